What follows belongs to an exercise in optimizing a design on an open flow for small area, a short achievable clock period and few clock cycles; a production flow would make more cautious choices. RTL that was checked went through simulation tests only; none was proved equivalent to the original. The runs stand in the order in which they began. Some may have run side by side, so a run need not build on the results above it, and the first need not be the original design. The series may have gaps, and a smaller design here may also do less where the tests do not look. Function not checked in runs 5 to 7, 9, 10, 12, 14 to 20, 22, 23, 30, 31, 33, 39 and 40: the RTL went through the layout flow alone. No activity file was given, so power comes from the tool's default toggle rates.

**flow/config.mk**
```make
export PLATFORM = sky130hd
export DESIGN_NAME = obd_rx
export DESIGN_NICKNAME = obd_rx
export VERILOG_FILES = /design/flow/design.v
export SDC_FILE = /design/flow/constraint.sdc
export NUM_CORES = 4
export LEC_CHECK = 0
export CAP_MARGIN = 20
export CORE_MARGIN = 2
export CORE_UTILIZATION = 40
export SLEW_MARGIN = 20
```
**flow/constraint.sdc**
```tcl
create_clock -name core_clock -period 10.0 [get_ports {clk}]
set_input_delay 2.0000 -clock core_clock [delete_from_list [all_inputs] [get_ports {clk}]]
set_output_delay 2.0000 -clock core_clock [all_outputs]
set_load 0.01 [all_outputs]
```
**flow/design.v**
```verilog
module obd_rx (
    input  wire        clk,
    input  wire        rst,
    input  wire        start,
    input  wire [1:0]  proto,     
    input  wire [7:0]  pid,
    input  wire [7:0]  mode,
    input  wire [7:0]  cap,       
    input  wire [17:0] per,       
    output wire        idle,
    input  wire        e_valid,
    output reg         e_ready,
    input  wire [31:0] e_time,
    input  wire        e_end,     
    output reg         o_valid,
    output reg  [7:0]  o_data,
    output reg         done,
    output reg  [7:0]  status,
    output reg  [7:0]  count,     
    output reg  [6:0]  nbytes,    
    output reg         framing    
);
    localparam BYTE_CAP = 64;
    localparam [7:0] ST_OK        = 8'h00;
    localparam [7:0] ST_NACK      = 8'h01;
    localparam [7:0] ST_ERR_TIMING = 8'h10;
    localparam [7:0] ST_ERR_SHORT = 8'h11;
    localparam [7:0] ST_ERR_SID   = 8'h12;
    localparam [7:0] ST_ERR_PID   = 8'h13;
    localparam [7:0] ST_ERR_TRUNC = 8'h14;
    localparam [7:0] ST_ERR_PROTO = 8'h15;
    localparam [2:0] S_IDLE  = 3'd0,
                     S_BYTE  = 3'd1,    
                     S_BIT   = 3'd2,    
                     S_DRAIN = 3'd3,    
                     S_HDR   = 3'd4,    
                     S_CHECK = 3'd5,    
                     S_OUT   = 3'd6,    
                     S_DONE  = 3'd7;
    reg [2:0]  state;
    reg [1:0]  r_proto;
    reg [7:0]  r_pid;
    reg [7:0]  r_mode;
    reg [7:0]  r_cap;
    reg [17:0] r_per;
    reg [7:0]  bytes [0:BYTE_CAP-1];
    reg [31:0] s_time;    
    reg [22:0] acc;       
    reg [3:0]  k;         
    reg        par;       
    reg [7:0]  data;
    reg [2:0]  h;
    reg [6:0]  p_idx;
    reg [6:0]  p_left;
    wire [31:0] t_sample = s_time + {10'd0, acc[22:1]};
    wire [31:0] diff     = e_time - t_sample;
    wire        e_before = diff[31];           
    wire        is_edge  = e_valid && !e_end;
    wire        lvl      = ~par;               
    always @(*) begin
        case (state)
            S_BYTE:  e_ready = e_valid && (e_end || nbytes != BYTE_CAP);
            S_BIT:   e_ready = is_edge && e_before;
            S_DRAIN: e_ready = e_valid;
            default: e_ready = 1'b0;
        endcase
    end
    wire [6:0] n = nbytes;
    wire [2:0] sfw      = (r_mode == 8'd3) ? 3'd0 : ((r_pid == 8'd0) ? 3'd1 : 3'd2);
    wire       has_pid  = (r_pid != 8'd0) || (r_mode == 8'd1);
    wire [7:0] b_sid    = bytes[h];
    wire [7:0] b_echo   = bytes[h + 3'd1];
    wire [6:0] d_start  = {4'd0, h} + 7'd1 + ((r_mode != 8'd3 && has_pid) ? 7'd1 : 7'd0);
    wire [6:0] d_end    = (r_mode == 8'd3) ? n : n - 7'd1;
    wire [6:0] r_len    = (d_end > d_start) ? d_end - d_start : 7'd0;
    wire [7:0] pci0     = bytes[d_start];
    wire [7:0] pci1     = bytes[d_start + 7'd1];
    wire [11:0] ff_len  = {pci0[3:0], pci1};
    reg  [7:0] c_status;
    reg  [6:0] c_first;     
    reg  [6:0] c_len;       
    reg  [6:0] c_count;
    always @(*) begin
        c_status = ST_OK;
        c_first  = d_start;
        c_len    = 7'd0;
        if (r_proto == 2'd0)
            c_status = ST_ERR_PROTO;
        else if (n < 7'd3)
            c_status = ST_ERR_TIMING;
        else if (n < {4'd0, h} + {4'd0, sfw} + 7'd1)
            c_status = ST_ERR_SHORT;
        else if (b_sid == 8'h7F)
            c_status = ST_NACK;
        else if (b_sid != r_mode + 8'h40)
            c_status = ST_ERR_SID;
        else if (r_mode == 8'd1 && b_echo != r_pid)
            c_status = ST_ERR_PID;
        else if (r_len == 7'd0) begin
            c_len = 7'd0;
        end else if (pci0[7:4] == 4'h0) begin
            c_first = d_start + 7'd1;
            c_len   = ({3'd0, pci0[3:0]} < r_len - 7'd1) ? {3'd0, pci0[3:0]} : r_len - 7'd1;
        end else if (pci0[7:4] == 4'h1) begin
            if (r_len < 7'd2)
                c_status = ST_ERR_TRUNC;
            c_first = d_start + 7'd2;
            c_len   = (ff_len < {5'd0, r_len - 7'd2}) ? ff_len[6:0] : r_len - 7'd2;
        end else begin
            c_len = r_len;
        end
        c_count = ({1'b0, c_len} < r_cap) ? c_len : r_cap[6:0];
    end
    assign idle = (state == S_IDLE);
    always @(posedge clk) begin
        o_valid <= 1'b0;
        done    <= 1'b0;
        if (rst) begin
            state   <= S_IDLE;
            nbytes  <= 7'd0;
            framing <= 1'b0;
            status  <= 8'd0;
            count   <= 8'd0;
            o_data  <= 8'd0;
            par     <= 1'b0;
        end else begin
            case (state)
                S_IDLE: begin
                    if (start) begin
                        r_proto <= proto;
                        r_pid   <= pid;
                        r_mode  <= mode;
                        r_cap   <= cap;
                        r_per   <= per;
                        nbytes  <= 7'd0;
                        framing <= 1'b0;
                        par     <= 1'b0;
                        state   <= S_BYTE;
                    end
                end
                S_BYTE: begin
                    if (e_valid) begin
                        if (e_end)
                            state <= S_HDR;
                        else if (nbytes == BYTE_CAP)
                            state <= S_DRAIN;
                        else begin
                            s_time <= e_time;
                            par    <= ~par;
                            acc    <= {5'd0, r_per};
                            k      <= 4'd0;
                            state  <= S_BIT;
                        end
                    end
                end
                S_BIT: begin
                    if (is_edge && e_before) begin
                        par <= ~par;
                    end else if (e_valid) begin
                        acc <= acc + {4'd0, r_per, 1'b0};
                        k   <= k + 4'd1;
                        if (k == 4'd0) begin
                            if (lvl != 1'b0) begin
                                framing <= 1'b1;
                                state   <= S_DRAIN;
                            end
                        end else if (k == 4'd9) begin
                            if (lvl != 1'b1) begin
                                framing <= 1'b1;
                                state   <= S_DRAIN;
                            end else begin
                                bytes[nbytes[5:0]] <= data;
                                nbytes <= nbytes + 7'd1;
                                state  <= S_BYTE;
                            end
                        end else begin
                            data <= {lvl, data[7:1]};
                        end
                    end
                end
                S_DRAIN: begin
                    if (e_valid && e_end)
                        state <= S_HDR;
                end
                S_HDR: begin
                    if (r_proto == 2'd1)
                        h <= 3'd3;
                    else
                        h <= 3'd1 + (bytes[0][7] ? 3'd2 : 3'd0)
                                  + ((bytes[0][5:0] == 6'd0) ? 3'd1 : 3'd0);
                    state <= S_CHECK;
                end
                S_CHECK: begin
                    status <= c_status;
                    p_idx  <= c_first;
                    if (c_status == ST_OK) begin
                        count  <= {1'b0, c_count};
                        p_left <= c_count;
                        state  <= (c_count == 7'd0) ? S_DONE : S_OUT;
                    end else begin
                        count  <= (c_status == ST_NACK) ? 8'd0 : 8'hFF;
                        state  <= S_DONE;
                    end
                end
                S_OUT: begin
                    o_valid <= 1'b1;
                    o_data  <= bytes[p_idx[5:0]];
                    p_idx   <= p_idx + 7'd1;
                    p_left  <= p_left - 7'd1;
                    if (p_left == 7'd1)
                        state <= S_DONE;
                end
                S_DONE: begin
                    done  <= 1'b1;
                    state <= S_IDLE;
                end
            endcase
        end
    end
endmodule
```
**flow/run.sh**
```bash
#!/bin/bash
# synth_recipe.tcl (not shown) runs the flow's synth.tcl, then flattens the netlist and writes it again
# the make line also repeats each setting of config.mk as NAME=value (left out here)
make -C /OpenROAD-flow-scripts/flow DESIGN_CONFIG=/design/flow/config.mk WORK_HOME=/design/flow/orfs CLKGATE_MAP_FILE= SYNTH_SCRIPT=/design/flow/synth_recipe.tcl finish
```
==> results of run 1 <==
[cell families after synthesis]
group           after synthesis  synth area share (%)
mux                         344                  20.1
other cells                   1                0.0108
fa+ha+maj                   125                  5.00
xor+xnor                     72                  1.88
compound gates              283                  5.59
flops                       675                  57.3
buf+inv                     250                  2.84
simple gates                518                  7.32
[cell type report]
type	instances	area (sq um)
Fill cell	7520	46800
Clock buffer	92	1930
Multi-Input combinational cell	1346	13900
Clock inverter	38	468
Tap cell	1155	1450
Sequential cell	675	19900
Timing Repair Buffer	143	1370
Inverter	132	495
[final timing paths]
check,cells past startpoint,to
setup / recovery,37,p_left[1]
hold / removal,2,o_data[5]
setup reg to reg,37,p_left[1]
hold reg to reg,2,o_data[5]
[metrics by stage]
| stage | instance area, sq um | hold WS (ns) | std cells | total power, uW |
|---|---|---|---|---|
| floorplan | 34700 | 0.481 | 2271 | 3820 |
| CTS | 39500 | 0.462 | 3580 | 6800 |
| detailed placement | 37100 | 0.454 | 3450 | 4080 |
| global route | 39500 | 0.482 | 3581 | 6990 |
| finish | 39500 | 0.459 | 3581 | 6730 |
| global placement | 37100 | 0.449 | 3450 | 4060 |
[worst max-delay path, delay by kind of cell (launching register included)]
| family | cells | cell delay (ns) |
|---|---|---|
| AND/OR/NAND/NOR | 15 | 3.50 |
| flip-flops | 1 | 0.45 |
| multiplexers | 1 | 0.25 |
| adder cells (fa/ha/maj) | 6 | 1.71 |
| XOR/XNOR | 1 | 0.16 |
| buffers and inverters | 4 | 0.61 |
| AO/OA/AOI/OAI | 10 | 1.83 |
[report_power, final]
group	internal, uW	total, uW	switching (uW)
clock	1530	2720	1190
combinational	350	808	458
sequential	3150	3210	61.3
[sequential cells by signal, indices dropped and copies added (netlist names), 7 cells and up, named ones only]
signal	cells
r_pid	8
o_data	8
r_per	18
r_mode	8
acc	22
p_left	7
r_cap	8
data	8
bytes	512
nbytes	7
count	8
s_time	32
[per-layer routing]
| layer | vias to the layer above | share of wire [%] | GRT usage [%] | routed length (um) |
|---|---|---|---|---|
| li1 | 9206 | - | - | - |
| met4 | 4 | 3.7 | 7.23 | 3540 |
| met5 | - | 0.022 | 0 | 21 |
| met3 | 209 | 7.3 | 4.33 | 6980 |
| met2 | 882 | 48 | 35.3 | 46100 |
| met1 | 10900 | 41 | 28.5 | 38700 |
[cells in the final DEF (no fill, tap or decap), types with 32 or more instances in the layout]
cell type and count:
edfxtp_1 638, nor2_1 170, dfxtp_1 37, nand2_1 123
o21ai_0 59, mux4_2 280, nand3_1 49, xor2_1 32
ha_1 100, a21oi_1 61, clkdlybuf4s50_1 112, mux2i_1 45
inv_1 129, clkbuf_16 74, xnor2_1 36, nor3_1 36
==> out/qor.yml, run 1 <==
grt_pass1_vias: 21600
wl_mm: 95.4
cts_sinks: 675
worstSetupStartpointType: "flop"
rows: 108
min_period_over_period_pct: 88.4
drive_gt1_share_pct: 19.3
synth_edf_count: 638
dp_hpwl_mm: 65.3
status: "complete, no violations"
io_buffers: 112
ys_seq_area_share_pct: 57.3
r2r_setup_slack_ns: 1.16
required_ns: 10.34
yosysMostFrequentCell: "edfxtp_1"
die_area_sq_um: 89200
min_path_type: "reg2reg"
crit_slowest_cell: "nor2b_1"
grt_pass1_wl_mm: 142
core_area_sq_um: 86300
io_pins: 117
crit_type: "reg2reg"
finalHoldViolCount: 0
via_per_inst: 5.93
fin_skew_ns: 0.0312
wl_per_cell_um: 26.6
grt_use_total_pct: 21.4
cts_max_level: 3
synth_top_area_cell: "edfxtp_1"
cts_tree: "done"
cp_max_fo: 9
rsz0062_at_grt: "no"
die_y_um: 299
synthTopCellsByArea: "edfxtp_1, mux4_2, ha_1"
grt_max_degree: 96
crit_arrival_ns: 9.18
root_buffer: "clkbuf_16"
cts.clk_slew.worst_paths_ns: 0.06
reg2reg_from: "r_mode[3]"
ir_drop_uv: 127
cts_resized: 0
drt_iter0_markers: 2073
max_freq_ghz: 0.113
drt_first_pass_iters: 7
area_growth_pct: 13.9
period_minus_slack_ns: 8.84
finalSetupTns_ns: 0
grt_overflow: 0
post-place-ws_ns: 1.24
syn_area_per_cell_sq_um: 15.3
worst_pin_slew_ns: 1.12
insertion_delay_ns: 0.65
layout_setup_ws_ns: 1.16
synth_area_sq_um: 34700
synth_warnings: 1
start_util_pct: 40.2
path_common_cell: "ha_1"
cts_setup_buffers: 0
synth_seq_cells: 675
synth_ff_type: "edfxtp_1"
hold_buffers: 0
final_core_util_pct: 45.8
slew_viol_final: 0
crit_start: "r_mode[3]"
ant_nets: 0
holdCritStartpoint: "o_data[5]"
synth_cells: 2268
synth_commonest_cells: "edfxtp_1, mux4_2, nor2_1"
end_kind: "flop"
setup_viol: 0
max_stage_delay_ns: 0.55
antenna_found_initial: 2
nNetsFinal: 2578
synthArstFlopShare_pct: 0
maxCapViolCount: 0
clockBufferDepth: 3
vias: 21200
die_x_um: 299
cts_buffers: 74
yosysTopAreaCellShare_pct: 55.2
antenna_cells: 0
drc: 0
p_per_area_nw_per_um2: 170
slew_headroom_pct: 25.4
leakagePower_uw: 0.0132
globalplace.congestion: 0.916
synth.distinct_cells: 92
Testbench counts, summed over its fixed seeds: cycles 51,786.
==> inputs of run 2 (changes only) <==
==> flow/design.v (replaced) <==
module obd_rx (
    input  wire        clk,
    input  wire        rst,
    input  wire        start,
    input  wire [1:0]  proto,     
    input  wire [7:0]  pid,
    input  wire [7:0]  mode,
    input  wire [7:0]  cap,       
    input  wire [17:0] per,       
    output wire        idle,
    input  wire        e_valid,
    output wire        e_ready,
    input  wire [31:0] e_time,
    input  wire        e_end,     
    output reg         o_valid,
    output reg  [7:0]  o_data,
    output reg         done,
    output reg  [7:0]  status,
    output reg  [7:0]  count,     
    output reg  [6:0]  nbytes,    
    output reg         framing    
);
    localparam [7:0] ST_OK         = 8'h00;
    localparam [7:0] ST_NACK       = 8'h01;
    localparam [7:0] ST_ERR_TIMING = 8'h10;
    localparam [7:0] ST_ERR_SHORT  = 8'h11;
    localparam [7:0] ST_ERR_SID    = 8'h12;
    localparam [7:0] ST_ERR_PID    = 8'h13;
    localparam [7:0] ST_ERR_TRUNC  = 8'h14;
    localparam [7:0] ST_ERR_PROTO  = 8'h15;
    reg        busy;      
    reg        rx;        
    reg [1:0]  r_proto;
    reg [7:0]  r_pid;
    reg [7:0]  r_mode;
    reg [6:0]  r_cap;     
    reg [17:0] r_per;
    reg [19:0] m3;
    reg [20:0] m5;
    reg [20:0] m7;
    reg [21:0] m9;
    reg        iv;        
    reg        ie;        
    reg [30:0] it;
    reg        act;       
    reg        stop;      
    reg [30:0] sh;        
    reg [9:0]  samp;      
    reg [2:0]  h;
    reg [2:0]  ds;        
    reg [2:0]  nmin;      
    reg        nack;
    reg        sid_ok;
    reg        pid_ok;
    reg [7:0]  hb;        
    reg [1:0]  tag;       
    reg        trunc;     
    reg [3:0]  lhi;       
    reg [6:0]  rem;       
    reg [6:0]  cnt;       
    assign idle    = ~busy;
    assign e_ready = rx;
    wire [30:0] d    = it - sh;
    wire        neg  = d[30];
    wire        big  = |d[29:22];
    wire [21:0] dl   = d[21:0];
    wire [21:0] mk1 = {4'd0, r_per};
    wire [21:0] mk2 = {3'd0, r_per, 1'b0};
    wire [21:0] mk3 = {2'd0, m3};
    wire [21:0] mk4 = {2'd0, r_per, 2'b0};
    wire [21:0] mk5 = {1'd0, m5};
    wire [21:0] mk6 = {1'd0, m3, 1'b0};
    wire [21:0] mk7 = {1'd0, m7};
    wire [21:0] mk8 = {1'd0, r_per, 3'b0};
    wire [21:0] mk9 = m9;
    wire [9:0] therm;
    assign therm[0] = ~neg;
    assign therm[1] = ~neg & (big | (dl >= mk1));
    assign therm[2] = ~neg & (big | (dl >= mk2));
    assign therm[3] = ~neg & (big | (dl >= mk3));
    assign therm[4] = ~neg & (big | (dl >= mk4));
    assign therm[5] = ~neg & (big | (dl >= mk5));
    assign therm[6] = ~neg & (big | (dl >= mk6));
    assign therm[7] = ~neg & (big | (dl >= mk7));
    assign therm[8] = ~neg & (big | (dl >= mk8));
    assign therm[9] = ~neg & (big | (dl >= mk9));
    wire [30:0] sh_new = it + {14'd0, r_per[17:1]};
    wire        fin_edge = iv & act & ~stop & therm[9];
    wire        fin_end  = ie & act & ~stop;
    wire        fin      = fin_edge | fin_end;
    wire        good     = ~samp[0] & samp[9];
    wire        store    = fin & good;
    wire [7:0]  b        = samp[8:1];
    wire [6:0]  n1       = nbytes + 7'd1;
    wire        is_m3     = (r_mode == 8'd3);
    wire        ok_so_far = (r_proto != 2'd0) & ~nack & sid_ok & (~(r_mode == 8'd1) | pid_ok);
    wire [7:0]  cb    = is_m3 ? b : hb;
    wire [6:0]  ci    = is_m3 ? nbytes : nbytes - 7'd1;
    wire        cv_ok = (is_m3 | (nbytes != 7'd0)) & ok_so_far;
    wire        at_ds = (ci == {4'd0, ds});
    wire [11:0] llen  = {lhi, cb};
    wire [6:0]  lim_s = ({3'd0, cb[3:0]} < r_cap) ? {3'd0, cb[3:0]} : r_cap;
    wire [6:0]  lim_l = (llen < {5'd0, r_cap}) ? llen[6:0] : r_cap;
    wire        p_short = at_ds & (cb[7:4] == 4'h0);
    wire        p_long  = at_ds & (cb[7:4] == 4'h1);
    wire        p_plain = at_ds & (cb[7:4] != 4'h0) & (cb[7:4] != 4'h1);
    wire        p_len   = ~at_ds & (tag == 2'd3);
    wire        p_emit  = p_plain ? (r_cap != 7'd0)
                        : (~at_ds & (tag == 2'd1 || tag == 2'd2) & (rem != 7'd0));
    wire        st_e    = ie & act & ~stop & good;
    wire        pe_e    = st_e & cv_ok & p_emit;
    wire        nack_f  = (st_e & (nbytes == {4'd0, h})) ? (b == 8'h7F) : nack;
    wire        sid_f   = (st_e & (nbytes == {4'd0, h})) ? (b == r_mode + 8'h40) : sid_ok;
    wire        pid_f   = (st_e & (nbytes == {4'd0, h} + 7'd1)) ? (b == r_pid) : pid_ok;
    wire        trunc_f = (st_e & cv_ok) ? (p_long | (trunc & ~p_len)) : trunc;
    wire [6:0]  nf      = st_e ? n1 : nbytes;
    wire [6:0]  cnt_f   = cnt + {6'd0, pe_e};
    always @(posedge clk) begin
        o_valid <= 1'b0;
        done    <= 1'b0;
        iv      <= 1'b0;
        ie      <= 1'b0;
        it      <= e_time[30:0];
        m3      <= {2'd0, r_per} + {1'd0, r_per, 1'b0};
        m5      <= {3'd0, r_per} + {1'd0, r_per, 2'b0};
        m7      <= {r_per, 3'b0} - {3'd0, r_per};
        m9      <= {4'd0, r_per} + {1'd0, r_per, 3'b0};
        if (rst) begin
            busy    <= 1'b0;
            rx      <= 1'b0;
        end else begin
            if (start & ~busy) begin
                busy    <= 1'b1;
                rx      <= 1'b1;
                r_proto <= proto;
                r_pid   <= pid;
                r_mode  <= mode;
                r_cap   <= (cap > 8'd64) ? 7'd64 : cap[6:0];
                r_per   <= per;
                nbytes  <= 7'd0;
                framing <= 1'b0;
                act     <= 1'b0;
                stop    <= 1'b0;
                nack    <= 1'b0;
                sid_ok  <= 1'b0;
                pid_ok  <= 1'b0;
                tag     <= 2'd0;
                trunc   <= 1'b0;
                cnt     <= 7'd0;
                rem     <= 7'd0;
                h       <= 3'd0;
                ds      <= 3'd7;
                nmin    <= 3'd0;
            end
            if (rx & e_valid) begin
                iv <= ~e_end;
                ie <= e_end;
                if (e_end)
                    rx <= 1'b0;
            end
            if (iv & ~stop) begin
                if (~act | therm[9]) begin
                    sh   <= sh_new;
                    samp <= 10'd0;
                    act  <= 1'b1;
                end else begin
                    samp <= (samp & therm) | ({10{~samp[9]}} & ~therm);
                end
            end
            if (fin) begin
                if (~good) begin
                    framing <= 1'b1;
                    stop    <= 1'b1;
                end else begin
                    nbytes <= n1;
                    if (n1 == 7'd64)
                        stop <= 1'b1;
                end
            end
            if (store) begin
                hb <= b;
                if (nbytes == 7'd0) begin
                    if (r_proto == 2'd1)
                        h <= 3'd3;
                    else
                        h <= 3'd1 + (b[7] ? 3'd2 : 3'd0) + ((b[5:0] == 6'd0) ? 3'd1 : 3'd0);
                end
                if (nbytes == 7'd1) begin
                    ds   <= h + 3'd1 + ((~is_m3 & ((r_pid != 8'd0) | (r_mode == 8'd1))) ? 3'd1 : 3'd0);
                    nmin <= h + 3'd1 + (is_m3 ? 3'd0 : (r_pid == 8'd0) ? 3'd1 : 3'd2);
                end
                if (nbytes == {4'd0, h}) begin
                    nack   <= (b == 8'h7F);
                    sid_ok <= (b == r_mode + 8'h40);
                end
                if (nbytes == {4'd0, h} + 7'd1)
                    pid_ok <= (b == r_pid);
                if (cv_ok) begin
                    if (p_short) begin
                        tag <= 2'd2;
                        rem <= lim_s;
                    end
                    if (p_long) begin
                        tag   <= 2'd3;
                        trunc <= 1'b1;
                        lhi   <= cb[3:0];
                    end
                    if (p_plain) begin
                        tag <= 2'd1;
                        rem <= r_cap;
                    end
                    if (p_len) begin
                        tag   <= 2'd2;
                        trunc <= 1'b0;
                        rem   <= lim_l;
                    end
                    if (p_emit) begin
                        o_valid <= 1'b1;
                        o_data  <= cb;
                        cnt     <= cnt + 7'd1;
                        rem     <= (p_plain ? r_cap : rem) - 7'd1;
                    end
                end
            end
            if (ie) begin
                done  <= 1'b1;
                busy  <= 1'b0;
                count <= 8'hFF;
                if (r_proto == 2'd0)
                    status <= ST_ERR_PROTO;
                else if (nf < 7'd3)
                    status <= ST_ERR_TIMING;
                else if (nf < {4'd0, nmin})
                    status <= ST_ERR_SHORT;
                else if (nack_f) begin
                    status <= ST_NACK;
                    count  <= 8'd0;
                end else if (~sid_f)
                    status <= ST_ERR_SID;
                else if (r_mode == 8'd1 && ~pid_f)
                    status <= ST_ERR_PID;
                else if (trunc_f)
                    status <= ST_ERR_TRUNC;
                else begin
                    status <= ST_OK;
                    count  <= {1'b0, cnt_f};
                end
            end
        end
    end
endmodule
==> run 2 against run 1 <==
Compared with the run above:
- routed wire length decreased by 49%
- worst hold slack gained 0.054 ns
- total power shrank 52%
- critical path depth down 14
- area after synthesis shrank 43%
- largest power group unchanged
- cell count down 19%
- fmax is 38% higher
- clock skew is 0.0036 ns higher
- first-iteration DRC count is 56% lower
- die area down 43%
==> out/qor.yml, run 2 <==
status: "complete, no violations"
synthTopCellsByArea: "edfxtp_1, ha_1, dfxtp_1"
yosysMostFrequentCell: "ha_1"
ys_seq_area_share_pct: 35.3  # -22 points
io_buffers: 111  # -0.89%
worst_pin_slew_ns: 0.922  # -0.197 ns
grt_max_degree: 40  # -58%
min_path_type: "reg2reg"
drc: 0  # unchanged
nNetsFinal: 2611  # +1.3%
cp_num_cells: 23  # -38%
crit_family: "compound AO/OA/AOI/OAI gates"
slew_headroom_pct: 37.9  # +12 points
setup_viol: 0  # unchanged
min_period_over_period_pct: 64.1  # -24 points
crit_arrival_ns: 6.70  # -2.48 ns
r2r_cells: 23  # -38%
ant_nets: 0  # unchanged
area_growth_pct: 15.3
period_minus_slack_ns: 6.41  # -2.43 ns
io_pins: 117  # unchanged
crit_path_end: "nmin[1]"
top_usage_layer: "met2"
drt_first_pass_iters: 5  # -2
cts_buffers: 35  # -53%
grt_pass1_wl_mm: 78.3  # -45%
whs_ns: 0.513  # +0.0537 ns
start_util_pct: 40.4  # +0.13 points
power_uw: 3230  # -52%
max_stage_delay_ns: 0.74  # +0.19 ns
synth_commonest_cells: "ha_1, inv_1, edfxtp_1"
antenna_cells: 0  # unchanged
reg2reg_from: "sh[1]"
synthArstFlopShare_pct: 0  # unchanged
max_freq_ghz: 0.156  # +38%
leakagePower_uw: 0.00986  # -25%
slew_viol_final: 0  # unchanged
drt_iter0_markers: 921  # -56%
grt_pass1_vias: 15400  # -29%
rows: 81  # -25%
synth.distinct_cells: 94  # +2.2%
post-place-ws_ns: 3.61  # +2.36 ns
synth_area_sq_um: 19700  # -43%
vias: 15400  # -28%
finalHoldViolCount: 0  # unchanged
yosysTopAreaCellShare_pct: 23.5  # -32 points
p_per_area_nw_per_um2: 143  # -16%
synth_top_area_cell: "edfxtp_1"
antenna_found_initial: 0  # -2
globalplace.congestion: 0.869  # -5.1%
required_ns: 10.29  # -0.05 ns
die_y_um: 226  # -24%
clockBufferDepth: 3  # unchanged
rsz0062_at_grt: "no"
grtUsageMet3_pct: 3.62  # -0.71 points
cts_sinks: 270  # -60%
crit_slowest_cell: "a2111oi_2"
cts_setup_buffers: 0  # unchanged
finalSetupTns_ns: 0  # unchanged
synth_cells: 2085  # -8.1%
dp_hpwl_mm: 36.7  # -44%
wl_per_cell_um: 16.6  # -37%
layout_setup_ws_ns: 3.59  # +2.43 ns
via_per_inst: 5.28  # -11%
r2r_setup_slack_ns: 3.59  # +2.43 ns
end_kind: "flop"
wl_mm: 48.4  # -49%
root_buffer: "clkbuf_16"
cts.clk_slew.worst_paths_ns: 0.06  # about the same
layout_common_cells: "ha_1, inv_1, edfxtp_1"
cts_resized: 0  # unchanged
final_common_cell: "ha_1"
insertion_delay_ns: 0.57  # -0.08 ns
worstSetupStartpointType: "flop"
path_cells: "inv_1 > ha_1 > nor2b_1 > o2111a_1 > nor3_1 > o31ai_1 > a2111oi_2 > or2_2 > o21ai_0 > xor2_1 > buf_4 > ha_1 > nand4_1 > nor2_1 > o221ai_1 > o21a_1 > o211a_1 > o2111ai_1 > o21ai_2 > o21ai_2 > buf_4 > and3_1 > mux2_1"
ir_drop_uv: 131  # +3.3%
core_area_sq_um: 48700  # -44%
synth_seq_cells: 270  # -60%
met2_usage_pct: 34.2  # -1.2 points
synth_edf_count: 154  # -76%
met1_usage_pct: 23.7  # -4.7 points
postLayoutCellArea_sq_um: 22700  # -43%
r2r-end: "nmin[1]"
cp_max_fo: 21  # +12
crit_type: "reg2reg"
grt_overflow: 0  # unchanged
fin_skew_ns: 0.0349  # +0.00364 ns
crit_start: "sh[1]"
drive_gt1_share_pct: 5.35  # -14 points
syn_area_per_cell_sq_um: 9.43  # -38%
maxCapViolCount: 0  # unchanged
die_x_um: 226  # -24%
cts_max_level: 2  # -1
hold_buffers: 0  # unchanged
die_area_sq_um: 51000  # -43%
cts_tree: "done"
path_buf_inv: 3  # -1
grt_use_total_pct: 19.3  # -2.1 points
placed_cell_area_sq_um: 21600  # -42%
synth_ff_type: "edfxtp_1"
synth_warnings: 1  # unchanged
-- run 2: final cells by class --
| class | instances | area (sq um) |
|---|---|---|
| Clock buffer | 55 | 1050 |
| Clock inverter | 9 | 58.8 |
| Fill cell | 4625 | 26100 |
| Inverter | 224 | 841 |
| Multi-Input combinational cell | 1551 | 11600 |
| Sequential cell | 270 | 6950 |
| Tap cell | 664 | 831 |
| Timing Repair Buffer | 135 | 1290 |
-- run 2: tightest hold or removal path, cell delays in order (launching register included) --
cell	delay [ns]
dfxtp_1	0.32
nor2_1	0.10
nor3_1	0.05
-- run 2: layer usage --
metal  wire [um]  part of all wire, %
met5           0                    0
met2       23000                   48
met4        1360                  2.8
met1       21700                   45
met3        2330                  4.8
-- run 2: power by group --
| part | leakage (uW) | internal, uW | switching [uW] |
|---|---|---|---|
| combinational | 0.00690 | 321 | 390 |
| sequential | 0.00242 | 1250 | 50.3 |
| clock | 0.000547 | 725 | 496 |
| total | 0.00986 | 2300 | 936 |
-- run 2: through the flow --
step                      std cells  util (%)
final                          2908      46.5
after global routing           2908      46.5
after CTS                      2908      46.5
after detailed placement       2844      44.2
after global placement         2843      44.2
after floorplan                2088         -
-- run 2: worst min-delay path by stage --
stage	startpoint	endpoint	slack, ns	cells past startpoint
after floorplan	samp[1]	hb[0]	0.42	0
after global routing	busy	busy	0.55	2
final	busy	busy	0.51	2
after detailed placement	busy	busy	0.50	2
after global placement	rx	rx	0.49	1
after CTS	busy	busy	0.51	2
-- run 2: kinds of logic after synthesis --
| kind of cell | synth area share (%) |
|---|---|
| buffers and inverters | 5.58 |
| other | 0.0191 |
| muxes | 2.34 |
| AOI/OAI and AO/OA | 16.4 |
| xor gates and xnor gates | 6.55 |
| DFF | 35.3 |
| and+or+nand+nor | 13.6 |
| adders and majority gates | 20.1 |
Testbench counts for the RTL of run 2, summed over its fixed seeds: cycles 18,116.
==> inputs of run 3 (changes only) <==
--- a/flow/config.mk
+++ b/flow/config.mk
@@ -5,6 +5,7 @@
 export SDC_FILE = /design/flow/constraint.sdc
 export NUM_CORES = 4
 export LEC_CHECK = 0
+export ABC_CLOCK_PERIOD_IN_PS = 4000
 export CAP_MARGIN = 20
 export CORE_MARGIN = 2
 export CORE_UTILIZATION = 40
==> run 3 against run 2 <==
Compared with the run above:
- still clean on timing, DRC and antenna
- clock power is essentially flat
- final area unchanged
- clock skew stayed put
- via count did not move
- worst hold slack stayed put
- area after synthesis unchanged
- die area stayed put
- total power is the same
- core utilization stayed put
- synthesized cell count unchanged
- register-to-register slack barely moved
- fmax is the same
==> out/qor.yml, run 3 <==
status: "complete, no violations"
leakagePower_uw: 0.00986  # unchanged
cts_max_level: 2  # unchanged
grt_pass1_vias: 15400  # unchanged
cp_max_fo: 21  # unchanged
layout_common_cells: "ha_1, inv_1, edfxtp_1"
stdcell_count: 2908  # unchanged
io_buffers: 111  # unchanged
min_path_type: "reg2reg"
hold_buffers: 0  # unchanged
synth.distinct_cells: 94  # unchanged
placed_cell_area_sq_um: 21600  # unchanged
vias: 15400  # unchanged
io_pins: 117  # unchanged
cts.clk_slew.worst_paths_ns: 0.06  # about the same
finalSetupTns_ns: 0  # unchanged
die_area_sq_um: 51000  # unchanged
synthTopCellsByArea: "edfxtp_1, ha_1, dfxtp_1"
cts_setup_buffers: 0  # unchanged
grt_overflow: 0  # unchanged
synth_cells: 2085  # unchanged
dp_hpwl_mm: 36.7  # unchanged
cts_tree: "done"
rsz0062_at_grt: "no"
drt_first_pass_iters: 5  # unchanged
drc: 0  # unchanged
drive_gt1_share_pct: 5.35  # unchanged
globalplace.congestion: 0.869  # unchanged
synth_edf_count: 154  # unchanged
postLayoutCellArea_sq_um: 22700  # unchanged
ir_drop_uv: 131  # unchanged
clockBufferDepth: 3  # unchanged
rows: 81  # unchanged
synth_warnings: 1  # unchanged
synth_seq_cells: 270  # unchanged
wl_mm: 48.4  # unchanged
die_y_um: 226  # unchanged
layout_setup_ws_ns: 3.59  # unchanged
crit_arrival_ns: 6.70  # about the same
core_area_sq_um: 48700  # unchanged
antenna_cells: 0  # unchanged
period_minus_slack_ns: 6.41  # unchanged
maxCapViolCount: 0  # unchanged
area_growth_pct: 15.3  # unchanged
insertion_delay_ns: 0.57  # about the same
synth_area_sq_um: 19700  # unchanged
setup_viol: 0  # unchanged
grt_pass1_wl_mm: 78.3  # unchanged
nNetsFinal: 2611  # unchanged
yosysMostFrequentCell: "ha_1"
root_buffer: "clkbuf_16"
cts_resized: 0  # unchanged
slew_headroom_pct: 37.9  # unchanged
nFillCells: 4625  # unchanged
finalHoldViolCount: 0  # unchanged
synth_ff_type: "edfxtp_1"
die_x_um: 226  # unchanged
worst_pin_slew_ns: 0.922  # unchanged
slew_viol_final: 0  # unchanged
worstSetupStartpointType: "flop"
synth_top_area_cell: "edfxtp_1"
antenna_found_initial: 0  # unchanged
synthArstFlopShare_pct: 0  # unchanged
grt_max_degree: 40  # unchanged
via_per_inst: 5.28  # unchanged
syn_area_per_cell_sq_um: 9.43  # unchanged
cts_sinks: 270  # unchanged
ys_seq_area_share_pct: 35.3  # unchanged
cts_buffers: 35  # unchanged
start_util_pct: 40.4  # unchanged
required_ns: 10.29  # about the same
crit_type: "reg2reg"
final_common_cell: "ha_1"
yosysTopAreaCellShare_pct: 23.5  # unchanged
min_period_over_period_pct: 64.1  # unchanged
ant_nets: 0  # unchanged
dp_cells: 2844  # unchanged
power_uw: 3230  # unchanged
post-place-ws_ns: 3.61  # unchanged
fin_skew_ns: 0.0349  # unchanged
grt_use_total_pct: 19.3  # unchanged
drt_iter0_markers: 921  # unchanged
synth_commonest_cells: "ha_1, inv_1, edfxtp_1"
wl_per_cell_um: 16.6  # unchanged
end_kind: "flop"
max_freq_ghz: 0.156  # unchanged
p_per_area_nw_per_um2: 143  # unchanged
run 3: cell counts after synthesis:
Identical to the previous run, type by type.
run 3: final timing paths:
| kind | start | end | slack, ns | depth (start not counted) |
|---|---|---|---|---|
| setup reg to reg | sh[1] | nmin[1] | 3.59 | 23 |
| hold / removal | busy | busy | 0.51 | 2 |
| setup / recovery | sh[1] | nmin[1] | 3.59 | 23 |
| hold reg to reg | busy | busy | 0.51 | 2 |
run 3: area by class of cell:
| type | count | area, sq um | area share (%) |
|---|---|---|---|
| repair buffers | 135 | 1290 | 5.70 |
| inverters | 224 | 841 | 3.71 |
| flip-flops and latches | 270 | 6950 | 30.6 |
| well taps | 664 | 831 | 3.66 |
| clock buffers | 55 | 1050 | 4.64 |
| multi-input cells | 1551 | 11600 | 51.4 |
| clock inverters | 9 | 58.8 | 0.259 |
run 3: stage by stage:
step,hold WS (ns),util (%)
detailed placement,0.499,44.2
global placement,0.488,44.2
floorplan,0.424,-
CTS,0.511,46.5
finish,0.513,46.5
global route,0.547,46.5
run 3: cells by family (layout without fill, tap and decap cells):
group           count (synthesis)  after routing  share of synthesized area (%)
simple gates                  543            543                           13.6
compound gates                499            499                           16.4
fa+ha+maj                     313            313                           20.1
flops                         270            270                           35.3
buf+inv                       267            423                           5.58
xor+xnor                      147            147                           6.55
mux                            45             45                           2.34
other cells                     1              4                         0.0191
run 3: where the power goes:
part	internal, uW	switching (uW)	leakage, uW
combinational	321	390	0.00690
sequential	1250	50.3	0.00242
clock	725	496	0.000547
run 3: routing by layer:
metal  routed length, um  GRT usage [%]  up-vias
li1                    -              -     7723
met1               21700           23.7     7227
met2               23000           34.2      330
met3                2330           3.62       86
met4                1360           6.07        0
met5                   0              0        -
run 3: critical path, stage by stage, from the launching register on:
cell       delay, ns
edfxtp_1        0.36
inv_1           0.11
ha_1            0.23
nor2b_1         0.14
o2111a_1        0.25
nor3_1          0.31
o31ai_1         0.21
a2111oi_2       0.74
or2_2           0.26
o21ai_0         0.10
xor2_1          0.18
buf_4           0.21
ha_1            0.33
nand4_1         0.09
nor2_1          0.21
o221ai_1        0.22
o21a_1          0.24
o211a_1         0.22
o2111ai_1       0.18
o21ai_2         0.18
o21ai_2         0.24
buf_4           0.29
and3_1          0.44
mux2_1          0.36
==> inputs of run 4 (changes only) <==
--- a/flow/config.mk
+++ b/flow/config.mk
@@ -5,7 +5,7 @@
 export SDC_FILE = /design/flow/constraint.sdc
 export NUM_CORES = 4
 export LEC_CHECK = 0
-export ABC_CLOCK_PERIOD_IN_PS = 4000
+export ABC_AREA = 1
 export CAP_MARGIN = 20
 export CORE_MARGIN = 2
 export CORE_UTILIZATION = 40
==> run 4 against run 3 <==
Compared with the run above:
- first-iteration DRC count is 11% higher
- area after synthesis is 7.8% higher
- critical endpoint is now sh[2]
- critical path type unchanged
- non-clock buffer count is 1 lower
- combinational power is 14% higher
- setup slack better by 1.1 ns
- core utilization is 0.19 points lower
- cell count is 23% higher
==> out/qor.yml, run 4 <==
period_minus_slack_ns: 5.35  # -1.06 ns
final_core_util_pct: 46.3  # -0.19 points
wl_mm: 56.7  # +17%
power_uw: 3360  # +4.1%
min_path_type: "reg2reg"
grt_pass1_wl_mm: 90.0  # +15%
ys_seq_area_share_pct: 32.8  # -2.5 points
r2r_cells: 28  # +22%
rows: 84  # +3.7%
hold_buffers: 0  # unchanged
synthArstFlopShare_pct: 0  # unchanged
globalplace.congestion: 0.904  # +4.0%
synth_ff_type: "edfxtp_1"
grt_pass1_vias: 18000  # +17%
drive_gt1_share_pct: 5.10  # -0.24 points
synthTopCellsByArea: "edfxtp_1, ha_1, nand2_1"
holdPathStages: 2  # unchanged
vias: 18400  # +20%
end_kind: "flop"
crit_family: "simple AND/OR/NAND/NOR gates"
area_growth_pct: 14.6
dp_hpwl_mm: 44.7  # +22%
cts_resized: 0  # unchanged
cts_setup_buffers: 0  # unchanged
multiInputGateArea_sq_um: 12500  # +7.2%
synth_cells: 2718  # +30%
cts_max_level: 2  # unchanged
layout_common_cells: "nand2_1, inv_1, ha_1"
finalHoldViolCount: 0  # unchanged
synth_area_sq_um: 21200  # +7.8%
slew_viol_final: 0  # unchanged
setup_viol: 0  # unchanged
antenna_found_initial: 0  # unchanged
synth.distinct_cells: 60  # -36%
die_x_um: 234  # +3.7%
grt_use_total_pct: 20.8  # +1.4 points
io_pins: 117  # unchanged
crit_slowest_cell: "nor2_4"
path_buf_inv: 4  # +1
grt_max_degree: 44  # +10%
drt_first_pass_iters: 7  # +2
final_common_cell: "nand2_1"
drt_iter0_markers: 1025  # +11%
status: "complete, no violations"
fin_skew_ns: 0.0165  # -0.0184 ns
synth_seq_cells: 270  # unchanged
max_freq_ghz: 0.187  # +20%
wl_per_cell_um: 15.9  # -4.6%
insertion_delay_ns: 0.56  # about the same
crit_arrival_ns: 5.52  # -1.18 ns
yosysTopAreaCellShare_pct: 21.8  # -1.7 points
nNetsFinal: 3249  # +24%
syn_area_per_cell_sq_um: 7.80  # -17%
cts_sinks: 270  # unchanged
antenna_cells: 0  # unchanged
seq_area_sq_um: 6950  # unchanged
nFillCells: 5069  # +9.6%
ant_nets: 0  # unchanged
post-place-ws_ns: 4.61  # +1.00 ns
maxCapViolCount: 0  # unchanged
drc: 0  # unchanged
cts_tree: "done"
core_area_sq_um: 52400  # +7.6%
max_stage_delay_ns: 0.71  # -0.03 ns
yosysMostFrequentCell: "nand2_1"
start_util_pct: 40.4  # +0.068 points
cp_max_fo: 31  # +48%
leakagePower_uw: 0.0118  # +20%
required_ns: 10.17  # -0.12 ns
slew_headroom_pct: 38.5  # +0.55 points
min_period_over_period_pct: 53.5  # -11 points
crit_type: "reg2reg"
cp_num_cells: 28  # +22%
finalSetupTns_ns: 0  # unchanged
synth_warnings: 1  # unchanged
grt_overflow: 0  # unchanged
io_buffers: 111  # unchanged
synth_commonest_cells: "nand2_1, inv_1, ha_1"
die_area_sq_um: 54900  # +7.6%
cts.clk_slew.worst_paths_ns: 0.06  # about the same
p_per_area_nw_per_um2: 139  # -2.8%
ir_drop_uv: 119  # -9.6%
rsz0062_at_grt: "no"
layout_setup_ws_ns: 4.65  # +1.06 ns
cts_buffers: 34  # -2.9%
r2r_setup_slack_ns: 4.65  # +1.06 ns
synth_top_area_cell: "edfxtp_1"
clockBufferDepth: 3  # unchanged
root_buffer: "clkbuf_16"
worst_pin_slew_ns: 0.921  # -0.000767 ns
die_y_um: 234  # +3.7%
worstSetupStartpointType: "flop"
path_common_cell: "nand2_1"
via_per_inst: 5.15  # -2.5%
synth_edf_count: 154  # unchanged
## run 4: cell types whose count changed in the layout (fill, tap and decap cells not counted), moves of 25 or more
cell	previous run	this run
a21o_1	44	10
a21oi_1	147	183
inv_1	223	406
mux2i_1	37	1
nand2_1	136	639
nand2b_1	25	0
nand3_1	47	127
nor2_1	143	201
nor2b_1	31	0
o21ai_0	118	85
o21ai_1	0	38
xnor2_1	99	37
xor2_1	48	111
## run 4: worst paths after layout
kind / start / endpoint
worst max register to register: it[0] / sh[2]
worst min-delay path: busy / busy
worst max-delay path: it[0] / sh[2]
worst min register to register: busy / busy
## run 4: area by class of cell
class | count | area share, %
clock buffer | 44 | 3.96
clock inverter | 17 | 0.701
inverter | 419 | 6.48
multi-input combinational | 1996 | 51.4
sequential | 270 | 28.6
tap | 688 | 3.54
timing repair buffer | 134 | 5.29
## run 4: cells by family (layout without fill, tap and decap cells)
group / after synthesis / in the layout / synth area share [%]
AOI/OAI and AO/OA: 404 / 404 / 10.9
xor gates and xnor gates: 148 / 148 / 6.11
adders and majority gates: 313 / 313 / 18.7
buffers and inverters: 455 / 614 / 8.42
DFF: 270 / 270 / 32.8
muxes: 1 / 1 / 0.0472
other: 1 / 4 / 0.0177
and+or+nand+nor: 1126 / 1126 / 23.1
## run 4: routing by layer
metal / global-route usage, % / routed length (um) / vias to the layer above
met5: 0 / 0 / -
met4: 7.83 / 1990 / 0
met3: 2.85 / 2360 / 120
met2: 34.8 / 25900 / 407
met1: 27.1 / 26400 / 8583
li1: - / - / 9280
## run 4: power breakdown
part           internal [uW]  switching [uW]
registers               1250            46.7
clock network            741             515
logic                    320             491
## run 4: per-stage QoR
step | instance area (sq um) | hold WS (ns) | instances
2_1_floorplan | 21200 | 0.445 | 2721
3_3_place_gp | 23200 | 0.479 | 3507
3_5_place_dp | 23200 | 0.480 | 3507
4_1_cts | 24300 | 0.489 | 3568
5_1_grt | 24300 | 0.520 | 3568
6_report | 24300 | 0.493 | 3568
## run 4: tightest hold or removal path: cells and delay by family (launching register included)
kind,cells,cell delay (ns)
flops,1,0.31
buf+inv,1,0.07
compound gates,1,0.06
==> inputs of run 5 (changes only) <==
--- a/flow/design.v
+++ b/flow/design.v
@@ -42,10 +42,18 @@
     reg        iv;        
     reg        ie;        
     reg [30:0] it;
+    reg        dv;        
+    reg        de;        
+    reg        sel;       
+    reg [23:0] dA;        
+    reg [23:0] dB;        
+    reg [30:0] th;        
     reg        act;       
     reg        stop;      
     reg [30:0] sh;        
     reg [9:0]  samp;      
+    reg        ps;        
+    reg [7:0]  pb;        
     reg [2:0]  h;
     reg [2:0]  ds;        
     reg [2:0]  nmin;      
@@ -60,10 +68,12 @@
     reg [6:0]  cnt;       
     assign idle    = ~busy;
     assign e_ready = rx;
-    wire [30:0] d    = it - sh;
-    wire        neg  = d[30];
-    wire        big  = |d[29:22];
-    wire [21:0] dl   = d[21:0];
+    wire [30:0] d_a  = it - sh;
+    wire [30:0] d_b  = it - th;
+    wire [23:0] dsel = sel ? dB : dA;
+    wire        neg  = dsel[23];
+    wire        big  = dsel[22];
+    wire [21:0] dl   = dsel[21:0];
     wire [21:0] mk1 = {4'd0, r_per};
     wire [21:0] mk2 = {3'd0, r_per, 1'b0};
     wire [21:0] mk3 = {2'd0, m3};
@@ -85,18 +95,21 @@
     assign therm[8] = ~neg & (big | (dl >= mk8));
     assign therm[9] = ~neg & (big | (dl >= mk9));
     wire [30:0] sh_new = it + {14'd0, r_per[17:1]};
-    wire        fin_edge = iv & act & ~stop & therm[9];
-    wire        fin_end  = ie & act & ~stop;
+    wire        fin_edge = dv & act & ~stop & therm[9];
+    wire        fin_end  = de & act & ~stop;
+    wire        newc     = dv & ~stop & (~act | therm[9]);
     wire        fin      = fin_edge | fin_end;
     wire        good     = ~samp[0] & samp[9];
-    wire        store    = fin & good;
-    wire [7:0]  b        = samp[8:1];
     wire [6:0]  n1       = nbytes + 7'd1;
+    wire        st_e  = fin_end & good;
+    wire        st    = ps | st_e;
+    wire [7:0]  b     = ps ? pb : samp[8:1];
+    wire [6:0]  pi    = ps ? nbytes - 7'd1 : nbytes;    
     wire        is_m3     = (r_mode == 8'd3);
     wire        ok_so_far = (r_proto != 2'd0) & ~nack & sid_ok & (~(r_mode == 8'd1) | pid_ok);
     wire [7:0]  cb    = is_m3 ? b : hb;
-    wire [6:0]  ci    = is_m3 ? nbytes : nbytes - 7'd1;
-    wire        cv_ok = (is_m3 | (nbytes != 7'd0)) & ok_so_far;
+    wire [6:0]  ci    = is_m3 ? pi : pi - 7'd1;
+    wire        cv_ok = (is_m3 | (pi != 7'd0)) & ok_so_far;
     wire        at_ds = (ci == {4'd0, ds});
     wire [11:0] llen  = {lhi, cb};
     wire [6:0]  lim_s = ({3'd0, cb[3:0]} < r_cap) ? {3'd0, cb[3:0]} : r_cap;
@@ -107,20 +120,30 @@
     wire        p_len   = ~at_ds & (tag == 2'd3);
     wire        p_emit  = p_plain ? (r_cap != 7'd0)
                         : (~at_ds & (tag == 2'd1 || tag == 2'd2) & (rem != 7'd0));
-    wire        st_e    = ie & act & ~stop & good;
-    wire        pe_e    = st_e & cv_ok & p_emit;
-    wire        nack_f  = (st_e & (nbytes == {4'd0, h})) ? (b == 8'h7F) : nack;
-    wire        sid_f   = (st_e & (nbytes == {4'd0, h})) ? (b == r_mode + 8'h40) : sid_ok;
-    wire        pid_f   = (st_e & (nbytes == {4'd0, h} + 7'd1)) ? (b == r_pid) : pid_ok;
-    wire        trunc_f = (st_e & cv_ok) ? (p_long | (trunc & ~p_len)) : trunc;
+    wire        at_h    = st & (pi == {4'd0, h});
+    wire        at_h1   = st & (pi == {4'd0, h} + 7'd1);
+    wire        pv      = st & cv_ok;
+    wire        nack_f  = at_h ? (b == 8'h7F) : nack;
+    wire        sid_f   = at_h ? (b == r_mode + 8'h40) : sid_ok;
+    wire        pid_f   = at_h1 ? (b == r_pid) : pid_ok;
+    wire        trunc_f = pv ? (p_long | (trunc & ~p_len)) : trunc;
     wire [6:0]  nf      = st_e ? n1 : nbytes;
-    wire [6:0]  cnt_f   = cnt + {6'd0, pe_e};
+    wire [6:0]  cnt_f   = cnt + {6'd0, pv & p_emit};
     always @(posedge clk) begin
         o_valid <= 1'b0;
         done    <= 1'b0;
         iv      <= 1'b0;
         ie      <= 1'b0;
+        ps      <= 1'b0;
+        dv      <= iv;
+        de      <= ie;
+        sel     <= newc;
         it      <= e_time[30:0];
+        dA      <= {d_a[30], |d_a[29:22], d_a[21:0]};
+        dB      <= {d_b[30], |d_b[29:22], d_b[21:0]};
+        if (iv)
+            th  <= sh_new;
+        pb      <= samp[8:1];
         m3      <= {2'd0, r_per} + {1'd0, r_per, 1'b0};
         m5      <= {3'd0, r_per} + {1'd0, r_per, 2'b0};
         m7      <= {r_per, 3'b0} - {3'd0, r_per};
@@ -128,6 +151,8 @@
         if (rst) begin
             busy    <= 1'b0;
             rx      <= 1'b0;
+            dv      <= 1'b0;
+            de      <= 1'b0;
         end else begin
             if (start & ~busy) begin
                 busy    <= 1'b1;
@@ -158,9 +183,9 @@
                 if (e_end)
                     rx <= 1'b0;
             end
-            if (iv & ~stop) begin
+            if (dv & ~stop) begin
                 if (~act | therm[9]) begin
-                    sh   <= sh_new;
+                    sh   <= th;
                     samp <= 10'd0;
                     act  <= 1'b1;
                 end else begin
@@ -177,52 +202,52 @@
                         stop <= 1'b1;
                 end
             end
-            if (store) begin
+            if (fin_edge & good)
+                ps <= 1'b1;
+            if (st) begin
                 hb <= b;
-                if (nbytes == 7'd0) begin
+                if (pi == 7'd0) begin
                     if (r_proto == 2'd1)
                         h <= 3'd3;
                     else
                         h <= 3'd1 + (b[7] ? 3'd2 : 3'd0) + ((b[5:0] == 6'd0) ? 3'd1 : 3'd0);
                 end
-                if (nbytes == 7'd1) begin
+                if (pi == 7'd1) begin
                     ds   <= h + 3'd1 + ((~is_m3 & ((r_pid != 8'd0) | (r_mode == 8'd1))) ? 3'd1 : 3'd0);
                     nmin <= h + 3'd1 + (is_m3 ? 3'd0 : (r_pid == 8'd0) ? 3'd1 : 3'd2);
                 end
-                if (nbytes == {4'd0, h}) begin
-                    nack   <= (b == 8'h7F);
-                    sid_ok <= (b == r_mode + 8'h40);
-                end
-                if (nbytes == {4'd0, h} + 7'd1)
-                    pid_ok <= (b == r_pid);
-                if (cv_ok) begin
-                    if (p_short) begin
-                        tag <= 2'd2;
-                        rem <= lim_s;
-                    end
-                    if (p_long) begin
-                        tag   <= 2'd3;
-                        trunc <= 1'b1;
-                        lhi   <= cb[3:0];
-                    end
-                    if (p_plain) begin
-                        tag <= 2'd1;
-                        rem <= r_cap;
-                    end
-                    if (p_len) begin
-                        tag   <= 2'd2;
-                        trunc <= 1'b0;
-                        rem   <= lim_l;
-                    end
-                    if (p_emit) begin
-                        o_valid <= 1'b1;
-                        o_data  <= cb;
-                        cnt     <= cnt + 7'd1;
-                        rem     <= (p_plain ? r_cap : rem) - 7'd1;
-                    end
-                end
-            end
-            if (ie) begin
+            end
+            if (st) begin
+                nack   <= nack_f;
+                sid_ok <= sid_f;
+                pid_ok <= pid_f;
+            end
+            if (pv) begin
+                if (p_short) begin
+                    tag <= 2'd2;
+                    rem <= lim_s;
+                end
+                if (p_long) begin
+                    tag   <= 2'd3;
+                    lhi   <= cb[3:0];
+                end
+                if (p_plain) begin
+                    tag <= 2'd1;
+                    rem <= r_cap;
+                end
+                if (p_len) begin
+                    tag   <= 2'd2;
+                    rem   <= lim_l;
+                end
+                trunc <= trunc_f;
+                if (p_emit) begin
+                    o_valid <= 1'b1;
+                    o_data  <= cb;
+                    cnt     <= cnt_f;
+                    rem     <= (p_plain ? r_cap : rem) - 7'd1;
+                end
+            end
+            if (de) begin
                 done  <= 1'b1;
                 busy  <= 1'b0;
                 count <= 8'hFF;
==> run 5 against run 4 <==
Compared with the run above:
- final area is 16% higher
- total power increased by 24%
- sequential power increased by 32%
- global-route usage decreased by 0.44 points
- still clean
- clock power up 29%
- clock skew grew 0.0062 ns
- count of clock-buffer cells in the layout increased by 11
- worst hold slack worse by 0.12 ns
- combinational power rose by 3.6%
- fmax grew 8.2%
- area after synthesis rose by 16%
==> out/qor.yml, run 5 <==
ir_drop_uv: 104  # -12%
cts.clk_slew.worst_paths_ns: 0.06  # about the same
ys_seq_area_share_pct: 36.8  # +4.0 points
crit_arrival_ns: 5.14  # -0.38 ns
clockBufferDepth: 3  # unchanged
yosysMostFrequentCell: "nand2_1"
pwr-share-comb_pct: 20.2  # -3.9 points
drt_first_pass_iters: 5  # -2
antenna_found_initial: 0  # unchanged
whs_ns: 0.376  # -0.117 ns
io_pins: 117  # unchanged
share_seq_of_total_power_pct: 41.0  # +2.4 points
wl_mm: 64.8  # +14%
synth_cells: 2992  # +10%
cts_buffers: 42  # +24%
area_growth_pct: 14.5  # about the same
die_x_um: 252  # +7.7%
syn_area_per_cell_sq_um: 8.25  # +5.7%
die_area_sq_um: 63700  # +16%
fin_skew_ns: 0.0226  # +0.00617 ns
synth_edf_count: 185  # +20%
synthTopCellsByArea: "edfxtp_1, ha_1, dfxtp_1"
leakagePower_uw: 0.0131  # +11%
nFillCells: 6040  # +19%
dp_hpwl_mm: 51.0  # +14%
layout_common_cells: "nand2_1, inv_1, ha_1"
cts_tree: "done"
synth_seq_cells: 361  # +34%
worst_pin_slew_ns: 1.06  # +0.141 ns
finalSetupTns_ns: 0  # unchanged
p_per_area_nw_per_um2: 147  # +6.3%
drive_gt1_share_pct: 5.13  # +0.028 points
antenna_cells: 0  # unchanged
insertion_delay_ns: 0.58  # +0.02 ns
cts_max_level: 2  # unchanged
die_y_um: 252  # +7.7%
ant_nets: 0  # unchanged
io_buffers: 111  # unchanged
globalplace.congestion: 0.920  # +1.7%
synth_commonest_cells: "nand2_1, inv_1, ha_1"
switching_power_uw: 1220  # +16%
crit_type: "reg2reg"
grt_pass1_vias: 19900  # +11%
grt_overflow: 0  # unchanged
min_period_over_period_pct: 49.5  # -4.1 points
grt_pass1_wl_mm: 103  # +14%
wl_per_cell_um: 16.3  # +2.9%
synth.distinct_cells: 61  # +1.7%
synth_top_area_cell: "edfxtp_1"
via_per_inst: 5.10  # -0.98%
core_area_sq_um: 61400  # +17%
final_common_cell: "nand2_1"
yosysTopAreaCellShare_pct: 22.5  # +0.70 points
hold_buffers: 0  # unchanged
synth_warnings: 1  # unchanged
cts_sinks: 361  # +34%
setup_viol: 0  # unchanged
rows: 91  # +8.3%
cts_setup_buffers: 0  # unchanged
nNetsFinal: 3568  # +9.8%
max_freq_ghz: 0.202  # +8.2%
drc: 0  # unchanged
finalHoldViolCount: 0  # unchanged
grt_max_degree: 44  # unchanged
slew_viol_final: 0  # unchanged
end_kind: "flop"
switching_share_pct: 29.3  # -2.0 points
period_minus_slack_ns: 4.95  # -0.406 ns
cp_max_fo: 31  # unchanged
grt_use_total_pct: 20.3  # -0.44 points
clkPwrFrac_pct: 38.8  # +1.5 points
required_ns: 10.19  # +0.02 ns
cts_resized: 0  # unchanged
synth_ff_type: "edfxtp_1"
synth_area_sq_um: 24700  # +16%
slew_headroom_pct: 29.0  # -9.5 points
root_buffer: "clkbuf_16"
maxCapViolCount: 0  # unchanged
worstSetupStartpointType: "flop"
vias: 20200  # +10%
status: "complete, no violations"
internal-power_uw: 2940  # +27%
synthArstFlopShare_pct: 0  # unchanged
rsz0062_at_grt: "no"
drt_iter0_markers: 1028  # +0.29%
start_util_pct: 40.2  # -0.22 points
min_path_type: "reg2reg"
run 5: cell count changes after synthesis, moves of 24 or more:
| cell | previous run | this run |
|---|---|---|
| o21ai_0 | 85 | 148 |
| inv_1 | 406 | 430 |
| a21oi_1 | 183 | 243 |
| nand2_1 | 639 | 579 |
| ha_1 | 307 | 338 |
| edfxtp_1 | 154 | 185 |
| dfxtp_1 | 116 | 176 |
| o21ai_1 | 38 | 12 |
run 5: layout make-up:
class	instances	area (sq um)	area share, %
Clock buffer	55	1130	4.00
Timing Repair Buffer	135	1290	4.57
Tap cell	790	988	3.50
Multi-Input combinational cell	2159	13800	48.7
Clock inverter	23	330	1.17
Inverter	443	1670	5.91
Sequential cell	361	9080	32.1
run 5: power groups by stage:
stage                     registers, uW  logic, uW  clock network (uW)
after CTS                          1710        840                1660
after detailed placement           1740        834                   0
after global routing               1720        959                1720
after floorplan                    1720        596                   0
after global placement             1740        822                   0
final                              1710        840                1620
run 5: layer usage:
| layer | routed length, um | vias up | track usage [%] |
|---|---|---|---|
| li1 | - | 10400 | - |
| met1 | 30000 | 9379 | 26.1 |
| met2 | 30800 | 354 | 35.9 |
| met3 | 2190 | 106 | 2.32 |
| met4 | 1770 | 0 | 6.07 |
| met5 | 0 | - | 0 |
run 5: worst max-delay path, stage by stage, from the launching register on:
cell      delay [ns]
dfxtp_1         0.31
buf_4           0.27
inv_1           0.07
buf_4           0.21
or2_2           0.28
o21ai_0         0.31
inv_1           0.24
ha_1            0.39
inv_1           0.05
o21bai_1        0.29
nand2_1         0.09
o211ai_1        0.10
nand2_1         0.08
nand2_1         0.11
nand2_1         0.06
a21oi_1         0.19
o21bai_1        0.09
nand4_1         0.09
nand2_1         0.10
nand2_1         0.17
inv_1           0.20
nor2_4          0.83
run 5: path summary, 6_finish.rpt:
| kind | start | end | slack [ns] | depth (start not counted) |
|---|---|---|---|---|
| worst max-delay path | sel | sh[7] | 5.05 | 21 |
| worst min-delay path | samp[7] | pb[6] | 0.38 | 0 |
| worst max register to register | sel | sh[7] | 5.05 | 21 |
| worst min register to register | samp[7] | pb[6] | 0.38 | 0 |
run 5: logic make-up (layout without fill, tap and decap cells):
| group | count (synthesis) | count (layout) | share of synthesized area [%] |
|---|---|---|---|
| and+or+nand+nor | 1100 | 1100 | 19.5 |
| AOI/OAI and AO/OA | 526 | 526 | 11.9 |
| buffers and inverters | 475 | 656 | 7.51 |
| DFF | 361 | 361 | 36.8 |
| adders and majority gates | 345 | 345 | 17.7 |
| xor gates and xnor gates | 182 | 182 | 6.46 |
| muxes | 2 | 2 | 0.0811 |
| other | 1 | 4 | 0.0152 |
run 5: metrics by stage:
step	power, uW	instance area [sq um]	utilization, %	setup slack (ns)	instances
2_1_floorplan	2320	24700	-	5.11	2995
3_3_place_gp	2560	26800	43.7	5.08	3888
3_5_place_dp	2570	26800	43.7	5.02	3888
4_1_cts	4210	28300	46.0	5.02	3966
5_1_grt	4390	28300	46.0	4.60	3966
6_report	4160	28300	46.0	5.05	3966
==> inputs of run 6 (changes only) <==
--- a/flow/config.mk
+++ b/flow/config.mk
@@ -9,4 +9,5 @@
 export CAP_MARGIN = 20
 export CORE_MARGIN = 2
 export CORE_UTILIZATION = 40
+export SETUP_SLACK_MARGIN = 5
 export SLEW_MARGIN = 20
==> run 6 against run 5 <==
Compared with the run above:
- still clean
- synthesized cell count is the same
- via count is essentially flat
- final area grew 0.18%
==> out/qor.yml, run 6 <==
synth_ff_type: "edfxtp_1"
synth_cells: 2992  # unchanged
share_seq_of_total_power_pct: 41.0  # about the same
rsz0062_at_grt: "no"
die_area_sq_um: 63700  # unchanged
synthArstFlopShare_pct: 0  # unchanged
syn_area_per_cell_sq_um: 8.25  # unchanged
antenna_found_initial: 0  # unchanged
root_buffer: "clkbuf_16"
synthTopCellsByArea: "edfxtp_1, ha_1, dfxtp_1"
pwr-share-comb_pct: 20.2  # about the same
grt_pass1_vias: 19900  # unchanged
rows: 91  # unchanged
synth_top_area_cell: "edfxtp_1"
synth_seq_cells: 361  # unchanged
end_kind: "flop"
clockBufferDepth: 3  # unchanged
setup_viol: 0  # unchanged
stdcell_count: 3969  # +0.076%
drc: 0  # unchanged
io_buffers: 111  # unchanged
switching_share_pct: 29.3  # about the same
slew_headroom_pct: 38.7  # +9.7 points
insertion_delay_ns: 0.58  # about the same
vias: 20200  # -0.099%
area_growth_pct: 14.7
period_minus_slack_ns: 4.46  # -0.490 ns
cts_max_level: 2  # unchanged
worst_pin_slew_ns: 0.917  # -0.146 ns
min_period_over_period_pct: 44.6  # -4.9 points
internal-power_uw: 2940  # about the same
cp_max_fo: 26  # -16%
via_per_inst: 5.09  # -0.17%
finalHoldViolCount: 0  # unchanged
wl_per_cell_um: 16.4  # +0.58%
finalSetupTns_ns: 0  # unchanged
drt_iter0_markers: 1103  # +7.3%
hold_buffers: 0  # unchanged
slew_viol_final: 0  # unchanged
whs_ns: 0.377  # +0.000766 ns
die_x_um: 252  # unchanged
globalplace.congestion: 0.920  # unchanged
yosysTopAreaCellShare_pct: 22.5  # unchanged
cts_tree: "done"
io_pins: 117  # unchanged
synth.distinct_cells: 61  # unchanged
synth_commonest_cells: "nand2_1, inv_1, ha_1"
cts_buffers: 42  # unchanged
crit_slowest_cell: "ha_1"
switching_power_uw: 1220  # about the same
dp_cells: 3888  # unchanged
path_common_cell: "nand2_1"
final_core_util_pct: 46.1  # +0.084 points
wl_mm: 65.2  # +0.65%
grt_overflow: 0  # unchanged
crit_type: "reg2reg"
ys_seq_area_share_pct: 36.8  # unchanged
required_ns: 10.28  # +0.09 ns
max_stage_delay_ns: 0.39  # -0.44 ns
status: "complete, no violations"
synth_edf_count: 185  # unchanged
yosysMostFrequentCell: "nand2_1"
fin_skew_ns: 0.0222  # -0.000389 ns
synth_area_sq_um: 24700  # unchanged
path_cells: "buf_4 > inv_1 > buf_4 > or2_2 > o21ai_0 > inv_1 > ha_1 > inv_1 > o21bai_1 > nand2_1 > o211ai_1 > nand2_1 > nand2_1 > nand2_1 > a21oi_1 > o21bai_1 > nand4_1 > nand2_1 > nand2_1 > inv_1 > nor2_4 > buf_12"
drt_first_pass_iters: 5  # unchanged
crit_arrival_ns: 4.74  # -0.40 ns
layout_common_cells: "nand2_1, inv_1, ha_1"
ant_nets: 0  # unchanged
maxCapViolCount: 0  # unchanged
ir_drop_uv: 103  # -0.78%
grt_pass1_wl_mm: 103  # unchanged
antenna_cells: 0  # unchanged
cts.clk_slew.worst_paths_ns: 0.06  # about the same
grt_use_total_pct: 20.3  # unchanged
start_util_pct: 40.2  # unchanged
drive_gt1_share_pct: 5.22  # +0.090 points
p_per_area_nw_per_um2: 147  # -0.15%
nNetsFinal: 3571  # +0.084%
max_freq_ghz: 0.224  # +11%
cts_sinks: 361  # unchanged
final_common_cell: "nand2_1"
leakagePower_uw: 0.0131  # +0.15%
core_area_sq_um: 61400  # unchanged
worstSetupStartpointType: "flop"
dp_hpwl_mm: 51.0  # unchanged
grt_max_degree: 44  # unchanged
min_path_type: "reg2reg"
clkPwrFrac_pct: 38.8  # about the same
die_y_um: 252  # unchanged
synth_warnings: 1  # unchanged
[run 6: cell counts after synthesis]
No cell type changed its count.
[run 6: cell type report]
cell class	instances	area, sq um
repair buffers	137	1330
fillers	6036	33100
well taps	790	988
multi-input cells	2160	13800
clock inverters	23	330
inverters	443	1670
clock buffers	55	1130
flip-flops and latches	361	9080
[run 6: per-stage QoR]
step | total power (uW) | worst slack, ns | instance area [sq um]
floorplan | 2320 | 5.11 | 24700
global placement | 2560 | 5.08 | 26800
detailed placement | 2570 | 5.02 | 26800
CTS | 4210 | 5.02 | 28300
global route | 4390 | 5.16 | 28300
finish | 4160 | 5.54 | 28300
[run 6: what timing repair did]
item,in CTS,in global routing
gates resized for setup,0,1
endpoints found under the setup margin,0,31
setup buffers,0,2
[run 6: power groups by stage]
stage | logic (uW) | clock network (uW) | registers [uW]
after CTS | 840 | 1660 | 1710
after global placement | 822 | 0 | 1740
after detailed placement | 834 | 0 | 1740
after floorplan | 596 | 0 | 1720
final | 841 | 1620 | 1710
after global routing | 960 | 1720 | 1720
[run 6: cell families after synthesis]
logic type	count (synthesis)	share of synthesized area, %
buf+inv	475	7.51
flops	361	36.8
xor+xnor	182	6.46
simple gates	1100	19.5
other cells	1	0.0152
compound gates	526	11.9
fa+ha+maj	345	17.7
mux	2	0.0811
[run 6: worst paths after layout]
| check | cells after the start | startpoint | slack, ns | end |
|---|---|---|---|---|
| setup / recovery | 22 | sel | 5.54 | sh[7] |
| hold / removal | 0 | samp[7] | 0.38 | pb[6] |
| setup reg to reg | 22 | sel | 5.54 | sh[7] |
| hold reg to reg | 0 | samp[7] | 0.38 | pb[6] |
[run 6: worst max-delay path: cells and delay by family, from the launching register on]
| family | cells | cell delay [ns] |
|---|---|---|
| AND/OR/NAND/NOR | 9 | 1.18 |
| buffers and inverters | 7 | 1.29 |
| flip-flops | 1 | 0.31 |
| AO/OA/AOI/OAI | 5 | 0.98 |
| adder cells (fa/ha/maj) | 1 | 0.39 |
[run 6: per-layer routing]
| layer | vias up | wire (um) | global-route usage [%] |
|---|---|---|---|
| met5 | - | 0 | 0 |
| met2 | 365 | 31100 | 35.9 |
| met1 | 9346 | 30000 | 26.1 |
| met3 | 108 | 2330 | 2.32 |
| li1 | 10400 | - | - |
| met4 | 0 | 1780 | 6.07 |
==> inputs of run 7 (changes only) <==
--- a/flow/design.v
+++ b/flow/design.v
@@ -42,12 +42,6 @@
     reg        iv;        
     reg        ie;        
     reg [30:0] it;
-    reg        dv;        
-    reg        de;        
-    reg        sel;       
-    reg [23:0] dA;        
-    reg [23:0] dB;        
-    reg [30:0] th;        
     reg        act;       
     reg        stop;      
     reg [30:0] sh;        
@@ -68,12 +62,10 @@
     reg [6:0]  cnt;       
     assign idle    = ~busy;
     assign e_ready = rx;
-    wire [30:0] d_a  = it - sh;
-    wire [30:0] d_b  = it - th;
-    wire [23:0] dsel = sel ? dB : dA;
-    wire        neg  = dsel[23];
-    wire        big  = dsel[22];
-    wire [21:0] dl   = dsel[21:0];
+    wire [30:0] d    = it - sh;
+    wire        neg  = d[30];
+    wire        big  = |d[29:22];
+    wire [21:0] dl   = d[21:0];
     wire [21:0] mk1 = {4'd0, r_per};
     wire [21:0] mk2 = {3'd0, r_per, 1'b0};
     wire [21:0] mk3 = {2'd0, m3};
@@ -95,9 +87,8 @@
     assign therm[8] = ~neg & (big | (dl >= mk8));
     assign therm[9] = ~neg & (big | (dl >= mk9));
     wire [30:0] sh_new = it + {14'd0, r_per[17:1]};
-    wire        fin_edge = dv & act & ~stop & therm[9];
-    wire        fin_end  = de & act & ~stop;
-    wire        newc     = dv & ~stop & (~act | therm[9]);
+    wire        fin_edge = iv & act & ~stop & therm[9];
+    wire        fin_end  = ie & act & ~stop;
     wire        fin      = fin_edge | fin_end;
     wire        good     = ~samp[0] & samp[9];
     wire [6:0]  n1       = nbytes + 7'd1;
@@ -135,14 +126,7 @@
         iv      <= 1'b0;
         ie      <= 1'b0;
         ps      <= 1'b0;
-        dv      <= iv;
-        de      <= ie;
-        sel     <= newc;
         it      <= e_time[30:0];
-        dA      <= {d_a[30], |d_a[29:22], d_a[21:0]};
-        dB      <= {d_b[30], |d_b[29:22], d_b[21:0]};
-        if (iv)
-            th  <= sh_new;
         pb      <= samp[8:1];
         m3      <= {2'd0, r_per} + {1'd0, r_per, 1'b0};
         m5      <= {3'd0, r_per} + {1'd0, r_per, 2'b0};
@@ -151,8 +135,6 @@
         if (rst) begin
             busy    <= 1'b0;
             rx      <= 1'b0;
-            dv      <= 1'b0;
-            de      <= 1'b0;
         end else begin
             if (start & ~busy) begin
                 busy    <= 1'b1;
@@ -183,9 +165,9 @@
                 if (e_end)
                     rx <= 1'b0;
             end
-            if (dv & ~stop) begin
+            if (iv & ~stop) begin
                 if (~act | therm[9]) begin
-                    sh   <= th;
+                    sh   <= sh_new;
                     samp <= 10'd0;
                     act  <= 1'b1;
                 end else begin
@@ -247,7 +229,7 @@
                     rem     <= (p_plain ? r_cap : rem) - 7'd1;
                 end
             end
-            if (de) begin
+            if (ie) begin
                 done  <= 1'b1;
                 busy  <= 1'b0;
                 count <= 8'hFF;
==> run 7 against run 6 <==
Compared with the run above:
- cell count is 13% lower
- worst hold slack lost 0.0061 ns
- sequential power is 22% lower
- still clean on timing, DRC and antenna
- core utilization up 0.86 points
- fmax shrank 3.4%
- flip-flop and latch count decreased by 82
- setup slack worse by 0.16 ns
- global-route usage rose by 0.36 points
- clock power shrank 18%
==> out/qor.yml, run 7 <==
grt_overflow: 0  # unchanged
leakagePower_uw: 0.0115  # -13%
antenna_cells: 0  # unchanged
dp_cells: 3405  # -12%
die_area_sq_um: 54300  # -15%
cts.clk_slew.worst_paths_ns: 0.06  # about the same
synth_cells: 2612  # -13%
synth_comb_area_leader: "simple AND/OR/NAND/NOR gates"
synth_ff_type: "edfxtp_1"
io_buffers: 111  # unchanged
synth_area_sq_um: 21000  # -15%
area_growth_pct: 15.6
drc: 0  # unchanged
setup_viol: 0  # unchanged
io_pins: 117  # unchanged
cts_tree: "done"
nNetsFinal: 3158  # -12%
synthSimpleGateAreaFrac_pct: 21.2  # +1.7 points
path_buf_inv: 5  # -2
synth.distinct_cells: 65  # +6.6%
grt_use_total_pct: 20.7  # +0.36 points
synth_compound_area_share_pct: 12.2  # +0.26 points
rows: 83  # -8.8%
grt_pass1_wl_mm: 89.4  # -13%
required_ns: 10.23  # -0.05 ns
grt_max_degree: 32  # -27%
max_freq_ghz: 0.217  # -3.4%
path_common_cell: "nand2_1"
antenna_found_initial: 0  # unchanged
synth_top_area_cell: "edfxtp_1"
die_x_um: 233  # -7.7%
cts_max_level: 2  # unchanged
finalHoldViolCount: 0  # unchanged
finalSetupTns_ns: 0  # unchanged
crit_type: "reg2reg"
min_path_type: "reg2reg"
fin_skew_ns: 0.0307  # +0.00849 ns
layout_common_cells: "nand2_1, inv_1, ha_1"
maxCapViolCount: 0  # unchanged
core_area_sq_um: 51600  # -16%
crit_arrival_ns: 4.84  # +0.10 ns
crit_family: "simple AND/OR/NAND/NOR gates"
drive_gt1_share_pct: 6.13  # +0.91 points
cts_sinks: 279  # -23%
min_period_over_period_pct: 46.1  # +1.6 points
slew_headroom_pct: 39.1  # +0.44 points
insertion_delay_ns: 0.55  # -0.03 ns
whs_ns: 0.371  # -0.00606 ns
status: "complete, no violations"
vias: 18000  # -11%
cts_setup_buffers: 0  # unchanged
end_kind: "flop"
synthTopCellsByArea: "edfxtp_1, ha_1, dfxtp_1"
rsz0062_at_grt: "no"
synth_edf_count: 154  # -17%
hold_buffers: 0  # unchanged
via_per_inst: 5.18  # +1.7%
drt_iter0_markers: 1024  # -7.2%
synthArstFlopShare_pct: 0  # unchanged
final_common_cell: "nand2_1"
synth_fa_ha_area_share_pct: 18.9  # +1.2 points
p_per_area_nw_per_um2: 142  # -3.1%
clockBufferDepth: 3  # unchanged
synth_warnings: 1  # unchanged
slew_viol_final: 0  # unchanged
stdcell_count: 3470  # -13%
synth_mux_area_share_pct: 0.0477  # -0.033 points
synth_xor_area_share_pct: 6.06  # -0.41 points
dp_hpwl_mm: 43.6  # -15%
period_minus_slack_ns: 4.61  # +0.158 ns
start_util_pct: 40.6  # +0.43 points
ant_nets: 0  # unchanged
worstSetupStartpointType: "flop"
worst_pin_slew_ns: 0.910  # -0.00661 ns
final_core_util_pct: 47.0  # +0.86 points
yosysTopAreaCellShare_pct: 22.1  # -0.47 points
cp_max_fo: 31  # +19%
crit_slowest_cell: "fa_1"
globalplace.congestion: 0.933  # +1.5%
yosysMostFrequentCell: "nand2_1"
drt_first_pass_iters: 6  # +1
synth_commonest_cells: "nand2_1, inv_1, ha_1"
ir_drop_uv: 132  # +27%
max_stage_delay_ns: 0.40  # about the same
r2r_setup_slack_ns: 5.39  # -0.16 ns
wl_per_cell_um: 16.0  # -2.6%
die_y_um: 233  # -7.7%
root_buffer: "clkbuf_16"
cts_buffers: 36  # -14%
syn_area_per_cell_sq_um: 8.03  # -2.6%
wl_mm: 55.5  # -15%
grt_pass1_vias: 18000  # -9.6%
ys_seq_area_share_pct: 34.0  # -2.8 points
synth_seq_cells: 279  # -23%
[run 7: changes by cell type after synthesis, sizes merged, moves of 8 or more]
| cell | previous run | this run |
|---|---|---|
| inv | 441 | 373 |
| dfxtp | 176 | 125 |
| nand2 | 599 | 555 |
| o21ai | 167 | 133 |
| edfxtp | 185 | 154 |
| ha | 338 | 308 |
| xor2 | 133 | 108 |
| a21oi | 243 | 220 |
| nor2 | 218 | 198 |
| a211oi | 21 | 7 |
| xnor2 | 49 | 37 |
| nor4 | 24 | 15 |
| nand3 | 135 | 143 |
[run 7: repair_timing]
action                     in CTS  in global routing
setup endpoints to repair      31                 41
gates cloned                    0                  0
gates resized for setup         2                  7
pin swaps                       0                  1
[run 7: per-stage QoR]
stage                     instance area [sq um]  setup slack, ns  power, uW
after floorplan                           21000             5.08       1900
after global placement                    23000             4.94       2110
after detailed placement                  23000             4.88       2140
after CTS                                 24200             5.02       3490
after global routing                      24300             5.01       3660
final                                     24300             5.39       3460
[run 7: final timing paths]
kind              startpoint     end  cells after the start
setup / recovery       it[0]  sh[23]                     27
hold reg to reg      samp[5]   pb[4]                      0
setup reg to reg       it[0]  sh[23]                     27
hold / removal       samp[5]   pb[4]                      0
[run 7: logic make-up after synthesis]
family,count (synthesis)
flip-flops,279
AO/OA/AOI/OAI,450
multiplexers,1
buffers and inverters,403
XOR/XNOR,145
AND/OR/NAND/NOR,1019
adder cells (fa/ha/maj),314
other,1
[run 7: cell type report]
cell class / instances / area [sq um]
Clock inverter: 18 / 223
Timing Repair Buffer: 140 / 1340
Multi-Input combinational cell: 1933 / 12300
Tap cell: 680 / 851
Inverter: 373 / 1410
Clock buffer: 47 / 992
Sequential cell: 279 / 7130
Fill cell: 4989 / 27400
[run 7: where the power goes]
group	leakage [uW]	internal, uW	switching (uW)
combinational	0.00837	314	483
sequential	0.00249	1290	44.0
clock	0.000594	809	520
total	0.0115	2410	1050
[run 7: metal layers]
layer,GRT usage [%],vias up,wire (um)
met4,7.90,0,1870
met1,26.7,8322,25400
met3,2.76,123,2650
met5,0,-,0
li1,-,9112,-
met2,35.1,430,25700
[run 7: worst register-to-register path, stage by stage (launching register included)]
cell and delay [ns]:
dfxtp_1 0.32, inv_1 0.06, ha_1 0.14, inv_1 0.06, fa_1 0.40, nand3_1 0.09
nand2_1 0.11, nand3_1 0.09, nand2_1 0.15, nand2_1 0.10, nand2_1 0.12, nand2_1 0.09
nand2_1 0.08, xor2_2 0.21, inv_2 0.15, ha_1 0.31, inv_1 0.05, nor3_1 0.25
nor3b_2 0.26, nand3_1 0.11, nand3_1 0.10, a31oi_1 0.12, nand2_2 0.22, nand2_1 0.09
nand2_2 0.15, nand2_1 0.10, nor2_2 0.14, buf_12 0.21
==> inputs of run 8 (changes only) <==
==> flow/design.v (replaced) <==
module obd_rx (
    input  wire        clk,
    input  wire        rst,
    input  wire        start,
    input  wire [1:0]  proto,     
    input  wire [7:0]  pid,
    input  wire [7:0]  mode,
    input  wire [7:0]  cap,       
    input  wire [17:0] per,       
    output wire        idle,
    input  wire        e_valid,
    output wire        e_ready,
    input  wire [31:0] e_time,
    input  wire        e_end,     
    output reg         o_valid,
    output reg  [7:0]  o_data,
    output reg         done,
    output reg  [7:0]  status,
    output reg  [7:0]  count,     
    output reg  [6:0]  nbytes,    
    output reg         framing    
);
    localparam [7:0] ST_OK         = 8'h00;
    localparam [7:0] ST_NACK       = 8'h01;
    localparam [7:0] ST_ERR_TIMING = 8'h10;
    localparam [7:0] ST_ERR_SHORT  = 8'h11;
    localparam [7:0] ST_ERR_SID    = 8'h12;
    localparam [7:0] ST_ERR_PID    = 8'h13;
    localparam [7:0] ST_ERR_TRUNC  = 8'h14;
    localparam [7:0] ST_ERR_PROTO  = 8'h15;
    reg        busy;      
    reg        rx;        
    reg [1:0]  r_proto;
    reg [7:0]  r_pid;
    reg [7:0]  r_mode;
    reg [6:0]  r_cap;     
    reg [17:0] r_per;
    reg [19:0] m3;        
    reg [20:0] m5;        
    reg [20:0] m7;        
    reg [21:0] m9;        
    reg [21:0] h9;        
    reg        iv;        
    reg        ie;        
    reg [30:0] it;
    reg        dv;
    reg        de;
    reg        sel;       
    reg [23:0] eA;        
    reg [23:0] eB;
    reg [30:0] th9;       
    reg        act;       
    reg        stop;      
    reg [30:0] sh9;       
    reg [9:0]  samp;      
    reg        ps;        
    reg [7:0]  pb;        
    reg [2:0]  h;
    reg [2:0]  ds;        
    reg [2:0]  nmin;      
    reg        nack;
    reg        sid_ok;
    reg        pid_ok;
    reg [7:0]  hb;        
    reg [1:0]  tag;       
    reg        trunc;     
    reg [3:0]  lhi;       
    reg [6:0]  rem;       
    reg [6:0]  cnt;       
    assign idle    = ~busy;
    assign e_ready = rx;
    wire [30:0] e_a = it - sh9;
    wire [30:0] e_b = it - th9;
    wire        en  = sel ? eB[23] : eA[23];
    wire [22:0] el  = sel ? eB[22:0] : eA[22:0];
    function past;
        input [22:0] x;
        input [21:0] m;
        reg   [23:0] s;
        begin
            s    = {1'b0, x} + {2'b0, m};
            past = s[23];
        end
    endfunction
    wire [9:0] therm;
    assign therm[9] = ~en;
    assign therm[8] = ~en | past(el, {4'd0, r_per});
    assign therm[7] = ~en | past(el, {3'd0, r_per, 1'b0});
    assign therm[6] = ~en | past(el, {2'd0, m3});
    assign therm[5] = ~en | past(el, {2'd0, r_per, 2'b0});
    assign therm[4] = ~en | past(el, {1'd0, m5});
    assign therm[3] = ~en | past(el, {1'd0, m3, 1'b0});
    assign therm[2] = ~en | past(el, {1'd0, m7});
    assign therm[1] = ~en | past(el, {1'd0, r_per, 3'b0});
    assign therm[0] = ~en | past(el, m9);
    wire        newc     = dv & ~stop & (~act | therm[9]);
    wire        fin_edge = dv & act & ~stop & therm[9];
    wire        fin_end  = de & act & ~stop;
    wire        fin      = fin_edge | fin_end;
    wire        good     = ~samp[0] & samp[9];
    wire [6:0]  n1       = nbytes + 7'd1;
    wire        st_e  = fin_end & good;
    wire        st    = ps | st_e;
    wire [7:0]  b     = ps ? pb : samp[8:1];
    wire [6:0]  pi    = ps ? nbytes - 7'd1 : nbytes;    
    wire        is_m3     = (r_mode == 8'd3);
    wire        ok_so_far = (r_proto != 2'd0) & ~nack & sid_ok & (~(r_mode == 8'd1) | pid_ok);
    wire [7:0]  cb    = is_m3 ? b : hb;
    wire [6:0]  ci    = is_m3 ? pi : pi - 7'd1;
    wire        cv_ok = (is_m3 | (pi != 7'd0)) & ok_so_far;
    wire        at_ds = (ci == {4'd0, ds});
    wire [11:0] llen  = {lhi, cb};
    wire [6:0]  lim_s = ({3'd0, cb[3:0]} < r_cap) ? {3'd0, cb[3:0]} : r_cap;
    wire [6:0]  lim_l = (llen < {5'd0, r_cap}) ? llen[6:0] : r_cap;
    wire        p_short = at_ds & (cb[7:4] == 4'h0);
    wire        p_long  = at_ds & (cb[7:4] == 4'h1);
    wire        p_plain = at_ds & (cb[7:4] != 4'h0) & (cb[7:4] != 4'h1);
    wire        p_len   = ~at_ds & (tag == 2'd3);
    wire        p_emit  = p_plain ? (r_cap != 7'd0)
                        : (~at_ds & (tag == 2'd1 || tag == 2'd2) & (rem != 7'd0));
    wire        at_h    = st & (pi == {4'd0, h});
    wire        at_h1   = st & (pi == {4'd0, h} + 7'd1);
    wire        pv      = st & cv_ok;
    wire        nack_f  = at_h ? (b == 8'h7F) : nack;
    wire        sid_f   = at_h ? (b == r_mode + 8'h40) : sid_ok;
    wire        pid_f   = at_h1 ? (b == r_pid) : pid_ok;
    wire        trunc_f = pv ? (p_long | (trunc & ~p_len)) : trunc;
    wire [6:0]  nf      = st_e ? n1 : nbytes;
    wire [6:0]  cnt_f   = cnt + {6'd0, pv & p_emit};
    always @(posedge clk) begin
        iv      <= 1'b0;
        ie      <= 1'b0;
        dv      <= iv;
        de      <= ie;
        ps      <= fin_edge & good;
        o_valid <= pv & p_emit;
        done    <= de;
        if (rst) begin
            busy    <= 1'b0;
            rx      <= 1'b0;
            dv      <= 1'b0;
            de      <= 1'b0;
            ps      <= 1'b0;
            o_valid <= 1'b0;
            done    <= 1'b0;
        end else begin
            if (start & ~busy) begin
                busy <= 1'b1;
                rx   <= 1'b1;
            end
            if (rx & e_valid) begin
                iv <= ~e_end;
                ie <= e_end;
                if (e_end)
                    rx <= 1'b0;
            end
            if (de)
                busy <= 1'b0;
        end
    end
    always @(posedge clk) begin
        it      <= e_time[30:0];
        eA      <= {e_a[30], e_a[22:0]};
        eB      <= {e_b[30], e_b[22:0]};
        sel     <= newc;
        pb      <= samp[8:1];
        m3      <= {2'd0, r_per} + {1'd0, r_per, 1'b0};
        m5      <= {3'd0, r_per} + {1'd0, r_per, 2'b0};
        m7      <= {r_per, 3'b0} - {3'd0, r_per};
        m9      <= {4'd0, r_per} + {1'd0, r_per, 3'b0};
        h9      <= {4'd0, r_per} + {1'd0, r_per, 3'b0} + {5'd0, r_per[17:1]};
        if (iv)
            th9 <= it + {9'd0, h9};
        if (start & ~busy) begin
            r_proto <= proto;
            r_pid   <= pid;
            r_mode  <= mode;
            r_cap   <= (cap > 8'd64) ? 7'd64 : cap[6:0];
            r_per   <= per;
            nbytes  <= 7'd0;
            framing <= 1'b0;
            act     <= 1'b0;
            stop    <= 1'b0;
            nack    <= 1'b0;
            sid_ok  <= 1'b0;
            pid_ok  <= 1'b0;
            tag     <= 2'd0;
            trunc   <= 1'b0;
            cnt     <= 7'd0;
            rem     <= 7'd0;
            h       <= 3'd0;
            ds      <= 3'd7;
            nmin    <= 3'd0;
        end
        if (newc) begin
            sh9  <= th9;
            samp <= 10'd0;
            act  <= 1'b1;
        end else if (dv & ~stop) begin
            samp <= (samp & therm) | ({10{~samp[9]}} & ~therm);
        end
        if (fin) begin
            if (~good) begin
                framing <= 1'b1;
                stop    <= 1'b1;
            end else begin
                nbytes <= n1;
                if (n1 == 7'd64)
                    stop <= 1'b1;
            end
        end
        if (st) begin
            hb     <= b;
            nack   <= nack_f;
            sid_ok <= sid_f;
            pid_ok <= pid_f;
            if (pi == 7'd0) begin
                if (r_proto == 2'd1)
                    h <= 3'd3;
                else
                    h <= 3'd1 + (b[7] ? 3'd2 : 3'd0) + ((b[5:0] == 6'd0) ? 3'd1 : 3'd0);
            end
            if (pi == 7'd1) begin
                ds   <= h + 3'd1 + ((~is_m3 & ((r_pid != 8'd0) | (r_mode == 8'd1))) ? 3'd1 : 3'd0);
                nmin <= h + 3'd1 + (is_m3 ? 3'd0 : (r_pid == 8'd0) ? 3'd1 : 3'd2);
            end
        end
        if (pv) begin
            if (p_short) begin
                tag <= 2'd2;
                rem <= lim_s;
            end
            if (p_long) begin
                tag <= 2'd3;
                lhi <= cb[3:0];
            end
            if (p_plain) begin
                tag <= 2'd1;
                rem <= r_cap;
            end
            if (p_len) begin
                tag <= 2'd2;
                rem <= lim_l;
            end
            trunc <= trunc_f;
            if (p_emit) begin
                o_data <= cb;
                cnt    <= cnt_f;
                rem    <= (p_plain ? r_cap : rem) - 7'd1;
            end
        end
        if (de) begin
            count <= 8'hFF;
            if (r_proto == 2'd0)
                status <= ST_ERR_PROTO;
            else if (nf < 7'd3)
                status <= ST_ERR_TIMING;
            else if (nf < {4'd0, nmin})
                status <= ST_ERR_SHORT;
            else if (nack_f) begin
                status <= ST_NACK;
                count  <= 8'd0;
            end else if (~sid_f)
                status <= ST_ERR_SID;
            else if (r_mode == 8'd1 && ~pid_f)
                status <= ST_ERR_PID;
            else if (trunc_f)
                status <= ST_ERR_TRUNC;
            else begin
                status <= ST_OK;
                count  <= {1'b0, cnt_f};
            end
        end
    end
endmodule
==> run 8 against run 7 <==
Compared with the run above:
- sequential share of layout area rose by 3.5 points
- cell count rose by 4.9%
- still clean
- clock power rose by 29%
- via count rose by 4.2%
- synthesized cell count rose by 2.2%
- largest power group unchanged
- area after synthesis rose by 13%
- fmax fell by 0.33%
- total power rose by 41%
==> out/qor.yml, run 8 <==
status: "complete, no violations"
vias: 18700  # +4.2%
power_uw: 4880  # +41%
finalSetupTns_ns: 0  # unchanged
cts_sinks: 380  # +36%
grt_max_degree: 53  # +66%
rows: 89  # +7.2%
path_common_cell: "nand2_1"
crit_start: "r_per[1]"
io_pins: 117  # unchanged
root_buffer: "clkbuf_16"
hold_buffers: 0  # unchanged
slew_headroom_pct: 38.1  # -1.0 points
r2r_cells: 20  # -26%
clockBufferDepth: 3  # unchanged
die_area_sq_um: 61000  # +12%
placed_cell_area_sq_um: 25600  # +11%
path_buf_inv: 1  # -4
ys_seq_area_share_pct: 38.2  # +4.2 points
post-place-ws_ns: 4.98  # +0.101 ns
cts_tree: "done"
synth_ff_type: "dfxtp_1"
p_per_area_nw_per_um2: 178  # +25%
via_per_inst: 5.15  # -0.64%
crit_slowest_cell: "edfxtp_1"
area_growth_pct: 15.9
antenna_found_initial: 0  # unchanged
setup_viol: 0  # unchanged
synth_area_sq_um: 23600  # +13%
grt_pass1_wl_mm: 94.0  # +5.1%
synth_seq_cells: 380  # +36%
pwr-share-comb_pct: 25.6  # +2.5 points
io_buffers: 111  # unchanged
synth_commonest_cells: "nand2_1, ha_1, inv_1"
synth_edf_count: 140  # -9.1%
crit_type: "reg2reg"
synthTopCellsByArea: "dfxtp_1, ha_1, edfxtp_1"
final_core_util_pct: 46.6  # -0.36 points
layout_setup_ws_ns: 5.37  # -0.0153 ns
die_x_um: 247  # +6.0%
synth_warnings: 1  # unchanged
min_path_type: "reg2reg"
share_seq_of_total_power_pct: 39.2  # +0.7 points
nNetsFinal: 3270  # +3.5%
period_minus_slack_ns: 4.63  # +0.0153 ns
antenna_cells: 0  # unchanged
max_stage_delay_ns: 0.63  # +0.23 ns
crit_path_end: "h9[21]"
drt_first_pass_iters: 7  # +1
grt_overflow: 0  # unchanged
grt_pass1_vias: 18400  # +2.2%
min_period_over_period_pct: 46.3  # +0.15 points
cts.clk_slew.worst_paths_ns: 0.06  # about the same
drive_gt1_share_pct: 6.31  # +0.18 points
max_freq_ghz: 0.216  # -0.33%
synth.distinct_cells: 68  # +4.6%
layout_common_cells: "nand2_1, ha_1, inv_1"
holdPathStages: 0  # unchanged
ant_nets: 0  # unchanged
rsz0062_at_grt: "no"
r2r_setup_slack_ns: 5.37  # -0.02 ns
yosysTopAreaCellShare_pct: 20.4  # -1.7 points
dp_hpwl_mm: 44.7  # +2.6%
syn_area_per_cell_sq_um: 8.84  # +10%
crit_arrival_ns: 5.12  # +0.28 ns
synth_top_area_cell: "dfxtp_1"
die_y_um: 247  # +6.0%
globalplace.congestion: 0.843  # -9.7%
cts_buffers: 45  # +25%
end_kind: "flop"
postLayoutCellArea_sq_um: 27400  # +13%
grt_use_total_pct: 19.1  # -1.5 points
final_common_cell: "nand2_1"
synthArstFlopShare_pct: 0  # unchanged
drt_iter0_markers: 1035  # +1.1%
cts_max_level: 2  # unchanged
maxCapViolCount: 0  # unchanged
required_ns: 10.49  # +0.26 ns
worstSetupStartpointType: "flop"
worst_pin_slew_ns: 0.919  # +0.00877 ns
start_util_pct: 40.2  # -0.42 points
drc: 0  # unchanged
insertion_delay_ns: 0.60  # +0.05 ns
fin_skew_ns: 0.0320  # +0.00122 ns
wl_mm: 58.1  # +4.7%
crit_family: "compound AO/OA/AOI/OAI gates"
cp_num_cells: 20  # -26%
switching_share_pct: 31.5  # +1.2 points
r2r-end: "h9[21]"
core_area_sq_um: 58700  # +14%
path_cells: "ha_1 > inv_1 > nand3_1 > nand2_1 > nand2_1 > nand2_1 > a21oi_1 > o21ai_0 > nand2_1 > a31oi_1 > nand2_1 > a31oi_1 > xor2_1 > ha_1 > nand2_1 > nor2_1 > nand4_1 > o221ai_1 > nand3_1 > o31ai_1"
reg2reg_from: "r_per[1]"
slew_viol_final: 0  # unchanged
switching_power_uw: 1540  # +47%
wl_per_cell_um: 16.0  # -0.23%
synth_cells: 2670  # +2.2%
finalHoldViolCount: 0  # unchanged
clkPwrFrac_pct: 35.2  # -3.2 points
yosysMostFrequentCell: "nand2_1"
leakagePower_uw: 0.0123  # +7.5%
cp_max_fo: 12  # -61%
ir_drop_uv: 126  # -4.6%
internal-power_uw: 3350  # +39%
run 8: cell types whose count changed after synthesis, sizes merged, moves of 32 or more:
cell	before	now
a21oi	220	252
nand2	555	460
inv	373	311
nor2	198	148
dfxtp	125	240
ha	308	352
run 8: cell type report:
cell class | instances | area [sq um]
clock buffer | 62 | 1310
clock inverter | 22 | 260
fill | 5552 | 31300
inverter | 313 | 1180
multi-input combinational | 1952 | 13300
sequential | 380 | 9010
tap | 773 | 967
timing repair buffer | 138 | 1350
run 8: power by group through the flow:
stage	clock (uW)	sequential, uW	combinational [uW]
4_1_cts	1770	1920	1230
3_3_place_gp	0	1950	1170
2_1_floorplan	0	1900	909
3_5_place_dp	0	1960	1220
5_1_grt	1830	1930	1420
6_report	1720	1910	1250
run 8: worst min path at each step:
stage / start / end / slack (ns)
floorplan: flop / pb[1] / 0.33
global placement: flop / pb[7] / 0.33
detailed placement: flop / pb[7] / 0.34
CTS: flop / pb[1] / 0.36
global route: flop / pb[1] / 0.36
finish: flop / pb[1] / 0.35
run 8: per-stage QoR:
step / instances / hold slack [ns]
after global placement: 3543 / 0.331
final: 3640 / 0.355
after CTS: 3627 / 0.358
after global routing: 3640 / 0.363
after floorplan: 2673 / 0.331
after detailed placement: 3543 / 0.340
run 8: routing by layer:
metal | wire, um | vias to the layer above | share of wire, % | global-route usage, %
met4 | 1510 | 0 | 2.6 | 6.47
met5 | 0 | - | 0 | 0
met3 | 2180 | 96 | 3.7 | 2.37
met1 | 26100 | 8707 | 45 | 23.7
li1 | - | 9571 | - | -
met2 | 28300 | 373 | 49 | 34.2
run 8: what timing repair did:
action | CTS | global route
hold endpoints to repair | 0 | 0
cloned | 0 | 0
setup endpoints to repair | 1 | 11
setup buffers | 0 | 13
gates resized for setup | 1 | 3
run 8: worst register-to-register path: stages, from the launching register on:
cell and delay (ns):
edfxtp_1 0.63, ha_1 0.46, inv_1 0.09, nand3_1 0.09
nand2_1 0.09, nand2_1 0.06, nand2_1 0.07, a21oi_1 0.08
o21ai_0 0.48, nand2_1 0.11, a31oi_1 0.25, nand2_1 0.12
a31oi_1 0.19, xor2_1 0.12, ha_1 0.36, nand2_1 0.10
nor2_1 0.23, nand4_1 0.12, o221ai_1 0.44, nand3_1 0.20
o31ai_1 0.27
run 8: cells by family after synthesis:
logic type	count (synthesis)	share of synthesized area, %
DFF	380	38.2
adders and majority gates	359	19.3
and+or+nand+nor	851	15.9
buffers and inverters	341	5.68
AOI/OAI and AO/OA	532	13.0
other	1	0.0159
muxes	20	0.986
xor gates and xnor gates	186	6.90
Testbench counts for the RTL of run 8, summed over its fixed seeds: cycles 18,436.
==> inputs of run 9 (changes only) <==
--- a/flow/design.v
+++ b/flow/design.v
@@ -40,9 +40,6 @@
     reg [20:0] m7;        
     reg [21:0] m9;        
     reg [21:0] h9;        
-    reg        iv;        
-    reg        ie;        
-    reg [30:0] it;
     reg        dv;
     reg        de;
     reg        sel;       
@@ -56,7 +53,9 @@
     reg        ps;        
     reg [7:0]  pb;        
     reg [2:0]  h;
-    reg [2:0]  ds;        
+    reg [6:0]  pn;        
+    reg        st0;       
+    reg [3:0]  dsx;       
     reg [2:0]  nmin;      
     reg        nack;
     reg        sid_ok;
@@ -69,8 +68,9 @@
     reg [6:0]  cnt;       
     assign idle    = ~busy;
     assign e_ready = rx;
-    wire [30:0] e_a = it - sh9;
-    wire [30:0] e_b = it - th9;
+    wire        take = rx & e_valid;
+    wire [30:0] e_a  = e_time[30:0] - sh9;
+    wire [30:0] e_b  = e_time[30:0] - th9;
     wire        en  = sel ? eB[23] : eA[23];
     wire [22:0] el  = sel ? eB[22:0] : eA[22:0];
     function past;
@@ -102,13 +102,12 @@
     wire        st_e  = fin_end & good;
     wire        st    = ps | st_e;
     wire [7:0]  b     = ps ? pb : samp[8:1];
-    wire [6:0]  pi    = ps ? nbytes - 7'd1 : nbytes;    
+    wire [6:0]  pi    = pn;                             
     wire        is_m3     = (r_mode == 8'd3);
     wire        ok_so_far = (r_proto != 2'd0) & ~nack & sid_ok & (~(r_mode == 8'd1) | pid_ok);
     wire [7:0]  cb    = is_m3 ? b : hb;
-    wire [6:0]  ci    = is_m3 ? pi : pi - 7'd1;
     wire        cv_ok = (is_m3 | (pi != 7'd0)) & ok_so_far;
-    wire        at_ds = (ci == {4'd0, ds});
+    wire        at_ds = (pi == {3'd0, dsx});
     wire [11:0] llen  = {lhi, cb};
     wire [6:0]  lim_s = ({3'd0, cb[3:0]} < r_cap) ? {3'd0, cb[3:0]} : r_cap;
     wire [6:0]  lim_l = (llen < {5'd0, r_cap}) ? llen[6:0] : r_cap;
@@ -128,10 +127,8 @@
     wire [6:0]  nf      = st_e ? n1 : nbytes;
     wire [6:0]  cnt_f   = cnt + {6'd0, pv & p_emit};
     always @(posedge clk) begin
-        iv      <= 1'b0;
-        ie      <= 1'b0;
-        dv      <= iv;
-        de      <= ie;
+        dv      <= take & ~e_end;
+        de      <= take & e_end;
         ps      <= fin_edge & good;
         o_valid <= pv & p_emit;
         done    <= de;
@@ -148,18 +145,13 @@
                 busy <= 1'b1;
                 rx   <= 1'b1;
             end
-            if (rx & e_valid) begin
-                iv <= ~e_end;
-                ie <= e_end;
-                if (e_end)
-                    rx <= 1'b0;
-            end
+            if (take & e_end)
+                rx <= 1'b0;
             if (de)
                 busy <= 1'b0;
         end
     end
     always @(posedge clk) begin
-        it      <= e_time[30:0];
         eA      <= {e_a[30], e_a[22:0]};
         eB      <= {e_b[30], e_b[22:0]};
         sel     <= newc;
@@ -168,15 +160,19 @@
         m5      <= {3'd0, r_per} + {1'd0, r_per, 2'b0};
         m7      <= {r_per, 3'b0} - {3'd0, r_per};
         m9      <= {4'd0, r_per} + {1'd0, r_per, 3'b0};
-        h9      <= {4'd0, r_per} + {1'd0, r_per, 3'b0} + {5'd0, r_per[17:1]};
-        if (iv)
-            th9 <= it + {9'd0, h9};
+        if (take)
+            th9 <= e_time[30:0] + {9'd0, h9};
+        st0 <= start & ~busy;
         if (start & ~busy) begin
             r_proto <= proto;
             r_pid   <= pid;
             r_mode  <= mode;
             r_cap   <= (cap > 8'd64) ? 7'd64 : cap[6:0];
             r_per   <= per;
+            h9      <= {4'd0, per} + {1'd0, per, 3'b0} + {5'd0, per[17:1]};
+        end
+        if (st0) begin
+            pn      <= 7'd0;
             nbytes  <= 7'd0;
             framing <= 1'b0;
             act     <= 1'b0;
@@ -189,7 +185,7 @@
             cnt     <= 7'd0;
             rem     <= 7'd0;
             h       <= 3'd0;
-            ds      <= 3'd7;
+            dsx     <= 4'd15;
             nmin    <= 3'd0;
         end
         if (newc) begin
@@ -210,6 +206,7 @@
             end
         end
         if (st) begin
+            pn     <= pn + 7'd1;
             hb     <= b;
             nack   <= nack_f;
             sid_ok <= sid_f;
@@ -221,7 +218,7 @@
                     h <= 3'd1 + (b[7] ? 3'd2 : 3'd0) + ((b[5:0] == 6'd0) ? 3'd1 : 3'd0);
             end
             if (pi == 7'd1) begin
-                ds   <= h + 3'd1 + ((~is_m3 & ((r_pid != 8'd0) | (r_mode == 8'd1))) ? 3'd1 : 3'd0);
+                dsx  <= {1'b0, h} + (is_m3 ? 4'd1 : ((r_pid != 8'd0) | (r_mode == 8'd1)) ? 4'd3 : 4'd2);
                 nmin <= h + 3'd1 + (is_m3 ? 3'd0 : (r_pid == 8'd0) ? 3'd1 : 3'd2);
             end
         end
==> flow/flow/run.sh (new file) <==
#!/bin/bash
# Standard layout, with timing repair aiming below the clock period.
export SETUP_SLACK_MARGIN=6.5
bash standard.sh > standard.log 2>&1
==> flow/standard.sh (new file) <==
#!/bin/bash
# synth_recipe.tcl (not shown) runs the flow's synth.tcl, then flattens the netlist and writes it again
# the make line also repeats each setting of config.mk as NAME=value (left out here)
make -C /OpenROAD-flow-scripts/flow DESIGN_CONFIG=/design/flow/config.mk WORK_HOME=/design/flow/orfs CLKGATE_MAP_FILE= SYNTH_SCRIPT=/design/flow/synth_recipe.tcl "${@:-finish}"
--- a/flow/config.mk
+++ b/flow/config.mk
@@ -9,5 +9,4 @@
 export CAP_MARGIN = 20
 export CORE_MARGIN = 2
 export CORE_UTILIZATION = 40
-export SETUP_SLACK_MARGIN = 5
 export SLEW_MARGIN = 20
removed: flow/run.sh
==> run 9 against run 8 <==
Compared with the run above:
- first-iteration DRC count fell by 0.29%
- core utilization rose by 2.5 points
- routed wire length grew 16%
- count of clock-buffer cells in the layout down 1
- clock power fell by 12%
- register-to-register slack improved by 1.3 ns
- clock skew shrank 0.0073 ns
- via count up 7.6%
- final area increased by 8.2%
- fmax up 21%
- critical path type is now in2reg
- critical endpoint is now h9[19]
- largest power group unchanged
==> out/qor.yml, run 9 <==
ant_nets: 0  # unchanged
grt_pass1_wl_mm: 107  # +14%
synthTopCellsByArea: "edfxtp_1, ha_1, dfxtp_1"
max_freq_ghz: 0.261  # +21%
final_core_util_pct: 49.2  # +2.5 points
internal-power_uw: 3250  # -2.8%
crit_type: "in2reg"
cp_max_fo: 4  # -8
max_stage_delay_ns: 0.58  # -0.05 ns
slew_headroom_pct: 35.0  # -3.1 points
grt_max_degree: 42  # -21%
die_area_sq_um: 62900  # +3.2%
io_pins: 117  # unchanged
synth_cells: 2795  # +4.7%
drc: 0  # unchanged
clockBufferDepth: 3  # unchanged
leakagePower_uw: 0.0130  # +5.9%
antenna_found_initial: 0  # unchanged
placed_cell_area_sq_um: 26900  # +5.1%
switching_share_pct: 32.8  # +1.3 points
nNetsFinal: 3470  # +6.1%
rsz0062_at_grt: "yes"
cts.clk_slew.worst_paths_ns: 0.06  # about the same
wl_mm: 67.7  # +16%
worstHoldEndpoint: "pb[7]"
dp_hpwl_mm: 51.0  # +14%
die_y_um: 251  # +1.6%
synth_edf_count: 169  # +21%
hold_buffers: 0  # unchanged
switching_power_uw: 1590  # +3.3%
worst_pin_slew_ns: 0.964  # +0.0457 ns
antenna_cells: 0  # unchanged
cts_max_level: 2  # unchanged
r2r_cells: 15  # -25%
min_path_type: "reg2reg"
path_cells: "buf_12 > fa_1 > ha_4 > a21oi_2 > o21a_1 > nand2_2 > a21boi_4 > o21ai_2 > a21boi_2 > o21ai_2 > xor2_2"
core_area_sq_um: 60200  # +2.7%
multiInputGateArea_sq_um: 15400  # +16%
ys_seq_area_share_pct: 36.5  # -1.7 points
finalHoldViolCount: 0  # unchanged
end_kind: "flop"
setup_viol: 0  # unchanged
required_ns: 10.30  # -0.19 ns
layout_common_cells: "nand2_1, inv_1, ha_1"
finalSetupTns_ns: 0  # unchanged
globalplace.congestion: 0.883  # +4.8%
pwr-share-comb_pct: 30.8  # +5.2 points
postLayoutCellArea_sq_um: 29600  # +8.2%
nFillCells: 5525  # -0.49%
min_period_over_period_pct: 38.3  # -8.0 points
synth.distinct_cells: 66  # -2.9%
syn_area_per_cell_sq_um: 8.71  # -1.4%
grt_overflow: 0  # unchanged
reg2reg_from: "r_per[3]"
maxCapViolCount: 0  # unchanged
grt_pass1_vias: 19900  # +8.1%
cts_sinks: 359  # -5.5%
p_per_area_nw_per_um2: 163  # -8.4%
synth_commonest_cells: "nand2_1, ha_1, inv_1"
vias: 20200  # +7.6%
synth_ff_type: "dfxtp_1"
die_x_um: 251  # +1.6%
seq_area_sq_um: 8880  # -1.4%
rows: 90  # +1.1%
drt_iter0_markers: 1032  # -0.29%
layout_setup_ws_ns: 6.17  # +0.796 ns
post-place-ws_ns: 4.88  # -0.102 ns
r2r_setup_slack_ns: 6.71  # +1.34 ns
path_common_cell: "o21ai_2"
holdPathStages: 0  # unchanged
crit_slowest_cell: "fa_1"
drive_gt1_share_pct: 13.8  # +7.5 points
synthArstFlopShare_pct: 0  # unchanged
yosysTopAreaCellShare_pct: 20.8  # +0.48 points
synth_top_area_cell: "edfxtp_1"
final_common_cell: "nand2_1"
slew_viol_final: 0  # unchanged
yosysMostFrequentCell: "nand2_1"
root_buffer: "clkbuf_16"
synth_warnings: 1  # unchanged
cts_tree: "done"
status: "complete, no violations"
cts_buffers: 42  # -6.7%
wl_per_cell_um: 17.7  # +11%
clkPwrFrac_pct: 31.2  # -4.0 points
crit_arrival_ns: 4.13  # -0.99 ns
via_per_inst: 5.28  # +2.5%
insertion_delay_ns: 0.57  # -0.03 ns
fin_skew_ns: 0.0246  # -0.00734 ns
start_util_pct: 40.4  # +0.22 points
io_buffers: 111  # unchanged
crit_family: "compound AO/OA/AOI/OAI gates"
ir_drop_uv: 104  # -17%
r2r-end: "m9[15]"
worstSetupStartpointType: "input port"
synth_seq_cells: 359  # -5.5%
path_buf_inv: 1  # unchanged
power_uw: 4840  # -0.87%
area_growth_pct: 21.6
share_seq_of_total_power_pct: 38.0  # -1.2 points
drt_first_pass_iters: 5  # -2
synth_area_sq_um: 24400  # +3.2%
grt_use_total_pct: 21.1  # +2.0 points
period_minus_slack_ns: 3.83  # -0.796 ns
[run 9: changes by cell type after synthesis, moves of 12 or more]
cell      change
edfxtp_1     +29
nor2_1       +33
nand3_1      +25
fa_1         +16
o211ai_1     -12
nand2_1      +37
dfxtp_1      -50
nand4_1      +13
[run 9: power groups by stage]
stage / clock [uW] / combinational (uW) / sequential (uW)
floorplan: 0 / 948 / 1830
global placement: 0 / 1270 / 1860
detailed placement: 0 / 1300 / 1870
CTS: 1550 / 1400 / 1840
global route: 1610 / 1670 / 1860
finish: 1510 / 1490 / 1840
[run 9: routing by layer]
| layer | vias up | GRT usage [%] | part of all wire (%) |
|---|---|---|---|
| li1 | 10100 | - | - |
| met1 | 9537 | 27.4 | 45 |
| met2 | 411 | 36.7 | 48 |
| met3 | 116 | 2.56 | 4.0 |
| met4 | 0 | 6.86 | 2.9 |
| met5 | - | 0 | 0 |
[run 9: worst max path at each step]
stage / startpoint / endpoint / slack (ns) / cells past startpoint
after global placement: per[4] / h9[19] / 4.92 / 12
after floorplan: per[1] / h9[19] / 5.92 / 11
after CTS: per[4] / h9[19] / 6.27 / 12
after detailed placement: per[4] / h9[19] / 4.88 / 12
final: per[8] / h9[19] / 6.17 / 11
after global routing: per[8] / h9[19] / 6.12 / 11
[run 9: logic make-up after synthesis]
logic type | count (synthesis) | synth area share [%]
buffers and inverters | 357 | 5.72
xor gates and xnor gates | 189 | 6.80
other | 1 | 0.0154
adders and majority gates | 382 | 20.3
DFF | 359 | 36.5
AOI/OAI and AO/OA | 527 | 12.3
and+or+nand+nor | 962 | 17.6
muxes | 18 | 0.822
[run 9: final cells by class]
cell class / instances / share of cell area (%)
multi-input combinational: 2083 / 52.1
sequential: 359 / 30.0
timing repair buffer: 193 / 5.83
inverter: 328 / 4.25
clock buffer: 61 / 4.06
tap: 782 / 3.30
clock inverter: 15 / 0.452
[run 9: what timing repair did]
action	in CTS	in global routing
pin swaps	64	64
gates cloned	0	1
setup endpoints to repair	143	91
hold endpoints to repair	0	0
resized for setup	257	121
setup buffers	38	32
[run 9: metrics by stage]
step	hold slack, ns	cells
3_5_place_dp	0.339	3674
2_1_floorplan	0.331	2798
3_3_place_gp	0.331	3674
4_1_cts	0.352	3788
5_1_grt	0.368	3821
6_report	0.350	3821
==> inputs of run 10 (changes only) <==
==> flow/flow/run.sh (replaced) <==
#!/bin/bash
# Standard layout, with timing repair aiming below the clock period.
export SETUP_SLACK_MARGIN=7.0
bash standard.sh > standard.log 2>&1
==> run 10 against run 9 <==
Compared with the run above:
- still clean on timing, DRC and antenna
- core utilization rose by 4.6 points
- cell count rose by 3.8%
- combinational power rose by 17%
- die area did not move
- fmax rose by 1.6%
- clock power rose by 8%
- final area rose by 9.4%
- non-clock buffer count rose by 141
- count of clock-buffer cells in the layout rose by 1
- worst hold slack improved by 0.011 ns
- area after synthesis did not move
- critical endpoint is now h9[18]
==> out/qor.yml, run 10 <==
status: "complete, no violations"
antenna_found_initial: 0  # unchanged
fin_skew_ns: 0.0265  # +0.00186 ns
layout_common_cells: "nand2_1, inv_1, ha_1"
synth_seq_cells: 359  # unchanged
drive_gt1_share_pct: 24.8  # +11 points
synth_area_sq_um: 24400  # unchanged
crit_arrival_ns: 4.13  # about the same
syn_area_per_cell_sq_um: 8.71  # unchanged
io_pins: 117  # unchanged
cts_sinks: 359  # unchanged
ir_drop_uv: 125  # +20%
grt_overflow: 0  # unchanged
finalSetupTns_ns: 0  # unchanged
io_buffers: 111  # unchanged
min_path_type: "reg2reg"
drt_first_pass_iters: 6  # +1
cts_max_level: 2  # unchanged
globalplace.congestion: 0.900  # +1.8%
drt_iter0_markers: 1182  # +15%
grt_max_degree: 42  # unchanged
final_common_cell: "nand2_1"
maxCapViolCount: 0  # unchanged
min_period_over_period_pct: 37.7  # -0.60 points
yosysMostFrequentCell: "nand2_1"
slew_viol_final: 0  # unchanged
die_y_um: 251  # unchanged
synthTopCellsByArea: "edfxtp_1, ha_1, dfxtp_1"
cts_buffers: 43  # +2.4%
max_freq_ghz: 0.265  # +1.6%
final_core_util_pct: 53.8  # +4.6 points
rsz0062_at_grt: "yes"
grt_pass1_wl_mm: 112  # +5.1%
rows: 90  # unchanged
worst_pin_slew_ns: 0.689  # -0.276 ns
synth_warnings: 1  # unchanged
cp_max_fo: 4  # unchanged
clockBufferDepth: 3  # unchanged
setup_viol: 0  # unchanged
finalHoldViolCount: 0  # unchanged
worstSetupStartpointType: "input port"
cts_tree: "done"
ant_nets: 0  # unchanged
yosysTopAreaCellShare_pct: 20.8  # unchanged
cts.clk_slew.worst_paths_ns: 0.07  # about the same
area_growth_pct: 33.1
p_per_area_nw_per_um2: 161  # -1.5%
insertion_delay_ns: 0.59  # +0.02 ns
synth_ff_type: "dfxtp_1"
synth.distinct_cells: 66  # unchanged
synth_cells: 2795  # unchanged
start_util_pct: 40.4  # unchanged
synth_top_area_cell: "edfxtp_1"
grt_use_total_pct: 22.3  # +1.2 points
wl_per_cell_um: 18.1  # +2.3%
wl_mm: 71.9  # +6.2%
crit_type: "in2reg"
antenna_cells: 0  # unchanged
dp_hpwl_mm: 51.5  # +0.93%
core_area_sq_um: 60200  # unchanged
grt_pass1_vias: 21200  # +6.3%
ys_seq_area_share_pct: 36.5  # unchanged
post-place-ws_ns: 4.93  # +0.0567 ns
leakagePower_uw: 0.0142  # +8.5%
nNetsFinal: 3614  # +4.1%
drc: 0  # unchanged
stdcell_count: 3968  # +3.8%
required_ns: 10.36  # +0.06 ns
synthArstFlopShare_pct: 0  # unchanged
vias: 21100  # +4.4%
via_per_inst: 5.31  # +0.57%
die_area_sq_um: 62900  # unchanged
synth_edf_count: 169  # unchanged
slew_headroom_pct: 54.1  # +19 points
end_kind: "flop"
root_buffer: "clkbuf_16"
hold_buffers: 0  # unchanged
period_minus_slack_ns: 3.77  # -0.0605 ns
die_x_um: 251  # unchanged
synth_commonest_cells: "nand2_1, ha_1, inv_1"
layout_setup_ws_ns: 6.23  # +0.0605 ns
dp_cells: 3669  # -0.14%
## run 10: cell counts after synthesis
No cell type changed its count.
## run 10: worst max-delay path, cell delays in order
cell and delay, ns:
buf_6 0.11, fa_1 0.52, ha_4 0.31, nand2_2 0.06
inv_2 0.08, nand3_4 0.08, nor3_4 0.20, nand4_1 0.16
nand3_2 0.14, buf_4 0.12, xor2_1 0.34
## run 10: layer usage
layer	up-vias	track usage [%]	routed length, um
li1	10400	-	-
met1	10000	28.1	31000
met2	490	39.0	35100
met3	152	2.60	3010
met4	0	8.90	2780
met5	-	0	0
## run 10: path summary, 6_finish.rpt
| check | from | to | slack (ns) | cells past startpoint |
|---|---|---|---|---|
| setup / recovery | per[10] | h9[18] | 6.23 | 11 |
| hold / removal | flop | pb[7] | 0.36 | 0 |
| setup reg to reg | r_mode[6] | count[6] | 6.94 | 24 |
| hold reg to reg | flop | pb[7] | 0.36 | 0 |
## run 10: area by class of cell
type	instances	area, sq um
flip-flops and latches	359	8910
clock inverters	18	218
fillers	5347	27800
inverters	328	1280
well taps	782	978
multi-input cells	2084	16700
clock buffers	62	1250
repair inverters	1	7.51
repair buffers	334	3020
## run 10: cells by family after synthesis
family	after synthesis	share of synthesized area, %
flops	359	36.5
simple gates	962	17.6
mux	18	0.822
fa+ha+maj	382	20.3
compound gates	527	12.3
xor+xnor	189	6.80
other cells	1	0.0154
buf+inv	357	5.72
## run 10: power breakdown
| group | internal, uW | switching, uW | total, uW |
|---|---|---|---|
| Combinational | 779 | 970 | 1750 |
| Sequential | 1730 | 95.2 | 1830 |
| Clock | 980 | 655 | 1630 |
## run 10: through the flow
step	power [uW]	hold WS, ns	area, sq um
4_1_cts	5100	0.364	31100
3_5_place_dp	3220	0.356	27500
6_report	5210	0.360	32400
3_3_place_gp	3170	0.333	27500
5_1_grt	5510	0.374	32400
2_1_floorplan	2810	0.331	25500
## run 10: what timing repair did
item	CTS	global route
pin swaps	177	130
gates cloned	2	1
setup endpoints to repair	257	163
gates resized for setup	629	172
setup buffers	138	78
hold endpoints to repair	0	0
==> inputs of run 11 (changes only) <==
--- a/flow/design.v
+++ b/flow/design.v
@@ -141,10 +141,10 @@
             o_valid <= 1'b0;
             done    <= 1'b0;
         end else begin
-            if (start & ~busy) begin
+            if (start & ~busy)
                 busy <= 1'b1;
+            if (st0)
                 rx   <= 1'b1;
-            end
             if (take & e_end)
                 rx <= 1'b0;
             if (de)
@@ -160,6 +160,7 @@
         m5      <= {3'd0, r_per} + {1'd0, r_per, 2'b0};
         m7      <= {r_per, 3'b0} - {3'd0, r_per};
         m9      <= {4'd0, r_per} + {1'd0, r_per, 3'b0};
+        h9      <= {4'd0, r_per} + {1'd0, r_per, 3'b0} + {5'd0, r_per[17:1]};
         if (take)
             th9 <= e_time[30:0] + {9'd0, h9};
         st0 <= start & ~busy;
@@ -169,7 +170,6 @@
             r_mode  <= mode;
             r_cap   <= (cap > 8'd64) ? 7'd64 : cap[6:0];
             r_per   <= per;
-            h9      <= {4'd0, per} + {1'd0, per, 3'b0} + {5'd0, per[17:1]};
         end
         if (st0) begin
             pn      <= 7'd0;
==> flow/flow/run.sh (replaced) <==
#!/bin/bash
# Standard layout, with timing repair aiming below the clock period.
export SETUP_SLACK_MARGIN=6.5
bash standard.sh > standard.log 2>&1
==> run 11 against run 10 <==
Compared with the run above:
- via count down 6.0%
- global-route usage down 0.98 points
- clock power about the same
- final area down 12%
- critical path depth down 1
- setup slack better by 0.23 ns
- area after synthesis down 3.1%
- core utilization down 5.0 points
- clock skew down 0.0042 ns
- die area down 3.0%
- routed wire length down 9.0%
- non-clock buffer count down 146
==> out/qor.yml, run 11 <==
status: "complete, no violations"
yosysMostFrequentCell: "nand2_1"
grt_pass1_vias: 19400  # -8.3%
slew_viol_final: 0  # unchanged
synth_edf_count: 147  # -13%
holdPathStages: 0  # unchanged
start_util_pct: 40.2  # -0.19 points
required_ns: 10.46  # +0.10 ns
crit_type: "in2reg"
synth_cells: 2773  # -0.79%
ant_nets: 0  # unchanged
vias: 19800  # -6.0%
cp_max_fo: 5  # +1
ir_drop_uv: 142  # +14%
synthTopCellsByArea: "edfxtp_1, ha_1, dfxtp_1"
max_stage_delay_ns: 0.40  # -0.12 ns
synth_commonest_cells: "nand2_1, ha_1, inv_1"
area_growth_pct: 21.3
r2r_setup_slack_ns: 6.64  # -0.30 ns
cts_sinks: 356  # -0.84%
worstSetupStartpointType: "input port"
grt_pass1_wl_mm: 103  # -7.9%
fin_skew_ns: 0.0223  # -0.00420 ns
insertion_delay_ns: 0.58  # about the same
r2r_cells: 20  # -17%
synth_ff_type: "dfxtp_1"
syn_area_per_cell_sq_um: 8.52  # -2.3%
wl_mm: 65.5  # -9.0%
via_per_inst: 5.23  # -1.5%
cp_num_cells: 10  # -1
synth_warnings: 1  # unchanged
nFillCells: 5520  # +3.2%
rsz0062_at_grt: "yes"
drt_iter0_markers: 1112  # -5.9%
die_area_sq_um: 61000  # -3.0%
drc: 0  # unchanged
leakagePower_uw: 0.0127  # -10%
end_kind: "flop"
io_pins: 117  # unchanged
io_buffers: 111  # unchanged
synth.distinct_cells: 67  # +1.5%
drt_first_pass_iters: 5  # -1
crit_arrival_ns: 4.00  # -0.13 ns
max_freq_ghz: 0.282  # +6.4%
layout_common_cells: "nand2_1, ha_1, inv_1"
antenna_cells: 0  # unchanged
root_buffer: "clkbuf_16"
p_per_area_nw_per_um2: 185  # +15%
cts.clk_slew.worst_paths_ns: 0.06  # about the same
synth_area_sq_um: 23600  # -3.1%
switching_share_pct: 34.0  # +1.0 points
clockBufferDepth: 3  # unchanged
share_seq_of_total_power_pct: 35.5  # +0.4 points
dp_hpwl_mm: 49.1  # -4.6%
clkPwrFrac_pct: 30.9  # -0.5 points
grt_overflow: 0  # unchanged
die_y_um: 247  # -1.5%
globalplace.congestion: 0.909  # +1.1%
switching_power_uw: 1800  # +4.8%
cts_tree: "done"
finalHoldViolCount: 0  # unchanged
min_period_over_period_pct: 35.5  # -2.3 points
slew_headroom_pct: 34.6  # -20 points
path_cells: "dlygate4sd2_1 > ha_1 > nand2_1 > nor4_4 > nand4_1 > nand3_1 > a21oi_1 > nor2_1 > nor2_1 > xnor2_1"
nNetsFinal: 3418  # -5.4%
final_common_cell: "nand2_1"
path_buf_inv: 1  # -2
ys_seq_area_share_pct: 36.4  # -0.040 points
period_minus_slack_ns: 3.55  # -0.228 ns
pwr-share-comb_pct: 33.5  # about the same
grt_use_total_pct: 21.4  # -0.98 points
worst_pin_slew_ns: 0.975  # +0.286 ns
crit_slowest_cell: "ha_1"
synth_seq_cells: 356  # -0.84%
placed_cell_area_sq_um: 25900  # -5.9%
antenna_found_initial: 0  # unchanged
setup_viol: 0  # unchanged
drive_gt1_share_pct: 12.4  # -12 points
finalSetupTns_ns: 0  # unchanged
wl_per_cell_um: 17.3  # -4.6%
cts_buffers: 42  # -2.3%
core_area_sq_um: 58700  # -2.6%
postLayoutCellArea_sq_um: 28600  # -12%
path_common_cell: "nor2_1"
internal-power_uw: 3490  # about the same
synthArstFlopShare_pct: 0  # unchanged
die_x_um: 247  # -1.5%
grt_max_degree: 45  # +7.1%
cts_max_level: 2  # unchanged
yosysTopAreaCellShare_pct: 18.7  # -2.1 points
min_path_type: "reg2reg"
crit_family: "simple AND/OR/NAND/NOR gates"
maxCapViolCount: 0  # unchanged
rows: 89  # -1.1%
synth_top_area_cell: "edfxtp_1"
-- run 11: area by class of cell --
| class | instances | area [sq um] | area share, % |
|---|---|---|---|
| multi-input combinational | 2063 | 14700 | 51.1 |
| sequential | 356 | 8610 | 30.0 |
| timing repair buffer | 188 | 1660 | 5.80 |
| tap | 773 | 967 | 3.38 |
| inverter | 327 | 1260 | 4.40 |
| clock inverter | 13 | 171 | 0.598 |
| clock buffer | 65 | 1330 | 4.63 |
-- run 11: layer usage --
| layer | track usage (%) | up-vias | share of wire [%] |
|---|---|---|---|
| met3 | 2.82 | 107 | 3.6 |
| met5 | 0 | - | 0 |
| met1 | 26.4 | 9331 | 44 |
| met2 | 38.0 | 365 | 49 |
| met4 | 7.42 | 0 | 3.2 |
| li1 | - | 9992 | - |
-- run 11: final timing paths --
kind | startpoint | to
max reg2reg | r_mode[6] | count[6]
min reg2reg | flop | pb[7]
min | flop | pb[7]
max | e_time[11] | eB[21]
-- run 11: power by group through the flow --
stage	Combinational, uW	Clock [uW]	Sequential [uW]
2_1_floorplan	1120	0	1850
4_1_cts	1670	1680	1890
3_3_place_gp	1490	0	1910
6_report	1780	1640	1880
5_1_grt	1980	1740	1900
3_5_place_dp	1520	0	1910
-- run 11: timing repair --
item | CTS | global route
gates resized for setup | 135 | 119
setup endpoints to repair | 94 | 63
cloned | 0 | 0
hold buffers | 0 | 0
setup buffers | 36 | 28
pin swaps | 24 | 40
-- run 11: cells by family (layout without fill, tap and decap cells) --
family | after synthesis | count (layout) | synth area share, %
xor+xnor | 187 | 187 | 6.94
compound gates | 543 | 543 | 13.0
fa+ha+maj | 359 | 359 | 19.3
flops | 356 | 356 | 36.4
other cells | 1 | 4 | 0.0159
buf+inv | 357 | 593 | 5.89
simple gates | 954 | 954 | 17.7
mux | 16 | 16 | 0.758
-- run 11: through the flow --
step	power [uW]	worst slack, ns	utilization [%]	hold WS, ns	std cells
after detailed placement	3430	5.13	44.1	0.336	3643
after global routing	5630	6.35	48.8	0.359	3785
after global placement	3400	5.12	44.1	0.333	3643
after floorplan	2970	6.33	-	0.331	2776
after CTS	5230	6.34	47.9	0.357	3757
final	5300	6.45	48.8	0.350	3785
Testbench counts for the RTL of run 11, summed over its fixed seeds: cycles 18,436.
==> inputs of run 12 (changes only) <==
--- a/flow/design.v
+++ b/flow/design.v
@@ -76,10 +76,13 @@
     function past;
         input [22:0] x;
         input [21:0] m;
-        reg   [23:0] s;
+        reg          c;
+        integer      i;
         begin
-            s    = {1'b0, x} + {2'b0, m};
-            past = s[23];
+            c = 1'b0;
+            for (i = 0; i < 23; i = i + 1)
+                c = (x[i] & ((i < 22) ? m[i] : 1'b0)) | (c & (x[i] | ((i < 22) ? m[i] : 1'b0)));
+            past = c;
         end
     endfunction
     wire [9:0] therm;
==> run 12 against run 11 <==
Compared with the run above:
- combinational power is 12% lower
- setup slack got worse by 0.83 ns
- global-route usage decreased by 2.2 points
- clock skew grew 0.011 ns
==> out/qor.yml, run 12 <==
io_pins: 117  # unchanged
cts_buffers: 42  # unchanged
rows: 84  # -5.6%
worst_pin_slew_ns: 1.01  # +0.0355 ns
synthTopCellsByArea: "edfxtp_1, dfxtp_1, ha_1"
seq_area_sq_um: 8600  # about the same
synth_ff_type: "dfxtp_1"
status: "complete, no violations"
grt_pass1_vias: 18200  # -6.4%
start_util_pct: 40.6  # +0.33 points
clockBufferDepth: 3  # unchanged
max_freq_ghz: 0.229  # -19%
insertion_delay_ns: 0.58  # about the same
drt_iter0_markers: 948  # -15%
final_common_cell: "nand2_1"
synth_edf_count: 147  # unchanged
yosysTopAreaCellShare_pct: 20.7  # +2.0 points
die_x_um: 235  # -4.8%
grt_use_total_pct: 19.2  # -2.2 points
fin_skew_ns: 0.0328  # +0.0106 ns
crit_slowest_cell: "fa_2"
path_cells: "buf_8 > ha_4 > inv_4 > fa_2 > inv_2 > a21o_1 > a21oi_2 > o21ai_2 > nand3_2 > nand2_2 > nand3_2 > nand2_2 > nand4_1 > nand2_2 > inv_2 > nor3_4 > nor2_2 > o221ai_2 > and3_4 > nand2_4 > nor2_4 > nand2_2 > nor3b_2 > xor2_1"
max_stage_delay_ns: 0.34  # -0.06 ns
crit_type: "in2reg"
ant_nets: 0  # unchanged
syn_area_per_cell_sq_um: 8.35  # -2.0%
cts_sinks: 356  # unchanged
cts_max_level: 2  # unchanged
drive_gt1_share_pct: 21.8  # +9.4 points
pwr-share-comb_pct: 31.0  # -2.5 points
min_period_over_period_pct: 43.7  # +8.3 points
finalSetupTns_ns: 0  # unchanged
synth_warnings: 1  # unchanged
worstSetupStartpointType: "input port"
period_minus_slack_ns: 4.37  # +0.828 ns
antenna_found_initial: 1  # +1
crit_arrival_ns: 4.67  # +0.67 ns
hold_buffers: 0  # unchanged
drt_first_pass_iters: 6  # +1
root_buffer: "clkbuf_16"
wl_mm: 54.6  # -17%
internal-power_uw: 3460  # -1.1%
synth_seq_cells: 356  # unchanged
globalplace.congestion: 0.833  # -8.4%
multiInputGateArea_sq_um: 12400  # -16%
dp_hpwl_mm: 37.9  # -23%
rsz0062_at_grt: "yes"
die_area_sq_um: 55300  # -9.4%
grt_overflow: 0  # unchanged
grt_pass1_wl_mm: 88.1  # -15%
finalHoldViolCount: 0  # unchanged
end_kind: "flop"
drc: 0  # unchanged
synth_cells: 2559  # -7.7%
synth.distinct_cells: 67  # unchanged
p_per_area_nw_per_um2: 185  # about the same
die_y_um: 235  # -4.8%
cts.clk_slew.worst_paths_ns: 0.06  # about the same
path_buf_inv: 4  # +3
switching_power_uw: 1600  # -11%
grt_max_degree: 45  # unchanged
path_common_cell: "nand2_2"
io_buffers: 111  # unchanged
yosysMostFrequentCell: "nand2_1"
layout_common_cells: "nand2_1, inv_1, dfxtp_1"
wl_per_cell_um: 15.3  # -12%
synth_area_sq_um: 21400  # -9.5%
min_path_type: "reg2reg"
leakagePower_uw: 0.0123  # -3.5%
required_ns: 10.30  # -0.16 ns
synth_top_area_cell: "edfxtp_1"
via_per_inst: 5.09  # -2.7%
core_area_sq_um: 52700  # -10%
ir_drop_uv: 122  # -14%
synthArstFlopShare_pct: 0  # unchanged
nNetsFinal: 3128  # -8.5%
slew_viol_final: 0  # unchanged
clkPwrFrac_pct: 31.9  # +1.0 points
power_uw: 5050  # -4.6%
vias: 18200  # -8.1%
maxCapViolCount: 0  # unchanged
nFillCells: 4716  # -15%
crit_family: "simple AND/OR/NAND/NOR gates"
cp_max_fo: 2  # -3
whs_ns: 0.375  # +0.0248 ns
cts_tree: "done"
synth_commonest_cells: "nand2_1, inv_1, dfxtp_1"
area_growth_pct: 28.0
ys_seq_area_share_pct: 40.2  # +3.8 points
switching_share_pct: 31.6  # -2.4 points
share_seq_of_total_power_pct: 37.1  # +1.6 points
setup_viol: 0  # unchanged
slew_headroom_pct: 32.4  # -2.2 points
[run 12: per-layer routing]
layer	GRT usage, %	part of all wire (%)	vias up
met3	2.83	4.1	71
li1	-	-	9127
met4	4.97	1.7	0
met2	33.5	48	325
met1	24.7	46	8672
met5	0	0	-
[run 12: cell type report]
| type | instances | area share, % |
|---|---|---|
| sequential | 356 | 31.5 |
| clock inverter | 12 | 0.700 |
| antenna | 1 | 0.00915 |
| tap | 688 | 3.15 |
| timing repair buffer | 292 | 9.30 |
| clock buffer | 63 | 4.67 |
| multi-input combinational | 1778 | 45.2 |
| inverter | 384 | 5.49 |
[run 12: path summary, 6_finish.rpt]
kind / slack [ns] / end / from / cells past startpoint
worst min register to register: 0.38 / pb[6] / flop / 0
worst max register to register: 6.45 / h9[21] / r_per[3] / 19
worst min-delay path: 0.38 / pb[6] / flop / 0
worst max-delay path: 5.63 / th9[30] / e_time[0] / 24
[run 12: cells by family after synthesis]
logic type	after synthesis	synth area share, %
AO/OA/AOI/OAI	441	12.4
XOR/XNOR	189	7.82
adder cells (fa/ha/maj)	193	11.6
buffers and inverters	428	7.80
flip-flops	356	40.2
other	1	0.0176
AND/OR/NAND/NOR	951	20.1
[run 12: timing repair]
action | CTS | global route
cloned | 0 | 0
pin swaps | 78 | 95
resized for setup | 187 | 149
endpoints found under the setup margin | 114 | 90
setup buffers | 98 | 72
[run 12: power groups by stage]
stage	registers [uW]	clock network, uW	logic [uW]
6_report	1880	1610	1570
3_5_place_dp	1900	0	1210
3_3_place_gp	1900	0	1180
4_1_cts	1870	1640	1420
5_1_grt	1900	1700	1740
2_1_floorplan	1850	0	943
[run 12: stage by stage]
| step | worst slack, ns | std cells | utilization (%) | cell area (sq um) |
|---|---|---|---|---|
| 3_5_place_dp | 3.94 | 3328 | 44.4 | 23400 |
| 2_1_floorplan | 5.29 | 2562 | - | 21500 |
| 5_1_grt | 5.47 | 3574 | 51.9 | 27300 |
| 3_3_place_gp | 3.99 | 3328 | 44.4 | 23400 |
| 6_report | 5.63 | 3574 | 51.9 | 27300 |
| 4_1_cts | 5.41 | 3501 | 49.8 | 26200 |
==> inputs of run 13 (changes only) <==
==> flow/design.v: back to that of run 8 <==
==> run 13 against run 12 <==
Compared with the run above:
- global-route usage is 0.63 points higher
- clock power increased by 9%
- sequential share of layout area grew 0.43 points
- synthesized cell count is 4.3% higher
- core utilization down 3.7 points
- worst hold slack lost 0.025 ns
- combinational power fell by 16%
- critical path type is now reg2reg
==> out/qor.yml, run 13 <==
die_y_um: 247  # +5.0%
final_common_cell: "nand2_1"
min_path_type: "reg2reg"
finalSetupTns_ns: 0  # unchanged
dp_hpwl_mm: 44.5  # +18%
drive_gt1_share_pct: 10.8  # -11 points
ant_nets: 0  # unchanged
worstSetupStartpointType: "flop"
reg2reg_from: "r_per[3]"
grt_pass1_vias: 18600  # +2.4%
io_buffers: 111  # unchanged
synth_ff_type: "dfxtp_1"
met1_usage_pct: 24.0  # -0.68 points
crit_arrival_ns: 3.97  # -0.70 ns
r2r_setup_slack_ns: 6.48  # +0.03 ns
synth_area_sq_um: 23600  # +10%
layout_common_cells: "nand2_1, ha_1, inv_1"
worst_pin_slew_ns: 0.998  # -0.0127 ns
io_pins: 117  # unchanged
cp_max_fo: 5  # +3
synthTopCellsByArea: "dfxtp_1, ha_1, edfxtp_1"
r2r_cells: 20  # +1
leakagePower_uw: 0.0128  # +4.1%
yosysMostFrequentCell: "nand2_1"
start_util_pct: 40.2  # -0.36 points
wl_mm: 60.6  # +11%
synth_commonest_cells: "nand2_1, ha_1, inv_1"
area_growth_pct: 20.0
rows: 89  # +6.0%
synthArstFlopShare_pct: 0  # unchanged
insertion_delay_ns: 0.58  # about the same
finalHoldViolCount: 0  # unchanged
required_ns: 10.45  # +0.15 ns
slew_headroom_pct: 32.8  # +0.40 points
core_area_sq_um: 58700  # +11%
power_uw: 4980  # -1.4%
drc: 0  # unchanged
synth_warnings: 1  # unchanged
grt_pass1_wl_mm: 96.6  # +9.6%
drt_first_pass_iters: 5  # -1
cts_max_level: 2  # unchanged
end_kind: "flop"
max_freq_ghz: 0.284  # +24%
slew_viol_final: 0  # unchanged
wl_per_cell_um: 16.4  # +7.4%
yosysTopAreaCellShare_pct: 20.4  # -0.30 points
synth.distinct_cells: 68  # +1.5%
period_minus_slack_ns: 3.52  # -0.853 ns
antenna_cells: 0  # -1
p_per_area_nw_per_um2: 176  # -4.8%
globalplace.congestion: 0.851  # +2.1%
crit_path_end: "h9[17]"
synth_edf_count: 140  # -4.8%
rsz0062_at_grt: "yes"
root_buffer: "clkbuf_16"
crit_type: "reg2reg"
min_period_over_period_pct: 35.2  # -8.5 points
status: "complete, no violations"
grtUsageMet3_pct: 2.96  # +0.14 points
fin_skew_ns: 0.00885  # -0.0240 ns
synth_cells: 2670  # +4.3%
drt_iter0_markers: 1173  # +24%
top_usage_layer: "met2"
whs_ns: 0.350  # -0.0252 ns
antenna_found_initial: 0  # -1
multiInputGateArea_sq_um: 13700  # +11%
grt_max_degree: 36  # -20%
die_area_sq_um: 61000  # +10%
cts_buffers: 45  # +7.1%
setup_viol: 0  # unchanged
nFillCells: 5516  # +17%
crit_start: "r_per[3]"
nNetsFinal: 3327  # +6.4%
cts_sinks: 380  # +6.7%
cts_tree: "done"
vias: 19100  # +4.9%
syn_area_per_cell_sq_um: 8.84  # +5.9%
r2r-end: "h9[17]"
placed_cell_area_sq_um: 25700  # +9.9%
maxCapViolCount: 0  # unchanged
met2_usage_pct: 35.9  # +2.4 points
synth_seq_cells: 380  # +6.7%
ir_drop_uv: 120  # -1.5%
clockBufferDepth: 3  # unchanged
via_per_inst: 5.16  # +1.5%
grt_use_total_pct: 19.8  # +0.63 points
postLayoutCellArea_sq_um: 28300  # +3.5%
ys_seq_area_share_pct: 38.2  # -2.1 points
seq_area_sq_um: 9030  # +5.0%
grt_overflow: 0  # unchanged
die_x_um: 247  # +5.0%
final_core_util_pct: 48.2  # -3.7 points
synth_top_area_cell: "dfxtp_1"
cts.clk_slew.worst_paths_ns: 0.06  # about the same
run 13: cell types whose count changed after synthesis, sizes merged, moves of 17 or more:
cell,change
or2,-83
o22ai,-17
ha,+167
dfxtp,+31
o211ai,+19
nand3,-74
a21oi,+69
nor2,+22
inv,-69
nand4,+30
run 13: area by class of cell:
class | count | share of cell area [%]
clock buffer | 56 | 4.38
clock inverter | 27 | 1.19
inverter | 313 | 4.30
multi-input combinational | 1953 | 48.4
sequential | 380 | 31.9
tap | 773 | 3.42
timing repair buffer | 194 | 6.43
run 13: per-layer routing:
metal  routed length (um)  up-vias
li1                     -     9690
met1                26100     8888
met2                30200      410
met3                 2690      101
met4                 1630        0
met5                    0        -
run 13: report_power, final:
group / total, uW / switching (uW) / internal, uW / leakage (uW)
combinational: 1320 / 774 / 543 / 0.00873
clock: 1750 / 688 / 1070 / 0.000782
sequential: 1910 / 103 / 1810 / 0.00329
total: 4980 / 1570 / 3420 / 0.0128
run 13: cell families (layout without fill, tap and decap cells):
logic type | Yosys count | after routing | synth area share [%]
fa+ha+maj | 359 | 359 | 19.3
buf+inv | 341 | 590 | 5.68
flops | 380 | 380 | 38.2
mux | 20 | 20 | 0.986
other cells | 1 | 4 | 0.0159
xor+xnor | 186 | 186 | 6.90
compound gates | 532 | 532 | 13.0
simple gates | 851 | 852 | 15.9
run 13: worst min-delay path by stage:
stage / slack (ns) / endpoint / cells after the start / from
2_1_floorplan: 0.33 / pb[1] / 0 / flop
3_3_place_gp: 0.33 / pb[7] / 0 / flop
3_5_place_dp: 0.34 / pb[7] / 0 / flop
4_1_cts: 0.35 / pb[7] / 0 / flop
5_1_grt: 0.35 / pb[7] / 0 / flop
6_report: 0.35 / pb[7] / 0 / flop
run 13: repair_timing:
action / 4_1_cts / 5_1_grt
setup buffers: 44 / 24
cloned: 1 / 1
pin swaps: 24 / 32
endpoints found under the setup margin: 77 / 50
hold buffers: 0 / 0
gates resized for setup: 85 / 74
run 13: critical path, cell delays in order, from the launching register on:
cell      delay (ns)
edfxtp_1        0.49
buf_6           0.18
ha_4            0.26
inv_4           0.09
nand2_2         0.06
nand2_2         0.06
a21oi_2         0.06
o21ai_2         0.19
nand2_2         0.08
a31oi_4         0.21
nand2_2         0.11
a31oi_4         0.19
xor2_1          0.20
ha_1            0.30
nand2_2         0.12
nor2_4          0.06
buf_4           0.14
a21oi_4         0.15
o221ai_4        0.14
buf_4           0.16
xor2_1          0.14
run 13: metrics by stage:
| step | cells | setup slack, ns |
|---|---|---|
| floorplan | 2673 | 6.42 |
| global placement | 3543 | 5.11 |
| detailed placement | 3543 | 5.08 |
| CTS | 3671 | 6.39 |
| global route | 3696 | 6.30 |
| finish | 3696 | 6.48 |
Testbench counts for the RTL of run 13, summed over its fixed seeds: cycles 18,436.
==> inputs of run 14 (changes only) <==
--- a/flow/design.v
+++ b/flow/design.v
@@ -40,23 +40,22 @@
     reg [20:0] m7;        
     reg [21:0] m9;        
     reg [21:0] h9;        
-    reg        iv;        
-    reg        ie;        
-    reg [30:0] it;
     reg        dv;
     reg        de;
     reg        sel;       
-    reg [23:0] eA;        
-    reg [23:0] eB;
+    reg [22:0] eA;        
+    reg [22:0] eB;
     reg [30:0] th9;       
     reg        act;       
     reg        stop;      
     reg [30:0] sh9;       
     reg [9:0]  samp;      
+    reg        fresh;     
     reg        ps;        
-    reg [7:0]  pb;        
     reg [2:0]  h;
-    reg [2:0]  ds;        
+    reg [6:0]  pn;        
+    reg        st0;       
+    reg [3:0]  dsx;       
     reg [2:0]  nmin;      
     reg        nack;
     reg        sid_ok;
@@ -69,17 +68,18 @@
     reg [6:0]  cnt;       
     assign idle    = ~busy;
     assign e_ready = rx;
-    wire [30:0] e_a = it - sh9;
-    wire [30:0] e_b = it - th9;
-    wire        en  = sel ? eB[23] : eA[23];
-    wire [22:0] el  = sel ? eB[22:0] : eA[22:0];
+    wire        take = rx & e_valid;
+    wire [30:0] e_a  = e_time[30:0] - sh9;
+    wire [30:0] e_b  = e_time[30:0] - th9;
+    wire        en  = sel ? eB[22] : eA[22];
+    wire [21:0] el  = sel ? eB[21:0] : eA[21:0];
     function past;
-        input [22:0] x;
+        input [21:0] x;
         input [21:0] m;
-        reg   [23:0] s;
+        reg   [22:0] s;
         begin
-            s    = {1'b0, x} + {2'b0, m};
-            past = s[23];
+            s    = {1'b0, x} + {1'b0, m};
+            past = s[22];
         end
     endfunction
     wire [9:0] therm;
@@ -97,18 +97,18 @@
     wire        fin_edge = dv & act & ~stop & therm[9];
     wire        fin_end  = de & act & ~stop;
     wire        fin      = fin_edge | fin_end;
-    wire        good     = ~samp[0] & samp[9];
+    wire        good     = ~fresh & ~samp[0] & samp[9];
+    wire [9:0]  sv       = fresh ? 10'd0 : samp;
     wire [6:0]  n1       = nbytes + 7'd1;
     wire        st_e  = fin_end & good;
     wire        st    = ps | st_e;
-    wire [7:0]  b     = ps ? pb : samp[8:1];
-    wire [6:0]  pi    = ps ? nbytes - 7'd1 : nbytes;    
+    wire [7:0]  b     = samp[8:1];
+    wire [6:0]  pi    = pn;                             
     wire        is_m3     = (r_mode == 8'd3);
     wire        ok_so_far = (r_proto != 2'd0) & ~nack & sid_ok & (~(r_mode == 8'd1) | pid_ok);
     wire [7:0]  cb    = is_m3 ? b : hb;
-    wire [6:0]  ci    = is_m3 ? pi : pi - 7'd1;
     wire        cv_ok = (is_m3 | (pi != 7'd0)) & ok_so_far;
-    wire        at_ds = (ci == {4'd0, ds});
+    wire        at_ds = (pi == {3'd0, dsx});
     wire [11:0] llen  = {lhi, cb};
     wire [6:0]  lim_s = ({3'd0, cb[3:0]} < r_cap) ? {3'd0, cb[3:0]} : r_cap;
     wire [6:0]  lim_l = (llen < {5'd0, r_cap}) ? llen[6:0] : r_cap;
@@ -128,10 +128,8 @@
     wire [6:0]  nf      = st_e ? n1 : nbytes;
     wire [6:0]  cnt_f   = cnt + {6'd0, pv & p_emit};
     always @(posedge clk) begin
-        iv      <= 1'b0;
-        ie      <= 1'b0;
-        dv      <= iv;
-        de      <= ie;
+        dv      <= take & ~e_end;
+        de      <= take & e_end;
         ps      <= fin_edge & good;
         o_valid <= pv & p_emit;
         done    <= de;
@@ -144,39 +142,37 @@
             o_valid <= 1'b0;
             done    <= 1'b0;
         end else begin
-            if (start & ~busy) begin
+            if (start & ~busy)
                 busy <= 1'b1;
+            if (st0)
                 rx   <= 1'b1;
-            end
-            if (rx & e_valid) begin
-                iv <= ~e_end;
-                ie <= e_end;
-                if (e_end)
-                    rx <= 1'b0;
-            end
+            if (take & e_end)
+                rx <= 1'b0;
             if (de)
                 busy <= 1'b0;
         end
     end
     always @(posedge clk) begin
-        it      <= e_time[30:0];
-        eA      <= {e_a[30], e_a[22:0]};
-        eB      <= {e_b[30], e_b[22:0]};
+        eA      <= {e_a[30], e_a[21:0]};
+        eB      <= {e_b[30], e_b[21:0]};
         sel     <= newc;
-        pb      <= samp[8:1];
         m3      <= {2'd0, r_per} + {1'd0, r_per, 1'b0};
         m5      <= {3'd0, r_per} + {1'd0, r_per, 2'b0};
         m7      <= {r_per, 3'b0} - {3'd0, r_per};
         m9      <= {4'd0, r_per} + {1'd0, r_per, 3'b0};
         h9      <= {4'd0, r_per} + {1'd0, r_per, 3'b0} + {5'd0, r_per[17:1]};
-        if (iv)
-            th9 <= it + {9'd0, h9};
+        if (take)
+            th9 <= e_time[30:0] + {9'd0, h9};
+        st0 <= start & ~busy;
         if (start & ~busy) begin
             r_proto <= proto;
             r_pid   <= pid;
             r_mode  <= mode;
             r_cap   <= (cap > 8'd64) ? 7'd64 : cap[6:0];
             r_per   <= per;
+        end
+        if (st0) begin
+            pn      <= 7'd0;
             nbytes  <= 7'd0;
             framing <= 1'b0;
             act     <= 1'b0;
@@ -189,15 +185,16 @@
             cnt     <= 7'd0;
             rem     <= 7'd0;
             h       <= 3'd0;
-            ds      <= 3'd7;
+            dsx     <= 4'd15;
             nmin    <= 3'd0;
         end
         if (newc) begin
-            sh9  <= th9;
-            samp <= 10'd0;
-            act  <= 1'b1;
+            sh9   <= th9;
+            fresh <= 1'b1;
+            act   <= 1'b1;
         end else if (dv & ~stop) begin
-            samp <= (samp & therm) | ({10{~samp[9]}} & ~therm);
+            samp  <= (sv & therm) | ({10{~sv[9]}} & ~therm);
+            fresh <= 1'b0;
         end
         if (fin) begin
             if (~good) begin
@@ -210,6 +207,7 @@
             end
         end
         if (st) begin
+            pn     <= pn + 7'd1;
             hb     <= b;
             nack   <= nack_f;
             sid_ok <= sid_f;
@@ -221,7 +219,7 @@
                     h <= 3'd1 + (b[7] ? 3'd2 : 3'd0) + ((b[5:0] == 6'd0) ? 3'd1 : 3'd0);
             end
             if (pi == 7'd1) begin
-                ds   <= h + 3'd1 + ((~is_m3 & ((r_pid != 8'd0) | (r_mode == 8'd1))) ? 3'd1 : 3'd0);
+                dsx  <= {1'b0, h} + (is_m3 ? 4'd1 : ((r_pid != 8'd0) | (r_mode == 8'd1)) ? 4'd3 : 4'd2);
                 nmin <= h + 3'd1 + (is_m3 ? 3'd0 : (r_pid == 8'd0) ? 3'd1 : 3'd2);
             end
         end
==> flow/flow/run.sh (replaced) <==
#!/bin/bash
# Standard layout, with timing repair aiming below the clock period and
# small port buffers (the repair upsizes those that need it).
export SETUP_SLACK_MARGIN=6.5
export BUFFER_PORTS_ARGS="-buffer_cell sky130_fd_sc_hd__buf_2"
bash standard.sh > standard.log 2>&1
--- a/flow/config.mk
+++ b/flow/config.mk
@@ -8,5 +8,6 @@
 export ABC_AREA = 1
 export CAP_MARGIN = 20
 export CORE_MARGIN = 2
-export CORE_UTILIZATION = 40
+export CORE_UTILIZATION = 60
+export CTS_BUF_LIST = sky130_fd_sc_hd__clkbuf_8
 export SLEW_MARGIN = 20
==> run 14 against run 13 <==
Compared with the run above:
- area after synthesis decreased by 1.3%
- flip-flop and latch count fell by 33
- via count increased by 4.4%
- total power decreased by 6.6%
- first-iteration DRC count is 2.1% higher
- critical endpoint is now eB[22]
- fmax is 2.1% higher
- core utilization up 21 points
- combinational power up 18%
==> out/qor.yml, run 14 <==
crit_type: "in2reg"
synth_seq_cells: 347  # -8.7%
wl_mm: 60.8  # +0.21%
cts_buffers: 60  # +33%
die_x_um: 201  # -19%
r2r_cells: 18  # -10%
synth_edf_count: 157  # +12%
worstHoldEndpoint: "sh9[15]"
grt_pass1_wl_mm: 96.5  # -0.12%
final_common_cell: "nand2_1"
grt_overflow: 0  # unchanged
yosysMostFrequentCell: "nand2_1"
hold_buffers: 0  # unchanged
final_core_util_pct: 69.5  # +21 points
ys_seq_area_share_pct: 36.6  # -1.6 points
holdCritStartpoint: "th9[15]"
slew_headroom_pct: 45.6  # +13 points
grt_max_degree: 45  # +25%
synth.distinct_cells: 65  # -4.4%
ant_nets: 0  # unchanged
wl_met3_mm: 3.22  # +20%
synth_mux_area_share_pct: 0.0859  # -0.90 points
ir_drop_uv: 147  # +23%
multiInputGateArea_sq_um: 14100  # +3.0%
cp_max_fo: 3  # -2
die_y_um: 201  # -19%
synth_commonest_cells: "nand2_1, ha_1, inv_1"
synth_fa_ha_area_share_pct: 19.5  # +0.23 points
placed_cell_area_sq_um: 24800  # -3.4%
dp_hpwl_mm: 45.7  # +2.7%
synth_top_area_cell: "edfxtp_1"
required_ns: 10.62  # +0.17 ns
synth_cells: 2738  # +2.5%
synth_compound_area_share_pct: 12.6  # -0.49 points
maxCapViolCount: 0  # unchanged
drc: 0  # unchanged
met1_length_mm: 27.0  # +3.6%
finalHoldViolCount: 0  # unchanged
fin_skew_ns: 0.0482  # +0.0393 ns
rows: 72  # -19%
nNetsFinal: 3390  # +1.9%
syn_area_per_cell_sq_um: 8.51  # -3.7%
cts_tree: "done"
globalplace.congestion: 0.942  # +11%
synth_comb_area_leader: "adder cells"
start_util_pct: 60.6  # +20 points
grt_use_total_pct: 29.6  # +9.8 points
postLayoutCellArea_sq_um: 26700  # -5.6%
synthSimpleGateAreaFrac_pct: 18.7  # +2.8 points
r2r-end: "h9[20]"
synth_xor_area_share_pct: 6.99  # +0.090 points
vias: 19900  # +4.4%
worst_pin_slew_ns: 0.807  # -0.191 ns
finalSetupTns_ns: 0  # unchanged
p_per_area_nw_per_um2: 174  # -1.1%
layout_common_cells: "nand2_1, ha_1, inv_1"
antenna_found_initial: 0  # unchanged
cts_max_level: 2  # unchanged
drt_iter0_markers: 1198  # +2.1%
clockBufferDepth: 3  # unchanged
synthArstFlopShare_pct: 0  # unchanged
wl_met2_mm: 28.6  # -5.5%
wl_per_cell_um: 17.3  # +5.3%
slew_viol_final: 0  # unchanged
worstSetupStartpointType: "input port"
grt_pass1_vias: 19000  # +2.2%
holdPathStages: 0  # unchanged
area_growth_pct: 14.8
rsz0062_at_grt: "yes"
yosysTopAreaCellShare_pct: 20.2  # -0.12 points
drt_first_pass_iters: 6  # +1
cts_sinks: 347  # -8.7%
synthTopCellsByArea: "edfxtp_1, ha_1, dfxtp_1"
end_kind: "flop"
via_per_inst: 5.67  # +9.7%
cts.clk_slew.worst_paths_ns: 0.06  # about the same
seq_area_sq_um: 8520  # -5.7%
io_buffers: 111  # unchanged
leakagePower_uw: 0.0123  # -4.0%
io_pins: 117  # unchanged
core_area_sq_um: 38500  # -34%
reg2reg_from: "r_per[7]"
min_period_over_period_pct: 34.5  # -0.72 points
nFillCells: 3208  # -42%
insertion_delay_ns: 0.70  # +0.12 ns
min_path_type: "reg2reg"
root_buffer: "clkbuf_8"
drive_gt1_share_pct: 13.3  # +2.5 points
synth_area_sq_um: 23300  # -1.3%
synth_warnings: 1  # unchanged
period_minus_slack_ns: 3.45  # -0.0718 ns
synth_ff_type: "dfxtp_1"
setup_viol: 0  # unchanged
die_area_sq_um: 40400  # -34%
top_layer: "met4"
r2r_setup_slack_ns: 6.61  # +0.13 ns
status: "complete, no violations"
max_freq_ghz: 0.290  # +2.1%
antenna_cells: 0  # unchanged
crit_arrival_ns: 4.07  # +0.10 ns
-- run 14: changes by cell type after synthesis, sizes merged, moves of 10 or more --
cell    change
nand2      +80
dfxtp      -50
nor2       +23
edfxtp     +17
mux2       -16
nand3      +15
o21ai      +14
inv        -12
xnor2      +11
xor2       -11
a21oi      +10
clkbuf     +10
-- run 14: power by group --
part | switching (uW) | internal [uW]
registers | 111 | 1700
clock network | 599 | 674
logic | 947 | 617
total | 1660 | 2990
-- run 14: layout make-up --
type                            count  share of cell area, %
Multi-Input combinational cell   2060                   52.8
Sequential cell                   347                   31.9
Inverter                          302                   4.40
Timing Repair Buffer              179                   4.10
Clock buffer                       68                   3.50
Tap cell                          518                   2.42
Clock inverter                     42                  0.899
Timing Repair inverter              1                 0.0328
-- run 14: metal layers --
layer  global-route usage, %  vias to the layer above
met5                       0                        -
met4                    11.4                        0
met3                    4.19                      131
met2                    49.5                      572
met1                    38.8                     9322
li1                        -                     9907
-- run 14: kinds of logic after synthesis --
family	count (synthesis)
and+or+nand+nor	987
AOI/OAI and AO/OA	523
adders and majority gates	358
DFF	347
buffers and inverters	334
xor gates and xnor gates	186
muxes	2
other	1
-- run 14: worst max path at each step --
stage / startpoint / end
after floorplan: e_time[0] / eA[18]
after global placement: e_time[0] / eA[22]
after detailed placement: e_time[0] / eA[22]
after CTS: r_per[3] / h9[18]
after global routing: r_per[7] / h9[20]
final: e_time[0] / eB[22]
-- run 14: worst max-delay path, stage by stage --
cell	delay, ns
buf_12	0.10
inv_12	0.03
ha_2	0.19
fa_2	0.42
o21ai_4	0.20
nand3_1	0.09
nand2_1	0.10
nand2_1	0.06
nand2_1	0.10
nand2_1	0.08
nand2_2	0.09
nand3_1	0.08
o211ai_1	0.21
nand2_1	0.11
nand2_1	0.08
xor2_1	0.13
-- run 14: metrics by stage --
stage	hold slack (ns)	cells	setup WS (ns)	total power, uW
after global routing	0.456	3517	6.40	4940
after detailed placement	0.435	3350	5.70	3320
after global placement	0.428	3350	5.71	3280
final	0.444	3517	6.55	4650
after floorplan	0.424	2741	6.29	2900
after CTS	0.443	3475	6.49	4620
-- run 14: what timing repair did --
item | in CTS | in global routing
cloned | 1 | 0
pin swaps | 3 | 28
setup endpoints to repair | 24 | 30
resized for setup | 16 | 51
setup buffers | 14 | 42
==> inputs of run 15 (changes only) <==
==> flow/flow/run.sh (replaced) <==
#!/bin/bash
# Standard layout, with timing repair aiming below the clock period and
# small port buffers (the repair upsizes those that need it).
export SETUP_SLACK_MARGIN=6.5
export BUFFER_PORTS_ARGS="-buffer_cell sky130_fd_sc_hd__buf_1"
bash standard.sh > standard.log 2>&1
--- a/flow/config.mk
+++ b/flow/config.mk
@@ -8,6 +8,7 @@
 export ABC_AREA = 1
 export CAP_MARGIN = 20
 export CORE_MARGIN = 2
-export CORE_UTILIZATION = 60
-export CTS_BUF_LIST = sky130_fd_sc_hd__clkbuf_8
+export CORE_UTILIZATION = 70
+export CTS_BUF_LIST = sky130_fd_sc_hd__clkbuf_4 sky130_fd_sc_hd__clkbuf_8
+export CTS_CLUSTER_SIZE = 30
 export SLEW_MARGIN = 20
==> run 15 against run 14 <==
Compared with the run above:
- first-iteration DRC count rose by 60%
- combinational power increased by 5%
- setup slack lost 0.21 ns
- core utilization is 12 points higher
- total power up 2.5%
- via count grew 4.7%
- cell count fell by 2.4%
- global-route usage grew 5.6 points
- critical path type unchanged
- critical endpoint is now th9[30]
==> out/qor.yml, run 15 <==
status: "complete, no violations"
ys_seq_area_share_pct: 36.6  # unchanged
synth_warnings: 1  # unchanged
reg2reg_from: "r_per[3]"
r2r_cells: 23  # +5
drc: 0  # unchanged
synth_seq_cells: 347  # unchanged
leakagePower_uw: 0.0119  # -2.8%
synth_area_sq_um: 23300  # unchanged
cts_sinks: 347  # unchanged
maxCapViolCount: 0  # unchanged
clockBufferDepth: 3  # unchanged
min_path_type: "reg2reg"
whs_ns: 0.457  # +0.0126 ns
finalSetupTns_ns: 0  # unchanged
worstHoldEndpoint: "sh9[23]"
synthTopCellsByArea: "edfxtp_1, ha_1, dfxtp_1"
synth_cells: 2738  # unchanged
cts_buffers: 56  # -6.7%
grt_overflow: 0  # unchanged
grt_pass1_wl_mm: 99.5  # +3.2%
hold_buffers: 0  # unchanged
drt_first_pass_iters: 6  # unchanged
ir_drop_uv: 190  # +29%
required_ns: 10.37  # -0.25 ns
crit_start: "e_time[3]"
synth_top_area_cell: "edfxtp_1"
root_buffer: "clkbuf_8"
finalHoldViolCount: 0  # unchanged
vias: 20900  # +4.7%
power_uw: 4770  # +2.5%
slew_viol_final: 0  # unchanged
worst_pin_slew_ns: 0.924  # +0.117 ns
cts_max_level: 2  # unchanged
globalplace.congestion: 0.977  # +3.7%
crit_arrival_ns: 4.02  # -0.05 ns
cp_max_fo: 5  # +2
worstSetupStartpointType: "input port"
area_growth_pct: 14.4
antenna_cells: 0  # unchanged
start_util_pct: 71.4  # +11 points
via_per_inst: 6.08  # +7.3%
ant_nets: 0  # unchanged
io_buffers: 111  # unchanged
dp_hpwl_mm: 46.0  # +0.55%
r2r_setup_slack_ns: 6.55  # -0.06 ns
synth.distinct_cells: 65  # unchanged
wl_mm: 64.6  # +6.3%
rsz0062_at_grt: "yes"
synth_ff_type: "dfxtp_1"
layout_common_cells: "nand2_1, ha_1, inv_1"
min_period_over_period_pct: 36.6  # +2.1 points
max_freq_ghz: 0.273  # -5.7%
period_minus_slack_ns: 3.66  # +0.210 ns
fin_skew_ns: 0.0246  # -0.0236 ns
end_kind: "flop"
drt_iter0_markers: 1920  # +60%
die_area_sq_um: 34800  # -14%
synth_edf_count: 157  # unchanged
die_x_um: 186  # -7.3%
final_common_cell: "nand2_1"
grt_max_degree: 45  # unchanged
crit_type: "in2reg"
slew_headroom_pct: 37.7  # -7.9 points
holdPathStages: 0  # unchanged
nFillCells: 2061  # -36%
yosysTopAreaCellShare_pct: 20.2  # unchanged
yosysMostFrequentCell: "nand2_1"
wl_per_cell_um: 18.8  # +8.9%
rows: 66  # -8.3%
grt_pass1_vias: 20000  # +5.4%
r2r-end: "h9[20]"
setup_viol: 0  # unchanged
p_per_area_nw_per_um2: 179  # +2.8%
drive_gt1_share_pct: 11.5  # -1.8 points
core_area_sq_um: 32600  # -15%
antenna_found_initial: 0  # unchanged
die_y_um: 186  # -7.3%
grt_use_total_pct: 35.2  # +5.6 points
cts.clk_slew.worst_paths_ns: 0.07  # about the same
nNetsFinal: 3382  # -0.24%
io_pins: 117  # unchanged
final_core_util_pct: 81.7  # +12 points
cts_tree: "done"
syn_area_per_cell_sq_um: 8.51  # unchanged
synthArstFlopShare_pct: 0  # unchanged
holdCritStartpoint: "th9[23]"
insertion_delay_ns: 0.62  # -0.08 ns
synth_commonest_cells: "nand2_1, ha_1, inv_1"
-- run 15: final cells by class --
class | instances | area, sq um | share of cell area (%)
tap | 442 | 553 | 2.08
timing repair buffer | 175 | 938 | 3.52
multi-input combinational | 2060 | 14300 | 53.6
clock inverter | 21 | 154 | 0.577
sequential | 347 | 8520 | 32.0
inverter | 302 | 1170 | 4.39
clock buffer | 84 | 1030 | 3.87
timing repair inverter | 1 | 8.76 | 0.0329
-- run 15: metal layers --
metal  wire, um  up-vias  global-route usage (%)
met3       4430      227                    5.27
met5          0        -                       0
li1           -     9875                       -
met1      25900     9787                    44.0
met4       3380        0                    17.4
met2      30900      982                    59.6
-- run 15: how the worst max path moves through the flow --
| stage | slack (ns) | cells past startpoint | to |
|---|---|---|---|
| 3_3_place_gp | 5.60 | 11 | eA[18] |
| 2_1_floorplan | 6.29 | 10 | eA[18] |
| 4_1_cts | 6.51 | 9 | eA[21] |
| 5_1_grt | 6.29 | 9 | th9[30] |
| 3_5_place_dp | 5.51 | 11 | eA[18] |
| 6_report | 6.34 | 9 | th9[30] |
-- run 15: critical path, stage by stage --
cell and delay, ns:
buf_1 0.15, ha_2 0.43, nand2_1 0.21, o31ai_4 0.40, nand3_2 0.15, nand3_4 0.14, nor3b_4 0.23, nand4_1 0.15
xnor2_1 0.16
-- run 15: kinds of logic (layout without fill, tap and decap cells) --
group | after synthesis | in the layout | share of synthesized area [%]
flip-flops | 347 | 347 | 36.6
AND/OR/NAND/NOR | 987 | 987 | 18.7
adder cells (fa/ha/maj) | 358 | 358 | 19.5
AO/OA/AOI/OAI | 523 | 523 | 12.6
other | 1 | 4 | 0.0161
multiplexers | 2 | 2 | 0.0859
buffers and inverters | 334 | 583 | 5.58
XOR/XNOR | 186 | 186 | 6.99
-- run 15: what timing repair did --
item	CTS	global route
setup buffers	26	29
gates cloned	1	0
pin swaps	12	25
setup endpoints to repair	82	49
gates resized for setup	36	71
-- run 15: power by group --
part	leakage, uW	internal (uW)	total, uW	switching [uW]
combinational	0.00828	635	1640	1010
clock	0.000643	713	1300	589
sequential	0.00302	1700	1820	120
-- run 15: per-stage QoR --
stage          instance area [sq um]  setup slack, ns  std cells
6_report                       26700             6.34       3432
5_1_grt                        26700             6.29       3432
4_1_cts                        26100             6.51       3402
3_5_place_dp                   24600             5.51       3270
3_3_place_gp                   24600             5.60       3270
2_1_floorplan                  23700             6.29       2741
==> inputs of run 16 (changes only) <==
--- a/flow/design.v
+++ b/flow/design.v
@@ -76,10 +76,13 @@
     function past;
         input [21:0] x;
         input [21:0] m;
-        reg   [22:0] s;
+        reg          c;
+        integer      i;
         begin
-            s    = {1'b0, x} + {1'b0, m};
-            past = s[22];
+            c = 1'b0;
+            for (i = 0; i < 22; i = i + 1)
+                c = (x[i] & m[i]) | (c & (x[i] | m[i]));
+            past = c;
         end
     endfunction
     wire [9:0] therm;
==> flow/flow/run.sh (replaced) <==
#!/bin/bash
# Standard layout, with timing repair aiming below the clock period and
# small port buffers (the repair upsizes those that need it).
export SETUP_SLACK_MARGIN=6.5
export BUFFER_PORTS_ARGS="-buffer_cell sky130_fd_sc_hd__buf_2"
bash standard.sh > standard.log 2>&1
--- a/flow/config.mk
+++ b/flow/config.mk
@@ -8,7 +8,6 @@
 export ABC_AREA = 1
 export CAP_MARGIN = 20
 export CORE_MARGIN = 2
-export CORE_UTILIZATION = 70
-export CTS_BUF_LIST = sky130_fd_sc_hd__clkbuf_4 sky130_fd_sc_hd__clkbuf_8
-export CTS_CLUSTER_SIZE = 30
+export CORE_UTILIZATION = 60
+export CTS_BUF_LIST = sky130_fd_sc_hd__clkbuf_8
 export SLEW_MARGIN = 20
==> run 16 against run 15 <==
Compared with the run above:
- total power decreased by 1.4%
- synthesized cell count decreased by 7.7%
- clock skew increased by 0.0017 ns
- die area increased by 6.1%
==> out/qor.yml, run 16 <==
postLayoutCellArea_sq_um: 26100  # -2.2%
synth_edf_count: 157  # unchanged
synth_seq_cells: 347  # unchanged
min_path_type: "reg2reg"
max_freq_ghz: 0.229  # -16%
p_per_area_nw_per_um2: 180  # +0.75%
die_x_um: 192  # +3.0%
synth_warnings: 1  # unchanged
stdcell_count: 3364  # -2.0%
period_minus_slack_ns: 4.37  # +0.708 ns
drt_first_pass_iters: 5  # -1
core_area_sq_um: 34700  # +6.4%
required_ns: 10.41  # +0.04 ns
slew_viol_final: 0  # unchanged
dp_cells: 3060  # -6.4%
final_common_cell: "nand2_1"
cts.clk_slew.worst_paths_ns: 0.07  # about the same
slew_headroom_pct: 38.9  # +1.1 points
cts_sinks: 347  # unchanged
cp_max_fo: 2  # -3
crit_type: "in2reg"
maxCapViolCount: 0  # unchanged
syn_area_per_cell_sq_um: 8.40  # -1.3%
synth_top_area_cell: "edfxtp_1"
seq_area_sq_um: 8520  # about the same
final_core_util_pct: 75.1  # -6.6 points
finalHoldViolCount: 0  # unchanged
wl_per_cell_um: 16.3  # -13%
dp_hpwl_mm: 36.8  # -20%
synth_ff_type: "dfxtp_1"
via_per_inst: 5.46  # -10%
die_y_um: 192  # +3.0%
area_growth_pct: 22.9
antenna_found_initial: 1  # +1
min_period_over_period_pct: 43.7  # +7.1 points
worst_pin_slew_ns: 0.907  # -0.0166 ns
finalSetupTns_ns: 0  # unchanged
wl_mm: 54.9  # -15%
grt_use_total_pct: 29.0  # -6.2 points
cts_tree: "done"
drc: 0  # unchanged
vias: 18400  # -12%
grt_pass1_wl_mm: 85.1  # -15%
die_area_sq_um: 36900  # +6.1%
rsz0062_at_grt: "yes"
synth_commonest_cells: "nand2_1, inv_1, nand3_1"
io_buffers: 111  # unchanged
yosysMostFrequentCell: "nand2_1"
fin_skew_ns: 0.0263  # +0.00169 ns
leakagePower_uw: 0.0122  # +1.7%
ys_seq_area_share_pct: 40.2  # +3.6 points
ant_nets: 0  # unchanged
synth.distinct_cells: 78  # +20%
grt_overflow: 0  # unchanged
end_kind: "flop"
setup_viol: 0  # unchanged
grt_max_degree: 45  # unchanged
start_util_pct: 61.1  # -10 points
synthArstFlopShare_pct: 0  # unchanged
ir_drop_uv: 230  # +21%
root_buffer: "clkbuf_8"
drt_iter0_markers: 1074  # -44%
clockBufferDepth: 3  # unchanged
nFillCells: 2549  # +24%
insertion_delay_ns: 0.67  # +0.05 ns
cts_max_level: 2  # unchanged
yosysTopAreaCellShare_pct: 22.2  # +2.0 points
placed_cell_area_sq_um: 22400  # -8.9%
drive_gt1_share_pct: 24.7  # +13 points
io_pins: 117  # unchanged
synthTopCellsByArea: "edfxtp_1, dfxtp_1, ha_1"
worstSetupStartpointType: "input port"
globalplace.congestion: 0.889  # -8.9%
rows: 68  # +3.0%
cts_buffers: 59  # +5.4%
nNetsFinal: 3131  # -7.4%
multiInputGateArea_sq_um: 12000  # -16%
status: "complete, no violations"
grt_pass1_vias: 17600  # -12%
layout_common_cells: "nand2_1, inv_1, nand3_1"
crit_arrival_ns: 4.77  # +0.75 ns
synth_area_sq_um: 21200  # -8.9%
synth_cells: 2526  # -7.7%
[run 16: logic make-up (layout without fill, tap and decap cells)]
group / count (synthesis) / count (layout) / share of synthesized area (%)
compound gates: 436 / 436 / 12.2
buf+inv: 416 / 793 / 7.88
mux: 2 / 2 / 0.0944
simple gates: 941 / 943 / 20.0
fa+ha+maj: 193 / 193 / 11.7
xor+xnor: 190 / 190 / 7.95
other cells: 1 / 5 / 0.0177
flops: 347 / 347 / 40.2
[run 16: layout make-up]
cell class | count | share of cell area [%]
clock inverters | 37 | 0.802
multi-input cells | 1768 | 46.1
repair buffers | 312 | 8.85
flip-flops and latches | 347 | 32.7
diodes | 1 | 0.00960
inverters | 369 | 5.37
well taps | 455 | 2.18
clock buffers | 75 | 3.96
[run 16: worst paths after layout]
path                            startpoint  endpoint  slack, ns  depth (start not counted)
worst max-delay path             e_time[0]   th9[30]       5.63                         23
worst min-delay path                th9[7]    sh9[7]       0.44                          0
worst max register to register    r_per[3]    h9[20]       6.22                         20
worst min register to register      th9[7]    sh9[7]       0.44                          0
[run 16: timing repair]
action / CTS / global route
setup buffers: 118 / 71
pin swaps: 99 / 110
setup endpoints to repair: 67 / 77
hold buffers: 0 / 0
gates cloned: 2 / 0
gates resized for setup: 97 / 149
[run 16: power breakdown]
| group | switching [uW] | internal [uW] |
|---|---|---|
| Sequential | 105 | 1700 |
| Combinational | 844 | 717 |
| Clock | 607 | 725 |
| Total | 1560 | 3140 |
[run 16: through the flow]
step	setup slack, ns	hold slack, ns	total power (uW)
final	5.63	0.437	4700
after global routing	5.50	0.450	4960
after CTS	5.66	0.442	4500
after detailed placement	4.68	0.432	2990
after global placement	4.73	0.428	2950
after floorplan	5.41	0.426	2710
[run 16: metal layers]
metal,vias to the layer above,share of wire (%),track usage (%)
li1,9120,-,-
met5,-,0,0
met4,0,2.0,7.19
met1,8655,44,39.0
met3,83,6.2,4.73
met2,504,48,48.8
[run 16: critical path, cell delays in order]
cell and delay [ns]:
buf_8 0.08, ha_4 0.14, inv_2 0.04, fa_2 0.39, inv_2 0.06, a21o_1 0.14
a21oi_2 0.07, o21ai_2 0.16, nand3_2 0.10, nand2_2 0.10, nand3_2 0.07, nand2_2 0.08
nand4_1 0.09, nand2_2 0.10, inv_2 0.04, nor3_2 0.12, nor2_2 0.08, o221ai_2 0.19
nand3_2 0.15, nor3b_4 0.24, nand2_1 0.09, nor2_1 0.12, xor2_1 0.08
==> inputs of run 17 (changes only) <==
--- a/flow/design.v
+++ b/flow/design.v
@@ -76,13 +76,10 @@
     function past;
         input [21:0] x;
         input [21:0] m;
-        reg          c;
-        integer      i;
+        reg   [22:0] s;
         begin
-            c = 1'b0;
-            for (i = 0; i < 22; i = i + 1)
-                c = (x[i] & m[i]) | (c & (x[i] | m[i]));
-            past = c;
+            s    = {1'b0, x} + {1'b0, m};
+            past = s[22];
         end
     endfunction
     wire [9:0] therm;
--- a/flow/config.mk
+++ b/flow/config.mk
@@ -5,7 +5,7 @@
 export SDC_FILE = /design/flow/constraint.sdc
 export NUM_CORES = 4
 export LEC_CHECK = 0
-export ABC_AREA = 1
+export ABC_AREA = 0
 export CAP_MARGIN = 20
 export CORE_MARGIN = 2
 export CORE_UTILIZATION = 60
==> run 17 against run 16 <==
Compared with the run above:
- non-clock buffer count is 68 lower
- worst hold slack better by 0.014 ns
- core utilization is 1.7 points lower
- critical path type unchanged
- combinational power is 6% higher
- clock skew is 0.0033 ns lower
- count of clock-buffer cells in the layout is 4 lower
- routed wire length is 4.1% higher
- sequential power hardly changed
- register-to-register slack better by 0.17 ns
==> out/qor.yml, run 17 <==
ant_nets: 0  # unchanged
r2r_cells: 13  # -35%
required_ns: 10.57  # +0.16 ns
crit_start: "e_time[0]"
rows: 71  # +4.4%
antenna_cells: 0  # -1
setup_viol: 0  # unchanged
synth_cells: 2354  # -6.8%
synth_commonest_cells: "ha_1, dfxtp_1, nor2_1"
final_common_cell: "ha_1"
cts_tree: "done"
crit_arrival_ns: 4.63  # -0.14 ns
grt_overflow: 0  # unchanged
area_growth_pct: 20.7
globalplace.congestion: 0.861  # -3.2%
hold_buffers: 0  # unchanged
layout_common_cells: "ha_1, dfxtp_1, nor2_1"
grt_pass1_wl_mm: 88.0  # +3.4%
synth_comb_area_leader: "adder cells"
die_x_um: 199  # +3.8%
power_uw: 4810  # +2.4%
stdcell_count: 3175  # -5.6%
syn_area_per_cell_sq_um: 9.73  # +16%
cts_max_level: 2  # unchanged
synthArstFlopShare_pct: 0  # unchanged
period_minus_slack_ns: 4.06  # -0.307 ns
synth.distinct_cells: 80  # +2.6%
cts_sinks: 347  # unchanged
io_pins: 117  # unchanged
min_path_type: "reg2reg"
reg2reg_from: "r_mode[6]"
multiInputGateArea_sq_um: 14900  # +24%
synth_fa_ha_area_share_pct: 19.8  # +8.1 points
min_period_over_period_pct: 40.6  # -3.1 points
dp_hpwl_mm: 40.7  # +11%
via_per_inst: 5.80  # +6.3%
synth_seq_cells: 347  # unchanged
crit_type: "in2reg"
r2r_setup_slack_ns: 6.39  # +0.17 ns
p_per_area_nw_per_um2: 174  # -3.5%
core_area_sq_um: 37700  # +8.5%
cp_max_fo: 3  # +1
synthTopCellsByArea: "edfxtp_1, ha_1, dfxtp_1"
leakagePower_uw: 0.0120  # -1.2%
fin_skew_ns: 0.0229  # -0.00334 ns
synthSimpleGateAreaFrac_pct: 13.2  # -6.8 points
wl_mm: 57.1  # +4.1%
nNetsFinal: 3054  # -2.5%
ir_drop_uv: 164  # -29%
ys_seq_area_share_pct: 37.2  # -3.0 points
insertion_delay_ns: 0.66  # about the same
synth_mux_area_share_pct: 2.46  # +2.4 points
io_buffers: 111  # unchanged
die_area_sq_um: 39800  # +7.8%
drive_gt1_share_pct: 21.0  # -3.7 points
status: "complete, no violations"
synth_area_sq_um: 22900  # +8.0%
yosysTopAreaCellShare_pct: 20.6  # -1.6 points
synth_top_area_cell: "edfxtp_1"
die_y_um: 199  # +3.8%
grt_pass1_vias: 17500  # -0.13%
seq_area_sq_um: 8520  # about the same
start_util_pct: 60.8  # -0.28 points
synth_ff_type: "dfxtp_1"
r2r-end: "rem[2]"
maxCapViolCount: 0  # unchanged
synth_xor_area_share_pct: 7.00  # -0.96 points
slew_headroom_pct: 42.0  # +3.1 points
wl_per_cell_um: 18.0  # +10%
antenna_found_initial: 0  # -1
drt_first_pass_iters: 7  # +2
root_buffer: "clkbuf_8"
nFillCells: 2828  # +11%
dp_cells: 2945  # -3.8%
worst_pin_slew_ns: 0.867  # -0.0406 ns
grt_use_total_pct: 28.0  # -0.96 points
vias: 18400  # +0.33%
cts.clk_slew.worst_paths_ns: 0.07  # about the same
synth_compound_area_share_pct: 16.8  # +4.6 points
crit_path_end: "eA[20]"
yosysMostFrequentCell: "ha_1"
cts_buffers: 60  # +1.7%
rsz0062_at_grt: "yes"
slew_viol_final: 0  # unchanged
finalHoldViolCount: 0  # unchanged
synth_warnings: 1  # unchanged
drc: 0  # unchanged
finalSetupTns_ns: 0  # unchanged
drt_iter0_markers: 898  # -16%
max_freq_ghz: 0.246  # +7.6%
worstSetupStartpointType: "input port"
end_kind: "flop"
synth_edf_count: 157  # unchanged
clockBufferDepth: 3  # unchanged
grt_max_degree: 45  # unchanged
[run 17: critical path, stage by stage]
cell	delay, ns
buf_12	0.10
buf_4	0.16
inv_16	0.05
ha_4	0.15
fa_2	0.22
nor2b_2	0.05
o31a_1	0.26
o41a_1	0.36
o221a_4	0.26
a2111oi_4	0.36
o21bai_2	0.12
a21oi_2	0.18
and3b_1	0.19
nor3_1	0.17
[run 17: kinds of logic after synthesis]
logic type | count (synthesis)
xor gates and xnor gates | 183
buffers and inverters | 208
DFF | 347
AOI/OAI and AO/OA | 598
and+or+nand+nor | 607
adders and majority gates | 358
other | 1
muxes | 52
[run 17: routing by layer]
| metal | wire length (um) | global-route usage, % | share of wire, % |
|---|---|---|---|
| met5 | 0 | 0 | 0 |
| met2 | 28200 | 49.7 | 49 |
| met1 | 24800 | 34.8 | 43 |
| met3 | 2450 | 3.93 | 4.3 |
| met4 | 1640 | 10.1 | 2.9 |
[run 17: power by group]
part	switching (uW)	leakage, uW	internal [uW]
Combinational	895	0.00823	766
Clock	597	0.000729	748
Sequential	104	0.00305	1700
Total	1600	0.0120	3210
[run 17: how the worst min path moves through the flow]
stage,from,to,slack [ns],cells after the start
floorplan,samp[1],hb[0],0.42,0
global placement,th9[2],sh9[2],0.43,0
detailed placement,th9[2],sh9[2],0.44,0
CTS,th9[2],sh9[2],0.45,0
global route,th9[19],sh9[19],0.46,0
finish,th9[29],sh9[29],0.45,0
[run 17: area by class of cell]
type | count | share of cell area (%)
clock buffers | 71 | 3.53
repair buffers | 244 | 6.13
multi-input cells | 1802 | 53.9
flip-flops and latches | 347 | 30.8
clock inverters | 40 | 1.01
inverters | 160 | 2.27
well taps | 511 | 2.31
[run 17: what timing repair did]
action | 4_1_cts | 5_1_grt
setup buffers | 54 | 62
gates cloned | 0 | 2
pin swaps | 33 | 54
gates resized for setup | 95 | 107
endpoints found under the setup margin | 64 | 59
[run 17: stage by stage]
stage	instance area [sq um]	util [%]	hold WS [ns]	setup slack, ns
detailed placement	24500	65.1	0.438	5.09
floorplan	23400	-	0.424	5.65
finish	27700	73.4	0.451	5.94
CTS	26600	70.6	0.450	5.97
global route	27700	73.4	0.462	5.87
global placement	24500	65.1	0.431	5.12
==> inputs of run 18 (changes only) <==
--- a/flow/design.v
+++ b/flow/design.v
@@ -76,10 +76,13 @@
     function past;
         input [21:0] x;
         input [21:0] m;
-        reg   [22:0] s;
+        reg          c;
+        integer      i;
         begin
-            s    = {1'b0, x} + {1'b0, m};
-            past = s[22];
+            c = 1'b0;
+            for (i = 0; i < 22; i = i + 1)
+                c = (x[i] & m[i]) | (c & (x[i] | m[i]));
+            past = c;
         end
     endfunction
     wire [9:0] therm;
==> run 18 against run 17 <==
Compared with the run above:
- total power grew 1.8%
- count of clock-buffer cells in the layout increased by 1
- largest power group unchanged
- non-clock buffer count rose by 141
- critical path type unchanged
==> out/qor.yml, run 18 <==
die_area_sq_um: 38200  # -3.9%
cp_max_fo: 2  # -1
share_seq_of_total_power_pct: 37.5  # about the same
stdcell_count: 3323  # +4.7%
worstSetupStartpointType: "input port"
grt_overflow: 0  # unchanged
cts_max_level: 2  # unchanged
cts.clk_slew.worst_paths_ns: 0.06  # about the same
crit_type: "in2reg"
ys_seq_area_share_pct: 38.7  # +1.5 points
synth_commonest_cells: "nor2_1, inv_1, dfxtp_1"
end_kind: "flop"
slew_headroom_pct: 37.6  # -4.4 points
max_freq_ghz: 0.215  # -13%
min_path_type: "reg2reg"
hold_buffers: 0  # unchanged
insertion_delay_ns: 0.68  # +0.02 ns
switching_power_uw: 1720  # +7.7%
finalSetupTns_ns: 0  # unchanged
clockBufferDepth: 3  # unchanged
dp_hpwl_mm: 39.0  # -4.3%
antenna_found_initial: 1  # +1
drt_iter0_markers: 1611  # +79%
via_per_inst: 6.23  # +7.4%
crit_arrival_ns: 5.19  # +0.56 ns
synthArstFlopShare_pct: 0  # unchanged
synth_warnings: 1  # unchanged
max_stage_delay_ns: 0.41  # +0.05 ns
grt_pass1_vias: 19400  # +11%
worstHoldEndpoint: "sh9[12]"
pwr-share-comb_pct: 36.2  # +1.7 points
holdCritStartpoint: "th9[12]"
drt_first_pass_iters: 9  # +2
start_util_pct: 60.5  # -0.28 points
path_common_cell: "o21ai_2"
ant_nets: 0  # unchanged
worst_pin_slew_ns: 0.937  # +0.0697 ns
setup_viol: 0  # unchanged
cts_buffers: 58  # -3.3%
rsz0062_at_grt: "yes"
synth_ff_type: "dfxtp_1"
placed_cell_area_sq_um: 23300  # -4.7%
cts_tree: "done"
synth_area_sq_um: 22000  # -3.9%
yosysMostFrequentCell: "nor2_1"
syn_area_per_cell_sq_um: 9.08  # -6.7%
wl_mm: 69.8  # +22%
final_common_cell: "inv_1"
clkPwrFrac_pct: 26.4  # -1.6 points
required_ns: 10.54  # -0.03 ns
postLayoutCellArea_sq_um: 28600  # +3.3%
dp_cells: 2947  # +0.068%
internal-power_uw: 3180  # -1.2%
ir_drop_uv: 187  # +14%
drive_gt1_share_pct: 29.4  # +8.4 points
die_y_um: 196  # -1.9%
io_pins: 117  # unchanged
root_buffer: "clkbuf_8"
p_per_area_nw_per_um2: 171  # -1.5%
synth.distinct_cells: 82  # +2.5%
r2r_cells: 15  # +2
die_x_um: 196  # -1.9%
reg2reg_from: "sel"
maxCapViolCount: 0  # unchanged
r2r_setup_slack_ns: 5.96  # -0.43 ns
wl_per_cell_um: 21.0  # +17%
drc: 0  # unchanged
core_area_sq_um: 36300  # -3.5%
nFillCells: 2314  # -18%
io_buffers: 111  # unchanged
area_growth_pct: 29.8
finalHoldViolCount: 0  # unchanged
path_cells: "buf_12 > buf_12 > inv_12 > ha_4 > fa_2 > nor2b_2 > o21ai_2 > a21boi_2 > o21ai_2 > a21boi_2 > o21ai_2 > a21boi_2 > o21ai_2 > a211o_1 > o21ai_4 > o41ai_4 > o211ai_1 > nand3_1 > nor3b_2"
holdPathStages: 0  # unchanged
nNetsFinal: 3080  # +0.85%
yosysTopAreaCellShare_pct: 21.4  # +0.84 points
synth_seq_cells: 347  # unchanged
r2r-end: "samp[2]"
synth_top_area_cell: "edfxtp_1"
crit_slowest_cell: "fa_2"
switching_share_pct: 35.1  # +1.9 points
rows: 70  # -1.4%
slew_viol_final: 0  # unchanged
leakagePower_uw: 0.0120  # +0.28%
fin_skew_ns: 0.0268  # +0.00392 ns
vias: 20700  # +12%
globalplace.congestion: 0.893  # +3.7%
grt_use_total_pct: 31.8  # +3.7 points
synth_cells: 2424  # +3.0%
synth_edf_count: 157  # unchanged
layout_common_cells: "inv_1, nor2_1, dfxtp_1"
status: "complete, no violations"
grt_pass1_wl_mm: 97.9  # +11%
period_minus_slack_ns: 4.65  # +0.591 ns
synthTopCellsByArea: "edfxtp_1, dfxtp_1, ha_1"
grt_max_degree: 45  # unchanged
cts_sinks: 347  # unchanged
min_period_over_period_pct: 46.5  # +5.9 points
==> run 18: changes by cell type after synthesis, sizes merged, moves of 39 or more <==
cell / previous run / this run
inv: 159 / 207
a21oi: 180 / 131
o21ai: 121 / 177
nand2: 112 / 159
nor2: 184 / 230
ha: 350 / 185
a21o: 73 / 34
==> run 18: layout make-up <==
| type | count | area, sq um | share of cell area (%) |
|---|---|---|---|
| antenna | 1 | 2.50 | 0.00876 |
| tap | 468 | 586 | 2.05 |
| clock buffer | 72 | 991 | 3.47 |
| timing repair buffer | 385 | 3120 | 10.9 |
| sequential | 347 | 8520 | 29.8 |
| inverter | 210 | 842 | 2.95 |
| multi-input combinational | 1804 | 14300 | 50.2 |
| clock inverter | 36 | 179 | 0.626 |
==> run 18: logic make-up after synthesis <==
group / Yosys count / share of synthesized area, %
xor+xnor: 149 / 5.93
fa+ha+maj: 217 / 12.4
compound gates: 665 / 19.8
mux: 61 / 3.09
flops: 347 / 38.7
other cells: 1 / 0.0170
simple gates: 700 / 15.0
buf+inv: 284 / 5.08
==> run 18: per-stage QoR <==
step           hold slack (ns)  total power (uW)  utilization [%]  worst slack [ns]
2_1_floorplan            0.424              2780                -              5.32
3_3_place_gp             0.430              3040             64.2              4.53
3_5_place_dp             0.436              3090             64.2              4.34
4_1_cts                  0.441              4600             74.0              5.43
5_1_grt                  0.455              5100             78.6              5.29
6_report                 0.452              4890             78.6              5.35
==> run 18: worst max-delay path by stage <==
stage | from | endpoint | slack (ns)
after global placement | e_time[1] | th9[30] | 4.53
after CTS | e_time[0] | th9[26] | 5.43
after floorplan | e_time[1] | th9[28] | 5.32
after global routing | e_time[0] | eB[22] | 5.29
after detailed placement | e_time[1] | th9[26] | 4.34
final | e_time[0] | eB[22] | 5.35
==> run 18: power by group through the flow <==
stage                     Combinational, uW  Sequential, uW  Clock [uW]
after floorplan                         994            1790           0
after detailed placement               1240            1840           0
after global routing                   1900            1840        1360
after CTS                              1490            1820        1290
after global placement                 1200            1840           0
final                                  1770            1830        1290
==> run 18: what timing repair did <==
| item | CTS | global route |
|---|---|---|
| cloned | 7 | 2 |
| endpoints found under the setup margin | 128 | 107 |
| pin swaps | 200 | 211 |
| setup buffers | 178 | 80 |
| gates resized for setup | 232 | 251 |
==> run 18: worst max-delay path, delay by kind of cell <==
family	cells	cell delay, ns
simple gates	3	0.44
compound gates	11	1.93
fa+ha+maj	2	0.58
buf+inv	3	0.22
==> run 18: layer usage <==
| layer | vias to the layer above | routed length (um) | global-route usage, % |
|---|---|---|---|
| li1 | 9587 | - | - |
| met1 | 9834 | 26100 | 35.5 |
| met2 | 904 | 34600 | 58.4 |
| met3 | 387 | 4080 | 4.72 |
| met4 | 0 | 5010 | 16.6 |
| met5 | - | 0 | 0 |
==> inputs of run 19 (changes only) <==
--- a/flow/design.v
+++ b/flow/design.v
@@ -39,7 +39,11 @@
     reg [20:0] m5;        
     reg [20:0] m7;        
     reg [21:0] m9;        
+    reg [18:0] p15;       
     reg [21:0] h9;        
+    reg        iv;
+    reg        ie;
+    reg [30:0] it;
     reg        dv;
     reg        de;
     reg        sel;       
@@ -69,8 +73,8 @@
     assign idle    = ~busy;
     assign e_ready = rx;
     wire        take = rx & e_valid;
-    wire [30:0] e_a  = e_time[30:0] - sh9;
-    wire [30:0] e_b  = e_time[30:0] - th9;
+    wire [30:0] e_a  = it - sh9;
+    wire [30:0] e_b  = it - th9;
     wire        en  = sel ? eB[22] : eA[22];
     wire [21:0] el  = sel ? eB[21:0] : eA[21:0];
     function past;
@@ -131,24 +135,28 @@
     wire [6:0]  nf      = st_e ? n1 : nbytes;
     wire [6:0]  cnt_f   = cnt + {6'd0, pv & p_emit};
     always @(posedge clk) begin
-        dv      <= take & ~e_end;
-        de      <= take & e_end;
+        iv      <= take & ~e_end;
+        ie      <= take & e_end;
+        dv      <= iv;
+        de      <= ie;
         ps      <= fin_edge & good;
         o_valid <= pv & p_emit;
         done    <= de;
         if (rst) begin
             busy    <= 1'b0;
             rx      <= 1'b0;
+            iv      <= 1'b0;
+            ie      <= 1'b0;
             dv      <= 1'b0;
             de      <= 1'b0;
             ps      <= 1'b0;
             o_valid <= 1'b0;
             done    <= 1'b0;
         end else begin
-            if (start & ~busy)
+            if (start & ~busy) begin
                 busy <= 1'b1;
-            if (st0)
                 rx   <= 1'b1;
+            end
             if (take & e_end)
                 rx <= 1'b0;
             if (de)
@@ -163,9 +171,10 @@
         m5      <= {3'd0, r_per} + {1'd0, r_per, 2'b0};
         m7      <= {r_per, 3'b0} - {3'd0, r_per};
         m9      <= {4'd0, r_per} + {1'd0, r_per, 3'b0};
-        h9      <= {4'd0, r_per} + {1'd0, r_per, 3'b0} + {5'd0, r_per[17:1]};
-        if (take)
-            th9 <= e_time[30:0] + {9'd0, h9};
+        h9      <= {1'd0, r_per, 3'b0} + {3'd0, p15};
+        it      <= e_time[30:0];
+        if (iv)
+            th9 <= it + {9'd0, h9};
         st0 <= start & ~busy;
         if (start & ~busy) begin
             r_proto <= proto;
@@ -173,6 +182,7 @@
             r_mode  <= mode;
             r_cap   <= (cap > 8'd64) ? 7'd64 : cap[6:0];
             r_per   <= per;
+            p15     <= {1'b0, per} + {2'b0, per[17:1]};
         end
         if (st0) begin
             pn      <= 7'd0;
--- a/flow/config.mk
+++ b/flow/config.mk
@@ -5,7 +5,7 @@
 export SDC_FILE = /design/flow/constraint.sdc
 export NUM_CORES = 4
 export LEC_CHECK = 0
-export ABC_AREA = 0
+export ABC_AREA = 1
 export CAP_MARGIN = 20
 export CORE_MARGIN = 2
 export CORE_UTILIZATION = 60
==> run 19 against run 18 <==
Compared with the run above:
- still clean
- routed wire length shrank 22%
- flip-flop and latch count grew 55
- count of clock-buffer cells in the layout grew 7
- core utilization shrank 8.0 points
- clock power grew 12%
- area after synthesis grew 5.2%
- critical path type unchanged
- largest power group unchanged
==> out/qor.yml, run 19 <==
status: "complete, no violations"
period_minus_slack_ns: 4.10  # -0.549 ns
min_path_type: "reg2reg"
layout_common_cells: "nand2_1, inv_1, dfxtp_1"
synth_cells: 2706  # +12%
grt_use_total_pct: 26.4  # -5.4 points
fin_skew_ns: 0.0324  # +0.00551 ns
crit_type: "in2reg"
drc: 0  # unchanged
synthTopCellsByArea: "edfxtp_1, dfxtp_1, ha_1"
min_period_over_period_pct: 41.0  # -5.5 points
synth_warnings: 1  # unchanged
cts_buffers: 69  # +19%
maxCapViolCount: 0  # unchanged
antenna_found_initial: 3  # +2
io_buffers: 111  # unchanged
yosysMostFrequentCell: "nand2_1"
grt_pass1_vias: 18300  # -5.6%
cts.clk_slew.worst_paths_ns: 0.06  # about the same
hold_buffers: 0  # unchanged
yosysTopAreaCellShare_pct: 22.8  # +1.4 points
die_x_um: 200  # +2.5%
drive_gt1_share_pct: 17.4  # -12 points
synth_seq_cells: 402  # +16%
ys_seq_area_share_pct: 42.4  # +3.6 points
p_per_area_nw_per_um2: 167  # -2.6%
r2r_setup_slack_ns: 6.66  # +0.70 ns
synth_commonest_cells: "nand2_1, inv_1, dfxtp_1"
crit_arrival_ns: 4.47  # -0.72 ns
whs_ns: 0.347  # -0.106 ns
ir_drop_uv: 173  # -7.2%
globalplace.congestion: 0.887  # -0.68%
via_per_inst: 5.42  # -13%
wl_mm: 54.3  # -22%
end_kind: "flop"
io_pins: 117  # unchanged
ant_nets: 0  # unchanged
grt_max_degree: 65  # +44%
core_area_sq_um: 37800  # +4.1%
slew_headroom_pct: 40.5  # +3.0 points
syn_area_per_cell_sq_um: 8.56  # -5.7%
dp_hpwl_mm: 38.4  # -1.4%
wl_per_cell_um: 15.5  # -26%
seq_area_sq_um: 9820  # +15%
setup_viol: 0  # unchanged
cts_max_level: 3  # +1
synth_edf_count: 176  # +12%
synth_area_sq_um: 23200  # +5.2%
insertion_delay_ns: 0.64  # -0.04 ns
clockBufferDepth: 3  # unchanged
worst_pin_slew_ns: 0.892  # -0.0446 ns
die_area_sq_um: 40200  # +5.1%
root_buffer: "clkbuf_8"
synth_top_area_cell: "edfxtp_1"
final_common_cell: "nand2_1"
worstSetupStartpointType: "input port"
grt_overflow: 0  # unchanged
start_util_pct: 61.2  # +0.65 points
max_freq_ghz: 0.244  # +13%
nNetsFinal: 3236  # +5.1%
cts_sinks: 402  # +16%
drt_iter0_markers: 1125  # -30%
leakagePower_uw: 0.0125  # +3.9%
finalSetupTns_ns: 0  # unchanged
slew_viol_final: 0  # unchanged
drt_first_pass_iters: 5  # -4
cts_tree: "done"
synth.distinct_cells: 66  # -20%
cp_max_fo: 2  # unchanged
synthArstFlopShare_pct: 0  # unchanged
grt_pass1_wl_mm: 86.4  # -12%
rows: 71  # +1.4%
rsz0062_at_grt: "yes"
finalHoldViolCount: 0  # unchanged
area_growth_pct: 15.4
multiInputGateArea_sq_um: 12000  # -16%
required_ns: 10.37  # -0.17 ns
synth_ff_type: "dfxtp_1"
vias: 19000  # -8.2%
nFillCells: 3008  # +30%
die_y_um: 200  # +2.5%
[run 19: report_power, final]
part | internal, uW | total, uW | switching (uW)
sequential | 1890 | 1980 | 88.7
combinational | 429 | 1040 | 609
clock | 775 | 1450 | 672
[run 19: worst paths after layout]
check                           depth (start not counted)      end      from
worst max register to register                         24   m3[19]  r_per[2]
worst min-delay path                                    0    h9[1]    p15[1]
worst min register to register                          0    h9[1]    p15[1]
worst max-delay path                                   19  p15[16]    per[0]
[run 19: final cells by class]
type | instances | area share (%)
Antenna cell | 2 | 0.0187
Clock inverter | 45 | 0.927
Clock buffer | 79 | 4.07
Sequential cell | 402 | 36.7
Timing Repair Buffer | 209 | 5.45
Inverter | 376 | 5.39
Tap cell | 511 | 2.39
Multi-Input combinational cell | 1881 | 45.0
[run 19: layer usage]
metal / share of wire [%] / track usage, % / vias to the layer above
met5: 0 / 0 / -
met4: 2.3 / 8.07 / 0
met3: 5.6 / 4.16 / 105
met2: 46 / 43.4 / 519
met1: 46 / 35.9 / 8875
li1: - / - / 9513
[run 19: kinds of logic (layout without fill, tap and decap cells)]
family	count (synthesis)	count (layout)	share of synthesized area (%)
other	1	6	0.0162
xor gates and xnor gates	202	202	7.64
DFF	402	402	42.4
adders and majority gates	216	216	12.0
AOI/OAI and AO/OA	441	441	11.1
and+or+nand+nor	1018	1018	19.6
buffers and inverters	426	709	7.25
[run 19: worst max-delay path, stage by stage]
cell and delay (ns):
buf_8 0.08, ha_4 0.14, inv_4 0.04, fa_2 0.37
o21ai_2 0.18, a21oi_2 0.08, o21bai_2 0.20, nand3_2 0.11
nand2_2 0.11, a21oi_2 0.07, o21bai_1 0.18, nand3_1 0.14
nor2_2 0.19, nor2_1 0.07, nor2_2 0.16, nor2_1 0.06
inv_1 0.06, a21oi_2 0.06, xor2_1 0.14
[run 19: per-stage QoR]
step	setup slack, ns	util (%)	cells	instance area (sq um)	power, uW
after CTS	6.12	69.0	3473	26100	4420
after global placement	5.31	64.0	3286	24200	2900
after detailed placement	5.27	64.0	3286	24200	2930
after global routing	5.78	70.6	3505	26700	4700
after floorplan	5.74	-	2709	23200	2710
final	5.90	70.6	3505	26700	4460
[run 19: repair_timing]
item                                    CTS  global route
endpoints found under the setup margin   78            55
setup buffers                            63            29
pin swaps                                20            34
gates resized for setup                  20            99
==> inputs of run 20 (changes only) <==
--- a/flow/design.v
+++ b/flow/design.v
@@ -80,13 +80,10 @@
     function past;
         input [21:0] x;
         input [21:0] m;
-        reg          c;
-        integer      i;
+        reg   [22:0] s;
         begin
-            c = 1'b0;
-            for (i = 0; i < 22; i = i + 1)
-                c = (x[i] & m[i]) | (c & (x[i] | m[i]));
-            past = c;
+            s    = {1'b0, x} + {1'b0, m};
+            past = s[22];
         end
     endfunction
     wire [9:0] therm;
==> run 20 against run 19 <==
Compared with the run above:
- flip-flop and latch count unchanged
- critical path type is now reg2reg
- sequential power about the same
- global-route usage increased by 3.4 points
==> out/qor.yml, run 20 <==
stdcell_count: 3691  # +5.3%
core_area_sq_um: 41900  # +11%
area_growth_pct: 11.0
rsz0062_at_grt: "yes"
cts_sinks: 402  # unchanged
grt_pass1_wl_mm: 104  # +20%
die_x_um: 210  # +4.8%
dp_cells: 3554  # +8.2%
synth_top_area_cell: "edfxtp_1"
via_per_inst: 5.69  # +4.9%
cts.clk_slew.worst_paths_ns: 0.06  # about the same
finalHoldViolCount: 0  # unchanged
cts_max_level: 3  # unchanged
maxCapViolCount: 0  # unchanged
die_y_um: 210  # +4.8%
cts_buffers: 70  # +1.4%
crit_family: "simple AND/OR/NAND/NOR gates"
leakagePower_uw: 0.0130  # +4.2%
worstSetupStartpointType: "flop"
yosysMostFrequentCell: "nand2_1"
min_period_over_period_pct: 33.7  # -7.3 points
max_stage_delay_ns: 0.54  # +0.17 ns
path_buf_inv: 1  # -2
syn_area_per_cell_sq_um: 8.72  # +1.9%
synth_warnings: 1  # unchanged
grt_max_degree: 39  # -40%
antenna_found_initial: 0  # -3
synth_ff_type: "dfxtp_1"
yosysTopAreaCellShare_pct: 20.7  # -2.1 points
crit_arrival_ns: 3.75  # -0.72 ns
synthArstFlopShare_pct: 0  # unchanged
setup_viol: 0  # unchanged
fin_skew_ns: 0.0299  # -0.00243 ns
synth_area_sq_um: 25500  # +10%
crit_slowest_cell: "nor3_4"
grt_pass1_vias: 20600  # +12%
rows: 75  # +5.6%
max_freq_ghz: 0.296  # +22%
p_per_area_nw_per_um2: 165  # -1.3%
required_ns: 10.37  # about the same
grt_use_total_pct: 29.7  # +3.4 points
vias: 21000  # +10%
status: "complete, no violations"
period_minus_slack_ns: 3.37  # -0.728 ns
antenna_cells: 0  # -2
insertion_delay_ns: 0.66  # +0.02 ns
root_buffer: "clkbuf_8"
die_area_sq_um: 44200  # +9.9%
io_pins: 117  # unchanged
drive_gt1_share_pct: 9.93  # -7.4 points
synth.distinct_cells: 65  # -1.5%
dp_hpwl_mm: 49.1  # +28%
drt_iter0_markers: 1359  # +21%
final_common_cell: "nand2_1"
io_buffers: 111  # unchanged
worst_pin_slew_ns: 1.05  # +0.156 ns
synth_edf_count: 176  # unchanged
drt_first_pass_iters: 7  # +2
start_util_pct: 60.8  # -0.43 points
ys_seq_area_share_pct: 38.5  # -3.9 points
ant_nets: 0  # unchanged
cp_max_fo: 21  # +19
min_path_type: "reg2reg"
slew_headroom_pct: 30.0  # -11 points
path_cells: "nor3_4 > nand2_2 > nor3_4 > nand2_8 > o21ai_4 > nand2_4 > clkinv_8 > ha_1 > ha_1 > nand3_1 > nor2_1 > nand2_1 > xor2_1 > nand2_1 > nand3_1"
ir_drop_uv: 143  # -18%
nNetsFinal: 3557  # +9.9%
crit_type: "reg2reg"
globalplace.congestion: 1.02  # +15%
synth_seq_cells: 402  # unchanged
synth_commonest_cells: "nand2_1, ha_1, inv_1"
end_kind: "flop"
layout_common_cells: "nand2_1, ha_1, inv_1"
grt_overflow: 0  # unchanged
slew_viol_final: 0  # unchanged
synthTopCellsByArea: "edfxtp_1, ha_1, dfxtp_1"
wl_mm: 65.4  # +20%
cts_tree: "done"
synth_cells: 2922  # +8.0%
finalSetupTns_ns: 0  # unchanged
drc: 0  # unchanged
clockBufferDepth: 3  # unchanged
wl_per_cell_um: 17.7  # +14%
[run 20: cell type report]
class	instances	area, sq um
clock buffer	80	1100
clock inverter	49	298
fill	3524	13700
inverter	309	1180
multi-input combinational	2179	14500
sequential	402	9810
tap	539	674
timing repair buffer	132	726
timing repair inverter	1	7.51
[run 20: final timing paths]
check | startpoint | endpoint | slack (ns) | cells past startpoint
max reg2reg | pn[4] | count[6] | 6.63 | 15
min | p15[0] | h9[0] | 0.34 | 0
min reg2reg | p15[0] | h9[0] | 0.34 | 0
max | pn[4] | count[6] | 6.63 | 15
[run 20: cells by family (layout without fill, tap and decap cells)]
group           after synthesis  in the layout  synth area share, %
flops                       402            402                 38.5
buf+inv                     344            571                 5.22
compound gates              547            547                 12.1
simple gates               1048           1048                 18.3
fa+ha+maj                   381            381                 19.0
other cells                   1              4               0.0147
mux                           3              3                0.118
xor+xnor                    196            196                 6.76
[run 20: where the power goes]
group / switching (uW) / total [uW] / internal (uW)
Sequential: 94.6 / 1990 / 1890
Combinational: 730 / 1180 / 445
Clock: 704 / 1500 / 794
Total: 1530 / 4660 / 3130
[run 20: routing by layer]
layer / GRT usage, % / vias to the layer above / wire length, um
li1: - / 10500 / -
met1: 37.2 / 9707 / 28100
met2: 51.6 / 683 / 31600
met3: 5.51 / 135 / 3960
met4: 10.2 / 0 / 1800
met5: 0 / - / 0
[run 20: repair_timing]
| item | 4_1_cts | 5_1_grt |
|---|---|---|
| endpoints found under the hold margin | 0 | 0 |
| gates resized for setup | 4 | 15 |
| pin swaps | 1 | 3 |
| hold buffers | 0 | 0 |
| cloned | 0 | 1 |
| endpoints found under the setup margin | 52 | 27 |
| setup buffers | 1 | 6 |
[run 20: stage by stage]
step | worst slack [ns] | area [sq um] | hold WS, ns | total power (uW) | utilization, %
2_1_floorplan | 6.37 | 25600 | 0.323 | 2830 | -
3_3_place_gp | 6.06 | 26700 | 0.330 | 3130 | 63.8
3_5_place_dp | 5.98 | 26700 | 0.334 | 3170 | 63.8
4_1_cts | 6.36 | 28200 | 0.346 | 4680 | 67.1
5_1_grt | 6.31 | 28300 | 0.350 | 4930 | 67.4
6_report | 6.63 | 28300 | 0.342 | 4660 | 67.4
==> inputs of run 21 (changes only) <==
==> flow/design.v: back to that of run 11 <==
==> run 21 against run 20 <==
Compared with the run above:
- critical path type is now in2reg
- critical endpoint is now th9[30]
- critical path depth fell by 5
- non-clock buffer count rose by 30
- die area fell by 7.2%
- highest routed layer unchanged
- area after synthesis fell by 7.4%
- worst hold slack better by 0.0012 ns
==> out/qor.yml, run 21 <==
io_buffers: 111  # unchanged
root_buffer: "clkbuf_8"
pwr-share-comb_pct: 33.4  # +8.2 points
cts_tree: "done"
ir_drop_uv: 160  # +12%
final_common_cell: "nand2_1"
globalplace.congestion: 0.944  # -7.3%
drt_first_pass_iters: 7  # unchanged
period_minus_slack_ns: 3.46  # +0.0814 ns
insertion_delay_ns: 0.66  # about the same
grt_overflow: 0  # unchanged
layout_setup_ws_ns: 6.54  # -0.0814 ns
hold_buffers: 0  # unchanged
worst_pin_slew_ns: 1.02  # -0.0250 ns
crit_path_end: "th9[30]"
wl_mm: 61.7  # -5.7%
crit_arrival_ns: 3.85  # +0.10 ns
setup_viol: 0  # unchanged
synth_ff_type: "dfxtp_1"
switching_share_pct: 35.2  # +2.4 points
r2r_cells: 18  # +3
max_stage_delay_ns: 0.43  # -0.11 ns
path_cells: "buf_4 > ha_4 > inv_2 > fa_2 > o31ai_4 > nand3_2 > nand3_4 > nor3b_4 > nand4_1 > xnor2_1"
core_area_sq_um: 38700  # -7.7%
synth_xor_area_share_pct: 6.94  # +0.17 points
ant_nets: 0  # unchanged
finalHoldViolCount: 0  # unchanged
crit_family: "simple AND/OR/NAND/NOR gates"
stdcell_count: 3537  # -4.2%
switching_power_uw: 1690  # +10%
cts_buffers: 59  # -16%
path_buf_inv: 2  # +1
reg2reg_from: "r_per[5]"
fin_skew_ns: 0.0330  # +0.00306 ns
cp_num_cells: 10  # -5
vias: 20200  # -3.8%
status: "complete, no violations"
r2r-end: "h9[21]"
synth_mux_area_share_pct: 0.758  # +0.64 points
maxCapViolCount: 0  # unchanged
grt_max_degree: 45  # +15%
final_core_util_pct: 69.4  # +2.0 points
synth_commonest_cells: "nand2_1, ha_1, inv_1"
layout_common_cells: "nand2_1, inv_1, ha_1"
min_period_over_period_pct: 34.6  # +0.81 points
syn_area_per_cell_sq_um: 8.52  # -2.4%
synthTopCellsByArea: "edfxtp_1, ha_1, dfxtp_1"
crit_slowest_cell: "fa_2"
finalSetupTns_ns: 0  # unchanged
clockBufferDepth: 3  # unchanged
area_growth_pct: 13.9
internal-power_uw: 3100  # -0.87%
required_ns: 10.39  # +0.02 ns
crit_start: "e_time[0]"
synthArstFlopShare_pct: 0  # unchanged
dp_hpwl_mm: 47.1  # -4.1%
synth_fa_ha_area_share_pct: 19.3  # +0.28 points
start_util_pct: 61.0  # +0.19 points
slew_viol_final: 0  # unchanged
nNetsFinal: 3410  # -4.1%
grt_pass1_wl_mm: 97.6  # -5.8%
end_kind: "flop"
slew_headroom_pct: 31.8  # +1.8 points
die_x_um: 202  # -3.7%
synth_compound_area_share_pct: 13.0  # +0.87 points
clkPwrFrac_pct: 27.6  # -4.5 points
via_per_inst: 5.71  # +0.37%
r2r_setup_slack_ns: 6.65  # +0.02 ns
synth_area_sq_um: 23600  # -7.4%
cts_sinks: 356  # -11%
cp_max_fo: 3  # -86%
synth.distinct_cells: 67  # +3.1%
drt_iter0_markers: 1273  # -6.3%
cts_max_level: 2  # -1
rows: 72  # -4.0%
die_area_sq_um: 41000  # -7.2%
yosysTopAreaCellShare_pct: 18.7  # -2.0 points
antenna_found_initial: 0  # unchanged
antenna_cells: 0  # unchanged
synth_warnings: 1  # unchanged
post-place-ws_ns: 5.70  # -0.279 ns
grt_use_total_pct: 29.7  # about the same
synth_top_area_cell: "edfxtp_1"
synth_comb_area_leader: "adder cells"
cts.clk_slew.worst_paths_ns: 0.06  # about the same
wl_per_cell_um: 17.5  # -1.6%
synth_edf_count: 147  # -16%
dp_cells: 3390  # -4.6%
whs_ns: 0.343  # +0.00122 ns
rsz0062_at_grt: "yes"
worstSetupStartpointType: "input port"
max_freq_ghz: 0.289  # -2.4%
io_pins: 117  # unchanged
crit_type: "in2reg"
die_y_um: 202  # -3.7%
synth_cells: 2773  # -5.1%
yosysMostFrequentCell: "nand2_1"
drive_gt1_share_pct: 13.2  # +3.3 points
leakagePower_uw: 0.0125  # -4.3%
synthSimpleGateAreaFrac_pct: 17.7  # -0.56 points
ys_seq_area_share_pct: 36.4  # -2.1 points
grt_pass1_vias: 19700  # -4.4%
synth_seq_cells: 356  # -11%
drc: 0  # unchanged
min_path_type: "reg2reg"
p_per_area_nw_per_um2: 178  # +8.1%
share_seq_of_total_power_pct: 39.0  # -3.6 points
==> run 21: cell count changes in the layout (fill, tap and decap cells not counted), sizes merged, moves of 15 or more <==
cell    change
nand2      -69
buf        +30
edfxtp     -29
inv        +26
ha         -20
clkinv     -18
dfxtp      -17
mux2       +15
==> run 21: what timing repair did <==
action	CTS	global route
setup buffers	18	18
endpoints found under the setup margin	27	32
pin swaps	3	17
gates resized for setup	18	64
cloned	0	1
endpoints found under the hold margin	0	0
==> run 21: worst min-delay path by stage <==
stage	cells past startpoint	slack (ns)	end
6_report	0	0.34	pb[7]
5_1_grt	0	0.35	pb[7]
4_1_cts	0	0.34	pb[7]
3_5_place_dp	0	0.33	pb[7]
3_3_place_gp	0	0.33	pb[7]
2_1_floorplan	0	0.33	pb[4]
==> run 21: power groups by stage <==
stage / sequential, uW / combinational [uW] / clock, uW
6_report: 1870 / 1600 / 1320
4_1_cts: 1870 / 1530 / 1350
3_5_place_dp: 1910 / 1500 / 0
5_1_grt: 1890 / 1790 / 1410
2_1_floorplan: 1850 / 1120 / 0
3_3_place_gp: 1900 / 1450 / 0
==> run 21: layout make-up <==
class	instances	area (sq um)
multi-input combinational	2063	14200
fill	3121	11800
sequential	356	8600
inverter	327	1260
clock buffer	75	1030
timing repair buffer	162	972
tap	518	648
clock inverter	35	208
timing repair inverter	1	8.76
==> run 21: stage by stage <==
stage,area (sq um),power [uW]
6_report,26900,4790
5_1_grt,26900,5090
3_5_place_dp,25000,3400
4_1_cts,26500,4760
3_3_place_gp,25000,3350
2_1_floorplan,23900,2970
==> run 21: cells by family (layout without fill, tap and decap cells) <==
| family | count (synthesis) | count (layout) |
|---|---|---|
| DFF | 356 | 356 |
| adders and majority gates | 359 | 359 |
| xor gates and xnor gates | 187 | 187 |
| and+or+nand+nor | 954 | 954 |
| other | 1 | 4 |
| muxes | 16 | 16 |
| buffers and inverters | 357 | 600 |
| AOI/OAI and AO/OA | 543 | 543 |
==> run 21: metal layers <==
| layer | track usage [%] | up-vias | share of wire, % | routed length (um) |
|---|---|---|---|---|
| met4 | 13.1 | 0 | 4.3 | 2680 |
| met2 | 52.0 | 626 | 48 | 29700 |
| met3 | 3.92 | 166 | 5.3 | 3240 |
| met1 | 36.6 | 9454 | 42 | 26100 |
| li1 | - | 9959 | - | - |
| met5 | 0 | - | 0 | 0 |
Testbench counts for the RTL of run 21, summed over its fixed seeds: cycles 18,436.
==> inputs of run 22 (changes only) <==
==> flow/design.v: back to that of run 14 <==
--- a/flow/config.mk
+++ b/flow/config.mk
@@ -11,3 +11,4 @@
 export CORE_UTILIZATION = 60
 export CTS_BUF_LIST = sky130_fd_sc_hd__clkbuf_8
 export SLEW_MARGIN = 20
+export TNS_END_PERCENT = 5
==> run 22 against run 21 <==
Compared with the run above:
- clock power rose by 5%
- via count fell by 1.3%
- setup slack got worse by 0.10 ns
- largest power group unchanged
- highest routed layer unchanged
==> out/qor.yml, run 22 <==
clkPwrFrac_pct: 29.2  # +1.6 points
globalplace.congestion: 0.942  # -0.17%
synthSimpleGateAreaFrac_pct: 18.7  # +1.0 points
synth_top_area_cell: "edfxtp_1"
final_core_util_pct: 69.1  # -0.35 points
cp_num_cells: 9  # -1
pwr-share-comb_pct: 32.3  # -1.1 points
synth_compound_area_share_pct: 12.6  # -0.45 points
ys_seq_area_share_pct: 36.6  # +0.16 points
final_common_cell: "nand2_1"
crit_path_end: "eB[21]"
synth_cells: 2738  # -1.3%
worst_pin_slew_ns: 0.939  # -0.0842 ns
die_x_um: 201  # -0.67%
cp_max_fo: 5  # +2
synthTopCellsByArea: "edfxtp_1, ha_1, dfxtp_1"
drc: 0  # unchanged
dp_cells: 3347  # -1.3%
synth_xor_area_share_pct: 6.99  # +0.058 points
synthArstFlopShare_pct: 0  # unchanged
slew_headroom_pct: 36.8  # +5.0 points
drt_first_pass_iters: 5  # -2
io_pins: 117  # unchanged
syn_area_per_cell_sq_um: 8.51  # about the same
period_minus_slack_ns: 3.56  # +0.104 ns
ant_nets: 0  # unchanged
root_buffer: "clkbuf_8"
end_kind: "flop"
slew_viol_final: 0  # unchanged
finalSetupTns_ns: 0  # unchanged
leakagePower_uw: 0.0123  # -1.7%
synth_commonest_cells: "nand2_1, ha_1, inv_1"
switching_share_pct: 35.7  # +0.50 points
synth_seq_cells: 347  # -2.5%
die_area_sq_um: 40400  # -1.3%
antenna_found_initial: 0  # unchanged
required_ns: 10.60  # +0.21 ns
cts_sinks: 347  # -2.5%
synth.distinct_cells: 65  # -3.0%
drive_gt1_share_pct: 13.3  # +0.048 points
reg2reg_from: "r_per[3]"
layout_common_cells: "nand2_1, ha_1, inv_1"
yosysMostFrequentCell: "nand2_1"
rows: 72  # unchanged
area_growth_pct: 14.1
power_uw: 4720  # -1.5%
whs_ns: 0.429  # +0.0866 ns
maxCapViolCount: 0  # unchanged
switching_power_uw: 1690  # -0.12%
clockBufferDepth: 3  # unchanged
yosysTopAreaCellShare_pct: 20.2  # +1.5 points
vias: 19900  # -1.3%
nFillCells: 3214  # +3.0%
status: "complete, no violations"
grt_max_degree: 45  # unchanged
ir_drop_uv: 156  # -2.5%
crit_start: "e_time[14]"
grt_overflow: 0  # unchanged
max_freq_ghz: 0.281  # -2.9%
cts.clk_slew.worst_paths_ns: 0.07  # about the same
wl_per_cell_um: 18.0  # +3.1%
r2r_setup_slack_ns: 6.54  # -0.11 ns
r2r-end: "h9[19]"
synth_area_sq_um: 23300  # -1.4%
grt_use_total_pct: 30.9  # +1.1 points
cts_buffers: 60  # +1.7%
rsz0062_at_grt: "yes"
path_buf_inv: 1  # -1
crit_arrival_ns: 4.16  # +0.31 ns
finalHoldViolCount: 0  # unchanged
crit_type: "in2reg"
die_y_um: 201  # -0.67%
worstSetupStartpointType: "input port"
drt_iter0_markers: 1469  # +15%
synth_comb_area_leader: "adder cells"
io_buffers: 111  # unchanged
synth_edf_count: 157  # +6.8%
grt_pass1_vias: 19300  # -1.7%
synth_ff_type: "dfxtp_1"
core_area_sq_um: 38500  # -0.70%
synth_warnings: 1  # unchanged
antenna_cells: 0  # unchanged
crit_slowest_cell: "nor4_1"
grt_pass1_wl_mm: 99.5  # +2.0%
cts_tree: "done"
stdcell_count: 3511  # -0.74%
via_per_inst: 5.68  # -0.54%
synth_fa_ha_area_share_pct: 19.5  # +0.21 points
insertion_delay_ns: 0.69  # +0.03 ns
holdCritStartpoint: "th9[8]"
min_path_type: "reg2reg"
min_period_over_period_pct: 35.6  # +1.0 points
nNetsFinal: 3381  # -0.85%
wl_mm: 63.2  # +2.3%
crit_family: "simple AND/OR/NAND/NOR gates"
internal-power_uw: 3030  # -2.3%
path_cells: "buf_2 > ha_1 > nand2_1 > nor4_1 > nand4_1 > nand3_1 > a21oi_1 > o21ai_0 > xor2_1"
cts_max_level: 2  # unchanged
start_util_pct: 60.6  # -0.40 points
setup_viol: 0  # unchanged
fin_skew_ns: 0.0337  # +0.000767 ns
share_seq_of_total_power_pct: 38.5  # -0.5 points
synth_mux_area_share_pct: 0.0859  # -0.67 points
p_per_area_nw_per_um2: 178  # -0.32%
dp_hpwl_mm: 47.1  # about the same
r2r_cells: 21  # +3
max_stage_delay_ns: 0.52  # +0.09 ns
==> run 22: changes by cell type after synthesis, moves of 15 or more <==
| cell | before | now |
|---|---|---|
| nand2_1 | 486 | 522 |
| inv_1 | 317 | 291 |
| dfxtp_1 | 209 | 190 |
| mux2_2 | 15 | 0 |
==> run 22: kinds of logic (layout without fill, tap and decap cells) <==
family	count (synthesis)	in the layout
compound gates	523	523
flops	347	347
simple gates	987	987
xor+xnor	186	186
mux	2	2
other cells	1	4
buf+inv	334	586
fa+ha+maj	358	358
==> run 22: worst min path at each step <==
stage,end,slack [ns],depth (start not counted)
floorplan,hb[0],0.42,0
global placement,sh9[26],0.43,0
detailed placement,sh9[13],0.44,0
CTS,sh9[8],0.43,0
global route,sh9[8],0.43,0
finish,sh9[8],0.43,0
==> run 22: layout make-up <==
| cell class | count | area [sq um] | area share, % |
|---|---|---|---|
| multi-input combinational | 2060 | 13900 | 52.3 |
| sequential | 347 | 8520 | 32.1 |
| inverter | 302 | 1170 | 4.42 |
| timing repair buffer | 170 | 1040 | 3.91 |
| clock buffer | 67 | 922 | 3.47 |
| tap | 518 | 648 | 2.44 |
| clock inverter | 46 | 348 | 1.31 |
| timing repair inverter | 1 | 8.76 | 0.0330 |
==> run 22: per-layer routing <==
metal  vias up  routed length (um)  share of wire (%)  global-route usage [%]
met1      9258               27000                 43                    39.1
li1       9883                   -                  -                       -
met5         -                   0                  0                       0
met2       656               29700                 47                    52.6
met3       151                3970                6.3                    5.23
met4         0                2510                4.0                    12.0
==> run 22: repair_timing <==
| item | CTS | global route |
|---|---|---|
| cloned | 1 | 0 |
| setup buffers | 19 | 30 |
| hold buffers | 0 | 0 |
| gates resized for setup | 18 | 93 |
| pin swaps | 5 | 29 |
| endpoints found under the setup margin | 41 | 54 |
==> run 22: metrics by stage <==
step | setup WS (ns) | instance area, sq um
2_1_floorplan | 6.29 | 23400
3_3_place_gp | 5.60 | 24500
3_5_place_dp | 5.61 | 24500
4_1_cts | 6.39 | 26000
5_1_grt | 6.38 | 26600
6_report | 6.44 | 26600
==> run 22: power groups by stage <==
stage                     Combinational (uW)  Sequential [uW]  Clock (uW)
final                                   1530             1820        1380
after global routing                    1710             1830        1470
after CTS                               1430             1820        1410
after detailed placement                1390             1850           0
after global placement                  1340             1850           0
after floorplan                         1040             1790           0
==> inputs of run 23 (changes only) <==
--- a/flow/design.v
+++ b/flow/design.v
@@ -53,7 +53,7 @@
     reg        fresh;     
     reg        ps;        
     reg [2:0]  h;
-    reg [6:0]  pn;        
+    reg [3:0]  pn;        
     reg        st0;       
     reg [3:0]  dsx;       
     reg [2:0]  nmin;      
@@ -65,7 +65,6 @@
     reg        trunc;     
     reg [3:0]  lhi;       
     reg [6:0]  rem;       
-    reg [6:0]  cnt;       
     assign idle    = ~busy;
     assign e_ready = rx;
     wire        take = rx & e_valid;
@@ -76,10 +75,13 @@
     function past;
         input [21:0] x;
         input [21:0] m;
-        reg   [22:0] s;
+        reg          c;
+        integer      i;
         begin
-            s    = {1'b0, x} + {1'b0, m};
-            past = s[22];
+            c = 1'b0;
+            for (i = 0; i < 22; i = i + 1)
+                c = (x[i] & m[i]) | (c & (x[i] | m[i]));
+            past = c;
         end
     endfunction
     wire [9:0] therm;
@@ -103,12 +105,12 @@
     wire        st_e  = fin_end & good;
     wire        st    = ps | st_e;
     wire [7:0]  b     = samp[8:1];
-    wire [6:0]  pi    = pn;                             
+    wire [3:0]  pi    = pn;                             
     wire        is_m3     = (r_mode == 8'd3);
     wire        ok_so_far = (r_proto != 2'd0) & ~nack & sid_ok & (~(r_mode == 8'd1) | pid_ok);
     wire [7:0]  cb    = is_m3 ? b : hb;
-    wire        cv_ok = (is_m3 | (pi != 7'd0)) & ok_so_far;
-    wire        at_ds = (pi == {3'd0, dsx});
+    wire        cv_ok = (is_m3 | (pi != 4'd0)) & ok_so_far;
+    wire        at_ds = (pi == dsx);
     wire [11:0] llen  = {lhi, cb};
     wire [6:0]  lim_s = ({3'd0, cb[3:0]} < r_cap) ? {3'd0, cb[3:0]} : r_cap;
     wire [6:0]  lim_l = (llen < {5'd0, r_cap}) ? llen[6:0] : r_cap;
@@ -118,15 +120,15 @@
     wire        p_len   = ~at_ds & (tag == 2'd3);
     wire        p_emit  = p_plain ? (r_cap != 7'd0)
                         : (~at_ds & (tag == 2'd1 || tag == 2'd2) & (rem != 7'd0));
-    wire        at_h    = st & (pi == {4'd0, h});
-    wire        at_h1   = st & (pi == {4'd0, h} + 7'd1);
+    wire        at_h    = st & (pi == {1'b0, h});
+    wire        at_h1   = st & (pi == {1'b0, h} + 4'd1);
     wire        pv      = st & cv_ok;
     wire        nack_f  = at_h ? (b == 8'h7F) : nack;
     wire        sid_f   = at_h ? (b == r_mode + 8'h40) : sid_ok;
     wire        pid_f   = at_h1 ? (b == r_pid) : pid_ok;
     wire        trunc_f = pv ? (p_long | (trunc & ~p_len)) : trunc;
     wire [6:0]  nf      = st_e ? n1 : nbytes;
-    wire [6:0]  cnt_f   = cnt + {6'd0, pv & p_emit};
+    wire [6:0]  cnt_f   = count[6:0] + {6'd0, pv & p_emit};
     always @(posedge clk) begin
         dv      <= take & ~e_end;
         de      <= take & e_end;
@@ -172,7 +174,7 @@
             r_per   <= per;
         end
         if (st0) begin
-            pn      <= 7'd0;
+            pn      <= 4'd0;
             nbytes  <= 7'd0;
             framing <= 1'b0;
             act     <= 1'b0;
@@ -182,7 +184,7 @@
             pid_ok  <= 1'b0;
             tag     <= 2'd0;
             trunc   <= 1'b0;
-            cnt     <= 7'd0;
+            count   <= 8'd0;         
             rem     <= 7'd0;
             h       <= 3'd0;
             dsx     <= 4'd15;
@@ -207,18 +209,19 @@
             end
         end
         if (st) begin
-            pn     <= pn + 7'd1;
+            if (pn != 4'd15)
+                pn <= pn + 4'd1;
             hb     <= b;
             nack   <= nack_f;
             sid_ok <= sid_f;
             pid_ok <= pid_f;
-            if (pi == 7'd0) begin
+            if (pi == 4'd0) begin
                 if (r_proto == 2'd1)
                     h <= 3'd3;
                 else
                     h <= 3'd1 + (b[7] ? 3'd2 : 3'd0) + ((b[5:0] == 6'd0) ? 3'd1 : 3'd0);
             end
-            if (pi == 7'd1) begin
+            if (pi == 4'd1) begin
                 dsx  <= {1'b0, h} + (is_m3 ? 4'd1 : ((r_pid != 8'd0) | (r_mode == 8'd1)) ? 4'd3 : 4'd2);
                 nmin <= h + 3'd1 + (is_m3 ? 3'd0 : (r_pid == 8'd0) ? 3'd1 : 3'd2);
             end
@@ -243,7 +246,7 @@
             trunc <= trunc_f;
             if (p_emit) begin
                 o_data <= cb;
-                cnt    <= cnt_f;
+                count  <= {1'b0, cnt_f};
                 rem    <= (p_plain ? r_cap : rem) - 7'd1;
             end
         end
--- a/flow/config.mk
+++ b/flow/config.mk
@@ -11,4 +11,3 @@
 export CORE_UTILIZATION = 60
 export CTS_BUF_LIST = sky130_fd_sc_hd__clkbuf_8
 export SLEW_MARGIN = 20
-export TNS_END_PERCENT = 5
==> run 23 against run 22 <==
Compared with the run above:
- critical endpoint is now th9[8]
- clock skew shrank 0.0021 ns
- total power is 0.43% higher
- largest power group unchanged
- critical path type unchanged
- worst hold slack better by 0.018 ns
==> out/qor.yml, run 23 <==
yosysMostFrequentCell: "nand2_1"
vias: 18500  # -7.0%
crit_slowest_cell: "fa_2"
grt_max_degree: 45  # unchanged
clkPwrFrac_pct: 28.2  # -1.0 points
grt_overflow: 0  # unchanged
synth_warnings: 1  # unchanged
rsz0062_at_grt: "yes"
ir_drop_uv: 214  # +38%
synth_ff_type: "dfxtp_1"
synth_commonest_cells: "nand2_1, inv_1, dfxtp_1, nand3_1, ha_1"
antenna_found_initial: 0  # unchanged
wl_mm: 55.1  # -13%
grt_use_total_pct: 28.9  # -2.0 points
synth.distinct_cells: 65  # unchanged
max_freq_ghz: 0.228  # -19%
setup_viol: 0  # unchanged
share_seq_of_total_power_pct: 37.2  # -1.3 points
nFillCells: 2533  # -21%
synthArstFlopShare_pct: 0  # unchanged
status: "complete, no violations"
worst_pin_slew_ns: 0.924  # -0.0143 ns
drt_iter0_markers: 1204  # -18%
pwr-share-comb_pct: 34.6  # +2.3 points
synth_area_sq_um: 20900  # -10%
ys_seq_area_share_pct: 39.2  # +2.6 points
cts_buffers: 59  # -1.7%
start_util_pct: 60.7  # +0.17 points
cts_sinks: 338  # -2.6%
finalSetupTns_ns: 0  # unchanged
clockBufferDepth: 3  # unchanged
syn_area_per_cell_sq_um: 8.24  # -3.1%
maxCapViolCount: 0  # unchanged
worstSetupStartpointType: "input port"
layout_common_cells: "nand2_1, inv_1, dfxtp_1"
crit_arrival_ns: 4.78  # +0.62 ns
path_common_cell: "buf_6"
insertion_delay_ns: 0.66  # -0.03 ns
io_buffers: 111  # unchanged
area_growth_pct: 24.0
max_stage_delay_ns: 0.22  # -0.30 ns
globalplace.congestion: 0.867  # -8.0%
drc: 0  # unchanged
drive_gt1_share_pct: 25.4  # +12 points
required_ns: 10.39  # -0.21 ns
leakagePower_uw: 0.0123  # +0.21%
period_minus_slack_ns: 4.38  # +0.823 ns
root_buffer: "clkbuf_8"
cp_max_fo: 2  # -3
die_area_sq_um: 36400  # -10%
min_period_over_period_pct: 43.8  # +8.2 points
slew_headroom_pct: 37.7  # +0.97 points
grt_pass1_vias: 17700  # -8.5%
synth_edf_count: 143  # -8.9%
io_pins: 117  # unchanged
grt_pass1_wl_mm: 84.6  # -15%
die_x_um: 191  # -5.1%
die_y_um: 191  # -5.1%
synth_top_area_cell: "edfxtp_1"
ant_nets: 0  # unchanged
synth_cells: 2539  # -7.3%
finalHoldViolCount: 0  # unchanged
final_common_cell: "nand2_1"
min_path_type: "reg2reg"
fin_skew_ns: 0.0316  # -0.00211 ns
core_area_sq_um: 34500  # -10%
dp_hpwl_mm: 36.7  # -22%
nNetsFinal: 3149  # -6.9%
cts_tree: "done"
via_per_inst: 5.48  # -3.5%
p_per_area_nw_per_um2: 183  # +2.8%
final_core_util_pct: 75.3  # +6.2 points
multiInputGateArea_sq_um: 12100  # -13%
end_kind: "flop"
slew_viol_final: 0  # unchanged
yosysTopAreaCellShare_pct: 20.5  # +0.28 points
cts_max_level: 2  # unchanged
crit_type: "in2reg"
wl_per_cell_um: 16.3  # -9.5%
internal-power_uw: 3160  # +4.2%
drt_first_pass_iters: 5  # unchanged
cts.clk_slew.worst_paths_ns: 0.06  # about the same
switching_power_uw: 1580  # -6.4%
rows: 68  # -5.6%
synth_seq_cells: 338  # -2.6%
seq_area_sq_um: 8200  # -3.8%
synthTopCellsByArea: "edfxtp_1, dfxtp_1, ha_1"
switching_share_pct: 33.3  # -2.4 points
hold_buffers: 0  # unchanged
[run 23: cell count changes after synthesis, sizes merged, moves of 60 or more]
cell	change
a21oi	-85
ha	-165
inv	+69
nand3	+60
nor2	-61
or2	+71
[run 23: power by group through the flow]
stage	Combinational (uW)	Clock [uW]	Sequential, uW
CTS	1390	1360	1760
finish	1640	1340	1760
detailed placement	1160	0	1790
global route	1800	1420	1780
global placement	1120	0	1790
floorplan	922	0	1750
[run 23: stage by stage]
stage	instance area [sq um]	hold WS, ns	cells	total power, uW	setup WS, ns
global placement	22100	0.428	3068	2910	4.66
detailed placement	22100	0.432	3068	2950	4.60
global route	25900	0.455	3380	5000	5.58
floorplan	21100	0.426	2542	2670	5.36
CTS	24600	0.444	3299	4510	5.55
finish	26000	0.447	3382	4740	5.62
[run 23: final timing paths]
kind | cells past startpoint | slack (ns) | end | start
setup reg to reg | 23 | 6.03 | h9[20] | r_per[4]
setup / recovery | 25 | 5.62 | th9[8] | e_time[0]
hold reg to reg | 0 | 0.45 | sh9[14] | th9[14]
hold / removal | 0 | 0.45 | sh9[14] | th9[14]
[run 23: area by class of cell]
| cell class | count | area share (%) |
|---|---|---|
| Multi-Input combinational cell | 1781 | 46.7 |
| Sequential cell | 338 | 31.6 |
| Timing Repair Buffer | 318 | 9.03 |
| Inverter | 375 | 5.61 |
| Clock buffer | 67 | 3.55 |
| Tap cell | 455 | 2.19 |
| Clock inverter | 44 | 1.21 |
| Timing Repair inverter | 2 | 0.0530 |
| Antenna cell | 2 | 0.0193 |
[run 23: cells by family (layout without fill, tap and decap cells)]
group,after synthesis,in the layout,share of synthesized area [%]
AO/OA/AOI/OAI,446,446,12.8
other,1,6,0.0179
buffers and inverters,423,806,8.01
XOR/XNOR,185,185,7.81
adder cells (fa/ha/maj),193,193,11.8
flip-flops,338,338,39.2
AND/OR/NAND/NOR,953,953,20.3
[run 23: timing repair]
item | CTS | global route
resized for setup | 107 | 184
setup endpoints to repair | 77 | 78
pin swaps | 63 | 135
cloned | 0 | 2
setup buffers | 120 | 79
[run 23: metal layers]
metal  up-vias  routed length (um)  part of all wire [%]  GRT usage (%)
li1       9152                   -                     -              -
met1      8768               24300                    44           39.2
met2       549               26300                    48           48.2
met3        80                3620                   6.6           4.60
met4         0                 871                   1.6           7.16
met5         -                   0                     0              0
[run 23: critical path: cells and delay by family]
family | cells | cell delay [ns]
adder cells (fa/ha/maj) | 2 | 0.37
XOR/XNOR | 1 | 0.13
buffers and inverters | 17 | 1.73
AO/OA/AOI/OAI | 3 | 0.42
AND/OR/NAND/NOR | 2 | 0.13
==> inputs of run 24 (changes only) <==
--- a/flow/design.v
+++ b/flow/design.v
@@ -75,13 +75,10 @@
     function past;
         input [21:0] x;
         input [21:0] m;
-        reg          c;
-        integer      i;
+        reg   [22:0] s;
         begin
-            c = 1'b0;
-            for (i = 0; i < 22; i = i + 1)
-                c = (x[i] & m[i]) | (c & (x[i] | m[i]));
-            past = c;
+            s    = {1'b0, x} + {1'b0, m};
+            past = s[22];
         end
     endfunction
     wire [9:0] therm;
--- a/flow/config.mk
+++ b/flow/config.mk
@@ -9,5 +9,7 @@
 export CAP_MARGIN = 20
 export CORE_MARGIN = 2
 export CORE_UTILIZATION = 60
-export CTS_BUF_LIST = sky130_fd_sc_hd__clkbuf_8
+export CTS_BUF_LIST = sky130_fd_sc_hd__clkbuf_16
+export CTS_CLUSTER_DIAMETER = 80
+export CTS_CLUSTER_SIZE = 30
 export SLEW_MARGIN = 20
==> run 24 against run 23 <==
Compared with the run above:
- largest cell class unchanged
- die area is 9.7% higher
- setup slack gained 0.87 ns
- critical path type unchanged
- sequential share of layout area shrank 0.21 points
- fmax increased by 25%
- register-to-register slack better by 0.54 ns
==> out/qor.yml, run 24 <==
holdCritStartpoint: "th9[14]"
path_buf_inv: 1  # -16
layout_common_cells: "nand2_1, ha_1, inv_1"
grt_pass1_vias: 18600  # +4.9%
slew_viol_final: 0  # unchanged
postLayoutCellArea_sq_um: 26100  # +0.63%
antenna_found_initial: 0  # unchanged
drc: 0  # unchanged
ant_nets: 0  # unchanged
r2r-end: "h9[20]"
grt_use_total_pct: 29.5  # +0.60 points
finalSetupTns_ns: 0  # unchanged
synthArstFlopShare_pct: 0  # unchanged
syn_area_per_cell_sq_um: 8.44  # +2.4%
insertion_delay_ns: 0.57  # -0.09 ns
io_buffers: 111  # unchanged
crit_start: "e_time[3]"
crit_arrival_ns: 3.84  # -0.94 ns
end_kind: "flop"
status: "complete, no violations"
placed_cell_area_sq_um: 24500  # +11%
crit_slowest_cell: "ha_1"
start_util_pct: 60.9  # +0.21 points
synth_top_area_cell: "ha_1"
worstSetupStartpointType: "input port"
grt_pass1_wl_mm: 93.8  # +11%
p_per_area_nw_per_um2: 168  # -7.9%
synth_edf_count: 143  # unchanged
cp_max_fo: 5  # +3
area_growth_pct: 13.5
drt_iter0_markers: 1323  # +9.9%
reg2reg_from: "r_per[3]"
yosysMostFrequentCell: "nand2_1"
nNetsFinal: 3348  # +6.3%
slew_headroom_pct: 43.7  # +6.0 points
synth_commonest_cells: "nand2_1, ha_1, inv_1"
rows: 71  # +4.4%
clockBufferDepth: 3  # unchanged
final_common_cell: "nand2_1"
core_area_sq_um: 37800  # +9.6%
wl_mm: 59.6  # +8.2%
min_period_over_period_pct: 35.1  # -8.7 points
top_usage_layer: "met2"
cts_max_level: 1  # -1
root_buffer: "clkbuf_16"
leakagePower_uw: 0.0121  # -1.3%
synth.distinct_cells: 66  # +1.5%
maxCapViolCount: 0  # unchanged
grt_overflow: 0  # unchanged
via_per_inst: 5.70  # +3.9%
cts.clk_slew.worst_paths_ns: 0.10  # +0.04 ns
drive_gt1_share_pct: 13.5  # -12 points
path_cells: "buf_2 > ha_1 > nand2_1 > o31ai_4 > nand3_1 > nand3_2 > nor3b_4 > nand4_1 > xnor2_1"
drt_first_pass_iters: 7  # +2
required_ns: 10.33  # -0.06 ns
die_y_um: 200  # +4.8%
die_x_um: 200  # +4.8%
globalplace.congestion: 0.921  # +6.2%
cts_buffers: 22  # -63%
dp_hpwl_mm: 45.3  # +23%
min_path_type: "reg2reg"
crit_family: "simple AND/OR/NAND/NOR gates"
whs_ns: 0.440  # -0.00770 ns
synth_area_sq_um: 23000  # +9.9%
max_stage_delay_ns: 0.39  # +0.17 ns
io_pins: 117  # unchanged
rsz0062_at_grt: "yes"
max_freq_ghz: 0.285  # +25%
fin_skew_ns: 0.0265  # -0.00517 ns
synth_warnings: 1  # unchanged
ys_seq_area_share_pct: 35.6  # -3.5 points
die_area_sq_um: 39900  # +9.7%
met1_usage_pct: 39.0  # -0.25 points
grt_max_degree: 45  # unchanged
synth_cells: 2726  # +7.4%
synth_ff_type: "dfxtp_1"
met2_usage_pct: 49.2  # +1.0 points
cts_tree: "done"
r2r_cells: 24  # +4.3%
grtUsageMet3_pct: 3.41  # -1.2 points
finalHoldViolCount: 0  # unchanged
worst_pin_slew_ns: 0.823  # -0.102 ns
antenna_cells: 0  # -2
synthTopCellsByArea: "ha_1, edfxtp_1, dfxtp_1"
period_minus_slack_ns: 3.51  # -0.870 ns
synth_seq_cells: 338  # unchanged
worstHoldEndpoint: "sh9[14]"
vias: 19600  # +5.6%
holdPathStages: 0  # unchanged
cts_sinks: 338  # unchanged
setup_viol: 0  # unchanged
ir_drop_uv: 126  # -41%
final_core_util_pct: 69.2  # -6.1 points
crit_type: "in2reg"
yosysTopAreaCellShare_pct: 19.0  # -1.5 points
power_uw: 4390  # -7.3%
wl_per_cell_um: 17.4  # +6.5%
r2r_setup_slack_ns: 6.57  # +0.54 ns
[run 24: worst max-delay path by stage]
stage          slack [ns]       to  depth (start not counted)
3_3_place_gp         5.64   eA[20]                         13
4_1_cts              6.50   h9[20]                         23
6_report             6.49  th9[30]                          9
5_1_grt              6.35   h9[20]                         25
2_1_floorplan        6.22   eA[20]                         12
3_5_place_dp         5.62   eA[20]                         13
[run 24: routing by layer]
layer | part of all wire, % | wire (um)
met5 | 0 | 0
met4 | 4.1 | 2430
met3 | 4.9 | 2950
met2 | 46 | 27600
met1 | 45 | 26700
[run 24: final cells by class]
| class | count | area, sq um |
|---|---|---|
| clock buffer | 24 | 601 |
| inverter | 317 | 1230 |
| sequential | 338 | 8200 |
| multi-input combinational | 2046 | 14100 |
| timing repair inverter | 1 | 7.51 |
| clock inverter | 16 | 193 |
| tap | 511 | 639 |
| timing repair buffer | 183 | 1140 |
| fill | 3121 | 11600 |
[run 24: kinds of logic (layout without fill, tap and decap cells)]
logic type	after synthesis	after routing	synth area share, %
XOR/XNOR	181	181	6.89
AO/OA/AOI/OAI	561	561	13.7
flip-flops	338	338	35.6
other	1	4	0.0163
buffers and inverters	345	541	5.90
multiplexers	2	2	0.0870
AND/OR/NAND/NOR	940	940	18.1
adder cells (fa/ha/maj)	358	358	19.7
[run 24: through the flow]
stage               setup slack, ns  instances
CTS                            6.50       3405
floorplan                      6.22       2729
global route                   6.35       3436
finish                         6.49       3436
global placement               5.64       3335
detailed placement             5.62       3335
[run 24: timing repair]
action                                  4_1_cts  5_1_grt
pin swaps                                    15       41
hold buffers                                  0        0
gates cloned                                  0        1
endpoints found under the setup margin       29       43
resized for setup                            17       77
setup buffers                                30       30
[run 24: power breakdown]
group          total, uW  internal (uW)  leakage, uW  switching, uW
clock               1040            492     0.000385            544
combinational       1590            635      0.00879            954
sequential          1770           1660      0.00295            109
total               4390           2780       0.0121           1610
Testbench counts for the RTL of run 24, summed over its fixed seeds: cycles 18,436.
==> inputs of run 25 (changes only) <==
--- a/flow/config.mk
+++ b/flow/config.mk
@@ -9,7 +9,5 @@
 export CAP_MARGIN = 20
 export CORE_MARGIN = 2
 export CORE_UTILIZATION = 60
-export CTS_BUF_LIST = sky130_fd_sc_hd__clkbuf_16
-export CTS_CLUSTER_DIAMETER = 80
-export CTS_CLUSTER_SIZE = 30
+export CTS_BUF_LIST = sky130_fd_sc_hd__clkbuf_8
 export SLEW_MARGIN = 20
==> run 25 against run 24 <==
Compared with the run above:
- count of clock-buffer cells in the layout increased by 49
- flip-flop and latch count unchanged
- total power increased by 5.3%
- core utilization increased by 0.62 points
- area after synthesis unchanged
- sequential share of layout area decreased by 0.28 points
- via count increased by 0.95%
==> out/qor.yml, run 25 <==
status: "complete, no violations"
drt_iter0_markers: 1213  # -8.3%
syn_area_per_cell_sq_um: 8.44  # unchanged
layout_common_cells: "nand2_1, ha_1, inv_1"
synth_warnings: 1  # unchanged
fin_skew_ns: 0.0393  # +0.0129 ns
stdcell_count: 3491  # +1.6%
nNetsFinal: 3371  # +0.69%
synth_edf_count: 143  # unchanged
synthTopCellsByArea: "ha_1, edfxtp_1, dfxtp_1"
post-place-ws_ns: 5.62  # unchanged
required_ns: 10.55  # +0.22 ns
grt_overflow: 0  # unchanged
pwr-share-comb_pct: 33.6  # -2.6 points
maxCapViolCount: 0  # unchanged
reg2reg_from: "r_per[3]"
globalplace.congestion: 0.921  # unchanged
area_growth_pct: 14.5
end_kind: "flop"
yosysMostFrequentCell: "nand2_1"
die_area_sq_um: 39900  # unchanged
p_per_area_nw_per_um2: 176  # +4.4%
core_area_sq_um: 37800  # unchanged
switching_power_uw: 1640  # +2.1%
max_freq_ghz: 0.292  # +2.5%
share_seq_of_total_power_pct: 38.2  # -2.0 points
die_y_um: 200  # unchanged
start_util_pct: 60.9  # unchanged
clkPwrFrac_pct: 28.2  # +4.6 points
dp_cells: 3335  # unchanged
wl_per_cell_um: 17.1  # -1.5%
internal-power_uw: 2980  # +7.2%
ys_seq_area_share_pct: 35.6  # unchanged
antenna_cells: 0  # unchanged
synth.distinct_cells: 66  # unchanged
rows: 71  # unchanged
r2r_cells: 24  # unchanged
worstSetupStartpointType: "flop"
synth_top_area_cell: "ha_1"
grt_pass1_vias: 18800  # +1.3%
die_x_um: 200  # unchanged
holdCritStartpoint: "th9[14]"
finalSetupTns_ns: 0  # unchanged
final_common_cell: "nand2_1"
insertion_delay_ns: 0.67  # +0.10 ns
min_period_over_period_pct: 34.3  # -0.87 points
synthArstFlopShare_pct: 0  # unchanged
crit_type: "reg2reg"
worstHoldEndpoint: "sh9[14]"
switching_share_pct: 35.5  # -1.1 points
antenna_found_initial: 0  # unchanged
cts_tree: "done"
slew_viol_final: 0  # unchanged
cts_buffers: 58  # +160%
hold_buffers: 0  # unchanged
synth_area_sq_um: 23000  # unchanged
synth_commonest_cells: "nand2_1, ha_1, inv_1"
cts.clk_slew.worst_paths_ns: 0.07  # -0.03 ns
multiInputGateArea_sq_um: 14000  # -0.50%
ant_nets: 0  # unchanged
cts_sinks: 338  # unchanged
crit_arrival_ns: 3.98  # +0.14 ns
grt_max_degree: 45  # unchanged
drc: 0  # unchanged
nFillCells: 3101  # -0.64%
slew_headroom_pct: 49.6  # +5.9 points
vias: 19800  # +0.95%
dp_hpwl_mm: 45.3  # unchanged
synth_ff_type: "dfxtp_1"
drt_first_pass_iters: 6  # -1
seq_area_sq_um: 8200  # unchanged
finalHoldViolCount: 0  # unchanged
ir_drop_uv: 146  # +16%
cts_max_level: 2  # +1
cp_max_fo: 5  # unchanged
yosysTopAreaCellShare_pct: 19.0  # unchanged
via_per_inst: 5.66  # -0.64%
r2r-end: "h9[20]"
worst_pin_slew_ns: 0.736  # -0.0861 ns
drive_gt1_share_pct: 14.0  # +0.45 points
setup_viol: 0  # unchanged
holdPathStages: 0  # unchanged
layout_setup_ws_ns: 6.57  # +0.0869 ns
min_path_type: "reg2reg"
r2r_setup_slack_ns: 6.57  # about the same
leakagePower_uw: 0.0124  # +2.0%
wl_mm: 59.7  # about the same
rsz0062_at_grt: "yes"
synth_seq_cells: 338  # unchanged
grt_pass1_wl_mm: 94.6  # +0.79%
synth_cells: 2726  # unchanged
io_buffers: 111  # unchanged
final_core_util_pct: 69.8  # +0.62 points
grt_use_total_pct: 29.9  # +0.38 points
period_minus_slack_ns: 3.43  # -0.0869 ns
io_pins: 117  # unchanged
clockBufferDepth: 3  # unchanged
root_buffer: "clkbuf_8"
==> run 25: cell counts after synthesis <==
No cell type changed its count.
==> run 25: worst max-delay path: stages, from the launching register on <==
cell	delay [ns]
edfxtp_1	0.43
ha_2	0.21
inv_2	0.04
fa_2	0.38
o21ai_2	0.15
nand2_1	0.08
nand2_1	0.06
nand2_1	0.06
nand2_1	0.06
nand2_1	0.06
nand2_2	0.11
nand2_2	0.07
nand2_4	0.10
nand2_4	0.06
nand2_1	0.09
xor2_1	0.22
ha_2	0.35
a21oi_2	0.16
o21ai_1	0.07
a21oi_1	0.15
nand2_2	0.09
nand4_1	0.09
nand2_2	0.08
nand3b_1	0.09
nand2_1	0.06
==> run 25: final cells by class <==
cell class / instances / share of cell area (%)
clock buffers: 73 / 3.81
well taps: 511 / 2.43
inverters: 317 / 4.65
flip-flops and latches: 338 / 31.1
multi-input cells: 2046 / 53.3
clock inverters: 35 / 0.803
repair buffers: 170 / 3.88
repair inverters: 1 / 0.0285
==> run 25: how the worst max path moves through the flow <==
stage | from | end | slack [ns] | cells after the start
2_1_floorplan | e_time[0] | eA[20] | 6.22 | 12
3_3_place_gp | e_time[0] | eA[20] | 5.64 | 13
3_5_place_dp | e_time[0] | eA[20] | 5.62 | 13
4_1_cts | r_per[3] | h9[20] | 6.50 | 24
5_1_grt | r_mode[6] | count[6] | 6.35 | 25
6_report | r_per[3] | h9[20] | 6.57 | 24
==> run 25: repair_timing <==
item	CTS	global route
gates resized for setup	8	57
setup buffers	28	19
gates cloned	0	1
pin swaps	9	29
setup endpoints to repair	21	39
==> run 25: cell families (layout without fill, tap and decap cells) <==
logic type	count (synthesis)	in the layout	share of synthesized area, %
xor+xnor	181	181	6.89
flops	338	338	35.6
fa+ha+maj	358	358	19.7
buf+inv	345	596	5.90
other cells	1	4	0.0163
mux	2	2	0.0870
simple gates	940	940	18.1
compound gates	561	561	13.7
==> run 25: metrics by stage <==
| step | cell area, sq um | hold slack (ns) | total power [uW] |
|---|---|---|---|
| 3_5_place_dp | 24500 | 0.432 | 3260 |
| 6_report | 26300 | 0.425 | 4620 |
| 4_1_cts | 26000 | 0.425 | 4590 |
| 3_3_place_gp | 24500 | 0.430 | 3200 |
| 5_1_grt | 26300 | 0.451 | 4910 |
| 2_1_floorplan | 23400 | 0.424 | 2850 |
==> run 25: metal layers <==
metal  vias up  part of all wire [%]  GRT usage [%]
li1       9840                     -              -
met1      9223                    45           39.4
met2       579                    46           48.9
met3       133                   5.3           3.73
met4         0                   4.2           14.3
met5         -                     0              0
==> run 25: power groups by stage <==
stage / registers [uW] / logic, uW / clock network (uW)
2_1_floorplan: 1760 / 1090 / 0
3_3_place_gp: 1800 / 1400 / 0
3_5_place_dp: 1810 / 1450 / 0
4_1_cts: 1770 / 1490 / 1330
5_1_grt: 1780 / 1740 / 1390
6_report: 1770 / 1550 / 1310
==> inputs of run 26 (changes only) <==
--- a/flow/design.v
+++ b/flow/design.v
@@ -126,6 +126,25 @@
     wire        trunc_f = pv ? (p_long | (trunc & ~p_len)) : trunc;
     wire [6:0]  nf      = st_e ? n1 : nbytes;
     wire [6:0]  cnt_f   = count[6:0] + {6'd0, pv & p_emit};
+    reg  [7:0]  res;
+    always @(*) begin
+        if (r_proto == 2'd0)
+            res = ST_ERR_PROTO;
+        else if (nf < 7'd3)
+            res = ST_ERR_TIMING;
+        else if (nf < {4'd0, nmin})
+            res = ST_ERR_SHORT;
+        else if (nack_f)
+            res = ST_NACK;
+        else if (~sid_f)
+            res = ST_ERR_SID;
+        else if (r_mode == 8'd1 && ~pid_f)
+            res = ST_ERR_PID;
+        else if (trunc_f)
+            res = ST_ERR_TRUNC;
+        else
+            res = ST_OK;
+    end
     always @(posedge clk) begin
         dv      <= take & ~e_end;
         de      <= take & e_end;
@@ -155,13 +174,14 @@
         eA      <= {e_a[30], e_a[21:0]};
         eB      <= {e_b[30], e_b[21:0]};
         sel     <= newc;
+        o_data  <= cb;       
+        status  <= res;      
         m3      <= {2'd0, r_per} + {1'd0, r_per, 1'b0};
         m5      <= {3'd0, r_per} + {1'd0, r_per, 2'b0};
         m7      <= {r_per, 3'b0} - {3'd0, r_per};
         m9      <= {4'd0, r_per} + {1'd0, r_per, 3'b0};
         h9      <= {4'd0, r_per} + {1'd0, r_per, 3'b0} + {5'd0, r_per[17:1]};
-        if (take)
-            th9 <= e_time[30:0] + {9'd0, h9};
+        th9     <= e_time[30:0] + {9'd0, h9};
         st0 <= start & ~busy;
         if (start & ~busy) begin
             r_proto <= proto;
@@ -242,32 +262,17 @@
             end
             trunc <= trunc_f;
             if (p_emit) begin
-                o_data <= cb;
                 count  <= {1'b0, cnt_f};
                 rem    <= (p_plain ? r_cap : rem) - 7'd1;
             end
         end
         if (de) begin
-            count <= 8'hFF;
-            if (r_proto == 2'd0)
-                status <= ST_ERR_PROTO;
-            else if (nf < 7'd3)
-                status <= ST_ERR_TIMING;
-            else if (nf < {4'd0, nmin})
-                status <= ST_ERR_SHORT;
-            else if (nack_f) begin
-                status <= ST_NACK;
-                count  <= 8'd0;
-            end else if (~sid_f)
-                status <= ST_ERR_SID;
-            else if (r_mode == 8'd1 && ~pid_f)
-                status <= ST_ERR_PID;
-            else if (trunc_f)
-                status <= ST_ERR_TRUNC;
-            else begin
-                status <= ST_OK;
-                count  <= {1'b0, cnt_f};
-            end
+            if (res == ST_OK)
+                count <= {1'b0, cnt_f};
+            else if (res == ST_NACK)
+                count <= 8'd0;
+            else
+                count <= 8'hFF;
         end
     end
 endmodule
==> run 26 against run 25 <==
Compared with the run above:
- synthesized cell count is 0.84% higher
- count of clock-buffer cells in the layout decreased by 6
- cell count rose by 0.11%
- critical endpoint is now eA[18]
- highest routed layer unchanged
==> out/qor.yml, run 26 <==
status: "complete, no violations"
crit_family: "compound AO/OA/AOI/OAI gates"
final_common_cell: "nand2_1"
maxCapViolCount: 0  # unchanged
cts_max_level: 2  # unchanged
synth_warnings: 1  # unchanged
path_buf_inv: 2  # +1
fin_skew_ns: 0.0338  # -0.00556 ns
antenna_found_initial: 0  # unchanged
cp_max_fo: 4  # -1
nNetsFinal: 3376  # +0.15%
synth_area_sq_um: 22700  # -1.4%
min_period_over_period_pct: 34.9  # +0.61 points
ir_drop_uv: 145  # -0.83%
wl_per_cell_um: 17.4  # +1.8%
io_pins: 117  # unchanged
crit_type: "in2reg"
synth_top_area_cell: "dfxtp_1"
crit_arrival_ns: 4.02  # +0.04 ns
grt_overflow: 0  # unchanged
cts.clk_slew.worst_paths_ns: 0.06  # about the same
synth_seq_cells: 338  # unchanged
multiInputGateArea_sq_um: 14100  # +0.51%
die_x_um: 198  # -0.68%
synth_cells: 2749  # +0.84%
drt_first_pass_iters: 6  # unchanged
end_kind: "flop"
ant_nets: 0  # unchanged
synth_edf_count: 100  # -30%
yosysTopAreaCellShare_pct: 21.0  # +2.0 points
start_util_pct: 60.5  # -0.42 points
grt_max_degree: 45  # unchanged
grt_pass1_vias: 19500  # +3.5%
via_per_inst: 5.67  # +0.11%
nFillCells: 3119  # +0.58%
io_buffers: 111  # unchanged
drt_iter0_markers: 1312  # +8.2%
synth_ff_type: "dfxtp_1"
die_area_sq_um: 39400  # -1.4%
slew_viol_final: 0  # unchanged
wl_mm: 60.8  # +2.0%
required_ns: 10.54  # about the same
ys_seq_area_share_pct: 34.2  # -1.4 points
leakagePower_uw: 0.0122  # -1.2%
yosysMostFrequentCell: "nand2_1"
postLayoutCellArea_sq_um: 25700  # -2.4%
grtUsageMet3_pct: 4.56  # +0.83 points
vias: 19800  # +0.23%
root_buffer: "clkbuf_8"
slew_headroom_pct: 47.4  # -2.2 points
worst_pin_slew_ns: 0.781  # +0.0443 ns
path_cells: "buf_2 > clkinvlp_4 > fa_2 > nor3_2 > nor2_1 > o21ai_2 > a31oi_2 > o21bai_4 > a21oi_1 > xor2_1"
finalSetupTns_ns: 0  # unchanged
max_stage_delay_ns: 0.47  # +0.04 ns
synthTopCellsByArea: "dfxtp_1, ha_1, edfxtp_1"
synthArstFlopShare_pct: 0  # unchanged
max_freq_ghz: 0.287  # -1.7%
finalHoldViolCount: 0  # unchanged
die_y_um: 198  # -0.68%
min_path_type: "reg2reg"
core_area_sq_um: 37500  # -0.71%
grt_use_total_pct: 30.9  # +1.0 points
p_per_area_nw_per_um2: 189  # +7.5%
globalplace.congestion: 1.01  # +9.4%
insertion_delay_ns: 0.68  # about the same
top_usage_layer: "met2"
layout_common_cells: "nand2_1, ha_1, inv_1"
worstSetupStartpointType: "input port"
rows: 71  # unchanged
hold_buffers: 0  # unchanged
crit_slowest_cell: "fa_2"
rsz0062_at_grt: "yes"
grt_pass1_wl_mm: 96.1  # +1.6%
drive_gt1_share_pct: 12.5  # -1.5 points
met1_usage_pct: 39.9  # +0.52 points
seq_area_sq_um: 7770  # -5.3%
synth_commonest_cells: "nand2_1, ha_1, inv_1"
met2_usage_pct: 52.4  # +3.6 points
clockBufferDepth: 3  # unchanged
drc: 0  # unchanged
area_growth_pct: 13.4
dp_hpwl_mm: 45.8  # +1.1%
placed_cell_area_sq_um: 24000  # -2.0%
cts_buffers: 58  # unchanged
syn_area_per_cell_sq_um: 8.25  # -2.2%
setup_viol: 0  # unchanged
antenna_cells: 0  # unchanged
cts_tree: "done"
period_minus_slack_ns: 3.49  # +0.0606 ns
cts_sinks: 338  # unchanged
synth.distinct_cells: 65  # -1.5%
[run 26: cell types whose count changed in the layout (fill, tap and decap cells not counted), sizes merged, moves of 6 or more]
cell	before	now
a31oi	21	14
nand3	138	162
clkbuf	74	68
inv	331	323
nand2	514	527
clkinv	16	8
xor2	134	126
dfxtp	195	238
buf	169	156
edfxtp	143	100
xnor2	47	56
a211oi	11	5
[run 26: worst paths after layout]
| check | startpoint | end | slack, ns | depth (start not counted) |
|---|---|---|---|---|
| setup / recovery | e_time[1] | eA[18] | 6.51 | 10 |
| hold / removal | th9[21] | sh9[21] | 0.42 | 0 |
| setup reg to reg | r_mode[6] | count[6] | 6.71 | 22 |
| hold reg to reg | th9[21] | sh9[21] | 0.42 | 0 |
[run 26: routing by layer]
metal | part of all wire [%] | up-vias
met5 | 0 | -
met2 | 47 | 604
met3 | 5.9 | 143
met1 | 45 | 9221
li1 | - | 9852
met4 | 3.0 | 0
[run 26: final cells by class]
type / instances / share of cell area (%)
Multi-Input combinational cell: 2086 / 54.9
Sequential cell: 338 / 30.2
Inverter: 296 / 4.43
Timing Repair Buffer: 157 / 3.59
Clock buffer: 67 / 3.58
Tap cell: 511 / 2.49
Clock inverter: 40 / 0.866
[run 26: kinds of logic after synthesis]
| group | synth area share, % |
|---|---|
| AO/OA/AOI/OAI | 13.3 |
| XOR/XNOR | 7.06 |
| adder cells (fa/ha/maj) | 20.0 |
| buffers and inverters | 5.63 |
| flip-flops | 34.2 |
| multiplexers | 0.0882 |
| other | 0.0165 |
| AND/OR/NAND/NOR | 19.6 |
[run 26: stage by stage]
step                setup slack [ns]  total power [uW]  hold slack (ns)  std cells  utilization [%]
global route                    6.38              5190            0.425       3495             68.6
finish                          6.51              4850            0.423       3495             68.6
floorplan                       6.28              3070            0.408       2752                -
CTS                             6.49              4820            0.423       3476             67.6
detailed placement              5.68              3560            0.414       3350             64.1
global placement                5.70              3500            0.411       3350             64.1
[run 26: repair_timing]
action                     4_1_cts  5_1_grt
hold endpoints to repair         0        0
setup buffers                   19       18
gates resized for setup          8       53
setup endpoints to repair       21       28
cloned                           0        0
pin swaps                        2       18
[run 26: power by group]
part | internal, uW | switching [uW]
Combinational | 691 | 1130
Sequential | 1670 | 130
Clock | 658 | 570
Testbench counts for the RTL of run 26, summed over its fixed seeds: cycles 18,436.
==> inputs of run 27 (changes only) <==
==> flow/flow/run.sh (replaced) <==
#!/bin/bash
# Standard layout, with timing repair aiming below the clock period and
# small port buffers (the repair upsizes those that need it).
export SETUP_SLACK_MARGIN=6.8
export BUFFER_PORTS_ARGS="-buffer_cell sky130_fd_sc_hd__buf_2"
bash standard.sh > standard.log 2>&1
==> run 27 against run 26 <==
Compared with the run above:
- still clean
- worst hold slack better by 0.0041 ns
- critical path depth grew 12
- flip-flop and latch count did not move
- first-iteration DRC count shrank 0.38%
- total power up 10%
- clock power grew 9%
- highest routed layer unchanged
==> out/qor.yml, run 27 <==
max_freq_ghz: 0.303  # +5.6%
status: "complete, no violations"
max_stage_delay_ns: 0.44  # -0.03 ns
layout_common_cells: "nand2_1, inv_1, ha_1"
die_y_um: 198  # unchanged
p_per_area_nw_per_um2: 194  # +3.0%
path_common_cell: "nand2_2"
finalHoldViolCount: 0  # unchanged
crit_type: "reg2reg"
leakagePower_uw: 0.0127  # +3.9%
drc: 0  # unchanged
grt_max_degree: 45  # unchanged
yosysTopAreaCellShare_pct: 21.0  # unchanged
required_ns: 10.52  # -0.02 ns
final_core_util_pct: 73.6  # +5.0 points
cts_max_level: 2  # unchanged
r2r_setup_slack_ns: 6.70  # about the same
synth.distinct_cells: 65  # unchanged
globalplace.congestion: 0.928  # -7.9%
area_growth_pct: 21.6
antenna_found_initial: 1  # +1
pwr-share-comb_pct: 41.2  # +3.7 points
wl_per_cell_um: 17.9  # +2.6%
cp_max_fo: 4  # unchanged
vias: 20300  # +2.3%
switching_share_pct: 37.9  # +0.21 points
core_area_sq_um: 37500  # unchanged
synth_seq_cells: 338  # unchanged
grt_pass1_vias: 19100  # -1.7%
ys_seq_area_share_pct: 34.2  # unchanged
dp_hpwl_mm: 46.1  # +0.69%
clockBufferDepth: 3  # unchanged
slew_viol_final: 0  # unchanged
synth_xor_area_share_pct: 7.06  # unchanged
cts_sinks: 338  # unchanged
io_pins: 117  # unchanged
start_util_pct: 60.5  # unchanged
synth_top_area_cell: "dfxtp_1"
synthTopCellsByArea: "dfxtp_1, ha_1, edfxtp_1"
die_x_um: 198  # unchanged
synth_compound_area_share_pct: 13.3  # unchanged
grt_overflow: 0  # unchanged
synth_cells: 2749  # unchanged
synth_mux_area_share_pct: 0.0882  # unchanged
synthArstFlopShare_pct: 0  # unchanged
clkPwrFrac_pct: 24.9  # -0.4 points
drt_iter0_markers: 1307  # -0.38%
synth_area_sq_um: 22700  # unchanged
maxCapViolCount: 0  # unchanged
grt_use_total_pct: 31.2  # +0.29 points
end_kind: "flop"
hold_buffers: 0  # unchanged
synth_warnings: 1  # unchanged
fin_skew_ns: 0.0272  # -0.00661 ns
slew_headroom_pct: 43.8  # -3.6 points
final_common_cell: "nand2_1"
path_cells: "ha_2 > inv_2 > fa_2 > nor2_2 > o21ai_1 > nand2_1 > nand3_2 > nand2_2 > nand2_2 > nand2_4 > nand3_2 > nand2_2 > xor2_1 > ha_1 > a21oi_2 > o21ai_1 > a21oi_1 > nand2_2 > nand3_2 > nand2_2 > nand3b_1 > nand2_1"
synth_fa_ha_area_share_pct: 20.0  # unchanged
ant_nets: 0  # unchanged
worst_pin_slew_ns: 0.834  # +0.0529 ns
io_buffers: 111  # unchanged
drt_first_pass_iters: 7  # +1
ir_drop_uv: 168  # +16%
cts.clk_slew.worst_paths_ns: 0.06  # about the same
finalSetupTns_ns: 0  # unchanged
share_seq_of_total_power_pct: 33.9  # -3.3 points
nNetsFinal: 3437  # +1.8%
min_period_over_period_pct: 33.0  # -1.8 points
rows: 71  # unchanged
drive_gt1_share_pct: 20.5  # +8.0 points
grt_pass1_wl_mm: 97.2  # +1.1%
crit_slowest_cell: "edfxtp_1"
period_minus_slack_ns: 3.30  # -0.184 ns
synth_comb_area_leader: "adder cells"
min_path_type: "reg2reg"
cts_buffers: 59  # +1.7%
worstSetupStartpointType: "flop"
cts_tree: "done"
wl_mm: 63.6  # +4.5%
via_per_inst: 5.70  # +0.43%
layout_setup_ws_ns: 6.70  # +0.184 ns
post-place-ws_ns: 5.65  # -0.0262 ns
whs_ns: 0.427  # +0.00409 ns
crit_arrival_ns: 3.83  # -0.19 ns
synth_edf_count: 100  # unchanged
synth_ff_type: "dfxtp_1"
rsz0062_at_grt: "yes"
synth_commonest_cells: "nand2_1, ha_1, inv_1"
syn_area_per_cell_sq_um: 8.25  # unchanged
setup_viol: 0  # unchanged
switching_power_uw: 2030  # +11%
insertion_delay_ns: 0.66  # -0.02 ns
synthSimpleGateAreaFrac_pct: 19.6  # unchanged
yosysMostFrequentCell: "nand2_1"
root_buffer: "clkbuf_8"
internal-power_uw: 3330  # +10%
die_area_sq_um: 39400  # unchanged
## run 27: cell count changes in the layout (fill, tap and decap cells not counted), moves of 16 or more
cell | before | now
a21oi_1 | 259 | 230
a21oi_2 | 13 | 41
buf_4 | 45 | 97
ha_1 | 333 | 281
ha_4 | 12 | 61
inv_1 | 302 | 285
nand2_1 | 501 | 477
nand2_2 | 20 | 41
nand3_1 | 158 | 142
## run 27: worst paths after layout
kind / start / to / depth (start not counted)
max: r_per[3] / h9[20] / 22
min: th9[28] / sh9[28] / 0
max reg2reg: r_per[3] / h9[20] / 22
min reg2reg: th9[28] / sh9[28] / 0
## run 27: power groups by stage
stage	Sequential, uW	Combinational, uW	Clock, uW
after floorplan	1790	1440	0
after global placement	1840	1840	0
after detailed placement	1850	1890	0
after CTS	1810	2000	1360
after global routing	1830	2420	1410
final	1810	2210	1340
## run 27: logic make-up (layout without fill, tap and decap cells)
logic type                 Yosys count  in the layout
AOI/OAI and AO/OA                  546            546
xor gates and xnor gates           182            182
adders and majority gates          358            358
buffers and inverters              328            623
DFF                                338            338
muxes                                2              2
other                                1              5
and+or+nand+nor                    994            995
## run 27: area by class of cell
class / instances / area, sq um
multi-input cells: 2087 / 15300
fillers: 2933 / 9910
flip-flops and latches: 338 / 7790
repair buffers: 216 / 1410
inverters: 296 / 1140
clock buffers: 72 / 991
well taps: 511 / 639
clock inverters: 39 / 262
diodes: 1 / 2.50
## run 27: routing by layer
metal / part of all wire (%) / wire length (um) / vias up / GRT usage (%)
met5: 0 / 0 / - / 0
met4: 4.1 / 2630 / 0 / 14.4
met3: 6.1 / 3900 / 146 / 4.76
met2: 46 / 29300 / 654 / 50.7
met1: 44 / 27700 / 9500 / 40.9
li1: - / - / 9976 / -
## run 27: worst max-delay path: cells and delay by family, from the launching register on
kind                       cells  cell delay [ns]
and+or+nand+nor               13             1.08
adders and majority gates      3             0.96
AOI/OAI and AO/OA              4             0.44
DFF                            1             0.44
xor gates and xnor gates       1             0.20
buffers and inverters          1             0.05
## run 27: repair_timing
item                       in CTS  in global routing
setup endpoints to repair      60                 56
pin swaps                      41                 74
gates resized for setup        72                126
cloned                          0                  1
setup buffers                  56                 42
## run 27: through the flow
stage               power, uW  std cells  instance area [sq um]
floorplan                3230       2752                  23600
global placement         3680       3349                  24700
detailed placement       3740       3349                  24700
CTS                      5180       3516                  26700
global route             5670       3560                  27600
finish                   5360       3560                  27600
==> inputs of run 28 (changes only) <==
==> flow/flow/run.sh (replaced) <==
#!/bin/bash
# Standard layout, with timing repair aiming below the clock period and
# small port buffers (the repair upsizes those that need it).
export SETUP_SLACK_MARGIN=6.3
export BUFFER_PORTS_ARGS="-buffer_cell sky130_fd_sc_hd__buf_2"
bash standard.sh > standard.log 2>&1
==> run 28 against run 27 <==
Compared with the run above:
- clock skew decreased by 0.0085 ns
- final area decreased by 7.7%
- worst hold slack about the same
- first-iteration DRC count decreased by 3.2%
- critical path type is now in2reg
- largest cell class unchanged
- highest routed layer unchanged
==> out/qor.yml, run 28 <==
status: "complete, no violations"
hold_buffers: 0  # unchanged
die_area_sq_um: 39400  # unchanged
synth_top_area_cell: "dfxtp_1"
final_common_cell: "nand2_1"
antenna_found_initial: 0  # -1
ir_drop_uv: 147  # -13%
nNetsFinal: 3364  # -2.1%
finalHoldViolCount: 0  # unchanged
wl_met2_mm: 27.3  # -6.9%
power_uw: 4910  # -8.3%
die_y_um: 198  # unchanged
dp_cells: 3351  # +0.060%
crit_arrival_ns: 4.18  # +0.35 ns
drive_gt1_share_pct: 11.3  # -9.2 points
slew_viol_final: 0  # unchanged
slew_headroom_pct: 40.1  # -3.7 points
end_kind: "flop"
synth_area_sq_um: 22700  # unchanged
switching_share_pct: 37.4  # -0.47 points
synthArstFlopShare_pct: 0  # unchanged
core_area_sq_um: 37500  # unchanged
ys_seq_area_share_pct: 34.2  # unchanged
drt_iter0_markers: 1265  # -3.2%
clockBufferDepth: 3  # unchanged
met1_length_mm: 26.7  # -3.7%
cts_buffers: 58  # -1.7%
grt_pass1_wl_mm: 95.3  # -1.9%
ant_nets: 0  # unchanged
cts_max_level: 2  # unchanged
synthTopCellsByArea: "dfxtp_1, ha_1, edfxtp_1"
switching_power_uw: 1840  # -9.5%
synth_ff_type: "dfxtp_1"
globalplace.congestion: 0.971  # +4.6%
dp_hpwl_mm: 45.0  # -2.4%
leakagePower_uw: 0.0122  # -4.3%
synth.distinct_cells: 65  # unchanged
cts_sinks: 338  # unchanged
p_per_area_nw_per_um2: 193  # -0.67%
pwr-share-comb_pct: 35.9  # -5.3 points
drt_first_pass_iters: 6  # -1
die_x_um: 198  # unchanged
yosysTopAreaCellShare_pct: 21.0  # unchanged
start_util_pct: 60.5  # unchanged
cts_tree: "done"
top_layer: "met4"
synth_edf_count: 100  # unchanged
worst_pin_slew_ns: 0.889  # +0.0555 ns
internal-power_uw: 3070  # -7.6%
cp_max_fo: 3  # -1
rows: 71  # unchanged
post-place-ws_ns: 5.54  # -0.116 ns
min_period_over_period_pct: 36.3  # +3.3 points
yosysMostFrequentCell: "nand2_1"
min_path_type: "reg2reg"
layout_common_cells: "nand2_1, ha_1, inv_1"
cts.clk_slew.worst_paths_ns: 0.06  # about the same
setup_viol: 0  # unchanged
placed_cell_area_sq_um: 23900  # -3.3%
share_seq_of_total_power_pct: 36.8  # +2.9 points
grt_max_degree: 45  # unchanged
synth_cells: 2749  # unchanged
max_freq_ghz: 0.275  # -9.1%
postLayoutCellArea_sq_um: 25500  # -7.7%
area_growth_pct: 12.2
layout_setup_ws_ns: 6.37  # -0.329 ns
vias: 19900  # -1.9%
stdcell_count: 3485  # -2.1%
syn_area_per_cell_sq_um: 8.25  # unchanged
insertion_delay_ns: 0.67  # about the same
antenna_cells: 0  # -1
synth_commonest_cells: "nand2_1, ha_1, inv_1"
io_buffers: 111  # unchanged
synth_seq_cells: 338  # unchanged
wl_per_cell_um: 17.1  # -4.1%
io_pins: 117  # unchanged
via_per_inst: 5.71  # +0.23%
grt_overflow: 0  # unchanged
wl_mm: 59.7  # -6.1%
grt_pass1_vias: 19400  # +1.5%
maxCapViolCount: 0  # unchanged
rsz0062_at_grt: "no"
clkPwrFrac_pct: 27.3  # +2.4 points
worstSetupStartpointType: "input port"
finalSetupTns_ns: 0  # unchanged
crit_type: "in2reg"
wl_met3_mm: 3.54  # -9.2%
period_minus_slack_ns: 3.63  # +0.329 ns
synth_warnings: 1  # unchanged
root_buffer: "clkbuf_8"
fin_skew_ns: 0.0187  # -0.00850 ns
required_ns: 10.55  # +0.03 ns
grt_use_total_pct: 30.4  # -0.72 points
drc: 0  # unchanged
## run 28: cells by family after synthesis
logic type,count (synthesis),share of synthesized area [%]
flops,338,34.2
mux,2,0.0882
buf+inv,328,5.63
xor+xnor,182,7.06
other cells,1,0.0165
fa+ha+maj,358,20.0
simple gates,994,19.6
compound gates,546,13.3
## run 28: worst max-delay path: stages
cell	delay, ns
buf_2	0.17
ha_1	0.22
inv_1	0.08
fa_1	0.47
o21ai_2	0.27
a21o_1	0.18
a31oi_1	0.17
o21ai_1	0.33
a21oi_1	0.14
xnor2_1	0.14
## run 28: what timing repair did
action | 4_1_cts | 5_1_grt
setup buffers | 17 | 7
endpoints found under the setup margin | 15 | 18
pin swaps | 1 | 11
resized for setup | 3 | 29
## run 28: routing by layer
metal | vias up | global-route usage, %
met1 | 9268 | 40.0
li1 | 9861 | -
met2 | 617 | 50.1
met4 | 0 | 12.1
met5 | - | 0
met3 | 148 | 5.02
## run 28: worst paths after layout
| check | from | to | slack [ns] | depth (start not counted) |
|---|---|---|---|---|
| hold reg to reg | th9[12] | sh9[12] | 0.43 | 0 |
| setup / recovery | e_time[0] | th9[18] | 6.37 | 10 |
| setup reg to reg | r_mode[6] | count[6] | 6.53 | 22 |
| hold / removal | th9[12] | sh9[12] | 0.43 | 0 |
## run 28: final cells by class
class / count / area, sq um
clock inverter: 44 / 354
tap: 511 / 639
inverter: 296 / 1130
sequential: 338 / 7770
clock buffer: 65 / 895
multi-input combinational: 2086 / 13800
fill: 3100 / 12000
timing repair buffer: 145 / 831
## run 28: power groups by stage
stage	logic [uW]	registers [uW]	clock network (uW)
global route	1980	1820	1430
finish	1760	1810	1340
global placement	1640	1830	0
CTS	1720	1800	1370
floorplan	1260	1780	0
detailed placement	1690	1830	0
## run 28: metrics by stage
stage | hold WS [ns] | util [%]
6_report | 0.427 | 67.9
5_1_grt | 0.438 | 67.9
4_1_cts | 0.429 | 67.4
3_5_place_dp | 0.414 | 63.7
3_3_place_gp | 0.412 | 63.7
2_1_floorplan | 0.408 | -
==> inputs of run 29 (changes only) <==
==> flow/flow/run.sh (replaced) <==
#!/bin/bash
# Standard layout, with timing repair aiming below the clock period and
# small port buffers (the repair upsizes those that need it).
export SETUP_SLACK_MARGIN=6.6
export BUFFER_PORTS_ARGS="-buffer_cell sky130_fd_sc_hd__buf_2"
bash standard.sh > standard.log 2>&1
==> run 29 against run 28 <==
Compared with the run above:
- still clean
- cell count is 1.4% higher
- global-route usage is 1.8 points higher
- fmax increased by 7.0%
- critical endpoint is now h9[19]
- highest routed layer unchanged
- largest cell class unchanged
- total power increased by 5.5%
- setup slack better by 0.24 ns
- largest power group is now combinational cells
- clock skew is 0.027 ns higher
- count of clock-buffer cells in the layout increased by 13
- area after synthesis is the same
- core utilization rose by 2.6 points
==> out/qor.yml, run 29 <==
via_per_inst: 5.71  # about the same
synth_top_area_cell: "dfxtp_1"
p_per_area_nw_per_um2: 196  # +1.7%
seq_area_sq_um: 7770  # about the same
die_x_um: 198  # unchanged
required_ns: 10.53  # -0.02 ns
grt_use_total_pct: 32.2  # +1.8 points
crit_arrival_ns: 3.92  # -0.26 ns
syn_area_per_cell_sq_um: 8.25  # unchanged
area_growth_pct: 16.4
status: "complete, no violations"
drt_first_pass_iters: 6  # unchanged
grt_pass1_vias: 19300  # -0.65%
grt_max_degree: 45  # unchanged
r2r_cells: 17  # -23%
drive_gt1_share_pct: 15.1  # +3.8 points
leakagePower_uw: 0.0125  # +2.6%
ys_seq_area_share_pct: 34.2  # unchanged
cts_tree: "done"
synth_edf_count: 100  # unchanged
slew_headroom_pct: 47.2  # +7.1 points
clockBufferDepth: 3  # unchanged
die_y_um: 198  # unchanged
stdcell_count: 3533  # +1.4%
synth_seq_cells: 338  # unchanged
die_area_sq_um: 39400  # unchanged
synth_area_sq_um: 22700  # unchanged
nNetsFinal: 3409  # +1.3%
slew_viol_final: 0  # unchanged
setup_viol: 0  # unchanged
drt_iter0_markers: 1334  # +5.5%
vias: 20200  # +1.4%
finalHoldViolCount: 0  # unchanged
synth_ff_type: "dfxtp_1"
io_pins: 117  # unchanged
synth_cells: 2749  # unchanged
io_buffers: 111  # unchanged
ir_drop_uv: 147  # about the same
cts_sinks: 338  # unchanged
top_usage_layer: "met2"
dp_cells: 3358  # +0.21%
cp_max_fo: 9  # +6
end_kind: "flop"
crit_slowest_cell: "edfxtp_1"
cp_num_cells: 17  # +7
min_period_over_period_pct: 33.9  # -2.4 points
path_cells: "buf_4 > buf_4 > ha_1 > a21oi_2 > nand2_2 > a21oi_4 > o21ai_4 > a21boi_2 > o21ai_2 > xor2_1 > ha_1 > buf_4 > nand2_1 > nor2_1 > a21o_1 > nand3_1 > xor2_1"
finalSetupTns_ns: 0  # unchanged
root_buffer: "clkbuf_8"
min_path_type: "reg2reg"
worstSetupStartpointType: "flop"
drc: 0  # unchanged
wl_per_cell_um: 18.2  # +6.1%
met1_usage_pct: 41.9  # +1.9 points
core_area_sq_um: 37500  # unchanged
crit_type: "reg2reg"
met2_usage_pct: 54.9  # +4.8 points
rsz0062_at_grt: "yes"
maxCapViolCount: 0  # unchanged
worst_pin_slew_ns: 0.784  # -0.105 ns
synth.distinct_cells: 65  # unchanged
grtUsageMet3_pct: 3.81  # -1.2 points
max_stage_delay_ns: 0.39  # -0.08 ns
cts_max_level: 2  # unchanged
synthArstFlopShare_pct: 0  # unchanged
period_minus_slack_ns: 3.39  # -0.239 ns
max_freq_ghz: 0.295  # +7.0%
insertion_delay_ns: 0.69  # +0.02 ns
yosysTopAreaCellShare_pct: 21.0  # unchanged
grt_overflow: 0  # unchanged
nFillCells: 3050  # -1.6%
fin_skew_ns: 0.0456  # +0.0270 ns
ant_nets: 0  # unchanged
cts.clk_slew.worst_paths_ns: 0.07  # about the same
multiInputGateArea_sq_um: 14400  # +3.7%
grt_pass1_wl_mm: 100  # +5.3%
synthTopCellsByArea: "dfxtp_1, ha_1, edfxtp_1"
path_common_cell: "buf_4"
globalplace.congestion: 0.952  # -1.9%
yosysMostFrequentCell: "nand2_1"
synth_commonest_cells: "nand2_1, ha_1, inv_1"
synth_warnings: 1  # unchanged
start_util_pct: 60.5  # unchanged
antenna_found_initial: 2  # +2
dp_hpwl_mm: 47.8  # +6.1%
layout_common_cells: "nand2_1, ha_1, inv_1"
rows: 71  # unchanged
final_common_cell: "nand2_1"
path_buf_inv: 3  # +1
crit_family: "compound AO/OA/AOI/OAI gates"
wl_mm: 64.2  # +7.5%
holdPathStages: 0  # unchanged
cts_buffers: 58  # unchanged
==> run 29: through the flow <==
stage          util [%]  setup WS, ns  hold slack, ns  total power [uW]  instance area [sq um]
2_1_floorplan         -          6.28           0.408              3110                  23100
3_3_place_gp       64.7          5.64           0.412              3570                  24200
3_5_place_dp       64.7          5.58           0.413              3630                  24200
4_1_cts            69.0          6.61           0.427              5090                  25900
5_1_grt            70.5          6.46           0.441              5500                  26400
6_report           70.5          6.61           0.426              5180                  26400
==> run 29: worst reg2reg max path, delay by kind of cell, from the launching register on <==
kind / cells / cell delay [ns]
XOR/XNOR: 2 / 0.36
AND/OR/NAND/NOR: 4 / 0.42
flip-flops: 1 / 0.39
adder cells (fa/ha/maj): 2 / 0.57
AO/OA/AOI/OAI: 6 / 0.99
buffers and inverters: 3 / 0.49
==> run 29: worst paths after layout <==
check / end / slack, ns / from
min: sh9[7] / 0.43 / th9[7]
min reg2reg: sh9[7] / 0.43 / th9[7]
max reg2reg: h9[19] / 6.61 / r_per[1]
max: h9[19] / 6.61 / r_per[1]
==> run 29: metal layers <==
| layer | part of all wire, % | wire [um] | vias to the layer above |
|---|---|---|---|
| met5 | 0 | 0 | - |
| li1 | - | - | 9917 |
| met3 | 4.8 | 3060 | 151 |
| met2 | 47 | 30300 | 589 |
| met1 | 45 | 28600 | 9514 |
| met4 | 3.5 | 2240 | 0 |
==> run 29: report_power, final <==
group | total, uW | internal, uW | switching [uW]
sequential | 1810 | 1670 | 138
combinational | 1950 | 764 | 1180
clock | 1420 | 804 | 619
==> run 29: cells by family after synthesis <==
kind of cell    after synthesis  share of synthesized area (%)
other cells                   1                         0.0165
simple gates                994                           19.6
fa+ha+maj                   358                           20.0
buf+inv                     328                           5.63
xor+xnor                    182                           7.06
compound gates              546                           13.3
mux                           2                         0.0882
flops                       338                           34.2
==> run 29: layout make-up <==
cell class	instances	area share [%]
multi-input cells	2086	54.3
flip-flops and latches	338	29.4
repair buffers	190	4.47
inverters	296	4.30
clock buffers	78	4.06
well taps	511	2.42
clock inverters	32	0.995
diodes	2	0.0189
==> run 29: timing repair <==
action / in CTS / in global routing
hold buffers: 0 / 0
setup endpoints to repair: 24 / 23
setup buffers: 23 / 40
resized for setup: 28 / 54
pin swaps: 12 / 35
==> inputs of run 30 (changes only) <==
--- a/flow/design.v
+++ b/flow/design.v
@@ -75,10 +75,41 @@
     function past;
         input [21:0] x;
         input [21:0] m;
-        reg   [22:0] s;
+        reg   [21:0] g0, p0;
+        reg   [10:0] g1, p1;
+        reg   [5:0] g2, p2;
+        reg   [2:0] g3, p3;
+        reg   [1:0] g4, p4;
+        reg   [0:0] g5, p5;
+        integer      i;
         begin
-            s    = {1'b0, x} + {1'b0, m};
-            past = s[22];
+            g0 = x & m;
+            p0 = x | m;
+            for (i = 0; i < 11; i = i + 1) begin
+                g1[i] = g0[2*i+1] | (p0[2*i+1] & g0[2*i]);
+                p1[i] = p0[2*i+1] & p0[2*i];
+            end
+            for (i = 0; i < 5; i = i + 1) begin
+                g2[i] = g1[2*i+1] | (p1[2*i+1] & g1[2*i]);
+                p2[i] = p1[2*i+1] & p1[2*i];
+            end
+            g2[5] = g1[10];
+            p2[5] = p1[10];
+            for (i = 0; i < 3; i = i + 1) begin
+                g3[i] = g2[2*i+1] | (p2[2*i+1] & g2[2*i]);
+                p3[i] = p2[2*i+1] & p2[2*i];
+            end
+            for (i = 0; i < 1; i = i + 1) begin
+                g4[i] = g3[2*i+1] | (p3[2*i+1] & g3[2*i]);
+                p4[i] = p3[2*i+1] & p3[2*i];
+            end
+            g4[1] = g3[2];
+            p4[1] = p3[2];
+            for (i = 0; i < 1; i = i + 1) begin
+                g5[i] = g4[2*i+1] | (p4[2*i+1] & g4[2*i]);
+                p5[i] = p4[2*i+1] & p4[2*i];
+            end
+            past = g5[0];
         end
     endfunction
     wire [9:0] therm;
==> flow/flow/run.sh (replaced) <==
#!/bin/bash
# Standard layout, with timing repair aiming below the clock period and
# small port buffers (the repair upsizes those that need it).
export SETUP_SLACK_MARGIN=6.5
export BUFFER_PORTS_ARGS="-buffer_cell sky130_fd_sc_hd__buf_2"
bash standard.sh > standard.log 2>&1
==> run 30 against run 29 <==
Compared with the run above:
- largest power group is now registers
- setup slack lost 0.085 ns
- critical endpoint is now eB[21]
- highest routed layer unchanged
- routed wire length down 1.7%
- worst hold slack better by 0.0051 ns
- fmax decreased by 2.4%
==> out/qor.yml, run 30 <==
synth_cells: 2877  # +4.7%
drt_first_pass_iters: 8  # +2
area_growth_pct: 13.8
yosysMostFrequentCell: "nand2_1"
setup_viol: 0  # unchanged
dp_hpwl_mm: 47.4  # -0.75%
multiInputGateArea_sq_um: 13200  # -8.4%
cp_num_cells: 9  # -8
min_path_type: "reg2reg"
postLayoutCellArea_sq_um: 25100  # -4.8%
synth_seq_cells: 338  # unchanged
root_buffer: "clkbuf_8"
rsz0062_at_grt: "yes"
leakagePower_uw: 0.0118  # -5.2%
final_common_cell: "nand2_1"
synth_edf_count: 100  # unchanged
r2r_cells: 15  # -2
synth_top_area_cell: "dfxtp_1"
seq_area_sq_um: 7770  # unchanged
crit_slowest_cell: "nor4_1"
ir_drop_uv: 140  # -4.3%
via_per_inst: 5.72  # +0.13%
synth.distinct_cells: 69  # +6.2%
path_buf_inv: 1  # -2
synthTopCellsByArea: "dfxtp_1, edfxtp_1, ha_1"
layout_common_cells: "nand2_1, inv_1, dfxtp_1"
start_util_pct: 60.6  # +0.084 points
nFillCells: 3060  # +0.33%
worst_pin_slew_ns: 0.866  # +0.0818 ns
globalplace.congestion: 0.959  # +0.70%
min_period_over_period_pct: 34.8  # +0.85 points
die_area_sq_um: 38400  # -2.6%
insertion_delay_ns: 0.68  # about the same
period_minus_slack_ns: 3.48  # +0.0848 ns
grt_pass1_vias: 19100  # -0.85%
holdPathStages: 0  # unchanged
die_x_um: 196  # -1.3%
worstSetupStartpointType: "input port"
end_kind: "flop"
grt_use_total_pct: 32.4  # +0.14 points
io_pins: 117  # unchanged
grt_max_degree: 45  # unchanged
die_y_um: 196  # -1.3%
slew_viol_final: 0  # unchanged
synthArstFlopShare_pct: 0  # unchanged
drc: 0  # unchanged
status: "complete, no violations"
wl_per_cell_um: 17.6  # -2.8%
crit_arrival_ns: 4.06  # +0.14 ns
rows: 70  # -1.4%
max_freq_ghz: 0.288  # -2.4%
slew_headroom_pct: 41.7  # -5.4 points
cts_sinks: 338  # unchanged
path_cells: "buf_2 > ha_1 > nand2_1 > nor4_1 > nand4_1 > nand3_1 > nand3_1 > nand2_1 > xor2_1"
required_ns: 10.58  # +0.05 ns
synth_commonest_cells: "nand2_1, inv_1, dfxtp_1"
cts_max_level: 2  # unchanged
crit_family: "simple AND/OR/NAND/NOR gates"
io_buffers: 111  # unchanged
max_stage_delay_ns: 0.59  # +0.20 ns
vias: 20400  # +1.3%
drive_gt1_share_pct: 13.0  # -2.1 points
clockBufferDepth: 3  # unchanged
grt_pass1_wl_mm: 98.6  # -1.8%
antenna_found_initial: 0  # -2
fin_skew_ns: 0.0454  # -0.000219 ns
p_per_area_nw_per_um2: 196  # about the same
synth_warnings: 1  # unchanged
ys_seq_area_share_pct: 35.2  # +0.94 points
core_area_sq_um: 36400  # -2.8%
synth_area_sq_um: 22100  # -2.7%
crit_type: "in2reg"
wl_mm: 63.1  # -1.7%
antenna_cells: 0  # -2
yosysTopAreaCellShare_pct: 21.6  # +0.58 points
cts_tree: "done"
cts.clk_slew.worst_paths_ns: 0.06  # about the same
finalHoldViolCount: 0  # unchanged
ant_nets: 0  # unchanged
drt_iter0_markers: 1690  # +27%
finalSetupTns_ns: 0  # unchanged
cp_max_fo: 5  # -4
grt_overflow: 0  # unchanged
placed_cell_area_sq_um: 23200  # -4.3%
cts_buffers: 58  # unchanged
nNetsFinal: 3338  # -2.1%
maxCapViolCount: 0  # unchanged
synth_ff_type: "dfxtp_1"
syn_area_per_cell_sq_um: 7.68  # -7.0%
run 30: changes by cell type in the layout (fill, tap and decap cells not counted), sizes merged, moves of 22 or more:
cell | before | now
o21ai | 170 | 232
a21oi | 273 | 224
inv | 310 | 362
nand2 | 527 | 604
buf | 190 | 168
ha | 350 | 187
o22ai | 3 | 28
nor2 | 169 | 205
nand3 | 162 | 188
run 30: kinds of logic after synthesis:
kind of cell,after synthesis,share of synthesized area [%]
multiplexers,1,0.0453
XOR/XNOR,189,7.50
other,1,0.0170
buffers and inverters,401,7.33
AND/OR/NAND/NOR,1136,22.8
flip-flops,338,35.2
AO/OA/AOI/OAI,616,15.8
adder cells (fa/ha/maj),195,11.3
run 30: report_power, final:
part | leakage, uW | internal (uW) | total, uW | switching [uW]
Clock | 0.000688 | 719 | 1310 | 593
Sequential | 0.00292 | 1670 | 1810 | 135
Combinational | 0.00822 | 667 | 1810 | 1140
Total | 0.0118 | 3060 | 4930 | 1870
run 30: metal layers:
layer	global-route usage, %	vias up	share of wire [%]
met2	54.0	692	47
met5	0	-	0
met1	41.1	9455	42
met4	14.7	0	4.3
li1	-	10100	-
met3	5.78	156	7.2
run 30: path summary, 6_finish.rpt:
check / startpoint / end / slack, ns
worst min-delay path: th9[25] / sh9[25] / 0.43
worst max register to register: r_per[0] / h9[19] / 6.56
worst max-delay path: e_time[18] / eB[21] / 6.52
worst min register to register: th9[25] / sh9[25] / 0.43
run 30: layout make-up:
class                      instances  area share [%]
clock buffer                      71            3.89
timing repair buffer             168            4.07
tap                              468            2.33
sequential                       338            30.9
multi-input combinational       2141            52.3
clock inverter                    34           0.951
inverter                         355            5.53
run 30: repair_timing:
action,in CTS,in global routing
gates cloned,0,0
pin swaps,3,21
hold buffers,0,0
resized for setup,32,52
setup buffers,20,28
setup endpoints to repair,23,34
run 30: metrics by stage:
step                      cells  hold slack (ns)  setup slack [ns]  util (%)  power [uW]
after detailed placement   3421            0.415              5.48      63.7        3500
final                      3575            0.431              6.52      69.0        4930
after global placement     3421            0.414              5.53      63.7        3470
after global routing       3575            0.437              6.46      69.0        5220
after CTS                  3546            0.432              6.48      67.8        4850
after floorplan            2880            0.408              6.32         -        3050
run 30: worst reg2reg max path, stage by stage (launching register included):
cell      delay (ns)
edfxtp_1        0.50
ha_2            0.27
fa_2            0.38
a31oi_4         0.22
buf_4           0.14
xor2_1          0.24
ha_1            0.35
nand2_1         0.15
nor2_2          0.06
o21ai_0         0.08
o211ai_1        0.12
nor2_2          0.26
o21bai_2        0.13
a21o_1          0.23
nand2_1         0.09
xnor2_1         0.11
==> inputs of run 31 (changes only) <==
==> flow/flow/run.sh (replaced) <==
#!/bin/bash
# Standard layout, with timing repair aiming below the clock period and
# small port buffers (the repair upsizes those that need it).
export SETUP_SLACK_MARGIN=6.5
export BUFFER_PORTS_ARGS="-buffer_cell sky130_fd_sc_hd__buf_1"
bash standard.sh > standard.log 2>&1
--- a/flow/config.mk
+++ b/flow/config.mk
@@ -8,6 +8,8 @@
 export ABC_AREA = 1
 export CAP_MARGIN = 20
 export CORE_MARGIN = 2
-export CORE_UTILIZATION = 60
-export CTS_BUF_LIST = sky130_fd_sc_hd__clkbuf_8
+export CORE_UTILIZATION = 70
+export CTS_BUF_LIST = sky130_fd_sc_hd__clkbuf_16
+export CTS_CLUSTER_DIAMETER = 80
+export CTS_CLUSTER_SIZE = 30
 export SLEW_MARGIN = 20
==> run 31 against run 30 <==
Compared with the run above:
- routed wire length grew 5.1%
- global-route usage grew 5.6 points
- critical path depth grew 12
- die area shrank 14%
- sequential power is essentially flat
- clock power shrank about 30%
- largest cell class unchanged
==> out/qor.yml, run 31 <==
area_growth_pct: 12.7
crit_arrival_ns: 4.06  # about the same
wl_mm: 66.3  # +5.1%
ir_drop_uv: 182  # +30%
clockBufferDepth: 3  # unchanged
syn_area_per_cell_sq_um: 7.68  # unchanged
finalSetupTns_ns: 0  # unchanged
maxCapViolCount: 0  # unchanged
cts_sinks: 338  # unchanged
yosysTopAreaCellShare_pct: 21.6  # unchanged
period_minus_slack_ns: 3.61  # +0.128 ns
min_path_type: "reg2reg"
cts_tree: "done"
finalHoldViolCount: 0  # unchanged
end_kind: "flop"
grt_use_total_pct: 37.9  # +5.6 points
status: "complete, no violations"
cts_max_level: 1  # -1
rsz0062_at_grt: "yes"
hold_buffers: 0  # unchanged
io_buffers: 111  # unchanged
root_buffer: "clkbuf_16"
synth_area_sq_um: 22100  # unchanged
grt_pass1_vias: 20000  # +4.3%
synth_seq_cells: 338  # unchanged
min_period_over_period_pct: 36.1  # +1.3 points
final_core_util_pct: 79.5  # +11 points
leakagePower_uw: 0.0113  # -4.6%
synth_cells: 2877  # unchanged
yosysMostFrequentCell: "nand2_1"
via_per_inst: 6.21  # +8.6%
antenna_found_initial: 0  # unchanged
antenna_cells: 0  # unchanged
grt_max_degree: 45  # unchanged
cts_buffers: 19  # -67%
core_area_sq_um: 31300  # -14%
grt_pass1_wl_mm: 101  # +2.2%
slew_viol_final: 0  # unchanged
worst_pin_slew_ns: 1.03  # +0.161 ns
vias: 21500  # +5.1%
dp_hpwl_mm: 47.8  # +0.83%
synthTopCellsByArea: "dfxtp_1, edfxtp_1, ha_1"
synth.distinct_cells: 69  # unchanged
max_freq_ghz: 0.277  # -3.6%
layout_common_cells: "nand2_1, inv_1, dfxtp_1"
slew_headroom_pct: 30.9  # -11 points
cp_max_fo: 4  # -1
ant_nets: 0  # unchanged
final_common_cell: "nand2_1"
synth_edf_count: 100  # unchanged
start_util_pct: 70.5  # +9.9 points
synth_top_area_cell: "dfxtp_1"
drt_first_pass_iters: 8  # unchanged
die_area_sq_um: 33000  # -14%
synth_commonest_cells: "nand2_1, inv_1, dfxtp_1"
fin_skew_ns: 0.0278  # -0.0176 ns
drt_iter0_markers: 2274  # +35%
wl_per_cell_um: 19.2  # +8.6%
synthArstFlopShare_pct: 0  # unchanged
required_ns: 10.45  # -0.13 ns
globalplace.congestion: 0.965  # +0.65%
ys_seq_area_share_pct: 35.2  # unchanged
p_per_area_nw_per_um2: 189  # -3.8%
die_x_um: 182  # -7.3%
drive_gt1_share_pct: 9.98  # -3.1 points
worstSetupStartpointType: "flop"
cts.clk_slew.worst_paths_ns: 0.11  # +0.05 ns
rows: 65  # -7.1%
setup_viol: 0  # unchanged
crit_type: "reg2reg"
die_y_um: 182  # -7.3%
io_pins: 117  # unchanged
synth_warnings: 1  # unchanged
nNetsFinal: 3321  # -0.51%
insertion_delay_ns: 0.55  # -0.13 ns
drc: 0  # unchanged
grt_overflow: 0  # unchanged
synth_ff_type: "dfxtp_1"
run 31: worst max-delay path, cell delays in order, from the launching register on:
cell and delay (ns):
edfxtp_1 0.49, buf_4 0.21, buf_4 0.16, ha_1 0.18
nand2_1 0.06, nand2_1 0.08, a31oi_4 0.20, nor2_1 0.07
o21ai_1 0.12, nand2_1 0.09, xor2_1 0.16, inv_1 0.10
ha_4 0.30, nand2_1 0.08, nor2_1 0.21, o21ai_0 0.17
o211ai_1 0.14, nor2_2 0.11, o21bai_2 0.16, a21o_1 0.23
nand2_1 0.09, xnor2_1 0.12
run 31: stage by stage:
step	hold slack (ns)	cells	instance area, sq um	setup WS [ns]	total power, uW
6_report	0.442	3459	24900	6.39	4690
4_1_cts	0.437	3408	23900	6.33	4460
3_3_place_gp	0.415	3355	23000	5.54	3450
2_1_floorplan	0.408	2880	22200	6.32	3050
3_5_place_dp	0.414	3355	23000	5.43	3510
5_1_grt	0.444	3459	24900	6.25	4930
run 31: final timing paths:
kind                               start      end  slack (ns)  cells past startpoint
worst max-delay path            r_per[4]   h9[19]        6.39                     21
worst min-delay path             th9[27]  sh9[27]        0.44                      0
worst max register to register  r_per[4]   h9[19]        6.39                     21
worst min register to register   th9[27]  sh9[27]        0.44                      0
run 31: layer usage:
| metal | up-vias | GRT usage, % | part of all wire, % |
|---|---|---|---|
| li1 | 10100 | - | - |
| met1 | 9930 | 47.3 | 38 |
| met2 | 1180 | 63.6 | 47 |
| met3 | 283 | 6.18 | 9.0 |
| met4 | 0 | 19.7 | 5.9 |
| met5 | - | 0 | 0 |
run 31: where the power goes:
group          internal, uW  switching [uW]
logic                   722            1220
registers              1670             156
clock network           388             535
run 31: repair_timing:
action / CTS / global route
gates cloned: 1 / 0
setup buffers: 19 / 51
gates resized for setup: 36 / 110
setup endpoints to repair: 90 / 54
pin swaps: 7 / 33
run 31: layout make-up:
class	count	area [sq um]
multi-input combinational	2142	13500
tap	402	503
timing repair buffer	189	1050
sequential	338	7770
inverter	355	1390
fill	2182	6410
clock buffer	19	475
clock inverter	14	189
run 31: cell families (layout without fill, tap and decap cells):
kind of cell               count (synthesis)  count (layout)  synth area share [%]
xor gates and xnor gates                 189             189                  7.50
muxes                                      1               1                0.0453
AOI/OAI and AO/OA                        616             617                  15.8
DFF                                      338             338                  35.2
adders and majority gates                195             195                  11.3
other                                      1               4                0.0170
buffers and inverters                    401             577                  7.33
and+or+nand+nor                         1136            1136                  22.8
==> inputs of run 32 (changes only) <==
--- a/flow/design.v
+++ b/flow/design.v
@@ -75,41 +75,10 @@
     function past;
         input [21:0] x;
         input [21:0] m;
-        reg   [21:0] g0, p0;
-        reg   [10:0] g1, p1;
-        reg   [5:0] g2, p2;
-        reg   [2:0] g3, p3;
-        reg   [1:0] g4, p4;
-        reg   [0:0] g5, p5;
-        integer      i;
+        reg   [22:0] s;
         begin
-            g0 = x & m;
-            p0 = x | m;
-            for (i = 0; i < 11; i = i + 1) begin
-                g1[i] = g0[2*i+1] | (p0[2*i+1] & g0[2*i]);
-                p1[i] = p0[2*i+1] & p0[2*i];
-            end
-            for (i = 0; i < 5; i = i + 1) begin
-                g2[i] = g1[2*i+1] | (p1[2*i+1] & g1[2*i]);
-                p2[i] = p1[2*i+1] & p1[2*i];
-            end
-            g2[5] = g1[10];
-            p2[5] = p1[10];
-            for (i = 0; i < 3; i = i + 1) begin
-                g3[i] = g2[2*i+1] | (p2[2*i+1] & g2[2*i]);
-                p3[i] = p2[2*i+1] & p2[2*i];
-            end
-            for (i = 0; i < 1; i = i + 1) begin
-                g4[i] = g3[2*i+1] | (p3[2*i+1] & g3[2*i]);
-                p4[i] = p3[2*i+1] & p3[2*i];
-            end
-            g4[1] = g3[2];
-            p4[1] = p3[2];
-            for (i = 0; i < 1; i = i + 1) begin
-                g5[i] = g4[2*i+1] | (p4[2*i+1] & g4[2*i]);
-                p5[i] = p4[2*i+1] & p4[2*i];
-            end
-            past = g5[0];
+            s    = {1'b0, x} + {1'b0, m};
+            past = s[22];
         end
     endfunction
     wire [9:0] therm;
==> run 32 against run 31 <==
Compared with the run above:
- clock skew shrank 0.00063 ns
- register-to-register slack improved by 0.19 ns
- synthesized cell count fell by 4.4%
- global-route usage is 2.8 points lower
- worst hold slack worse by 0.0015 ns
- still clean on timing, DRC and antenna
- highest routed layer unchanged
==> out/qor.yml, run 32 <==
layout_common_cells: "nand2_1, ha_1, inv_1"
nNetsFinal: 3349  # +0.84%
share_seq_of_total_power_pct: 39.2  # +0.3 points
p_per_area_nw_per_um2: 183  # -2.8%
antenna_found_initial: 0  # unchanged
period_minus_slack_ns: 3.56  # -0.0486 ns
drt_iter0_markers: 1907  # -16%
antenna_cells: 0  # unchanged
synthTopCellsByArea: "dfxtp_1, ha_1, edfxtp_1"
globalplace.congestion: 1.03  # +7.0%
synth_cells: 2749  # -4.4%
max_stage_delay_ns: 0.66  # +0.17 ns
met2_usage_pct: 59.7  # -3.9 points
grt_overflow: 0  # unchanged
die_y_um: 184  # +1.3%
placed_cell_area_sq_um: 23800  # +3.4%
grtUsageMet3_pct: 3.94  # -2.2 points
wl_per_cell_um: 18.3  # -4.3%
r2r-end: "h9[20]"
synth_ff_type: "dfxtp_1"
cts.clk_slew.worst_paths_ns: 0.10  # about the same
synth_commonest_cells: "nand2_1, ha_1, inv_1"
top_usage_layer: "met2"
synth_warnings: 1  # unchanged
cts_buffers: 19  # unchanged
required_ns: 10.49  # +0.04 ns
max_freq_ghz: 0.281  # +1.4%
insertion_delay_ns: 0.56  # about the same
grt_max_degree: 45  # unchanged
cts_sinks: 338  # unchanged
start_util_pct: 71.5  # +1.0 points
r2r_cells: 25  # +19%
maxCapViolCount: 0  # unchanged
vias: 20300  # -5.6%
area_growth_pct: 10.8
grt_pass1_vias: 19900  # -0.53%
r2r_setup_slack_ns: 6.58  # +0.19 ns
root_buffer: "clkbuf_16"
cts_max_level: 1  # unchanged
io_buffers: 111  # unchanged
rsz0062_at_grt: "no"
ys_seq_area_share_pct: 34.2  # -0.94 points
via_per_inst: 6.10  # -1.8%
crit_family: "simple AND/OR/NAND/NOR gates"
fin_skew_ns: 0.0272  # -0.000629 ns
wl_mm: 61.0  # -8.0%
reg2reg_from: "r_per[3]"
synth_top_area_cell: "dfxtp_1"
holdCritStartpoint: "th9[3]"
core_area_sq_um: 31700  # +1.3%
worstSetupStartpointType: "input port"
setup_viol: 0  # unchanged
ir_drop_uv: 233  # +28%
syn_area_per_cell_sq_um: 8.25  # +7.5%
rows: 65  # unchanged
synth.distinct_cells: 65  # -5.8%
grt_use_total_pct: 35.1  # -2.8 points
grt_pass1_wl_mm: 96.0  # -4.8%
cts_tree: "done"
final_common_cell: "nand2_1"
worstHoldEndpoint: "sh9[3]"
pwr-share-comb_pct: 40.8  # -0.6 points
postLayoutCellArea_sq_um: 25100  # +0.95%
clkPwrFrac_pct: 20.0  # +0.3 points
path_buf_inv: 1  # -2
hold_buffers: 0  # unchanged
crit_arrival_ns: 4.05  # about the same
finalSetupTns_ns: 0  # unchanged
switching_power_uw: 1810  # -5.2%
finalHoldViolCount: 0  # unchanged
status: "complete, no violations"
clockBufferDepth: 3  # unchanged
die_area_sq_um: 33900  # +2.7%
dp_hpwl_mm: 45.0  # -5.9%
synth_edf_count: 100  # unchanged
drt_first_pass_iters: 6  # -2
min_path_type: "reg2reg"
internal-power_uw: 2790  # +0.43%
die_x_um: 184  # +1.3%
stdcell_count: 3325  # -3.9%
worst_pin_slew_ns: 0.817  # -0.209 ns
path_cells: "buf_1 > ha_1 > nand2_1 > nor4_1 > nand4_1 > nand3_1 > xor2_1"
end_kind: "flop"
yosysTopAreaCellShare_pct: 21.0  # -0.58 points
cp_max_fo: 6  # +2
met1_usage_pct: 46.8  # -0.50 points
drc: 0  # unchanged
holdPathStages: 0  # unchanged
ant_nets: 0  # unchanged
synthArstFlopShare_pct: 0  # unchanged
switching_share_pct: 39.4  # -1.4 points
yosysMostFrequentCell: "nand2_1"
synth_seq_cells: 338  # unchanged
slew_viol_final: 0  # unchanged
drive_gt1_share_pct: 8.48  # -1.5 points
synth_area_sq_um: 22700  # +2.7%
slew_headroom_pct: 45.0  # +14 points
io_pins: 117  # unchanged
min_period_over_period_pct: 35.6  # -0.49 points
crit_slowest_cell: "nor4_1"
dp_cells: 3241  # -3.4%
leakagePower_uw: 0.0116  # +3.0%
crit_type: "in2reg"
## run 32: repair_timing
| item | CTS | global route |
|---|---|---|
| setup buffers | 22 | 27 |
| endpoints found under the setup margin | 42 | 34 |
| pin swaps | 6 | 28 |
| gates cloned | 0 | 0 |
| gates resized for setup | 24 | 56 |
## run 32: worst register-to-register path: stages (launching register included)
cell and delay (ns):
edfxtp_1 0.44, ha_2 0.21, inv_1 0.06, fa_2 0.39
nor2_1 0.09, o21ai_0 0.08, nand2_1 0.11, nand3_1 0.09
nand2_2 0.11, nand2_1 0.07, nand2_2 0.07, nand3_1 0.09
nand2_2 0.12, nand3_2 0.07, nand2_2 0.08, xnor2_2 0.09
ha_4 0.31, nand2_2 0.08, nor2_4 0.10, nand3_1 0.10
nand2_2 0.14, nand3_2 0.11, nand2_2 0.14, nand2_1 0.09
nand2_1 0.07, nand2_1 0.05
## run 32: logic make-up after synthesis
group / count (synthesis) / synth area share, %
xor gates and xnor gates: 182 / 7.06
and+or+nand+nor: 994 / 19.6
DFF: 338 / 34.2
other: 1 / 0.0165
adders and majority gates: 358 / 20.0
buffers and inverters: 328 / 5.63
AOI/OAI and AO/OA: 546 / 13.3
muxes: 2 / 0.0882
## run 32: worst max-delay path by stage
stage | from | to | slack, ns | cells after the start
3_3_place_gp | e_time[0] | eA[18] | 5.55 | 11
6_report | e_time[16] | eA[20] | 6.44 | 7
3_5_place_dp | e_time[0] | eA[18] | 5.53 | 11
2_1_floorplan | e_time[0] | eA[18] | 6.28 | 10
5_1_grt | r_per[3] | h9[20] | 6.36 | 25
4_1_cts | r_per[1] | h9[20] | 6.49 | 24
## run 32: layer usage
metal  part of all wire, %  wire length (um)
met1                    42             25900
met4                   3.0              1800
met2                    47             28700
met5                     0                 0
met3                   7.5              4590
## run 32: area by class of cell
type	instances	area, sq um
Timing Repair Buffer	169	887
Tap cell	402	503
Sequential cell	338	7770
Clock buffer	19	475
Clock inverter	15	185
Inverter	296	1130
Fill cell	2209	6580
Multi-Input combinational cell	2086	14200
## run 32: through the flow
step | hold slack (ns) | power (uW) | util [%] | setup WS [ns]
detailed placement | 0.414 | 3540 | 74.9 | 5.53
floorplan | 0.408 | 3070 | - | 6.28
finish | 0.440 | 4610 | 79.2 | 6.44
CTS | 0.439 | 4480 | 77.8 | 6.49
global placement | 0.411 | 3450 | 74.9 | 5.55
global route | 0.447 | 4870 | 79.2 | 6.36
## run 32: power by group through the flow
stage | sequential, uW | clock (uW) | combinational (uW)
floorplan | 1780 | 0 | 1290
global placement | 1830 | 0 | 1620
detailed placement | 1830 | 0 | 1700
CTS | 1800 | 925 | 1760
global route | 1820 | 974 | 2080
finish | 1800 | 923 | 1880
Testbench counts for the RTL of run 32, summed over its fixed seeds: cycles 18,436.
==> inputs of run 33 (changes only) <==
--- a/flow/design.v
+++ b/flow/design.v
@@ -45,10 +45,10 @@
     reg        sel;       
     reg [22:0] eA;        
     reg [22:0] eB;
-    reg [30:0] th9;       
+    reg [30:0] th9n;      
     reg        act;       
     reg        stop;      
-    reg [30:0] sh9;       
+    reg [30:0] sh9n;      
     reg [9:0]  samp;      
     reg        fresh;     
     reg        ps;        
@@ -68,17 +68,48 @@
     assign idle    = ~busy;
     assign e_ready = rx;
     wire        take = rx & e_valid;
-    wire [30:0] e_a  = e_time[30:0] - sh9;
-    wire [30:0] e_b  = e_time[30:0] - th9;
+    wire [30:0] e_a  = e_time[30:0] + sh9n + 31'd1;
+    wire [30:0] e_b  = e_time[30:0] + th9n + 31'd1;
     wire        en  = sel ? eB[22] : eA[22];
     wire [21:0] el  = sel ? eB[21:0] : eA[21:0];
     function past;
         input [21:0] x;
         input [21:0] m;
-        reg   [22:0] s;
+        reg   [21:0] g0, p0;
+        reg   [10:0] g1, p1;
+        reg   [5:0] g2, p2;
+        reg   [2:0] g3, p3;
+        reg   [1:0] g4, p4;
+        reg   [0:0] g5, p5;
+        integer      i;
         begin
-            s    = {1'b0, x} + {1'b0, m};
-            past = s[22];
+            g0 = x & m;
+            p0 = x | m;
+            for (i = 0; i < 11; i = i + 1) begin
+                g1[i] = g0[2*i+1] | (p0[2*i+1] & g0[2*i]);
+                p1[i] = p0[2*i+1] & p0[2*i];
+            end
+            for (i = 0; i < 5; i = i + 1) begin
+                g2[i] = g1[2*i+1] | (p1[2*i+1] & g1[2*i]);
+                p2[i] = p1[2*i+1] & p1[2*i];
+            end
+            g2[5] = g1[10];
+            p2[5] = p1[10];
+            for (i = 0; i < 3; i = i + 1) begin
+                g3[i] = g2[2*i+1] | (p2[2*i+1] & g2[2*i]);
+                p3[i] = p2[2*i+1] & p2[2*i];
+            end
+            for (i = 0; i < 1; i = i + 1) begin
+                g4[i] = g3[2*i+1] | (p3[2*i+1] & g3[2*i]);
+                p4[i] = p3[2*i+1] & p3[2*i];
+            end
+            g4[1] = g3[2];
+            p4[1] = p3[2];
+            for (i = 0; i < 1; i = i + 1) begin
+                g5[i] = g4[2*i+1] | (p4[2*i+1] & g4[2*i]);
+                p5[i] = p4[2*i+1] & p4[2*i];
+            end
+            past = g5[0];
         end
     endfunction
     wire [9:0] therm;
@@ -181,7 +212,7 @@
         m7      <= {r_per, 3'b0} - {3'd0, r_per};
         m9      <= {4'd0, r_per} + {1'd0, r_per, 3'b0};
         h9      <= {4'd0, r_per} + {1'd0, r_per, 3'b0} + {5'd0, r_per[17:1]};
-        th9     <= e_time[30:0] + {9'd0, h9};
+        th9n    <= ~(e_time[30:0] + {9'd0, h9});
         st0 <= start & ~busy;
         if (start & ~busy) begin
             r_proto <= proto;
@@ -208,7 +239,7 @@
             nmin    <= 3'd0;
         end
         if (newc) begin
-            sh9   <= th9;
+            sh9n  <= th9n;
             fresh <= 1'b1;
             act   <= 1'b1;
         end else if (dv & ~stop) begin
==> run 33 against run 32 <==
Compared with the run above:
- area after synthesis down 4.2%
- routed wire length up 2.4%
- critical path type is now reg2reg
- combinational power fell by 2%
- synthesized cell count is 1.8% higher
- cell count up 1.0%
- first-iteration DRC count is 14% higher
- core utilization increased by 0.12 points
- total power is 0.69% lower
- critical path depth increased by 13
- largest cell class unchanged
- clock skew fell by 0.0052 ns
- register-to-register slack lost 0.23 ns
==> out/qor.yml, run 33 <==
maxCapViolCount: 0  # unchanged
synth_mux_area_share_pct: 0.0921  # +0.0039 points
antenna_found_initial: 0  # unchanged
slew_headroom_pct: 45.8  # +0.81 points
yosysTopAreaCellShare_pct: 21.9  # +0.93 points
synth.distinct_cells: 66  # +1.5%
synth_edf_count: 100  # unchanged
slew_viol_final: 0  # unchanged
synth_seq_cells: 338  # unchanged
switching_power_uw: 1820  # +0.48%
switching_share_pct: 39.8  # +0.47 points
holdPathStages: 0  # unchanged
rsz0062_at_grt: "yes"
dp_cells: 3261  # +0.62%
finalHoldViolCount: 0  # unchanged
holdCritStartpoint: "th9n[6]"
p_per_area_nw_per_um2: 188  # +2.8%
internal-power_uw: 2750  # -1.5%
final_common_cell: "nand2_1"
grt_overflow: 0  # unchanged
clkPwrFrac_pct: 20.1  # about the same
r2r-end: "h9[18]"
synth_commonest_cells: "nand2_1, inv_1, dfxtp_1"
grt_max_degree: 34  # -24%
synthTopCellsByArea: "dfxtp_1, edfxtp_1, ha_1"
synth_comb_area_leader: "simple AND/OR/NAND/NOR gates"
period_minus_slack_ns: 3.65  # +0.0905 ns
power_uw: 4570  # -0.69%
ir_drop_uv: 206  # -12%
finalSetupTns_ns: 0  # unchanged
reg2reg_from: "r_per[3]"
worst_pin_slew_ns: 0.808  # -0.00891 ns
end_kind: "flop"
synth_xor_area_share_pct: 7.38  # +0.32 points
clockBufferDepth: 3  # unchanged
pwr-share-comb_pct: 40.1  # -0.7 points
synth_compound_area_share_pct: 15.6  # +2.2 points
r2r_cells: 20  # -20%
max_freq_ghz: 0.274  # -2.5%
synth_warnings: 1  # unchanged
leakagePower_uw: 0.0107  # -7.5%
worstHoldEndpoint: "sh9n[6]"
drt_first_pass_iters: 6  # unchanged
vias: 20800  # +2.8%
synth_top_area_cell: "dfxtp_1"
wl_mm: 62.5  # +2.4%
core_area_sq_um: 30600  # -3.6%
synth_ff_type: "dfxtp_1"
drive_gt1_share_pct: 9.65  # +1.2 points
status: "complete, no violations"
syn_area_per_cell_sq_um: 7.76  # -6.0%
insertion_delay_ns: 0.55  # about the same
synth_cells: 2799  # +1.8%
rows: 64  # -1.5%
final_core_util_pct: 79.4  # +0.12 points
grt_pass1_vias: 19700  # -0.98%
min_path_type: "reg2reg"
crit_arrival_ns: 4.06  # about the same
hold_buffers: 0  # unchanged
io_buffers: 111  # unchanged
globalplace.congestion: 0.963  # -6.8%
antenna_cells: 0  # unchanged
min_period_over_period_pct: 36.5  # +0.91 points
grt_use_total_pct: 36.2  # +1.1 points
synth_fa_ha_area_share_pct: 11.6  # -8.4 points
cts.clk_slew.worst_paths_ns: 0.11  # about the same
die_y_um: 180  # -2.1%
grt_pass1_wl_mm: 96.2  # +0.26%
drc: 0  # unchanged
layout_common_cells: "nand2_1, inv_1, dfxtp_1"
area_growth_pct: 11.7
cp_max_fo: 5  # -1
setup_viol: 0  # unchanged
cts_sinks: 338  # unchanged
synthSimpleGateAreaFrac_pct: 23.0  # +3.4 points
cts_max_level: 1  # unchanged
required_ns: 10.42  # -0.07 ns
nFillCells: 2137  # -3.3%
start_util_pct: 71.0  # -0.51 points
cts_tree: "done"
nNetsFinal: 3228  # -3.6%
stdcell_count: 3359  # +1.0%
ys_seq_area_share_pct: 35.8  # +1.5 points
root_buffer: "clkbuf_16"
die_x_um: 180  # -2.1%
synthArstFlopShare_pct: 0  # unchanged
yosysMostFrequentCell: "nand2_1"
die_area_sq_um: 32500  # -4.2%
fin_skew_ns: 0.0220  # -0.00523 ns
share_seq_of_total_power_pct: 39.8  # +0.6 points
wl_per_cell_um: 18.6  # +1.3%
dp_hpwl_mm: 45.2  # +0.51%
synth_area_sq_um: 21700  # -4.2%
via_per_inst: 6.21  # +1.8%
r2r_setup_slack_ns: 6.35  # -0.23 ns
worstSetupStartpointType: "flop"
crit_type: "reg2reg"
cts_buffers: 19  # unchanged
drt_iter0_markers: 2181  # +14%
ant_nets: 0  # unchanged
io_pins: 117  # unchanged
## run 33: cell types whose count changed after synthesis, sizes merged, moves of 30 or more
cell,before,now
o21ai,170,230
nand2,527,608
ha,350,188
nand3,162,192
a21oi,273,221
nor2,169,204
## run 33: worst max path at each step
stage                   start      to  cells after the start
finish               r_per[3]  h9[18]                     20
global route         r_per[3]  h9[19]                     20
CTS                  r_per[3]  h9[19]                     20
detailed placement   r_per[6]  h9[19]                     20
global placement     r_per[9]  h9[19]                     17
floorplan           e_time[0]  eB[20]                     16
## run 33: final cells by class
class	count	area (sq um)	area share [%]
Sequential cell	338	7770	32.0
Tap cell	396	495	2.04
Clock inverter	14	178	0.732
Multi-Input combinational cell	2120	13300	54.6
Timing Repair Buffer	181	976	4.02
Inverter	291	1130	4.65
Clock buffer	19	475	1.96
## run 33: what timing repair did
action	4_1_cts	5_1_grt
cloned	1	0
setup buffers	34	29
setup endpoints to repair	78	38
pin swaps	23	38
resized for setup	52	63
## run 33: metal layers
layer	up-vias	wire (um)	GRT usage [%]
met5	-	0	0
met4	0	1980	12.3
met3	163	6280	6.02
met2	1151	28400	58.8
met1	9697	25800	49.2
li1	9835	-	-
## run 33: kinds of logic after synthesis
kind of cell             count (synthesis)
AND/OR/NAND/NOR                       1135
AO/OA/AOI/OAI                          598
buffers and inverters                  345
flip-flops                             338
adder cells (fa/ha/maj)                197
XOR/XNOR                               183
multiplexers                             2
other                                    1
## run 33: through the flow
| stage | worst slack (ns) | instance area [sq um] | hold WS [ns] |
|---|---|---|---|
| global placement | 5.61 | 22600 | 0.415 |
| global route | 6.20 | 24300 | 0.443 |
| detailed placement | 5.56 | 22600 | 0.421 |
| floorplan | 6.25 | 21900 | 0.408 |
| CTS | 6.43 | 23700 | 0.434 |
| finish | 6.35 | 24300 | 0.433 |
## run 33: worst max-delay path: stages, from the launching register on
cell and delay, ns:
edfxtp_1 0.57, ha_4 0.39, clkinvlp_4 0.16, a21oi_4 0.20, nand2_1 0.09, nand2_2 0.08
a22oi_2 0.06, nand3_1 0.10, nand2_2 0.08, a21boi_2 0.19, o21ai_1 0.10, xor2_1 0.23
ha_1 0.30, buf_4 0.15, buf_6 0.12, a21oi_1 0.13, o21ai_1 0.08, o21bai_4 0.18
nand3_1 0.09, nand2_2 0.07, xnor2_1 0.13
## run 33: power groups by stage
| stage | Sequential (uW) | Combinational, uW | Clock (uW) |
|---|---|---|---|
| 2_1_floorplan | 1780 | 1230 | 0 |
| 3_3_place_gp | 1840 | 1530 | 0 |
| 3_5_place_dp | 1840 | 1590 | 0 |
| 4_1_cts | 1810 | 1670 | 918 |
| 5_1_grt | 1840 | 2010 | 965 |
| 6_report | 1820 | 1840 | 920 |
==> inputs of run 34 (changes only) <==
--- a/flow/design.v
+++ b/flow/design.v
@@ -210,8 +210,7 @@
         m3      <= {2'd0, r_per} + {1'd0, r_per, 1'b0};
         m5      <= {3'd0, r_per} + {1'd0, r_per, 2'b0};
         m7      <= {r_per, 3'b0} - {3'd0, r_per};
-        m9      <= {4'd0, r_per} + {1'd0, r_per, 3'b0};
-        h9      <= {4'd0, r_per} + {1'd0, r_per, 3'b0} + {5'd0, r_per[17:1]};
+        h9      <= m9 + {5'd0, r_per[17:1]};
         th9n    <= ~(e_time[30:0] + {9'd0, h9});
         st0 <= start & ~busy;
         if (start & ~busy) begin
@@ -220,6 +219,7 @@
             r_mode  <= mode;
             r_cap   <= (cap > 8'd64) ? 7'd64 : cap[6:0];
             r_per   <= per;
+            m9      <= {4'd0, per} + {1'd0, per, 3'b0};
         end
         if (st0) begin
             pn      <= 4'd0;
==> run 34 against run 33 <==
Compared with the run above:
- critical path type is now in2reg
- first-iteration DRC count decreased by 8.5%
- die area increased by 0.37%
- register-to-register slack improved by 0.27 ns
- worst hold slack improved by 0.017 ns
==> out/qor.yml, run 34 <==
crit_type: "in2reg"
drt_iter0_markers: 1996  # -8.5%
via_per_inst: 6.27  # +1.1%
r2r-end: "count[6]"
p_per_area_nw_per_um2: 178  # -5.6%
ant_nets: 0  # unchanged
synth_cells: 2771  # -1.0%
layout_setup_ws_ns: 6.35  # -0.00642 ns
crit_arrival_ns: 4.12  # +0.06 ns
cts.clk_slew.worst_paths_ns: 0.11  # about the same
period_minus_slack_ns: 3.65  # +0.00642 ns
synth.distinct_cells: 68  # +3.0%
fin_skew_ns: 0.0267  # +0.00472 ns
globalplace.congestion: 0.973  # +1.1%
insertion_delay_ns: 0.53  # -0.02 ns
setup_viol: 0  # unchanged
area_growth_pct: 10.5
maxCapViolCount: 0  # unchanged
synthArstFlopShare_pct: 0  # unchanged
synth_ff_type: "dfxtp_1"
antenna_cells: 0  # unchanged
grt_max_degree: 64  # +88%
post-place-ws_ns: 5.57  # +0.0138 ns
r2r_cells: 24  # +20%
dp_cells: 3244  # -0.52%
r2r_setup_slack_ns: 6.62  # +0.27 ns
die_y_um: 181  # +0.19%
cts_tree: "done"
syn_area_per_cell_sq_um: 7.87  # +1.4%
final_common_cell: "nand2_1"
grt_overflow: 0  # unchanged
stdcell_count: 3306  # -1.6%
synth_warnings: 1  # unchanged
clockBufferDepth: 3  # unchanged
worstHoldEndpoint: "sh9n[12]"
layout_common_cells: "nand2_1, inv_1, dfxtp_1"
slew_viol_final: 0  # unchanged
io_buffers: 111  # unchanged
finalSetupTns_ns: 0  # unchanged
antenna_found_initial: 1  # +1
synth_seq_cells: 337  # -0.30%
synth_commonest_cells: "nand2_1, inv_1, dfxtp_1"
max_freq_ghz: 0.274  # -0.18%
ys_seq_area_share_pct: 36.4  # +0.64 points
start_util_pct: 71.1  # +0.084 points
vias: 20700  # -0.53%
synth_top_area_cell: "dfxtp_1"
yosysMostFrequentCell: "nand2_1"
worstSetupStartpointType: "input port"
wl_per_cell_um: 19.2  # +3.1%
slew_headroom_pct: 32.6  # -13 points
grt_pass1_vias: 19700  # +0.24%
cts_max_level: 1  # unchanged
rsz0062_at_grt: "yes"
holdPathStages: 0  # unchanged
required_ns: 10.47  # +0.05 ns
yosysTopAreaCellShare_pct: 20.0  # -1.9 points
rows: 64  # unchanged
synth_edf_count: 119  # +19%
end_kind: "flop"
status: "complete, no violations"
min_period_over_period_pct: 36.5  # +0.064 points
grt_pass1_wl_mm: 96.6  # +0.40%
hold_buffers: 0  # unchanged
min_path_type: "reg2reg"
core_area_sq_um: 30700  # +0.26%
finalHoldViolCount: 0  # unchanged
grt_use_total_pct: 36.3  # +0.14 points
cts_buffers: 17  # -2
io_pins: 117  # unchanged
reg2reg_from: "r_mode[6]"
leakagePower_uw: 0.0105  # -2.1%
dp_hpwl_mm: 46.8  # +3.4%
nNetsFinal: 3174  # -1.7%
holdCritStartpoint: "th9n[12]"
ir_drop_uv: 180  # -13%
drive_gt1_share_pct: 9.18  # -0.48 points
synthTopCellsByArea: "dfxtp_1, edfxtp_1, ha_1"
wl_mm: 63.4  # +1.4%
die_x_um: 181  # +0.19%
synth_area_sq_um: 21800  # +0.38%
drc: 0  # unchanged
cp_max_fo: 5  # unchanged
worst_pin_slew_ns: 0.998  # +0.190 ns
root_buffer: "clkbuf_16"
cts_sinks: 337  # -0.30%
die_area_sq_um: 32600  # +0.37%
drt_first_pass_iters: 6  # unchanged
-- run 34: cell types whose count changed after synthesis, moves of 7 or more --
cell,previous run,this run
nand2_2,15,8
nand2_1,590,599
nand3_1,188,175
dfxtp_1,238,218
a21oi_1,215,207
edfxtp_1,100,119
nor3_1,36,44
o21ai_0,212,188
-- run 34: area by class of cell --
class	count	area [sq um]
Timing Repair Buffer	151	756
Tap cell	396	495
Fill cell	2116	6570
Clock buffer	17	425
Sequential cell	337	7940
Clock inverter	12	120
Multi-Input combinational cell	2110	13300
Inverter	283	1100
-- run 34: logic make-up after synthesis --
logic type	share of synthesized area, %
buffers and inverters	6.12
and+or+nand+nor	23.5
DFF	36.4
AOI/OAI and AO/OA	15.2
adders and majority gates	11.3
other	0.0172
muxes	0.0459
xor gates and xnor gates	7.39
-- run 34: how the worst max path moves through the flow --
| stage | endpoint | slack [ns] | cells after the start | start |
|---|---|---|---|---|
| final | th9n[30] | 6.35 | 10 | e_time[3] |
| after global routing | th9n[30] | 6.31 | 10 | e_time[3] |
| after CTS | th9n[20] | 6.40 | 12 | e_time[0] |
| after detailed placement | th9n[20] | 5.57 | 12 | e_time[0] |
| after global placement | th9n[20] | 5.66 | 12 | e_time[0] |
| after floorplan | m9[19] | 6.20 | 13 | per[0] |
-- run 34: metal layers --
metal	up-vias	track usage (%)	wire length, um	share of wire [%]
li1	9742	-	-	-
met1	9638	43.8	23800	38
met2	1105	63.1	30400	48
met3	251	4.26	5090	8.0
met4	0	20.3	4080	6.4
met5	-	0	0	0
-- run 34: per-stage QoR --
| step | cell area [sq um] | utilization, % | hold WS (ns) | total power [uW] |
|---|---|---|---|---|
| 2_1_floorplan | 22100 | - | 0.408 | 2870 |
| 6_report | 24100 | 78.6 | 0.450 | 4280 |
| 3_3_place_gp | 22800 | 74.5 | 0.417 | 3220 |
| 3_5_place_dp | 22800 | 74.5 | 0.422 | 3290 |
| 5_1_grt | 24100 | 78.6 | 0.454 | 4480 |
| 4_1_cts | 23500 | 76.7 | 0.441 | 4090 |
-- run 34: where the power goes --
part	switching [uW]	internal (uW)
Clock	478	333
Combinational	1030	623
Sequential	156	1660
Total	1670	2620
-- run 34: critical path, cell delays in order --
cell      delay (ns)
buf_1           0.28
ha_2            0.39
a21oi_2         0.27
o21ai_1         0.15
a21oi_2         0.24
nand3b_1        0.20
nand3_1         0.14
nor3b_2         0.20
nand2_1         0.10
xor2_1          0.16
-- run 34: timing repair --
action / CTS / global route
endpoints found under the setup margin: 58 / 33
gates cloned: 1 / 0
pin swaps: 6 / 35
gates resized for setup: 18 / 78
setup buffers: 3 / 29
Testbench counts for the RTL of run 34, summed over its fixed seeds: cycles 18,436.
==> inputs of run 35 (changes only) <==
==> flow/flow/run.sh (replaced) <==
#!/bin/bash
# Standard layout, with timing repair aiming below the clock period and
# small port buffers (the repair upsizes those that need it).
export SETUP_SLACK_MARGIN=6.7
export BUFFER_PORTS_ARGS="-buffer_cell sky130_fd_sc_hd__buf_1"
bash standard.sh > standard.log 2>&1
==> run 35 against run 34 <==
Compared with the run above:
- setup slack worse by 0.13 ns
- still clean
- routed wire length is 7.8% higher
- clock power is 15% higher
- count of clock-buffer cells in the layout is 2 higher
- fmax is 3.5% lower
- clock skew is 0.0049 ns higher
- non-clock buffer count is 59 higher
- total power is 11% higher
- highest routed layer is now met5
- final area is 5.3% higher
- largest power group is now combinational cells
- worst hold slack worse by 0.0048 ns
- largest cell class unchanged
==> out/qor.yml, run 35 <==
status: "complete, no violations"
start_util_pct: 71.1  # unchanged
stdcell_count: 3373  # +2.0%
rows: 64  # unchanged
crit_arrival_ns: 4.28  # +0.16 ns
multiInputGateArea_sq_um: 13900  # +4.6%
hold_buffers: 0  # unchanged
ys_seq_area_share_pct: 36.4  # unchanged
synth_ff_type: "dfxtp_1"
die_x_um: 181  # unchanged
synth_cells: 2771  # unchanged
drive_gt1_share_pct: 14.5  # +5.3 points
grt_overflow: 0  # unchanged
die_area_sq_um: 32600  # unchanged
grt_max_degree: 64  # unchanged
path_cells: "buf_2 > ha_1 > nand2_1 > nor4_4 > nand4_1 > nand3_2 > nand3_1 > nand2_1 > xor2_1"
ant_nets: 0  # unchanged
slew_headroom_pct: 23.0  # -9.6 points
internal-power_uw: 2820  # +7.8%
worst_pin_slew_ns: 1.15  # +0.154 ns
crit_family: "simple AND/OR/NAND/NOR gates"
finalHoldViolCount: 0  # unchanged
vias: 21700  # +4.6%
synth_seq_cells: 337  # unchanged
root_buffer: "clkbuf_16"
synth_top_area_cell: "dfxtp_1"
leakagePower_uw: 0.0111  # +5.1%
crit_type: "in2reg"
path_buf_inv: 1  # unchanged
min_path_type: "reg2reg"
synthTopCellsByArea: "dfxtp_1, edfxtp_1, ha_1"
crit_slowest_cell: "nor4_4"
slew_viol_final: 0  # unchanged
r2r_cells: 10  # -58%
synth_warnings: 1  # unchanged
synth_area_sq_um: 21800  # unchanged
cts_sinks: 337  # unchanged
period_minus_slack_ns: 3.79  # +0.134 ns
insertion_delay_ns: 0.56  # +0.03 ns
cts.clk_slew.worst_paths_ns: 0.12  # about the same
dp_cells: 3241  # -0.092%
maxCapViolCount: 0  # unchanged
via_per_inst: 6.43  # +2.5%
synth_edf_count: 119  # unchanged
wl_mm: 68.3  # +7.8%
switching_share_pct: 40.4  # +1.5 points
grt_pass1_wl_mm: 95.2  # -1.5%
finalSetupTns_ns: 0  # unchanged
drt_first_pass_iters: 11  # +5
synth.distinct_cells: 68  # unchanged
core_area_sq_um: 30700  # unchanged
setup_viol: 0  # unchanged
clkPwrFrac_pct: 19.7  # +0.8 points
reg2reg_from: "m9[1]"
drt_iter0_markers: 2375  # +19%
worstSetupStartpointType: "input port"
worstHoldEndpoint: "sh9n[3]"
synthArstFlopShare_pct: 0  # unchanged
wl_per_cell_um: 20.2  # +5.6%
max_freq_ghz: 0.264  # -3.5%
yosysMostFrequentCell: "nand2_1"
cts_tree: "done"
final_common_cell: "nand2_1"
globalplace.congestion: 0.979  # +0.57%
rsz0062_at_grt: "yes"
antenna_found_initial: 4  # +3
io_pins: 117  # unchanged
share_seq_of_total_power_pct: 38.6  # -3.8 points
drc: 0  # unchanged
pwr-share-comb_pct: 41.7  # +3.0 points
area_growth_pct: 16.4
grt_use_total_pct: 35.3  # -0.97 points
path_common_cell: "nand2_1"
r2r_setup_slack_ns: 6.81  # +0.19 ns
switching_power_uw: 1910  # +15%
required_ns: 10.49  # +0.02 ns
holdCritStartpoint: "th9n[3]"
nFillCells: 1815  # -14%
postLayoutCellArea_sq_um: 25400  # +5.3%
syn_area_per_cell_sq_um: 7.87  # unchanged
io_buffers: 111  # unchanged
synth_commonest_cells: "nand2_1, inv_1, dfxtp_1"
seq_area_sq_um: 7940  # unchanged
layout_common_cells: "nand2_1, inv_1, dfxtp_1"
p_per_area_nw_per_um2: 187  # +4.9%
placed_cell_area_sq_um: 23200  # +1.7%
min_period_over_period_pct: 37.9  # +1.3 points
ir_drop_uv: 219  # +22%
cp_max_fo: 4  # -1
grt_pass1_vias: 19900  # +0.89%
nNetsFinal: 3235  # +1.9%
max_stage_delay_ns: 0.63  # +0.24 ns
r2r-end: "m3[15]"
holdPathStages: 0  # unchanged
cts_buffers: 19  # +2
cts_max_level: 1  # unchanged
die_y_um: 181  # unchanged
fin_skew_ns: 0.0316  # +0.00494 ns
yosysTopAreaCellShare_pct: 20.0  # unchanged
end_kind: "flop"
clockBufferDepth: 3  # unchanged
dp_hpwl_mm: 44.3  # -5.2%
## run 35: cell counts after synthesis
No cell type changed its count.
## run 35: layout make-up
| type | instances | share of cell area (%) |
|---|---|---|
| Sequential cell | 337 | 31.3 |
| Clock buffer | 19 | 1.87 |
| Clock inverter | 15 | 0.705 |
| Multi-Input combinational cell | 2110 | 54.6 |
| Tap cell | 396 | 1.95 |
| Antenna cell | 3 | 0.0296 |
| Timing Repair Buffer | 210 | 5.11 |
| Inverter | 283 | 4.43 |
## run 35: how the worst max path moves through the flow
stage / startpoint / slack [ns] / depth (start not counted) / endpoint
global placement: e_time[0] / 5.61 / 12 / th9n[20]
CTS: per[3] / 6.66 / 14 / m9[19]
floorplan: per[0] / 6.20 / 13 / m9[19]
finish: e_time[17] / 6.21 / 9 / eB[21]
global route: e_time[17] / 6.13 / 9 / eB[21]
detailed placement: e_time[0] / 5.58 / 12 / th9n[20]
## run 35: logic make-up after synthesis
kind of cell / Yosys count / share of synthesized area (%)
other: 1 / 0.0172
multiplexers: 1 / 0.0459
adder cells (fa/ha/maj): 193 / 11.3
AO/OA/AOI/OAI: 575 / 15.2
flip-flops: 337 / 36.4
buffers and inverters: 328 / 6.12
AND/OR/NAND/NOR: 1152 / 23.5
XOR/XNOR: 184 / 7.39
## run 35: routing by layer
layer	vias up	track usage (%)	wire, um
li1	9864	-	-
met1	10100	46.0	25700
met2	1357	60.9	31800
met3	332	4.30	6820
met4	2	12.4	3910
met5	-	0	7
## run 35: power groups by stage
stage               logic (uW)  registers, uW  clock network [uW]
floorplan                 1160           1780                   0
global placement          1440           1820                   0
detailed placement        1500           1830                   0
CTS                       1590           1800                 917
global route              2090           1840                 967
finish                    1980           1830                 931
## run 35: per-stage QoR
stage / hold slack, ns / setup slack [ns] / total power, uW / utilization [%]
after floorplan: 0.408 / 6.20 / 2940 / -
after global placement: 0.418 / 5.61 / 3260 / 75.8
after detailed placement: 0.420 / 5.58 / 3330 / 75.8
after CTS: 0.437 / 6.66 / 4310 / 79.6
after global routing: 0.449 / 6.13 / 4900 / 82.7
final: 0.445 / 6.21 / 4740 / 82.8
## run 35: what timing repair did
action,CTS,global route
setup buffers,28,66
gates resized for setup,69,132
endpoints found under the setup margin,41,47
pin swaps,35,74
gates cloned,0,1
==> inputs of run 36 (changes only) <==
==> flow/flow/run.sh (replaced) <==
#!/bin/bash
# Standard layout, with timing repair aiming below the clock period and
# small port buffers (the repair upsizes those that need it).
export SETUP_SLACK_MARGIN=6.5
export BUFFER_PORTS_ARGS="-buffer_cell sky130_fd_sc_hd__buf_2"
bash standard.sh > standard.log 2>&1
--- a/flow/config.mk
+++ b/flow/config.mk
@@ -8,8 +8,6 @@
 export ABC_AREA = 1
 export CAP_MARGIN = 20
 export CORE_MARGIN = 2
-export CORE_UTILIZATION = 70
-export CTS_BUF_LIST = sky130_fd_sc_hd__clkbuf_16
-export CTS_CLUSTER_DIAMETER = 80
-export CTS_CLUSTER_SIZE = 30
+export CORE_UTILIZATION = 60
+export CTS_BUF_LIST = sky130_fd_sc_hd__clkbuf_8
 export SLEW_MARGIN = 20
==> run 36 against run 35 <==
Compared with the run above:
- still clean on timing, DRC and antenna
- non-clock buffer count decreased by 73
- cell count increased by 1.8%
- sequential share of layout area is 1.1 points higher
- core utilization down 14 points
- final area down 3.4%
- global-route usage fell by 4.2 points
- register-to-register slack got worse by 0.18 ns
- setup slack improved by 0.34 ns
- critical path type unchanged
- largest cell class unchanged
- largest power group is now registers
==> out/qor.yml, run 36 <==
status: "complete, no violations"
cts_tree: "done"
required_ns: 10.57  # +0.08 ns
synth_edf_count: 119  # unchanged
finalSetupTns_ns: 0  # unchanged
synthArstFlopShare_pct: 0  # unchanged
die_area_sq_um: 37900  # +16%
rows: 69  # +7.8%
max_stage_delay_ns: 0.42  # -0.21 ns
grt_pass1_vias: 19300  # -3.1%
setup_viol: 0  # unchanged
placed_cell_area_sq_um: 23100  # -0.70%
drc: 0  # unchanged
postLayoutCellArea_sq_um: 24500  # -3.4%
ir_drop_uv: 160  # -27%
worst_pin_slew_ns: 1.03  # -0.124 ns
stdcell_count: 3435  # +1.8%
yosysTopAreaCellShare_pct: 20.0  # unchanged
cts_max_level: 2  # +1
io_buffers: 111  # unchanged
core_area_sq_um: 35700  # +16%
layout_common_cells: "nand2_1, inv_1, dfxtp_1"
holdCritStartpoint: "th9n[25]"
via_per_inst: 5.79  # -10%
crit_slowest_cell: "fa_2"
ys_seq_area_share_pct: 36.4  # unchanged
reg2reg_from: "r_mode[6]"
cts.clk_slew.worst_paths_ns: 0.06  # -0.06 ns
crit_start: "e_time[0]"
synth_ff_type: "dfxtp_1"
synth_warnings: 1  # unchanged
io_pins: 117  # unchanged
whs_ns: 0.434  # -0.0115 ns
drt_first_pass_iters: 6  # -5
min_path_type: "reg2reg"
syn_area_per_cell_sq_um: 7.87  # unchanged
insertion_delay_ns: 0.67  # +0.11 ns
nNetsFinal: 3199  # -1.1%
period_minus_slack_ns: 3.45  # -0.338 ns
slew_viol_final: 0  # unchanged
synth_area_sq_um: 21800  # unchanged
dp_hpwl_mm: 46.5  # +4.9%
slew_headroom_pct: 30.6  # +7.6 points
synth_cells: 2771  # unchanged
crit_arrival_ns: 4.02  # -0.26 ns
wl_per_cell_um: 17.4  # -14%
layout_setup_ws_ns: 6.55  # +0.338 ns
hold_buffers: 0  # unchanged
clockBufferDepth: 3  # unchanged
synth.distinct_cells: 68  # unchanged
grt_pass1_wl_mm: 94.6  # -0.59%
min_period_over_period_pct: 34.5  # -3.4 points
path_cells: "buf_2 > ha_4 > fa_2 > nand3_2 > nand2_2 > a21oi_4 > nor2_1 > nor2_2 > o21ai_2 > a21oi_2 > o21bai_1 > xnor2_2"
grt_use_total_pct: 31.1  # -4.2 points
synth_commonest_cells: "nand2_1, inv_1, dfxtp_1"
cts_buffers: 57  # +38
grt_max_degree: 64  # unchanged
cp_max_fo: 3  # -1
area_growth_pct: 12.4
worstSetupStartpointType: "input port"
p_per_area_nw_per_um2: 188  # +0.87%
antenna_found_initial: 0  # -4
final_common_cell: "nand2_1"
synth_seq_cells: 337  # unchanged
leakagePower_uw: 0.0111  # +0.69%
ant_nets: 0  # unchanged
post-place-ws_ns: 5.68  # +0.0960 ns
maxCapViolCount: 0  # unchanged
cts_sinks: 337  # unchanged
drt_iter0_markers: 1312  # -45%
die_y_um: 195  # +7.8%
dp_cells: 3311  # +2.2%
end_kind: "flop"
yosysMostFrequentCell: "nand2_1"
crit_type: "in2reg"
globalplace.congestion: 0.936  # -4.4%
antenna_cells: 0  # -3
grt_overflow: 0  # unchanged
finalHoldViolCount: 0  # unchanged
fin_skew_ns: 0.0391  # +0.00747 ns
root_buffer: "clkbuf_8"
die_x_um: 195  # +7.8%
synth_top_area_cell: "dfxtp_1"
drive_gt1_share_pct: 12.5  # -1.9 points
synthTopCellsByArea: "dfxtp_1, edfxtp_1, ha_1"
rsz0062_at_grt: "yes"
wl_mm: 59.8  # -12%
vias: 19900  # -8.3%
max_freq_ghz: 0.290  # +9.8%
start_util_pct: 61.2  # -9.9 points
[run 36: cell type report]
class                           instances  area, sq um
Clock buffer                           66          908
Inverter                              283         1100
Fill cell                            2966        11100
Multi-Input combinational cell       2109        12900
Sequential cell                       337         7940
Timing Repair Buffer                  137          751
Clock inverter                         42          300
Tap cell                              461          577
[run 36: worst max-delay path: cells and delay by family]
| family | cells | cell delay, ns |
|---|---|---|
| xor gates and xnor gates | 1 | 0.23 |
| buffers and inverters | 1 | 0.17 |
| adders and majority gates | 2 | 0.61 |
| and+or+nand+nor | 4 | 0.39 |
| AOI/OAI and AO/OA | 4 | 0.61 |
[run 36: metal layers]
layer	routed length, um	GRT usage, %
met5	0	0
met4	3030	16.7
met3	3530	3.87
met2	28900	54.9
met1	24300	37.1
[run 36: report_power, final]
part	total [uW]	internal, uW	switching [uW]
Clock	1290	710	580
Combinational	1520	561	959
Sequential	1800	1660	140
Total	4610	2930	1680
[run 36: path summary, 6_finish.rpt]
path	end	slack [ns]	cells after the start
worst min-delay path	sh9n[25]	0.43	0
worst max-delay path	th9n[20]	6.55	12
worst min register to register	sh9n[25]	0.43	0
worst max register to register	count[6]	6.63	24
[run 36: metrics by stage]
step           util [%]  total power (uW)
2_1_floorplan         -              2870
3_3_place_gp       64.7              3250
3_5_place_dp       64.7              3290
4_1_cts            68.2              4590
5_1_grt            68.8              4880
6_report           68.8              4610
[run 36: cells by family (layout without fill, tap and decap cells)]
| logic type | count (synthesis) | in the layout | synth area share, % |
|---|---|---|---|
| buffers and inverters | 328 | 528 | 6.12 |
| flip-flops | 337 | 337 | 36.4 |
| other | 1 | 4 | 0.0172 |
| AO/OA/AOI/OAI | 575 | 575 | 15.2 |
| AND/OR/NAND/NOR | 1152 | 1152 | 23.5 |
| multiplexers | 1 | 1 | 0.0459 |
| adder cells (fa/ha/maj) | 193 | 193 | 11.3 |
| XOR/XNOR | 184 | 184 | 7.39 |
[run 36: what timing repair did]
action,in CTS,in global routing
setup buffers,0,16
gates resized for setup,5,14
pin swaps,0,9
endpoints found under the setup margin,2,14
==> inputs of run 37 (changes only) <==
--- a/flow/config.mk
+++ b/flow/config.mk
@@ -8,6 +8,8 @@
 export ABC_AREA = 1
 export CAP_MARGIN = 20
 export CORE_MARGIN = 2
-export CORE_UTILIZATION = 60
-export CTS_BUF_LIST = sky130_fd_sc_hd__clkbuf_8
+export CORE_UTILIZATION = 70
+export CTS_BUF_LIST = sky130_fd_sc_hd__clkbuf_16
+export CTS_CLUSTER_DIAMETER = 80
+export CTS_CLUSTER_SIZE = 30
 export SLEW_MARGIN = 20
==> run 37 against run 36 <==
Compared with the run above:
- final area shrank 1.8%
- worst hold slack lost 0.0034 ns
- core utilization grew 9.8 points
- clock power shrank 28%
- flip-flop and latch count is the same
- routed wire length grew 0.50%
- critical endpoint is now th9n[30]
- largest power group unchanged
==> out/qor.yml, run 37 <==
slew_viol_final: 0  # unchanged
wl_met2_mm: 29.0  # +0.34%
finalSetupTns_ns: 0  # unchanged
post-place-ws_ns: 5.77  # +0.0897 ns
insertion_delay_ns: 0.56  # -0.11 ns
maxCapViolCount: 0  # unchanged
syn_area_per_cell_sq_um: 7.87  # unchanged
whs_ns: 0.430  # -0.00336 ns
synth_warnings: 1  # unchanged
cts_max_level: 1  # -1
ir_drop_uv: 232  # +44%
drive_gt1_share_pct: 11.5  # -1.1 points
synth.distinct_cells: 68  # unchanged
rows: 64  # -7.2%
dp_hpwl_mm: 45.7  # -1.8%
yosysMostFrequentCell: "nand2_1"
max_freq_ghz: 0.287  # -0.87%
globalplace.congestion: 1.02  # +8.8%
fin_skew_ns: 0.0442  # +0.00508 ns
drt_first_pass_iters: 10  # +4
crit_arrival_ns: 3.98  # -0.04 ns
die_x_um: 181  # -7.3%
wl_mm: 60.1  # +0.50%
root_buffer: "clkbuf_16"
period_minus_slack_ns: 3.48  # +0.0304 ns
leakagePower_uw: 0.0108  # -2.7%
nNetsFinal: 3163  # -1.1%
die_area_sq_um: 32600  # -14%
synth_edf_count: 119  # unchanged
yosysTopAreaCellShare_pct: 20.0  # unchanged
crit_start: "e_time[3]"
layout_common_cells: "nand2_1, inv_1, dfxtp_1"
grt_max_degree: 64  # unchanged
grt_overflow: 0  # unchanged
cts.clk_slew.worst_paths_ns: 0.11  # +0.05 ns
holdCritStartpoint: "th9n[27]"
rsz0062_at_grt: "yes"
min_path_type: "reg2reg"
finalHoldViolCount: 0  # unchanged
grt_use_total_pct: 35.3  # +4.1 points
io_pins: 117  # unchanged
synth_commonest_cells: "nand2_1, inv_1, dfxtp_1"
status: "complete, no violations"
final_core_util_pct: 78.5  # +9.8 points
placed_cell_area_sq_um: 23000  # -0.45%
drc: 0  # unchanged
cts_sinks: 337  # unchanged
required_ns: 10.50  # -0.07 ns
wl_met3_mm: 5.17  # +46%
layout_setup_ws_ns: 6.52  # -0.0304 ns
slew_headroom_pct: 25.3  # -5.3 points
cts_buffers: 19  # -67%
core_area_sq_um: 30700  # -14%
start_util_pct: 71.1  # +9.9 points
ys_seq_area_share_pct: 36.4  # unchanged
synth_ff_type: "dfxtp_1"
crit_type: "in2reg"
antenna_found_initial: 0  # unchanged
via_per_inst: 6.19  # +6.9%
end_kind: "flop"
final_common_cell: "nand2_1"
worstSetupStartpointType: "input port"
min_period_over_period_pct: 34.8  # +0.30 points
synth_seq_cells: 337  # unchanged
synth_cells: 2771  # unchanged
nFillCells: 2168  # -27%
hold_buffers: 0  # unchanged
top_layer: "met4"
p_per_area_nw_per_um2: 179  # -5.1%
die_y_um: 181  # -7.3%
synthArstFlopShare_pct: 0  # unchanged
met1_length_mm: 22.3  # -8.3%
setup_viol: 0  # unchanged
wl_per_cell_um: 18.2  # +4.6%
worst_pin_slew_ns: 1.11  # +0.0786 ns
io_buffers: 111  # unchanged
postLayoutCellArea_sq_um: 24100  # -1.8%
synth_top_area_cell: "dfxtp_1"
cp_max_fo: 5  # +2
grt_pass1_vias: 19400  # +0.89%
synthTopCellsByArea: "dfxtp_1, edfxtp_1, ha_1"
reg2reg_from: "r_mode[6]"
area_growth_pct: 10.4
grt_pass1_wl_mm: 94.0  # -0.62%
synth_area_sq_um: 21800  # unchanged
vias: 20400  # +2.6%
cts_tree: "done"
drt_iter0_markers: 2204  # +68%
ant_nets: 0  # unchanged
clockBufferDepth: 3  # unchanged
[run 37: changes by cell type in the layout (fill, tap and decap cells not counted), moves of 4 or more]
cell,before,now
clkbuf_8,66,0
clkbuf_16,0,20
inv_1,278,265
clkinv_2,13,1
clkinv_1,8,3
buf_2,111,107
bufinv_16,4,0
ha_1,174,170
ha_4,9,13
[run 37: final timing paths]
path / endpoint / slack [ns] / depth (start not counted)
worst min-delay path: sh9n[27] / 0.43 / 0
worst max-delay path: th9n[30] / 6.52 / 10
worst min register to register: sh9n[27] / 0.43 / 0
worst max register to register: count[6] / 6.58 / 24
[run 37: worst max-delay path, cell delays in order]
cell,delay [ns]
buf_2,0.13
ha_1,0.38
a21oi_1,0.22
o21ai_0,0.11
a21oi_1,0.30
nand3b_1,0.22
nand3_1,0.16
nor3b_2,0.22
nand2_1,0.09
xor2_1,0.14
[run 37: power by group]
group	total [uW]	switching [uW]	internal, uW
clock	923	519	403
combinational	1580	992	586
sequential	1800	143	1660
total	4300	1650	2650
[run 37: logic make-up after synthesis]
group                    synth area share (%)
AND/OR/NAND/NOR                          23.5
AO/OA/AOI/OAI                            15.2
flip-flops                               36.4
buffers and inverters                    6.12
adder cells (fa/ha/maj)                  11.3
XOR/XNOR                                 7.39
other                                  0.0172
multiplexers                           0.0459
[run 37: what timing repair did]
action,in CTS,in global routing
setup buffers,4,16
resized for setup,7,40
pin swaps,8,25
gates cloned,0,0
endpoints found under the setup margin,43,24
[run 37: per-layer routing]
layer | global-route usage [%] | up-vias
met5 | 0 | -
met4 | 18.4 | 0
met3 | 4.63 | 213
met2 | 62.0 | 1071
met1 | 42.1 | 9397
li1 | - | 9733
[run 37: final cells by class]
cell class / count / area, sq um / share of cell area [%]
Multi-Input combinational cell: 2109 / 13100 / 54.2
Sequential cell: 337 / 7940 / 33.0
Inverter: 283 / 1100 / 4.56
Timing Repair Buffer: 139 / 807 / 3.35
Clock buffer: 20 / 500 / 2.08
Tap cell: 396 / 495 / 2.06
Clock inverter: 14 / 185 / 0.769
Antenna cell: 1 / 2.50 / 0.0104
[run 37: metrics by stage]
stage | total power, uW | std cells
floorplan | 2870 | 2774
global placement | 3220 | 3243
detailed placement | 3280 | 3243
CTS | 4200 | 3281
global route | 4520 | 3298
finish | 4300 | 3299
==> inputs of run 38 (changes only) <==
--- a/flow/config.mk
+++ b/flow/config.mk
@@ -8,7 +8,7 @@
 export ABC_AREA = 1
 export CAP_MARGIN = 20
 export CORE_MARGIN = 2
-export CORE_UTILIZATION = 70
+export CORE_UTILIZATION = 65
 export CTS_BUF_LIST = sky130_fd_sc_hd__clkbuf_16
 export CTS_CLUSTER_DIAMETER = 80
 export CTS_CLUSTER_SIZE = 30
==> run 38 against run 37 <==
Compared with the run above:
- critical path depth shrank 1
- final area up 0.22%
- via count is 2.0% lower
- critical endpoint is now eA[21]
- largest power group unchanged
==> out/qor.yml, run 38 <==
status: "complete, no violations"
nFillCells: 2633  # +21%
grt_pass1_vias: 19100  # -1.7%
p_per_area_nw_per_um2: 178  # -0.28%
finalHoldViolCount: 0  # unchanged
end_kind: "flop"
r2r_cells: 24  # unchanged
grt_max_degree: 64  # unchanged
finalSetupTns_ns: 0  # unchanged
dp_hpwl_mm: 46.8  # +2.5%
die_x_um: 187  # +3.7%
min_path_type: "reg2reg"
pwr-share-comb_pct: 36.6  # about the same
globalplace.congestion: 0.946  # -7.1%
fin_skew_ns: 0.0249  # -0.0193 ns
io_pins: 117  # unchanged
synth_commonest_cells: "nand2_1, inv_1, dfxtp_1"
via_per_inst: 5.98  # -3.4%
r2r_setup_slack_ns: 6.63  # +0.05 ns
area_growth_pct: 10.7
ant_nets: 0  # unchanged
synth_top_area_cell: "dfxtp_1"
grt_overflow: 0  # unchanged
layout_common_cells: "nand2_1, inv_1, dfxtp_1"
synth_warnings: 1  # unchanged
drive_gt1_share_pct: 11.6  # +0.15 points
synthArstFlopShare_pct: 0  # unchanged
io_buffers: 111  # unchanged
synth.distinct_cells: 68  # unchanged
max_stage_delay_ns: 0.55  # +0.17 ns
root_buffer: "clkbuf_16"
crit_type: "in2reg"
power_uw: 4300  # about the same
cts_tree: "done"
final_common_cell: "nand2_1"
crit_slowest_cell: "nor4_1"
syn_area_per_cell_sq_um: 7.87  # unchanged
grt_pass1_wl_mm: 95.1  # +1.1%
drt_iter0_markers: 1831  # -17%
nNetsFinal: 3161  # -0.063%
antenna_found_initial: 1  # +1
setup_viol: 0  # unchanged
crit_arrival_ns: 3.95  # -0.03 ns
grt_use_total_pct: 33.5  # -1.8 points
crit_start: "e_time[18]"
r2r-end: "count[6]"
switching_share_pct: 38.5  # +0.058 points
drt_first_pass_iters: 6  # -4
switching_power_uw: 1660  # about the same
maxCapViolCount: 0  # unchanged
period_minus_slack_ns: 3.48  # +0.000370 ns
synth_ff_type: "dfxtp_1"
synthTopCellsByArea: "dfxtp_1, edfxtp_1, ha_1"
path_cells: "buf_2 > ha_1 > nand2_1 > nor4_1 > nand4_1 > nand3_1 > nand3_1 > nand2_1 > xor2_1"
worst_pin_slew_ns: 1.03  # -0.0796 ns
cts_buffers: 19  # unchanged
cts_sinks: 337  # unchanged
cts.clk_slew.worst_paths_ns: 0.11  # about the same
wl_per_cell_um: 18.1  # -0.84%
worstSetupStartpointType: "input port"
ir_drop_uv: 217  # -6.6%
start_util_pct: 65.5  # -5.6 points
internal-power_uw: 2640  # -0.16%
leakagePower_uw: 0.0108  # about the same
min_period_over_period_pct: 34.8  # about the same
die_area_sq_um: 35000  # +7.5%
wl_mm: 60.5  # +0.60%
clockBufferDepth: 3  # unchanged
insertion_delay_ns: 0.54  # -0.02 ns
yosysTopAreaCellShare_pct: 20.0  # unchanged
synth_edf_count: 119  # unchanged
crit_path_end: "eA[21]"
slew_headroom_pct: 30.6  # +5.4 points
rows: 67  # +4.7%
die_y_um: 187  # +3.7%
max_freq_ghz: 0.287  # about the same
share_seq_of_total_power_pct: 42.0  # about the same
reg2reg_from: "r_mode[6]"
cp_max_fo: 5  # unchanged
synth_seq_cells: 337  # unchanged
rsz0062_at_grt: "yes"
antenna_cells: 0  # -1
core_area_sq_um: 33300  # +8.5%
synth_cells: 2771  # unchanged
slew_viol_final: 0  # unchanged
yosysMostFrequentCell: "nand2_1"
drc: 0  # unchanged
cts_max_level: 1  # unchanged
required_ns: 10.47  # -0.03 ns
clkPwrFrac_pct: 21.4  # about the same
ys_seq_area_share_pct: 36.4  # unchanged
synth_area_sq_um: 21800  # unchanged
vias: 20000  # -2.0%
==> run 38: critical path, delay by kind of cell <==
kind,cells,cell delay (ns)
simple gates,6,1.29
fa+ha+maj,1,0.38
xor+xnor,1,0.15
buf+inv,1,0.13
==> run 38: layout make-up <==
cell class	instances	area (sq um)	area share (%)
Timing Repair Buffer	137	776	3.21
Inverter	283	1100	4.55
Sequential cell	337	7940	32.9
Clock inverter	13	170	0.705
Clock buffer	20	500	2.07
Multi-Input combinational cell	2109	13100	54.2
Tap cell	448	561	2.32
==> run 38: through the flow <==
step	cell area (sq um)	setup WS [ns]	hold slack, ns	utilization, %	cells
final	24100	6.52	0.425	72.5	3347
after global routing	24100	6.39	0.435	72.5	3347
after CTS	23800	6.50	0.430	71.5	3333
after detailed placement	23100	5.73	0.425	69.3	3296
after global placement	23100	5.75	0.417	69.3	3296
after floorplan	22100	6.20	0.408	-	2774
==> run 38: routing by layer <==
metal	track usage (%)	share of wire [%]	vias to the layer above
li1	-	-	9713
met2	59.4	49	817
met1	41.8	41	9321
met3	3.19	6.1	163
met4	13.8	4.3	0
met5	0	0	-
==> run 38: power groups by stage <==
stage                     sequential, uW  combinational (uW)  clock, uW
after CTS                           1800                1480        932
after floorplan                     1770                1110          0
final                               1810                1570        921
after global routing                1820                1730        978
after global placement              1830                1410          0
after detailed placement            1830                1460          0
==> run 38: how the worst min path moves through the flow <==
| stage | startpoint | end | slack [ns] | cells past startpoint |
|---|---|---|---|---|
| after floorplan | th9n[0] | sh9n[0] | 0.41 | 0 |
| after global placement | th9n[23] | sh9n[23] | 0.42 | 0 |
| after detailed placement | th9n[19] | sh9n[19] | 0.42 | 0 |
| after CTS | th9n[26] | sh9n[26] | 0.43 | 0 |
| after global routing | th9n[21] | sh9n[21] | 0.43 | 0 |
| final | th9n[26] | sh9n[26] | 0.42 | 0 |
==> run 38: cell families after synthesis <==
group | after synthesis | share of synthesized area [%]
xor+xnor | 184 | 7.39
mux | 1 | 0.0459
buf+inv | 328 | 6.12
other cells | 1 | 0.0172
flops | 337 | 36.4
compound gates | 575 | 15.2
fa+ha+maj | 193 | 11.3
simple gates | 1152 | 23.5
==> run 38: repair_timing <==
action,4_1_cts,5_1_grt
setup endpoints to repair,12,31
pin swaps,7,23
setup buffers,4,14
hold buffers,0,0
resized for setup,8,52
==> inputs of run 39 (changes only) <==
--- a/flow/design.v
+++ b/flow/design.v
@@ -40,6 +40,9 @@
     reg [20:0] m7;        
     reg [21:0] m9;        
     reg [21:0] h9;        
+    reg        iv;
+    reg        ie;
+    reg [30:0] it;
     reg        dv;
     reg        de;
     reg        sel;       
@@ -68,8 +71,8 @@
     assign idle    = ~busy;
     assign e_ready = rx;
     wire        take = rx & e_valid;
-    wire [30:0] e_a  = e_time[30:0] + sh9n + 31'd1;
-    wire [30:0] e_b  = e_time[30:0] + th9n + 31'd1;
+    wire [30:0] e_a  = it + sh9n + 31'd1;
+    wire [30:0] e_b  = it + th9n + 31'd1;
     wire        en  = sel ? eB[22] : eA[22];
     wire [21:0] el  = sel ? eB[21:0] : eA[21:0];
     function past;
@@ -177,24 +180,28 @@
             res = ST_OK;
     end
     always @(posedge clk) begin
-        dv      <= take & ~e_end;
-        de      <= take & e_end;
+        iv      <= take & ~e_end;
+        ie      <= take & e_end;
+        dv      <= iv;
+        de      <= ie;
         ps      <= fin_edge & good;
         o_valid <= pv & p_emit;
         done    <= de;
         if (rst) begin
             busy    <= 1'b0;
             rx      <= 1'b0;
+            iv      <= 1'b0;
+            ie      <= 1'b0;
             dv      <= 1'b0;
             de      <= 1'b0;
             ps      <= 1'b0;
             o_valid <= 1'b0;
             done    <= 1'b0;
         end else begin
-            if (start & ~busy)
+            if (start & ~busy) begin
                 busy <= 1'b1;
-            if (st0)
                 rx   <= 1'b1;
+            end
             if (take & e_end)
                 rx <= 1'b0;
             if (de)
@@ -211,7 +218,8 @@
         m5      <= {3'd0, r_per} + {1'd0, r_per, 2'b0};
         m7      <= {r_per, 3'b0} - {3'd0, r_per};
         h9      <= m9 + {5'd0, r_per[17:1]};
-        th9n    <= ~(e_time[30:0] + {9'd0, h9});
+        it      <= e_time[30:0];
+        th9n    <= ~(it + {9'd0, h9});
         st0 <= start & ~busy;
         if (start & ~busy) begin
             r_proto <= proto;
--- a/flow/config.mk
+++ b/flow/config.mk
@@ -8,8 +8,6 @@
 export ABC_AREA = 1
 export CAP_MARGIN = 20
 export CORE_MARGIN = 2
-export CORE_UTILIZATION = 65
-export CTS_BUF_LIST = sky130_fd_sc_hd__clkbuf_16
-export CTS_CLUSTER_DIAMETER = 80
-export CTS_CLUSTER_SIZE = 30
+export CORE_UTILIZATION = 60
+export CTS_BUF_LIST = sky130_fd_sc_hd__clkbuf_8
 export SLEW_MARGIN = 20
==> run 39 against run 38 <==
Compared with the run above:
- worst hold slack lost 0.024 ns
- clock power increased by 64%
- via count increased by 0.16%
- fmax up 1.3%
- critical endpoint is now m9[19]
- critical path type unchanged
- area after synthesis is 3.0% higher
- total power up 12%
- die area grew 11%
- global-route usage decreased by 2.1 points
- synthesized cell count grew 0.25%
- final area grew 4.3%
==> out/qor.yml, run 39 <==
status: "complete, no violations"
slew_viol_final: 0  # unchanged
r2r-end: "count[6]"
rsz0062_at_grt: "no"
synth_seq_cells: 370  # +9.8%
synthArstFlopShare_pct: 0  # unchanged
globalplace.congestion: 0.946  # about the same
setup_viol: 0  # unchanged
stdcell_count: 3467  # +3.6%
grt_pass1_vias: 19400  # +1.6%
cts_max_level: 3  # +2
io_buffers: 111  # unchanged
end_kind: "flop"
crit_arrival_ns: 3.81  # -0.14 ns
holdCritStartpoint: "ie"
die_area_sq_um: 39000  # +11%
p_per_area_nw_per_um2: 192  # +7.7%
cts_sinks: 370  # +9.8%
synth_top_area_cell: "dfxtp_1"
crit_slowest_cell: "fa_2"
synth.distinct_cells: 72  # +5.9%
rows: 70  # +4.5%
core_area_sq_um: 36700  # +10%
dp_hpwl_mm: 46.2  # -1.4%
crit_type: "in2reg"
cts.clk_slew.worst_paths_ns: 0.05  # -0.06 ns
finalHoldViolCount: 0  # unchanged
min_period_over_period_pct: 34.3  # -0.46 points
grt_use_total_pct: 31.4  # -2.1 points
r2r_setup_slack_ns: 6.83  # +0.20 ns
worst_pin_slew_ns: 1.03  # +0.00646 ns
ant_nets: 0  # unchanged
drt_iter0_markers: 1498  # -18%
finalSetupTns_ns: 0  # unchanged
wl_per_cell_um: 17.6  # -2.6%
drc: 0  # unchanged
synth_commonest_cells: "nand2_1, inv_1, dfxtp_1"
post-place-ws_ns: 5.81  # +0.0814 ns
whs_ns: 0.401  # -0.0236 ns
worstSetupStartpointType: "input port"
antenna_found_initial: 0  # -1
wl_mm: 61.0  # +0.88%
period_minus_slack_ns: 3.43  # -0.0457 ns
clockBufferDepth: 3  # unchanged
die_x_um: 197  # +5.5%
cts_buffers: 67  # +48
final_common_cell: "nand2_1"
ys_seq_area_share_pct: 38.3  # +1.9 points
synth_warnings: 1  # unchanged
ir_drop_uv: 196  # -9.5%
start_util_pct: 61.2  # -4.3 points
grt_overflow: 0  # unchanged
cp_max_fo: 3  # -2
insertion_delay_ns: 0.64  # +0.10 ns
syn_area_per_cell_sq_um: 8.08  # +2.7%
min_path_type: "reg2reg"
nNetsFinal: 3222  # +1.9%
required_ns: 10.37  # -0.10 ns
vias: 20000  # +0.16%
slew_headroom_pct: 30.2  # -0.44 points
layout_common_cells: "nand2_1, inv_1, dfxtp_1"
r2r_cells: 23  # -4.2%
max_stage_delay_ns: 0.36  # -0.19 ns
postLayoutCellArea_sq_um: 25200  # +4.3%
maxCapViolCount: 0  # unchanged
placed_cell_area_sq_um: 23500  # +1.8%
via_per_inst: 5.78  # -3.3%
synthTopCellsByArea: "dfxtp_1, edfxtp_1, ha_1"
yosysTopAreaCellShare_pct: 22.4  # +2.4 points
synth_area_sq_um: 22500  # +3.0%
area_growth_pct: 12.1
max_freq_ghz: 0.291  # +1.3%
drt_first_pass_iters: 8  # +2
io_pins: 117  # unchanged
reg2reg_from: "r_mode[6]"
yosysMostFrequentCell: "nand2_1"
root_buffer: "clkbuf_8"
holdPathStages: 2  # +2
layout_setup_ws_ns: 6.57  # +0.0457 ns
grt_pass1_wl_mm: 97.2  # +2.3%
dp_cells: 3322  # +0.79%
fin_skew_ns: 0.0389  # +0.0140 ns
path_cells: "buf_6 > ha_4 > inv_2 > fa_2 > nor2_2 > nand4_1 > nand3_2 > nand2_2 > o21ai_2 > nand2_2 > o21ai_4 > a21oi_2 > nor2_2 > xor2_1"
cts_tree: "done"
leakagePower_uw: 0.0114  # +5.1%
synth_cells: 2778  # +0.25%
synth_edf_count: 119  # unchanged
synth_ff_type: "dfxtp_1"
die_y_um: 197  # +5.5%
grt_max_degree: 65  # +1.6%
worstHoldEndpoint: "de"
drive_gt1_share_pct: 12.1  # +0.45 points
==> run 39: cell types whose count changed after synthesis, moves of 5 or more <==
cell      previous run  this run
dfxtp_1            218       251
nand2_1            599       577
inv_1              268       254
nand2_2              8        22
nor3_1              44        33
a31oi_1             25        16
o21ai_0            188       180
buf_2               22        15
xnor2_1             64        71
o21bai_1            16        10
o22ai_1             28        34
o221ai_1             3         8
==> run 39: through the flow <==
step                utilization [%]  power, uW
finish                         68.6       4830
CTS                            68.0       4820
detailed placement             63.9       3310
global placement               63.9       3270
floorplan                         -       2920
global route                   68.6       5100
==> run 39: worst max-delay path, delay by kind of cell <==
family / cells / cell delay, ns
XOR/XNOR: 1 / 0.08
AND/OR/NAND/NOR: 6 / 0.68
adder cells (fa/ha/maj): 2 / 0.50
AO/OA/AOI/OAI: 3 / 0.41
buffers and inverters: 2 / 0.13
==> run 39: cells by family after synthesis <==
logic type	synth area share, %
AOI/OAI and AO/OA	14.6
buffers and inverters	5.76
other	0.0167
xor gates and xnor gates	7.29
adders and majority gates	11.1
DFF	38.3
and+or+nand+nor	22.9
muxes	0.0446
==> run 39: cell type report <==
class / instances / area, sq um
multi-input combinational: 2097 / 12700
clock inverter: 36 / 279
antenna: 1 / 2.50
fill: 3087 / 11500
sequential: 370 / 8600
clock buffer: 84 / 1160
timing repair buffer: 142 / 797
tap: 468 / 586
inverter: 269 / 1030
==> run 39: per-layer routing <==
metal | up-vias | global-route usage [%] | share of wire (%)
li1 | 9871 | - | -
met1 | 9232 | 38.1 | 41
met2 | 757 | 54.3 | 48
met3 | 187 | 4.93 | 6.4
met4 | 0 | 15.1 | 4.7
met5 | - | 0 | 0
==> run 39: where the power goes <==
group / switching, uW / internal, uW
combinational: 870 / 508
sequential: 143 / 1790
clock: 647 / 865
total: 1660 / 3170
==> run 39: how the worst max path moves through the flow <==
| stage | to | start | depth (start not counted) |
|---|---|---|---|
| detailed placement | m9[19] | per[3] | 14 |
| floorplan | m9[19] | per[0] | 13 |
| global route | rem[1] | r_mode[6] | 22 |
| CTS | m9[19] | per[3] | 14 |
| finish | m9[19] | per[3] | 14 |
| global placement | m9[19] | per[3] | 14 |
==> run 39: timing repair <==
action                                  in CTS  in global routing
cloned                                       0                  0
endpoints found under the setup margin       5                 16
hold buffers                                 0                  0
resized for setup                            7                 18
pin swaps                                    4                 14
setup buffers                                3                 21
==> inputs of run 40 (changes only) <==
--- a/flow/config.mk
+++ b/flow/config.mk
@@ -8,6 +8,8 @@
 export ABC_AREA = 1
 export CAP_MARGIN = 20
 export CORE_MARGIN = 2
-export CORE_UTILIZATION = 60
-export CTS_BUF_LIST = sky130_fd_sc_hd__clkbuf_8
+export CORE_UTILIZATION = 70
+export CTS_BUF_LIST = sky130_fd_sc_hd__clkbuf_16
+export CTS_CLUSTER_DIAMETER = 80
+export CTS_CLUSTER_SIZE = 30
 export SLEW_MARGIN = 20
==> run 40 against run 39 <==
Compared with the run above:
- still clean
- critical path depth fell by 2
- sequential share of layout area rose by 0.85 points
- synthesized cell count did not move
- highest routed layer unchanged
==> out/qor.yml, run 40 <==
status: "complete, no violations"
clockBufferDepth: 3  # unchanged
die_x_um: 183  # -7.3%
finalHoldViolCount: 0  # unchanged
wl_per_cell_um: 18.9  # +7.6%
antenna_found_initial: 0  # unchanged
io_buffers: 111  # unchanged
power_uw: 4380  # -9.3%
die_area_sq_um: 33500  # -14%
synth_warnings: 1  # unchanged
vias: 20900  # +4.2%
finalSetupTns_ns: 0  # unchanged
worst_pin_slew_ns: 0.960  # -0.0737 ns
wl_mm: 63.1  # +3.4%
drc: 0  # unchanged
area_growth_pct: 9.34
path_buf_inv: 6  # +4
dp_hpwl_mm: 46.5  # +0.68%
cts_tree: "done"
nNetsFinal: 3192  # -0.93%
yosysMostFrequentCell: "nand2_1"
cts.clk_slew.worst_paths_ns: 0.11  # +0.06 ns
path_common_cell: "buf_4"
cts_max_level: 1  # -2
grt_pass1_vias: 19900  # +2.5%
end_kind: "flop"
yosysTopAreaCellShare_pct: 22.4  # unchanged
synth_top_area_cell: "dfxtp_1"
die_y_um: 183  # -7.3%
hold_buffers: 0  # unchanged
grt_max_degree: 65  # unchanged
p_per_area_nw_per_um2: 178  # -7.0%
ant_nets: 0  # unchanged
layout_common_cells: "nand2_1, inv_1, dfxtp_1"
synth_area_sq_um: 22500  # unchanged
start_util_pct: 71.2  # +10 points
globalplace.congestion: 1.00  # +6.0%
drt_first_pass_iters: 8  # unchanged
crit_slowest_cell: "ha_1"
synth_commonest_cells: "nand2_1, inv_1, dfxtp_1"
io_pins: 117  # unchanged
synth.distinct_cells: 72  # unchanged
maxCapViolCount: 0  # unchanged
required_ns: 10.32  # -0.05 ns
synthTopCellsByArea: "dfxtp_1, edfxtp_1, ha_1"
leakagePower_uw: 0.0111  # -2.7%
slew_viol_final: 0  # unchanged
grt_use_total_pct: 36.4  # +5.0 points
crit_family: "buffers and inverters"
cts_buffers: 20  # -70%
holdPathStages: 2  # unchanged
max_stage_delay_ns: 0.37  # about the same
max_freq_ghz: 0.283  # -2.7%
syn_area_per_cell_sq_um: 8.08  # unchanged
setup_viol: 0  # unchanged
rsz0062_at_grt: "yes"
root_buffer: "clkbuf_16"
rows: 65  # -7.1%
r2r_cells: 7  # -70%
cts_sinks: 370  # unchanged
synth_ff_type: "dfxtp_1"
core_area_sq_um: 31600  # -14%
antenna_cells: 0  # -1
worstSetupStartpointType: "input port"
path_cells: "buf_2 > ha_1 > a21oi_1 > nand3_2 > nand2_2 > o21ai_2 > buf_4 > buf_4 > buf_4 > buf_4 > buf_4 > xor2_1"
synth_edf_count: 119  # unchanged
min_period_over_period_pct: 35.3  # +0.94 points
synth_seq_cells: 370  # unchanged
min_path_type: "reg2reg"
final_common_cell: "nand2_1"
grt_pass1_wl_mm: 98.3  # +1.1%
cp_max_fo: 5  # +2
drive_gt1_share_pct: 10.8  # -1.3 points
drt_iter0_markers: 2031  # +36%
via_per_inst: 6.27  # +8.4%
grt_overflow: 0  # unchanged
crit_arrival_ns: 3.85  # +0.04 ns
slew_headroom_pct: 35.2  # +5.0 points
ir_drop_uv: 213  # +8.5%
ys_seq_area_share_pct: 38.3  # unchanged
crit_type: "in2reg"
synthArstFlopShare_pct: 0  # unchanged
synth_cells: 2778  # unchanged
fin_skew_ns: 0.0290  # -0.00987 ns
cp_num_cells: 12  # -2
period_minus_slack_ns: 3.53  # +0.0942 ns
insertion_delay_ns: 0.56  # -0.08 ns
[run 40: cell counts after synthesis]
No cell type changed its count.
[run 40: power breakdown]
| group | internal (uW) | switching (uW) |
|---|---|---|
| Combinational | 521 | 898 |
| Sequential | 1790 | 149 |
| Clock | 458 | 563 |
| Total | 2770 | 1610 |
[run 40: cell families after synthesis]
logic type,count (synthesis),synth area share (%)
flops,370,38.3
compound gates,570,14.6
fa+ha+maj,195,11.1
xor+xnor,187,7.29
simple gates,1140,22.9
buf+inv,314,5.76
mux,1,0.0446
other cells,1,0.0167
[run 40: worst reg2reg max path: cells and delay by family, from the launching register on]
| kind | cells | cell delay, ns |
|---|---|---|
| AO/OA/AOI/OAI | 1 | 0.84 |
| flip-flops | 1 | 0.81 |
| buffers and inverters | 2 | 0.62 |
| adder cells (fa/ha/maj) | 1 | 0.47 |
| AND/OR/NAND/NOR | 2 | 0.37 |
| XOR/XNOR | 1 | 0.22 |
[run 40: per-stage QoR]
stage                     instances  hold slack, ns  cell area, sq um  util [%]  setup slack, ns
after floorplan                2781           0.388             22500         -             6.24
after global placement         3257           0.392             23400      74.1             5.95
after detailed placement       3257           0.408             23400      74.1             5.86
after CTS                      3310           0.422             24300      77.0             6.50
after global routing           3333           0.445             24600      77.8             6.42
final                          3333           0.422             24600      77.8             6.47
[run 40: routing by layer]
layer | GRT usage, % | vias to the layer above | wire length [um]
li1 | - | 9806 | -
met1 | 43.5 | 9757 | 24300
met2 | 64.3 | 1085 | 30600
met3 | 5.26 | 240 | 4860
met4 | 17.8 | 0 | 3370
met5 | 0 | - | 0
[run 40: area by class of cell]
class                   instances  area (sq um)
well taps                     402           503
inverters                     269          1030
clock buffers                  21           526
multi-input cells            2097         12800
clock inverters                15           214
repair buffers                159           932
fillers                      2247          7000
flip-flops and latches        370          8600
[run 40: path summary, 6_finish.rpt]
kind	from	to	slack (ns)
worst max-delay path	per[5]	m9[13]	6.47
worst max register to register	r_per[17]	m7[19]	6.55
worst min-delay path	iv	dv	0.42
worst min register to register	iv	dv	0.42
[run 40: what timing repair did]
item                       in CTS  in global routing
pin swaps                       9                 15
hold endpoints to repair        0                  0
setup buffers                  17                 23
setup endpoints to repair       7                 13
gates resized for setup         9                 24
==> inputs of run 41 (changes only) <==
--- a/flow/design.v
+++ b/flow/design.v
@@ -40,9 +40,6 @@
     reg [20:0] m7;        
     reg [21:0] m9;        
     reg [21:0] h9;        
-    reg        iv;
-    reg        ie;
-    reg [30:0] it;
     reg        dv;
     reg        de;
     reg        sel;       
@@ -67,12 +64,12 @@
     reg [1:0]  tag;       
     reg        trunc;     
     reg [3:0]  lhi;       
-    reg [6:0]  rem;       
+    reg [6:0]  lim;       
     assign idle    = ~busy;
     assign e_ready = rx;
     wire        take = rx & e_valid;
-    wire [30:0] e_a  = it + sh9n + 31'd1;
-    wire [30:0] e_b  = it + th9n + 31'd1;
+    wire [30:0] e_a  = e_time[30:0] + sh9n + 31'd1;
+    wire [30:0] e_b  = e_time[30:0] + th9n + 31'd1;
     wire        en  = sel ? eB[22] : eA[22];
     wire [21:0] el  = sel ? eB[21:0] : eA[21:0];
     function past;
@@ -143,14 +140,13 @@
     wire        cv_ok = (is_m3 | (pi != 4'd0)) & ok_so_far;
     wire        at_ds = (pi == dsx);
     wire [11:0] llen  = {lhi, cb};
-    wire [6:0]  lim_s = ({3'd0, cb[3:0]} < r_cap) ? {3'd0, cb[3:0]} : r_cap;
-    wire [6:0]  lim_l = (llen < {5'd0, r_cap}) ? llen[6:0] : r_cap;
+    wire [6:0]  lim_l = (llen[11:6] != 6'd0) ? 7'd64 : {1'b0, llen[5:0]};
     wire        p_short = at_ds & (cb[7:4] == 4'h0);
     wire        p_long  = at_ds & (cb[7:4] == 4'h1);
     wire        p_plain = at_ds & (cb[7:4] != 4'h0) & (cb[7:4] != 4'h1);
     wire        p_len   = ~at_ds & (tag == 2'd3);
     wire        p_emit  = p_plain ? (r_cap != 7'd0)
-                        : (~at_ds & (tag == 2'd1 || tag == 2'd2) & (rem != 7'd0));
+                        : (~at_ds & (tag == 2'd2) & (count[6:0] < lim) & (count[6:0] < r_cap));
     wire        at_h    = st & (pi == {1'b0, h});
     wire        at_h1   = st & (pi == {1'b0, h} + 4'd1);
     wire        pv      = st & cv_ok;
@@ -180,28 +176,24 @@
             res = ST_OK;
     end
     always @(posedge clk) begin
-        iv      <= take & ~e_end;
-        ie      <= take & e_end;
-        dv      <= iv;
-        de      <= ie;
+        dv      <= take & ~e_end;
+        de      <= take & e_end;
         ps      <= fin_edge & good;
         o_valid <= pv & p_emit;
         done    <= de;
         if (rst) begin
             busy    <= 1'b0;
             rx      <= 1'b0;
-            iv      <= 1'b0;
-            ie      <= 1'b0;
             dv      <= 1'b0;
             de      <= 1'b0;
             ps      <= 1'b0;
             o_valid <= 1'b0;
             done    <= 1'b0;
         end else begin
-            if (start & ~busy) begin
+            if (start & ~busy)
                 busy <= 1'b1;
+            if (st0)
                 rx   <= 1'b1;
-            end
             if (take & e_end)
                 rx <= 1'b0;
             if (de)
@@ -218,8 +210,7 @@
         m5      <= {3'd0, r_per} + {1'd0, r_per, 2'b0};
         m7      <= {r_per, 3'b0} - {3'd0, r_per};
         h9      <= m9 + {5'd0, r_per[17:1]};
-        it      <= e_time[30:0];
-        th9n    <= ~(it + {9'd0, h9});
+        th9n    <= ~(e_time[30:0] + {9'd0, h9});
         st0 <= start & ~busy;
         if (start & ~busy) begin
             r_proto <= proto;
@@ -241,7 +232,7 @@
             tag     <= 2'd0;
             trunc   <= 1'b0;
             count   <= 8'd0;         
-            rem     <= 7'd0;
+            lim     <= 7'd0;
             h       <= 3'd0;
             dsx     <= 4'd15;
             nmin    <= 3'd0;
@@ -285,24 +276,23 @@
         if (pv) begin
             if (p_short) begin
                 tag <= 2'd2;
-                rem <= lim_s;
+                lim <= {3'd0, cb[3:0]};
             end
             if (p_long) begin
                 tag <= 2'd3;
                 lhi <= cb[3:0];
             end
             if (p_plain) begin
-                tag <= 2'd1;
-                rem <= r_cap;
+                tag <= 2'd2;
+                lim <= 7'd64;
             end
             if (p_len) begin
                 tag <= 2'd2;
-                rem <= lim_l;
+                lim <= lim_l;
             end
             trunc <= trunc_f;
             if (p_emit) begin
                 count  <= {1'b0, cnt_f};
-                rem    <= (p_plain ? r_cap : rem) - 7'd1;
             end
         end
         if (de) begin
==> run 41 against run 40 <==
Compared with the run above:
- sequential power fell by 7%
- worst hold slack improved by 0.030 ns
- highest routed layer unchanged
- global-route usage grew 0.54 points
- sequential share of layout area fell by 2.0 points
- setup slack improved by 0.092 ns
- core utilization up 0.30 points
- first-iteration DRC count grew 9.1%
- fmax rose by 2.7%
- flip-flop and latch count down 33
- count of clock-buffer cells in the layout shrank 2
- total power shrank 1.2%
- register-to-register slack improved by 0.03 ns
==> out/qor.yml, run 41 <==
synthArstFlopShare_pct: 0  # unchanged
grt_pass1_wl_mm: 97.7  # -0.67%
seq_area_sq_um: 7940  # -7.7%
grt_use_total_pct: 36.9  # +0.54 points
postLayoutCellArea_sq_um: 24000  # -2.2%
placed_cell_area_sq_um: 23000  # -1.5%
synth_top_area_cell: "dfxtp_1"
antenna_found_initial: 0  # unchanged
synth_warnings: 1  # unchanged
area_growth_pct: 9.22
clockBufferDepth: 3  # unchanged
core_area_sq_um: 30700  # -2.6%
max_stage_delay_ns: 0.37  # about the same
drt_first_pass_iters: 6  # -2
status: "complete, no violations"
grt_pass1_vias: 19400  # -2.4%
insertion_delay_ns: 0.54  # -0.02 ns
start_util_pct: 71.5  # +0.35 points
dp_hpwl_mm: 48.1  # +3.5%
die_y_um: 181  # -1.0%
via_per_inst: 6.13  # -2.3%
root_buffer: "clkbuf_16"
yosysTopAreaCellShare_pct: 19.8  # -2.5 points
worstHoldEndpoint: "sh9n[10]"
crit_type: "in2reg"
final_common_cell: "nand2_1"
synth_seq_cells: 337  # -8.9%
period_minus_slack_ns: 3.44  # -0.0918 ns
whs_ns: 0.452  # +0.0296 ns
syn_area_per_cell_sq_um: 7.61  # -5.8%
synth_cells: 2889  # +4.0%
leakagePower_uw: 0.0111  # +0.10%
end_kind: "flop"
required_ns: 10.45  # +0.13 ns
slew_headroom_pct: 43.4  # +8.2 points
multiInputGateArea_sq_um: 13100  # +2.5%
finalHoldViolCount: 0  # unchanged
finalSetupTns_ns: 0  # unchanged
min_period_over_period_pct: 34.4  # -0.92 points
r2r_setup_slack_ns: 6.58  # +0.03 ns
power_uw: 4330  # -1.2%
slew_viol_final: 0  # unchanged
grt_max_degree: 64  # -1.5%
rsz0062_at_grt: "yes"
max_freq_ghz: 0.291  # +2.7%
worstSetupStartpointType: "input port"
wl_mm: 63.4  # +0.49%
synth_area_sq_um: 22000  # -2.1%
min_path_type: "reg2reg"
synth_commonest_cells: "nand2_1, inv_1, nor2_1"
setup_viol: 0  # unchanged
fin_skew_ns: 0.0239  # -0.00514 ns
io_pins: 117  # unchanged
p_per_area_nw_per_um2: 180  # +0.96%
holdPathStages: 0  # -2
rows: 64  # -1.5%
cts.clk_slew.worst_paths_ns: 0.11  # about the same
vias: 20900  # -0.11%
synthTopCellsByArea: "dfxtp_1, edfxtp_1, nand2_1"
synth_edf_count: 119  # unchanged
die_x_um: 181  # -1.0%
drc: 0  # unchanged
die_area_sq_um: 32800  # -2.0%
holdCritStartpoint: "th9n[10]"
ant_nets: 0  # unchanged
globalplace.congestion: 0.956  # -4.7%
ir_drop_uv: 201  # -5.6%
maxCapViolCount: 0  # unchanged
ys_seq_area_share_pct: 36.1  # -2.2 points
synth.distinct_cells: 65  # -9.7%
path_common_cell: "nand2_1"
cp_max_fo: 4  # -1
grt_overflow: 0  # unchanged
reg2reg_from: "r_mode[6]"
r2r-end: "count[6]"
antenna_cells: 0  # unchanged
r2r_cells: 22  # +15
nNetsFinal: 3277  # +2.7%
crit_slowest_cell: "fa_2"
cts_tree: "done"
yosysMostFrequentCell: "nand2_1"
worst_pin_slew_ns: 0.850  # -0.111 ns
wl_per_cell_um: 18.6  # -1.7%
final_core_util_pct: 78.1  # +0.30 points
cts_sinks: 337  # -8.9%
crit_arrival_ns: 3.88  # +0.03 ns
synth_ff_type: "dfxtp_1"
layout_common_cells: "nand2_1, inv_1, nor2_1"
nFillCells: 2151  # -4.3%
hold_buffers: 0  # unchanged
drive_gt1_share_pct: 9.93  # -0.85 points
path_cells: "buf_6 > inv_16 > ha_4 > inv_2 > fa_2 > nand3_2 > nand2_4 > a21oi_4 > o21ai_2 > nand3_1 > o211ai_1 > nand3_1 > nand2_1 > nand2_1 > nand2_1"
cts_max_level: 1  # unchanged
io_buffers: 111  # unchanged
cts_buffers: 18  # -10%
drt_iter0_markers: 2216  # +9.1%
-- run 41: kinds of logic after synthesis --
kind of cell	share of synthesized area (%)
AND/OR/NAND/NOR	24.5
AO/OA/AOI/OAI	14.5
buffers and inverters	6.54
flip-flops	36.1
adder cells (fa/ha/maj)	11.5
XOR/XNOR	6.77
other	0.0171
-- run 41: layout make-up --
class | count | area share, %
repair buffers | 128 | 2.96
clock inverters | 13 | 0.604
multi-input cells | 2204 | 54.4
flip-flops and latches | 337 | 33.0
clock buffers | 19 | 1.98
well taps | 396 | 2.06
inverters | 309 | 4.91
-- run 41: through the flow --
step | instances | setup WS, ns
2_1_floorplan | 2892 | 6.36
3_3_place_gp | 3360 | 5.90
3_5_place_dp | 3360 | 5.84
4_1_cts | 3396 | 6.51
5_1_grt | 3406 | 6.39
6_report | 3406 | 6.56
-- run 41: how the worst max path moves through the flow --
stage          startpoint  endpoint  slack, ns
2_1_floorplan      per[0]    m9[17]       6.36
3_3_place_gp    e_time[0]    eA[18]       5.90
3_5_place_dp    e_time[0]    eA[22]       5.84
4_1_cts         e_time[0]    eA[22]       6.51
5_1_grt         r_mode[6]  count[6]       6.39
6_report        e_time[0]    eA[22]       6.56
-- run 41: power by group --
group	switching, uW	internal [uW]
clock network	505	375
registers	153	1660
logic	1040	592
-- run 41: repair_timing --
| action | 4_1_cts | 5_1_grt |
|---|---|---|
| setup buffers | 3 | 9 |
| pin swaps | 5 | 15 |
| gates cloned | 1 | 0 |
| resized for setup | 12 | 43 |
| endpoints found under the setup margin | 12 | 28 |
-- run 41: worst max-delay path: cells and delay by family --
| kind | cells | cell delay (ns) |
|---|---|---|
| buf+inv | 3 | 0.21 |
| compound gates | 3 | 0.50 |
| fa+ha+maj | 2 | 0.48 |
| simple gates | 7 | 0.67 |
-- run 41: per-layer routing --
metal	track usage (%)	routed length, um
met1	46.9	25900
met2	62.2	29300
met3	5.44	4960
met4	17.2	3270
met5	0	0
Testbench counts for the RTL of run 41, summed over its fixed seeds: cycles 18,436.

## what the ideal ports hide
The results above use ideal ports. As a check the final layouts listed here were re-extracted and re-timed, cells and wires unchanged.
Step 1 sets driving cells, clkbuf_16 on the clock port and buf_2 on the other inputs (assumed; they add their load-dependent delay and slew).
Step 2 times the ports against the registers' clock, not the clock port: input delays grow and output delays shrink by t, the midpoint of the rising clock arrivals with the driver on.
Three values: no drivers, after step 1, after step 2; two values: the first two.
run	shift t [ns]	setup WS [ns]	hold slack, ns
run 1	0.697	1.157 / 1.157 / 1.157	0.459 / 0.459 / 0.459
run 2	0.604	3.587 / 3.587 / 3.587	0.513 / 0.513 / 0.513
run 3	0.604	3.587 / 3.587 / 3.587	0.513 / 0.513 / 0.513
run 4	0.609	4.647 / 4.647 / 4.647	0.493 / 0.493 / 0.493
run 5	0.635	5.053 / 5.053 / 5.053	0.376 / 0.376 / 0.376
run 6	0.635	5.543 / 5.543 / 5.515	0.377 / 0.377 / 0.377
run 7	0.599	5.385 / 5.385 / 5.385	0.371 / 0.371 / 0.371
run 8	0.643	5.370 / 5.370 / 5.041	0.355 / 0.355 / 0.355
run 9	0.622	6.166 / 6.177 / 5.555	0.350 / 0.350 / 0.350
run 10	0.639	6.226 / 6.258 / 5.618	0.360 / 0.360 / 0.360
run 11	0.629	6.454 / 6.496 / 5.867	0.350 / 0.350 / 0.350
run 12	0.617	5.626 / 5.632 / 5.014	0.375 / 0.375 / 0.375
run 13	0.636	6.480 / 6.480 / 6.121	0.350 / 0.350 / 0.350
run 14	0.727	6.551 / 6.544 / 5.817	0.444 / 0.444 / 0.444
run 15	0.666	6.342 / 6.366 / 5.700	0.457 / 0.457 / 0.457
run 16	0.708	5.634 / 5.632 / 4.924	0.437 / 0.437 / 0.437
run 17	0.700	5.941 / 5.946 / 5.245	0.451 / 0.451 / 0.451
run 18	0.726	5.350 / 5.344 / 4.618	0.452 / 0.452 / 0.452
run 19	0.683	5.899 / 5.888 / 5.204	0.347 / 0.347 / 0.347
run 20	0.701	6.626 / 6.626 / 6.015	0.342 / 0.342 / 0.342
run 21	0.700	6.545 / 6.568 / 5.868	0.343 / 0.343 / 0.343
run 22	0.732	6.441 / 6.462 / 5.730	0.429 / 0.429 / 0.429
run 23	0.694	5.617 / 5.627 / 4.934	0.447 / 0.447 / 0.447
run 24	0.618	6.488 / 6.494 / 5.876	0.440 / 0.440 / 0.440
run 25	0.702	6.574 / 6.574 / 5.882	0.425 / 0.425 / 0.425
run 26	0.716	6.514 / 6.543 / 5.827	0.423 / 0.423 / 0.423
run 27	0.704	6.698 / 6.698 / 6.027	0.427 / 0.427 / 0.427
run 28	0.715	6.369 / 6.403 / 5.688	0.427 / 0.427 / 0.427
run 29	0.718	6.608 / 6.608 / 5.929	0.426 / 0.426 / 0.426
run 30	0.711	6.523 / 6.557 / 5.847	0.431 / 0.431 / 0.431
run 31	0.593	6.395 / 6.395 / 5.932	0.442 / 0.442 / 0.442
run 32	0.601	6.443 / 6.480 / 5.878	0.440 / 0.440 / 0.440
run 33	0.593	6.353 / 6.353 / 5.895	0.433 / 0.433 / 0.433
run 34	0.576	6.346 / 6.356 / 5.780	0.450 / 0.450 / 0.450
run 35	0.604	6.212 / 6.250 / 5.646	0.445 / 0.445 / 0.445
run 36	0.703	6.550 / 6.580 / 5.878	0.434 / 0.434 / 0.434
run 37	0.587	6.520 / 6.542 / 5.955	0.430 / 0.430 / 0.430
run 38	0.583	6.519 / 6.542 / 5.960	0.425 / 0.425 / 0.425
run 39	0.675	6.565 / 6.581 / 5.906	0.401 / 0.401 / 0.401
run 40	0.603	6.471 / 6.493 / 5.891	0.422 / 0.422 / 0.422
run 41	0.581	6.563 / 6.577 / 6.003	0.452 / 0.452 / 0.452
After both steps every run listed still meets setup and hold. The setup slack of run 14, which loses most, moves by -0.007 ns with the drivers and by -0.734 ns with both steps.
